From an optimization exercise on the open Yosys and OpenROAD flow, aimed at small area, a short achievable clock period and few clock cycles; shortcuts taken in it are not production practice.
Where RTL was checked, it was by simulation tests only, not by an equivalence proof against the original.
The runs stand in the order in which they began. Some may have run side by side, so a run need not build on the results above it, and the first need not be the original design.
Not every run is shown, and edits may drop behaviour that the tests do not exercise.
Function not checked in runs 2, 4 to 6, 8, 10 and 11: the RTL went through the layout flow alone.

==> constraint.sdc <==
create_clock -name core_clock -period 12.0 [get_ports {clk}]
set_input_delay 2.4000 -clock core_clock [delete_from_list [all_inputs] [get_ports {clk}]]
set_output_delay 2.4000 -clock core_clock [all_outputs]
set_load 0.01 [all_outputs]
==> design.v <==
module sieve_engine (
    input  wire        clk,
    input  wire        rst_n,
    input  wire        reg_we,
    input  wire [8:0]  reg_addr,
    input  wire [63:0] reg_wdata,
    output reg  [63:0] reg_rdata,
    input  wire [2:0]  win_addr,
    output wire [63:0] win_rdata,
    output wire        irq
);
    localparam NB_MAX  = 32;
    localparam PG_MAX  = 8;
    localparam PR_MAX  = 128;
    localparam LIM_MAX = 60 * (NB_MAX - 1);       
    localparam A_ID = 9'h00, A_CAP0 = 9'h01, A_CAP1 = 9'h02, A_CTRL = 9'h03,
               A_STATUS = 9'h04, A_CMD = 9'h05, A_ARG0 = 9'h06, A_ARG1 = 9'h07,
               A_RES0 = 9'h08, A_RES1 = 9'h09, A_LIMIT = 9'h0a, A_NBLOCKS = 9'h0b,
               A_SEGSIZE = 9'h0c, A_SEGBASE = 9'h0d, A_NGROUPS = 9'h0e,
               A_NRECORDS = 9'h0f;
    localparam [63:0] ID_VALUE = 64'h4743_3630_0007_0001;
    localparam E_OK = 8'h00, E_ILLEGAL = 8'h01, E_STATE = 8'h02, E_ARG = 8'h03,
               E_PRIME = 8'h04, E_DUP = 8'h05, E_RANGE = 8'h06, E_NOMEM = 8'h07,
               E_PDB_FULL = 8'h08;
    localparam S_IDLE = 4'd0, S_DISPATCH = 4'd1, S_CLS = 4'd2, S_WALK = 4'd3,
               S_WALK_END = 4'd4, S_APPLY_LOAD = 4'd5, S_APPLY_RUN = 4'd6,
               S_SEG = 4'd7, S_REC = 4'd8, S_RDREC = 4'd9;
    function [4:0] rmap;                  
        input [5:0] r;
        begin
            case (r)
                6'd1:  rmap = {1'b1, 4'd0};
                6'd3:  rmap = {1'b1, 4'd1};
                6'd7:  rmap = {1'b1, 4'd2};
                6'd9:  rmap = {1'b1, 4'd3};
                6'd13: rmap = {1'b1, 4'd4};
                6'd19: rmap = {1'b1, 4'd5};
                6'd21: rmap = {1'b1, 4'd6};
                6'd27: rmap = {1'b1, 4'd7};
                6'd31: rmap = {1'b1, 4'd8};
                6'd33: rmap = {1'b1, 4'd9};
                6'd37: rmap = {1'b1, 4'd10};
                6'd39: rmap = {1'b1, 4'd11};
                6'd43: rmap = {1'b1, 4'd12};
                6'd49: rmap = {1'b1, 4'd13};
                6'd51: rmap = {1'b1, 4'd14};
                6'd57: rmap = {1'b1, 4'd15};
                default: rmap = 5'd0;
            endcase
        end
    endfunction
    function [4:0] popcount16;
        input [15:0] v;
        integer i;
        begin
            popcount16 = 5'd0;
            for (i = 0; i < 16; i = i + 1)
                popcount16 = popcount16 + {4'd0, v[i]};
        end
    endfunction
    reg        ctrl_ie;
    reg        busy, done, ovr, configured;
    reg [7:0]  errcode, lastop;
    reg [63:0] arg0, arg1, result0, result1;
    reg [10:0] limit;
    reg [5:0]  nblocks;
    reg [63:0] segsize;
    reg [5:0]  segbase;
    reg [3:0]  ngroups;
    reg [7:0]  nrecords;
    reg [63:0] l_cmd, l_a0, l_a1;
    reg [15:0] bs       [0:NB_MAX-1];
    reg [5:0]  g_p      [0:PG_MAX-1];
    reg [6:0]  g_first  [0:PG_MAX-1];
    reg [4:0]  g_count  [0:PG_MAX-1];
    reg [6:0]  r_start  [0:PR_MAX-1];
    reg [6:0]  r_cursor [0:PR_MAX-1];
    reg [15:0] r_mask   [0:PR_MAX-1];
    reg [2:0]  r_group  [0:PR_MAX-1];
    reg [3:0]  state;
    reg [63:0] div_n;                     
    reg [5:0]  div_r;                     
    reg [6:0]  div_cnt;
    reg [5:0]  w_p;                       
    reg [5:0]  w_r, w_r0, w_delta;
    reg [6:0]  w_b;
    reg [1:0]  w_carry;
    reg [4:0]  w_c;                       
    reg [6:0]  w_last;                    
    reg [15:0] w_mask;                    
    reg [7:0]  j, j_end;                  
    reg [6:0]  k;                         
    reg [5:0]  seg_end;
    reg [15:0] cnt_writes, cnt_cleared;
    reg [31:0] cnt_segs;
    wire wr_ctrl   = reg_we && reg_addr == A_CTRL;
    wire wr_status = reg_we && reg_addr == A_STATUS;
    wire wr_cmd    = reg_we && reg_addr == A_CMD;
    wire srst      = wr_ctrl && reg_wdata[0];
    wire issue     = wr_cmd && !busy;
    wire [7:0]  opc = l_cmd[7:0];
    wire [31:0] imm = l_cmd[63:32];
    wire [1:0]  sel = l_cmd[9:8];
    wire zero_63_8  = (l_cmd[63:8] == 56'd0);
    wire zero_31_8  = (l_cmd[31:8] == 24'd0);
    wire zero_31_10 = (l_cmd[31:10] == 22'd0);
    reg  legal;
    always @(*) begin
        case (opc)
            8'h00, 8'h01, 8'h02, 8'h03, 8'h09: legal = zero_63_8;
            8'h04, 8'h05, 8'h07, 8'h08:        legal = zero_31_8;
            8'h06:                             legal = zero_31_10;
            default:                           legal = 1'b0;
        endcase
    end
    wire [10:0] cfg_lim = l_a0[10:0];
    wire [5:0]  cfg_nb  = (cfg_lim + 11'd59) / 11'd60 + 6'd1;
    wire        p_big   = (imm[31:6] != 26'd0);
    wire [5:0]  p6      = imm[5:0];
    wire [11:0] p_sq    = p6 * p6;
    wire        p_bad   = p_big || p6 < 6'd7 || !p6[0] || (p6 % 6'd3) == 6'd0 ||
                          (p6 % 6'd5) == 6'd0 || p_sq > {1'b0, limit};
    reg         p_dup;
    integer     gi;
    always @(*) begin
        p_dup = 1'b0;
        for (gi = 0; gi < PG_MAX; gi = gi + 1)
            if (gi < ngroups && g_p[gi] == p6)
                p_dup = 1'b1;
    end
    wire [11:0] n0m10   = p_sq - 12'd10;
    wire [6:0]  p2      = {p6, 1'b0};
    wire [10:0] q_n     = l_a0[10:0];
    wire [10:0] q_d     = q_n - 11'd10;
    wire [4:0]  q_blk   = q_d / 11'd60;
    wire [5:0]  q_r     = q_d % 11'd60;
    wire [4:0]  q_map   = rmap(q_r);
    wire [15:0] q_word  = bs[q_blk];
    reg         q_v;
    always @(*) begin
        if (q_n < 11'd2)
            q_v = 1'b0;
        else if (q_n == 11'd2 || q_n == 11'd3 || q_n == 11'd5 || q_n == 11'd7)
            q_v = 1'b1;
        else if (q_n < 11'd11)
            q_v = 1'b0;
        else
            q_v = q_map[4] & q_word[q_map[3:0]];
    end
    wire [6:0]  div_t   = {div_r, div_n[63]};
    wire        div_ge  = (div_t >= 7'd60);
    wire [6:0]  div_rn  = div_ge ? div_t - 7'd60 : div_t;
    wire [4:0]  cls_map = rmap(div_r);
    wire [4:0]  w_map   = rmap(w_r);
    wire [6:0]  w_t     = {1'b0, w_r} + {1'b0, w_delta};
    wire        w_wrap  = (w_t >= 7'd60);
    wire [5:0]  w_rn    = w_wrap ? w_t - 7'd60 : w_t[5:0];
    wire [6:0]  w_bn    = w_b + w_carry + w_wrap;
    wire        w_merge = (w_c != 5'd0) && (w_last == w_b);
    wire [15:0] w_bitm  = 16'd1 << w_map[3:0];
    wire [7:0]  w_idx   = nrecords + w_c - (w_merge ? 8'd1 : 8'd0);
    wire [4:0]  w_cnew  = w_c + ((w_map[4] && !w_merge) ? 5'd1 : 5'd0);
    wire [6:0]  rj_start  = r_start[j[6:0]];
    wire [6:0]  rj_cursor = r_cursor[j[6:0]];
    wire [15:0] rj_mask   = r_mask[j[6:0]];
    wire [2:0]  rj_group  = r_group[j[6:0]];
    wire [5:0]  rj_p      = g_p[rj_group];
    wire [2:0]  gsel      = imm[2:0];
    reg         elim_en;
    reg  [4:0]  elim_idx;
    reg  [15:0] elim_mask;
    wire [15:0] elim_old  = bs[elim_idx];
    wire [15:0] elim_new  = elim_old & elim_mask;
    wire [4:0]  elim_clr  = popcount16(elim_old & ~elim_mask);
    wire [5:0]  seg_left  = nblocks - segbase;
    wire [5:0]  seg_len   = (segsize < {58'd0, seg_left}) ? segsize[5:0] : seg_left;
    always @(*) begin
        elim_en   = 1'b0;
        elim_idx  = 5'd0;
        elim_mask = 16'hffff;
        if (state == S_APPLY_RUN && {1'b0, k} < {2'b0, nblocks}) begin
            elim_en   = 1'b1;
            elim_idx  = k[4:0];
            elim_mask = rj_mask;
        end else if (state == S_REC && j != nrecords &&
                     {1'b0, rj_cursor} < {2'b0, seg_end}) begin
            elim_en   = 1'b1;
            elim_idx  = rj_cursor[4:0];
            elim_mask = rj_mask;
        end
    end
    reg         rec_we;
    reg  [6:0]  rec_idx;
    reg  [6:0]  rec_start_d, rec_cursor_d;
    reg  [15:0] rec_mask_d;
    reg  [2:0]  rec_group_d;
    reg         cur_we;                   
    always @(*) begin
        rec_we       = 1'b0;
        rec_idx      = 7'd0;
        rec_start_d  = w_b;
        rec_cursor_d = w_b;
        rec_mask_d   = (w_merge ? w_mask : 16'hffff) & ~w_bitm;
        rec_group_d  = ngroups[2:0];
        cur_we       = 1'b0;
        if (state == S_WALK && w_map[4] && w_idx < PR_MAX) begin
            rec_we  = 1'b1;
            rec_idx = w_idx[6:0];
        end else if (elim_en && state == S_REC) begin
            cur_we       = 1'b1;
            rec_idx      = j[6:0];
            rec_cursor_d = rj_cursor + {1'b0, rj_p};
        end
    end
    always @(posedge clk) begin
        if (rec_we) begin
            r_start[rec_idx]  <= rec_start_d;
            r_mask[rec_idx]   <= rec_mask_d;
            r_group[rec_idx]  <= rec_group_d;
        end
        if (rec_we || cur_we)
            r_cursor[rec_idx] <= rec_cursor_d;
    end
    wire grp_we = (state == S_WALK_END) && ({1'b0, nrecords} + {4'd0, w_c} <= PR_MAX);
    always @(posedge clk) begin
        if (grp_we) begin
            g_p[ngroups[2:0]]     <= w_p;
            g_first[ngroups[2:0]] <= nrecords[6:0];
            g_count[ngroups[2:0]] <= w_c;
        end
    end
    wire cfg_fill = (state == S_DISPATCH) && legal && opc == 8'h02 &&
                    l_a0 != 64'd0 && l_a1 != 64'd0 && l_a0 <= LIM_MAX;
    integer bi;
    always @(posedge clk) begin
        for (bi = 0; bi < NB_MAX; bi = bi + 1) begin
            if (cfg_fill)
                bs[bi] <= 16'hffff;
            else if (elim_en && elim_idx == bi)
                bs[bi] <= elim_new;
        end
    end
    task finish;
        input [7:0]  code;
        begin
            errcode <= code;
            done    <= 1'b1;
            busy    <= 1'b0;
            state   <= S_IDLE;
        end
    endtask
    task complete;
        input [63:0] r0;
        input [63:0] r1;
        begin
            result0 <= r0;
            result1 <= r1;
            finish(E_OK);
        end
    endtask
    task deconfigure;
        begin
            configured <= 1'b0;
            limit      <= 11'd0;
            nblocks    <= 6'd0;
            segsize    <= 64'd0;
            segbase    <= 6'd0;
            ngroups    <= 4'd0;
            nrecords   <= 8'd0;
        end
    endtask
    task reset_all;
        begin
            ctrl_ie    <= 1'b0;
            busy       <= 1'b0;
            done       <= 1'b0;
            ovr        <= 1'b0;
            errcode    <= 8'd0;
            lastop     <= 8'd0;
            arg0       <= 64'd0;
            arg1       <= 64'd0;
            result0    <= 64'd0;
            result1    <= 64'd0;
            deconfigure;
            l_cmd      <= 64'd0;
            l_a0       <= 64'd0;
            l_a1       <= 64'd0;
            state      <= S_IDLE;
            div_n      <= 64'd0;
            div_r      <= 6'd0;
            div_cnt    <= 7'd0;
            w_p        <= 6'd0;
            w_r        <= 6'd0;
            w_r0       <= 6'd0;
            w_delta    <= 6'd0;
            w_b        <= 7'd0;
            w_carry    <= 2'd0;
            w_c        <= 5'd0;
            w_last     <= 7'd0;
            w_mask     <= 16'd0;
            j          <= 8'd0;
            j_end      <= 8'd0;
            k          <= 7'd0;
            seg_end    <= 6'd0;
            cnt_writes <= 16'd0;
            cnt_cleared<= 16'd0;
            cnt_segs   <= 32'd0;
        end
    endtask
    always @(posedge clk or negedge rst_n) begin
        if (!rst_n) begin
            reset_all;
        end else if (srst) begin
            reset_all;
        end else begin
            if (wr_ctrl)
                ctrl_ie <= reg_wdata[1];
            if (wr_status) begin
                if (reg_wdata[1]) done <= 1'b0;
                if (reg_wdata[5]) ovr  <= 1'b0;
            end
            if (reg_we && busy &&
                (reg_addr == A_CMD || reg_addr == A_ARG0 || reg_addr == A_ARG1))
                ovr <= 1'b1;
            if (reg_we && !busy && reg_addr == A_ARG0)
                arg0 <= reg_wdata;
            if (reg_we && !busy && reg_addr == A_ARG1)
                arg1 <= reg_wdata;
            if (issue) begin
                l_cmd  <= reg_wdata;
                l_a0   <= arg0;
                l_a1   <= arg1;
                busy   <= 1'b1;
                done   <= 1'b0;
                lastop <= reg_wdata[7:0];
                state  <= S_DISPATCH;
            end
            case (state)
            S_DISPATCH: begin
                if (!legal) begin
                    finish(E_ILLEGAL);
                end else begin
                    case (opc)
                    8'h00: finish(E_OK);                               
                    8'h01: begin                                       
                        if (l_a0 < 64'd10) begin
                            complete(64'd0, 64'h1_0000);
                        end else begin
                            div_n   <= l_a0 - 64'd10;
                            div_r   <= 6'd0;
                            div_cnt <= 7'd64;
                            state   <= S_CLS;
                        end
                    end
                    8'h02: begin                                       
                        if (l_a0 == 64'd0 || l_a1 == 64'd0) begin
                            deconfigure;
                            finish(E_ARG);
                        end else if (l_a0 > LIM_MAX) begin
                            deconfigure;
                            finish(E_NOMEM);
                        end else begin
                            configured <= 1'b1;
                            limit      <= cfg_lim;
                            nblocks    <= cfg_nb;
                            segsize    <= l_a1;
                            segbase    <= 6'd0;
                            ngroups    <= 4'd0;
                            nrecords   <= 8'd0;
                            complete({58'd0, cfg_nb}, 64'd0);
                        end
                    end
                    8'h03: begin                                       
                        if (!configured)
                            finish(E_STATE);
                        else if (l_a0 >= {58'd0, nblocks})
                            finish(E_RANGE);
                        else
                            complete({48'd0, bs[l_a0[4:0]]}, 64'd0);
                    end
                    8'h04: begin                                       
                        if (!configured || segbase != 6'd0)
                            finish(E_STATE);
                        else if (p_bad)
                            finish(E_PRIME);
                        else if (p_dup)
                            finish(E_DUP);
                        else if (ngroups == PG_MAX)
                            finish(E_PDB_FULL);
                        else begin
                            w_p     <= p6;
                            w_r     <= n0m10 % 12'd60;
                            w_r0    <= n0m10 % 12'd60;
                            w_b     <= n0m10 / 12'd60;
                            w_delta <= p2 % 7'd60;
                            w_carry <= p2 / 7'd60;
                            w_c     <= 5'd0;
                            state   <= S_WALK;
                        end
                    end
                    8'h05: begin                                       
                        if (!configured)
                            finish(E_STATE);
                        else if (imm >= {28'd0, ngroups})
                            finish(E_RANGE);
                        else
                            complete({58'd0, g_p[gsel]},
                                     {27'd0, g_count[gsel], 25'd0, g_first[gsel]});
                    end
                    8'h06: begin                                       
                        if (!configured)
                            finish(E_STATE);
                        else if (imm >= {24'd0, nrecords})
                            finish(E_RANGE);
                        else begin
                            j     <= imm[7:0];
                            state <= S_RDREC;
                        end
                    end
                    8'h07: begin                                       
                        if (!configured)
                            finish(E_STATE);
                        else if (imm >= {28'd0, ngroups})
                            finish(E_RANGE);
                        else begin
                            j           <= {1'b0, g_first[gsel]};
                            j_end       <= {1'b0, g_first[gsel]} + {3'd0, g_count[gsel]};
                            cnt_writes  <= 16'd0;
                            cnt_cleared <= 16'd0;
                            state       <= S_APPLY_LOAD;
                        end
                    end
                    8'h08: begin                                       
                        if (!configured)
                            finish(E_STATE);
                        else begin
                            cnt_segs    <= 32'd0;
                            cnt_cleared <= 16'd0;
                            state       <= S_SEG;
                        end
                    end
                    default: begin                                     
                        if (!configured)
                            finish(E_STATE);
                        else if (l_a0 > {53'd0, limit})
                            finish(E_RANGE);
                        else
                            complete({63'd0, q_v}, 64'd0);
                    end
                    endcase
                end
            end
            S_RDREC: begin                                         
                case (sel)
                2'd0:    complete({57'd0, rj_start}, 64'd0);
                2'd1:    complete({57'd0, rj_cursor}, 64'd0);
                2'd2:    complete({26'd0, rj_p, 16'd0, rj_mask}, 64'd0);
                default: complete({61'd0, rj_group}, 64'd0);
                endcase
            end
            S_CLS: begin
                if (div_cnt == 7'd0) begin
                    complete(div_n, {47'd0, 1'b0, 4'd0, cls_map[3:0], cls_map[4],
                                     1'b0, div_r});
                end else begin
                    div_r   <= div_rn[5:0];
                    div_n   <= {div_n[62:0], div_ge};
                    div_cnt <= div_cnt - 7'd1;
                end
            end
            S_WALK: begin
                if (w_map[4]) begin
                    w_c    <= w_cnew;
                    w_last <= w_b;
                    w_mask <= rec_mask_d;
                end
                w_r <= w_rn;
                w_b <= w_bn;
                if (w_rn == w_r0)
                    state <= S_WALK_END;
            end
            S_WALK_END: begin
                if ({1'b0, nrecords} + {4'd0, w_c} > PR_MAX) begin
                    finish(E_PDB_FULL);
                end else begin
                    ngroups  <= ngroups + 4'd1;
                    nrecords <= nrecords + {3'd0, w_c};
                    complete({60'd0, ngroups}, {59'd0, w_c});
                end
            end
            S_APPLY_LOAD: begin
                if (j == j_end) begin
                    complete({48'd0, cnt_writes}, {48'd0, cnt_cleared});
                end else begin
                    k     <= rj_start;
                    state <= S_APPLY_RUN;
                end
            end
            S_APPLY_RUN: begin
                if (elim_en) begin
                    cnt_writes  <= cnt_writes + 16'd1;
                    cnt_cleared <= cnt_cleared + {11'd0, elim_clr};
                    k           <= k + {1'b0, rj_p};
                end else begin
                    j     <= j + 8'd1;
                    state <= S_APPLY_LOAD;
                end
            end
            S_SEG: begin
                if (segbase >= nblocks || (imm != 32'd0 && cnt_segs == imm)) begin
                    complete({32'd0, cnt_segs}, {48'd0, cnt_cleared});
                end else begin
                    seg_end <= segbase + seg_len;
                    j       <= 8'd0;
                    state   <= S_REC;
                end
            end
            S_REC: begin
                if (j == nrecords) begin
                    segbase  <= seg_end;
                    cnt_segs <= cnt_segs + 32'd1;
                    state    <= S_SEG;
                end else if (elim_en) begin
                    cnt_cleared <= cnt_cleared + {11'd0, elim_clr};
                end else begin
                    j <= j + 8'd1;
                end
            end
            default: ;
            endcase
        end
    end
    wire complete_flag = configured && (segbase == nblocks);
    wire [63:0] status = {40'd0, lastop, errcode, 2'b00, ovr, (errcode != 8'd0),
                          complete_flag, configured, done, busy};
    always @(*) begin
        case (reg_addr)
            A_ID:       reg_rdata = ID_VALUE;
            A_CAP0:     reg_rdata = NB_MAX;
            A_CAP1:     reg_rdata = {32'd0 + PR_MAX, 32'd0 + PG_MAX};
            A_CTRL:     reg_rdata = {62'd0, ctrl_ie, 1'b0};
            A_STATUS:   reg_rdata = status;
            A_ARG0:     reg_rdata = arg0;
            A_ARG1:     reg_rdata = arg1;
            A_RES0:     reg_rdata = result0;
            A_RES1:     reg_rdata = result1;
            A_LIMIT:    reg_rdata = {53'd0, limit};
            A_NBLOCKS:  reg_rdata = {58'd0, nblocks};
            A_SEGSIZE:  reg_rdata = segsize;
            A_SEGBASE:  reg_rdata = {58'd0, segbase};
            A_NGROUPS:  reg_rdata = {60'd0, ngroups};
            A_NRECORDS: reg_rdata = {56'd0, nrecords};
            default:    reg_rdata = 64'd0;
        endcase
    end
    wire [15:0] win_blk [0:3];
    genvar wi;
    generate
        for (wi = 0; wi < 4; wi = wi + 1) begin : g_win
            wire [5:0] idx = {1'b0, win_addr, wi[1:0]};
            assign win_blk[wi] = (configured && idx < nblocks) ? bs[idx[4:0]] : 16'd0;
        end
    endgenerate
    assign win_rdata = {win_blk[3], win_blk[2], win_blk[1], win_blk[0]};
    assign irq = ctrl_ie & done;
endmodule
==> run.sh <==
#!/bin/bash
# synth_recipe.tcl (not shown) runs the flow's synth.tcl, then flattens the netlist and writes it again
# the make line also repeats each setting of config.mk as NAME=value (left out here)
make -C /OpenROAD-flow-scripts/flow DESIGN_CONFIG=/design/flow/config.mk WORK_HOME=/design/flow/orfs CLKGATE_MAP_FILE= SYNTH_SCRIPT=/design/flow/synth_recipe.tcl finish
==> config.mk <==
export PLATFORM = sky130hd
export DESIGN_NAME = sieve_engine
export DESIGN_NICKNAME = sieve_engine
export VERILOG_FILES = /design/flow/design.v
export SDC_FILE = /design/flow/constraint.sdc
export NUM_CORES = 8
export LEC_CHECK = 0
export CAP_MARGIN = 20
export CORE_MARGIN = 2
export CORE_UTILIZATION = 30
export SLEW_MARGIN = 20
export SYNTH_MEMORY_MAX_BITS = 16384
==> impl_metrics.json, run 1 <==
{
  "critical_path_class": "register to register",
  "dpl.hpwl_um": 591000,
  "grt_setup_unrepaired": "no",
  "whs_ps": 480,
  "die-area_sq_um": 822000,
  "insertion_delay_ps": 1150,
  "ys_seq_area_share_pct": 65.5,
  "place_congestion": 1.04,
  "drc": 0,
  "fin_area_sq_um": 284000,
  "hold_viol": 0,
  "drtIter0Drc": 25300,
  "dr_wl_met3_um": 94100,
  "cts_sinks": 5626,
  "r2r_end": "cnt_cleared[14]$_DFFE_PN0P_",
  "cts_buffers": 588,
  "slew_headroom_pct": 9.35,
  "grt_usage_pct": 21.5,
  "run_status": "no timing/DRC/antenna violations",
  "cpMaxStageDelayCell": "dfrtp_4",
  "wl_um": 919000,
  "synth_edf_count": 4368,
  "ys_ff_latch": 5626,
  "cp_common_cell": "fa_1",
  "worst_pin_slew_ps": 1340,
  "clk_pin_slew_worst_paths_ps": 60,
  "synthFlopType": "edfxtp_1",
  "async_reset_ff_share_pct": 13.3,
  "skew_ps": 85.8,
  "cts_root_buf": "clkbuf_16",
  "dieHeight_um": 907,
  "synth_area_sq_um": 245000,
  "reg2reg_depth": 42,
  "period_minus_slack_ps": 11710,
  "place_area_sq_um": 265000,
  "vias": 161000,
  "critPathMaxFanout": 19,
  "io_pins": 208,
  "hp-class": "register to register",
  "r2r_start": "j[0]$_DFFE_PN0P_",
  "syn_avg_cell_area_sq_um": 15.3,
  "grt_overflow_total": 0,
  "clock.fmax_mhz": 85.4,
  "placed_cells": 26600,
  "vias_per_cell": 5.81,
  "area_growth_syn_to_layout_pct": 16.3,
  "grt_pass1_vias": 154000,
  "cts_tree": "done",
  "report.final.slew_viol_count": 0,
  "rrSetupSlack_ps": 290,
  "max-cap-violations": 0,
  "postCtsSetupBuffers": 0,
  "grt_max_degree": 183,
  "cp-end-kind": "register",
  "synth.distinct_cells": 117,
  "routed.top_layer": "met5",
  "required_ps": 13000,
  "fin_crit_sh_pct": 97.6,
  "yosysWarnings": 2,
  "die_width_um": 907,
  "synth_cells": 15900,
  "rows": 331,
  "startpoint_type": "register",
  "setup_violations": 0,
  "crit_start": "j[0]$_DFFE_PN0P_",
  "wl_met2_um": 410000,
  "htreeDepth": 6,
  "start_util_pct": 30.1,
  "syn_nets": 16200,
  "layout-drive-gt1-share_pct": 20.7,
  "antenna_found_initial": 83,
  "cts_buffer_depth": 4,
  "ant_nets": 0,
  "slowest_delay_ps": 580,
  "port_buffers": 207,
  "worstPathArrival_ps": 12710,
  "drtPass1Iterations": 13,
  "grt_pass1_wl_um": 1260000,
  "crit_end": "cnt_cleared[14]$_DFFE_PN0P_",
  "met1Wirelength_um": 358000,
  "wl_per_cell_um": 33.1,
  "core_sq_um": 812000,
  "nets": 16700,
  "instances_no_fill": 27700
}
==> sequential cells by signal, indices dropped and copies added, names as in the netlist, 32 cells and up <==
signal,flops
arg0,64
arg1,64
bs,512
cnt_segs,32
div_n,64
g_count,40
g_first,56
g_p,48
l_a0,64
l_a1,64
l_cmd,64
r_cursor,896
r_group,384
r_mask,2048
r_start,896
result0,64
segsize,64
==> layer usage <==
| layer | vias to the layer above | track usage (%) |
|---|---|---|
| met3 | 2413 | 5.35 |
| met1 | 83800 | 28.5 |
| met5 | - | 0 |
| met2 | 10000 | 32.7 |
| met4 | 28 | 11.0 |
| li1 | 64700 | - |
==> how the worst min path moves through the flow <==
stage / slack (ps) / cells after the start / from / end
floorplan: 440 / 2 / result1[16]$_DFFE_PN0P_ / result1[16]$_DFFE_PN0P_
global placement: 460 / 2 / result0[34]$_DFFE_PN0P_ / result0[34]$_DFFE_PN0P_
detailed placement: 470 / 2 / result0[34]$_DFFE_PN0P_ / result0[34]$_DFFE_PN0P_
CTS: 480 / 2 / result0[33]$_DFFE_PN0P_ / result0[33]$_DFFE_PN0P_
global route: 510 / 2 / result0[37]$_DFFE_PN0P_ / result0[37]$_DFFE_PN0P_
finish: 480 / 1 / div_cnt[6]$_DFFE_PN0P_ / div_cnt[6]$_DFFE_PN0P_
==> critical path: cells and delay by family (launching register included) <==
| kind | cells | cell delay [ps] |
|---|---|---|
| buffers and inverters | 8 | 1380 |
| and+or+nand+nor | 13 | 2320 |
| AOI/OAI and AO/OA | 10 | 2270 |
| muxes | 4 | 1880 |
| xor gates and xnor gates | 1 | 140 |
| DFF | 1 | 580 |
| adders and majority gates | 6 | 2950 |
==> logic make-up after synthesis <==
group	Yosys count	synth area share (%)
AO/OA/AOI/OAI	3199	9.42
flip-flops	5626	65.5
XOR/XNOR	323	1.16
AND/OR/NAND/NOR	3548	6.37
adder cells (fa/ha/maj)	202	1.12
multiplexers	1709	14.4
buffers and inverters	1333	2.10
==> layout by cell type, fill, tap and decap left out, types with 62 or more instances in the layout <==
cell type / netlist / layout
nor2_4: 0 / 137
clkdlybuf4s50_1: 0 / 205
nand2_1: 1590 / 1559
o21ai_0: 317 / 311
xnor2_1: 177 / 177
o211ai_1: 546 / 546
mux4_2: 1436 / 1436
clkbuf_16: 0 / 598
nand4_1: 131 / 131
a221oi_1: 217 / 217
xor2_1: 145 / 145
buf_4: 3 / 714
mux2i_1: 243 / 237
a211oi_1: 95 / 94
o31ai_1: 64 / 63
nand2b_1: 63 / 62
dfxtp_1: 512 / 512
a31oi_1: 90 / 83
edfxtp_1: 4368 / 4368
nor3_1: 130 / 105
clkinv_1: 5 / 103
clkbuf_1: 895 / 116
a21oi_1: 590 / 574
ha_1: 169 / 169
buf_12: 0 / 77
nand3_1: 186 / 180
nor2_1: 1000 / 848
a22o_1: 304 / 304
dfrtp_1: 746 / 728
clkinv_2: 0 / 90
nor4_1: 89 / 84
a22oi_1: 487 / 487
a222oi_1: 119 / 119
inv_1: 171 / 171
==> timing repair <==
item	in CTS	in global routing
endpoints found under the setup margin	0	3
resized for setup	0	2
hold buffers	0	0
==> cells in the mapped netlist, drive strengths merged, types with 96 or more instances <==
library cell	count	area (sq um)
a211oi	96	726
a21oi	592	2970
a221oi	219	1930
a222oi	119	1190
a22o	304	2660
a22oi	487	3660
buf	258	1090
clkbuf	896	3360
dfrtp	746	18700
dfxtp	512	10200
edfxtp	4368	131000
ha	169	2110
inv	174	653
mux2i	244	2450
mux4	1436	32300
nand2	1591	5980
nand3	186	931
nand4	131	820
nor2	1002	3770
nor3	132	677
o211ai	546	4100
o21ai	331	1670
xnor2	178	1570
xor2	145	1270
==> through the flow <==
step           util, %  worst slack (ps)  TNS, ps
6_report          35.0               291        0
5_1_grt           35.0              26.5        0
4_1_cts           34.9              64.0        0
3_5_place_dp      32.6               137        0
3_3_place_gp      32.5             -96.9    -98.3
2_1_floorplan        -             -1050  -230290
==> area by class of cell <==
type / instances / area [sq um]
inverter: 179 / 684
sequential: 5626 / 160000
multi-input combinational: 8981 / 81200
fill: 76400 / 528000
antenna: 46 / 115
clock inverter: 309 / 3260
clock buffer: 747 / 15800
tap: 10800 / 13500
timing repair buffer: 1025 / 9620
Testbench counts, summed over its fixed seeds: cycles 16,732.
Power of run 1 is not shown: the default activity estimate is doubtful for this run.
## Run 2: large edit since run 1, in outline
design.v: 566 -> 2310 lines; modules unchanged: 0
  sieve_engine: edited, 566 -> 2310 lines, shown in part
==> module sieve_engine, changes in run 2, first 41 of 2707 lines <==
@@ -9,22 +9,11 @@
     output wire [63:0] win_rdata,
     output wire        irq
 );
-    localparam NB_MAX  = 32;
-    localparam PG_MAX  = 8;
-    localparam PR_MAX  = 128;
-    localparam LIM_MAX = 60 * (NB_MAX - 1);       
-    localparam A_ID = 9'h00, A_CAP0 = 9'h01, A_CAP1 = 9'h02, A_CTRL = 9'h03,
-               A_STATUS = 9'h04, A_CMD = 9'h05, A_ARG0 = 9'h06, A_ARG1 = 9'h07,
-               A_RES0 = 9'h08, A_RES1 = 9'h09, A_LIMIT = 9'h0a, A_NBLOCKS = 9'h0b,
-               A_SEGSIZE = 9'h0c, A_SEGBASE = 9'h0d, A_NGROUPS = 9'h0e,
-               A_NRECORDS = 9'h0f;
     localparam [63:0] ID_VALUE = 64'h4743_3630_0007_0001;
-    localparam E_OK = 8'h00, E_ILLEGAL = 8'h01, E_STATE = 8'h02, E_ARG = 8'h03,
-               E_PRIME = 8'h04, E_DUP = 8'h05, E_RANGE = 8'h06, E_NOMEM = 8'h07,
-               E_PDB_FULL = 8'h08;
-    localparam S_IDLE = 4'd0, S_DISPATCH = 4'd1, S_CLS = 4'd2, S_WALK = 4'd3,
-               S_WALK_END = 4'd4, S_APPLY_LOAD = 4'd5, S_APPLY_RUN = 4'd6,
-               S_SEG = 4'd7, S_REC = 4'd8, S_RDREC = 4'd9;
+    localparam E_OK = 4'd0, E_ILLEGAL = 4'd1, E_STATE = 4'd2, E_ARG = 4'd3,
+               E_PRIME = 4'd4, E_DUP = 4'd5, E_RANGE = 4'd6, E_NOMEM = 4'd7,
+               E_PDB_FULL = 4'd8;
+    localparam K_RDREC = 2'd0, K_APPLY = 2'd1, K_SIEVE = 2'd2, K_CLS = 2'd3;
     function [4:0] rmap;                  
         input [5:0] r;
         begin
@@ -49,262 +38,2065 @@
             endcase
         end
     endfunction
-    function [4:0] popcount16;
-        input [15:0] v;
-        integer i;
+    function [5:0] pval;  input [3:0] c; begin case (c)
+        4'd0: pval = 6'd7;
+        4'd1: pval = 6'd11;
+        4'd2: pval = 6'd13;
+        4'd3: pval = 6'd17;
+        4'd4: pval = 6'd19;
+        4'd5: pval = 6'd23;
--- a/config.mk
+++ b/config.mk
@@ -7,6 +7,7 @@
 export LEC_CHECK = 0
 export CAP_MARGIN = 20
 export CORE_MARGIN = 2
-export CORE_UTILIZATION = 30
+export CORE_UTILIZATION = 50
+export SETUP_SLACK_MARGIN = 5
 export SLEW_MARGIN = 20
 export SYNTH_MEMORY_MAX_BITS = 16384
==> run 2 against run 1 <==
The flow now stops in 5_1_grt. Area after synthesis fell by 74%. Synthesized cell count fell by 47%.
==> impl_metrics.json, run 2 <==
{
  "synth.most_common_cell": "nand2_1",
  "grt_usage_pct": 68.0,
  "syn_nets": 9235,
  "yosys.area.top_type": "dfrtp_1",
  "ys_top_cells_by_area": "dfrtp_1 14%, ha_1 10%, fa_1 7.7%",
  "cts_hold_buf": 0,
  "cts_sinks": 481,
  "ys_seq_area_share_pct": 19.6,
  "run_status": "stopped before the end",
  "cts_root_buf": "clkbuf_16",
  "synthFlopType": "dfrtp_1",
  "synth.distinct_cells": 118,
  "syn_avg_cell_area_sq_um": 7.66,
  "dieHeight_um": 363,
  "grt_pass1_wl_um": 641000,
  "cts_buffers": 54,
  "place_area_sq_um": 69700,
  "yosysWarnings": 1,
  "grt_overflow_total": 21,
  "place_congestion": 1.28,
  "start_util_pct": 50.4,
  "synth_common_cells": "1,012 x nand2_1, 917 x a21oi_1, 606 x nor2_1, 551 x inv_1, 518 x ha_1",
  "ys_ff_latch": 481,
  "async_reset_ff_share_pct": 76.1,
  "synth_edf_count": 115,
  "die_width_um": 363,
  "lastStage": "5_1_grt",
  "io_pins": 208,
  "dpl.hpwl_um": 299000,
  "synth_area_sq_um": 64300,
  "firstError": "[ERROR GRT-0116] Global routing finished with congestion. Check the congestion regions in the DRC Viewer.",
  "grt_max_degree": 187,
  "synth_cells": 8391,
  "port_buffers": 207,
  "yosysTopAreaCellShare_pct": 14.2,
  "grt_pass1_vias": 84300,
  "rows": 131,
  "cts_buffer_depth": 3,
  "htreeDepth": 2
}
==> run 2: cell types whose count changed after synthesis, moves of 394 or more <==
cell / change
nor2_1: -394
clkbuf_1: -489
nand2_1: -578
edfxtp_1: -4253
dfxtp_1: -512
mux4_2: -1411
o211ai_1: -480
==> run 2: how the worst min path moves through the flow <==
stage | from | cells past startpoint | endpoint | slack (ps)
after floorplan | ctrl_ie$_DFFE_PN0P_ | 2 | ctrl_ie$_DFFE_PN0P_ | 460
after global placement | segsize[3]$_DFFE_PN0P_ | 1 | segsize[3]$_DFFE_PN0P_ | 480
after detailed placement | segsize[55]$_DFFE_PN0P_ | 1 | segsize[55]$_DFFE_PN0P_ | 480
after CTS | segsize[30]$_DFFE_PN0P_ | 1 | segsize[30]$_DFFE_PN0P_ | 500
==> run 2: through the flow <==
step	hold slack [ps]	setup slack (ps)	cells
after global placement	479	2080	10000
after CTS	504	3760	10500
after detailed placement	482	1910	10100
after floorplan	460	3930	8391
==> run 2: cells by family after synthesis <==
| group | after synthesis | synth area share [%] |
|---|---|---|
| xor+xnor | 371 | 5.07 |
| buf+inv | 1063 | 6.38 |
| flops | 481 | 19.6 |
| simple gates | 2618 | 18.7 |
| mux | 106 | 2.20 |
| compound gates | 2970 | 30.0 |
| fa+ha+maj | 782 | 18.0 |
==> run 2: metal layers <==
| metal | overflow | track usage, % |
|---|---|---|
| met2 | 10 | 85.5 |
| met1 | 0 | 69.6 |
| met4 | 11 | 63.9 |
| met5 | 0 | 20.9 |
| met3 | 0 | 51.2 |
==> run 2: repair_timing <==
item,CTS
endpoints found under the setup margin,220
endpoints found under the hold margin,0
pin swaps,215
cloned,27
gates resized for setup,1010
setup buffers,334
==> run 3: too many edits to list; what changed since run 2 <==
design.v: 2310 -> 2016 lines; modules unchanged: 0
  sieve_engine: edited, 2310 -> 2016 lines, shown in part
==> module sieve_engine, changes in run 3, first 44 of 1965 lines <==
@@ -38,32 +38,40 @@
             endcase
         end
     endfunction
-    function [5:0] pval;  input [3:0] c; begin case (c)
-        4'd0: pval = 6'd7;
-        4'd1: pval = 6'd11;
-        4'd2: pval = 6'd13;
-        4'd3: pval = 6'd17;
-        4'd4: pval = 6'd19;
-        4'd5: pval = 6'd23;
-        4'd6: pval = 6'd29;
-        4'd7: pval = 6'd31;
-        4'd8: pval = 6'd37;
-        4'd9: pval = 6'd41;
-        4'd10: pval = 6'd43;
-        default: pval = 6'd0; endcase end endfunction
-    function [4:0] precs; input [3:0] c; begin case (c)
-        4'd0: precs = 5'd7;
-        4'd1: precs = 5'd12;
-        4'd2: precs = 5'd13;
-        4'd3: precs = 5'd14;
-        4'd4: precs = 5'd14;
-        4'd5: precs = 5'd15;
-        4'd6: precs = 5'd16;
-        4'd7: precs = 5'd16;
-        4'd8: precs = 5'd16;
-        4'd9: precs = 5'd16;
-        4'd10: precs = 5'd16;
-        default: precs = 5'd0; endcase end endfunction
+    function [5:0] pval;
+        input [3:0] c;
+        begin
+            pval[0] = (c == 4'd0) | (c == 4'd1) | (c == 4'd2) | (c == 4'd3) | (c == 4'd4) | (c == 4'd5) | (c == 4'd6) | (c == 4'd7) | (c == 4'd8) | (c == 4'd9) | (c == 4'd10);
+            pval[1] = (c == 4'd0) | (c == 4'd1) | (c == 4'd4) | (c == 4'd5) | (c == 4'd7) | (c == 4'd10);
+            pval[2] = (c == 4'd0) | (c == 4'd2) | (c == 4'd5) | (c == 4'd6) | (c == 4'd7) | (c == 4'd8);
+            pval[3] = (c == 4'd1) | (c == 4'd2) | (c == 4'd6) | (c == 4'd7) | (c == 4'd9) | (c == 4'd10);
+            pval[4] = (c == 4'd3) | (c == 4'd4) | (c == 4'd5) | (c == 4'd6) | (c == 4'd7);
+            pval[5] = (c == 4'd8) | (c == 4'd9) | (c == 4'd10);
+        end
+    endfunction
+    function [4:0] precs;
+        input [3:0] c;
+        begin
--- a/config.mk
+++ b/config.mk
@@ -7,7 +7,7 @@
 export LEC_CHECK = 0
 export CAP_MARGIN = 20
 export CORE_MARGIN = 2
-export CORE_UTILIZATION = 50
+export CORE_UTILIZATION = 30
 export SETUP_SLACK_MARGIN = 5
 export SLEW_MARGIN = 20
 export SYNTH_MEMORY_MAX_BITS = 16384
==> run 3 against run 2 <==
Now clean on timing, DRC and antenna. Area after synthesis increased by 2.2%. Synthesized cell count grew 4.1%.
==> impl_metrics.json, run 3 <==
{
  "run_status": "no timing/DRC/antenna violations",
  "grt_pass1_wl_um": 649000,
  "hp-class": "register to register",
  "slowest_delay_ps": 960,
  "hold_viol": 0,
  "grt_pass1_vias": 76500,
  "cts_buffers": 58,
  "final_common_cell": "nand2_1",
  "fin_crit_sh_pct": 60.1,
  "fillerInstances": 22700,
  "core_sq_um": 217000,
  "reg2reg_depth": 32,
  "r2r_start": "res1_lo[0]$_DFF_PN0_",
  "vias": 81200,
  "rows": 171,
  "grt_use_met2_pct": 59.6,
  "period_minus_slack_ps": 7210,
  "cts_root_buf": "clkbuf_16",
  "skew_ps": 40.6,
  "min_path_cells": 1,
  "synth.distinct_cells": 94,
  "busiest_layer": "met2",
  "critPathMaxFanout": 13,
  "place_congestion": 1.05,
  "htreeDepth": 2,
  "synth_edf_count": 115,
  "cp-end-kind": "primary output",
  "worst_pin_slew_ps": 1250,
  "rrSetupSlack_ps": 4900,
  "r2r_end": "res0[5]$_DFF_PN0_",
  "wl_per_cell_um": 40.2,
  "grt_usage_pct": 41.3,
  "crit_start": "segbase[4]$_DFF_PN0_",
  "yosysWarnings": 1,
  "critical_path_class": "register to primary output",
  "syn_avg_cell_area_sq_um": 7.52,
  "max-cap-violations": 0,
  "clk_pin_slew_worst_paths_ps": 70,
  "drtIter0Drc": 12200,
  "placed_cells": 11600,
  "required_ps": 9600,
  "cts_hold_buf": 0,
  "nets": 9892,
  "drtPass1Iterations": 8,
  "io_pins": 208,
  "layout-drive-gt1-share_pct": 18.5,
  "area_growth_syn_to_layout_pct": 23.7,
  "ys_top_cells_by_area": "dfrtp_1 14%, ha_1 8.8%, fa_1 7.3%",
  "dpl.hpwl_um": 366000,
  "cpMaxStageDelayCell": "a211oi_1",
  "synth.most_common_cell": "nand2_1",
  "die_width_um": 472,
  "met1_usage_pct": 54.1,
  "synthFlopType": "dfrtp_1",
  "clock.fmax_mhz": 139,
  "grt_use_met3_pct": 13.1,
  "path_cells": "buf_4, nor2b_1, nand3_1, a31o_2, a211oi_1, nor3_1, nor3_2, clkdlybuf4s50_1",
  "async_reset_ff_share_pct": 75.9,
  "hold_end": "segsize[15]$_DFFE_PN0P_",
  "yosys.area.top_type": "dfrtp_1",
  "cts_sinks": 482,
  "ant_nets": 0,
  "whs_ps": 501,
  "antenna_found_initial": 49,
  "ys_ff_latch": 482,
  "holdCritStartpoint": "segsize[15]$_DFFE_PN0P_",
  "final_cell_mix": "1,004 x nand2_1, 816 x a21oi_1, 633 x buf_4",
  "startpoint_type": "register",
  "ys_seq_area_share_pct": 19.2,
  "grt_setup_unrepaired": "yes",
  "syn_nets": 9516,
  "drc": 0,
  "cts_tree": "done",
  "crit_family": "compound AO/OA/AOI/OAI gates",
  "report.final.slew_viol_count": 0,
  "insertion_delay_ps": 700,
  "dieHeight_um": 472,
  "crit_buf_inv": 2,
  "synth_cells": 8734,
  "wl_um": 484000,
  "tns_ps": 0,
  "die-area_sq_um": 223000,
  "synth_common_cells": "1,030 x nand2_1, 933 x a21oi_1, 672 x nor2_1, 548 x clkbuf_1, 516 x inv_1",
  "synth_area_sq_um": 65700,
  "reg.largest.list": "arg0: 64 flops, arg1: 64 flops, segsize: 64 flops",
  "setup_violations": 0,
  "port_buffers": 207,
  "vias_per_cell": 6.74,
  "yosysTopAreaCellShare_pct": 13.9,
  "grt_max_degree": 159,
  "cts_buffer_depth": 3,
  "grt_overflow_total": 0,
  "start_util_pct": 30.2,
  "worstPathArrival_ps": 4810,
  "instances_no_fill": 12000,
  "slew_headroom_pct": 16.2
}
-- run 3: worst reg2reg max path, delay by kind of cell (launching register included) --
kind	cells	cell delay (ps)
flip-flops	1	440
XOR/XNOR	4	660
buffers and inverters	4	520
adder cells (fa/ha/maj)	6	1580
AND/OR/NAND/NOR	4	590
AO/OA/AOI/OAI	14	3160
-- run 3: how the worst max path moves through the flow --
| stage | endpoint | slack [ps] | cells after the start |
|---|---|---|---|
| 2_1_floorplan | pe[1]$_DFFE_PP_ | 5000 | 17 |
| 4_1_cts | reg_rdata[0] | 4840 | 14 |
| 6_report | win_rdata[19] | 4790 | 8 |
| 3_5_place_dp | res0[2]$_DFF_PN0_ | 2600 | 34 |
| 3_3_place_gp | res0[2]$_DFF_PN0_ | 2760 | 34 |
| 5_1_grt | res0[5]$_DFF_PN0_ | 4750 | 32 |
-- run 3: cells by family after synthesis --
kind of cell               after synthesis  share of synthesized area [%]
AOI/OAI and AO/OA                     3098                           30.8
xor gates and xnor gates               331                           4.41
adders and majority gates              717                           16.4
buffers and inverters                 1150                           6.59
DFF                                    482                           19.2
muxes                                  114                           2.28
and+or+nand+nor                       2842                           20.4
-- run 3: area by class of cell --
class	count	area (sq um)	area share (%)
clock inverters	32	444	0.547
repair buffers	942	8450	10.4
diodes	32	80.1	0.0986
inverters	523	1990	2.45
multi-input cells	7103	52400	64.5
clock buffers	78	1620	1.99
well taps	2854	3570	4.39
flip-flops and latches	482	12700	15.7
-- run 3: through the flow --
stage	worst slack (ps)	area (sq um)	util, %
after floorplan	5000	65800	-
after global placement	2760	72800	33.5
after detailed placement	2600	72900	33.5
after CTS	4840	78300	36.0
after global routing	4750	81200	37.3
final	4790	81300	37.4
-- run 3: what timing repair did --
| item | CTS | global route |
|---|---|---|
| setup buffers | 169 | 106 |
| endpoints found under the setup margin | 317 | 173 |
| resized for setup | 751 | 427 |
| cloned | 16 | 7 |
| pin swaps | 116 | 188 |
-- run 3: metal layers --
metal | part of all wire (%) | vias up | wire [um]
li1 | - | 33000 | -
met2 | 41 | 6042 | 199000
met5 | 0.045 | - | 218
met1 | 39 | 40700 | 191000
met4 | 7.0 | 34 | 33700
met3 | 13 | 1420 | 60600
Testbench counts for the RTL of run 3, summed over its fixed seeds: cycles 1,212.
Power of run 3 is not shown: the default activity estimate is doubtful for this run.
==> inputs of run 4 (changes only) <==
--- a/design.v
+++ b/design.v
@@ -795,12 +795,13 @@
     wire [10:0] cfg_div   = div60(arg0[10:0] - 11'd1);
     wire [5:0]  cfg_nb    = cfg_div[10:6] + 6'd2;
     wire        rb_range = (|arg0[63:6]) || (arg0[5:0] >= nblocks);
-    wire [15:0] rb_val   = bsv[arg0[4:0]*16 +: 16];
     wire [10:0] qn     = arg0[10:0];
     wire        q_range = (|arg0[63:11]) || (qn > limit);
     wire [10:0] q_div  = div60(qn - 11'd10);
     wire [4:0]  q_map  = rmap(q_div[5:0]);
-    wire        q_bit  = bsv[{q_div[10:6], q_map[3:0]}];
+    wire [4:0]  bk_idx = opc[3] ? q_div[10:6] : arg0[4:0];
+    wire [15:0] rb_val = bsv[bk_idx*16 +: 16];
+    wire        q_bit  = rb_val[q_map[3:0]];
     reg         q_v;
     always @(*) begin
         if (qn < 11'd2)
@@ -1739,8 +1740,7 @@
     assign wt[5] = (wt_key == 10'd32) | (wt_key == 10'd95) | (wt_key == 10'd96);
     integer gi;
     always @(posedge clk) begin
-        if (issue && legal && opc == 8'h04 && configured && segbase == 6'd0 &&
-            p_ok && !p_dup && !p_full) begin
+        if (!ngroups[3]) begin
             g_pc[ngroups[2:0]]    <= p_pc;
             g_first[ngroups[2:0]] <= nrecords[6:0];
         end
--- a/config.mk
+++ b/config.mk
@@ -7,7 +7,7 @@
 export LEC_CHECK = 0
 export CAP_MARGIN = 20
 export CORE_MARGIN = 2
-export CORE_UTILIZATION = 30
+export CORE_UTILIZATION = 40
 export SETUP_SLACK_MARGIN = 5
 export SLEW_MARGIN = 20
 export SYNTH_MEMORY_MAX_BITS = 16384
==> run 4 against run 3 <==
Still clean on timing, DRC and antenna. Sequential cell count is the same. Clock skew grew 60 ps. Worst hold slack gained 2.2 ps. Critical endpoint is now res0[5]$_DFF_PN0_. Largest cell class unchanged.
==> impl_metrics.json, run 4 <==
{
  "drtPass1Iterations": 10,
  "area_growth_syn_to_layout_pct": 19.9,
  "clock.fmax_mhz": 140,
  "synth_edf_count": 115,
  "grt_pass1_wl_um": 528000,
  "place_area_sq_um": 68500,
  "cts_tree": "done",
  "synth.most_common_cell": "nor2_1",
  "skew_ps": 101,
  "slew_headroom_pct": 5.23,
  "insertion_delay_ps": 730,
  "startpoint_type": "register",
  "reg.largest.list": "arg0: 64 flops, arg1: 64 flops, segsize: 64 flops",
  "max-cap-violations": 0,
  "cts_buffer_depth": 3,
  "drc": 0,
  "final_cell_mix": "757 x nor2_1, 696 x a21oi_1, 694 x nand2_1",
  "slowest_delay_ps": 630,
  "yosysWarnings": 1,
  "io_pins": 208,
  "report.final.slew_viol_count": 0,
  "critPathMaxFanout": 42,
  "worst_pin_slew_ps": 1410,
  "setup_violations": 0,
  "hold_viol": 0,
  "syn_nets": 8913,
  "drtIter0Drc": 12000,
  "grt_usage_pct": 44.8,
  "cpMaxStageDelayCell": "or4_1",
  "instances_no_fill": 10500,
  "cts_buffers": 58,
  "synthFlopType": "dfrtp_1",
  "fin_area_sq_um": 76100,
  "rows": 146,
  "grt_max_degree": 187,
  "antenna_found_initial": 24,
  "vias": 73900,
  "syn_avg_cell_area_sq_um": 7.80,
  "grt_overflow_total": 0,
  "hp-class": "register to register",
  "die_width_um": 402,
  "wl_um": 378000,
  "run_status": "no timing/DRC/antenna violations",
  "tns_ps": 0,
  "start_util_pct": 40.1,
  "fin_crit_sh_pct": 59.4,
  "critical_path_class": "register to register",
  "grt_setup_unrepaired": "yes",
  "synth_cells": 8130,
  "nets": 9139,
  "ant_nets": 0,
  "ys_top_cells_by_area": "dfrtp_1 14%, ha_1 9.1%, fa_1 7.6%",
  "async_reset_ff_share_pct": 75.9,
  "yosys.area.top_type": "dfrtp_1",
  "die-area_sq_um": 162000,
  "core_sq_um": 158000,
  "final_common_cell": "nor2_1",
  "synth_area_sq_um": 63400,
  "grt_pass1_vias": 69300,
  "synth_common_cells": "780 x nor2_1, 771 x a21oi_1, 726 x nand2_1, 488 x inv_1, 463 x ha_1",
  "wl_per_cell_um": 36.1,
  "htreeDepth": 2,
  "place_congestion": 1.08,
  "cts_root_buf": "clkbuf_16",
  "period_minus_slack_ps": 7130,
  "placed_cells": 10100,
  "ys_ff_latch": 482,
  "cts_sinks": 482,
  "ys_seq_area_share_pct": 19.9,
  "port_buffers": 207,
  "dpl.hpwl_um": 277000,
  "dieHeight_um": 402,
  "layout-drive-gt1-share_pct": 16.3,
  "cp-end-kind": "register",
  "synth.distinct_cells": 112,
  "worstPathArrival_ps": 7760,
  "yosysTopAreaCellShare_pct": 14.4,
  "whs_ps": 503,
  "required_ps": 12630,
  "clk_pin_slew_worst_paths_ps": 70,
  "vias_per_cell": 7.05
}
[run 4: cell count changes after synthesis, moves of 23 or more]
cell	before	now
inv_1	516	488
nor2_1	672	780
o22a_1	15	38
a21oi_1	933	771
mux2i_1	65	212
a31oi_1	109	84
clkbuf_1	548	462
o21ai_0	494	414
o22ai_1	194	165
buf_2	3	29
nand3_1	226	197
a22oi_1	178	149
a221oi_1	87	28
nand2_1	1030	726
[run 4: worst max-delay path: cells and delay by family, from the launching register on]
family,cells,cell delay [ps]
and+or+nand+nor,7,1870
buffers and inverters,6,1410
AOI/OAI and AO/OA,8,2130
xor gates and xnor gates,1,200
DFF,1,340
adders and majority gates,3,1020
[run 4: kinds of logic (layout without fill, tap and decap cells)]
kind of cell / Yosys count / count (layout) / share of synthesized area (%)
compound gates: 2660 / 2660 / 27.6
fa+ha+maj: 724 / 724 / 17.1
buf+inv: 1071 / 1346 / 6.44
flops: 482 / 482 / 19.9
mux: 261 / 261 / 4.71
other cells: 0 / 9 / 0
xor+xnor: 342 / 342 / 4.74
simple gates: 2590 / 2590 / 19.5
[run 4: layout make-up]
type / count / area [sq um]
inverter: 502 / 1930
tap: 2072 / 2590
antenna: 9 / 22.5
clock buffer: 75 / 1620
timing repair inverter: 1 / 5.00
sequential: 482 / 12700
fill: 15400 / 82000
timing repair buffer: 734 / 6850
multi-input combinational: 6577 / 49900
clock inverter: 34 / 464
[run 4: worst paths after layout]
path | from | endpoint | slack (ps) | depth (start not counted)
worst max register to register | ppc[0]$_DFFE_PP_ | res0[5]$_DFF_PN0_ | 4870 | 25
min in group asynchronous | rst_n | arg1[44]$_DFFE_PN0P_ | 1790 | 1
worst max-delay path | ppc[0]$_DFFE_PP_ | res0[5]$_DFF_PN0_ | 4870 | 25
worst min-delay path | segsize[3]$_DFFE_PN0P_ | segsize[3]$_DFFE_PN0P_ | 500 | 2
worst min register to register | segsize[3]$_DFFE_PN0P_ | segsize[3]$_DFFE_PN0P_ | 500 | 2
max in group asynchronous | rst_n | res0[17]$_DFF_PN0_ | 8410 | 2
[run 4: per-stage QoR]
stage                     util (%)  setup WS (ps)
after floorplan                  -           5010
after global placement        43.3           3280
after detailed placement      43.3           3260
after CTS                     46.9           4870
after global routing          48.1           4690
final                         48.1           4870
[run 4: what timing repair did]
action,4_1_cts,5_1_grt
resized for setup,646,327
setup buffers,160,87
pin swaps,142,164
gates cloned,16,5
hold buffers,0,0
endpoints found under the setup margin,196,142
[run 4: per-layer routing]
metal	track usage, %	routed length (um)	part of all wire, %	vias to the layer above
met5	0	147	0.039	-
met4	29.0	32800	8.7	22
met2	64.8	154000	41	6066
met1	57.4	141000	37	36000
met3	13.9	50300	13	1481
li1	-	-	-	30300
Power of run 4 is not shown: the default activity estimate is doubtful for this run.
==> run 5: too many edits to list; what changed since run 4 <==
design.v: 2016 -> 1651 lines; modules unchanged: 0
  sieve_engine: edited, 2016 -> 1651 lines, shown in part
==> module sieve_engine, changes in run 5, first 7 of 1368 lines <==
@@ -72,6 +72,14 @@
             pmul[7] = (c == 7'd53) | (c == 7'd61) | (c == 7'd68) | (c == 7'd69) | (c == 7'd76) | (c == 7'd77) | (c == 7'd83) | (c == 7'd84) | (c == 7'd85);
         end
     endfunction
+    function [2:0] pdivm;
+        input [8:0] c;
+        begin
--- a/config.mk
+++ b/config.mk
@@ -7,7 +7,7 @@
 export LEC_CHECK = 0
 export CAP_MARGIN = 20
 export CORE_MARGIN = 2
-export CORE_UTILIZATION = 40
+export CORE_UTILIZATION = 45
 export SETUP_SLACK_MARGIN = 5
 export SLEW_MARGIN = 20
 export SYNTH_MEMORY_MAX_BITS = 16384
==> run 5 against run 4 <==
Still clean on timing, DRC and antenna. Area after synthesis is 13% lower. Worst setup slack worse by 2000 ps. Via count is 9.8% lower. Register-to-register slack worse by 2000 ps. Critical path type unchanged.
==> impl_metrics.json, run 5 <==
{
  "max-cap-violations": 0,
  "layout-drive-gt1-share_pct": 19.8,
  "io_pins": 208,
  "run_status": "no timing/DRC/antenna violations",
  "critPathMaxFanout": 6,
  "vias_per_cell": 7.28,
  "cts_tree": "done",
  "die-area_sq_um": 126000,
  "slew_headroom_pct": 8.78,
  "port_buffers": 207,
  "dpl.hpwl_um": 225000,
  "drtIter0Drc": 11700,
  "worst_pin_slew_ps": 1330,
  "wl_per_cell_um": 35.5,
  "grt_pass1_wl_um": 454000,
  "ant_nets": 0,
  "place_congestion": 1.12,
  "synthAdderAreaFrac_pct": 12.0,
  "period_minus_slack_ps": 9110,
  "grt_overflow_total": 0,
  "final_common_cell": "nand2_1",
  "hp-class": "register to register",
  "synth_comb_area_leader": "compound AO/OA/AOI/OAI gates",
  "required_ps": 12500,
  "reg.largest.list": "arg0: 64 flops, arg1: 64 flops, segsize: 64 flops",
  "synthFlopType": "dfrtp_1",
  "ys_seq_area_share_pct": 22.8,
  "yosysTopAreaCellShare_pct": 16.5,
  "startpoint_type": "register",
  "cts_buffers": 54,
  "cts_root_buf": "clkbuf_16",
  "vias": 66700,
  "report.final.slew_viol_count": 0,
  "yosys.area.top_type": "dfrtp_1",
  "crit_family": "compound AO/OA/AOI/OAI gates",
  "ys_ff_latch": 483,
  "async_reset_ff_share_pct": 75.8,
  "cts_sinks": 483,
  "hold_viol": 0,
  "synth.area.mux_share_pct": 4.70,
  "cpMaxStageDelayCell": "or4_4",
  "grt_pass1_vias": 61800,
  "grt_max_degree": 102,
  "dieHeight_um": 355,
  "start_util_pct": 45.4,
  "insertion_delay_ps": 710,
  "htreeDepth": 2,
  "synth.most_common_cell": "nand2_1",
  "synth_cells": 7230,
  "grt_usage_pct": 49.0,
  "crit_buf_inv": 4,
  "synth.distinct_cells": 112,
  "cp_common_cell": "a21oi_4",
  "yosysWarnings": 1,
  "antenna_found_initial": 20,
  "wl_um": 326000,
  "setup_violations": 0,
  "syn_nets": 7760,
  "slowest_delay_ps": 560,
  "final_cell_mix": "727 x nand2_1, 643 x a21oi_1, 598 x nor2_1",
  "grt_setup_unrepaired": "yes",
  "skew_ps": 109,
  "drc": 0,
  "nets": 8021,
  "clk_pin_slew_worst_paths_ps": 70,
  "fin_crit_sh_pct": 75.9,
  "area_growth_syn_to_layout_pct": 23.0,
  "synth_compound_area_share_pct": 28.9,
  "drtPass1Iterations": 12,
  "cts_hold_buf": 0,
  "die_width_um": 355,
  "post_synth_and_or_nand_nor_area_fraction_pct": 21.6,
  "synth_common_cells": "768 x nand2_1, 710 x a21oi_1, 658 x nor2_1, 423 x o21ai_0, 421 x clkbuf_1",
  "syn_avg_cell_area_sq_um": 7.67,
  "clock.fmax_mhz": 110,
  "critical_path_class": "register to register",
  "core_sq_um": 122000,
  "synth_area_sq_um": 55500,
  "synth-xor-area-share_pct": 2.85,
  "synth_edf_count": 115,
  "ys_top_cells_by_area": "dfrtp_1 17%, ha_1 7.2%, a21oi_1 6.4%",
  "cts_buffer_depth": 3,
  "worstPathArrival_ps": 9600,
  "rows": 128,
  "cp-end-kind": "register",
  "tns_ps": 0,
  "whs_ps": 504
}
run 5: cell count changes after synthesis, sizes merged, moves of 41 or more:
cell    previous run  this run
xnor2            235        97
buf              106       175
a21o             178        94
a21oi            771       712
nor3             212       171
o21bai            84        30
mux2i            212       147
inv              493       369
fa               241       131
clkbuf           463       422
nor2             781       659
ha               463       320
run 5: cell type report:
cell class	count	area (sq um)
sequential	483	12700
timing repair buffer	794	7870
fill	11500	53800
multi-input combinational	5781	42100
clock inverter	39	549
inverter	377	1450
clock buffer	63	1480
antenna	8	20.0
tap	1625	2030
run 5: routing by layer:
metal | part of all wire [%] | vias to the layer above | global-route usage [%] | wire [um]
li1 | - | 27300 | - | -
met5 | 0.051 | - | 0 | 165
met1 | 35 | 31900 | 59.8 | 114000
met4 | 10 | 20 | 35.2 | 33000
met3 | 14 | 1781 | 17.4 | 45400
met2 | 41 | 5815 | 71.4 | 133000
run 5: path summary, 6_finish.rpt:
check / from / endpoint / slack, ps / cells past startpoint
max: arg0[8]$_DFFE_PN0P_ / res1_lo[9]$_DFF_PN0_ / 2890 / 47
min: segsize[63]$_DFFE_PN0P_ / segsize[63]$_DFFE_PN0P_ / 500 / 1
max reg2reg: arg0[8]$_DFFE_PN0P_ / res1_lo[9]$_DFF_PN0_ / 2890 / 47
min reg2reg: segsize[63]$_DFFE_PN0P_ / segsize[63]$_DFFE_PN0P_ / 500 / 1
max in group asynchronous: rst_n / nblocks[3]$_DFFE_PN0P_ / 7700 / 3
min in group asynchronous: rst_n / segsize[54]$_DFFE_PN0P_ / 1780 / 1
run 5: timing repair:
| action | CTS | global route |
|---|---|---|
| cloned | 21 | 12 |
| setup endpoints to repair | 286 | 208 |
| pin swaps | 140 | 220 |
| setup buffers | 193 | 125 |
| resized for setup | 811 | 438 |
run 5: cells by family after synthesis:
kind of cell / after synthesis
AND/OR/NAND/NOR: 2467
AO/OA/AOI/OAI: 2454
buffers and inverters: 974
flip-flops: 483
adder cells (fa/ha/maj): 455
multiplexers: 221
XOR/XNOR: 176
run 5: stage by stage:
stage	instance area (sq um)	worst slack (ps)	std cells	utilization, %
6_report	68200	2890	9170	55.9
5_1_grt	68200	2560	9163	55.9
4_1_cts	65300	3270	9023	53.5
3_5_place_dp	59300	1380	8707	48.6
3_3_place_gp	59300	1540	8707	48.6
2_1_floorplan	55700	3370	7230	-
Power of run 5 is not shown: the default activity estimate is doubtful for this run.
==> inputs of run 6 (changes only) <==
==> flow/run.sh (new file) <==
#!/bin/bash
# The standard ORFS layout (standard.sh), with two changes to how it is
# made: the port buffers that global placement inserts are plain buffers
# (buf_4) rather than the default pick, and timing repair aims for a larger
# setup margin. The SDC, clock period and every other step are unchanged.
set -euo pipefail
bash standard.sh "BUFFER_PORTS_ARGS=-buffer_cell sky130_fd_sc_hd__buf_4" SETUP_SLACK_MARGIN=5 finish > make.log 2>&1
==> standard.sh (new file) <==
#!/bin/bash
# synth_recipe.tcl (not shown) runs the flow's synth.tcl, then flattens the netlist and writes it again
# the make line also repeats each setting of config.mk as NAME=value (left out here)
make -C /OpenROAD-flow-scripts/flow DESIGN_CONFIG=/design/flow/config.mk WORK_HOME=/design/flow/orfs CLKGATE_MAP_FILE= SYNTH_SCRIPT=/design/flow/synth_recipe.tcl "${@:-finish}"
removed: run.sh
==> run 6 against run 5 <==
Final area decreased by 4.4%. Still clean on timing, DRC and antenna. Register-to-register slack improved by 210 ps. Global-route usage decreased by 0.60 points. Cell count decreased by 1.8%. Sequential share of layout area increased by 0.88 points. Clock-buffer cell count increased by 13. Via count decreased by 1.7%. Die area unchanged. Core utilization decreased by 2.5 points. Synthesized cell count unchanged.
==> impl_metrics.json, run 6 <==
{
  "grt_pass1_wl_um": 449000,
  "final_common_cell": "nand2_1",
  "htreeDepth": 2,
  "clock.fmax_mhz": 112,
  "slew_headroom_pct": 13.3,
  "cts_buffer_depth": 3,
  "whs_ps": 501,
  "worstPathArrival_ps": 9400,
  "critPathMaxFanout": 17,
  "cts_tree": "done",
  "ant_nets": 0,
  "dieHeight_um": 355,
  "setup_violations": 0,
  "period_minus_slack_ps": 8900,
  "grt_setup_unrepaired": "yes",
  "ys_top_cells_by_area": "dfrtp_1 17%, ha_1 7.2%, a21oi_1 6.4%",
  "io_pins": 208,
  "yosys.area.top_type": "dfrtp_1",
  "yosysWarnings": 1,
  "skew_ps": 82.9,
  "syn_nets": 7760,
  "hold_viol": 0,
  "tns_ps": 0,
  "cts_sinks": 483,
  "rrSetupSlack_ps": 3100,
  "place_congestion": 1.10,
  "nets": 7865,
  "required_ps": 12500,
  "synth_cells": 7230,
  "synth_edf_count": 115,
  "startpoint_type": "register",
  "insertion_delay_ps": 680,
  "max-cap-violations": 0,
  "port_buffers": 207,
  "finalWorstSetupSlack_ps": 3100,
  "reg.largest.list": "arg0: 64 flops, arg1: 64 flops, segsize: 64 flops",
  "hp-class": "register to register",
  "grt_pass1_vias": 61600,
  "syn_avg_cell_area_sq_um": 7.67,
  "yosysTopAreaCellShare_pct": 16.5,
  "cts_root_buf": "clkbuf_16",
  "dpl.hpwl_um": 228000,
  "report.final.slew_viol_count": 0,
  "vias": 65600,
  "grt_usage_pct": 48.4,
  "cts_buffers": 54,
  "async_reset_ff_share_pct": 75.8,
  "slowest_delay_ps": 520,
  "core_sq_um": 122000,
  "fin_crit_sh_pct": 74.2,
  "ys_seq_area_share_pct": 22.8,
  "place_area_sq_um": 58700,
  "run_status": "no timing/DRC/antenna violations",
  "wl_um": 320000,
  "cpMaxStageDelayCell": "dfrtp_2",
  "grt_overflow_total": 0,
  "cp_common_cell": "o21bai_4",
  "drtPass1Iterations": 12,
  "synth.most_common_cell": "nand2_1",
  "area_growth_syn_to_layout_pct": 17.5,
  "ys_ff_latch": 483,
  "synth_area_sq_um": 55500,
  "clk_pin_slew_worst_paths_ps": 60,
  "die-area_sq_um": 126000,
  "cp-end-kind": "register",
  "vias_per_cell": 7.29,
  "synth.distinct_cells": 112,
  "rows": 128,
  "layout-drive-gt1-share_pct": 17.3,
  "final_cell_mix": "748 x nand2_1, 668 x a21oi_1, 621 x nor2_1",
  "fin_area_sq_um": 65200,
  "start_util_pct": 45.4,
  "worst_pin_slew_ps": 1290,
  "antenna_found_initial": 16,
  "drc": 0,
  "synthFlopType": "dfrtp_1",
  "wl_per_cell_um": 35.5,
  "grt_max_degree": 99,
  "synth_common_cells": "768 x nand2_1, 710 x a21oi_1, 658 x nor2_1, 423 x o21ai_0, 421 x clkbuf_1",
  "critical_path_class": "register to register",
  "die_width_um": 355,
  "drtIter0Drc": 10400,
  "dp_slack_ps": 1620
}
run 6: cell counts after synthesis:
No cell type changed its count.
run 6: critical path, delay by kind of cell (launching register included):
kind	cells	cell delay, ps
xor gates and xnor gates	4	610
buffers and inverters	5	710
adders and majority gates	6	960
AOI/OAI and AO/OA	22	3820
DFF	1	520
and+or+nand+nor	11	2160
run 6: layout make-up:
class / count / area, sq um
clock inverters: 24 / 284
fillers: 11800 / 56900
well taps: 1625 / 2030
flip-flops and latches: 483 / 12700
diodes: 2 / 5.00
clock buffers: 76 / 1560
inverters: 377 / 1450
repair buffers: 644 / 6030
multi-input cells: 5775 / 41100
run 6: per-layer routing:
metal | vias up | part of all wire (%) | GRT usage (%)
li1 | 26900 | - | -
met2 | 5579 | 41 | 71.0
met3 | 1550 | 13 | 14.9
met4 | 12 | 9.6 | 34.5
met5 | - | 0.022 | 0
met1 | 31500 | 36 | 60.2
run 6: timing repair:
action / 4_1_cts / 5_1_grt
setup endpoints to repair: 253 / 213
hold buffers: 0 / 0
pin swaps: 100 / 72
cloned: 14 / 8
gates resized for setup: 373 / 162
setup buffers: 114 / 80
run 6: metrics by stage:
stage          std cells  util [%]
2_1_floorplan       7230         -
3_3_place_gp        8685      48.1
3_5_place_dp        8686      48.1
4_1_cts             8914      52.1
5_1_grt             9004      53.4
6_report            9006      53.4
run 6: worst paths after layout:
path	startpoint	endpoint	cells past startpoint
min in group asynchronous	rst_n	segsize[54]$_DFFE_PN0P_	1
max	arg0[7]$_DFFE_PN0P_	res1_lo[9]$_DFF_PN0_	48
min reg2reg	segsize[54]$_DFFE_PN0P_	segsize[54]$_DFFE_PN0P_	1
max in group asynchronous	rst_n	nblocks[0]$_DFFE_PN0P_	3
min	segsize[54]$_DFFE_PN0P_	segsize[54]$_DFFE_PN0P_	1
max reg2reg	arg0[7]$_DFFE_PN0P_	res1_lo[9]$_DFF_PN0_	48
run 6: kinds of logic after synthesis:
group	count (synthesis)	synth area share (%)
AND/OR/NAND/NOR	2467	21.6
AO/OA/AOI/OAI	2454	28.9
buffers and inverters	974	7.11
flip-flops	483	22.8
adder cells (fa/ha/maj)	455	12.0
multiplexers	221	4.70
XOR/XNOR	176	2.85
Power of run 6 is not shown: the default activity estimate is doubtful for this run.
==> inputs of run 7 (changes only) <==
--- a/design.v
+++ b/design.v
@@ -738,16 +738,16 @@
             g = r & d;
             p = r ^ d;
             o = r | d;
-            c = g[3] | (o[3] & g[2]) | (o[3] & o[2] & g[1]) | (o[3] & o[2] & o[1] & o[0]);
+            c = (o[3] & o[2] & o[1] & o[0]) | (o[3] & o[2] & g[1]) | (o[3] & g[2]) | g[3];
             k[0] = c;
-            k[1] = g[0] | (o[0] & g[3]) | (o[0] & o[3] & g[2]) | (o[0] & o[3] & o[2] & g[1]) |
-                   (o[0] & o[3] & o[2] & o[1]);
-            k[2] = g[1] | (o[1] & g[0]) | (o[1] & o[0] & c);
-            k[3] = g[2] | (o[2] & g[1]) | (o[2] & o[1] & g[0]) | (o[2] & o[1] & o[0] & c);
+            k[1] = (o[0] & o[3] & o[2] & o[1]) | (o[0] & o[3] & o[2] & g[1]) | (o[0] & o[3] & g[2]) |
+                   (o[0] & g[3]) | g[0];
+            k[2] = (o[1] & o[0] & c) | (o[1] & g[0]) | g[1];
+            k[3] = (o[2] & o[1] & o[0] & c) | (o[2] & o[1] & g[0]) | (o[2] & g[1]) | g[2];
             qq[0] = r[0] ^ c;
-            qq[1] = r[1] ^ (c & r[0]);
-            qq[2] = r[2] ^ (c & r[0] & r[1]);
-            qq[3] = r[3] ^ (c & r[0] & r[1] & r[2]);
+            qq[1] = r[1] ^ (r[0] & c);
+            qq[2] = r[2] ^ ((r[0] & r[1]) & c);
+            qq[3] = r[3] ^ ((r[0] & r[1] & r[2]) & c);
             step15 = {qq, p ^ k};
         end
     endfunction
@@ -770,24 +770,31 @@
             end
         end
     endgenerate
-    wire [1:0]  cls_g  = busy ? cls_ph : 2'd3;
+    wire [63:0] cls_sc = {res1_hi[2:0], res0, 2'b00} >> 2;
     reg  [15:0] cls_dg;
     always @(*) begin
-        case (cls_g)
-            2'd0:    cls_dg = cls_y[15:0];
-            2'd1:    cls_dg = cls_y[31:16];
-            2'd2:    cls_dg = cls_y[47:32];
-            default: cls_dg = cls_y[63:48];
+        case (cls_ph)
+            2'd0:    cls_dg = cls_sc[15:0];
+            2'd1:    cls_dg = cls_sc[31:16];
+            2'd2:    cls_dg = cls_sc[47:32];
+            default: cls_dg = {2'b00, res1_hi[2:0], res0[58:48]};
         endcase
     end
     wire [3:0]  cls_rr [0:4];
     wire [15:0] cls_qd;
-    assign cls_rr[4] = busy ? res1_lo[5:2] : 4'd0;
+    assign cls_rr[4] = (cls_ph == 2'd3) ? 4'd0 : res1_lo[5:2];
     generate
-        for (gd = 3; gd >= 0; gd = gd - 1) begin : g_cls
-            wire [7:0] st = step15({cls_rr[gd + 1], cls_dg[4*gd+3:4*gd]});
-            assign cls_qd[4*gd+3:4*gd] = st[7:4];
-            assign cls_rr[gd] = st[3:0];
+        for (gd = 1; gd >= 0; gd = gd - 1) begin : g_cls
+            wire [3:0] dh  = cls_dg[8*gd+7:8*gd+4];
+            wire [3:0] dl  = cls_dg[8*gd+3:8*gd];
+            wire [7:0] sp  = step15({(&dh) ? 4'd0 : dh, dl});     
+            wire [7:0] sth = step15({cls_rr[2*gd + 2], dh});
+            wire [7:0] stl = step15({sth[3:0], dl});
+            wire [7:0] stp = step15({cls_rr[2*gd + 2], sp[3:0]});
+            assign cls_qd[8*gd+7:8*gd+4] = sth[7:4];
+            assign cls_qd[8*gd+3:8*gd]   = stl[7:4];
+            assign cls_rr[2*gd + 1] = sth[3:0];
+            assign cls_rr[2*gd]     = stp[3:0];
         end
     endgenerate
     wire [5:0]  cls_r   = {cls_rr[0], arg0[1] ^ 1'b1, arg0[0]};
@@ -1379,7 +1386,7 @@
             g_first[ngroups[2:0]] <= nrecords[6:0];
         end
         if (issue)
-            cls_ph <= 2'd2;
+            cls_ph <= 2'd3;
         else if (busy)
             cls_ph <= cls_ph - 2'd1;
         if (issue) begin
@@ -1456,8 +1463,8 @@
                     8'h01: begin                                       
                         busy         <= 1'b1;
                         done         <= 1'b0;
-                        res0[58:48]  <= cls_qd[10:0];
-                        res1_lo[5:2] <= cls_rr[0];
+                        res0         <= cls_y[58:0];
+                        res1_hi[2:0] <= cls_y[61:59];
                     end
                     8'h02: begin                                       
                         if (cfg_arg || cfg_nomem) begin
@@ -1601,7 +1608,9 @@
                         busy         <= 1'b1;
                         done         <= 1'b0;
                         res1_lo[5:2] <= cls_rr[0];
-                        if (cls_ph == 2'd2)
+                        if (cls_ph == 2'd3)
+                            res0[58:48] <= cls_qd[10:0];
+                        else if (cls_ph == 2'd2)
                             res0[47:32] <= cls_qd;
                         else
                             res0[31:16] <= cls_qd;
==> run.sh (new file) <==
#!/bin/bash
# synth_recipe.tcl (not shown) runs the flow's synth.tcl, then flattens the netlist and writes it again
# the make line also repeats each setting of config.mk as NAME=value (left out here)
make -C /OpenROAD-flow-scripts/flow DESIGN_CONFIG=/design/flow/config.mk WORK_HOME=/design/flow/orfs CLKGATE_MAP_FILE= SYNTH_SCRIPT=/design/flow/synth_recipe.tcl finish
--- a/config.mk
+++ b/config.mk
@@ -7,7 +7,7 @@
 export LEC_CHECK = 0
 export CAP_MARGIN = 20
 export CORE_MARGIN = 2
-export CORE_UTILIZATION = 45
+export CORE_UTILIZATION = 40
 export SETUP_SLACK_MARGIN = 5
 export SLEW_MARGIN = 20
 export SYNTH_MEMORY_MAX_BITS = 16384
removed: flow/run.sh
removed: standard.sh
==> run 7 against run 6 <==
Clock skew shrank 41 ps. Die area increased by 13%. Final area up 7.0%. Area after synthesis up 0.34%. Sequential cell count stayed put. Largest cell class unchanged.
==> impl_metrics.json, run 7 <==
{
  "start_util_pct": 40.4,
  "grt_pass1_vias": 64500,
  "synth_compound_area_share_pct": 30.7,
  "async_reset_ff_share_pct": 75.8,
  "htreeDepth": 2,
  "fin_crit_sh_pct": 60.0,
  "grt_use_met2_pct": 67.9,
  "clk_pin_slew_worst_paths_ps": 60,
  "ys_seq_area_share_pct": 22.7,
  "post_synth_and_or_nand_nor_area_fraction_pct": 20.9,
  "busiest_layer": "met2",
  "drtPass1Iterations": 21,
  "clock.fmax_mhz": 139,
  "wl_um": 353000,
  "rrSetupSlack_ps": 4830,
  "grt_setup_unrepaired": "yes",
  "yosys.area.top_type": "dfrtp_1",
  "vias": 69600,
  "r2r_end": "res1_lo[5]$_DFF_PN0_",
  "required_ps": 9600,
  "grt_max_degree": 158,
  "critical_path_class": "input port to primary output",
  "synth-xor-area-share_pct": 3.02,
  "syn_nets": 7921,
  "layout-drive-gt1-share_pct": 19.7,
  "crit_end": "win_rdata[20]",
  "cts_tree": "done",
  "cts_buffers": 55,
  "tns_ps": 0,
  "port_buffers": 207,
  "area_growth_syn_to_layout_pct": 25.3,
  "yosysWarnings": 1,
  "crit_start": "win_addr[1]",
  "period_minus_slack_ps": 7200,
  "worst_pin_slew_ps": 1300,
  "drc": 0,
  "synthAdderAreaFrac_pct": 12.3,
  "ys_top_cells_by_area": "dfrtp_1 16%, ha_1 7.4%, a21oi_1 7.2%",
  "max-cap-violations": 0,
  "critPathMaxFanout": 8,
  "die-area_sq_um": 142000,
  "die_width_um": 377,
  "dpl.hpwl_um": 240000,
  "run_status": "no timing/DRC/antenna violations",
  "setup_violations": 0,
  "synth.most_common_cell": "nand2_1",
  "hp-class": "register to register",
  "dieHeight_um": 377,
  "final_common_cell": "nand2_1",
  "ys_ff_latch": 483,
  "hold_viol": 0,
  "syn_avg_cell_area_sq_um": 7.54,
  "reg2reg_depth": 21,
  "place_congestion": 1.11,
  "fillerInstances": 13400,
  "vias_per_cell": 7.29,
  "synth_common_cells": "905 x nand2_1, 805 x a21oi_1, 620 x nor2_1, 469 x clkbuf_1, 458 x o21ai_0",
  "synth_edf_count": 115,
  "wl_per_cell_um": 37.0,
  "skew_ps": 42.4,
  "insertion_delay_ps": 700,
  "rows": 136,
  "slew_headroom_pct": 12.9,
  "synth_area_sq_um": 55700,
  "grt_use_met3_pct": 19.1,
  "cts_root_buf": "clkbuf_16",
  "final_cell_mix": "867 x nand2_1, 733 x a21oi_1, 546 x nor2_1",
  "worstPathArrival_ps": 4800,
  "synth_cells": 7382,
  "cts_sinks": 483,
  "yosysTopAreaCellShare_pct": 16.5,
  "synth_comb_area_leader": "compound AO/OA/AOI/OAI gates",
  "reg.largest.list": "arg0: 64 flops, arg1: 64 flops, segsize: 64 flops",
  "grt_usage_pct": 48.0,
  "antenna_found_initial": 23,
  "met1_usage_pct": 58.0,
  "synth.distinct_cells": 110,
  "cp-end-kind": "primary output",
  "startpoint_type": "input port",
  "report.final.slew_viol_count": 0,
  "r2r_start": "nblocks[1]$_DFFE_PN0P_",
  "io_pins": 208,
  "synthFlopType": "dfrtp_1",
  "drtIter0Drc": 11900,
  "nets": 8210,
  "ant_nets": 0,
  "grt_overflow_total": 0,
  "core_sq_um": 138000,
  "synth.area.mux_share_pct": 3.41,
  "cts_buffer_depth": 3,
  "grt_pass1_wl_um": 495000
}
[run 7: changes by cell type in the layout (fill, tap and decap cells not counted), sizes merged, moves of 32 or more]
cell	before	now
o21ai	446	478
nand2	768	906
o221ai	24	60
buf	627	669
mux2i	147	93
nor2	659	622
clkdlybuf4s50	0	67
a21oi	712	807
[run 7: final cells by class]
type / count / area [sq um] / area share [%]
diodes: 28 / 70.1 / 0.101
clock buffers: 68 / 1560 / 2.24
clock inverters: 35 / 538 / 0.772
inverters: 379 / 1460 / 2.09
multi-input cells: 5928 / 42800 / 61.4
flip-flops and latches: 483 / 12700 / 18.2
well taps: 1794 / 2240 / 3.22
repair buffers: 823 / 8330 / 11.9
repair inverters: 1 / 5.00 / 0.00718
[run 7: layer usage]
metal	vias to the layer above	share of wire [%]
met5	-	0.097
met4	16	10
met3	1894	14
met2	6245	40
met1	33500	36
li1	27900	-
[run 7: worst min path at each step]
stage                              end                    start  cells after the start
2_1_floorplan  segsize[10]$_DFFE_PN0P_  segsize[10]$_DFFE_PN0P_                      1
3_3_place_gp    segsize[6]$_DFFE_PN0P_   segsize[6]$_DFFE_PN0P_                      1
3_5_place_dp   segsize[19]$_DFFE_PN0P_  segsize[19]$_DFFE_PN0P_                      1
4_1_cts        segsize[12]$_DFFE_PN0P_  segsize[12]$_DFFE_PN0P_                      1
5_1_grt        segsize[22]$_DFFE_PN0P_  segsize[22]$_DFFE_PN0P_                      1
6_report       segsize[54]$_DFFE_PN0P_  segsize[54]$_DFFE_PN0P_                      1
[run 7: timing repair]
item,CTS,global route
pin swaps,167,163
setup buffers,221,98
setup endpoints to repair,197,178
cloned,39,8
resized for setup,985,346
hold buffers,0,0
[run 7: worst max-delay path, cell delays in order]
cell	delay, ps
buf_8	150
buf_12	160
clkinvlp_4	110
buf_12	170
nor2_4	110
a221o_1	210
o31ai_1	100
nand2_1	80
o221ai_2	90
buf_6	170
buf_12	140
a221oi_4	590
buf_2	270
[run 7: kinds of logic after synthesis]
group,count (synthesis)
adders and majority gates,470
buffers and inverters,981
DFF,483
xor gates and xnor gates,190
AOI/OAI and AO/OA,2621
and+or+nand+nor,2483
muxes,154
[run 7: metrics by stage]
step,utilization (%),cells,hold WS (ps),area [sq um],setup WS (ps)
after floorplan,-,7382,465,55800,5000
after global placement,43.5,9033,481,59900,2960
after detailed placement,43.5,9034,480,60000,2910
after CTS,48.8,9397,502,67200,4870
after global routing,50.5,9516,512,69600,4690
final,50.6,9539,505,69700,4800
Testbench counts for the RTL of run 7, summed over its fixed seeds: cycles 1,228.
Power of run 7 is not shown: the default activity estimate is doubtful for this run.
==> inputs of run 8 (changes only) <==
--- a/design.v
+++ b/design.v
@@ -1627,25 +1627,27 @@
     wire complete_flag = configured && (segbase == nblocks);
     wire [63:0] status = {40'd0, lastop, 4'd0, errcode, 2'b00, ovr, (errcode != 4'd0),
                           complete_flag, configured, done, busy};
+    reg  [63:0] rd16;
     always @(*) begin
-        case (reg_addr)
-            9'h00:   reg_rdata = ID_VALUE;
-            9'h01:   reg_rdata = 64'd32;
-            9'h02:   reg_rdata = {32'd128, 32'd8};
-            9'h03:   reg_rdata = {62'd0, ctrl_ie, 1'b0};
-            9'h04:   reg_rdata = status;
-            9'h06:   reg_rdata = arg0;
-            9'h07:   reg_rdata = arg1;
-            9'h08:   reg_rdata = {5'd0, res0};
-            9'h09:   reg_rdata = {27'd0, res1_hi, 15'd0, res1_lo};
-            9'h0a:   reg_rdata = {53'd0, limit};
-            9'h0b:   reg_rdata = {58'd0, nblocks};
-            9'h0c:   reg_rdata = segsize;
-            9'h0d:   reg_rdata = {58'd0, segbase};
-            9'h0e:   reg_rdata = {60'd0, ngroups};
-            9'h0f:   reg_rdata = {56'd0, nrecords};
-            default: reg_rdata = 64'd0;
+        case (reg_addr[3:0])
+            4'h0:    rd16 = ID_VALUE;
+            4'h1:    rd16 = 64'd32;
+            4'h2:    rd16 = {32'd128, 32'd8};
+            4'h3:    rd16 = {62'd0, ctrl_ie, 1'b0};
+            4'h4:    rd16 = status;
+            4'h6:    rd16 = arg0;
+            4'h7:    rd16 = arg1;
+            4'h8:    rd16 = {5'd0, res0};
+            4'h9:    rd16 = {27'd0, res1_hi, 15'd0, res1_lo};
+            4'ha:    rd16 = {53'd0, limit};
+            4'hb:    rd16 = {58'd0, nblocks};
+            4'hc:    rd16 = segsize;
+            4'hd:    rd16 = {58'd0, segbase};
+            4'he:    rd16 = {60'd0, ngroups};
+            4'hf:    rd16 = {56'd0, nrecords};
+            default: rd16 = 64'd0;
         endcase
+        reg_rdata = (~|reg_addr[8:4]) ? rd16 : 64'd0;
     end
     wire [15:0] win_blk [0:3];
     genvar wi;
==> flow/run.sh (new file) <==
#!/bin/bash
# The standard ORFS layout (standard.sh), with two changes to how it is
# made: the port buffers that global placement inserts are plain buffers
# (buf_4) rather than the default pick, and timing repair aims for a larger
# setup margin. The SDC, clock period and every other step are unchanged.
set -euo pipefail
bash standard.sh "BUFFER_PORTS_ARGS=-buffer_cell sky130_fd_sc_hd__buf_4" SETUP_SLACK_MARGIN=5 finish > make.log 2>&1
==> standard.sh (new file) <==
#!/bin/bash
# synth_recipe.tcl (not shown) runs the flow's synth.tcl, then flattens the netlist and writes it again
# the make line also repeats each setting of config.mk as NAME=value (left out here)
make -C /OpenROAD-flow-scripts/flow DESIGN_CONFIG=/design/flow/config.mk WORK_HOME=/design/flow/orfs CLKGATE_MAP_FILE= SYNTH_SCRIPT=/design/flow/synth_recipe.tcl "${@:-finish}"
--- a/config.mk
+++ b/config.mk
@@ -7,7 +7,7 @@
 export LEC_CHECK = 0
 export CAP_MARGIN = 20
 export CORE_MARGIN = 2
-export CORE_UTILIZATION = 40
+export CORE_UTILIZATION = 45
 export SETUP_SLACK_MARGIN = 5
 export SLEW_MARGIN = 20
 export SYNTH_MEMORY_MAX_BITS = 16384
removed: run.sh
==> run 8 against run 7 <==
Largest cell class unchanged. Still clean. Critical path depth rose by 15. Synthesized cell count rose by 0.60%. Cell count fell by 2.9%. Register-to-register slack got worse by 280 ps. Sequential share of layout area rose by 0.83 points. Clock skew rose by 49 ps. Clock-buffer cell count rose by 4. Worst setup slack got worse by 240 ps. Non-clock buffer count fell by 157. Wire length fell by 4.1%.
==> impl_metrics.json, run 8 <==
{
  "run_status": "no timing/DRC/antenna violations",
  "fillerInstances": 11900,
  "synth_common_cells": "835 x nand2_1, 830 x a21oi_1, 662 x nor2_1, 451 x clkbuf_1, 436 x o21ai_0",
  "clock.fmax_mhz": 134,
  "ys_ff_latch": 483,
  "rows": 129,
  "seq_area_sq_um": 12700,
  "drtIter0Drc": 12100,
  "hp-class": "register to register",
  "area_growth_syn_to_layout_pct": 18.9,
  "dpl.hpwl_um": 236000,
  "nets": 8084,
  "grt_usage_pct": 51.8,
  "period_minus_slack_ps": 7450,
  "vias_per_cell": 7.47,
  "cpMaxStageDelayCell": "a222oi_1",
  "synth.distinct_cells": 120,
  "drtPass1Iterations": 13,
  "synthFlopType": "dfrtp_1",
  "synth.most_common_cell": "nand2_1",
  "skew_ps": 91.5,
  "setup_violations": 0,
  "vias": 69200,
  "ant_nets": 0,
  "ys_top_cells_by_area": "dfrtp_1 16%, a21oi_1 7.4%, ha_1 7.3%",
  "htreeDepth": 2,
  "clk_pin_slew_worst_paths_ps": 80,
  "grt_setup_unrepaired": "yes",
  "cp-end-kind": "register",
  "yosys.area.top_type": "dfrtp_1",
  "final_common_cell": "nand2_1",
  "reg.largest.list": "arg0: 64 flops, arg1: 64 flops, segsize: 64 flops",
  "worstPathArrival_ps": 8020,
  "start_util_pct": 45.4,
  "syn_avg_cell_area_sq_um": 7.55,
  "die_width_um": 357,
  "place_congestion": 1.10,
  "slowest_delay_ps": 570,
  "wl_um": 338000,
  "cts_root_buf": "clkbuf_16",
  "grt_pass1_wl_um": 480000,
  "critical_path_class": "register to register",
  "whs_ps": 492,
  "drc": 0,
  "critPathMaxFanout": 23,
  "yosysWarnings": 1,
  "async_reset_ff_share_pct": 75.8,
  "ys_seq_area_share_pct": 22.6,
  "cts_buffer_depth": 3,
  "startpoint_type": "register",
  "grt_max_degree": 146,
  "final_cell_mix": "805 x nand2_1, 770 x a21oi_1, 609 x nor2_1",
  "synth_area_sq_um": 56100,
  "cts_buffers": 56,
  "report.final.slew_viol_count": 0,
  "cts_hold_buf": 0,
  "syn_nets": 7965,
  "wl_per_cell_um": 36.5,
  "die-area_sq_um": 127000,
  "cts_tree": "done",
  "grt_overflow_total": 0,
  "fin_crit_sh_pct": 62.1,
  "insertion_delay_ps": 700,
  "synth_edf_count": 115,
  "core_sq_um": 124000,
  "port_buffers": 207,
  "antenna_found_initial": 38,
  "multiInputGateArea_sq_um": 42200,
  "cts_sinks": 483,
  "max-cap-violations": 0,
  "yosysTopAreaCellShare_pct": 16.3,
  "grt_pass1_vias": 63900,
  "slew_headroom_pct": 16.1,
  "cp_common_cell": "fa_2",
  "dieHeight_um": 357,
  "required_ps": 12570,
  "layout-drive-gt1-share_pct": 18.0,
  "worst_pin_slew_ps": 1260,
  "synth_cells": 7426,
  "tns_ps": 0,
  "hold_viol": 0,
  "io_pins": 208
}
-- run 8: changes by cell type after synthesis, moves of 13 or more --
cell      change
o21ai_0      -22
nand2_1      -70
a21oi_1      +25
a221o_1      -13
xnor2_1      +13
a21o_1       +14
nor2_1       +42
nor4_1       -17
mux2i_1      -13
a211oi_1     +15
clkbuf_1     -18
nor3_1       +18
-- run 8: area by class of cell --
| cell class | count | area share [%] |
|---|---|---|
| multi-input combinational | 5960 | 63.3 |
| sequential | 483 | 19.0 |
| timing repair buffer | 666 | 9.28 |
| tap | 1637 | 3.07 |
| clock buffer | 72 | 2.34 |
| inverter | 377 | 2.18 |
| clock inverter | 34 | 0.644 |
| antenna | 37 | 0.139 |
| timing repair inverter | 1 | 0.00751 |
-- run 8: path summary, 6_finish.rpt --
| kind | start | to | slack [ps] | cells past startpoint |
|---|---|---|---|---|
| setup / recovery | pk[1]$_SDFFCE_PN0P_ | res1_lo[7]$_DFF_PN0_ | 4550 | 28 |
| hold / removal | res1_lo[13]$_DFF_PN0_ | res1_lo[13]$_DFF_PN0_ | 490 | 1 |
| setup reg to reg | pk[1]$_SDFFCE_PN0P_ | res1_lo[7]$_DFF_PN0_ | 4550 | 28 |
| hold reg to reg | res1_lo[13]$_DFF_PN0_ | res1_lo[13]$_DFF_PN0_ | 490 | 1 |
| max in group asynchronous | rst_n | arg0[9]$_DFFE_PN0P_ | 8600 | 2 |
| min in group asynchronous | rst_n | segsize[58]$_DFFE_PN0P_ | 1810 | 1 |
-- run 8: routing by layer --
layer | global-route usage [%] | wire length (um)
met5 | 4.70 | 876
met4 | 40.0 | 33800
met3 | 23.4 | 47700
met2 | 73.2 | 139000
met1 | 60.4 | 117000
-- run 8: cell families (layout without fill, tap and decap cells) --
logic type               Yosys count  after routing  synth area share (%)
AND/OR/NAND/NOR                 2452           2453                  20.6
other                              0             37                     0
flip-flops                       483            483                  22.6
buffers and inverters            986           1150                  6.88
adder cells (fa/ha/maj)          467            467                  12.1
XOR/XNOR                         201            201                  3.16
AO/OA/AOI/OAI                   2706           2708                  31.7
multiplexers                     131            131                  2.93
-- run 8: timing repair --
action	in CTS	in global routing
resized for setup	330	294
setup buffers	119	70
cloned	19	10
pin swaps	83	86
endpoints found under the setup margin	150	152
-- run 8: stage by stage --
stage               worst slack, ps  std cells  instance area [sq um]  util [%]
floorplan                      5000       7426                  56300         -
global placement               3070       8899                  59500      48.1
detailed placement             3080       8899                  59500      48.1
CTS                            4650       9143                  64300      52.0
global route                   4450       9240                  66600      53.9
finish                         4550       9267                  66700      53.9
-- run 8: critical path, delay by kind of cell (launching register included) --
kind	cells	cell delay [ps]
AO/OA/AOI/OAI	6	1400
XOR/XNOR	1	160
adder cells (fa/ha/maj)	8	3470
buffers and inverters	7	710
flip-flops	1	450
AND/OR/NAND/NOR	6	1150
Power of run 8 is not shown: the default activity estimate is doubtful for this run.
==> inputs of run 9 (changes only) <==
--- a/design.v
+++ b/design.v
@@ -72,14 +72,6 @@
             pmul[7] = (c == 7'd53) | (c == 7'd61) | (c == 7'd68) | (c == 7'd69) | (c == 7'd76) | (c == 7'd77) | (c == 7'd83) | (c == 7'd84) | (c == 7'd85);
         end
     endfunction
-    function [2:0] pdivm;
-        input [8:0] c;
-        begin
-            pdivm[0] = (c == 9'd0) | (c == 9'd1) | (c == 9'd2) | (c == 9'd3) | (c == 9'd4) | (c == 9'd5) | (c == 9'd6) | (c == 9'd14) | (c == 9'd15) | (c == 9'd16) | (c == 9'd17) | (c == 9'd18) | (c == 9'd19) | (c == 9'd20) | (c == 9'd28) | (c == 9'd29) | (c == 9'd30) | (c == 9'd31) | (c == 9'd32) | (c == 9'd33) | (c == 9'd34) | (c == 9'd35) | (c == 9'd36) | (c == 9'd37) | (c == 9'd38) | (c == 9'd39) | (c == 9'd40) | (c == 9'd41) | (c == 9'd42) | (c == 9'd54) | (c == 9'd55) | (c == 9'd56) | (c == 9'd57) | (c == 9'd58) | (c == 9'd59) | (c == 9'd60) | (c == 9'd61) | (c == 9'd62) | (c == 9'd63) | (c == 9'd64) | (c == 9'd65) | (c == 9'd66) | (c == 9'd67) | (c == 9'd68) | (c == 9'd69) | (c == 9'd70) | (c == 9'd71) | (c == 9'd72) | (c == 9'd73) | (c == 9'd74) | (c == 9'd75) | (c == 9'd76) | (c == 9'd90) | (c == 9'd91) | (c == 9'd92) | (c == 9'd93) | (c == 9'd94) | (c == 9'd95) | (c == 9'd96) | (c == 9'd97) | (c == 9'd98) | (c == 9'd99) | (c == 9'd100) | (c == 9'd101) | (c == 9'd102) | (c == 9'd103) | (c == 9'd104) | (c == 9'd105) | (c == 9'd106) | (c == 9'd107) | (c == 9'd108) | (c == 9'd109) | (c == 9'd110) | (c == 9'd111) | (c == 9'd112) | (c == 9'd128) | (c == 9'd129) | (c == 9'd130) | (c == 9'd131) | (c == 9'd132) | (c == 9'd133) | (c == 9'd134) | (c == 9'd135) | (c == 9'd136) | (c == 9'd137) | (c == 9'd138) | (c == 9'd139) | (c == 9'd140) | (c == 9'd141) | (c == 9'd142) | (c == 9'd143) | (c == 9'd144) | (c == 9'd145) | (c == 9'd146) | (c == 9'd160) | (c == 9'd161) | (c == 9'd162) | (c == 9'd163) | (c == 9'd164) | (c == 9'd165) | (c == 9'd166) | (c == 9'd167) | (c == 9'd168) | (c == 9'd169) | (c == 9'd170) | (c == 9'd171) | (c == 9'd172) | (c == 9'd173) | (c == 9'd174) | (c == 9'd175) | (c == 9'd176) | (c == 9'd177) | (c == 9'd178) | (c == 9'd179) | (c == 9'd180) | (c == 9'd181) | (c == 9'd182) | (c == 9'd192) | (c == 9'd193) | (c == 9'd194) | (c == 9'd195) | (c == 9'd196) | (c == 9'd197) | (c == 9'd198) | (c == 9'd199) | (c == 9'd200) | (c == 9'd201) | (c == 9'd202) | (c == 9'd203) | (c == 9'd204) | (c == 9'd205) | (c == 9'd206) | (c == 9'd207) | (c == 9'd208) | (c == 9'd209) | (c == 9'd210) | (c == 9'd211) | (c == 9'd212) | (c == 9'd213) | (c == 9'd214) | (c == 9'd215) | (c == 9'd216) | (c == 9'd217) | (c == 9'd218) | (c == 9'd219) | (c == 9'd220) | (c == 9'd224) | (c == 9'd225) | (c == 9'd226) | (c == 9'd227) | (c == 9'd228) | (c == 9'd229) | (c == 9'd230) | (c == 9'd231) | (c == 9'd232) | (c == 9'd233) | (c == 9'd234) | (c == 9'd235) | (c == 9'd236) | (c == 9'd237) | (c == 9'd238) | (c == 9'd239) | (c == 9'd240) | (c == 9'd241) | (c == 9'd242) | (c == 9'd243) | (c == 9'd244) | (c == 9'd245) | (c == 9'd246) | (c == 9'd247) | (c == 9'd248) | (c == 9'd249) | (c == 9'd250) | (c == 9'd251) | (c == 9'd252) | (c == 9'd253) | (c == 9'd254) | (c == 9'd256) | (c == 9'd257) | (c == 9'd258) | (c == 9'd259) | (c == 9'd260) | (c == 9'd261) | (c == 9'd262) | (c == 9'd263) | (c == 9'd264) | (c == 9'd265) | (c == 9'd266) | (c == 9'd267) | (c == 9'd268) | (c == 9'd269) | (c == 9'd270) | (c == 9'd271) | (c == 9'd272) | (c == 9'd273) | (c == 9'd274) | (c == 9'd275) | (c == 9'd276) | (c == 9'd277) | (c == 9'd278) | (c == 9'd279) | (c == 9'd280) | (c == 9'd281) | (c == 9'd282) | (c == 9'd283) | (c == 9'd284) | (c == 9'd285) | (c == 9'd286) | (c == 9'd287) | (c == 9'd288) | (c == 9'd289) | (c == 9'd290) | (c == 9'd291) | (c == 9'd292) | (c == 9'd293) | (c == 9'd294) | (c == 9'd295) | (c == 9'd296) | (c == 9'd297) | (c == 9'd298) | (c == 9'd299) | (c == 9'd300) | (c == 9'd301) | (c == 9'd302) | (c == 9'd303) | (c == 9'd304) | (c == 9'd305) | (c == 9'd306) | (c == 9'd307) | (c == 9'd308) | (c == 9'd309) | (c == 9'd310) | (c == 9'd311) | (c == 9'd312) | (c == 9'd313) | (c == 9'd314) | (c == 9'd315) | (c == 9'd316) | (c == 9'd317) | (c == 9'd318) | (c == 9'd319) | (c == 9'd320) | (c == 9'd321) | (c == 9'd322) | (c == 9'd323) | (c == 9'd324) | (c == 9'd325) | (c == 9'd326) | (c == 9'd327) | (c == 9'd328) | (c == 9'd329) | (c == 9'd330) | (c == 9'd331) | (c == 9'd332) | (c == 9'd333) | (c == 9'd334) | (c == 9'd335) | (c == 9'd336) | (c == 9'd337) | (c == 9'd338) | (c == 9'd339) | (c == 9'd340) | (c == 9'd341) | (c == 9'd342) | (c == 9'd343) | (c == 9'd344) | (c == 9'd345) | (c == 9'd346) | (c == 9'd347) | (c == 9'd348) | (c == 9'd349) | (c == 9'd350) | (c == 9'd351);
-            pdivm[1] = (c == 9'd7) | (c == 9'd8) | (c == 9'd9) | (c == 9'd10) | (c == 9'd11) | (c == 9'd12) | (c == 9'd13) | (c == 9'd14) | (c == 9'd15) | (c == 9'd16) | (c == 9'd17) | (c == 9'd18) | (c == 9'd19) | (c == 9'd20) | (c == 9'd43) | (c == 9'd44) | (c == 9'd45) | (c == 9'd46) | (c == 9'd47) | (c == 9'd48) | (c == 9'd49) | (c == 9'd50) | (c == 9'd51) | (c == 9'd52) | (c == 9'd53) | (c == 9'd54) | (c == 9'd55) | (c == 9'd56) | (c == 9'd57) | (c == 9'd58) | (c == 9'd59) | (c == 9'd60) | (c == 9'd61) | (c == 9'd62) | (c == 9'd63) | (c == 9'd77) | (c == 9'd78) | (c == 9'd79) | (c == 9'd80) | (c == 9'd81) | (c == 9'd82) | (c == 9'd83) | (c == 9'd84) | (c == 9'd85) | (c == 9'd86) | (c == 9'd87) | (c == 9'd88) | (c == 9'd89) | (c == 9'd90) | (c == 9'd91) | (c == 9'd92) | (c == 9'd93) | (c == 9'd94) | (c == 9'd95) | (c == 9'd113) | (c == 9'd114) | (c == 9'd115) | (c == 9'd116) | (c == 9'd117) | (c == 9'd118) | (c == 9'd119) | (c == 9'd120) | (c == 9'd121) | (c == 9'd122) | (c == 9'd123) | (c == 9'd124) | (c == 9'd125) | (c == 9'd126) | (c == 9'd127) | (c == 9'd147) | (c == 9'd148) | (c == 9'd149) | (c == 9'd150) | (c == 9'd151) | (c == 9'd152) | (c == 9'd153) | (c == 9'd154) | (c == 9'd155) | (c == 9'd156) | (c == 9'd157) | (c == 9'd158) | (c == 9'd159) | (c == 9'd183) | (c == 9'd184) | (c == 9'd185) | (c == 9'd186) | (c == 9'd187) | (c == 9'd188) | (c == 9'd189) | (c == 9'd190) | (c == 9'd191) | (c == 9'd221) | (c == 9'd222) | (c == 9'd223) | (c == 9'd255);
-            pdivm[2] = (c == 9'd21) | (c == 9'd22) | (c == 9'd23) | (c == 9'd24) | (c == 9'd25) | (c == 9'd26) | (c == 9'd27) | (c == 9'd28) | (c == 9'd29) | (c == 9'd30) | (c == 9'd31);
-        end
-    endfunction
     function [3:0] add15;
         input [3:0] a, b;
         reg [3:0] g, p, c;
@@ -1008,12 +1000,7 @@
     function [5:0] tcum0;
         input [5:0] c;
         begin
-            tcum0[0] = (c == 6'd1) | (c == 6'd5) | (c == 6'd6) | (c == 6'd8) | (c == 6'd9) | (c == 6'd10) | (c == 6'd12) | (c == 6'd13) | (c == 6'd15) | (c == 6'd16) | (c == 6'd20) | (c == 6'd23) | (c == 6'd25) | (c == 6'd28) | (c == 6'd29) | (c == 6'd30);
-            tcum0[1] = (c == 6'd3) | (c == 6'd5) | (c == 6'd9) | (c == 6'd11) | (c == 6'd13) | (c == 6'd16) | (c == 6'd18) | (c == 6'd23) | (c == 6'd26) | (c == 6'd28) | (c == 6'd29) | (c == 6'd31);
-            tcum0[2] = (c == 6'd2) | (c == 6'd3) | (c == 6'd6) | (c == 6'd10) | (c == 6'd11) | (c == 6'd14) | (c == 6'd15) | (c == 6'd16) | (c == 6'd19) | (c == 6'd20) | (c == 6'd24) | (c == 6'd25) | (c == 6'd26) | (c == 6'd30) | (c == 6'd31);
-            tcum0[3] = (c == 6'd4) | (c == 6'd5) | (c == 6'd6) | (c == 6'd12) | (c == 6'd13) | (c == 6'd14) | (c == 6'd15) | (c == 6'd16) | (c == 6'd21) | (c == 6'd22) | (c == 6'd23) | (c == 6'd24) | (c == 6'd25) | (c == 6'd26) | (c == 6'd32);
-            tcum0[4] = (c == 6'd7) | (c == 6'd8) | (c == 6'd9) | (c == 6'd10) | (c == 6'd11) | (c == 6'd12) | (c == 6'd13) | (c == 6'd14) | (c == 6'd15) | (c == 6'd16) | (c == 6'd27) | (c == 6'd28) | (c == 6'd29) | (c == 6'd30) | (c == 6'd31) | (c == 6'd32);
-            tcum0[5] = (c == 6'd17) | (c == 6'd18) | (c == 6'd19) | (c == 6'd20) | (c == 6'd21) | (c == 6'd22) | (c == 6'd23) | (c == 6'd24) | (c == 6'd25) | (c == 6'd26) | (c == 6'd27) | (c == 6'd28) | (c == 6'd29) | (c == 6'd30) | (c == 6'd31) | (c == 6'd32);
+            tcum0 = (c[5] ? (c[4] ? 6'd0 : (c[3] ? 6'd0 : (c[2] ? 6'd0 : (c[1] ? 6'd0 : (c[0] ? 6'd0 : 6'd56))))) : (c[4] ? (c[3] ? (c[2] ? (c[1] ? (c[0] ? 6'd54 : 6'd53) : 6'd51) : (c[1] ? (c[0] ? 6'd48 : 6'd46) : (c[0] ? 6'd45 : 6'd44))) : (c[2] ? (c[1] ? (c[0] ? 6'd43 : 6'd40) : (c[0] ? 6'd40 : 6'd37)) : (c[1] ? (c[0] ? 6'd36 : 6'd34) : (c[0] ? 6'd32 : 6'd31)))) : (c[3] ? (c[2] ? (c[1] ? (c[0] ? 6'd29 : 6'd28) : (c[0] ? 6'd27 : 6'd25)) : (c[1] ? (c[0] ? 6'd22 : 6'd21) : (c[0] ? 6'd19 : 6'd17))) : (c[2] ? (c[1] ? (c[0] ? 6'd16 : 6'd13) : (c[0] ? 6'd11 : 6'd8)) : (c[1] ? (c[0] ? 6'd6 : 6'd4) : (c[0] ? 6'd1 : 6'd0))))));
         end
     endfunction
     wire [5:0] th0 = tcum0(cnt_hi);
@@ -1021,12 +1008,7 @@
     function [5:0] tcum1;
         input [5:0] c;
         begin
-            tcum1[0] = (c == 6'd2) | (c == 6'd3) | (c == 6'd5) | (c == 6'd6) | (c == 6'd9) | (c == 6'd11) | (c == 6'd14) | (c == 6'd16) | (c == 6'd18) | (c == 6'd19) | (c == 6'd20) | (c == 6'd23) | (c == 6'd24) | (c == 6'd26) | (c == 6'd27) | (c == 6'd28) | (c == 6'd30) | (c == 6'd32);
-            tcum1[1] = (c == 6'd3) | (c == 6'd6) | (c == 6'd8) | (c == 6'd9) | (c == 6'd12) | (c == 6'd15) | (c == 6'd16) | (c == 6'd19) | (c == 6'd21) | (c == 6'd22) | (c == 6'd23) | (c == 6'd25) | (c == 6'd26) | (c == 6'd27) | (c == 6'd29) | (c == 6'd30);
-            tcum1[2] = (c == 6'd4) | (c == 6'd5) | (c == 6'd6) | (c == 6'd10) | (c == 6'd11) | (c == 6'd12) | (c == 6'd17) | (c == 6'd18) | (c == 6'd19) | (c == 6'd24) | (c == 6'd25) | (c == 6'd26) | (c == 6'd27) | (c == 6'd31) | (c == 6'd32);
-            tcum1[3] = (c == 6'd7) | (c == 6'd8) | (c == 6'd9) | (c == 6'd10) | (c == 6'd11) | (c == 6'd12) | (c == 6'd20) | (c == 6'd21) | (c == 6'd22) | (c == 6'd23) | (c == 6'd24) | (c == 6'd25) | (c == 6'd26) | (c == 6'd27);
-            tcum1[4] = (c == 6'd13) | (c == 6'd14) | (c == 6'd15) | (c == 6'd16) | (c == 6'd17) | (c == 6'd18) | (c == 6'd19) | (c == 6'd20) | (c == 6'd21) | (c == 6'd22) | (c == 6'd23) | (c == 6'd24) | (c == 6'd25) | (c == 6'd26) | (c == 6'd27);
-            tcum1[5] = (c == 6'd28) | (c == 6'd29) | (c == 6'd30) | (c == 6'd31) | (c == 6'd32);
+            tcum1 = (c[5] ? (c[4] ? 6'd0 : (c[3] ? 6'd0 : (c[2] ? 6'd0 : (c[1] ? 6'd0 : (c[0] ? 6'd0 : 6'd37))))) : (c[4] ? (c[3] ? (c[2] ? (c[1] ? (c[0] ? 6'd36 : 6'd35) : (c[0] ? 6'd34 : 6'd33)) : (c[1] ? 6'd31 : (c[0] ? 6'd30 : 6'd29))) : (c[2] ? (c[1] ? (c[0] ? 6'd27 : 6'd26) : (c[0] ? 6'd26 : 6'd25)) : (c[1] ? (c[0] ? 6'd23 : 6'd21) : (c[0] ? 6'd20 : 6'd19)))) : (c[3] ? (c[2] ? (c[1] ? (c[0] ? 6'd18 : 6'd17) : (c[0] ? 6'd16 : 6'd14)) : (c[1] ? (c[0] ? 6'd13 : 6'd12) : (c[0] ? 6'd11 : 6'd10))) : (c[2] ? (c[1] ? (c[0] ? 6'd8 : 6'd7) : (c[0] ? 6'd5 : 6'd4)) : (c[1] ? (c[0] ? 6'd3 : 6'd1) : 6'd0)))));
         end
     endfunction
     wire [5:0] th1 = tcum1(cnt_hi);
@@ -1034,11 +1016,7 @@
     function [4:0] tcum2;
         input [5:0] c;
         begin
-            tcum2[0] = (c == 6'd3) | (c == 6'd4) | (c == 6'd8) | (c == 6'd10) | (c == 6'd12) | (c == 6'd14) | (c == 6'd17) | (c == 6'd20) | (c == 6'd22) | (c == 6'd25) | (c == 6'd26) | (c == 6'd27) | (c == 6'd29) | (c == 6'd30) | (c == 6'd31) | (c == 6'd32);
-            tcum2[1] = (c == 6'd4) | (c == 6'd7) | (c == 6'd8) | (c == 6'd11) | (c == 6'd12) | (c == 6'd15) | (c == 6'd18) | (c == 6'd19) | (c == 6'd20) | (c == 6'd23) | (c == 6'd28) | (c == 6'd29);
-            tcum2[2] = (c == 6'd5) | (c == 6'd6) | (c == 6'd7) | (c == 6'd8) | (c == 6'd13) | (c == 6'd14) | (c == 6'd15) | (c == 6'd21) | (c == 6'd22) | (c == 6'd23) | (c == 6'd30) | (c == 6'd31) | (c == 6'd32);
-            tcum2[3] = (c == 6'd9) | (c == 6'd10) | (c == 6'd11) | (c == 6'd12) | (c == 6'd13) | (c == 6'd14) | (c == 6'd15) | (c == 6'd24) | (c == 6'd25) | (c == 6'd26) | (c == 6'd27) | (c == 6'd28) | (c == 6'd29) | (c == 6'd30) | (c == 6'd31) | (c == 6'd32);
-            tcum2[4] = (c == 6'd16) | (c == 6'd17) | (c == 6'd18) | (c == 6'd19) | (c == 6'd20) | (c == 6'd21) | (c == 6'd22) | (c == 6'd23) | (c == 6'd24) | (c == 6'd25) | (c == 6'd26) | (c == 6'd27) | (c == 6'd28) | (c == 6'd29) | (c == 6'd30) | (c == 6'd31) | (c == 6'd32);
+            tcum2 = (c[5] ? (c[4] ? 5'd0 : (c[3] ? 5'd0 : (c[2] ? 5'd0 : (c[1] ? 5'd0 : (c[0] ? 5'd0 : 5'd29))))) : (c[4] ? (c[3] ? (c[2] ? (c[1] ? 5'd29 : (c[0] ? 5'd27 : 5'd26)) : (c[1] ? 5'd25 : (c[0] ? 5'd25 : 5'd24))) : (c[2] ? (c[1] ? (c[0] ? 5'd22 : 5'd21) : (c[0] ? 5'd20 : 5'd19)) : (c[1] ? 5'd18 : (c[0] ? 5'd17 : 5'd16)))) : (c[3] ? (c[2] ? (c[1] ? (c[0] ? 5'd14 : 5'd13) : (c[0] ? 5'd12 : 5'd11)) : (c[1] ? (c[0] ? 5'd10 : 5'd9) : (c[0] ? 5'd8 : 5'd7))) : (c[2] ? (c[1] ? (c[0] ? 5'd6 : 5'd4) : (c[0] ? 5'd4 : 5'd3)) : (c[1] ? (c[0] ? 5'd1 : 5'd0) : 5'd0)))));
         end
     endfunction
     wire [4:0] th2 = tcum2(cnt_hi);
@@ -1046,11 +1024,7 @@
     function [4:0] tcum3;
         input [5:0] c;
         begin
-            tcum3[0] = (c == 6'd5) | (c == 6'd7) | (c == 6'd8) | (c == 6'd9) | (c == 6'd10) | (c == 6'd12) | (c == 6'd14) | (c == 6'd17) | (c == 6'd19) | (c == 6'd21) | (c == 6'd22) | (c == 6'd24) | (c == 6'd25) | (c == 6'd28) | (c == 6'd30) | (c == 6'd31);
-            tcum3[1] = (c == 6'd6) | (c == 6'd7) | (c == 6'd8) | (c == 6'd11) | (c == 6'd12) | (c == 6'd15) | (c == 6'd16) | (c == 6'd17) | (c == 6'd20) | (c == 6'd21) | (c == 6'd22) | (c == 6'd26) | (c == 6'd27) | (c == 6'd28) | (c == 6'd31);
-            tcum3[2] = (c == 6'd9) | (c == 6'd10) | (c == 6'd11) | (c == 6'd12) | (c == 6'd18) | (c == 6'd19) | (c == 6'd20) | (c == 6'd21) | (c == 6'd22) | (c == 6'd29) | (c == 6'd30) | (c == 6'd31);
-            tcum3[3] = (c == 6'd13) | (c == 6'd14) | (c == 6'd15) | (c == 6'd16) | (c == 6'd17) | (c == 6'd18) | (c == 6'd19) | (c == 6'd20) | (c == 6'd21) | (c == 6'd22) | (c == 6'd32);
-            tcum3[4] = (c == 6'd23) | (c == 6'd24) | (c == 6'd25) | (c == 6'd26) | (c == 6'd27) | (c == 6'd28) | (c == 6'd29) | (c == 6'd30) | (c == 6'd31) | (c == 6'd32);
+            tcum3 = (c[5] ? (c[4] ? 5'd0 : (c[3] ? 5'd0 : (c[2] ? 5'd0 : (c[1] ? 5'd0 : (c[0] ? 5'd0 : 5'd24))))) : (c[4] ? (c[3] ? (c[2] ? (c[1] ? (c[0] ? 5'd23 : 5'd21) : (c[0] ? 5'd20 : 5'd19)) : (c[1] ? 5'd18 : 5'd17)) : (c[2] ? (c[1] ? (c[0] ? 5'd16 : 5'd15) : (c[0] ? 5'd15 : 5'd14)) : (c[1] ? (c[0] ? 5'd13 : 5'd12) : (c[0] ? 5'd11 : 5'd10)))) : (c[3] ? (c[2] ? (c[1] ? (c[0] ? 5'd10 : 5'd9) : (c[0] ? 5'd8 : 5'd7)) : (c[1] ? (c[0] ? 5'd6 : 5'd5) : (c[0] ? 5'd5 : 5'd3))) : (c[2] ? (c[1] ? (c[0] ? 5'd3 : 5'd2) : (c[0] ? 5'd1 : 5'd0)) : 5'd0))));
         end
     endfunction
     wire [4:0] th3 = tcum3(cnt_hi);
@@ -1058,11 +1032,7 @@
     function [4:0] tcum4;
         input [5:0] c;
         begin
-            tcum4[0] = (c == 6'd6) | (c == 6'd7) | (c == 6'd12) | (c == 6'd14) | (c == 6'd17) | (c == 6'd18) | (c == 6'd20) | (c == 6'd21) | (c == 6'd25) | (c == 6'd26) | (c == 6'd29) | (c == 6'd30) | (c == 6'd32);
-            tcum4[1] = (c == 6'd8) | (c == 6'd9) | (c == 6'd13) | (c == 6'd14) | (c == 6'd19) | (c == 6'd20) | (c == 6'd21) | (c == 6'd23) | (c == 6'd24) | (c == 6'd25) | (c == 6'd26) | (c == 6'd31) | (c == 6'd32);
-            tcum4[2] = (c == 6'd10) | (c == 6'd11) | (c == 6'd12) | (c == 6'd13) | (c == 6'd14) | (c == 6'd22) | (c == 6'd23) | (c == 6'd24) | (c == 6'd25) | (c == 6'd26);
-            tcum4[3] = (c == 6'd15) | (c == 6'd16) | (c == 6'd17) | (c == 6'd18) | (c == 6'd19) | (c == 6'd20) | (c == 6'd21) | (c == 6'd22) | (c == 6'd23) | (c == 6'd24) | (c == 6'd25) | (c == 6'd26);
-            tcum4[4] = (c == 6'd27) | (c == 6'd28) | (c == 6'd29) | (c == 6'd30) | (c == 6'd31) | (c == 6'd32);
+            tcum4 = (c[5] ? (c[4] ? 5'd0 : (c[3] ? 5'd0 : (c[2] ? 5'd0 : (c[1] ? 5'd0 : (c[0] ? 5'd0 : 5'd19))))) : (c[4] ? (c[3] ? (c[2] ? (c[1] ? (c[0] ? 5'd18 : 5'd17) : (c[0] ? 5'd17 : 5'd16)) : (c[1] ? (c[0] ? 5'd16 : 5'd15) : (c[0] ? 5'd15 : 5'd14))) : (c[2] ? (c[1] ? (c[0] ? 5'd14 : 5'd12) : 5'd11) : (c[1] ? (c[0] ? 5'd10 : 5'd9) : (c[0] ? 5'd9 : 5'd8)))) : (c[3] ? (c[2] ? (c[1] ? (c[0] ? 5'd8 : 5'd7) : (c[0] ? 5'd6 : 5'd5)) : (c[1] ? 5'd4 : 5'd2)) : (c[2] ? (c[1] ? 5'd1 : 5'd0) : 5'd0))));
         end
     endfunction
     wire [4:0] th4 = tcum4(cnt_hi);
@@ -1070,10 +1040,7 @@
     function [3:0] tcum5;
         input [5:0] c;
         begin
-            tcum5[0] = (c == 6'd9) | (c == 6'd10) | (c == 6'd12) | (c == 6'd13) | (c == 6'd14) | (c == 6'd16) | (c == 6'd18) | (c == 6'd19) | (c == 6'd20) | (c == 6'd23) | (c == 6'd26) | (c == 6'd27) | (c == 6'd28) | (c == 6'd29) | (c == 6'd30) | (c == 6'd32);
-            tcum5[1] = (c == 6'd11) | (c == 6'd12) | (c == 6'd13) | (c == 6'd14) | (c == 6'd17) | (c == 6'd18) | (c == 6'd19) | (c == 6'd20) | (c == 6'd24) | (c == 6'd25) | (c == 6'd26) | (c == 6'd27) | (c == 6'd31) | (c == 6'd32);
-            tcum5[2] = (c == 6'd15) | (c == 6'd16) | (c == 6'd17) | (c == 6'd18) | (c == 6'd19) | (c == 6'd20) | (c == 6'd28) | (c == 6'd29) | (c == 6'd30) | (c == 6'd31) | (c == 6'd32);
-            tcum5[3] = (c == 6'd21) | (c == 6'd22) | (c == 6'd23) | (c == 6'd24) | (c == 6'd25) | (c == 6'd26) | (c == 6'd27) | (c == 6'd28) | (c == 6'd29) | (c == 6'd30) | (c == 6'd31) | (c == 6'd32);
+            tcum5 = (c[5] ? (c[4] ? 4'd0 : (c[3] ? 4'd0 : (c[2] ? 4'd0 : (c[1] ? 4'd0 : (c[0] ? 4'd0 : 4'd15))))) : (c[4] ? (c[3] ? (c[2] ? (c[1] ? (c[0] ? 4'd14 : 4'd13) : 4'd13) : (c[1] ? 4'd11 : 4'd10)) : (c[2] ? (c[1] ? (c[0] ? 4'd9 : 4'd8) : (c[0] ? 4'd8 : 4'd7)) : (c[1] ? 4'd7 : (c[0] ? 4'd6 : 4'd5)))) : (c[3] ? (c[2] ? (c[1] ? (c[0] ? 4'd4 : 4'd3) : 4'd3) : (c[1] ? (c[0] ? 4'd2 : 4'd1) : (c[0] ? 4'd1 : 4'd0))) : 4'd0)));
         end
     endfunction
     wire [3:0] th5 = tcum5(cnt_hi);
@@ -1081,10 +1048,7 @@
     function [3:0] tcum6;
         input [5:0] c;
         begin
-            tcum6[0] = (c == 6'd14) | (c == 6'd18) | (c == 6'd19) | (c == 6'd21) | (c == 6'd22) | (c == 6'd26) | (c == 6'd27) | (c == 6'd28) | (c == 6'd30) | (c == 6'd31) | (c == 6'd32);
-            tcum6[1] = (c == 6'd15) | (c == 6'd16) | (c == 6'd17) | (c == 6'd18) | (c == 6'd19) | (c == 6'd23) | (c == 6'd24) | (c == 6'd25) | (c == 6'd26) | (c == 6'd27) | (c == 6'd28);
-            tcum6[2] = (c == 6'd20) | (c == 6'd21) | (c == 6'd22) | (c == 6'd23) | (c == 6'd24) | (c == 6'd25) | (c == 6'd26) | (c == 6'd27) | (c == 6'd28);
-            tcum6[3] = (c == 6'd29) | (c == 6'd30) | (c == 6'd31) | (c == 6'd32);
+            tcum6 = (c[5] ? (c[4] ? 4'd0 : (c[3] ? 4'd0 : (c[2] ? 4'd0 : (c[1] ? 4'd0 : (c[0] ? 4'd0 : 4'd9))))) : (c[4] ? (c[3] ? (c[2] ? (c[1] ? 4'd9 : (c[0] ? 4'd8 : 4'd7)) : (c[1] ? 4'd7 : 4'd6)) : (c[2] ? (c[1] ? (c[0] ? 4'd6 : 4'd5) : (c[0] ? 4'd5 : 4'd4)) : (c[1] ? 4'd3 : 4'd2))) : (c[3] ? (c[2] ? (c[1] ? (c[0] ? 4'd2 : 4'd1) : 4'd0) : 4'd0) : 4'd0)));
         end
     endfunction
     wire [3:0] th6 = tcum6(cnt_hi);
@@ -1092,10 +1056,7 @@
     function [3:0] tcum7;
         input [5:0] c;
         begin
-            tcum7[0] = (c == 6'd16) | (c == 6'd17) | (c == 6'd18) | (c == 6'd22) | (c == 6'd25) | (c == 6'd26) | (c == 6'd27) | (c == 6'd31);
-            tcum7[1] = (c == 6'd19) | (c == 6'd20) | (c == 6'd21) | (c == 6'd22) | (c == 6'd28) | (c == 6'd29) | (c == 6'd30) | (c == 6'd31);
-            tcum7[2] = (c == 6'd23) | (c == 6'd24) | (c == 6'd25) | (c == 6'd26) | (c == 6'd27) | (c == 6'd28) | (c == 6'd29) | (c == 6'd30) | (c == 6'd31);
-            tcum7[3] = (c == 6'd32);
+            tcum7 = (c[5] ? (c[4] ? 4'd0 : (c[3] ? 4'd0 : (c[2] ? 4'd0 : (c[1] ? 4'd0 : (c[0] ? 4'd0 : 4'd8))))) : (c[4] ? (c[3] ? (c[2] ? (c[1] ? (c[0] ? 4'd7 : 4'd6) : 4'd6) : (c[1] ? 4'd5 : (c[0] ? 4'd5 : 4'd4))) : (c[2] ? (c[1] ? (c[0] ? 4'd4 : 4'd3) : 4'd2) : (c[1] ? (c[0] ? 4'd2 : 4'd1) : 4'd1))) : 4'd0));
         end
     endfunction
     wire [3:0] th7 = tcum7(cnt_hi);
@@ -1103,9 +1064,7 @@
     function [2:0] tcum8;
         input [5:0] c;
         begin
-            tcum8[0] = (c == 6'd23) | (c == 6'd24) | (c == 6'd25) | (c == 6'd27) | (c == 6'd28);
-            tcum8[1] = (c == 6'd26) | (c == 6'd27) | (c == 6'd28);
-            tcum8[2] = (c == 6'd29) | (c == 6'd30) | (c == 6'd31) | (c == 6'd32);
+            tcum8 = (c[5] ? (c[4] ? 3'd0 : (c[3] ? 3'd0 : (c[2] ? 3'd0 : (c[1] ? 3'd0 : (c[0] ? 3'd0 : 3'd4))))) : (c[4] ? (c[3] ? (c[2] ? (c[1] ? 3'd4 : (c[0] ? 3'd4 : 3'd3)) : (c[1] ? (c[0] ? 3'd3 : 3'd2) : 3'd1)) : (c[2] ? (c[1] ? (c[0] ? 3'd1 : 3'd0) : 3'd0) : 3'd0)) : 3'd0));
         end
     endfunction
     wire [2:0] th8 = tcum8(cnt_hi);
@@ -1113,8 +1072,7 @@
     function [1:0] tcum9;
         input [5:0] c;
         begin
-            tcum9[0] = (c == 6'd28) | (c == 6'd29) | (c == 6'd32);
-            tcum9[1] = (c == 6'd30) | (c == 6'd31) | (c == 6'd32);
+            tcum9 = (c[5] ? (c[4] ? 2'd0 : (c[3] ? 2'd0 : (c[2] ? 2'd0 : (c[1] ? 2'd0 : (c[0] ? 2'd0 : 2'd3))))) : (c[4] ? (c[3] ? (c[2] ? (c[1] ? 2'd2 : 2'd1) : 2'd0) : 2'd0) : 2'd0));
         end
     endfunction
     wire [1:0] th9 = tcum9(cnt_hi);
@@ -1122,7 +1080,7 @@
     function [0:0] tcum10;
         input [5:0] c;
         begin
-            tcum10[0] = (c == 6'd31) | (c == 6'd32);
+            tcum10 = (c[5] ? (c[4] ? 1'd0 : (c[3] ? 1'd0 : (c[2] ? 1'd0 : (c[1] ? 1'd0 : (c[0] ? 1'd0 : 1'd1))))) : (c[4] ? (c[3] ? (c[2] ? (c[1] ? (c[0] ? 1'd1 : 1'd0) : 1'd0) : 1'd0) : 1'd0) : 1'd0));
         end
     endfunction
     wire [0:0] th10 = tcum10(cnt_hi);
@@ -1373,12 +1331,7 @@
     wire [5:0]  sv_sw = pseg[5] ? segleft : pseg;    
     wire [9:0]  wt_key = {ap_pc, nblocks};
     wire [5:0]  wt;                       
-    assign wt[0] = (wt_key == 10'd3) | (wt_key == 10'd5) | (wt_key == 10'd7) | (wt_key == 10'd9) | (wt_key == 10'd11) | (wt_key == 10'd13) | (wt_key == 10'd15) | (wt_key == 10'd17) | (wt_key == 10'd19) | (wt_key == 10'd21) | (wt_key == 10'd23) | (wt_key == 10'd25) | (wt_key == 10'd27) | (wt_key == 10'd29) | (wt_key == 10'd31) | (wt_key == 10'd66) | (wt_key == 10'd68) | (wt_key == 10'd70) | (wt_key == 10'd72) | (wt_key == 10'd74) | (wt_key == 10'd76) | (wt_key == 10'd77) | (wt_key == 10'd79) | (wt_key == 10'd81) | (wt_key == 10'd83) | (wt_key == 10'd85) | (wt_key == 10'd87) | (wt_key == 10'd88) | (wt_key == 10'd90) | (wt_key == 10'd92) | (wt_key == 10'd94) | (wt_key == 10'd96) | (wt_key == 10'd131) | (wt_key == 10'd133) | (wt_key == 10'd134) | (wt_key == 10'd136) | (wt_key == 10'd138) | (wt_key == 10'd140) | (wt_key == 10'd142) | (wt_key == 10'd145) | (wt_key == 10'd148) | (wt_key == 10'd150) | (wt_key == 10'd152) | (wt_key == 10'd154) | (wt_key == 10'd156) | (wt_key == 10'd157) | (wt_key == 10'd159) | (wt_key == 10'd160) | (wt_key == 10'd197) | (wt_key == 10'd199) | (wt_key == 10'd200) | (wt_key == 10'd203) | (wt_key == 10'd205) | (wt_key == 10'd207) | (wt_key == 10'd208) | (wt_key == 10'd210) | (wt_key == 10'd212) | (wt_key == 10'd214) | (wt_key == 10'd216) | (wt_key == 10'd217) | (wt_key == 10'd220) | (wt_key == 10'd222) | (wt_key == 10'd224) | (wt_key == 10'd262) | (wt_key == 10'd263) | (wt_key == 10'd266) | (wt_key == 10'd267) | (wt_key == 10'd269) | (wt_key == 10'd271) | (wt_key == 10'd273) | (wt_key == 10'd274) | (wt_key == 10'd276) | (wt_key == 10'd277) | (wt_key == 10'd279) | (wt_key == 10'd280) | (wt_key == 10'd281) | (wt_key == 10'd282) | (wt_key == 10'd285) | (wt_key == 10'd286) | (wt_key == 10'd288) | (wt_key == 10'd329) | (wt_key == 10'd330) | (wt_key == 10'd332) | (wt_key == 10'd333) | (wt_key == 10'd334) | (wt_key == 10'd336) | (wt_key == 10'd338) | (wt_key == 10'd341) | (wt_key == 10'd342) | (wt_key == 10'd344) | (wt_key == 10'd345) | (wt_key == 10'd348) | (wt_key == 10'd349) | (wt_key == 10'd351) | (wt_key == 10'd398) | (wt_key == 10'd402) | (wt_key == 10'd403) | (wt_key == 10'd405) | (wt_key == 10'd406) | (wt_key == 10'd408) | (wt_key == 10'd409) | (wt_key == 10'd413) | (wt_key == 10'd464) | (wt_key == 10'd465) | (wt_key == 10'd466) | (wt_key == 10'd470) | (wt_key == 10'd473) | (wt_key == 10'd476) | (wt_key == 10'd477) | (wt_key == 10'd478) | (wt_key == 10'd480) | (wt_key == 10'd535) | (wt_key == 10'd536) | (wt_key == 10'd537) | (wt_key == 10'd539) | (wt_key == 10'd540) | (wt_key == 10'd543) | (wt_key == 10'd544) | (wt_key == 10'd604) | (wt_key == 10'd605) | (wt_key == 10'd608) | (wt_key == 10'd671) | (wt_key == 10'd672);
-    assign wt[1] = (wt_key == 10'd2) | (wt_key == 10'd3) | (wt_key == 10'd6) | (wt_key == 10'd7) | (wt_key == 10'd10) | (wt_key == 10'd11) | (wt_key == 10'd14) | (wt_key == 10'd15) | (wt_key == 10'd18) | (wt_key == 10'd19) | (wt_key == 10'd22) | (wt_key == 10'd23) | (wt_key == 10'd26) | (wt_key == 10'd27) | (wt_key == 10'd30) | (wt_key == 10'd31) | (wt_key == 10'd67) | (wt_key == 10'd68) | (wt_key == 10'd71) | (wt_key == 10'd72) | (wt_key == 10'd75) | (wt_key == 10'd76) | (wt_key == 10'd78) | (wt_key == 10'd79) | (wt_key == 10'd82) | (wt_key == 10'd83) | (wt_key == 10'd86) | (wt_key == 10'd87) | (wt_key == 10'd89) | (wt_key == 10'd90) | (wt_key == 10'd93) | (wt_key == 10'd94) | (wt_key == 10'd132) | (wt_key == 10'd133) | (wt_key == 10'd134) | (wt_key == 10'd137) | (wt_key == 10'd138) | (wt_key == 10'd141) | (wt_key == 10'd142) | (wt_key == 10'd144) | (wt_key == 10'd145) | (wt_key == 10'd149) | (wt_key == 10'd150) | (wt_key == 10'd153) | (wt_key == 10'd154) | (wt_key == 10'd157) | (wt_key == 10'd198) | (wt_key == 10'd199) | (wt_key == 10'd200) | (wt_key == 10'd204) | (wt_key == 10'd205) | (wt_key == 10'd209) | (wt_key == 10'd210) | (wt_key == 10'd213) | (wt_key == 10'd214) | (wt_key == 10'd218) | (wt_key == 10'd219) | (wt_key == 10'd220) | (wt_key == 10'd223) | (wt_key == 10'd224) | (wt_key == 10'd264) | (wt_key == 10'd265) | (wt_key == 10'd266) | (wt_key == 10'd267) | (wt_key == 10'd270) | (wt_key == 10'd271) | (wt_key == 10'd275) | (wt_key == 10'd276) | (wt_key == 10'd277) | (wt_key == 10'd281) | (wt_key == 10'd282) | (wt_key == 10'd287) | (wt_key == 10'd288) | (wt_key == 10'd331) | (wt_key == 10'd332) | (wt_key == 10'd333) | (wt_key == 10'd334) | (wt_key == 10'd337) | (wt_key == 10'd338) | (wt_key == 10'd343) | (wt_key == 10'd344) | (wt_key == 10'd345) | (wt_key == 10'd350) | (wt_key == 10'd351) | (wt_key == 10'd399) | (wt_key == 10'd400) | (wt_key == 10'd401) | (wt_key == 10'd402) | (wt_key == 10'd403) | (wt_key == 10'd407) | (wt_key == 10'd408) | (wt_key == 10'd409) | (wt_key == 10'd414) | (wt_key == 10'd415) | (wt_key == 10'd416) | (wt_key == 10'd467) | (wt_key == 10'd468) | (wt_key == 10'd469) | (wt_key == 10'd470) | (wt_key == 10'd474) | (wt_key == 10'd475) | (wt_key == 10'd476) | (wt_key == 10'd477) | (wt_key == 10'd478) | (wt_key == 10'd538) | (wt_key == 10'd539) | (wt_key == 10'd540) | (wt_key == 10'd606) | (wt_key == 10'd607) | (wt_key == 10'd608);
-    assign wt[2] = (wt_key == 10'd4) | (wt_key == 10'd5) | (wt_key == 10'd6) | (wt_key == 10'd7) | (wt_key == 10'd12) | (wt_key == 10'd13) | (wt_key == 10'd14) | (wt_key == 10'd15) | (wt_key == 10'd20) | (wt_key == 10'd21) | (wt_key == 10'd22) | (wt_key == 10'd23) | (wt_key == 10'd28) | (wt_key == 10'd29) | (wt_key == 10'd30) | (wt_key == 10'd31) | (wt_key == 10'd69) | (wt_key == 10'd70) | (wt_key == 10'd71) | (wt_key == 10'd72) | (wt_key == 10'd77) | (wt_key == 10'd78) | (wt_key == 10'd79) | (wt_key == 10'd84) | (wt_key == 10'd85) | (wt_key == 10'd86) | (wt_key == 10'd87) | (wt_key == 10'd91) | (wt_key == 10'd92) | (wt_key == 10'd93) | (wt_key == 10'd94) | (wt_key == 10'd135) | (wt_key == 10'd136) | (wt_key == 10'd137) | (wt_key == 10'd138) | (wt_key == 10'd143) | (wt_key == 10'd144) | (wt_key == 10'd145) | (wt_key == 10'd151) | (wt_key == 10'd152) | (wt_key == 10'd153) | (wt_key == 10'd154) | (wt_key == 10'd158) | (wt_key == 10'd159) | (wt_key == 10'd160) | (wt_key == 10'd201) | (wt_key == 10'd202) | (wt_key == 10'd203) | (wt_key == 10'd204) | (wt_key == 10'd205) | (wt_key == 10'd211) | (wt_key == 10'd212) | (wt_key == 10'd213) | (wt_key == 10'd214) | (wt_key == 10'd221) | (wt_key == 10'd222) | (wt_key == 10'd223) | (wt_key == 10'd224) | (wt_key == 10'd268) | (wt_key == 10'd269) | (wt_key == 10'd270) | (wt_key == 10'd271) | (wt_key == 10'd278) | (wt_key == 10'd279) | (wt_key == 10'd280) | (wt_key == 10'd281) | (wt_key == 10'd282) | (wt_key == 10'd335) | (wt_key == 10'd336) | (wt_key == 10'd337) | (wt_key == 10'd338) | (wt_key == 10'd346) | (wt_key == 10'd347) | (wt_key == 10'd348) | (wt_key == 10'd349) | (wt_key == 10'd350) | (wt_key == 10'd351) | (wt_key == 10'd404) | (wt_key == 10'd405) | (wt_key == 10'd406) | (wt_key == 10'd407) | (wt_key == 10'd408) | (wt_key == 10'd409) | (wt_key == 10'd471) | (wt_key == 10'd472) | (wt_key == 10'd473) | (wt_key == 10'd474) | (wt_key == 10'd475) | (wt_key == 10'd476) | (wt_key == 10'd477) | (wt_key == 10'd478) | (wt_key == 10'd541) | (wt_key == 10'd542) | (wt_key == 10'd543) | (wt_key == 10'd544);
-    assign wt[3] = (wt_key == 10'd8) | (wt_key == 10'd9) | (wt_key == 10'd10) | (wt_key == 10'd11) | (wt_key == 10'd12) | (wt_key == 10'd13) | (wt_key == 10'd14) | (wt_key == 10'd15) | (wt_key == 10'd24) | (wt_key == 10'd25) | (wt_key == 10'd26) | (wt_key == 10'd27) | (wt_key == 10'd28) | (wt_key == 10'd29) | (wt_key == 10'd30) | (wt_key == 10'd31) | (wt_key == 10'd73) | (wt_key == 10'd74) | (wt_key == 10'd75) | (wt_key == 10'd76) | (wt_key == 10'd77) | (wt_key == 10'd78) | (wt_key == 10'd79) | (wt_key == 10'd88) | (wt_key == 10'd89) | (wt_key == 10'd90) | (wt_key == 10'd91) | (wt_key == 10'd92) | (wt_key == 10'd93) | (wt_key == 10'd94) | (wt_key == 10'd139) | (wt_key == 10'd140) | (wt_key == 10'd141) | (wt_key == 10'd142) | (wt_key == 10'd143) | (wt_key == 10'd144) | (wt_key == 10'd145) | (wt_key == 10'd155) | (wt_key == 10'd156) | (wt_key == 10'd157) | (wt_key == 10'd158) | (wt_key == 10'd159) | (wt_key == 10'd160) | (wt_key == 10'd206) | (wt_key == 10'd207) | (wt_key == 10'd208) | (wt_key == 10'd209) | (wt_key == 10'd210) | (wt_key == 10'd211) | (wt_key == 10'd212) | (wt_key == 10'd213) | (wt_key == 10'd214) | (wt_key == 10'd272) | (wt_key == 10'd273) | (wt_key == 10'd274) | (wt_key == 10'd275) | (wt_key == 10'd276) | (wt_key == 10'd277) | (wt_key == 10'd278) | (wt_key == 10'd279) | (wt_key == 10'd280) | (wt_key == 10'd281) | (wt_key == 10'd282) | (wt_key == 10'd339) | (wt_key == 10'd340) | (wt_key == 10'd341) | (wt_key == 10'd342) | (wt_key == 10'd343) | (wt_key == 10'd344) | (wt_key == 10'd345) | (wt_key == 10'd346) | (wt_key == 10'd347) | (wt_key == 10'd348) | (wt_key == 10'd349) | (wt_key == 10'd350) | (wt_key == 10'd351) | (wt_key == 10'd410) | (wt_key == 10'd411) | (wt_key == 10'd412) | (wt_key == 10'd413) | (wt_key == 10'd414) | (wt_key == 10'd415) | (wt_key == 10'd416) | (wt_key == 10'd479) | (wt_key == 10'd480);
-    assign wt[4] = (wt_key == 10'd16) | (wt_key == 10'd17) | (wt_key == 10'd18) | (wt_key == 10'd19) | (wt_key == 10'd20) | (wt_key == 10'd21) | (wt_key == 10'd22) | (wt_key == 10'd23) | (wt_key == 10'd24) | (wt_key == 10'd25) | (wt_key == 10'd26) | (wt_key == 10'd27) | (wt_key == 10'd28) | (wt_key == 10'd29) | (wt_key == 10'd30) | (wt_key == 10'd31) | (wt_key == 10'd80) | (wt_key == 10'd81) | (wt_key == 10'd82) | (wt_key == 10'd83) | (wt_key == 10'd84) | (wt_key == 10'd85) | (wt_key == 10'd86) | (wt_key == 10'd87) | (wt_key == 10'd88) | (wt_key == 10'd89) | (wt_key == 10'd90) | (wt_key == 10'd91) | (wt_key == 10'd92) | (wt_key == 10'd93) | (wt_key == 10'd94) | (wt_key == 10'd146) | (wt_key == 10'd147) | (wt_key == 10'd148) | (wt_key == 10'd149) | (wt_key == 10'd150) | (wt_key == 10'd151) | (wt_key == 10'd152) | (wt_key == 10'd153) | (wt_key == 10'd154) | (wt_key == 10'd155) | (wt_key == 10'd156) | (wt_key == 10'd157) | (wt_key == 10'd158) | (wt_key == 10'd159) | (wt_key == 10'd160) | (wt_key == 10'd215) | (wt_key == 10'd216) | (wt_key == 10'd217) | (wt_key == 10'd218) | (wt_key == 10'd219) | (wt_key == 10'd220) | (wt_key == 10'd221) | (wt_key == 10'd222) | (wt_key == 10'd223) | (wt_key == 10'd224) | (wt_key == 10'd283) | (wt_key == 10'd284) | (wt_key == 10'd285) | (wt_key == 10'd286) | (wt_key == 10'd287) | (wt_key == 10'd288) | (wt_key == 10'd352);
-    assign wt[5] = (wt_key == 10'd32) | (wt_key == 10'd95) | (wt_key == 10'd96);
+    assign wt = (wt_key[9] ? (wt_key[8] ? 6'd0 : (wt_key[7] ? (wt_key[6] ? 6'd0 : (wt_key[5] ? (wt_key[4] ? 6'd0 : (wt_key[3] ? 6'd0 : (wt_key[2] ? 6'd0 : (wt_key[1] ? 6'd0 : (wt_key[0] ? 6'd0 : 6'd1))))) : (wt_key[4] ? (wt_key[3] ? (wt_key[2] ? (wt_key[1] ? (wt_key[0] ? 6'd1 : 6'd0) : 6'd0) : 6'd0) : 6'd0) : 6'd0))) : (wt_key[6] ? (wt_key[5] ? (wt_key[4] ? 6'd0 : (wt_key[3] ? 6'd0 : (wt_key[2] ? 6'd0 : (wt_key[1] ? 6'd0 : (wt_key[0] ? 6'd0 : 6'd3))))) : (wt_key[4] ? (wt_key[3] ? (wt_key[2] ? (wt_key[1] ? 6'd2 : 6'd1) : 6'd0) : 6'd0) : 6'd0)) : (wt_key[5] ? (wt_key[4] ? 6'd0 : (wt_key[3] ? 6'd0 : (wt_key[2] ? 6'd0 : (wt_key[1] ? 6'd0 : (wt_key[0] ? 6'd0 : 6'd5))))) : (wt_key[4] ? (wt_key[3] ? (wt_key[2] ? (wt_key[1] ? (wt_key[0] ? 6'd5 : 6'd4) : (wt_key[0] ? 6'd4 : 6'd3)) : (wt_key[1] ? (wt_key[0] ? 6'd3 : 6'd2) : 6'd1)) : (wt_key[2] ? (wt_key[1] ? (wt_key[0] ? 6'd1 : 6'd0) : 6'd0) : 6'd0)) : 6'd0))))) : (wt_key[8] ? (wt_key[7] ? (wt_key[6] ? (wt_key[5] ? (wt_key[4] ? 6'd0 : (wt_key[3] ? 6'd0 : (wt_key[2] ? 6'd0 : (wt_key[1] ? 6'd0 : (wt_key[0] ? 6'd0 : 6'd9))))) : (wt_key[4] ? (wt_key[3] ? (wt_key[2] ? (wt_key[1] ? (wt_key[0] ? 6'd8 : 6'd7) : 6'd7) : (wt_key[1] ? 6'd6 : (wt_key[0] ? 6'd5 : 6'd4))) : (wt_key[2] ? (wt_key[1] ? (wt_key[0] ? 6'd4 : 6'd3) : 6'd2) : (wt_key[1] ? (wt_key[0] ? 6'd2 : 6'd1) : 6'd1))) : 6'd0)) : (wt_key[5] ? (wt_key[4] ? 6'd0 : (wt_key[3] ? 6'd0 : (wt_key[2] ? 6'd0 : (wt_key[1] ? 6'd0 : (wt_key[0] ? 6'd0 : 6'd10))))) : (wt_key[4] ? (wt_key[3] ? (wt_key[2] ? (wt_key[1] ? 6'd10 : (wt_key[0] ? 6'd9 : 6'd8)) : (wt_key[1] ? 6'd8 : 6'd7)) : (wt_key[2] ? (wt_key[1] ? (wt_key[0] ? 6'd6 : 6'd5) : (wt_key[0] ? 6'd5 : 6'd4)) : (wt_key[1] ? 6'd3 : 6'd2))) : (wt_key[3] ? (wt_key[2] ? (wt_key[1] ? (wt_key[0] ? 6'd2 : 6'd1) : 6'd0) : 6'd0) : 6'd0)))) : (wt_key[6] ? (wt_key[5] ? (wt_key[4] ? 6'd0 : (wt_key[3] ? 6'd0 : (wt_key[2] ? 6'd0 : (wt_key[1] ? 6'd0 : (wt_key[0] ? 6'd0 : 6'd16))))) : (wt_key[4] ? (wt_key[3] ? (wt_key[2] ? (wt_key[1] ? (wt_key[0] ? 6'd15 : 6'd14) : 6'd13) : (wt_key[1] ? 6'd12 : 6'd11)) : (wt_key[2] ? (wt_key[1] ? (wt_key[0] ? 6'd10 : 6'd9) : (wt_key[0] ? 6'd9 : 6'd8)) : (wt_key[1] ? (wt_key[0] ? 6'd8 : 6'd7) : (wt_key[0] ? 6'd6 : 6'd5)))) : (wt_key[3] ? (wt_key[2] ? (wt_key[1] ? (wt_key[0] ? 6'd4 : 6'd3) : 6'd3) : (wt_key[1] ? (wt_key[0] ? 6'd2 : 6'd1) : (wt_key[0] ? 6'd1 : 6'd0))) : 6'd0))) : (wt_key[5] ? (wt_key[4] ? 6'd0 : (wt_key[3] ? 6'd0 : (wt_key[2] ? 6'd0 : (wt_key[1] ? 6'd0 : (wt_key[0] ? 6'd0 : 6'd19))))) : (wt_key[4] ? (wt_key[3] ? (wt_key[2] ? (wt_key[1] ? (wt_key[0] ? 6'd18 : 6'd17) : (wt_key[0] ? 6'd17 : 6'd16)) : (wt_key[1] ? (wt_key[0] ? 6'd16 : 6'd15) : (wt_key[0] ? 6'd15 : 6'd13))) : (wt_key[2] ? (wt_key[1] ? (wt_key[0] ? 6'd13 : 6'd12) : 6'd11) : (wt_key[1] ? (wt_key[0] ? 6'd10 : 6'd9) : (wt_key[0] ? 6'd9 : 6'd8)))) : (wt_key[3] ? (wt_key[2] ? (wt_key[1] ? (wt_key[0] ? 6'd7 : 6'd6) : (wt_key[0] ? 6'd5 : 6'd4)) : (wt_key[1] ? 6'd3 : 6'd2)) : (wt_key[2] ? (wt_key[1] ? 6'd1 : 6'd0) : 6'd0)))))) : (wt_key[7] ? (wt_key[6] ? (wt_key[5] ? (wt_key[4] ? 6'd0 : (wt_key[3] ? 6'd0 : (wt_key[2] ? 6'd0 : (wt_key[1] ? 6'd0 : (wt_key[0] ? 6'd0 : 6'd23))))) : (wt_key[4] ? (wt_key[3] ? (wt_key[2] ? (wt_key[1] ? (wt_key[0] ? 6'd22 : 6'd21) : (wt_key[0] ? 6'd20 : 6'd19)) : (wt_key[1] ? 6'd18 : 6'd17)) : (wt_key[2] ? (wt_key[1] ? (wt_key[0] ? 6'd16 : 6'd15) : (wt_key[0] ? 6'd14 : 6'd13)) : (wt_key[1] ? (wt_key[0] ? 6'd12 : 6'd11) : (wt_key[0] ? 6'd10 : 6'd9)))) : (wt_key[3] ? (wt_key[2] ? (wt_key[1] ? (wt_key[0] ? 6'd9 : 6'd8) : (wt_key[0] ? 6'd7 : 6'd6)) : (wt_key[1] ? (wt_key[0] ? 6'd5 : 6'd4) : (wt_key[0] ? 6'd4 : 6'd3))) : (wt_key[2] ? (wt_key[1] ? (wt_key[0] ? 6'd3 : 6'd2) : (wt_key[0] ? 6'd1 : 6'd0)) : 6'd0)))) : (wt_key[5] ? (wt_key[4] ? 6'd0 : (wt_key[3] ? 6'd0 : (wt_key[2] ? 6'd0 : (wt_key[1] ? 6'd0 : (wt_key[0] ? 6'd0 : 6'd29))))) : (wt_key[4] ? (wt_key[3] ? (wt_key[2] ? (wt_key[1] ? (wt_key[0] ? 6'd29 : 6'd28) : (wt_key[0] ? 6'd27 : 6'd25)) : (wt_key[1] ? (wt_key[0] ? 6'd24 : 6'd23) : (wt_key[0] ? 6'd22 : 6'd21))) : (wt_key[2] ? (wt_key[1] ? (wt_key[0] ? 6'd20 : 6'd19) : (wt_key[0] ? 6'd18 : 6'd17)) : (wt_key[1] ? 6'd16 : (wt_key[0] ? 6'd15 : 6'd14)))) : (wt_key[3] ? (wt_key[2] ? (wt_key[1] ? (wt_key[0] ? 6'd12 : 6'd11) : (wt_key[0] ? 6'd10 : 6'd9)) : (wt_key[1] ? (wt_key[0] ? 6'd8 : 6'd7) : (wt_key[0] ? 6'd6 : 6'd5))) : (wt_key[2] ? (wt_key[1] ? (wt_key[0] ? 6'd4 : 6'd3) : (wt_key[0] ? 6'd3 : 6'd2)) : (wt_key[1] ? (wt_key[0] ? 6'd1 : 6'd0) : 6'd0)))))) : (wt_key[6] ? (wt_key[5] ? (wt_key[4] ? 6'd0 : (wt_key[3] ? 6'd0 : (wt_key[2] ? 6'd0 : (wt_key[1] ? 6'd0 : (wt_key[0] ? 6'd0 : 6'd33))))) : (wt_key[4] ? (wt_key[3] ? (wt_key[2] ? (wt_key[1] ? (wt_key[0] ? 6'd32 : 6'd31) : (wt_key[0] ? 6'd30 : 6'd29)) : (wt_key[1] ? (wt_key[0] ? 6'd28 : 6'd27) : (wt_key[0] ? 6'd26 : 6'd25))) : (wt_key[2] ? (wt_key[1] ? (wt_key[0] ? 6'd23 : 6'd22) : (wt_key[0] ? 6'd21 : 6'd20)) : (wt_key[1] ? (wt_key[0] ? 6'd19 : 6'd18) : (wt_key[0] ? 6'd17 : 6'd16)))) : (wt_key[3] ? (wt_key[2] ? (wt_key[1] ? (wt_key[0] ? 6'd15 : 6'd14) : (wt_key[0] ? 6'd13 : 6'd11)) : (wt_key[1] ? (wt_key[0] ? 6'd10 : 6'd9) : (wt_key[0] ? 6'd8 : 6'd7))) : (wt_key[2] ? (wt_key[1] ? (wt_key[0] ? 6'd6 : 6'd5) : (wt_key[0] ? 6'd4 : 6'd3)) : (wt_key[1] ? (wt_key[0] ? 6'd2 : 6'd1) : 6'd0))))) : (wt_key[5] ? (wt_key[4] ? 6'd0 : (wt_key[3] ? 6'd0 : (wt_key[2] ? 6'd0 : (wt_key[1] ? 6'd0 : (wt_key[0] ? 6'd0 : 6'd32))))) : (wt_key[4] ? (wt_key[3] ? (wt_key[2] ? (wt_key[1] ? (wt_key[0] ? 6'd31 : 6'd30) : (wt_key[0] ? 6'd29 : 6'd28)) : (wt_key[1] ? (wt_key[0] ? 6'd27 : 6'd26) : (wt_key[0] ? 6'd25 : 6'd24))) : (wt_key[2] ? (wt_key[1] ? (wt_key[0] ? 6'd23 : 6'd22) : (wt_key[0] ? 6'd21 : 6'd20)) : (wt_key[1] ? (wt_key[0] ? 6'd19 : 6'd18) : (wt_key[0] ? 6'd17 : 6'd16)))) : (wt_key[3] ? (wt_key[2] ? (wt_key[1] ? (wt_key[0] ? 6'd15 : 6'd14) : (wt_key[0] ? 6'd13 : 6'd12)) : (wt_key[1] ? (wt_key[0] ? 6'd11 : 6'd10) : (wt_key[0] ? 6'd9 : 6'd8))) : (wt_key[2] ? (wt_key[1] ? (wt_key[0] ? 6'd7 : 6'd6) : (wt_key[0] ? 6'd5 : 6'd4)) : (wt_key[1] ? (wt_key[0] ? 6'd3 : 6'd2) : 6'd0)))))))));
     integer gi;
     always @(posedge clk) begin
         if (!ngroups[3]) begin
==> run.sh (new file) <==
#!/bin/bash
# synth_recipe.tcl (not shown) runs the flow's synth.tcl, then flattens the netlist and writes it again
# the make line also repeats each setting of config.mk as NAME=value (left out here)
make -C /OpenROAD-flow-scripts/flow DESIGN_CONFIG=/design/flow/config.mk WORK_HOME=/design/flow/orfs CLKGATE_MAP_FILE= SYNTH_SCRIPT=/design/flow/synth_recipe.tcl finish
--- a/config.mk
+++ b/config.mk
@@ -7,7 +7,7 @@
 export LEC_CHECK = 0
 export CAP_MARGIN = 20
 export CORE_MARGIN = 2
-export CORE_UTILIZATION = 45
+export CORE_UTILIZATION = 40
 export SETUP_SLACK_MARGIN = 5
 export SLEW_MARGIN = 20
 export SYNTH_MEMORY_MAX_BITS = 16384
removed: flow/run.sh
removed: standard.sh
==> run 9 against run 8 <==
Register-to-register slack better by 220 ps. Global-route usage is 6.9 points lower. Wire length fell by 2.0%. Die area is 12% higher. Critical path depth shrank 15. Largest cell class unchanged. Sequential cell count did not move.
==> impl_metrics.json, run 9 <==
{
  "syn_nets": 7942,
  "cts_tree": "done",
  "grt_setup_unrepaired": "yes",
  "ys_ff_latch": 483,
  "rows": 137,
  "cts_buffer_depth": 3,
  "yosysTopAreaCellShare_pct": 16.4,
  "worstPathArrival_ps": 4830,
  "drtIter0Drc": 11800,
  "cts_root_buf": "clkbuf_16",
  "setup_violations": 0,
  "htreeDepth": 2,
  "reg.largest.list": "arg0: 64 flops, arg1: 64 flops, segsize: 64 flops",
  "drc": 0,
  "insertion_delay_ps": 780,
  "area_growth_syn_to_layout_pct": 23.2,
  "clk_pin_slew_worst_paths_ps": 60,
  "startpoint_type": "input port",
  "grt_pass1_wl_um": 467000,
  "vias_per_cell": 7.06,
  "synth_compound_area_share_pct": 31.0,
  "clock.fmax_mhz": 138,
  "synth_cells": 7357,
  "layout-drive-gt1-share_pct": 17.3,
  "synth.distinct_cells": 119,
  "core_sq_um": 139000,
  "nets": 8165,
  "critPathMaxFanout": 6,
  "yosys.area.top_type": "dfrtp_1",
  "cts_buffers": 58,
  "synth-xor-area-share_pct": 3.00,
  "vias": 67200,
  "antenna_found_initial": 22,
  "hp-class": "register to register",
  "synthFlopType": "dfrtp_1",
  "fin_crit_sh_pct": 60.3,
  "start_util_pct": 40.2,
  "wl_per_cell_um": 34.8,
  "async_reset_ff_share_pct": 75.8,
  "worst_pin_slew_ps": 1260,
  "hold_viol": 0,
  "synth_common_cells": "840 x a21oi_1, 837 x nand2_1, 656 x nor2_1, 479 x o21ai_0, 460 x clkbuf_1",
  "grt_max_degree": 184,
  "tns_ps": 0,
  "period_minus_slack_ps": 7230,
  "final_common_cell": "nand2_1",
  "report.final.slew_viol_count": 0,
  "grt_pass1_vias": 62700,
  "skew_ps": 120,
  "final_cell_mix": "814 x nand2_1, 770 x a21oi_1, 591 x nor2_1",
  "ys_seq_area_share_pct": 22.7,
  "port_buffers": 207,
  "cts_sinks": 483,
  "synth.area.mux_share_pct": 3.58,
  "dieHeight_um": 378,
  "grt_overflow_total": 0,
  "cp-end-kind": "primary output",
  "dpl.hpwl_um": 234000,
  "required_ps": 9600,
  "slew_headroom_pct": 15.6,
  "wl_um": 332000,
  "max-cap-violations": 0,
  "synth.most_common_cell": "a21oi_1",
  "synth_area_sq_um": 55800,
  "synthAdderAreaFrac_pct": 13.2,
  "run_status": "no timing/DRC/antenna violations",
  "ant_nets": 0,
  "syn_avg_cell_area_sq_um": 7.59,
  "synth_comb_area_leader": "compound AO/OA/AOI/OAI gates",
  "synth_edf_count": 115,
  "grt_usage_pct": 44.8,
  "die_width_um": 378,
  "die-area_sq_um": 143000,
  "critical_path_class": "input port to primary output",
  "cts_hold_buf": 0,
  "yosysWarnings": 1,
  "post_synth_and_or_nand_nor_area_fraction_pct": 19.8,
  "ys_top_cells_by_area": "dfrtp_1 16%, ha_1 8.4%, a21oi_1 7.5%",
  "drtPass1Iterations": 10,
  "place_congestion": 1.06,
  "io_pins": 208
}
run 9: logic make-up (layout without fill, tap and decap cells):
family | after synthesis | in the layout
adders and majority gates | 513 | 513
buffers and inverters | 977 | 1244
AOI/OAI and AO/OA | 2677 | 2677
other | 0 | 18
xor gates and xnor gates | 188 | 188
muxes | 162 | 163
DFF | 483 | 483
and+or+nand+nor | 2357 | 2360
run 9: worst paths after layout:
path / start / to / slack [ps] / depth (start not counted)
worst min register to register: ngroups[1]$_DFFE_PN0P_ / ngroups[1]$_DFFE_PN0P_ / 480 / 2
min in group asynchronous: rst_n / res0[47]$_DFFE_PN0P_ / 1690 / 1
worst min-delay path: ngroups[1]$_DFFE_PN0P_ / ngroups[1]$_DFFE_PN0P_ / 480 / 2
max in group asynchronous: rst_n / arg0[6]$_DFFE_PN0P_ / 7710 / 3
worst max-delay path: win_addr[0] / win_rdata[10] / 4770 / 13
worst max register to register: pk[0]$_SDFFCE_PP0P_ / res1_lo[5]$_DFF_PN0_ / 4770 / 30
run 9: critical path, cell delays in order:
cell,delay [ps]
buf_12,100
buf_12,130
clkinv_8,60
bufbuf_16,270
buf_4,150
o211ai_1,120
a22oi_2,390
a211oi_2,160
buf_6,180
buf_6,120
a221o_1,270
a21oi_2,250
buf_2,200
run 9: routing by layer:
metal	global-route usage (%)	up-vias	share of wire, %
met5	0.480	-	0.068
met4	25.8	20	7.2
met3	16.2	1386	14
met2	63.4	5481	41
met1	58.4	32700	38
li1	-	27600	-
run 9: what timing repair did:
| item | in CTS | in global routing |
|---|---|---|
| endpoints found under the setup margin | 191 | 155 |
| resized for setup | 688 | 282 |
| setup buffers | 154 | 108 |
| cloned | 32 | 4 |
| endpoints found under the hold margin | 0 | 0 |
| pin swaps | 119 | 100 |
run 9: per-stage QoR:
stage	hold WS, ps	utilization, %	cells	instance area [sq um]	setup WS, ps
6_report	483	49.5	9522	68800	4770
4_1_cts	486	47.9	9390	66600	4750
5_1_grt	498	49.4	9505	68700	4610
3_5_place_dp	472	43.3	9096	60100	3140
2_1_floorplan	447	-	7357	56000	4970
3_3_place_gp	466	43.2	9092	60000	2750
run 9: final cells by class:
cell class,count,area (sq um)
clock inverters,29,503
repair buffers,739,7570
fillers,13600,70300
multi-input cells,5901,42400
diodes,18,45.0
inverters,397,1560
flip-flops and latches,483,12700
clock buffers,79,1640
well taps,1876,2350
Testbench counts for the RTL of run 9, summed over its fixed seeds: cycles 1,228.
Power of run 9 is not shown: the default activity estimate is doubtful for this run.
==> inputs of run 10 (changes only) <==
--- a/design.v
+++ b/design.v
@@ -134,7 +134,7 @@
     reg [3:0]  g_pc    [0:7];
     reg [6:0]  g_first [0:7];
     reg [1:0]  pk;
-    reg [6:0]  pj;                        
+    reg [6:0]  pst;                       
     reg [1:0]  psel;                      
     reg [3:0]  ppc;                       
     reg  [5:0] segleft;                   
@@ -142,6 +142,7 @@
     reg  [1:0] cls_ph;                    
     reg  [5:0] pseg;                      
     reg  [5:0] pe;                        
+    reg  [10:0] pmr;                      
     reg        dv_run;                    
     reg  [1:0] dv_step;
     reg  [5:0] dv_r;
@@ -908,7 +909,7 @@
     wire [10:0] sve_r0 = {1'b0, sve_c32, sve_c40, sve_c38, sve_c36, sve_c34, sve_s33, sve_c22, sve_s21, sve_s1, segbase[0]};
     wire [10:0] sve_r1 = {1'b0, (w[36] & ssr[5]), sve_s31, sve_s39, sve_s37, sve_s35, 1'b0, sve_s23, 1'b0, 1'b0, (w[32] & ssr[0])};
     wire [10:0] sv_end = (sve_r0 + sve_r1);
-    wire        sv_all  = (~|w[63:32]) || (|w[63:37]) || (sv_end >= {5'd0, nblocks});
+    wire        sv_all  = (opc != 8'h08) || (~|w[63:32]) || (|w[63:37]) || (sv_end >= {5'd0, nblocks});
     wire [5:0]  sv_e    = sv_all ? nblocks : sv_end[5:0];
     wire [5:0]  sv_segs = sv_all ? 6'd63 : {1'b0, w[36:32]};    
     wire [5:0]  dv_num  = nblocks + sv_ss - 6'd1;
@@ -922,26 +923,38 @@
         dv_q2 = (dv_r2 >= sv_ss);
         if (dv_q2) dv_r2 = dv_r2 - sv_ss;
     end
+    wire [7:0]  ri_ge;                    
+    wire [7:0]  ri_oh;                    
     reg  [2:0]  ri_g;
     reg  [3:0]  ri_loc;
-    reg  [6:0]  ri_lw;
+    reg  [3:0]  ri_pc;
+    genvar gg;
+    generate
+        for (gg = 0; gg < 8; gg = gg + 1) begin : g_ri
+            if (gg == 0) begin : g_0
+                assign ri_ge[gg] = 1'b1;
+            end else begin : g_n
+                assign ri_ge[gg] = (gg < ngroups) && (g_first[gg] <= w[38:32]);
+            end
+            if (gg == 7) begin : g_7
+                assign ri_oh[gg] = ri_ge[gg];
+            end else begin : g_l
+                assign ri_oh[gg] = ri_ge[gg] && !ri_ge[gg + 1];
+            end
+        end
+    endgenerate
     integer     ri;
     always @(*) begin
-        ri_g = 3'd0;
-        ri_loc = w[35:32];
-        for (ri = 1; ri < 8; ri = ri + 1) begin
-            ri_lw = w[38:32] - g_first[ri];
-            if (ri < ngroups && g_first[ri] <= w[38:32]) begin
-                ri_g = ri[2:0];
-                ri_loc = ri_lw[3:0];
-            end
+        ri_g   = 3'd0;
+        ri_loc = 4'd0;
+        ri_pc  = 4'd0;
+        for (ri = 0; ri < 8; ri = ri + 1) begin
+            ri_g   = ri_g   | ({3{ri_oh[ri]}} & ri[2:0]);
+            ri_loc = ri_loc | ({4{ri_oh[ri]}} & (w[35:32] - g_first[ri][3:0]));
+            ri_pc  = ri_pc  | ({4{ri_oh[ri]}} & g_pc[ri]);
         end
     end
-    wire [2:0]  rr_g   = pj[6:4];
-    wire [3:0]  rr_loc = pj[3:0];
-    wire [3:0]  ri_pc  = g_pc[ri_g];
-    wire [3:0]  rr_pc  = ppc;
-    wire [7:0]  rr_key = {rr_pc, rr_loc};
+    wire [7:0]  rr_key = {ri_pc, ri_loc};
     wire [6:0]  rom_start;
     wire [3:0]  rom_b1, rom_b2, rom_b3;   
     wire [15:0] rom_mask = ~((16'd1 << rom_b1) | (16'd1 << rom_b2) | (16'd1 << rom_b3));
@@ -964,34 +977,33 @@
     assign rom_b3[1] = (rr_key == 8'd0) | (rr_key == 8'd4) | (rr_key == 8'd6) | (rr_key == 8'd16) | (rr_key == 8'd20) | (rr_key == 8'd21) | (rr_key == 8'd22) | (rr_key == 8'd23) | (rr_key == 8'd25) | (rr_key == 8'd27) | (rr_key == 8'd32) | (rr_key == 8'd35) | (rr_key == 8'd36) | (rr_key == 8'd38) | (rr_key == 8'd41) | (rr_key == 8'd43) | (rr_key == 8'd48) | (rr_key == 8'd50) | (rr_key == 8'd53) | (rr_key == 8'd55) | (rr_key == 8'd56) | (rr_key == 8'd58) | (rr_key == 8'd60) | (rr_key == 8'd64) | (rr_key == 8'd65) | (rr_key == 8'd69) | (rr_key == 8'd71) | (rr_key == 8'd72) | (rr_key == 8'd74) | (rr_key == 8'd80) | (rr_key == 8'd81) | (rr_key == 8'd86) | (rr_key == 8'd87) | (rr_key == 8'd88) | (rr_key == 8'd89) | (rr_key == 8'd93) | (rr_key == 8'd94) | (rr_key == 8'd96) | (rr_key == 8'd99) | (rr_key == 8'd100) | (rr_key == 8'd103) | (rr_key == 8'd104) | (rr_key == 8'd107) | (rr_key == 8'd108) | (rr_key == 8'd111) | (rr_key == 8'd112) | (rr_key == 8'd113) | (rr_key == 8'd116) | (rr_key == 8'd117) | (rr_key == 8'd120) | (rr_key == 8'd121) | (rr_key == 8'd124) | (rr_key == 8'd125) | (rr_key == 8'd128) | (rr_key == 8'd129) | (rr_key == 8'd130) | (rr_key == 8'd135) | (rr_key == 8'd136) | (rr_key == 8'd137) | (rr_key == 8'd138) | (rr_key == 8'd143) | (rr_key == 8'd144) | (rr_key == 8'd146) | (rr_key == 8'd149) | (rr_key == 8'd151) | (rr_key == 8'd152) | (rr_key == 8'd154) | (rr_key == 8'd157) | (rr_key == 8'd159) | (rr_key == 8'd160) | (rr_key == 8'd162) | (rr_key == 8'd164) | (rr_key == 8'd166) | (rr_key == 8'd168) | (rr_key == 8'd170) | (rr_key == 8'd172) | (rr_key == 8'd174);
     assign rom_b3[2] = (rr_key == 8'd1) | (rr_key == 8'd3) | (rr_key == 8'd4) | (rr_key == 8'd5) | (rr_key == 8'd6) | (rr_key == 8'd16) | (rr_key == 8'd17) | (rr_key == 8'd18) | (rr_key == 8'd22) | (rr_key == 8'd23) | (rr_key == 8'd34) | (rr_key == 8'd36) | (rr_key == 8'd37) | (rr_key == 8'd40) | (rr_key == 8'd43) | (rr_key == 8'd44) | (rr_key == 8'd49) | (rr_key == 8'd50) | (rr_key == 8'd52) | (rr_key == 8'd53) | (rr_key == 8'd56) | (rr_key == 8'd59) | (rr_key == 8'd60) | (rr_key == 8'd64) | (rr_key == 8'd68) | (rr_key == 8'd69) | (rr_key == 8'd70) | (rr_key == 8'd71) | (rr_key == 8'd76) | (rr_key == 8'd77) | (rr_key == 8'd81) | (rr_key == 8'd82) | (rr_key == 8'd85) | (rr_key == 8'd86) | (rr_key == 8'd89) | (rr_key == 8'd90) | (rr_key == 8'd93) | (rr_key == 8'd96) | (rr_key == 8'd97) | (rr_key == 8'd98) | (rr_key == 8'd103) | (rr_key == 8'd104) | (rr_key == 8'd105) | (rr_key == 8'd106) | (rr_key == 8'd111) | (rr_key == 8'd112) | (rr_key == 8'd113) | (rr_key == 8'd118) | (rr_key == 8'd119) | (rr_key == 8'd120) | (rr_key == 8'd121) | (rr_key == 8'd126) | (rr_key == 8'd127) | (rr_key == 8'd130) | (rr_key == 8'd131) | (rr_key == 8'd134) | (rr_key == 8'd135) | (rr_key == 8'd138) | (rr_key == 8'd139) | (rr_key == 8'd142) | (rr_key == 8'd143) | (rr_key == 8'd144) | (rr_key == 8'd145) | (rr_key == 8'd146) | (rr_key == 8'd147) | (rr_key == 8'd152) | (rr_key == 8'd153) | (rr_key == 8'd154) | (rr_key == 8'd155) | (rr_key == 8'd162) | (rr_key == 8'd163) | (rr_key == 8'd166) | (rr_key == 8'd167) | (rr_key == 8'd170) | (rr_key == 8'd171) | (rr_key == 8'd174) | (rr_key == 8'd175);
     assign rom_b3[3] = (rr_key == 8'd0) | (rr_key == 8'd1) | (rr_key == 8'd4) | (rr_key == 8'd6) | (rr_key == 8'd16) | (rr_key == 8'd21) | (rr_key == 8'd24) | (rr_key == 8'd25) | (rr_key == 8'd32) | (rr_key == 8'd33) | (rr_key == 8'd34) | (rr_key == 8'd36) | (rr_key == 8'd37) | (rr_key == 8'd41) | (rr_key == 8'd48) | (rr_key == 8'd56) | (rr_key == 8'd57) | (rr_key == 8'd59) | (rr_key == 8'd60) | (rr_key == 8'd61) | (rr_key == 8'd64) | (rr_key == 8'd67) | (rr_key == 8'd68) | (rr_key == 8'd70) | (rr_key == 8'd72) | (rr_key == 8'd73) | (rr_key == 8'd80) | (rr_key == 8'd81) | (rr_key == 8'd82) | (rr_key == 8'd84) | (rr_key == 8'd86) | (rr_key == 8'd87) | (rr_key == 8'd91) | (rr_key == 8'd96) | (rr_key == 8'd97) | (rr_key == 8'd98) | (rr_key == 8'd99) | (rr_key == 8'd100) | (rr_key == 8'd101) | (rr_key == 8'd102) | (rr_key == 8'd111) | (rr_key == 8'd112) | (rr_key == 8'd113) | (rr_key == 8'd122) | (rr_key == 8'd123) | (rr_key == 8'd124) | (rr_key == 8'd125) | (rr_key == 8'd126) | (rr_key == 8'd127) | (rr_key == 8'd128) | (rr_key == 8'd131) | (rr_key == 8'd133) | (rr_key == 8'd137) | (rr_key == 8'd138) | (rr_key == 8'd140) | (rr_key == 8'd142) | (rr_key == 8'd143) | (rr_key == 8'd144) | (rr_key == 8'd146) | (rr_key == 8'd150) | (rr_key == 8'd151) | (rr_key == 8'd153) | (rr_key == 8'd155) | (rr_key == 8'd156) | (rr_key == 8'd157) | (rr_key == 8'd160) | (rr_key == 8'd161) | (rr_key == 8'd162) | (rr_key == 8'd163) | (rr_key == 8'd165) | (rr_key == 8'd166) | (rr_key == 8'd167) | (rr_key == 8'd172);
-    wire [5:0]  rr_p = pval(rr_pc);
+    wire [5:0]  rr_p = pval(ri_pc);
     reg  [7:0]  rr_cur;
     reg  [7:0]  rr_c;
     integer     ci;
     always @(*) begin
-        rr_cur = {1'b0, rom_start};
+        rr_cur = {1'b0, pst};
         for (ci = 5; ci >= 0; ci = ci - 1) begin
-            rr_c = {1'b0, rom_start} + pmul({rr_pc, ci[2:0]});
+            rr_c = {1'b0, pst} + pmul({ppc, ci[2:0]});
             if (rr_c >= {2'b00, segbase})
                 rr_cur = rr_c;
         end
     end
     reg  [58:0] rr_res0;
     always @(*) begin
-        case (psel)
-            2'd0:    rr_res0 = {52'd0, rom_start};
-            2'd1:    rr_res0 = {52'd0, rr_cur[6:0]};
+        case (w[9:8])
             2'd2:    rr_res0 = {21'd0, rr_p, 16'd0, rom_mask};
-            default: rr_res0 = {56'd0, rr_g};
+            2'd3:    rr_res0 = {56'd0, ri_g};
+            default: rr_res0 = {52'd0, rom_start};
         endcase
     end
     wire        is_sieve = (pk == K_SIEVE);
     wire [3:0]  ap_pc = ppc;
     wire [10:0] ap_oh = 11'd1 << ap_pc;
-    wire [10:0] pm = is_sieve ? present : ap_oh;
+    wire [10:0] pm = pmr;
     wire [31:0] blkm;
     wire [10:0] mm = pm & ~applied;
-    wire [5:0]  cnt_hi = is_sieve ? pe : nblocks;
+    wire [5:0]  cnt_hi = pe;
     generate
         for (gk = 0; gk < 32; gk = gk + 1) begin : g_blkm
             assign blkm[gk] = is_sieve ? (!below_sb[gk] && (gk < pe)) : below_nb[gk];
@@ -1343,10 +1355,11 @@
         else if (busy)
             cls_ph <= cls_ph - 2'd1;
         if (issue) begin
-            pj   <= {ri_g, ri_loc};
+            pst  <= rom_start;
             psel <= w[9:8];
             ppc  <= (opc == 8'h06) ? ri_pc : rg_pc;
             pe   <= sv_e;
+            pmr  <= (opc == 8'h08) ? present : (11'd1 << rg_pc);
             pseg <= sv_segs;
             pk   <= (opc == 8'h06) ? K_RDREC : (opc == 8'h07) ? K_APPLY :
                     (opc == 8'h08) ? K_SIEVE : K_CLS;
@@ -1495,7 +1508,12 @@
                             errcode <= E_STATE;
                         else if (r_range)
                             errcode <= E_RANGE;
-                        else begin
+                        else if (w[9:8] != 2'd1) begin
+                            errcode <= E_OK;
+                            res0    <= rr_res0;
+                            res1_lo <= 17'd0;
+                            res1_hi <= 5'd0;
+                        end else begin
                             busy <= 1'b1;
                             done <= 1'b0;
                         end
@@ -1535,7 +1553,7 @@
                 errcode <= E_OK;
                 case (pk)
                 K_RDREC: begin
-                    res0    <= rr_res0;
+                    res0    <= {52'd0, rr_cur[6:0]};
                     res1_lo <= 17'd0;
                     res1_hi <= 5'd0;
                 end
==> flow/run.sh (new file) <==
#!/bin/bash
# The standard ORFS layout (standard.sh), with two changes to how it is
# made: the port buffers that global placement inserts are plain buffers
# (buf_4) rather than the default pick, and timing repair aims for a larger
# setup margin. The SDC, clock period and every other step are unchanged.
set -euo pipefail
bash standard.sh "BUFFER_PORTS_ARGS=-buffer_cell sky130_fd_sc_hd__buf_4" SETUP_SLACK_MARGIN=5 finish > make.log 2>&1
==> standard.sh (new file) <==
#!/bin/bash
# synth_recipe.tcl (not shown) runs the flow's synth.tcl, then flattens the netlist and writes it again
# the make line also repeats each setting of config.mk as NAME=value (left out here)
make -C /OpenROAD-flow-scripts/flow DESIGN_CONFIG=/design/flow/config.mk WORK_HOME=/design/flow/orfs CLKGATE_MAP_FILE= SYNTH_SCRIPT=/design/flow/synth_recipe.tcl "${@:-finish}"
--- a/config.mk
+++ b/config.mk
@@ -7,7 +7,7 @@
 export LEC_CHECK = 0
 export CAP_MARGIN = 20
 export CORE_MARGIN = 2
-export CORE_UTILIZATION = 40
+export CORE_UTILIZATION = 50
 export SETUP_SLACK_MARGIN = 5
 export SLEW_MARGIN = 20
 export SYNTH_MEMORY_MAX_BITS = 16384
removed: run.sh
==> run 10 against run 9 <==
Still clean. Clock skew decreased by 74 ps. Synthesized cell count decreased by 1.8%. Sequential cell count increased by 9. Worst setup slack got worse by 75 ps. Global-route usage increased by 8.5 points. Maximum frequency decreased by 1.0%. First-iteration DRC count increased by 2.7%. Final area decreased by 3.0%. Die area decreased by 21%. Register-to-register slack got worse by 80 ps. Critical endpoint is now res0[2]$_DFF_PN0_.
==> impl_metrics.json, run 10 <==
{
  "hp-class": "register to register",
  "min_path_cells": 1,
  "holdCritStartpoint": "segsize[53]$_DFFE_PN0P_",
  "synthFlopType": "dfrtp_1",
  "syn_avg_cell_area_sq_um": 7.57,
  "synth.most_common_cell": "nand2_1",
  "final_cell_mix": "739 x nand2_1, 707 x a21oi_1, 629 x nor2_1",
  "cpMaxStageDelayCell": "a222oi_1",
  "syn_nets": 7819,
  "wl_per_cell_um": 35.1,
  "fin_area_sq_um": 66700,
  "grt_max_degree": 116,
  "place_area_sq_um": 58100,
  "final_common_cell": "nand2_1",
  "port_buffers": 207,
  "fin_util_pct": 61.3,
  "vias": 67700,
  "grt_overflow_total": 0,
  "grt_use_met3_pct": 19.9,
  "yosys.area.top_type": "dfrtp_1",
  "place_congestion": 1.07,
  "hold_viol": 0,
  "layout-drive-gt1-share_pct": 19.1,
  "setup_violations": 0,
  "yosysWarnings": 1,
  "r2r_start": "cls_ph[0]$_SDFFE_PP1P_",
  "synth.area.mux_share_pct": 2.78,
  "clk_pin_slew_worst_paths_ps": 70,
  "fillerInstances": 9499,
  "rows": 121,
  "wl_um": 314000,
  "ys_seq_area_share_pct": 23.6,
  "synth_area_sq_um": 54700,
  "required_ps": 12530,
  "drtPass1Iterations": 13,
  "start_util_pct": 50.4,
  "synth_cells": 7227,
  "grt_setup_unrepaired": "yes",
  "nets": 8068,
  "slew_headroom_pct": 14.2,
  "core_sq_um": 109000,
  "skew_ps": 45.7,
  "cts_buffers": 54,
  "crit_start": "cls_ph[0]$_SDFFE_PP1P_",
  "insertion_delay_ps": 690,
  "cp-end-kind": "register",
  "startpoint_type": "register",
  "period_minus_slack_ps": 7310,
  "critical_path_class": "register to register",
  "post_synth_and_or_nand_nor_area_fraction_pct": 20.4,
  "report.final.slew_viol_count": 0,
  "ant_nets": 0,
  "whs_ps": 500,
  "vias_per_cell": 7.57,
  "die-area_sq_um": 112000,
  "cts_hold_buf": 0,
  "synth_common_cells": "780 x nand2_1, 761 x a21oi_1, 675 x nor2_1, 450 x clkbuf_1, 447 x o21ai_0",
  "grt_usage_pct": 53.3,
  "reg2reg_depth": 37,
  "io_pins": 208,
  "run_status": "no timing/DRC/antenna violations",
  "fin_crit_sh_pct": 60.9,
  "grt_use_met2_pct": 76.6,
  "htreeDepth": 2,
  "antenna_found_initial": 26,
  "seq_area_sq_um": 12900,
  "area_growth_syn_to_layout_pct": 21.8,
  "grt_pass1_vias": 62800,
  "dieHeight_um": 335,
  "tns_ps": 0,
  "worstPathArrival_ps": 7830,
  "busiest_layer": "met2",
  "dpl.hpwl_um": 217000,
  "cts_root_buf": "clkbuf_16",
  "slowest_delay_ps": 520,
  "worst_pin_slew_ps": 1290,
  "synth.distinct_cells": 103,
  "ys_ff_latch": 492,
  "cts_sinks": 492,
  "reg.largest.list": "arg0: 64 flops, arg1: 64 flops, segsize: 64 flops",
  "met1_usage_pct": 62.9,
  "synthAdderAreaFrac_pct": 13.7,
  "async_reset_ff_share_pct": 74.4,
  "die_width_um": 335,
  "ys_top_cells_by_area": "dfrtp_1 17%, ha_1 8.7%, a21oi_1 7.0%",
  "grt_pass1_wl_um": 441000,
  "clock.fmax_mhz": 137,
  "synth_edf_count": 124,
  "cts_buffer_depth": 3,
  "max-cap-violations": 0,
  "drtIter0Drc": 12100,
  "cts_tree": "done",
  "critPathMaxFanout": 7,
  "cp_common_cell": "o21bai_4",
  "synth_comb_area_leader": "compound AO/OA/AOI/OAI gates",
  "multiInputGateArea_sq_um": 41600,
  "yosysTopAreaCellShare_pct": 16.7,
  "synth-xor-area-share_pct": 3.11,
  "drc": 0,
  "synth_compound_area_share_pct": 29.6
}
[run 10: cell count changes after synthesis, moves of 31 or more]
cell,change
nor3_1,+31
a21oi_1,-79
o21ai_0,-32
nand4_1,+36
a31oi_1,+31
nand3_1,+139
nand2_1,-57
[run 10: stage by stage]
step	instances	setup slack (ps)
after floorplan	7227	4770
after global placement	8514	2650
after detailed placement	8515	2540
after CTS	8823	4950
after global routing	8937	4570
final	8947	4690
[run 10: layout make-up]
| class | instances | share of cell area (%) |
|---|---|---|
| Antenna cell | 12 | 0.0450 |
| Clock buffer | 71 | 2.23 |
| Clock inverter | 30 | 0.634 |
| Inverter | 409 | 2.47 |
| Multi-Input combinational cell | 5769 | 62.4 |
| Sequential cell | 492 | 19.4 |
| Tap cell | 1414 | 2.65 |
| Timing Repair Buffer | 748 | 10.1 |
| Timing Repair inverter | 2 | 0.0188 |
[run 10: cell families after synthesis]
family	count (synthesis)
AO/OA/AOI/OAI	2503
XOR/XNOR	193
flip-flops	492
AND/OR/NAND/NOR	2427
buffers and inverters	970
adder cells (fa/ha/maj)	523
multiplexers	119
[run 10: worst max-delay path, delay by kind of cell, from the launching register on]
kind | cells | cell delay [ps]
AND/OR/NAND/NOR | 3 | 610
adder cells (fa/ha/maj) | 7 | 1690
buffers and inverters | 5 | 530
AO/OA/AOI/OAI | 18 | 3080
flip-flops | 1 | 390
XOR/XNOR | 4 | 860
[run 10: final timing paths]
| path | end | slack (ps) |
|---|---|---|
| worst max-delay path | res0[2]$_DFF_PN0_ | 4690 |
| worst min-delay path | segsize[53]$_DFFE_PN0P_ | 500 |
| worst max register to register | res0[2]$_DFF_PN0_ | 4690 |
| worst min register to register | segsize[53]$_DFFE_PN0P_ | 500 |
| max in group asynchronous | segsize[59]$_DFFE_PN0P_ | 7810 |
| min in group asynchronous | nrecords[0]$_DFFE_PN0P_ | 1830 |
[run 10: repair_timing]
item | in CTS | in global routing
endpoints found under the hold margin | 0 | 0
cloned | 11 | 9
endpoints found under the setup margin | 302 | 193
gates resized for setup | 532 | 277
pin swaps | 117 | 129
setup buffers | 196 | 100
[run 10: metal layers]
metal | part of all wire, % | wire [um] | vias up
met5 | 0.097 | 306 | -
met4 | 11 | 35900 | 30
met3 | 16 | 49500 | 2061
met2 | 40 | 125000 | 6548
met1 | 33 | 103000 | 31900
li1 | - | - | 27200
Power of run 10 is not shown: the default activity estimate is doubtful for this run.
==> inputs of run 11 (changes only) <==
--- a/config.mk
+++ b/config.mk
@@ -5,9 +5,9 @@
 export SDC_FILE = /design/flow/constraint.sdc
 export NUM_CORES = 8
 export LEC_CHECK = 0
-export CAP_MARGIN = 20
+export CAP_MARGIN = 0
 export CORE_MARGIN = 2
 export CORE_UTILIZATION = 50
 export SETUP_SLACK_MARGIN = 5
-export SLEW_MARGIN = 20
+export SLEW_MARGIN = 0
 export SYNTH_MEMORY_MAX_BITS = 16384
==> run 11 against run 10 <==
The layout now fails its checks (max-capacitance violations, max-slew violations). Wire length is 1.2% higher. Clock-buffer cell count is 1 higher. Core utilization is 0.30 points higher. Sequential cell count stayed put. Clock skew is 3.2 ps lower. Synthesized cell count stayed put. Non-clock buffer count is 33 higher. Worst hold slack better by 4.9 ps. Critical path depth is 3 higher. Global-route usage is 0.24 points higher. Register-to-register slack better by 20 ps. Die area stayed put.
==> impl_metrics.json, run 11 <==
{
  "run_status": "finished with violations",
  "so_faults": "max-capacitance violations, max-slew violations",
  "holdCritStartpoint": "segsize[15]$_DFFE_PN0P_",
  "cts_buffers": 54,
  "insertion_delay_ps": 680,
  "fin_crit_sh_pct": 60.7,
  "die_width_um": 335,
  "cts_tree": "done",
  "r2r_start": "cls_ph[0]$_SDFFE_PP1P_",
  "drc": 0,
  "slowest_delay_ps": 400,
  "die-area_sq_um": 112000,
  "worst_pin_slew_ps": 1540,
  "clock.fmax_mhz": 137,
  "clk_pin_slew_worst_paths_ps": 70,
  "layout-drive-gt1-share_pct": 19.9,
  "critical_path_class": "register to register",
  "wl_per_cell_um": 35.4,
  "drtPass1Iterations": 14,
  "cts_root_buf": "clkbuf_16",
  "critPathMaxFanout": 7,
  "period_minus_slack_ps": 7280,
  "syn_avg_cell_area_sq_um": 7.57,
  "fillerInstances": 9449,
  "grt_setup_unrepaired": "yes",
  "slew_headroom_pct": -2.44,
  "htreeDepth": 2,
  "finalWorstSetupSlack_ps": 4720,
  "hp-class": "register to register",
  "final_cell_mix": "740 x nand2_1, 707 x a21oi_1, 641 x buf_4",
  "port_buffers": 207,
  "vias_per_cell": 7.60,
  "tns_ps": 0,
  "nets": 8101,
  "skew_ps": 42.5,
  "final_common_cell": "nand2_1",
  "cp_common_cell": "a21oi_2",
  "report.final.slew_viol_count": 2,
  "fin_area_sq_um": 67000,
  "yosysWarnings": 1,
  "place_area_sq_um": 58100,
  "synth_area_sq_um": 54700,
  "cp-end-kind": "register",
  "crit_start": "cls_ph[0]$_SDFFE_PP1P_",
  "seq_area_sq_um": 12900,
  "dp_slack_ps": 2570,
  "synth_cells": 7227,
  "grt_overflow_total": 0,
  "cts_sinks": 492,
  "cts_buffer_depth": 3,
  "setup_violations": 0,
  "grt_pass1_vias": 62900,
  "synth_common_cells": "780 x nand2_1, 761 x a21oi_1, 675 x nor2_1, 450 x clkbuf_1, 447 x o21ai_0",
  "area_growth_syn_to_layout_pct": 22.4,
  "async_reset_ff_share_pct": 74.4,
  "grt_max_degree": 116,
  "drtIter0Drc": 12800,
  "io_pins": 208,
  "max-cap-violations": 1,
  "core_sq_um": 109000,
  "synth.distinct_cells": 103,
  "required_ps": 12530,
  "wl_um": 318000,
  "synthFlopType": "dfrtp_1",
  "syn_nets": 7819,
  "ys_top_cells_by_area": "dfrtp_1 17%, ha_1 8.7%, a21oi_1 7.0%",
  "yosys.area.top_type": "dfrtp_1",
  "grt_pass1_wl_um": 444000,
  "cpMaxStageDelayCell": "dfxtp_4",
  "antenna_found_initial": 22,
  "start_util_pct": 50.4,
  "grt_usage_pct": 53.5,
  "dieHeight_um": 335,
  "ant_nets": 0,
  "startpoint_type": "register",
  "ys_seq_area_share_pct": 23.6,
  "synth_edf_count": 124,
  "dpl.hpwl_um": 217000,
  "worstPathArrival_ps": 7810,
  "ys_ff_latch": 492,
  "reg.largest.list": "arg0: 64 flops, arg1: 64 flops, segsize: 64 flops",
  "place_congestion": 1.07,
  "cts_hold_buf": 0,
  "vias": 68200,
  "yosysTopAreaCellShare_pct": 16.7,
  "hold_viol": 0,
  "synth.most_common_cell": "nand2_1",
  "rows": 121,
  "multiInputGateArea_sq_um": 41600
}
## run 11: cell counts after synthesis
No cell type changed its count.
## run 11: timing repair
action	in CTS	in global routing
gates resized for setup	512	342
setup buffers	202	128
pin swaps	116	147
endpoints found under the setup margin	307	230
gates cloned	11	10
## run 11: routing by layer
| metal | up-vias | wire length (um) | GRT usage, % | share of wire [%] |
|---|---|---|---|---|
| met3 | 2221 | 50600 | 20.2 | 16 |
| met4 | 18 | 36000 | 43.1 | 11 |
| li1 | 27200 | - | - | - |
| met1 | 32000 | 104000 | 63.3 | 33 |
| met2 | 6747 | 127000 | 77.5 | 40 |
| met5 | - | 126 | 0 | 0.040 |
## run 11: layout make-up
cell class	instances	area share (%)
Tap cell	1414	2.64
Inverter	409	2.46
Antenna cell	10	0.0373
Clock inverter	26	0.461
Timing Repair inverter	2	0.0187
Multi-Input combinational cell	5769	62.1
Sequential cell	492	19.3
Timing Repair Buffer	781	10.7
Clock buffer	72	2.25
## run 11: logic make-up after synthesis
| logic type | Yosys count | synth area share [%] |
|---|---|---|
| AO/OA/AOI/OAI | 2503 | 29.6 |
| AND/OR/NAND/NOR | 2427 | 20.4 |
| flip-flops | 492 | 23.6 |
| buffers and inverters | 970 | 6.79 |
| adder cells (fa/ha/maj) | 523 | 13.7 |
| multiplexers | 119 | 2.78 |
| XOR/XNOR | 193 | 3.11 |
## run 11: critical path, delay by kind of cell, from the launching register on
family,cells,cell delay (ps)
AO/OA/AOI/OAI,18,3130
XOR/XNOR,4,670
buffers and inverters,9,990
AND/OR/NAND/NOR,1,100
adder cells (fa/ha/maj),8,1880
flip-flops,1,400
## run 11: stage by stage
stage | utilization [%] | hold WS [ps] | instances
2_1_floorplan | - | 461 | 7227
3_3_place_gp | 53.4 | 478 | 8514
3_5_place_dp | 53.5 | 481 | 8515
4_1_cts | 58.9 | 500 | 8826
5_1_grt | 61.6 | 513 | 8967
6_report | 61.6 | 505 | 8975
## run 11: final timing paths
check                                               end  slack, ps  cells after the start
worst max register to register        res0[1]$_DFF_PN0_       4720                     40
max in group asynchronous       segsize[61]$_DFFE_PN0P_       7780                      3
worst max-delay path                  res0[1]$_DFF_PN0_       4720                     40
worst min register to register  segsize[15]$_DFFE_PN0P_        500                      1
min in group asynchronous       nrecords[2]$_DFFE_PN0P_       1840                      1
worst min-delay path            segsize[15]$_DFFE_PN0P_        500                      1
Power of run 11 is not shown: the default activity estimate is doubtful for this run.
==> inputs of run 12 (changes only) <==
--- a/design.v
+++ b/design.v
@@ -134,7 +134,7 @@
     reg [3:0]  g_pc    [0:7];
     reg [6:0]  g_first [0:7];
     reg [1:0]  pk;
-    reg [6:0]  pst;                       
+    reg [6:0]  pj;                        
     reg [1:0]  psel;                      
     reg [3:0]  ppc;                       
     reg  [5:0] segleft;                   
@@ -923,38 +923,26 @@
         dv_q2 = (dv_r2 >= sv_ss);
         if (dv_q2) dv_r2 = dv_r2 - sv_ss;
     end
-    wire [7:0]  ri_ge;                    
-    wire [7:0]  ri_oh;                    
     reg  [2:0]  ri_g;
     reg  [3:0]  ri_loc;
-    reg  [3:0]  ri_pc;
-    genvar gg;
-    generate
-        for (gg = 0; gg < 8; gg = gg + 1) begin : g_ri
-            if (gg == 0) begin : g_0
-                assign ri_ge[gg] = 1'b1;
-            end else begin : g_n
-                assign ri_ge[gg] = (gg < ngroups) && (g_first[gg] <= w[38:32]);
-            end
-            if (gg == 7) begin : g_7
-                assign ri_oh[gg] = ri_ge[gg];
-            end else begin : g_l
-                assign ri_oh[gg] = ri_ge[gg] && !ri_ge[gg + 1];
-            end
-        end
-    endgenerate
+    reg  [6:0]  ri_lw;
     integer     ri;
     always @(*) begin
-        ri_g   = 3'd0;
-        ri_loc = 4'd0;
-        ri_pc  = 4'd0;
-        for (ri = 0; ri < 8; ri = ri + 1) begin
-            ri_g   = ri_g   | ({3{ri_oh[ri]}} & ri[2:0]);
-            ri_loc = ri_loc | ({4{ri_oh[ri]}} & (w[35:32] - g_first[ri][3:0]));
-            ri_pc  = ri_pc  | ({4{ri_oh[ri]}} & g_pc[ri]);
+        ri_g = 3'd0;
+        ri_loc = w[35:32];
+        for (ri = 1; ri < 8; ri = ri + 1) begin
+            ri_lw = w[38:32] - g_first[ri];
+            if (ri < ngroups && g_first[ri] <= w[38:32]) begin
+                ri_g = ri[2:0];
+                ri_loc = ri_lw[3:0];
+            end
         end
     end
-    wire [7:0]  rr_key = {ri_pc, ri_loc};
+    wire [2:0]  rr_g   = pj[6:4];
+    wire [3:0]  rr_loc = pj[3:0];
+    wire [3:0]  ri_pc  = g_pc[ri_g];
+    wire [3:0]  rr_pc  = ppc;
+    wire [7:0]  rr_key = {rr_pc, rr_loc};
     wire [6:0]  rom_start;
     wire [3:0]  rom_b1, rom_b2, rom_b3;   
     wire [15:0] rom_mask = ~((16'd1 << rom_b1) | (16'd1 << rom_b2) | (16'd1 << rom_b3));
@@ -977,24 +965,25 @@
     assign rom_b3[1] = (rr_key == 8'd0) | (rr_key == 8'd4) | (rr_key == 8'd6) | (rr_key == 8'd16) | (rr_key == 8'd20) | (rr_key == 8'd21) | (rr_key == 8'd22) | (rr_key == 8'd23) | (rr_key == 8'd25) | (rr_key == 8'd27) | (rr_key == 8'd32) | (rr_key == 8'd35) | (rr_key == 8'd36) | (rr_key == 8'd38) | (rr_key == 8'd41) | (rr_key == 8'd43) | (rr_key == 8'd48) | (rr_key == 8'd50) | (rr_key == 8'd53) | (rr_key == 8'd55) | (rr_key == 8'd56) | (rr_key == 8'd58) | (rr_key == 8'd60) | (rr_key == 8'd64) | (rr_key == 8'd65) | (rr_key == 8'd69) | (rr_key == 8'd71) | (rr_key == 8'd72) | (rr_key == 8'd74) | (rr_key == 8'd80) | (rr_key == 8'd81) | (rr_key == 8'd86) | (rr_key == 8'd87) | (rr_key == 8'd88) | (rr_key == 8'd89) | (rr_key == 8'd93) | (rr_key == 8'd94) | (rr_key == 8'd96) | (rr_key == 8'd99) | (rr_key == 8'd100) | (rr_key == 8'd103) | (rr_key == 8'd104) | (rr_key == 8'd107) | (rr_key == 8'd108) | (rr_key == 8'd111) | (rr_key == 8'd112) | (rr_key == 8'd113) | (rr_key == 8'd116) | (rr_key == 8'd117) | (rr_key == 8'd120) | (rr_key == 8'd121) | (rr_key == 8'd124) | (rr_key == 8'd125) | (rr_key == 8'd128) | (rr_key == 8'd129) | (rr_key == 8'd130) | (rr_key == 8'd135) | (rr_key == 8'd136) | (rr_key == 8'd137) | (rr_key == 8'd138) | (rr_key == 8'd143) | (rr_key == 8'd144) | (rr_key == 8'd146) | (rr_key == 8'd149) | (rr_key == 8'd151) | (rr_key == 8'd152) | (rr_key == 8'd154) | (rr_key == 8'd157) | (rr_key == 8'd159) | (rr_key == 8'd160) | (rr_key == 8'd162) | (rr_key == 8'd164) | (rr_key == 8'd166) | (rr_key == 8'd168) | (rr_key == 8'd170) | (rr_key == 8'd172) | (rr_key == 8'd174);
     assign rom_b3[2] = (rr_key == 8'd1) | (rr_key == 8'd3) | (rr_key == 8'd4) | (rr_key == 8'd5) | (rr_key == 8'd6) | (rr_key == 8'd16) | (rr_key == 8'd17) | (rr_key == 8'd18) | (rr_key == 8'd22) | (rr_key == 8'd23) | (rr_key == 8'd34) | (rr_key == 8'd36) | (rr_key == 8'd37) | (rr_key == 8'd40) | (rr_key == 8'd43) | (rr_key == 8'd44) | (rr_key == 8'd49) | (rr_key == 8'd50) | (rr_key == 8'd52) | (rr_key == 8'd53) | (rr_key == 8'd56) | (rr_key == 8'd59) | (rr_key == 8'd60) | (rr_key == 8'd64) | (rr_key == 8'd68) | (rr_key == 8'd69) | (rr_key == 8'd70) | (rr_key == 8'd71) | (rr_key == 8'd76) | (rr_key == 8'd77) | (rr_key == 8'd81) | (rr_key == 8'd82) | (rr_key == 8'd85) | (rr_key == 8'd86) | (rr_key == 8'd89) | (rr_key == 8'd90) | (rr_key == 8'd93) | (rr_key == 8'd96) | (rr_key == 8'd97) | (rr_key == 8'd98) | (rr_key == 8'd103) | (rr_key == 8'd104) | (rr_key == 8'd105) | (rr_key == 8'd106) | (rr_key == 8'd111) | (rr_key == 8'd112) | (rr_key == 8'd113) | (rr_key == 8'd118) | (rr_key == 8'd119) | (rr_key == 8'd120) | (rr_key == 8'd121) | (rr_key == 8'd126) | (rr_key == 8'd127) | (rr_key == 8'd130) | (rr_key == 8'd131) | (rr_key == 8'd134) | (rr_key == 8'd135) | (rr_key == 8'd138) | (rr_key == 8'd139) | (rr_key == 8'd142) | (rr_key == 8'd143) | (rr_key == 8'd144) | (rr_key == 8'd145) | (rr_key == 8'd146) | (rr_key == 8'd147) | (rr_key == 8'd152) | (rr_key == 8'd153) | (rr_key == 8'd154) | (rr_key == 8'd155) | (rr_key == 8'd162) | (rr_key == 8'd163) | (rr_key == 8'd166) | (rr_key == 8'd167) | (rr_key == 8'd170) | (rr_key == 8'd171) | (rr_key == 8'd174) | (rr_key == 8'd175);
     assign rom_b3[3] = (rr_key == 8'd0) | (rr_key == 8'd1) | (rr_key == 8'd4) | (rr_key == 8'd6) | (rr_key == 8'd16) | (rr_key == 8'd21) | (rr_key == 8'd24) | (rr_key == 8'd25) | (rr_key == 8'd32) | (rr_key == 8'd33) | (rr_key == 8'd34) | (rr_key == 8'd36) | (rr_key == 8'd37) | (rr_key == 8'd41) | (rr_key == 8'd48) | (rr_key == 8'd56) | (rr_key == 8'd57) | (rr_key == 8'd59) | (rr_key == 8'd60) | (rr_key == 8'd61) | (rr_key == 8'd64) | (rr_key == 8'd67) | (rr_key == 8'd68) | (rr_key == 8'd70) | (rr_key == 8'd72) | (rr_key == 8'd73) | (rr_key == 8'd80) | (rr_key == 8'd81) | (rr_key == 8'd82) | (rr_key == 8'd84) | (rr_key == 8'd86) | (rr_key == 8'd87) | (rr_key == 8'd91) | (rr_key == 8'd96) | (rr_key == 8'd97) | (rr_key == 8'd98) | (rr_key == 8'd99) | (rr_key == 8'd100) | (rr_key == 8'd101) | (rr_key == 8'd102) | (rr_key == 8'd111) | (rr_key == 8'd112) | (rr_key == 8'd113) | (rr_key == 8'd122) | (rr_key == 8'd123) | (rr_key == 8'd124) | (rr_key == 8'd125) | (rr_key == 8'd126) | (rr_key == 8'd127) | (rr_key == 8'd128) | (rr_key == 8'd131) | (rr_key == 8'd133) | (rr_key == 8'd137) | (rr_key == 8'd138) | (rr_key == 8'd140) | (rr_key == 8'd142) | (rr_key == 8'd143) | (rr_key == 8'd144) | (rr_key == 8'd146) | (rr_key == 8'd150) | (rr_key == 8'd151) | (rr_key == 8'd153) | (rr_key == 8'd155) | (rr_key == 8'd156) | (rr_key == 8'd157) | (rr_key == 8'd160) | (rr_key == 8'd161) | (rr_key == 8'd162) | (rr_key == 8'd163) | (rr_key == 8'd165) | (rr_key == 8'd166) | (rr_key == 8'd167) | (rr_key == 8'd172);
-    wire [5:0]  rr_p = pval(ri_pc);
+    wire [5:0]  rr_p = pval(rr_pc);
     reg  [7:0]  rr_cur;
     reg  [7:0]  rr_c;
     integer     ci;
     always @(*) begin
-        rr_cur = {1'b0, pst};
+        rr_cur = {1'b0, rom_start};
         for (ci = 5; ci >= 0; ci = ci - 1) begin
-            rr_c = {1'b0, pst} + pmul({ppc, ci[2:0]});
+            rr_c = {1'b0, rom_start} + pmul({rr_pc, ci[2:0]});
             if (rr_c >= {2'b00, segbase})
                 rr_cur = rr_c;
         end
     end
     reg  [58:0] rr_res0;
     always @(*) begin
-        case (w[9:8])
+        case (psel)
+            2'd0:    rr_res0 = {52'd0, rom_start};
+            2'd1:    rr_res0 = {52'd0, rr_cur[6:0]};
             2'd2:    rr_res0 = {21'd0, rr_p, 16'd0, rom_mask};
-            2'd3:    rr_res0 = {56'd0, ri_g};
-            default: rr_res0 = {52'd0, rom_start};
+            default: rr_res0 = {56'd0, rr_g};
         endcase
     end
     wire        is_sieve = (pk == K_SIEVE);
@@ -1355,7 +1344,7 @@
         else if (busy)
             cls_ph <= cls_ph - 2'd1;
         if (issue) begin
-            pst  <= rom_start;
+            pj   <= {ri_g, ri_loc};
             psel <= w[9:8];
             ppc  <= (opc == 8'h06) ? ri_pc : rg_pc;
             pe   <= sv_e;
@@ -1508,12 +1497,7 @@
                             errcode <= E_STATE;
                         else if (r_range)
                             errcode <= E_RANGE;
-                        else if (w[9:8] != 2'd1) begin
-                            errcode <= E_OK;
-                            res0    <= rr_res0;
-                            res1_lo <= 17'd0;
-                            res1_hi <= 5'd0;
-                        end else begin
+                        else begin
                             busy <= 1'b1;
                             done <= 1'b0;
                         end
@@ -1553,7 +1537,7 @@
                 errcode <= E_OK;
                 case (pk)
                 K_RDREC: begin
-                    res0    <= {52'd0, rr_cur[6:0]};
+                    res0    <= rr_res0;
                     res1_lo <= 17'd0;
                     res1_hi <= 5'd0;
                 end
--- a/config.mk
+++ b/config.mk
@@ -5,9 +5,9 @@
 export SDC_FILE = /design/flow/constraint.sdc
 export NUM_CORES = 8
 export LEC_CHECK = 0
-export CAP_MARGIN = 0
+export CAP_MARGIN = 20
 export CORE_MARGIN = 2
 export CORE_UTILIZATION = 50
 export SETUP_SLACK_MARGIN = 5
-export SLEW_MARGIN = 0
+export SLEW_MARGIN = 20
 export SYNTH_MEMORY_MAX_BITS = 16384
==> run 12 against run 11 <==
Now clean on timing, DRC and antenna. Non-clock buffer count decreased by 199. Worst setup slack gained 180 ps. Cell count is 1.0% lower. Final area is 3.9% lower. Die area is 2.0% higher. First-iteration DRC count shrank 8.7%. Sequential cell count rose by 2. Maximum frequency increased by 2.6%. Core utilization is 3.6 points lower. Highest routed layer unchanged.
==> impl_metrics.json, run 12 <==
{
  "run_status": "no timing/DRC/antenna violations",
  "cts_sinks": 494,
  "min_path_cells": 1,
  "synth_cells": 7276,
  "syn_avg_cell_area_sq_um": 7.68,
  "setup_violations": 0,
  "fin_crit_sh_pct": 59.1,
  "hp-class": "register to register",
  "cts_hold_buf": 0,
  "cts_buffers": 53,
  "hold_viol": 0,
  "hold_end": "cls_ph[0]$_SDFFE_PP1P_",
  "r2r_start": "arg0[2]$_DFFE_PN0P_",
  "wl_um": 311000,
  "grt_usage_pct": 51.1,
  "antenna_found_initial": 11,
  "cts_root_buf": "clkbuf_16",
  "crit_start": "arg0[2]$_DFFE_PN0P_",
  "async_reset_ff_share_pct": 74.1,
  "area_growth_syn_to_layout_pct": 15.2,
  "grt_max_degree": 150,
  "cpMaxStageDelayCell": "o21ai_0",
  "ys_ff_latch": 494,
  "rrSetupSlack_ps": 4900,
  "max-cap-violations": 0,
  "io_pins": 208,
  "syn_nets": 7864,
  "worstPathArrival_ps": 7630,
  "core_sq_um": 111000,
  "worst_pin_slew_ps": 1320,
  "rows": 122,
  "required_ps": 12530,
  "skew_ps": 35.7,
  "critPathMaxFanout": 33,
  "drc": 0,
  "period_minus_slack_ps": 7100,
  "reg2reg_depth": 30,
  "synth_comb_area_leader": "compound AO/OA/AOI/OAI gates",
  "yosysTopAreaCellShare_pct": 16.4,
  "slew_headroom_pct": 11.8,
  "die_width_um": 338,
  "ys_seq_area_share_pct": 23.2,
  "die-area_sq_um": 114000,
  "final_cell_mix": "779 x nand2_1, 729 x a21oi_1, 583 x nor2_1",
  "yosys.area.top_type": "dfrtp_1",
  "post_synth_and_or_nand_nor_area_fraction_pct": 19.5,
  "nets": 7930,
  "synthFlopType": "dfrtp_1",
  "cts_buffer_depth": 3,
  "dpl.hpwl_um": 222000,
  "wl_per_cell_um": 35.0,
  "drtIter0Drc": 11700,
  "htreeDepth": 2,
  "holdCritStartpoint": "cls_ph[0]$_SDFFE_PP1P_",
  "synth.distinct_cells": 110,
  "grt_pass1_vias": 62200,
  "synth.most_common_cell": "nand2_1",
  "vias_per_cell": 7.52,
  "insertion_delay_ps": 670,
  "r2r_end": "res0[13]$_DFF_PN0_",
  "report.final.slew_viol_count": 0,
  "ant_nets": 0,
  "place_congestion": 1.08,
  "clk_pin_slew_worst_paths_ps": 70,
  "critical_path_class": "register to register",
  "cts_tree": "done",
  "grt_pass1_wl_um": 438000,
  "synth_compound_area_share_pct": 30.6,
  "clock.fmax_mhz": 141,
  "synth_common_cells": "799 x nand2_1, 755 x a21oi_1, 616 x nor2_1, 464 x clkbuf_1, 452 x o21ai_0",
  "grt_overflow_total": 0,
  "synth_edf_count": 126,
  "drtPass1Iterations": 12,
  "reg.largest.list": "arg0: 64 flops, arg1: 64 flops, segsize: 64 flops",
  "synth-xor-area-share_pct": 2.99,
  "cp-end-kind": "register",
  "synth_area_sq_um": 55900,
  "start_util_pct": 50.4,
  "vias": 66800,
  "yosysWarnings": 1,
  "startpoint_type": "register",
  "port_buffers": 207,
  "layout-drive-gt1-share_pct": 15.2,
  "grt_setup_unrepaired": "yes",
  "dieHeight_um": 338,
  "final_common_cell": "nand2_1",
  "synth.area.mux_share_pct": 3.63,
  "ys_top_cells_by_area": "dfrtp_1 16%, ha_1 8.5%, edfxtp_1 6.8%",
  "slowest_delay_ps": 920,
  "synthAdderAreaFrac_pct": 13.3,
  "tns_ps": 0
}
==> run 12: cell type report <==
cell class                 instances  area, sq um
antenna                           10         25.0
clock buffer                      76         1500
clock inverter                    21          213
fill                           10200        46500
inverter                         395         1550
multi-input combinational       5815        41100
sequential                       494        13000
tap                             1488         1860
timing repair buffer             582         5080
timing repair inverter             1         5.00
==> run 12: critical path: cells and delay by family (launching register included) <==
family / cells / cell delay [ps]
AO/OA/AOI/OAI: 9 / 2060
AND/OR/NAND/NOR: 9 / 1850
adder cells (fa/ha/maj): 5 / 1150
flip-flops: 1 / 610
XOR/XNOR: 3 / 520
buffers and inverters: 3 / 460
multiplexers: 1 / 300
==> run 12: cell families (layout without fill, tap and decap cells) <==
group / after synthesis / after routing
muxes: 167 / 167
DFF: 494 / 494
other: 0 / 10
xor gates and xnor gates: 191 / 191
adders and majority gates: 518 / 518
AOI/OAI and AO/OA: 2616 / 2617
buffers and inverters: 972 / 1075
and+or+nand+nor: 2318 / 2322
==> run 12: worst max-delay path by stage <==
| stage | slack [ps] | endpoint | cells after the start |
|---|---|---|---|
| after global routing | 4680 | res0[32]$_DFFE_PN0P_ | 39 |
| after floorplan | 5000 | pe[2]$_DFFE_PP_ | 19 |
| after detailed placement | 3590 | res0[0]$_DFF_PN0_ | 30 |
| after CTS | 4900 | res0[0]$_DFF_PN0_ | 30 |
| after global placement | 2950 | res1_lo[5]$_DFF_PN0_ | 24 |
| final | 4900 | res0[13]$_DFF_PN0_ | 30 |
==> run 12: metrics by stage <==
step | hold WS (ps) | cell area (sq um) | std cells | utilization, % | worst slack, ps
6_report | 470 | 64400 | 8882 | 58.1 | 4900
5_1_grt | 487 | 64400 | 8875 | 58.1 | 4680
4_1_cts | 484 | 62100 | 8763 | 56.1 | 4900
3_5_place_dp | 482 | 59100 | 8628 | 53.4 | 3590
3_3_place_gp | 477 | 59100 | 8626 | 53.3 | 2950
2_1_floorplan | 449 | 55900 | 7276 | - | 5000
==> run 12: routing by layer <==
metal	vias to the layer above	share of wire (%)	GRT usage [%]	wire, um
met4	8	10	39.1	32500
met2	6420	41	75.5	128000
met1	31400	34	61.1	105000
met3	1865	15	17.4	46000
met5	-	0.023	0	70
li1	27100	-	-	-
==> run 12: repair_timing <==
item                       CTS  global route
setup buffers               34            92
setup endpoints to repair  178           134
resized for setup          210           282
cloned                       4            13
pin swaps                   17            82
Testbench counts for the RTL of run 12, summed over its fixed seeds: cycles 1,228.
Power of run 12 is not shown: the default activity estimate is doubtful for this run.
==> inputs of run 13 (changes only) <==
--- a/design.v
+++ b/design.v
@@ -946,25 +946,11 @@
     wire [6:0]  rom_start;
     wire [3:0]  rom_b1, rom_b2, rom_b3;   
     wire [15:0] rom_mask = ~((16'd1 << rom_b1) | (16'd1 << rom_b2) | (16'd1 << rom_b3));
-    assign rom_start[0] = (rr_key == 8'd1) | (rr_key == 8'd3) | (rr_key == 8'd5) | (rr_key == 8'd16) | (rr_key == 8'd18) | (rr_key == 8'd20) | (rr_key == 8'd22) | (rr_key == 8'd24) | (rr_key == 8'd26) | (rr_key == 8'd33) | (rr_key == 8'd36) | (rr_key == 8'd38) | (rr_key == 8'd40) | (rr_key == 8'd42) | (rr_key == 8'd44) | (rr_key == 8'd49) | (rr_key == 8'd53) | (rr_key == 8'd55) | (rr_key == 8'd58) | (rr_key == 8'd60) | (rr_key == 8'd64) | (rr_key == 8'd65) | (rr_key == 8'd66) | (rr_key == 8'd67) | (rr_key == 8'd69) | (rr_key == 8'd71) | (rr_key == 8'd74) | (rr_key == 8'd75) | (rr_key == 8'd82) | (rr_key == 8'd84) | (rr_key == 8'd86) | (rr_key == 8'd90) | (rr_key == 8'd91) | (rr_key == 8'd92) | (rr_key == 8'd93) | (rr_key == 8'd96) | (rr_key == 8'd98) | (rr_key == 8'd99) | (rr_key == 8'd102) | (rr_key == 8'd103) | (rr_key == 8'd105) | (rr_key == 8'd108) | (rr_key == 8'd109) | (rr_key == 8'd111) | (rr_key == 8'd112) | (rr_key == 8'd114) | (rr_key == 8'd117) | (rr_key == 8'd118) | (rr_key == 8'd120) | (rr_key == 8'd123) | (rr_key == 8'd124) | (rr_key == 8'd127) | (rr_key == 8'd129) | (rr_key == 8'd135) | (rr_key == 8'd136) | (rr_key == 8'd137) | (rr_key == 8'd139) | (rr_key == 8'd141) | (rr_key == 8'd143) | (rr_key == 8'd144) | (rr_key == 8'd145) | (rr_key == 8'd146) | (rr_key == 8'd147) | (rr_key == 8'd150) | (rr_key == 8'd151) | (rr_key == 8'd153) | (rr_key == 8'd155) | (rr_key == 8'd161) | (rr_key == 8'd163) | (rr_key == 8'd165) | (rr_key == 8'd166) | (rr_key == 8'd169) | (rr_key == 8'd171) | (rr_key == 8'd172) | (rr_key == 8'd173) | (rr_key == 8'd174);
-    assign rom_start[1] = (rr_key == 8'd2) | (rr_key == 8'd3) | (rr_key == 8'd6) | (rr_key == 8'd17) | (rr_key == 8'd18) | (rr_key == 8'd21) | (rr_key == 8'd22) | (rr_key == 8'd25) | (rr_key == 8'd26) | (rr_key == 8'd32) | (rr_key == 8'd33) | (rr_key == 8'd35) | (rr_key == 8'd36) | (rr_key == 8'd39) | (rr_key == 8'd40) | (rr_key == 8'd43) | (rr_key == 8'd44) | (rr_key == 8'd50) | (rr_key == 8'd52) | (rr_key == 8'd53) | (rr_key == 8'd56) | (rr_key == 8'd59) | (rr_key == 8'd60) | (rr_key == 8'd65) | (rr_key == 8'd67) | (rr_key == 8'd70) | (rr_key == 8'd71) | (rr_key == 8'd73) | (rr_key == 8'd74) | (rr_key == 8'd76) | (rr_key == 8'd81) | (rr_key == 8'd82) | (rr_key == 8'd83) | (rr_key == 8'd84) | (rr_key == 8'd87) | (rr_key == 8'd89) | (rr_key == 8'd90) | (rr_key == 8'd92) | (rr_key == 8'd94) | (rr_key == 8'd97) | (rr_key == 8'd99) | (rr_key == 8'd101) | (rr_key == 8'd102) | (rr_key == 8'd107) | (rr_key == 8'd108) | (rr_key == 8'd110) | (rr_key == 8'd111) | (rr_key == 8'd112) | (rr_key == 8'd113) | (rr_key == 8'd115) | (rr_key == 8'd118) | (rr_key == 8'd119) | (rr_key == 8'd120) | (rr_key == 8'd121) | (rr_key == 8'd124) | (rr_key == 8'd126) | (rr_key == 8'd128) | (rr_key == 8'd130) | (rr_key == 8'd132) | (rr_key == 8'd137) | (rr_key == 8'd139) | (rr_key == 8'd141) | (rr_key == 8'd142) | (rr_key == 8'd143) | (rr_key == 8'd144) | (rr_key == 8'd146) | (rr_key == 8'd158) | (rr_key == 8'd159) | (rr_key == 8'd160) | (rr_key == 8'd162) | (rr_key == 8'd164) | (rr_key == 8'd165) | (rr_key == 8'd166) | (rr_key == 8'd167) | (rr_key == 8'd169) | (rr_key == 8'd171) | (rr_key == 8'd172);
-    assign rom_start[2] = (rr_key == 8'd4) | (rr_key == 8'd5) | (rr_key == 8'd6) | (rr_key == 8'd19) | (rr_key == 8'd20) | (rr_key == 8'd21) | (rr_key == 8'd22) | (rr_key == 8'd27) | (rr_key == 8'd34) | (rr_key == 8'd35) | (rr_key == 8'd36) | (rr_key == 8'd41) | (rr_key == 8'd42) | (rr_key == 8'd43) | (rr_key == 8'd44) | (rr_key == 8'd48) | (rr_key == 8'd49) | (rr_key == 8'd50) | (rr_key == 8'd54) | (rr_key == 8'd55) | (rr_key == 8'd56) | (rr_key == 8'd61) | (rr_key == 8'd64) | (rr_key == 8'd65) | (rr_key == 8'd68) | (rr_key == 8'd69) | (rr_key == 8'd70) | (rr_key == 8'd71) | (rr_key == 8'd75) | (rr_key == 8'd76) | (rr_key == 8'd83) | (rr_key == 8'd84) | (rr_key == 8'd88) | (rr_key == 8'd89) | (rr_key == 8'd90) | (rr_key == 8'd93) | (rr_key == 8'd94) | (rr_key == 8'd96) | (rr_key == 8'd97) | (rr_key == 8'd100) | (rr_key == 8'd101) | (rr_key == 8'd102) | (rr_key == 8'd104) | (rr_key == 8'd105) | (rr_key == 8'd109) | (rr_key == 8'd110) | (rr_key == 8'd111) | (rr_key == 8'd112) | (rr_key == 8'd114) | (rr_key == 8'd115) | (rr_key == 8'd119) | (rr_key == 8'd120) | (rr_key == 8'd122) | (rr_key == 8'd123) | (rr_key == 8'd124) | (rr_key == 8'd127) | (rr_key == 8'd128) | (rr_key == 8'd131) | (rr_key == 8'd132) | (rr_key == 8'd134) | (rr_key == 8'd135) | (rr_key == 8'd138) | (rr_key == 8'd139) | (rr_key == 8'd142) | (rr_key == 8'd143) | (rr_key == 8'd145) | (rr_key == 8'd146) | (rr_key == 8'd148) | (rr_key == 8'd151) | (rr_key == 8'd154) | (rr_key == 8'd155) | (rr_key == 8'd157) | (rr_key == 8'd158) | (rr_key == 8'd160) | (rr_key == 8'd163) | (rr_key == 8'd166) | (rr_key == 8'd168) | (rr_key == 8'd169) | (rr_key == 8'd172) | (rr_key == 8'd174);
-    assign rom_start[3] = (rr_key == 8'd23) | (rr_key == 8'd24) | (rr_key == 8'd25) | (rr_key == 8'd26) | (rr_key == 8'd27) | (rr_key == 8'd37) | (rr_key == 8'd38) | (rr_key == 8'd39) | (rr_key == 8'd40) | (rr_key == 8'd41) | (rr_key == 8'd42) | (rr_key == 8'd43) | (rr_key == 8'd44) | (rr_key == 8'd51) | (rr_key == 8'd52) | (rr_key == 8'd53) | (rr_key == 8'd54) | (rr_key == 8'd55) | (rr_key == 8'd56) | (rr_key == 8'd66) | (rr_key == 8'd67) | (rr_key == 8'd68) | (rr_key == 8'd69) | (rr_key == 8'd70) | (rr_key == 8'd71) | (rr_key == 8'd77) | (rr_key == 8'd80) | (rr_key == 8'd81) | (rr_key == 8'd82) | (rr_key == 8'd83) | (rr_key == 8'd84) | (rr_key == 8'd91) | (rr_key == 8'd92) | (rr_key == 8'd93) | (rr_key == 8'd94) | (rr_key == 8'd96) | (rr_key == 8'd97) | (rr_key == 8'd103) | (rr_key == 8'd104) | (rr_key == 8'd105) | (rr_key == 8'd112) | (rr_key == 8'd116) | (rr_key == 8'd117) | (rr_key == 8'd118) | (rr_key == 8'd119) | (rr_key == 8'd120) | (rr_key == 8'd125) | (rr_key == 8'd126) | (rr_key == 8'd127) | (rr_key == 8'd129) | (rr_key == 8'd130) | (rr_key == 8'd131) | (rr_key == 8'd132) | (rr_key == 8'd136) | (rr_key == 8'd137) | (rr_key == 8'd138) | (rr_key == 8'd139) | (rr_key == 8'd144) | (rr_key == 8'd145) | (rr_key == 8'd146) | (rr_key == 8'd149) | (rr_key == 8'd150) | (rr_key == 8'd151) | (rr_key == 8'd156) | (rr_key == 8'd157) | (rr_key == 8'd158) | (rr_key == 8'd160) | (rr_key == 8'd164) | (rr_key == 8'd165) | (rr_key == 8'd166) | (rr_key == 8'd170) | (rr_key == 8'd171) | (rr_key == 8'd172) | (rr_key == 8'd175);
-    assign rom_start[4] = (rr_key == 8'd57) | (rr_key == 8'd58) | (rr_key == 8'd59) | (rr_key == 8'd60) | (rr_key == 8'd61) | (rr_key == 8'd72) | (rr_key == 8'd73) | (rr_key == 8'd74) | (rr_key == 8'd75) | (rr_key == 8'd76) | (rr_key == 8'd77) | (rr_key == 8'd85) | (rr_key == 8'd86) | (rr_key == 8'd87) | (rr_key == 8'd88) | (rr_key == 8'd89) | (rr_key == 8'd90) | (rr_key == 8'd91) | (rr_key == 8'd92) | (rr_key == 8'd93) | (rr_key == 8'd94) | (rr_key == 8'd98) | (rr_key == 8'd99) | (rr_key == 8'd100) | (rr_key == 8'd101) | (rr_key == 8'd102) | (rr_key == 8'd103) | (rr_key == 8'd104) | (rr_key == 8'd105) | (rr_key == 8'd113) | (rr_key == 8'd114) | (rr_key == 8'd115) | (rr_key == 8'd116) | (rr_key == 8'd117) | (rr_key == 8'd118) | (rr_key == 8'd119) | (rr_key == 8'd120) | (rr_key == 8'd128) | (rr_key == 8'd129) | (rr_key == 8'd130) | (rr_key == 8'd131) | (rr_key == 8'd132) | (rr_key == 8'd140) | (rr_key == 8'd141) | (rr_key == 8'd142) | (rr_key == 8'd143) | (rr_key == 8'd144) | (rr_key == 8'd145) | (rr_key == 8'd146) | (rr_key == 8'd152) | (rr_key == 8'd153) | (rr_key == 8'd154) | (rr_key == 8'd155) | (rr_key == 8'd156) | (rr_key == 8'd157) | (rr_key == 8'd158) | (rr_key == 8'd160) | (rr_key == 8'd167) | (rr_key == 8'd168) | (rr_key == 8'd169) | (rr_key == 8'd170) | (rr_key == 8'd171) | (rr_key == 8'd172);
-    assign rom_start[5] = (rr_key == 8'd106) | (rr_key == 8'd107) | (rr_key == 8'd108) | (rr_key == 8'd109) | (rr_key == 8'd110) | (rr_key == 8'd111) | (rr_key == 8'd121) | (rr_key == 8'd122) | (rr_key == 8'd123) | (rr_key == 8'd124) | (rr_key == 8'd125) | (rr_key == 8'd126) | (rr_key == 8'd127) | (rr_key == 8'd133) | (rr_key == 8'd134) | (rr_key == 8'd135) | (rr_key == 8'd136) | (rr_key == 8'd137) | (rr_key == 8'd138) | (rr_key == 8'd139) | (rr_key == 8'd140) | (rr_key == 8'd141) | (rr_key == 8'd142) | (rr_key == 8'd143) | (rr_key == 8'd147) | (rr_key == 8'd148) | (rr_key == 8'd149) | (rr_key == 8'd150) | (rr_key == 8'd151) | (rr_key == 8'd152) | (rr_key == 8'd153) | (rr_key == 8'd154) | (rr_key == 8'd155) | (rr_key == 8'd156) | (rr_key == 8'd157) | (rr_key == 8'd158) | (rr_key == 8'd161) | (rr_key == 8'd162) | (rr_key == 8'd163) | (rr_key == 8'd164) | (rr_key == 8'd165) | (rr_key == 8'd166) | (rr_key == 8'd167) | (rr_key == 8'd168) | (rr_key == 8'd169) | (rr_key == 8'd170) | (rr_key == 8'd171) | (rr_key == 8'd172);
-    assign rom_start[6] = (rr_key == 8'd159) | (rr_key == 8'd173) | (rr_key == 8'd174) | (rr_key == 8'd175);
-    assign rom_b1[0] = (rr_key == 8'd0) | (rr_key == 8'd2) | (rr_key == 8'd4) | (rr_key == 8'd5) | (rr_key == 8'd18) | (rr_key == 8'd19) | (rr_key == 8'd20) | (rr_key == 8'd23) | (rr_key == 8'd24) | (rr_key == 8'd25) | (rr_key == 8'd32) | (rr_key == 8'd34) | (rr_key == 8'd38) | (rr_key == 8'd40) | (rr_key == 8'd42) | (rr_key == 8'd48) | (rr_key == 8'd51) | (rr_key == 8'd52) | (rr_key == 8'd53) | (rr_key == 8'd55) | (rr_key == 8'd57) | (rr_key == 8'd59) | (rr_key == 8'd60) | (rr_key == 8'd67) | (rr_key == 8'd68) | (rr_key == 8'd69) | (rr_key == 8'd74) | (rr_key == 8'd75) | (rr_key == 8'd76) | (rr_key == 8'd80) | (rr_key == 8'd81) | (rr_key == 8'd84) | (rr_key == 8'd85) | (rr_key == 8'd88) | (rr_key == 8'd89) | (rr_key == 8'd92) | (rr_key == 8'd97) | (rr_key == 8'd99) | (rr_key == 8'd101) | (rr_key == 8'd103) | (rr_key == 8'd105) | (rr_key == 8'd107) | (rr_key == 8'd109) | (rr_key == 8'd111) | (rr_key == 8'd113) | (rr_key == 8'd115) | (rr_key == 8'd117) | (rr_key == 8'd119) | (rr_key == 8'd121) | (rr_key == 8'd123) | (rr_key == 8'd125) | (rr_key == 8'd127) | (rr_key == 8'd128) | (rr_key == 8'd131) | (rr_key == 8'd132) | (rr_key == 8'd135) | (rr_key == 8'd136) | (rr_key == 8'd139) | (rr_key == 8'd140) | (rr_key == 8'd143) | (rr_key == 8'd146) | (rr_key == 8'd147) | (rr_key == 8'd148) | (rr_key == 8'd149) | (rr_key == 8'd154) | (rr_key == 8'd155) | (rr_key == 8'd156) | (rr_key == 8'd157) | (rr_key == 8'd160) | (rr_key == 8'd162) | (rr_key == 8'd163) | (rr_key == 8'd165) | (rr_key == 8'd168) | (rr_key == 8'd170) | (rr_key == 8'd171) | (rr_key == 8'd173);
-    assign rom_b1[1] = (rr_key == 8'd0) | (rr_key == 8'd1) | (rr_key == 8'd4) | (rr_key == 8'd16) | (rr_key == 8'd20) | (rr_key == 8'd21) | (rr_key == 8'd22) | (rr_key == 8'd23) | (rr_key == 8'd25) | (rr_key == 8'd27) | (rr_key == 8'd32) | (rr_key == 8'd35) | (rr_key == 8'd36) | (rr_key == 8'd38) | (rr_key == 8'd41) | (rr_key == 8'd43) | (rr_key == 8'd48) | (rr_key == 8'd50) | (rr_key == 8'd53) | (rr_key == 8'd55) | (rr_key == 8'd56) | (rr_key == 8'd58) | (rr_key == 8'd60) | (rr_key == 8'd64) | (rr_key == 8'd65) | (rr_key == 8'd69) | (rr_key == 8'd71) | (rr_key == 8'd72) | (rr_key == 8'd74) | (rr_key == 8'd80) | (rr_key == 8'd81) | (rr_key == 8'd86) | (rr_key == 8'd87) | (rr_key == 8'd88) | (rr_key == 8'd89) | (rr_key == 8'd93) | (rr_key == 8'd94) | (rr_key == 8'd96) | (rr_key == 8'd99) | (rr_key == 8'd100) | (rr_key == 8'd103) | (rr_key == 8'd104) | (rr_key == 8'd107) | (rr_key == 8'd108) | (rr_key == 8'd111) | (rr_key == 8'd112) | (rr_key == 8'd113) | (rr_key == 8'd116) | (rr_key == 8'd117) | (rr_key == 8'd120) | (rr_key == 8'd121) | (rr_key == 8'd124) | (rr_key == 8'd125) | (rr_key == 8'd128) | (rr_key == 8'd129) | (rr_key == 8'd130) | (rr_key == 8'd135) | (rr_key == 8'd136) | (rr_key == 8'd137) | (rr_key == 8'd138) | (rr_key == 8'd143) | (rr_key == 8'd144) | (rr_key == 8'd146) | (rr_key == 8'd149) | (rr_key == 8'd151) | (rr_key == 8'd152) | (rr_key == 8'd154) | (rr_key == 8'd157) | (rr_key == 8'd159) | (rr_key == 8'd160) | (rr_key == 8'd162) | (rr_key == 8'd164) | (rr_key == 8'd166) | (rr_key == 8'd168) | (rr_key == 8'd170) | (rr_key == 8'd172) | (rr_key == 8'd174);
-    assign rom_b1[2] = (rr_key == 8'd3) | (rr_key == 8'd5) | (rr_key == 8'd16) | (rr_key == 8'd17) | (rr_key == 8'd18) | (rr_key == 8'd22) | (rr_key == 8'd23) | (rr_key == 8'd34) | (rr_key == 8'd36) | (rr_key == 8'd37) | (rr_key == 8'd40) | (rr_key == 8'd43) | (rr_key == 8'd44) | (rr_key == 8'd49) | (rr_key == 8'd50) | (rr_key == 8'd52) | (rr_key == 8'd53) | (rr_key == 8'd56) | (rr_key == 8'd59) | (rr_key == 8'd60) | (rr_key == 8'd64) | (rr_key == 8'd68) | (rr_key == 8'd69) | (rr_key == 8'd70) | (rr_key == 8'd71) | (rr_key == 8'd76) | (rr_key == 8'd77) | (rr_key == 8'd81) | (rr_key == 8'd82) | (rr_key == 8'd85) | (rr_key == 8'd86) | (rr_key == 8'd89) | (rr_key == 8'd90) | (rr_key == 8'd93) | (rr_key == 8'd96) | (rr_key == 8'd97) | (rr_key == 8'd98) | (rr_key == 8'd103) | (rr_key == 8'd104) | (rr_key == 8'd105) | (rr_key == 8'd106) | (rr_key == 8'd111) | (rr_key == 8'd112) | (rr_key == 8'd113) | (rr_key == 8'd118) | (rr_key == 8'd119) | (rr_key == 8'd120) | (rr_key == 8'd121) | (rr_key == 8'd126) | (rr_key == 8'd127) | (rr_key == 8'd130) | (rr_key == 8'd131) | (rr_key == 8'd134) | (rr_key == 8'd135) | (rr_key == 8'd138) | (rr_key == 8'd139) | (rr_key == 8'd142) | (rr_key == 8'd143) | (rr_key == 8'd144) | (rr_key == 8'd145) | (rr_key == 8'd146) | (rr_key == 8'd147) | (rr_key == 8'd152) | (rr_key == 8'd153) | (rr_key == 8'd154) | (rr_key == 8'd155) | (rr_key == 8'd162) | (rr_key == 8'd163) | (rr_key == 8'd166) | (rr_key == 8'd167) | (rr_key == 8'd170) | (rr_key == 8'd171) | (rr_key == 8'd174) | (rr_key == 8'd175);
-    assign rom_b1[3] = (rr_key == 8'd0) | (rr_key == 8'd16) | (rr_key == 8'd21) | (rr_key == 8'd24) | (rr_key == 8'd25) | (rr_key == 8'd32) | (rr_key == 8'd33) | (rr_key == 8'd34) | (rr_key == 8'd36) | (rr_key == 8'd37) | (rr_key == 8'd41) | (rr_key == 8'd48) | (rr_key == 8'd56) | (rr_key == 8'd57) | (rr_key == 8'd59) | (rr_key == 8'd60) | (rr_key == 8'd61) | (rr_key == 8'd64) | (rr_key == 8'd67) | (rr_key == 8'd68) | (rr_key == 8'd70) | (rr_key == 8'd72) | (rr_key == 8'd73) | (rr_key == 8'd80) | (rr_key == 8'd81) | (rr_key == 8'd82) | (rr_key == 8'd84) | (rr_key == 8'd86) | (rr_key == 8'd87) | (rr_key == 8'd91) | (rr_key == 8'd96) | (rr_key == 8'd97) | (rr_key == 8'd98) | (rr_key == 8'd99) | (rr_key == 8'd100) | (rr_key == 8'd101) | (rr_key == 8'd102) | (rr_key == 8'd111) | (rr_key == 8'd112) | (rr_key == 8'd113) | (rr_key == 8'd122) | (rr_key == 8'd123) | (rr_key == 8'd124) | (rr_key == 8'd125) | (rr_key == 8'd126) | (rr_key == 8'd127) | (rr_key == 8'd128) | (rr_key == 8'd131) | (rr_key == 8'd133) | (rr_key == 8'd137) | (rr_key == 8'd138) | (rr_key == 8'd140) | (rr_key == 8'd142) | (rr_key == 8'd143) | (rr_key == 8'd144) | (rr_key == 8'd146) | (rr_key == 8'd150) | (rr_key == 8'd151) | (rr_key == 8'd153) | (rr_key == 8'd155) | (rr_key == 8'd156) | (rr_key == 8'd157) | (rr_key == 8'd160) | (rr_key == 8'd161) | (rr_key == 8'd162) | (rr_key == 8'd163) | (rr_key == 8'd165) | (rr_key == 8'd166) | (rr_key == 8'd167) | (rr_key == 8'd172);
-    assign rom_b2[0] = (rr_key == 8'd0) | (rr_key == 8'd3) | (rr_key == 8'd5) | (rr_key == 8'd17) | (rr_key == 8'd18) | (rr_key == 8'd19) | (rr_key == 8'd23) | (rr_key == 8'd24) | (rr_key == 8'd25) | (rr_key == 8'd32) | (rr_key == 8'd33) | (rr_key == 8'd34) | (rr_key == 8'd35) | (rr_key == 8'd38) | (rr_key == 8'd39) | (rr_key == 8'd40) | (rr_key == 8'd42) | (rr_key == 8'd48) | (rr_key == 8'd52) | (rr_key == 8'd53) | (rr_key == 8'd57) | (rr_key == 8'd59) | (rr_key == 8'd60) | (rr_key == 8'd66) | (rr_key == 8'd67) | (rr_key == 8'd68) | (rr_key == 8'd69) | (rr_key == 8'd74) | (rr_key == 8'd75) | (rr_key == 8'd76) | (rr_key == 8'd80) | (rr_key == 8'd81) | (rr_key == 8'd84) | (rr_key == 8'd85) | (rr_key == 8'd88) | (rr_key == 8'd89) | (rr_key == 8'd92) | (rr_key == 8'd97) | (rr_key == 8'd99) | (rr_key == 8'd101) | (rr_key == 8'd103) | (rr_key == 8'd105) | (rr_key == 8'd107) | (rr_key == 8'd109) | (rr_key == 8'd111) | (rr_key == 8'd113) | (rr_key == 8'd115) | (rr_key == 8'd117) | (rr_key == 8'd119) | (rr_key == 8'd121) | (rr_key == 8'd123) | (rr_key == 8'd125) | (rr_key == 8'd127) | (rr_key == 8'd128) | (rr_key == 8'd131) | (rr_key == 8'd132) | (rr_key == 8'd135) | (rr_key == 8'd136) | (rr_key == 8'd139) | (rr_key == 8'd140) | (rr_key == 8'd143) | (rr_key == 8'd146) | (rr_key == 8'd147) | (rr_key == 8'd148) | (rr_key == 8'd149) | (rr_key == 8'd154) | (rr_key == 8'd155) | (rr_key == 8'd156) | (rr_key == 8'd157) | (rr_key == 8'd160) | (rr_key == 8'd162) | (rr_key == 8'd163) | (rr_key == 8'd165) | (rr_key == 8'd168) | (rr_key == 8'd170) | (rr_key == 8'd171) | (rr_key == 8'd173);
-    assign rom_b2[1] = (rr_key == 8'd0) | (rr_key == 8'd1) | (rr_key == 8'd3) | (rr_key == 8'd4) | (rr_key == 8'd16) | (rr_key == 8'd17) | (rr_key == 8'd21) | (rr_key == 8'd25) | (rr_key == 8'd27) | (rr_key == 8'd32) | (rr_key == 8'd33) | (rr_key == 8'd36) | (rr_key == 8'd38) | (rr_key == 8'd39) | (rr_key == 8'd41) | (rr_key == 8'd43) | (rr_key == 8'd48) | (rr_key == 8'd50) | (rr_key == 8'd51) | (rr_key == 8'd53) | (rr_key == 8'd56) | (rr_key == 8'd58) | (rr_key == 8'd60) | (rr_key == 8'd64) | (rr_key == 8'd65) | (rr_key == 8'd66) | (rr_key == 8'd69) | (rr_key == 8'd71) | (rr_key == 8'd72) | (rr_key == 8'd74) | (rr_key == 8'd76) | (rr_key == 8'd80) | (rr_key == 8'd81) | (rr_key == 8'd86) | (rr_key == 8'd87) | (rr_key == 8'd88) | (rr_key == 8'd89) | (rr_key == 8'd93) | (rr_key == 8'd94) | (rr_key == 8'd96) | (rr_key == 8'd99) | (rr_key == 8'd100) | (rr_key == 8'd103) | (rr_key == 8'd104) | (rr_key == 8'd107) | (rr_key == 8'd108) | (rr_key == 8'd111) | (rr_key == 8'd112) | (rr_key == 8'd113) | (rr_key == 8'd116) | (rr_key == 8'd117) | (rr_key == 8'd120) | (rr_key == 8'd121) | (rr_key == 8'd124) | (rr_key == 8'd125) | (rr_key == 8'd128) | (rr_key == 8'd129) | (rr_key == 8'd130) | (rr_key == 8'd135) | (rr_key == 8'd136) | (rr_key == 8'd137) | (rr_key == 8'd138) | (rr_key == 8'd143) | (rr_key == 8'd144) | (rr_key == 8'd146) | (rr_key == 8'd149) | (rr_key == 8'd151) | (rr_key == 8'd152) | (rr_key == 8'd154) | (rr_key == 8'd157) | (rr_key == 8'd159) | (rr_key == 8'd160) | (rr_key == 8'd162) | (rr_key == 8'd164) | (rr_key == 8'd166) | (rr_key == 8'd168) | (rr_key == 8'd170) | (rr_key == 8'd172) | (rr_key == 8'd174);
-    assign rom_b2[2] = (rr_key == 8'd1) | (rr_key == 8'd3) | (rr_key == 8'd6) | (rr_key == 8'd16) | (rr_key == 8'd17) | (rr_key == 8'd18) | (rr_key == 8'd22) | (rr_key == 8'd23) | (rr_key == 8'd33) | (rr_key == 8'd34) | (rr_key == 8'd36) | (rr_key == 8'd37) | (rr_key == 8'd39) | (rr_key == 8'd40) | (rr_key == 8'd43) | (rr_key == 8'd44) | (rr_key == 8'd49) | (rr_key == 8'd50) | (rr_key == 8'd52) | (rr_key == 8'd53) | (rr_key == 8'd55) | (rr_key == 8'd56) | (rr_key == 8'd59) | (rr_key == 8'd60) | (rr_key == 8'd64) | (rr_key == 8'd68) | (rr_key == 8'd69) | (rr_key == 8'd70) | (rr_key == 8'd71) | (rr_key == 8'd76) | (rr_key == 8'd77) | (rr_key == 8'd81) | (rr_key == 8'd82) | (rr_key == 8'd85) | (rr_key == 8'd86) | (rr_key == 8'd89) | (rr_key == 8'd90) | (rr_key == 8'd92) | (rr_key == 8'd93) | (rr_key == 8'd96) | (rr_key == 8'd97) | (rr_key == 8'd98) | (rr_key == 8'd103) | (rr_key == 8'd104) | (rr_key == 8'd105) | (rr_key == 8'd106) | (rr_key == 8'd111) | (rr_key == 8'd112) | (rr_key == 8'd113) | (rr_key == 8'd118) | (rr_key == 8'd119) | (rr_key == 8'd120) | (rr_key == 8'd121) | (rr_key == 8'd126) | (rr_key == 8'd127) | (rr_key == 8'd130) | (rr_key == 8'd131) | (rr_key == 8'd134) | (rr_key == 8'd135) | (rr_key == 8'd138) | (rr_key == 8'd139) | (rr_key == 8'd142) | (rr_key == 8'd143) | (rr_key == 8'd144) | (rr_key == 8'd145) | (rr_key == 8'd146) | (rr_key == 8'd147) | (rr_key == 8'd152) | (rr_key == 8'd153) | (rr_key == 8'd154) | (rr_key == 8'd155) | (rr_key == 8'd162) | (rr_key == 8'd163) | (rr_key == 8'd166) | (rr_key == 8'd167) | (rr_key == 8'd170) | (rr_key == 8'd171) | (rr_key == 8'd174) | (rr_key == 8'd175);
-    assign rom_b2[3] = (rr_key == 8'd0) | (rr_key == 8'd2) | (rr_key == 8'd4) | (rr_key == 8'd5) | (rr_key == 8'd6) | (rr_key == 8'd16) | (rr_key == 8'd17) | (rr_key == 8'd20) | (rr_key == 8'd21) | (rr_key == 8'd22) | (rr_key == 8'd23) | (rr_key == 8'd24) | (rr_key == 8'd25) | (rr_key == 8'd32) | (rr_key == 8'd33) | (rr_key == 8'd34) | (rr_key == 8'd35) | (rr_key == 8'd36) | (rr_key == 8'd37) | (rr_key == 8'd41) | (rr_key == 8'd48) | (rr_key == 8'd51) | (rr_key == 8'd55) | (rr_key == 8'd56) | (rr_key == 8'd57) | (rr_key == 8'd59) | (rr_key == 8'd60) | (rr_key == 8'd61) | (rr_key == 8'd64) | (rr_key == 8'd66) | (rr_key == 8'd67) | (rr_key == 8'd68) | (rr_key == 8'd70) | (rr_key == 8'd72) | (rr_key == 8'd73) | (rr_key == 8'd76) | (rr_key == 8'd80) | (rr_key == 8'd81) | (rr_key == 8'd82) | (rr_key == 8'd84) | (rr_key == 8'd86) | (rr_key == 8'd87) | (rr_key == 8'd91) | (rr_key == 8'd92) | (rr_key == 8'd96) | (rr_key == 8'd97) | (rr_key == 8'd98) | (rr_key == 8'd99) | (rr_key == 8'd100) | (rr_key == 8'd101) | (rr_key == 8'd102) | (rr_key == 8'd111) | (rr_key == 8'd112) | (rr_key == 8'd113) | (rr_key == 8'd122) | (rr_key == 8'd123) | (rr_key == 8'd124) | (rr_key == 8'd125) | (rr_key == 8'd126) | (rr_key == 8'd127) | (rr_key == 8'd128) | (rr_key == 8'd131) | (rr_key == 8'd133) | (rr_key == 8'd137) | (rr_key == 8'd138) | (rr_key == 8'd140) | (rr_key == 8'd142) | (rr_key == 8'd143) | (rr_key == 8'd144) | (rr_key == 8'd146) | (rr_key == 8'd150) | (rr_key == 8'd151) | (rr_key == 8'd153) | (rr_key == 8'd155) | (rr_key == 8'd156) | (rr_key == 8'd157) | (rr_key == 8'd160) | (rr_key == 8'd161) | (rr_key == 8'd162) | (rr_key == 8'd163) | (rr_key == 8'd165) | (rr_key == 8'd166) | (rr_key == 8'd167) | (rr_key == 8'd172);
-    assign rom_b3[0] = (rr_key == 8'd0) | (rr_key == 8'd1) | (rr_key == 8'd2) | (rr_key == 8'd5) | (rr_key == 8'd6) | (rr_key == 8'd18) | (rr_key == 8'd19) | (rr_key == 8'd20) | (rr_key == 8'd23) | (rr_key == 8'd24) | (rr_key == 8'd25) | (rr_key == 8'd32) | (rr_key == 8'd34) | (rr_key == 8'd38) | (rr_key == 8'd40) | (rr_key == 8'd42) | (rr_key == 8'd48) | (rr_key == 8'd51) | (rr_key == 8'd52) | (rr_key == 8'd53) | (rr_key == 8'd55) | (rr_key == 8'd57) | (rr_key == 8'd59) | (rr_key == 8'd60) | (rr_key == 8'd67) | (rr_key == 8'd68) | (rr_key == 8'd69) | (rr_key == 8'd74) | (rr_key == 8'd75) | (rr_key == 8'd76) | (rr_key == 8'd80) | (rr_key == 8'd81) | (rr_key == 8'd84) | (rr_key == 8'd85) | (rr_key == 8'd88) | (rr_key == 8'd89) | (rr_key == 8'd92) | (rr_key == 8'd97) | (rr_key == 8'd99) | (rr_key == 8'd101) | (rr_key == 8'd103) | (rr_key == 8'd105) | (rr_key == 8'd107) | (rr_key == 8'd109) | (rr_key == 8'd111) | (rr_key == 8'd113) | (rr_key == 8'd115) | (rr_key == 8'd117) | (rr_key == 8'd119) | (rr_key == 8'd121) | (rr_key == 8'd123) | (rr_key == 8'd125) | (rr_key == 8'd127) | (rr_key == 8'd128) | (rr_key == 8'd131) | (rr_key == 8'd132) | (rr_key == 8'd135) | (rr_key == 8'd136) | (rr_key == 8'd139) | (rr_key == 8'd140) | (rr_key == 8'd143) | (rr_key == 8'd146) | (rr_key == 8'd147) | (rr_key == 8'd148) | (rr_key == 8'd149) | (rr_key == 8'd154) | (rr_key == 8'd155) | (rr_key == 8'd156) | (rr_key == 8'd157) | (rr_key == 8'd160) | (rr_key == 8'd162) | (rr_key == 8'd163) | (rr_key == 8'd165) | (rr_key == 8'd168) | (rr_key == 8'd170) | (rr_key == 8'd171) | (rr_key == 8'd173);
-    assign rom_b3[1] = (rr_key == 8'd0) | (rr_key == 8'd4) | (rr_key == 8'd6) | (rr_key == 8'd16) | (rr_key == 8'd20) | (rr_key == 8'd21) | (rr_key == 8'd22) | (rr_key == 8'd23) | (rr_key == 8'd25) | (rr_key == 8'd27) | (rr_key == 8'd32) | (rr_key == 8'd35) | (rr_key == 8'd36) | (rr_key == 8'd38) | (rr_key == 8'd41) | (rr_key == 8'd43) | (rr_key == 8'd48) | (rr_key == 8'd50) | (rr_key == 8'd53) | (rr_key == 8'd55) | (rr_key == 8'd56) | (rr_key == 8'd58) | (rr_key == 8'd60) | (rr_key == 8'd64) | (rr_key == 8'd65) | (rr_key == 8'd69) | (rr_key == 8'd71) | (rr_key == 8'd72) | (rr_key == 8'd74) | (rr_key == 8'd80) | (rr_key == 8'd81) | (rr_key == 8'd86) | (rr_key == 8'd87) | (rr_key == 8'd88) | (rr_key == 8'd89) | (rr_key == 8'd93) | (rr_key == 8'd94) | (rr_key == 8'd96) | (rr_key == 8'd99) | (rr_key == 8'd100) | (rr_key == 8'd103) | (rr_key == 8'd104) | (rr_key == 8'd107) | (rr_key == 8'd108) | (rr_key == 8'd111) | (rr_key == 8'd112) | (rr_key == 8'd113) | (rr_key == 8'd116) | (rr_key == 8'd117) | (rr_key == 8'd120) | (rr_key == 8'd121) | (rr_key == 8'd124) | (rr_key == 8'd125) | (rr_key == 8'd128) | (rr_key == 8'd129) | (rr_key == 8'd130) | (rr_key == 8'd135) | (rr_key == 8'd136) | (rr_key == 8'd137) | (rr_key == 8'd138) | (rr_key == 8'd143) | (rr_key == 8'd144) | (rr_key == 8'd146) | (rr_key == 8'd149) | (rr_key == 8'd151) | (rr_key == 8'd152) | (rr_key == 8'd154) | (rr_key == 8'd157) | (rr_key == 8'd159) | (rr_key == 8'd160) | (rr_key == 8'd162) | (rr_key == 8'd164) | (rr_key == 8'd166) | (rr_key == 8'd168) | (rr_key == 8'd170) | (rr_key == 8'd172) | (rr_key == 8'd174);
-    assign rom_b3[2] = (rr_key == 8'd1) | (rr_key == 8'd3) | (rr_key == 8'd4) | (rr_key == 8'd5) | (rr_key == 8'd6) | (rr_key == 8'd16) | (rr_key == 8'd17) | (rr_key == 8'd18) | (rr_key == 8'd22) | (rr_key == 8'd23) | (rr_key == 8'd34) | (rr_key == 8'd36) | (rr_key == 8'd37) | (rr_key == 8'd40) | (rr_key == 8'd43) | (rr_key == 8'd44) | (rr_key == 8'd49) | (rr_key == 8'd50) | (rr_key == 8'd52) | (rr_key == 8'd53) | (rr_key == 8'd56) | (rr_key == 8'd59) | (rr_key == 8'd60) | (rr_key == 8'd64) | (rr_key == 8'd68) | (rr_key == 8'd69) | (rr_key == 8'd70) | (rr_key == 8'd71) | (rr_key == 8'd76) | (rr_key == 8'd77) | (rr_key == 8'd81) | (rr_key == 8'd82) | (rr_key == 8'd85) | (rr_key == 8'd86) | (rr_key == 8'd89) | (rr_key == 8'd90) | (rr_key == 8'd93) | (rr_key == 8'd96) | (rr_key == 8'd97) | (rr_key == 8'd98) | (rr_key == 8'd103) | (rr_key == 8'd104) | (rr_key == 8'd105) | (rr_key == 8'd106) | (rr_key == 8'd111) | (rr_key == 8'd112) | (rr_key == 8'd113) | (rr_key == 8'd118) | (rr_key == 8'd119) | (rr_key == 8'd120) | (rr_key == 8'd121) | (rr_key == 8'd126) | (rr_key == 8'd127) | (rr_key == 8'd130) | (rr_key == 8'd131) | (rr_key == 8'd134) | (rr_key == 8'd135) | (rr_key == 8'd138) | (rr_key == 8'd139) | (rr_key == 8'd142) | (rr_key == 8'd143) | (rr_key == 8'd144) | (rr_key == 8'd145) | (rr_key == 8'd146) | (rr_key == 8'd147) | (rr_key == 8'd152) | (rr_key == 8'd153) | (rr_key == 8'd154) | (rr_key == 8'd155) | (rr_key == 8'd162) | (rr_key == 8'd163) | (rr_key == 8'd166) | (rr_key == 8'd167) | (rr_key == 8'd170) | (rr_key == 8'd171) | (rr_key == 8'd174) | (rr_key == 8'd175);
-    assign rom_b3[3] = (rr_key == 8'd0) | (rr_key == 8'd1) | (rr_key == 8'd4) | (rr_key == 8'd6) | (rr_key == 8'd16) | (rr_key == 8'd21) | (rr_key == 8'd24) | (rr_key == 8'd25) | (rr_key == 8'd32) | (rr_key == 8'd33) | (rr_key == 8'd34) | (rr_key == 8'd36) | (rr_key == 8'd37) | (rr_key == 8'd41) | (rr_key == 8'd48) | (rr_key == 8'd56) | (rr_key == 8'd57) | (rr_key == 8'd59) | (rr_key == 8'd60) | (rr_key == 8'd61) | (rr_key == 8'd64) | (rr_key == 8'd67) | (rr_key == 8'd68) | (rr_key == 8'd70) | (rr_key == 8'd72) | (rr_key == 8'd73) | (rr_key == 8'd80) | (rr_key == 8'd81) | (rr_key == 8'd82) | (rr_key == 8'd84) | (rr_key == 8'd86) | (rr_key == 8'd87) | (rr_key == 8'd91) | (rr_key == 8'd96) | (rr_key == 8'd97) | (rr_key == 8'd98) | (rr_key == 8'd99) | (rr_key == 8'd100) | (rr_key == 8'd101) | (rr_key == 8'd102) | (rr_key == 8'd111) | (rr_key == 8'd112) | (rr_key == 8'd113) | (rr_key == 8'd122) | (rr_key == 8'd123) | (rr_key == 8'd124) | (rr_key == 8'd125) | (rr_key == 8'd126) | (rr_key == 8'd127) | (rr_key == 8'd128) | (rr_key == 8'd131) | (rr_key == 8'd133) | (rr_key == 8'd137) | (rr_key == 8'd138) | (rr_key == 8'd140) | (rr_key == 8'd142) | (rr_key == 8'd143) | (rr_key == 8'd144) | (rr_key == 8'd146) | (rr_key == 8'd150) | (rr_key == 8'd151) | (rr_key == 8'd153) | (rr_key == 8'd155) | (rr_key == 8'd156) | (rr_key == 8'd157) | (rr_key == 8'd160) | (rr_key == 8'd161) | (rr_key == 8'd162) | (rr_key == 8'd163) | (rr_key == 8'd165) | (rr_key == 8'd166) | (rr_key == 8'd167) | (rr_key == 8'd172);
+    wire [7:0] rr_k2 = rr_key;
+    assign rom_start = (rr_k2[7] ? (rr_k2[6] ? 7'd0 : (rr_k2[5] ? (rr_k2[4] ? 7'd0 : (rr_k2[3] ? (rr_k2[2] ? (rr_k2[1] ? (rr_k2[0] ? 7'd72 : 7'd69) : (rr_k2[0] ? 7'd65 : 7'd63)) : (rr_k2[1] ? (rr_k2[0] ? 7'd59 : 7'd56) : (rr_k2[0] ? 7'd55 : 7'd52))) : (rr_k2[2] ? (rr_k2[1] ? (rr_k2[0] ? 7'd50 : 7'd47) : (rr_k2[0] ? 7'd43 : 7'd42)) : (rr_k2[1] ? (rr_k2[0] ? 7'd37 : 7'd34) : (rr_k2[0] ? 7'd33 : 7'd30))))) : (rr_k2[4] ? (rr_k2[3] ? (rr_k2[2] ? (rr_k2[1] ? (rr_k2[0] ? 7'd66 : 7'd62) : (rr_k2[0] ? 7'd60 : 7'd56)) : (rr_k2[1] ? (rr_k2[0] ? 7'd53 : 7'd52) : (rr_k2[0] ? 7'd49 : 7'd48))) : (rr_k2[2] ? (rr_k2[1] ? (rr_k2[0] ? 7'd45 : 7'd41) : (rr_k2[0] ? 7'd40 : 7'd36)) : (rr_k2[1] ? (rr_k2[0] ? 7'd33 : 7'd31) : (rr_k2[0] ? 7'd29 : 7'd27)))) : (rr_k2[3] ? (rr_k2[2] ? (rr_k2[1] ? (rr_k2[0] ? 7'd55 : 7'd54) : (rr_k2[0] ? 7'd51 : 7'd48)) : (rr_k2[1] ? (rr_k2[0] ? 7'd47 : 7'd44) : (rr_k2[0] ? 7'd43 : 7'd41))) : (rr_k2[2] ? (rr_k2[1] ? (rr_k2[0] ? 7'd37 : 7'd36) : (rr_k2[0] ? 7'd32 : 7'd30)) : (rr_k2[1] ? (rr_k2[0] ? 7'd28 : 7'd26) : (rr_k2[0] ? 7'd25 : 7'd22))))))) : (rr_k2[6] ? (rr_k2[5] ? (rr_k2[4] ? (rr_k2[3] ? (rr_k2[2] ? (rr_k2[1] ? (rr_k2[0] ? 7'd45 : 7'd42) : (rr_k2[0] ? 7'd40 : 7'd39)) : (rr_k2[1] ? (rr_k2[0] ? 7'd37 : 7'd36) : (rr_k2[0] ? 7'd34 : 7'd31))) : (rr_k2[2] ? (rr_k2[1] ? (rr_k2[0] ? 7'd30 : 7'd27) : (rr_k2[0] ? 7'd25 : 7'd24)) : (rr_k2[1] ? (rr_k2[0] ? 7'd22 : 7'd21) : (rr_k2[0] ? 7'd18 : 7'd15)))) : (rr_k2[3] ? (rr_k2[2] ? (rr_k2[1] ? (rr_k2[0] ? 7'd39 : 7'd38) : (rr_k2[0] ? 7'd37 : 7'd35)) : (rr_k2[1] ? (rr_k2[0] ? 7'd34 : 7'd32) : (rr_k2[0] ? 7'd29 : 7'd28))) : (rr_k2[2] ? (rr_k2[1] ? (rr_k2[0] ? 7'd25 : 7'd23) : (rr_k2[0] ? 7'd22 : 7'd20)) : (rr_k2[1] ? (rr_k2[0] ? 7'd19 : 7'd17) : (rr_k2[0] ? 7'd14 : 7'd13))))) : (rr_k2[4] ? (rr_k2[3] ? (rr_k2[2] ? (rr_k2[1] ? (rr_k2[0] ? 7'd0 : 7'd30) : (rr_k2[0] ? 7'd29 : 7'd27)) : (rr_k2[1] ? (rr_k2[0] ? 7'd25 : 7'd23) : (rr_k2[0] ? 7'd22 : 7'd20))) : (rr_k2[2] ? (rr_k2[1] ? (rr_k2[0] ? 7'd18 : 7'd17) : (rr_k2[0] ? 7'd16 : 7'd15)) : (rr_k2[1] ? (rr_k2[0] ? 7'd14 : 7'd11) : (rr_k2[0] ? 7'd10 : 7'd8)))) : (rr_k2[3] ? (rr_k2[2] ? (rr_k2[1] ? 7'd0 : (rr_k2[0] ? 7'd24 : 7'd22)) : (rr_k2[1] ? (rr_k2[0] ? 7'd21 : 7'd19) : (rr_k2[0] ? 7'd18 : 7'd16))) : (rr_k2[2] ? (rr_k2[1] ? (rr_k2[0] ? 7'd15 : 7'd14) : (rr_k2[0] ? 7'd13 : 7'd12)) : (rr_k2[1] ? (rr_k2[0] ? 7'd11 : 7'd9) : (rr_k2[0] ? 7'd7 : 7'd5)))))) : (rr_k2[5] ? (rr_k2[4] ? (rr_k2[3] ? (rr_k2[2] ? (rr_k2[1] ? 7'd0 : (rr_k2[0] ? 7'd20 : 7'd19)) : (rr_k2[1] ? (rr_k2[0] ? 7'd18 : 7'd17) : (rr_k2[0] ? 7'd16 : 7'd14))) : (rr_k2[2] ? (rr_k2[1] ? (rr_k2[0] ? 7'd13 : 7'd12) : (rr_k2[0] ? 7'd11 : 7'd10)) : (rr_k2[1] ? (rr_k2[0] ? 7'd8 : 7'd6) : (rr_k2[0] ? 7'd5 : 7'd4)))) : (rr_k2[3] ? (rr_k2[2] ? (rr_k2[1] ? 7'd0 : (rr_k2[0] ? 7'd0 : 7'd15)) : (rr_k2[1] ? (rr_k2[0] ? 7'd14 : 7'd13) : (rr_k2[0] ? 7'd12 : 7'd11))) : (rr_k2[2] ? (rr_k2[1] ? (rr_k2[0] ? 7'd10 : 7'd9) : (rr_k2[0] ? 7'd8 : 7'd7)) : (rr_k2[1] ? (rr_k2[0] ? 7'd6 : 7'd4) : (rr_k2[0] ? 7'd3 : 7'd2))))) : (rr_k2[4] ? (rr_k2[3] ? (rr_k2[2] ? 7'd0 : (rr_k2[1] ? (rr_k2[0] ? 7'd12 : 7'd11) : (rr_k2[0] ? 7'd10 : 7'd9))) : (rr_k2[2] ? (rr_k2[1] ? (rr_k2[0] ? 7'd8 : 7'd7) : (rr_k2[0] ? 7'd6 : 7'd5)) : (rr_k2[1] ? (rr_k2[0] ? 7'd4 : 7'd3) : (rr_k2[0] ? 7'd2 : 7'd1)))) : (rr_k2[3] ? 7'd0 : (rr_k2[2] ? (rr_k2[1] ? (rr_k2[0] ? 7'd0 : 7'd6) : (rr_k2[0] ? 7'd5 : 7'd4)) : (rr_k2[1] ? (rr_k2[0] ? 7'd3 : 7'd2) : (rr_k2[0] ? 7'd1 : 7'd0))))))));
+    assign rom_b1 = (rr_k2[7] ? (rr_k2[6] ? 4'd0 : (rr_k2[5] ? (rr_k2[4] ? 4'd0 : (rr_k2[3] ? (rr_k2[2] ? (rr_k2[1] ? (rr_k2[0] ? 4'd4 : 4'd6) : (rr_k2[0] ? 4'd1 : 4'd10)) : (rr_k2[1] ? (rr_k2[0] ? 4'd5 : 4'd7) : (rr_k2[0] ? 4'd0 : 4'd3))) : (rr_k2[2] ? (rr_k2[1] ? (rr_k2[0] ? 4'd12 : 4'd14) : (rr_k2[0] ? 4'd9 : 4'd2)) : (rr_k2[1] ? (rr_k2[0] ? 4'd13 : 4'd15) : (rr_k2[0] ? 4'd8 : 4'd11))))) : (rr_k2[4] ? (rr_k2[3] ? (rr_k2[2] ? (rr_k2[1] ? (rr_k2[0] ? 4'd2 : 4'd0) : (rr_k2[0] ? 4'd11 : 4'd9)) : (rr_k2[1] ? (rr_k2[0] ? 4'd13 : 4'd7) : (rr_k2[0] ? 4'd12 : 4'd6))) : (rr_k2[2] ? (rr_k2[1] ? (rr_k2[0] ? 4'd10 : 4'd8) : (rr_k2[0] ? 4'd3 : 4'd1)) : (rr_k2[1] ? (rr_k2[0] ? 4'd5 : 4'd15) : (rr_k2[0] ? 4'd4 : 4'd14)))) : (rr_k2[3] ? (rr_k2[2] ? (rr_k2[1] ? (rr_k2[0] ? 4'd15 : 4'd12) : (rr_k2[0] ? 4'd0 : 4'd9)) : (rr_k2[1] ? (rr_k2[0] ? 4'd5 : 4'd14) : (rr_k2[0] ? 4'd10 : 4'd3))) : (rr_k2[2] ? (rr_k2[1] ? (rr_k2[0] ? 4'd7 : 4'd4) : (rr_k2[0] ? 4'd8 : 4'd1)) : (rr_k2[1] ? (rr_k2[0] ? 4'd13 : 4'd6) : (rr_k2[0] ? 4'd2 : 4'd11))))))) : (rr_k2[6] ? (rr_k2[5] ? (rr_k2[4] ? (rr_k2[3] ? (rr_k2[2] ? (rr_k2[1] ? (rr_k2[0] ? 4'd13 : 4'd12) : (rr_k2[0] ? 4'd11 : 4'd10)) : (rr_k2[1] ? (rr_k2[0] ? 4'd9 : 4'd8) : (rr_k2[0] ? 4'd7 : 4'd6))) : (rr_k2[2] ? (rr_k2[1] ? (rr_k2[0] ? 4'd5 : 4'd4) : (rr_k2[0] ? 4'd3 : 4'd2)) : (rr_k2[1] ? (rr_k2[0] ? 4'd1 : 4'd0) : (rr_k2[0] ? 4'd15 : 4'd14)))) : (rr_k2[3] ? (rr_k2[2] ? (rr_k2[1] ? (rr_k2[0] ? 4'd15 : 4'd0) : (rr_k2[0] ? 4'd1 : 4'd2)) : (rr_k2[1] ? (rr_k2[0] ? 4'd3 : 4'd4) : (rr_k2[0] ? 4'd5 : 4'd6))) : (rr_k2[2] ? (rr_k2[1] ? (rr_k2[0] ? 4'd7 : 4'd8) : (rr_k2[0] ? 4'd9 : 4'd10)) : (rr_k2[1] ? (rr_k2[0] ? 4'd11 : 4'd12) : (rr_k2[0] ? 4'd13 : 4'd14))))) : (rr_k2[4] ? (rr_k2[3] ? (rr_k2[2] ? (rr_k2[1] ? (rr_k2[0] ? 4'd0 : 4'd2) : (rr_k2[0] ? 4'd6 : 4'd1)) : (rr_k2[1] ? (rr_k2[0] ? 4'd8 : 4'd4) : (rr_k2[0] ? 4'd7 : 4'd3))) : (rr_k2[2] ? (rr_k2[1] ? (rr_k2[0] ? 4'd10 : 4'd14) : (rr_k2[0] ? 4'd5 : 4'd9)) : (rr_k2[1] ? (rr_k2[0] ? 4'd0 : 4'd12) : (rr_k2[0] ? 4'd15 : 4'd11)))) : (rr_k2[3] ? (rr_k2[2] ? (rr_k2[1] ? 4'd0 : (rr_k2[0] ? 4'd4 : 4'd5)) : (rr_k2[1] ? (rr_k2[0] ? 4'd1 : 4'd3) : (rr_k2[0] ? 4'd8 : 4'd10))) : (rr_k2[2] ? (rr_k2[1] ? (rr_k2[0] ? 4'd6 : 4'd12) : (rr_k2[0] ? 4'd7 : 4'd13)) : (rr_k2[1] ? (rr_k2[0] ? 4'd9 : 4'd0) : (rr_k2[0] ? 4'd2 : 4'd14)))))) : (rr_k2[5] ? (rr_k2[4] ? (rr_k2[3] ? (rr_k2[2] ? (rr_k2[1] ? 4'd0 : (rr_k2[0] ? 4'd8 : 4'd15)) : (rr_k2[1] ? (rr_k2[0] ? 4'd13 : 4'd2) : (rr_k2[0] ? 4'd9 : 4'd14))) : (rr_k2[2] ? (rr_k2[1] ? (rr_k2[0] ? 4'd3 : 4'd0) : (rr_k2[0] ? 4'd7 : 4'd5)) : (rr_k2[1] ? (rr_k2[0] ? 4'd1 : 4'd6) : (rr_k2[0] ? 4'd4 : 4'd11)))) : (rr_k2[3] ? (rr_k2[2] ? (rr_k2[1] ? 4'd0 : (rr_k2[0] ? 4'd0 : 4'd4)) : (rr_k2[1] ? (rr_k2[0] ? 4'd6 : 4'd1) : (rr_k2[0] ? 4'd10 : 4'd5))) : (rr_k2[2] ? (rr_k2[1] ? (rr_k2[0] ? 4'd0 : 4'd3) : (rr_k2[0] ? 4'd12 : 4'd14)) : (rr_k2[1] ? (rr_k2[0] ? 4'd2 : 4'd13) : (rr_k2[0] ? 4'd8 : 4'd11))))) : (rr_k2[4] ? (rr_k2[3] ? (rr_k2[2] ? 4'd0 : (rr_k2[1] ? (rr_k2[0] ? 4'd2 : 4'd0) : (rr_k2[0] ? 4'd11 : 4'd9))) : (rr_k2[2] ? (rr_k2[1] ? (rr_k2[0] ? 4'd7 : 4'd6) : (rr_k2[0] ? 4'd10 : 4'd3)) : (rr_k2[1] ? (rr_k2[0] ? 4'd1 : 4'd5) : (rr_k2[0] ? 4'd4 : 4'd14)))) : (rr_k2[3] ? 4'd0 : (rr_k2[2] ? (rr_k2[1] ? 4'd0 : (rr_k2[0] ? 4'd5 : 4'd3)) : (rr_k2[1] ? (rr_k2[0] ? 4'd4 : 4'd1) : (rr_k2[0] ? 4'd2 : 4'd11))))))));
+    assign rom_b2 = (rr_k2[7] ? (rr_k2[6] ? 4'd0 : (rr_k2[5] ? (rr_k2[4] ? 4'd0 : (rr_k2[3] ? (rr_k2[2] ? (rr_k2[1] ? (rr_k2[0] ? 4'd4 : 4'd6) : (rr_k2[0] ? 4'd1 : 4'd10)) : (rr_k2[1] ? (rr_k2[0] ? 4'd5 : 4'd7) : (rr_k2[0] ? 4'd0 : 4'd3))) : (rr_k2[2] ? (rr_k2[1] ? (rr_k2[0] ? 4'd12 : 4'd14) : (rr_k2[0] ? 4'd9 : 4'd2)) : (rr_k2[1] ? (rr_k2[0] ? 4'd13 : 4'd15) : (rr_k2[0] ? 4'd8 : 4'd11))))) : (rr_k2[4] ? (rr_k2[3] ? (rr_k2[2] ? (rr_k2[1] ? (rr_k2[0] ? 4'd2 : 4'd0) : (rr_k2[0] ? 4'd11 : 4'd9)) : (rr_k2[1] ? (rr_k2[0] ? 4'd13 : 4'd7) : (rr_k2[0] ? 4'd12 : 4'd6))) : (rr_k2[2] ? (rr_k2[1] ? (rr_k2[0] ? 4'd10 : 4'd8) : (rr_k2[0] ? 4'd3 : 4'd1)) : (rr_k2[1] ? (rr_k2[0] ? 4'd5 : 4'd15) : (rr_k2[0] ? 4'd4 : 4'd14)))) : (rr_k2[3] ? (rr_k2[2] ? (rr_k2[1] ? (rr_k2[0] ? 4'd15 : 4'd12) : (rr_k2[0] ? 4'd0 : 4'd9)) : (rr_k2[1] ? (rr_k2[0] ? 4'd5 : 4'd14) : (rr_k2[0] ? 4'd10 : 4'd3))) : (rr_k2[2] ? (rr_k2[1] ? (rr_k2[0] ? 4'd7 : 4'd4) : (rr_k2[0] ? 4'd8 : 4'd1)) : (rr_k2[1] ? (rr_k2[0] ? 4'd13 : 4'd6) : (rr_k2[0] ? 4'd2 : 4'd11))))))) : (rr_k2[6] ? (rr_k2[5] ? (rr_k2[4] ? (rr_k2[3] ? (rr_k2[2] ? (rr_k2[1] ? (rr_k2[0] ? 4'd13 : 4'd12) : (rr_k2[0] ? 4'd11 : 4'd10)) : (rr_k2[1] ? (rr_k2[0] ? 4'd9 : 4'd8) : (rr_k2[0] ? 4'd7 : 4'd6))) : (rr_k2[2] ? (rr_k2[1] ? (rr_k2[0] ? 4'd5 : 4'd4) : (rr_k2[0] ? 4'd3 : 4'd2)) : (rr_k2[1] ? (rr_k2[0] ? 4'd1 : 4'd0) : (rr_k2[0] ? 4'd15 : 4'd14)))) : (rr_k2[3] ? (rr_k2[2] ? (rr_k2[1] ? (rr_k2[0] ? 4'd15 : 4'd0) : (rr_k2[0] ? 4'd1 : 4'd2)) : (rr_k2[1] ? (rr_k2[0] ? 4'd3 : 4'd4) : (rr_k2[0] ? 4'd5 : 4'd6))) : (rr_k2[2] ? (rr_k2[1] ? (rr_k2[0] ? 4'd7 : 4'd8) : (rr_k2[0] ? 4'd9 : 4'd10)) : (rr_k2[1] ? (rr_k2[0] ? 4'd11 : 4'd12) : (rr_k2[0] ? 4'd13 : 4'd14))))) : (rr_k2[4] ? (rr_k2[3] ? (rr_k2[2] ? (rr_k2[1] ? (rr_k2[0] ? 4'd0 : 4'd2) : (rr_k2[0] ? 4'd6 : 4'd13)) : (rr_k2[1] ? (rr_k2[0] ? 4'd8 : 4'd4) : (rr_k2[0] ? 4'd7 : 4'd3))) : (rr_k2[2] ? (rr_k2[1] ? (rr_k2[0] ? 4'd10 : 4'd14) : (rr_k2[0] ? 4'd5 : 4'd9)) : (rr_k2[1] ? (rr_k2[0] ? 4'd0 : 4'd12) : (rr_k2[0] ? 4'd15 : 4'd11)))) : (rr_k2[3] ? (rr_k2[2] ? (rr_k2[1] ? 4'd0 : (rr_k2[0] ? 4'd4 : 4'd15)) : (rr_k2[1] ? (rr_k2[0] ? 4'd1 : 4'd3) : (rr_k2[0] ? 4'd8 : 4'd10))) : (rr_k2[2] ? (rr_k2[1] ? (rr_k2[0] ? 4'd6 : 4'd12) : (rr_k2[0] ? 4'd7 : 4'd13)) : (rr_k2[1] ? (rr_k2[0] ? 4'd9 : 4'd11) : (rr_k2[0] ? 4'd2 : 4'd14)))))) : (rr_k2[5] ? (rr_k2[4] ? (rr_k2[3] ? (rr_k2[2] ? (rr_k2[1] ? 4'd0 : (rr_k2[0] ? 4'd8 : 4'd15)) : (rr_k2[1] ? (rr_k2[0] ? 4'd13 : 4'd2) : (rr_k2[0] ? 4'd9 : 4'd14))) : (rr_k2[2] ? (rr_k2[1] ? (rr_k2[0] ? 4'd12 : 4'd0) : (rr_k2[0] ? 4'd7 : 4'd5)) : (rr_k2[1] ? (rr_k2[0] ? 4'd10 : 4'd6) : (rr_k2[0] ? 4'd4 : 4'd11)))) : (rr_k2[3] ? (rr_k2[2] ? (rr_k2[1] ? 4'd0 : (rr_k2[0] ? 4'd0 : 4'd4)) : (rr_k2[1] ? (rr_k2[0] ? 4'd6 : 4'd1) : (rr_k2[0] ? 4'd10 : 4'd5))) : (rr_k2[2] ? (rr_k2[1] ? (rr_k2[0] ? 4'd7 : 4'd3) : (rr_k2[0] ? 4'd12 : 4'd14)) : (rr_k2[1] ? (rr_k2[0] ? 4'd9 : 4'd13) : (rr_k2[0] ? 4'd15 : 4'd11))))) : (rr_k2[4] ? (rr_k2[3] ? (rr_k2[2] ? 4'd0 : (rr_k2[1] ? (rr_k2[0] ? 4'd2 : 4'd0) : (rr_k2[0] ? 4'd11 : 4'd9))) : (rr_k2[2] ? (rr_k2[1] ? (rr_k2[0] ? 4'd13 : 4'd12) : (rr_k2[0] ? 4'd10 : 4'd8)) : (rr_k2[1] ? (rr_k2[0] ? 4'd1 : 4'd5) : (rr_k2[0] ? 4'd15 : 4'd14)))) : (rr_k2[3] ? 4'd0 : (rr_k2[2] ? (rr_k2[1] ? (rr_k2[0] ? 4'd0 : 4'd12) : (rr_k2[0] ? 4'd9 : 4'd10)) : (rr_k2[1] ? (rr_k2[0] ? 4'd7 : 4'd8) : (rr_k2[0] ? 4'd6 : 4'd11))))))));
+    assign rom_b3 = (rr_k2[7] ? (rr_k2[6] ? 4'd0 : (rr_k2[5] ? (rr_k2[4] ? 4'd0 : (rr_k2[3] ? (rr_k2[2] ? (rr_k2[1] ? (rr_k2[0] ? 4'd4 : 4'd6) : (rr_k2[0] ? 4'd1 : 4'd10)) : (rr_k2[1] ? (rr_k2[0] ? 4'd5 : 4'd7) : (rr_k2[0] ? 4'd0 : 4'd3))) : (rr_k2[2] ? (rr_k2[1] ? (rr_k2[0] ? 4'd12 : 4'd14) : (rr_k2[0] ? 4'd9 : 4'd2)) : (rr_k2[1] ? (rr_k2[0] ? 4'd13 : 4'd15) : (rr_k2[0] ? 4'd8 : 4'd11))))) : (rr_k2[4] ? (rr_k2[3] ? (rr_k2[2] ? (rr_k2[1] ? (rr_k2[0] ? 4'd2 : 4'd0) : (rr_k2[0] ? 4'd11 : 4'd9)) : (rr_k2[1] ? (rr_k2[0] ? 4'd13 : 4'd7) : (rr_k2[0] ? 4'd12 : 4'd6))) : (rr_k2[2] ? (rr_k2[1] ? (rr_k2[0] ? 4'd10 : 4'd8) : (rr_k2[0] ? 4'd3 : 4'd1)) : (rr_k2[1] ? (rr_k2[0] ? 4'd5 : 4'd15) : (rr_k2[0] ? 4'd4 : 4'd14)))) : (rr_k2[3] ? (rr_k2[2] ? (rr_k2[1] ? (rr_k2[0] ? 4'd15 : 4'd12) : (rr_k2[0] ? 4'd0 : 4'd9)) : (rr_k2[1] ? (rr_k2[0] ? 4'd5 : 4'd14) : (rr_k2[0] ? 4'd10 : 4'd3))) : (rr_k2[2] ? (rr_k2[1] ? (rr_k2[0] ? 4'd7 : 4'd4) : (rr_k2[0] ? 4'd8 : 4'd1)) : (rr_k2[1] ? (rr_k2[0] ? 4'd13 : 4'd6) : (rr_k2[0] ? 4'd2 : 4'd11))))))) : (rr_k2[6] ? (rr_k2[5] ? (rr_k2[4] ? (rr_k2[3] ? (rr_k2[2] ? (rr_k2[1] ? (rr_k2[0] ? 4'd13 : 4'd12) : (rr_k2[0] ? 4'd11 : 4'd10)) : (rr_k2[1] ? (rr_k2[0] ? 4'd9 : 4'd8) : (rr_k2[0] ? 4'd7 : 4'd6))) : (rr_k2[2] ? (rr_k2[1] ? (rr_k2[0] ? 4'd5 : 4'd4) : (rr_k2[0] ? 4'd3 : 4'd2)) : (rr_k2[1] ? (rr_k2[0] ? 4'd1 : 4'd0) : (rr_k2[0] ? 4'd15 : 4'd14)))) : (rr_k2[3] ? (rr_k2[2] ? (rr_k2[1] ? (rr_k2[0] ? 4'd15 : 4'd0) : (rr_k2[0] ? 4'd1 : 4'd2)) : (rr_k2[1] ? (rr_k2[0] ? 4'd3 : 4'd4) : (rr_k2[0] ? 4'd5 : 4'd6))) : (rr_k2[2] ? (rr_k2[1] ? (rr_k2[0] ? 4'd7 : 4'd8) : (rr_k2[0] ? 4'd9 : 4'd10)) : (rr_k2[1] ? (rr_k2[0] ? 4'd11 : 4'd12) : (rr_k2[0] ? 4'd13 : 4'd14))))) : (rr_k2[4] ? (rr_k2[3] ? (rr_k2[2] ? (rr_k2[1] ? (rr_k2[0] ? 4'd0 : 4'd2) : (rr_k2[0] ? 4'd6 : 4'd1)) : (rr_k2[1] ? (rr_k2[0] ? 4'd8 : 4'd4) : (rr_k2[0] ? 4'd7 : 4'd3))) : (rr_k2[2] ? (rr_k2[1] ? (rr_k2[0] ? 4'd10 : 4'd14) : (rr_k2[0] ? 4'd5 : 4'd9)) : (rr_k2[1] ? (rr_k2[0] ? 4'd0 : 4'd12) : (rr_k2[0] ? 4'd15 : 4'd11)))) : (rr_k2[3] ? (rr_k2[2] ? (rr_k2[1] ? 4'd0 : (rr_k2[0] ? 4'd4 : 4'd5)) : (rr_k2[1] ? (rr_k2[0] ? 4'd1 : 4'd3) : (rr_k2[0] ? 4'd8 : 4'd10))) : (rr_k2[2] ? (rr_k2[1] ? (rr_k2[0] ? 4'd6 : 4'd12) : (rr_k2[0] ? 4'd7 : 4'd13)) : (rr_k2[1] ? (rr_k2[0] ? 4'd9 : 4'd0) : (rr_k2[0] ? 4'd2 : 4'd14)))))) : (rr_k2[5] ? (rr_k2[4] ? (rr_k2[3] ? (rr_k2[2] ? (rr_k2[1] ? 4'd0 : (rr_k2[0] ? 4'd8 : 4'd15)) : (rr_k2[1] ? (rr_k2[0] ? 4'd13 : 4'd2) : (rr_k2[0] ? 4'd9 : 4'd14))) : (rr_k2[2] ? (rr_k2[1] ? (rr_k2[0] ? 4'd3 : 4'd0) : (rr_k2[0] ? 4'd7 : 4'd5)) : (rr_k2[1] ? (rr_k2[0] ? 4'd1 : 4'd6) : (rr_k2[0] ? 4'd4 : 4'd11)))) : (rr_k2[3] ? (rr_k2[2] ? (rr_k2[1] ? 4'd0 : (rr_k2[0] ? 4'd0 : 4'd4)) : (rr_k2[1] ? (rr_k2[0] ? 4'd6 : 4'd1) : (rr_k2[0] ? 4'd10 : 4'd5))) : (rr_k2[2] ? (rr_k2[1] ? (rr_k2[0] ? 4'd0 : 4'd3) : (rr_k2[0] ? 4'd12 : 4'd14)) : (rr_k2[1] ? (rr_k2[0] ? 4'd2 : 4'd13) : (rr_k2[0] ? 4'd8 : 4'd11))))) : (rr_k2[4] ? (rr_k2[3] ? (rr_k2[2] ? 4'd0 : (rr_k2[1] ? (rr_k2[0] ? 4'd2 : 4'd0) : (rr_k2[0] ? 4'd11 : 4'd9))) : (rr_k2[2] ? (rr_k2[1] ? (rr_k2[0] ? 4'd7 : 4'd6) : (rr_k2[0] ? 4'd10 : 4'd3)) : (rr_k2[1] ? (rr_k2[0] ? 4'd1 : 4'd5) : (rr_k2[0] ? 4'd4 : 4'd14)))) : (rr_k2[3] ? 4'd0 : (rr_k2[2] ? (rr_k2[1] ? (rr_k2[0] ? 4'd0 : 4'd15) : (rr_k2[0] ? 4'd5 : 4'd14)) : (rr_k2[1] ? (rr_k2[0] ? 4'd4 : 4'd1) : (rr_k2[0] ? 4'd13 : 4'd11))))))));
     wire [5:0]  rr_p = pval(rr_pc);
     reg  [7:0]  rr_cur;
     reg  [7:0]  rr_c;
==> flow/run.sh (replaced) <==
#!/bin/bash
# The standard ORFS layout (standard.sh) with one change to how it is
# made: the port buffers that global placement inserts are plain buffers
# (buf_4) rather than the default pick. Everything else (SDC, clock period,
# the flow settings in config.mk) is the standard flow's. make's full output goes to
# make.log here; each ORFS step also writes its own log under orfs/logs.
set -euo pipefail
bash standard.sh "BUFFER_PORTS_ARGS=-buffer_cell sky130_fd_sc_hd__buf_4" finish > make.log 2>&1
==> run 13 against run 12 <==
Wire length decreased by 4.7%. Global-route usage decreased by 0.73 points. Sequential cell count unchanged. Core utilization increased by 0.32 points. Critical endpoint is now res0[49]$_DFFE_PN0P_.
==> impl_metrics.json, run 13 <==
{
  "grt_usage_pct": 50.4,
  "tns_ps": 0,
  "start_util_pct": 50.4,
  "max-cap-violations": 0,
  "hold_viol": 0,
  "core_sq_um": 109000,
  "grt_setup_unrepaired": "yes",
  "period_minus_slack_ps": 7160,
  "slew_headroom_pct": 12.7,
  "cts_buffers": 54,
  "layout-drive-gt1-share_pct": 15.5,
  "min_path_cells": 1,
  "critPathMaxFanout": 6,
  "vias_per_cell": 7.40,
  "rows": 121,
  "grt_max_degree": 104,
  "cts_tree": "done",
  "fin_crit_sh_pct": 59.6,
  "synth_area_sq_um": 54900,
  "ys_top_cells_by_area": "dfrtp_1 17%, ha_1 9.1%, a21oi_1 7.1%",
  "worst_pin_slew_ps": 1310,
  "crit_buf_inv": 7,
  "synth_edf_count": 126,
  "syn_nets": 7764,
  "final_common_cell": "nand2_1",
  "reg2reg_depth": 41,
  "ys_ff_latch": 494,
  "report.final.slew_viol_count": 0,
  "wl_per_cell_um": 34.0,
  "vias": 64500,
  "async_reset_ff_share_pct": 74.1,
  "cp-end-kind": "register",
  "clock.fmax_mhz": 140,
  "reg.largest.list": "arg0: 64 flops, arg1: 64 flops, segsize: 64 flops",
  "yosys.area.top_type": "dfrtp_1",
  "die_width_um": 335,
  "cts_buffer_depth": 3,
  "crit_family": "compound AO/OA/AOI/OAI gates",
  "drc": 0,
  "cpMaxStageDelayCell": "or3_4",
  "drtIter0Drc": 11400,
  "synth_cells": 7157,
  "startpoint_type": "register",
  "drtPass1Iterations": 10,
  "clk_pin_slew_worst_paths_ps": 70,
  "io_pins": 208,
  "yosysTopAreaCellShare_pct": 16.7,
  "hp-class": "register to register",
  "htreeDepth": 2,
  "cts_sinks": 494,
  "dieHeight_um": 335,
  "nets": 7848,
  "syn_avg_cell_area_sq_um": 7.66,
  "required_ps": 12520,
  "grt_pass1_vias": 59200,
  "area_growth_syn_to_layout_pct": 15.9,
  "crit_cells": 41,
  "grt_overflow_total": 0,
  "cp_common_cell": "o21bai_4",
  "dpl.hpwl_um": 209000,
  "skew_ps": 29.7,
  "synth_common_cells": "792 x nand2_1, 779 x a21oi_1, 666 x nor2_1, 471 x clkbuf_1, 434 x o21ai_0",
  "place_congestion": 1.13,
  "setup_violations": 0,
  "synthFlopType": "dfrtp_1",
  "ys_seq_area_share_pct": 23.7,
  "port_buffers": 207,
  "ant_nets": 0,
  "critical_path_class": "register to register",
  "die-area_sq_um": 112000,
  "whs_ps": 499,
  "yosysWarnings": 1,
  "synth.distinct_cells": 103,
  "final_cell_mix": "770 x nand2_1, 744 x a21oi_1, 635 x nor2_1",
  "run_status": "no timing/DRC/antenna violations",
  "slowest_delay_ps": 390,
  "worstPathArrival_ps": 7680,
  "grt_pass1_wl_um": 420000,
  "insertion_delay_ps": 680,
  "wl_um": 296000,
  "cts_root_buf": "clkbuf_16",
  "antenna_found_initial": 16,
  "synth.most_common_cell": "nand2_1"
}
[run 13: changes by cell type after synthesis, sizes merged, moves of 24 or more]
cell | previous run | this run
a221oi | 27 | 65
nand3 | 151 | 120
nor2 | 616 | 667
o22ai | 138 | 97
a22oi | 171 | 147
nor2b | 54 | 80
buf | 112 | 78
nand4 | 66 | 39
[run 13: per-stage QoR]
step | cell area, sq um | std cells | setup slack (ps) | utilization, %
2_1_floorplan | 55000 | 7157 | 5000 | -
3_3_place_gp | 57900 | 8431 | 3250 | 53.2
3_5_place_dp | 57900 | 8431 | 3560 | 53.2
4_1_cts | 61400 | 8597 | 4920 | 56.4
5_1_grt | 63500 | 8699 | 4590 | 58.4
6_report | 63600 | 8712 | 4840 | 58.4
[run 13: logic make-up after synthesis]
group           share of synthesized area [%]
xor+xnor                                 3.08
compound gates                           30.4
fa+ha+maj                                14.0
buf+inv                                  6.60
mux                                      3.42
flops                                    23.7
simple gates                             18.8
[run 13: metal layers]
| metal | GRT usage [%] | vias up | wire length [um] |
|---|---|---|---|
| li1 | - | 26400 | - |
| met1 | 62.1 | 30500 | 103000 |
| met2 | 72.3 | 5821 | 120000 |
| met3 | 17.4 | 1647 | 43600 |
| met4 | 37.8 | 18 | 29900 |
| met5 | 0 | - | 191 |
[run 13: final cells by class]
class / instances / area [sq um]
timing repair inverter: 2 / 12.5
clock inverter: 26 / 345
clock buffer: 74 / 1530
timing repair buffer: 573 / 5030
inverter: 405 / 1600
fill: 9947 / 45300
multi-input combinational: 5711 / 40300
antenna: 13 / 32.5
tap: 1414 / 1770
sequential: 494 / 13000
[run 13: worst paths after layout]
| check | endpoint | slack (ps) | startpoint |
|---|---|---|---|
| min in group asynchronous | res0[51]$_DFFE_PN0P_ | 1600 | rst_n |
| max | res0[49]$_DFFE_PN0P_ | 4840 | cls_ph[0]$_SDFFE_PP1P_ |
| min | segsize[58]$_DFFE_PN0P_ | 500 | segsize[58]$_DFFE_PN0P_ |
| max reg2reg | res0[49]$_DFFE_PN0P_ | 4840 | cls_ph[0]$_SDFFE_PP1P_ |
| min reg2reg | segsize[58]$_DFFE_PN0P_ | 500 | segsize[58]$_DFFE_PN0P_ |
| max in group asynchronous | arg0[10]$_DFFE_PN0P_ | 8490 | rst_n |
[run 13: what timing repair did]
action                                 4_1_cts  5_1_grt
setup endpoints to repair                  169      122
resized for setup                          236      285
cloned                                       6       11
pin swaps                                   42      104
hold buffers                                 0        0
setup buffers                               60       88
endpoints found under the hold margin        0        0
Testbench counts for the RTL of run 13, summed over its fixed seeds: cycles 1,228.
Power of run 13 is not shown: the default activity estimate is doubtful for this run.
==> inputs of run 14 (changes only) <==
--- a/design.v
+++ b/design.v
@@ -744,38 +744,22 @@
             step15 = {qq, p ^ k};
         end
     endfunction
+    genvar gd;
     wire [63:0] cls_a  = {2'b00, arg0[63:2]};
     wire [3:0]  cls_c  = arg0[1] ? 4'd2 : 4'd3;
-    wire [16:0] cls_bw;                   
-    wire [15:0] cls_nz;                   
-    wire [63:0] cls_y;
-    assign cls_bw[0] = 1'b0;
-    assign cls_bw[1] = (cls_a[3:0] < cls_c);
-    genvar gd;
-    generate
-        for (gd = 0; gd < 16; gd = gd + 1) begin : g_cdig
-            assign cls_nz[gd] = ~|cls_a[4*gd+3:4*gd];
-            if (gd == 0) begin : g_d0
-                assign cls_y[3:0] = cls_a[3:0] - cls_c;
-            end else begin : g_dn
-                assign cls_y[4*gd+3:4*gd] = cls_a[4*gd+3:4*gd] - {3'd0, cls_bw[gd]};
-                assign cls_bw[gd + 1] = cls_bw[1] & (&cls_nz[gd:1]);
-            end
-        end
-    endgenerate
-    wire [63:0] cls_sc = {res1_hi[2:0], res0, 2'b00} >> 2;
     reg  [15:0] cls_dg;
     always @(*) begin
-        case (cls_ph)
-            2'd0:    cls_dg = cls_sc[15:0];
-            2'd1:    cls_dg = cls_sc[31:16];
-            2'd2:    cls_dg = cls_sc[47:32];
-            default: cls_dg = {2'b00, res1_hi[2:0], res0[58:48]};
+        if (!busy)
+            cls_dg = cls_a[63:48];
+        else case (cls_ph)
+            2'd0:    cls_dg = cls_a[15:0];
+            2'd1:    cls_dg = cls_a[31:16];
+            default: cls_dg = cls_a[47:32];
         endcase
     end
     wire [3:0]  cls_rr [0:4];
     wire [15:0] cls_qd;
-    assign cls_rr[4] = (cls_ph == 2'd3) ? 4'd0 : res1_lo[5:2];
+    assign cls_rr[4] = busy ? res1_lo[5:2] : 4'd0;
     generate
         for (gd = 1; gd >= 0; gd = gd - 1) begin : g_cls
             wire [3:0] dh  = cls_dg[8*gd+7:8*gd+4];
@@ -790,10 +774,15 @@
             assign cls_rr[2*gd]     = stp[3:0];
         end
     endgenerate
-    wire [5:0]  cls_r   = {cls_rr[0], arg0[1] ^ 1'b1, arg0[0]};
+    wire        cls_fix = (cls_ph == 2'd3);                    
+    wire [3:0]  cls_R   = cls_fix ? res1_lo[5:2] : cls_rr[0];
+    wire        cls_bw  = (cls_rr[0] < cls_c);
+    wire [3:0]  cls_r15 = cls_fix ? cls_R + 4'd15 - cls_c : cls_R - cls_c;
+    wire [58:0] cls_dec = res0 - 59'd1;
+    wire [5:0]  cls_r   = {cls_r15, arg0[1] ^ 1'b1, arg0[0]};
     wire [4:0]  cls_map = rmap(cls_r);
     wire        cls_lo  = (~|arg0[63:4]) && (arg0[3:0] < 4'd10);
-    wire [58:0] cls_res0 = cls_lo ? 59'd0 : {res0[58:16], cls_qd};
+    wire [58:0] cls_res0 = cls_lo ? 59'd0 : cls_fix ? cls_dec : {res0[58:16], cls_qd};
     wire [16:0] cls_res1 = cls_lo ? 17'h10000
                                   : {5'd0, cls_map[3:0], cls_map[4], 1'b0, cls_r};
     wire        cfg_arg   = (arg0 == 64'd0) || (arg1 == 64'd0);
@@ -1326,7 +1315,7 @@
             g_first[ngroups[2:0]] <= nrecords[6:0];
         end
         if (issue)
-            cls_ph <= 2'd3;
+            cls_ph <= 2'd2;
         else if (busy)
             cls_ph <= cls_ph - 2'd1;
         if (issue) begin
@@ -1404,8 +1393,8 @@
                     8'h01: begin                                       
                         busy         <= 1'b1;
                         done         <= 1'b0;
-                        res0         <= cls_y[58:0];
-                        res1_hi[2:0] <= cls_y[61:59];
+                        res0[58:48]  <= cls_qd[10:0];
+                        res1_lo[5:2] <= cls_rr[0];
                     end
                     8'h02: begin                                       
                         if (cfg_arg || cfg_nomem) begin
@@ -1545,16 +1534,16 @@
                     end
                 end
                 default: begin
-                    if (cls_ph != 2'd0) begin
+                    if (cls_ph[1] ^ cls_ph[0] || (cls_ph == 2'd0 && cls_bw && !cls_lo)) begin
                         busy         <= 1'b1;
                         done         <= 1'b0;
                         res1_lo[5:2] <= cls_rr[0];
-                        if (cls_ph == 2'd3)
-                            res0[58:48] <= cls_qd[10:0];
-                        else if (cls_ph == 2'd2)
+                        if (cls_ph == 2'd2)
                             res0[47:32] <= cls_qd;
-                        else
+                        else if (cls_ph == 2'd1)
                             res0[31:16] <= cls_qd;
+                        else
+                            res0[15:0]  <= cls_qd;
                     end else begin
                         res0    <= cls_res0;
                         res1_lo <= cls_res1;
==> run 14 against run 13 <==
Maximum frequency is 1.0% higher. Global-route usage decreased by 3.0 points. Worst setup slack gained 71 ps. Synthesized cell count is 2.6% higher. Clock-buffer cell count fell by 5. Sequential cell count stayed put. Worst hold slack better by 1.6 ps. Sequential share of layout area fell by 0.57 points.
==> impl_metrics.json, run 14 <==
{
  "run_status": "no timing/DRC/antenna violations",
  "setup_violations": 0,
  "startpoint_type": "input port",
  "final_cell_mix": "832 x nand2_1, 743 x a21oi_1, 652 x nor2_1",
  "yosysTopAreaCellShare_pct": 16.3,
  "path_cells": "buf_6, inv_1, buf_12, nor2_4, nand2_1, a311oi_1, a2111oi_0, buf_4",
  "synth_common_cells": "861 x nand2_1, 777 x a21oi_1, 687 x nor2_1, 438 x clkbuf_1, 434 x o21ai_0",
  "port_buffers": 207,
  "place_congestion": 1.12,
  "die-area_sq_um": 115000,
  "grt_max_degree": 148,
  "dieHeight_um": 339,
  "critPathMaxFanout": 22,
  "grt_setup_unrepaired": "yes",
  "place_area_sq_um": 58900,
  "cts_root_buf": "clkbuf_16",
  "grt_overflow_total": 0,
  "dpl.hpwl_um": 204000,
  "hp-class": "register to register",
  "cts_buffers": 55,
  "vias": 65700,
  "slowest_delay_ps": 540,
  "max-cap-violations": 0,
  "cts_buffer_depth": 3,
  "r2r_end": "res0[7]$_DFF_PN0_",
  "met1Wirelength_um": 106000,
  "final_common_cell": "nand2_1",
  "required_ps": 9600,
  "cts_tree": "done",
  "drtIter0Drc": 11700,
  "synth_cells": 7346,
  "instances_no_fill": 8983,
  "grt_pass1_wl_um": 412000,
  "slew_headroom_pct": 13.9,
  "yosysWarnings": 1,
  "critical_path_class": "input port to primary output",
  "placed_cells": 8667,
  "reg2reg_depth": 24,
  "grt_usage_pct": 47.4,
  "ant_nets": 0,
  "vias_per_cell": 7.31,
  "drtPass1Iterations": 13,
  "async_reset_ff_share_pct": 74.1,
  "area_growth_syn_to_layout_pct": 16.7,
  "hold_end": "segsize[59]$_DFFE_PN0P_",
  "syn_nets": 7928,
  "core_sq_um": 111000,
  "synthFlopType": "dfrtp_1",
  "fillerInstances": 10400,
  "drc": 0,
  "yosys.area.top_type": "dfrtp_1",
  "wl_per_cell_um": 32.4,
  "min_path_cells": 1,
  "insertion_delay_ps": 690,
  "cp-end-kind": "primary output",
  "ys_ff_latch": 494,
  "holdCritStartpoint": "segsize[59]$_DFFE_PN0P_",
  "die_width_um": 339,
  "skew_ps": 56.5,
  "grt_pass1_vias": 60200,
  "wl_um": 291000,
  "nets": 8023,
  "syn_avg_cell_area_sq_um": 7.64,
  "io_pins": 208,
  "synth.distinct_cells": 114,
  "layout-drive-gt1-share_pct": 16.7,
  "worst_pin_slew_ps": 1280,
  "worstPathArrival_ps": 4680,
  "rows": 122,
  "tns_ps": 0,
  "cpMaxStageDelayCell": "a311oi_1",
  "ys_top_cells_by_area": "dfrtp_1 16%, ha_1 8.3%, a21oi_1 6.9%",
  "rrSetupSlack_ps": 4980,
  "cts_hold_buf": 0,
  "clk_pin_slew_worst_paths_ps": 60,
  "synth_edf_count": 126,
  "antenna_found_initial": 19,
  "fin_area_sq_um": 65500,
  "synth.most_common_cell": "nand2_1",
  "r2r_start": "arg0[9]$_DFFE_PN0P_",
  "cts_sinks": 494,
  "wl_met2_um": 117000,
  "synth_area_sq_um": 56100,
  "crit_start": "win_addr[1]",
  "ys_seq_area_share_pct": 23.1,
  "fin_crit_sh_pct": 59.0,
  "reg.largest.list": "arg0: 64 flops, arg1: 64 flops, segsize: 64 flops",
  "dr_wl_met3_um": 44500,
  "routed.top_layer": "met5",
  "htreeDepth": 2,
  "report.final.slew_viol_count": 0,
  "clock.fmax_mhz": 141,
  "fin_util_pct": 59.0,
  "start_util_pct": 50.5,
  "period_minus_slack_ps": 7080,
  "hold_viol": 0
}
run 14: area by class of cell:
| type | instances | area, sq um | share of cell area (%) |
|---|---|---|---|
| Antenna cell | 7 | 17.5 | 0.0268 |
| Clock buffer | 69 | 1480 | 2.26 |
| Clock inverter | 35 | 462 | 0.705 |
| Inverter | 390 | 1550 | 2.37 |
| Multi-Input combinational cell | 5901 | 41800 | 63.8 |
| Sequential cell | 494 | 13000 | 19.9 |
| Tap cell | 1488 | 1860 | 2.84 |
| Timing Repair Buffer | 597 | 5300 | 8.10 |
| Timing Repair inverter | 2 | 12.5 | 0.0191 |
run 14: kinds of logic (layout without fill, tap and decap cells):
family | Yosys count | after routing | share of synthesized area [%]
AO/OA/AOI/OAI | 2624 | 2625 | 30.7
XOR/XNOR | 189 | 189 | 2.98
adder cells (fa/ha/maj) | 512 | 512 | 13.1
buffers and inverters | 955 | 1093 | 6.60
flip-flops | 494 | 494 | 23.1
multiplexers | 177 | 177 | 3.98
other | 0 | 7 | 0
AND/OR/NAND/NOR | 2395 | 2398 | 19.5
run 14: routing by layer:
metal  GRT usage [%]  vias up
met5           0.292        -
met4            28.5       20
met3            16.4     1472
met2            67.5     5708
met1            61.6    31300
li1                -    27200
run 14: critical path, delay by kind of cell:
family | cells | cell delay, ps
simple gates | 2 | 800
buf+inv | 4 | 760
compound gates | 2 | 690
run 14: what timing repair did:
item | 4_1_cts | 5_1_grt
endpoints found under the hold margin | 0 | 0
gates resized for setup | 307 | 330
cloned | 6 | 17
endpoints found under the setup margin | 197 | 121
setup buffers | 76 | 106
pin swaps | 51 | 116
run 14: stage by stage:
step / hold slack [ps] / worst slack (ps)
floorplan: 450 / 5010
global placement: 479 / 3090
detailed placement: 481 / 2790
CTS: 480 / 5000
global route: 508 / 4840
finish: 501 / 4920
run 14: how the worst max path moves through the flow:
| stage | end |
|---|---|
| floorplan | res0[35]$_DFFE_PN0P_ |
| global placement | res1_lo[7]$_DFF_PN0_ |
| detailed placement | res1_lo[8]$_DFF_PN0_ |
| CTS | res0[0]$_DFF_PN0_ |
| global route | res0[17]$_DFFE_PN0P_ |
| finish | win_rdata[37] |
Testbench counts for the RTL of run 14, summed over its fixed seeds: cycles 1,206.
Power of run 14 is not shown: the default activity estimate is doubtful for this run.
==> inputs of run 15 (changes only) <==
--- a/config.mk
+++ b/config.mk
@@ -8,6 +8,7 @@
 export CAP_MARGIN = 20
 export CORE_MARGIN = 2
 export CORE_UTILIZATION = 50
+export PLACE_DENSITY = 0.66
 export SETUP_SLACK_MARGIN = 5
 export SLEW_MARGIN = 20
 export SYNTH_MEMORY_MAX_BITS = 16384
==> run 15 against run 14 <==
Clock-buffer cell count up 9. Cell count grew 0.26%. Sequential cell count unchanged. Synthesized cell count did not move. Critical path depth increased by 2. First-iteration DRC count is 3.7% lower. Non-clock buffer count is 22 higher. Global-route usage is 0.30 points lower. Via count about the same.
==> impl_metrics.json, run 15 <==
{
  "run_status": "no timing/DRC/antenna violations",
  "async_reset_ff_share_pct": 74.1,
  "fillerInstances": 10200,
  "worstPathArrival_ps": 4630,
  "ys_seq_area_share_pct": 23.1,
  "max-cap-violations": 0,
  "tns_ps": 0,
  "grt_pass1_wl_um": 409000,
  "synth.distinct_cells": 114,
  "cts_buffers": 54,
  "yosys.area.top_type": "dfrtp_1",
  "nets": 8045,
  "vias_per_cell": 7.30,
  "die_width_um": 339,
  "wl_um": 291000,
  "insertion_delay_ps": 680,
  "grt_pass1_vias": 59700,
  "yosysWarnings": 1,
  "fin_crit_sh_pct": 58.6,
  "place_congestion": 1.12,
  "final_cell_mix": "826 x nand2_1, 745 x a21oi_1, 655 x nor2_1",
  "core_sq_um": 111000,
  "ys_top_cells_by_area": "dfrtp_1 16%, ha_1 8.3%, a21oi_1 6.9%",
  "ys_ff_latch": 494,
  "reg2reg_depth": 41,
  "drtIter0Drc": 11300,
  "clk_pin_slew_worst_paths_ps": 60,
  "skew_ps": 49.0,
  "cts_tree": "done",
  "drc": 0,
  "synth_cells": 7346,
  "rrSetupSlack_ps": 5040,
  "final_common_cell": "nand2_1",
  "syn_nets": 7928,
  "port_buffers": 207,
  "report.final.slew_viol_count": 0,
  "met1Wirelength_um": 105000,
  "critPathMaxFanout": 55,
  "start_util_pct": 50.5,
  "slew_headroom_pct": 17.9,
  "area_growth_syn_to_layout_pct": 16.9,
  "synthAdderAreaFrac_pct": 13.1,
  "routed.top_layer": "met5",
  "synth.most_common_cell": "nand2_1",
  "htreeDepth": 2,
  "worst_pin_slew_ps": 1220,
  "synth_area_sq_um": 56100,
  "grt_setup_unrepaired": "yes",
  "required_ps": 9600,
  "antenna_found_initial": 19,
  "wl_per_cell_um": 32.3,
  "cts_sinks": 494,
  "cts_buffer_depth": 3,
  "finalWorstSetupSlack_ps": 4970,
  "synthFlopType": "dfrtp_1",
  "synth-xor-area-share_pct": 2.98,
  "grt_max_degree": 158,
  "layout-drive-gt1-share_pct": 16.8,
  "syn_avg_cell_area_sq_um": 7.64,
  "synth_edf_count": 126,
  "ant_nets": 0,
  "synth_common_cells": "861 x nand2_1, 777 x a21oi_1, 687 x nor2_1, 438 x clkbuf_1, 434 x o21ai_0",
  "dr_wl_met3_um": 43300,
  "cp-end-kind": "primary output",
  "hp-class": "register to register",
  "reg.largest.list": "arg0: 64 flops, arg1: 64 flops, segsize: 64 flops",
  "setup_violations": 0,
  "dpl.hpwl_um": 206000,
  "grt_usage_pct": 47.1,
  "period_minus_slack_ps": 7030,
  "synth.area.mux_share_pct": 3.98,
  "hold_viol": 0,
  "die-area_sq_um": 115000,
  "yosysTopAreaCellShare_pct": 16.3,
  "io_pins": 208,
  "critical_path_class": "input port to primary output",
  "synth_compound_area_share_pct": 30.7,
  "min_path_cells": 1,
  "dp_slack_ps": 2850,
  "post_synth_and_or_nand_nor_area_fraction_pct": 19.5,
  "cts_root_buf": "clkbuf_16",
  "whs_ps": 499,
  "grt_overflow_total": 0,
  "clock.fmax_mhz": 142,
  "vias": 65700,
  "r2r_end": "res0[33]$_DFFE_PN0P_",
  "drtPass1Iterations": 15,
  "startpoint_type": "input port",
  "synth_comb_area_leader": "compound AO/OA/AOI/OAI gates",
  "wl_met2_um": 118000,
  "rows": 122,
  "holdCritStartpoint": "segsize[36]$_DFFE_PN0P_",
  "hold_end": "segsize[36]$_DFFE_PN0P_",
  "dieHeight_um": 339,
  "r2r_start": "cls_ph[0]$_SDFFE_PP0P_"
}
-- run 15: per-stage QoR --
step	util (%)	area, sq um	instances
after floorplan	-	56200	7346
after global placement	53.1	58900	8667
after detailed placement	53.1	58900	8667
after CTS	56.3	62400	8838
after global routing	59.0	65500	8996
final	59.1	65600	9006
-- run 15: critical path: stages --
cell	delay (ps)
buf_4	170
buf_12	300
nand2_1	90
buf_4	240
o211ai_1	230
o22ai_1	100
buf_4	220
or2_2	390
a31oi_4	230
buf_4	170
-- run 15: metal layers --
layer  track usage (%)  up-vias
met5              1.71        -
met2              68.1     5592
met1              59.8    31400
met3              16.6     1449
met4              29.0       16
li1                  -    27300
-- run 15: layout make-up --
cell class	count	area, sq um	share of cell area (%)
multi-input cells	5902	41800	63.8
flip-flops and latches	494	13000	19.8
repair buffers	619	5480	8.36
well taps	1488	1860	2.84
clock buffers	78	1540	2.36
inverters	390	1540	2.35
clock inverters	22	292	0.445
diodes	11	27.5	0.0420
repair inverters	2	12.5	0.0191
-- run 15: how the worst max path moves through the flow --
| stage | startpoint | to | slack (ps) | depth (start not counted) |
|---|---|---|---|---|
| global route | cls_ph[1]$_SDFFE_PP1P_ | res0[17]$_DFFE_PN0P_ | 4770 | 43 |
| detailed placement | cls_ph[1]$_SDFFE_PP1P_ | res1_lo[7]$_DFF_PN0_ | 2850 | 36 |
| CTS | segbase[0]$_DFF_PN0_ | res1_lo[7]$_DFF_PN0_ | 4910 | 26 |
| global placement | cls_ph[1]$_SDFFE_PP1P_ | res1_lo[10]$_DFF_PN0_ | 3080 | 36 |
| floorplan | busy$_DFFE_PN0P_ | res0[35]$_DFFE_PN0P_ | 5010 | 36 |
| finish | win_addr[1] | win_rdata[22] | 4970 | 10 |
-- run 15: cells by family after synthesis --
| group | Yosys count |
|---|---|
| muxes | 177 |
| xor gates and xnor gates | 189 |
| buffers and inverters | 955 |
| and+or+nand+nor | 2395 |
| DFF | 494 |
| adders and majority gates | 512 |
| AOI/OAI and AO/OA | 2624 |
-- run 15: what timing repair did --
| item | in CTS | in global routing |
|---|---|---|
| endpoints found under the setup margin | 197 | 150 |
| pin swaps | 37 | 133 |
| hold buffers | 0 | 0 |
| resized for setup | 247 | 410 |
| setup buffers | 65 | 139 |
| hold endpoints to repair | 0 | 0 |
| cloned | 6 | 18 |
Power of run 15 is not shown: the default activity estimate is doubtful for this run.

what the ideal ports hide:
The flow's constraints put no driver on any port. The routed layouts listed below were extracted and timed again, unchanged, in two steps. Step 1 sets driving cells, clkbuf_16 on the clock port and buf_2 on the other inputs (assumed; they add their load-dependent delay and slew). Step 2 times the ports against the registers' clock, not the clock port: input delays grow and output delays shrink by t, the midpoint of the rising clock arrivals with the driver on. Slacks: no drivers / after step 1 / after step 2; pairs: no drivers / after step 1.
run	t (ns)	setup slack, ns	latest minus earliest clock arrival (ns)
run 1	1.249	0.291 / 0.291 / 0.291	0.087 / 0.087
run 3	0.758	4.786 / 4.709 / 4.352	0.041 / 0.041
run 4	0.765	4.874 / 4.845 / 4.355	0.102 / 0.102
run 5	0.733	2.894 / 2.894 / 2.894	0.109 / 0.109
run 6	0.727	3.100 / 3.100 / 3.100	0.083 / 0.084
run 7	0.755	4.796 / 4.740 / 4.356	0.042 / 0.042
run 8	0.737	4.552 / 4.552 / 4.434	0.092 / 0.092
run 9	0.806	4.769 / 4.720 / 4.379	0.120 / 0.119
run 10	0.746	4.694 / 4.694 / 4.015	0.046 / 0.046
run 11	0.745	4.718 / 4.657 / 3.912	0.043 / 0.042
run 12	0.732	4.903 / 4.903 / 4.420	0.035 / 0.036
run 13	0.739	4.845 / 4.840 / 4.337	0.031 / 0.030
run 14	0.734	4.916 / 4.765 / 4.487	0.056 / 0.056
run 15	0.730	4.973 / 4.906 / 4.556	0.050 / 0.051
For run 11, which loses most, drivers alone change the setup slack by -0.061 ns; drivers and shift together by -0.806 ns.
